Source: an optimization exercise on an open RTL-to-GDS flow (aim: small area, a short achievable clock period and few clock cycles). Production flows keep margins and buffers that such runs may drop. RTL that was checked went through simulation tests only; none was proved equivalent to the original. The runs stand in the order in which they began. Some may have run side by side, so a run need not build on the results above it, and the first need not be the original design. Not every run is shown, and edits may drop behaviour that the tests do not exercise. For runs 2, 3, 8 and 16 to 19, only the layout was checked, not whether the RTL still works. Power and IR drop assume default switching activity.

==> design/flow/design.v <==
module udps_binstat (
    input  wire        clk,
    input  wire        rst,
    input  wire        s_valid,
    output wire        s_ready,
    input  wire [15:0] s_data,
    input  wire        s_last,
    output wire        r_valid,
    input  wire        r_ready,
    output reg  [63:0] r_min,
    output reg  [63:0] r_max,
    output reg  [63:0] r_mean
);
    localparam [2:0] S_ACC   = 3'd0;
    localparam [2:0] S_NORM  = 3'd1;
    localparam [2:0] S_DIV   = 3'd2;
    localparam [2:0] S_ROUND = 3'd3;
    localparam [2:0] S_OUT   = 3'd4;
    reg [2:0]  state;
    reg [15:0] mn, mx;
    reg [31:0] sum;
    reg [16:0] cnt;
    reg [31:0] divisor;       
    reg [32:0] rem;
    reg [55:0] quo;
    reg [5:0]  iter;
    reg signed [7:0] exp_diff;    
    assign s_ready = (state == S_ACC);
    assign r_valid = (state == S_OUT);
    wire s_fire = s_valid && s_ready;
    function [4:0] msb32(input [31:0] v);
        integer i;
        begin
            msb32 = 5'd0;
            for (i = 0; i < 32; i = i + 1)
                if (v[i]) msb32 = i[4:0];
        end
    endfunction
    function [63:0] f64_of_u16(input [15:0] v);
        reg [4:0]  e;
        reg [51:0] m;
        begin
            if (v == 16'd0) begin
                f64_of_u16 = 64'd0;
            end else begin
                e = msb32({16'd0, v});
                m = {36'd0, v} << (6'd52 - {1'b0, e});
                f64_of_u16 = {1'b0, 11'd1023 + {6'd0, e}, m};
            end
        end
    endfunction
    wire [4:0] ls = msb32(sum);
    wire [4:0] lc = msb32({15'd0, cnt});
    wire        q_top   = quo[55];
    wire [52:0] q_sig   = q_top ? quo[55:3] : quo[54:2];
    wire        q_guard = q_top ? quo[2] : quo[1];
    wire        q_stick = (q_top ? (quo[1] | quo[0]) : quo[0]) | (rem != 33'd0);
    wire        q_up    = q_guard && (q_stick || q_sig[0]);
    wire [53:0] q_rnd   = {1'b0, q_sig} + {53'd0, q_up};
    wire signed [9:0] q_exp = {{2{exp_diff[7]}}, exp_diff} - (q_top ? 10'sd0 : 10'sd1)
                              + (q_rnd[53] ? 10'sd1 : 10'sd0);
    wire [51:0] q_frac  = q_rnd[53] ? q_rnd[52:1] : q_rnd[51:0];
    wire [10:0] q_bexp  = {q_exp[9], q_exp} + 11'd1023;
    always @(posedge clk) begin
        if (rst) begin
            state    <= S_ACC;
            mn       <= 16'd0;
            mx       <= 16'd0;
            sum      <= 32'd0;
            cnt      <= 17'd0;
            divisor  <= 32'd0;
            rem      <= 33'd0;
            quo      <= 56'd0;
            iter     <= 6'd0;
            exp_diff <= 8'sd0;
            r_min    <= 64'd0;
            r_max    <= 64'd0;
            r_mean   <= 64'd0;
        end else begin
            case (state)
            S_ACC: begin
                if (s_fire) begin
                    if (cnt == 17'd0 || s_data < mn) mn <= s_data;
                    if (cnt == 17'd0 || s_data > mx) mx <= s_data;
                    sum <= sum + {16'd0, s_data};
                    cnt <= cnt + 17'd1;
                    if (s_last) state <= S_NORM;
                end
            end
            S_NORM: begin
                r_min <= f64_of_u16(mn);
                r_max <= f64_of_u16(mx);
                if (sum == 32'd0) begin
                    r_mean <= 64'd0;
                    state  <= S_OUT;
                end else begin
                    rem      <= {1'b0, sum << (5'd31 - ls)};
                    divisor  <= {15'd0, cnt} << (5'd31 - lc);
                    exp_diff <= $signed({3'd0, ls}) - $signed({3'd0, lc});
                    quo      <= 56'd0;
                    iter     <= 6'd0;
                    state    <= S_DIV;
                end
            end
            S_DIV: begin
                if (rem >= {1'b0, divisor}) begin
                    quo <= {quo[54:0], 1'b1};
                    rem <= (rem - {1'b0, divisor}) << 1;
                end else begin
                    quo <= {quo[54:0], 1'b0};
                    rem <= rem << 1;
                end
                iter <= iter + 6'd1;
                if (iter == 6'd55) state <= S_ROUND;
            end
            S_ROUND: begin
                r_mean <= {1'b0, q_bexp, q_frac};
                state  <= S_OUT;
            end
            S_OUT: begin
                if (r_ready) begin
                    sum   <= 32'd0;
                    cnt   <= 17'd0;
                    state <= S_ACC;
                end
            end
            default: state <= S_ACC;
            endcase
        end
    end
endmodule
==> design/flow/run.sh <==
#!/bin/bash
# synth_recipe.tcl (not shown) runs the flow's synth.tcl, then flattens the netlist and writes it again
# the make line also repeats each setting of config.mk as NAME=value (left out here)
make -C /OpenROAD-flow-scripts/flow DESIGN_CONFIG=/design/flow/config.mk WORK_HOME=/design/flow/orfs CLKGATE_MAP_FILE= SYNTH_SCRIPT=/design/flow/synth_recipe.tcl finish
==> design/flow/config.mk <==
export PLATFORM = sky130hd
export DESIGN_NAME = udps_binstat
export DESIGN_NICKNAME = udps_binstat
export VERILOG_FILES = /design/flow/design.v
export SDC_FILE = /design/flow/constraint.sdc
export NUM_CORES = 4
export LEC_CHECK = 0
export CAP_MARGIN = 20
export CORE_MARGIN = 2
export CORE_UTILIZATION = 40
export PLACE_DENSITY = 0.6
export SLEW_MARGIN = 20
==> design/flow/constraint.sdc <==
create_clock -name core_clock -period 8.0 [get_ports {clk}]
set_input_delay 1.6000 -clock core_clock [delete_from_list [all_inputs] [get_ports {clk}]]
set_output_delay 1.6000 -clock core_clock [all_outputs]
set_load 0.01 [all_outputs]
==> out/summary.md, run 1 <==
CTS
* **clk latency of the worst-skew pair** 570 ps
* **CTS sink count** 336
* **post-cts repair resize count** 0
* **clock tree from TritonCTS** built
* **buffers from clock root to sink, at most** 3
* **number of buffers created by CTS** 40
* **H-tree levels** 2
* **count of hold-fix buffers inserted at cts** 0
* **buffers inserted by post-CTS timing repair** 0
* **cell at the root of the clock tree** clkbuf_16
* **Clock Pin Slew Worst Setup and Hold Paths** 60 ps

STA
* **maximum clock skew at final layout** 22.9 ps
* **Tmin final** 5880 ps
* **final worst-path cycle share** 73.6%
* **Setup Total Neg Slack** 0 ps
* **worst hold margin** 454 ps
* **unrepaired setup endpoints after global routing** false
* **Relative slew margins** 26.6%
* **number of hold violations in the final report** 0
* **maximum clock frequency** 170 MHz
* **transition time of the tightest slew-check pin** 1090 ps
* **total of endpoints with negative setup slack in the final report** 0
* **Max Transition Viols Final** 0

Yosys
* **Synthesis Warnings** 1
* **Seq/Total Area, Yosys** 28.4%
* **ys async rst share** 0%
* **flip-flop and latch count after synthesis** 336
* **cell area after synthesis** 23700 µm²
* **number of distinct library cells after synthesis** 98
* **post-synthesis instance total** 3061
* **most instantiated flip-flop cell in the synthesis netlist** dfxtp_1
* **number of enable flip-flop cells after synthesis** 0
* **share of the synthesized area in the top cell type** 28.4%
* **leading area contributor after synthesis** dfxtp_1
* **mean instance size in the synthesized netlist** 7.74 µm²
* **synth top area cells** dfxtp_1 (28%), mux2i_1 (7.1%), a21oi_1 (6.2%)

Critical path
* **startpoint of the most critical register-to-register path** quo[55]$_SDFFE_PP0P_
* **worst reg2reg setup slack** 2120 ps
* **data required time of the critical path** 8430 ps
* **Arrival @ worst endpoint** 6310 ps
* **launch point of the critical path** quo[55]$_SDFFE_PP0P_
* **crit end category** flop
* **Crit Path Max Fanout** 70
* **end of the worst register-to-register path** r_mean[62]$_SDFFE_PP0P_
* **classification of the worst setup path** flop to flop
* **kind of start point of the critical path** flop
* **path depth of the worst reg2reg path** 22

Place
* **last weighted congestion value of the routability-driven placer** 0.901
* **number of placed instances with taps included** 3791
* **total half-perimeter wirelength after legalization and detailed placement** 52.3 mm
* **count of buffers from port buffering** 147

Drt
* **antenna viol nets, final** 0
* **uppermost layer routed** met4
* **drt via density** 5.93
* **final routed wire length divided by cell count** 18.9 µm
* **number of design-rule violations left by the first detailed-router iteration** 1887
* **remaining routing DRC violations** 0
* **routed metal-1 wirelength** 33.8 mm
* **Detail Route met2 WL** 33.3 mm
* **total met3 wirelength after detailed routing** 4.15 mm
* **first-pass iteration count of the detailed router** 8
* **via total after detailed routing** 22927
* **aggregate routed wire length** 73.2 mm

Global routing
* **total gr overflow** 0
* **total routing resource utilization after global routing** 23.2%
* **first-pass GRT wire length** 117 mm
* **via count of the first global-routing pass** 21155
* **pin count of the biggest net entering global routing** 185
* **initial antenna violation count** 1

Job
* **max-capacitance violation count** 0

Power and ir drop
* **power per unit of standard cell area** 234 nW/µm²
* **total power** 6.23 mW
* **worst voltage drop across the vdd grid** 0.157 mV
* **leakage power** 9.87 nW

Finish
* **Final #Nets** 3187
* **fraction of layout cells with a size suffix above 1** 6.11%
* **number of antenna diodes** 0
* **signed area change from the synthesized netlist to the final layout** 12.6%
* **Layout Cells excl Fill** 3866

Floorplanning
* **die area** 61200 µm²
* **Horiz. Die Dim** 247 µm
* **cell row count** 89
* **overall die height** 247 µm
* **I/O pins** 215
* **effective utilization at floorplan** 40.3%
* **Core ar.** 58800 µm²

Worst hold path
* **type of the worst min-delay path** flop to flop
* **worst hold path stage count** 2
* **Hold Path End** divisor[2]$_SDFFE_PP0P_
* **Hold Startpoint** divisor[2]$_SDFFE_PP0P_

Status
* **run status** complete, no violations

==> worst max-delay path: stages, from the launching register on <==
cell,delay [ps]
dfxtp_4,840
mux2_2,320
nor3_1,60
a31oi_1,150
ha_1,210
nand2_1,70
a2111o_1,430
nor4b_2,580
and4_1,310
nand3_1,180
ha_1,330
inv_1,40
ha_1,190
fa_1,400
a21oi_1,160
nor2_1,50
nor2_1,160
xnor2_1,120
or3_1,430
or3_1,350
o211a_1,150
a21oi_1,110
nor2_1,50
==> registers in the layout (all words and copies together) (netlist names) <==
| name | flops |
|---|---|
| iter | 6 |
| r_mean | 63 |
| cnt | 17 |
| quo | 56 |
| rem | 33 |
| r_max | 28 |
| divisor | 32 |
| state | 3 |
| exp_diff | 6 |
| r_min | 28 |
| mn | 16 |
| sum | 32 |
| mx | 16 |
==> power breakdown <==
| part | switching [mW] | internal (mW) | leakage, nW |
|---|---|---|---|
| Clock | 0.792 | 1.13 | 0.665 |
| Combinational | 1.53 | 0.922 | 6.48 |
| Sequential | 0.111 | 1.75 | 2.72 |
==> cell families (layout without fill, tap and decap cells) <==
group | after synthesis | after routing | synth area share, %
AND/OR/NAND/NOR | 1058 | 1058 | 21.4
AO/OA/AOI/OAI | 858 | 858 | 23.6
buffers and inverters | 401 | 367 | 7.85
flip-flops | 336 | 336 | 28.4
multiplexers | 206 | 206 | 9.57
adder cells (fa/ha/maj) | 105 | 105 | 5.67
XOR/XNOR | 96 | 96 | 3.55
other | 1 | 67 | 0.0158
==> cells in the final DEF (no fill, tap or decap), types with 14 or more instances in the layout <==
master,instances
clkbuf_16,42
a211oi_1,36
a31oi_1,39
a311oi_1,15
clkdlybuf4s50_1,146
nor4_1,30
and3_1,20
o21a_1,19
a21oi_1,290
xnor2_1,53
o211ai_1,19
conb_1,67
a22oi_1,70
nor3_1,73
a21o_1,32
nand2_1,268
nand4_1,26
nand3_1,122
nor2b_1,44
nand2b_1,30
xor2_1,43
a221oi_1,30
ha_1,101
or3_1,25
dfxtp_1,335
mux2_2,24
and2_1,31
mux2i_1,168
o21ai_0,128
buf_4,25
inv_1,114
nor2_1,320
mux4_2,14
==> per-stage QoR <==
step,utilization [%],setup WS [ps],cell area [µm²]
after floorplan,-,1880,23900
after global placement,42.9,2300,25200
after detailed placement,42.9,2160,25200
after CTS,45.3,2150,26600
after global routing,45.4,1680,26700
final,45.4,2120,26700
==> worst max path at each step <==
stage	end	slack, ps	depth (start not counted)
2_1_floorplan	r_mean[62]$_SDFFE_PP0P_	1880	29
3_3_place_gp	r_mean[62]$_SDFFE_PP0P_	2300	22
3_5_place_dp	r_mean[62]$_SDFFE_PP0P_	2160	22
4_1_cts	r_mean[62]$_SDFFE_PP0P_	2150	22
5_1_grt	r_mean[62]$_SDFFE_PP0P_	1680	22
6_report	r_mean[62]$_SDFFE_PP0P_	2120	22
==> synth_stat cells, drive strengths merged, types with 8 or more instances <==
master	n
a211oi	37
a21o	33
a21oi	293
a221oi	30
a22o	12
a22oi	70
a311oi	16
a31oi	39
a32oi	10
and2	34
and3	20
buf	120
clkbuf	162
dfxtp	336
ha	101
inv	118
mux2	24
mux2i	168
mux4	14
nand2	270
nand2b	30
nand3	123
nand4	27
nor2	324
nor2b	45
nor3	76
nor3b	9
nor4	33
o2111ai	10
o211ai	19
o21a	19
o21ai	137
o21bai	11
o22ai	12
o31ai	8
o32ai	8
or2	9
or3	26
xnor2	53
xor2	43
==> layout make-up <==
cell class | instances | area, µm²
timing repair buffer | 174 | 1710
fill | 5873 | 32100
clock inverter | 23 | 233
tap | 773 | 967
multi-input combinational | 2390 | 15400
inverter | 119 | 447
clock buffer | 51 | 1150
sequential | 336 | 6730
==> metal layers <==
layer / GRT usage, % / up-vias
met4: 7.06 / 0
met5: 0 / -
met3: 2.58 / 136
li1: - / 10993
met2: 36.7 / 782
met1: 33.0 / 11016
Testbench counts, summed over its fixed seeds: cycles 117,604.
==> run 2, diff against run 1 <==
==> design/flow/design.v (replaced) <==
module udps_binstat (
    input  wire        clk,
    input  wire        rst,
    input  wire        s_valid,
    output wire        s_ready,
    input  wire [15:0] s_data,
    input  wire        s_last,
    output wire        r_valid,
    input  wire        r_ready,
    output reg  [63:0] r_min,
    output reg  [63:0] r_max,
    output wire [63:0] r_mean
);
    parameter K = 4;                      
    localparam N  = (53 + K - 1) / K;     
    localparam L  = N * K;                
    localparam EX = L - 53;               
    reg        acc_has;                   
    reg        acc_full;                  
    reg [15:0] mn, mx;
    reg [31:0] sum;
    reg [16:0] cnt;
    reg        busy;
    reg        rv;
    reg [16:0] rem;
    reg [L-1:0] y;                        
    reg [15:1] dv;                        
    reg [3:0]  it;
    reg [10:0] mexp;
    wire div_free = ~busy & (~rv | r_ready);
    wire load     = acc_full & div_free;
    assign s_ready = ~acc_full | div_free;
    assign r_valid = rv;
    wire s_fire = s_valid & s_ready;
    wire first  = ~acc_has;
    function [4:0] msb32(input [31:0] v);
        integer i;
        begin
            msb32 = 5'd0;
            for (i = 0; i < 32; i = i + 1)
                if (v[i]) msb32 = i[4:0];
        end
    endfunction
    function [63:0] f64_of_u16(input [15:0] v);
        reg [4:0]  e;
        reg [15:0] m;
        begin
            if (v == 16'd0) begin
                f64_of_u16 = 64'd0;
            end else begin
                e = msb32({16'd0, v});
                m = v << (5'd15 - e);
                f64_of_u16 = {1'b0, 11'd1023 + {7'd0, e[3:0]}, m[14:0], 37'd0};
            end
        end
    endfunction
    wire [4:0]  ls   = msb32(sum);
    wire [4:0]  lc   = msb32({15'd0, cnt});
    wire [31:0] sn   = sum << (~ls);                    
    wire [16:0] cn   = cnt << (5'd16 - lc);             
    wire        qtop = (sn[31:15] >= cn);               
    wire        zero = ~sn[31];
    wire        fast = zero | (cn[15:0] == 16'd0);      
    wire [6:0]  e7   = {2'b00, ls} - {2'b00, lc} - 7'd1 + {6'd0, qtop};
    wire [10:0] bexp = 11'd1023 + {{4{e7[6]}}, e7};
    wire [L+52:0] yq1 = {{L{1'b0}}, sn[15:0], 21'd0, cn[16:1]} << EX;
    wire [L+52:0] yq0 = {{L{1'b0}}, sn[14:0], 22'd0, cn[16:1]} << EX;
    reg [16:0]  r_n;
    reg [L-1:0] y_n;
    reg [17:0]  t;
    integer j;
    always @(*) begin
        r_n = rem;
        y_n = y;
        for (j = 0; j < K; j = j + 1) begin
            t = {r_n, y_n[L-1]} - {1'b0, 1'b1, dv, 1'b0};
            if (!t[17]) begin
                r_n = t[16:0];
                y_n = {y_n[L-2:0], 1'b1};
            end else begin
                r_n = {r_n[15:0], y_n[L-1]};
                y_n = {y_n[L-2:0], 1'b0};
            end
        end
    end
    wire tie;
    generate
        if (EX > 0) begin : g_ex
            assign tie = (rem == 17'd0) & (y[EX-1:0] == {EX{1'b0}});
        end else begin : g_noex
            assign tie = (rem == 17'd0);
        end
    endgenerate
    assign r_mean = {1'b0, mexp, y[L-2:L-52], y[L-53] & ~tie};
    always @(posedge clk) begin
        if (rst) begin
            acc_has  <= 1'b0;
            acc_full <= 1'b0;
            busy     <= 1'b0;
            rv       <= 1'b0;
        end else begin
            if (s_fire) begin
                acc_has  <= ~s_last;
                acc_full <= s_last;
            end else if (load) begin
                acc_full <= 1'b0;
            end
            if (load) begin
                busy <= ~fast;
                rv   <= fast;
            end else if (busy) begin
                if (it == 4'd0) begin
                    busy <= 1'b0;
                    rv   <= 1'b1;
                end
            end else if (r_ready) begin
                rv <= 1'b0;
            end
        end
    end
    always @(posedge clk) begin
        if (s_fire) begin
            if (first || s_data < mn) mn <= s_data;
            if (first || s_data > mx) mx <= s_data;
            sum <= (first ? 32'd0 : sum) + {16'd0, s_data};
            cnt <= first ? 17'd1 : cnt + 17'd1;
        end
        if (load) begin
            r_min <= f64_of_u16(mn);
            r_max <= f64_of_u16(mx);
            mexp  <= zero ? 11'd0 : bexp;
            dv    <= cn[15:1];
            it    <= N - 1;
            if (fast) begin
                rem <= 17'd0;
                y   <= {sn, {(L-32){1'b0}}};
            end else if (qtop) begin
                rem <= {1'b0, sn[31:16]};
                y   <= yq1[L-1:0];
            end else begin
                rem <= sn[31:15];
                y   <= yq0[L-1:0];
            end
        end else if (busy) begin
            rem <= r_n;
            y   <= y_n;
            it  <= it - 4'd1;
        end
    end
endmodule
==> run 2 against run 1 <==
- global-route usage up 0.90 points
- the layout now fails its checks (setup timing)
- wire length is 8.8% lower
- cell area fell by 3.8%
- final cell count decreased by 14%
- critical path depth increased by 35
- maximum frequency fell by 45%
==> out/summary.md, run 2 <==
Finish
* **number of antenna diodes** 0, unchanged
* **biggest registers after layout** y x56, sum x32
* **signed area change from the synthesized netlist to the final layout** 21.8%
* **most frequent cells in the layout** buf_4 (288), edfxtp_1 (226), nor2_1 (215), nand2_1 (188), inv_1 (138)
* **Non-Filler Cell Area, Final** 25600 µm², -3.8%
* **Final #Nets** 2798, -12%
* **fraction of layout cells with a size suffix above 1** 19.0%, +13 points
* **most flop-heavy register** y
* **flip-flop count of the largest register after layout** 56, -11%
* **most frequent standard cell in the layout excluding fill and tap cells** buf_4

Global routing
* **initial antenna violation count** 0, -1
* **via count of the first global-routing pass** 17839, -16%
* **first-pass GRT wire length** 103 mm, -12%
* **total gr overflow** 0, unchanged
* **pin count of the biggest net entering global routing** 74, -60%
* **total routing resource utilization after global routing** 24.1%, +0.90 points

Place
* **cell area after placement** 24100 µm², -4.5%
* **total half-perimeter wirelength after legalization and detailed placement** 51.8 mm, -1.0%
* **count of buffers from port buffering** 137, -6.8%
* **last weighted congestion value of the routability-driven placer** 0.947, +5.0%

Drt
* **final routed wire length divided by cell count** 20.0 µm, +5.5%
* **drt via density** 5.49, -7.4%
* **number of design-rule violations left by the first detailed-router iteration** 1066, -44%
* **first-pass iteration count of the detailed router** 6, -2
* **remaining routing DRC violations** 0, unchanged
* **antenna viol nets, final** 0, unchanged
* **via total after detailed routing** 18352, -20%
* **aggregate routed wire length** 66.7 mm, -8.8%

Critical path
* **data required time of the critical path** 8310 ps, -120 ps
* **worst reg2reg setup slack** -2670 ps, -4790 ps
* **critical path's top delay family** compound AO/OA/AOI/OAI gates
* **Crit Path Max Fanout** 6, -91%
* **path depth of the worst reg2reg path** 57, +160%
* **Setup crit end** rem[11]$_DFFE_PP_
* **crit end category** flop
* **Critical Path Max Stage Delay** 410 ps, -430 ps
* **end of the worst register-to-register path** rem[11]$_DFFE_PP_
* **most common cell type on the critical path** buf_4
* **Arrival @ worst endpoint** 10990 ps, +4680 ps
* **count of cell instances traversed by the critical path** 57, +160%
* **count of buffering cells on the critical path with inverters included** 25, +24
* **Max stage delay cell, worst path** edfxtp_1
* **launch point of the critical path** rem[0]$_DFFE_PP_
* **startpoint of the most critical register-to-register path** rem[0]$_DFFE_PP_
* **classification of the worst setup path** flop to flop
* **kind of start point of the critical path** flop

CTS
* **clk latency of the worst-skew pair** 580 ps, about the same
* **CTS sink count** 234, -30%
* **Clock Pin Slew Worst Setup and Hold Paths** 60 ps, about the same
* **buffers from clock root to sink, at most** 3, unchanged
* **H-tree levels** 1, -1
* **number of buffers created by CTS** 27, -33%
* **count of hold-fix buffers inserted at cts** 0, unchanged
* **cell at the root of the clock tree** clkbuf_16
* **clock tree from TritonCTS** built

Yosys
* **Synthesis Warnings** 1, unchanged
* **cell area after synthesis** 21100 µm², -11%
* **flip-flop and latch count after synthesis** 234, -30%
* **number of enable flip-flop cells after synthesis** 226, +226
* **Seq/Total Area, Yosys** 33.0%, +4.6 points
* **leading area contributor after synthesis** edfxtp_1
* **most used standard cells in the synthesized netlist** edfxtp_1 (226), nor2_1 (216), nand2_1 (191), a21oi_1 (141)
* **ys async rst share** 0%, unchanged
* **most instantiated flip-flop cell in the synthesis netlist** edfxtp_1
* **dominant cell by count in the synthesized netlist** edfxtp_1
* **post-synthesis instance total** 2345, -23%
* **mean instance size in the synthesized netlist** 8.98 µm², +16%
* **share of the synthesized area in the top cell type** 32.2%, +3.9 points
* **synth top area cells** edfxtp_1 (32%), ha_1 (8.3%), mux2i_1 (6.4%)
* **number of distinct library cells after synthesis** 96, -2.0%

STA
* **Relative slew margins** 24.6%, -2.0 points
* **maximum clock skew at final layout** 24.4 ps, +1.48 ps
* **Tmin final** 10670 ps, +4790 ps
* **number of hold violations in the final report** 0, unchanged
* **Max Transition Viols Final** 0, unchanged
* **transition time of the tightest slew-check pin** 1110 ps, +21.2 ps
* **post-route setup slack** -2670 ps, -4790 ps
* **final worst-path cycle share** 133%, +60 points
* **maximum clock frequency** 93.7 MHz, -45%
* **unrepaired setup endpoints after global routing** true
* **total of endpoints with negative setup slack in the final report** 17, +17

Worst hold path
* **Hold Startpoint** it[1]$_SDFFE_PP0P_
* **worst hold path stage count** 2, unchanged
* **type of the worst min-delay path** flop to flop

Floorplanning
* **cell row count** 84, -5.6%
* **overall die height** 233 µm, -5.7%
* **I/O pins** 215, unchanged
* **Core ar.** 52300 µm², -11%
* **die area** 54500 µm², -11%
* **effective utilization at floorplan** 40.2%, -0.080 points
* **Horiz. Die Dim** 233 µm, -5.7%

Status
* **run status** finished with violations
* **SO Viols** setup timing

Job
* **max-capacitance violation count** 0, unchanged

==> run 2: cell count changes in the layout (fill, tap and decap cells not counted), moves of 36 or more <==
| cell | previous run | this run |
|---|---|---|
| mux2i_1 | 168 | 132 |
| a22oi_1 | 70 | 4 |
| nand3_1 | 122 | 47 |
| o21ai_0 | 128 | 79 |
| nor2_1 | 320 | 215 |
| nand2_1 | 268 | 188 |
| dfxtp_1 | 335 | 8 |
| edfxtp_1 | 0 | 226 |
| buf_4 | 25 | 288 |
| a21oi_1 | 290 | 132 |
==> run 2: metal layers <==
metal | wire length, µm | global-route usage [%] | vias up | share of wire (%)
met4 | 2650 | 9.20 | 0 | 4.0
met5 | 0 | 0 | - | 0
met3 | 2640 | 2.20 | 129 | 4.0
met2 | 31500 | 40.1 | 484 | 47
li1 | - | - | 8918 | -
met1 | 29900 | 32.4 | 8821 | 45
==> run 2: cells by family after synthesis <==
kind of cell / after synthesis / share of synthesized area (%)
buffers and inverters: 401 / 9.88
other: 1 / 0.0178
DFF: 234 / 33.0
adders and majority gates: 145 / 8.83
xor gates and xnor gates: 90 / 3.87
and+or+nand+nor: 715 / 16.2
muxes: 199 / 10.2
AOI/OAI and AO/OA: 560 / 18.0
==> run 2: worst min path at each step <==
| stage | slack, ps | to |
|---|---|---|
| 2_1_floorplan | 450 | it[1]$_SDFFE_PP0P_ |
| 3_3_place_gp | 460 | it[1]$_SDFFE_PP0P_ |
| 3_5_place_dp | 490 | it[1]$_SDFFE_PP0P_ |
| 4_1_cts | 500 | it[1]$_SDFFE_PP0P_ |
| 5_1_grt | 510 | it[1]$_SDFFE_PP0P_ |
| 6_report | 490 | it[1]$_SDFFE_PP0P_ |
==> run 2: timing repair <==
item,in CTS,in global routing
setup buffers,45,5
endpoints found under the setup margin,18,18
pin swaps,29,6
resized for setup,35,20
cloned,0,0
==> run 2: worst reg2reg max path, delay by kind of cell (launching register included) <==
kind,cells,cell delay (ps)
mux,3,1020
xor+xnor,1,200
buf+inv,25,3090
fa+ha+maj,4,990
flops,1,410
compound gates,16,3660
simple gates,8,1060
==> run 2: through the flow <==
step | hold slack [ps] | util (%) | worst slack [ps] | std cells | TNS (ps)
floorplan | 448 | - | -2770 | 2421 | -45090
global placement | 464 | 46.0 | -3030 | 3243 | -49840
detailed placement | 488 | 46.0 | -3280 | 3243 | -54340
CTS | 496 | 48.8 | -2550 | 3337 | -41820
global route | 514 | 49.0 | -3040 | 3341 | -50480
finish | 488 | 49.0 | -2670 | 3341 | -43720
==> run 2: final cells by class <==
cell class / instances / area [µm²]
Fill cell: 4908 / 26700
Clock buffer: 34 / 773
Timing Repair Buffer: 432 / 3630
Sequential cell: 234 / 6950
Multi-Input combinational cell: 1786 / 12700
Tap cell: 688 / 861
Clock inverter: 16 / 164
Inverter: 151 / 569
Power of run 2 is not shown: default switching activity piles up to over one toggle a cycle in this logic, so the estimate is an artifact.
==> run 3, diff against run 2 <==
--- a/design/flow/design.v
+++ b/design/flow/design.v
@@ -13,3 +13,3 @@
 );
-    parameter K = 4;                      
+    parameter K = 3;                      
     localparam N  = (53 + K - 1) / K;     
==> run 3 against run 2 <==
- register-to-register slack better by 2900 ps
- final cell count down 7.4%
- utilization down 2.5 points
- clock skew down 9.9 ps
- die area down 2.7%
- wire length down 7.4%
- now clean on timing, DRC and antenna
- setup slack better by 2900 ps
- cell area down 8.6%
- synthesized cell count down 1.5%
==> out/summary.md, run 3 <==
CTS
* **count of hold-fix buffers inserted at cts** 0, unchanged
* **cell at the root of the clock tree** clkbuf_16
* **buffers from clock root to sink, at most** 3, unchanged
* **clock tree from TritonCTS** built
* **CTS sink count** 232, -0.85%
* **clk latency of the worst-skew pair** 590 ps, about the same
* **H-tree levels** 1, unchanged
* **number of buffers created by CTS** 27, unchanged
* **Clock Pin Slew Worst Setup and Hold Paths** 60 ps, about the same

Floorplanning
* **Core ar.** 50400 µm², -3.8%
* **die area** 53000 µm², -2.7%
* **cell row count** 82, -2.4%
* **I/O pins** 215, unchanged
* **effective utilization at floorplan** 40.6%, +0.42 points
* **Horiz. Die Dim** 230 µm, -1.4%
* **overall die height** 230 µm, -1.4%

Global routing
* **total routing resource utilization after global routing** 22.4%, -1.7 points
* **first-pass GRT wire length** 95.9 mm, -7.0%
* **layer carrying the most global-route usage** met2
* **GRT met2 Usage** 38.2%, -1.9 points
* **total gr overflow** 0, unchanged
* **via count of the first global-routing pass** 17149, -3.9%
* **initial antenna violation count** 0, unchanged
* **pin count of the biggest net entering global routing** 72, -2.7%
* **met3 capacity usage during global routing** 3.14%, +0.94 points
* **met1 Use GR** 29.3%, -3.1 points

Critical path
* **crit end category** flop
* **Crit Path Max Fanout** 7, +1
* **data required time of the critical path** 8420 ps, +110 ps
* **worst reg2reg setup slack** 250 ps, +2920 ps
* **count of buffering cells on the critical path with inverters included** 3, -88%
* **classification of the worst setup path** flop to flop
* **critical path's top delay family** compound AO/OA/AOI/OAI gates
* **Critical Path Max Stage Delay** 420 ps, about the same
* **Arrival @ worst endpoint** 8170 ps, -2820 ps
* **Max stage delay cell, worst path** edfxtp_1
* **kind of start point of the critical path** flop
* **most common cell type on the critical path** o211ai_1

Finish
* **signed area change from the synthesized netlist to the final layout** 14.5%
* **biggest registers after layout** y x54, sum x32
* **Fill cells** 4850, -1.2%
* **flip-flop count of the largest register after layout** 54, -3.6%
* **most frequent standard cell in the layout excluding fill and tap cells** edfxtp_1
* **most flop-heavy register** y
* **fraction of layout cells with a size suffix above 1** 10.9%, -8.1 points
* **core occupancy in the finished layout** 46.5%, -2.5 points
* **number of antenna diodes** 0, unchanged
* **Layout Cells excl Fill** 3093, -7.4%
* **Final #Nets** 2552, -8.8%
* **most frequent cells in the layout** edfxtp_1 (224), nor2_1 (196), nand2_1 (173), a21oi_1 (153), clkdlybuf4s50_1 (137)

Place
* **total half-perimeter wirelength after legalization and detailed placement** 46.7 mm, -9.8%
* **count of buffers from port buffering** 137, unchanged
* **number of placed instances with taps included** 3029, -6.6%
* **last weighted congestion value of the routability-driven placer** 0.944, -0.25%

Yosys
* **Synthesis Warnings** 1, unchanged
* **leading area contributor after synthesis** edfxtp_1
* **Seq/Total Area, Yosys** 33.6%, +0.64 points
* **dominant cell by count in the synthesized netlist** edfxtp_1
* **flip-flop and latch count after synthesis** 232, -0.85%
* **share of the synthesized area in the top cell type** 32.9%, +0.62 points
* **synth top area cells** edfxtp_1 (33%), ha_1 (7.6%), buf_4 (5.0%)
* **post-synthesis instance total** 2309, -1.5%
* **number of enable flip-flop cells after synthesis** 224, -0.88%
* **ys async rst share** 0%, unchanged
* **most instantiated flip-flop cell in the synthesis netlist** edfxtp_1
* **mean instance size in the synthesized netlist** 8.87 µm², -1.2%
* **number of distinct library cells after synthesis** 98, +2.1%
* **cell area after synthesis** 20500 µm², -2.7%
* **most used standard cells in the synthesized netlist** edfxtp_1 (224), nor2_1 (198), nand2_1 (175), a21oi_1 (155), buf_4 (137)

STA
* **unrepaired setup endpoints after global routing** true
* **total of endpoints with negative setup slack in the final report** 0, -17
* **maximum clock skew at final layout** 14.5 ps, -9.89 ps
* **transition time of the tightest slew-check pin** 1030 ps, -83.7 ps
* **Relative slew margins** 31.3%, +6.8 points
* **number of hold violations in the final report** 0, unchanged
* **maximum clock frequency** 129 MHz, +38%
* **Tmin final** 7750 ps, -2920 ps
* **Max Transition Viols Final** 0, unchanged
* **final worst-path cycle share** 96.9%, -37 points

Drt
* **first-pass iteration count of the detailed router** 6, unchanged
* **via total after detailed routing** 17804, -3.0%
* **number of design-rule violations left by the first detailed-router iteration** 1421, +33%
* **antenna viol nets, final** 0, unchanged
* **final routed wire length divided by cell count** 20.0 µm, about the same
* **aggregate routed wire length** 61.8 mm, -7.4%
* **drt via density** 5.76, +4.8%
* **remaining routing DRC violations** 0, unchanged

Worst hold path
* **type of the worst min-delay path** flop to flop

Status
* **run status** complete, no violations

Job
* **max-capacitance violation count** 0, unchanged

-- run 3: cell types whose count changed in the layout (fill, tap and decap cells not counted), sizes merged, moves of 15 or more --
cell and change:
inv -17, mux2i -38, ha -15, nand2 -15, nor2 -16, buf -194
o211ai +15, nand3 +20, mux2 -20
-- run 3: layout make-up --
type	instances	area (µm²)	area share, %
Multi-Input combinational cell	1765	12100	51.7
Sequential cell	232	6890	29.4
Timing Repair Buffer	239	2180	9.29
Tap cell	672	841	3.59
Clock buffer	30	687	2.93
Inverter	137	518	2.21
Clock inverter	18	205	0.875
-- run 3: logic make-up (layout without fill, tap and decap cells) --
logic type               Yosys count  count (layout)  share of synthesized area (%)
XOR/XNOR                          80              80                           3.46
adder cells (fa/ha/maj)          130             130                           8.12
flip-flops                       232             232                           33.6
AND/OR/NAND/NOR                  713             713                           16.9
AO/OA/AOI/OAI                    625             625                           20.6
buffers and inverters            388             424                           9.83
multiplexers                     140             140                           7.44
other                              1              77                         0.0183
-- run 3: repair_timing --
action / in CTS / in global routing
setup buffers: 0 / 15
setup endpoints to repair: 16 / 17
resized for setup: 2 / 41
pin swaps: 0 / 24
gates cloned: 0 / 1
-- run 3: worst register-to-register path: cells and delay by family (launching register included) --
| family | cells | cell delay [ps] |
|---|---|---|
| DFF | 1 | 420 |
| muxes | 2 | 720 |
| xor gates and xnor gates | 2 | 670 |
| AOI/OAI and AO/OA | 18 | 3950 |
| buffers and inverters | 3 | 320 |
| and+or+nand+nor | 5 | 440 |
| adders and majority gates | 4 | 1090 |
-- run 3: layer usage --
layer / share of wire, % / vias up
met3: 5.8 / 115
met2: 48 / 596
met4: 3.0 / 0
met1: 43 / 8583
li1: - / 8510
met5: 0 / -
-- run 3: final timing paths --
kind,start,to,cells after the start
max,rem[0]$_DFFE_PP_,rem[2]$_DFFE_PP_,34
min,it[1]$_SDFFE_PP0P_,it[1]$_SDFFE_PP0P_,2
max reg2reg,rem[0]$_DFFE_PP_,rem[2]$_DFFE_PP_,34
min reg2reg,it[1]$_SDFFE_PP0P_,it[1]$_SDFFE_PP0P_,2
-- run 3: per-stage QoR --
step                TNS (ps)  hold slack (ps)  setup WS (ps)  instance area, µm²
floorplan                  0              450           6.65               20800
global placement        -136              484          -66.0               22200
detailed placement     -3010              490           -244               22200
CTS                    -35.8              499          -19.0               23100
global route            -448              540          -89.9               23400
finish                     0              496            251               23400
Power of run 3 is not shown: the default activity estimate is doubtful for this run.
==> run 4, diff against run 3 <==
--- a/design/flow/design.v
+++ b/design/flow/design.v
@@ -23,2 +23,3 @@
     reg        busy;
+    reg        nar;                       
     reg        rv;
@@ -27,4 +28,6 @@
     reg [15:1] dv;                        
-    reg [3:0]  it;
-    reg [10:0] mexp;
+    reg [5:0]  it;
+    reg [6:0]  eb;                        
+    reg        qt;
+    reg        zr;
     wire div_free = ~busy & (~rv | r_ready);
@@ -35,8 +38,26 @@
     wire first  = ~acc_has;
-    function [4:0] msb32(input [31:0] v);
-        integer i;
-        begin
-            msb32 = 5'd0;
-            for (i = 0; i < 32; i = i + 1)
-                if (v[i]) msb32 = i[4:0];
+    function [36:0] norm32(input [31:0] v);
+        reg [31:0] x;
+        reg [4:0]  z;
+        begin
+            x = v;
+            z[4] = (x[31:16] == 16'd0); if (z[4]) x = x << 16;
+            z[3] = (x[31:24] ==  8'd0); if (z[3]) x = x << 8;
+            z[2] = (x[31:28] ==  4'd0); if (z[2]) x = x << 4;
+            z[1] = (x[31:30] ==  2'd0); if (z[1]) x = x << 2;
+            z[0] = ~x[31];              if (z[0]) x = x << 1;
+            norm32 = {z, x};
+        end
+    endfunction
+    function [21:0] norm17(input [16:0] v);
+        reg [16:0] x;
+        reg [4:0]  z;
+        begin
+            x = v;
+            z[4] = (x[16:1]  == 16'd0); if (z[4]) x = x << 16;
+            z[3] = (x[16:9]  ==  8'd0); if (z[3]) x = x << 8;
+            z[2] = (x[16:13] ==  4'd0); if (z[2]) x = x << 4;
+            z[1] = (x[16:15] ==  2'd0); if (z[1]) x = x << 2;
+            z[0] = ~x[16];              if (z[0]) x = x << 1;
+            norm17 = {z, x};
         end
@@ -44,18 +65,22 @@
     function [63:0] f64_of_u16(input [15:0] v);
-        reg [4:0]  e;
-        reg [15:0] m;
-        begin
-            if (v == 16'd0) begin
+        reg [15:0] x;
+        reg [3:0]  z;
+        begin
+            x = v;
+            z[3] = (x[15:8]  == 8'd0); if (z[3]) x = x << 8;
+            z[2] = (x[15:12] == 4'd0); if (z[2]) x = x << 4;
+            z[1] = (x[15:14] == 2'd0); if (z[1]) x = x << 2;
+            z[0] = ~x[15];             if (z[0]) x = x << 1;
+            if (!x[15])
                 f64_of_u16 = 64'd0;
-            end else begin
-                e = msb32({16'd0, v});
-                m = v << (5'd15 - e);
-                f64_of_u16 = {1'b0, 11'd1023 + {7'd0, e[3:0]}, m[14:0], 37'd0};
-            end
-        end
-    endfunction
-    wire [4:0]  ls   = msb32(sum);
-    wire [4:0]  lc   = msb32({15'd0, cnt});
-    wire [31:0] sn   = sum << (~ls);                    
-    wire [16:0] cn   = cnt << (5'd16 - lc);             
+            else
+                f64_of_u16 = {1'b0, 11'd1038 - {7'd0, z}, x[14:0], 37'd0};
+        end
+    endfunction
+    wire [36:0] ns   = norm32(sum);
+    wire [21:0] nc   = norm17(cnt);
+    wire [4:0]  zs   = ns[36:32];                       
+    wire [4:0]  zc   = nc[21:17];                       
+    wire [31:0] sn   = ns[31:0];                        
+    wire [16:0] cn   = nc[16:0];                        
     wire        qtop = (sn[31:15] >= cn);               
@@ -63,9 +88,37 @@
     wire        fast = zero | (cn[15:0] == 16'd0);      
-    wire [6:0]  e7   = {2'b00, ls} - {2'b00, lc} - 7'd1 + {6'd0, qtop};
-    wire [10:0] bexp = 11'd1023 + {{4{e7[6]}}, e7};
+    wire        narw = (cn[10:1] == 10'd0);
+    wire [6:0]  e7   = 7'd14 - {2'b00, zs} + {2'b00, zc};
+    wire [6:0]  ex   = eb + {6'd0, qt};
+    wire [10:0] bexp = zr ? 11'd0 : 11'd1023 + {{4{ex[6]}}, ex};
     wire [L+52:0] yq1 = {{L{1'b0}}, sn[15:0], 21'd0, cn[16:1]} << EX;
     wire [L+52:0] yq0 = {{L{1'b0}}, sn[14:0], 22'd0, cn[16:1]} << EX;
+    function [16:0] sub16(input [15:0] a, input [15:0] b);
+        reg [15:0] g, p, gg, pp, gn, pn;
+        reg [16:0] c;
+        integer i, d;
+        begin
+            g = a & ~b;
+            p = ~(a ^ b);
+            gg = g; pp = p;
+            gg[0] = g[0] | p[0];
+            for (d = 1; d < 16; d = d * 2) begin
+                gn = gg; pn = pp;
+                for (i = d; i < 16; i = i + 1) begin
+                    gn[i] = gg[i] | (pp[i] & gg[i-d]);
+                    pn[i] = pp[i] & pp[i-d];
+                end
+                gg = gn; pp = pn;
+            end
+            c = {gg, 1'b1};
+            sub16 = {c[16], p ^ c[15:0]};
+        end
+    endfunction
+    wire [16:0] tw  = sub16(rem[15:0], {1'b1, dv});
+    wire        gw  = rem[16] | tw[16];
+    wire [16:0] r_w = gw ? {tw[15:0], y[L-1]} : {rem[15:0], y[L-1]};
+    wire [L-1:0] y_w = {y[L-2:0], gw};
     reg [16:0]  r_n;
     reg [L-1:0] y_n;
-    reg [17:0]  t;
+    reg [7:0]   tn;
+    reg         ge;
     integer j;
@@ -75,10 +128,6 @@
         for (j = 0; j < K; j = j + 1) begin
-            t = {r_n, y_n[L-1]} - {1'b0, 1'b1, dv, 1'b0};
-            if (!t[17]) begin
-                r_n = t[16:0];
-                y_n = {y_n[L-2:0], 1'b1};
-            end else begin
-                r_n = {r_n[15:0], y_n[L-1]};
-                y_n = {y_n[L-2:0], 1'b0};
-            end
+            tn  = {1'b0, r_n[16:10]} - {3'b001, dv[15:11]};
+            ge  = ~tn[7];
+            r_n = ge ? {tn[5:0], r_n[9:0], y_n[L-1]} : {r_n[15:0], y_n[L-1]};
+            y_n = {y_n[L-2:0], ge};
         end
@@ -93,3 +142,3 @@
     endgenerate
-    assign r_mean = {1'b0, mexp, y[L-2:L-52], y[L-53] & ~tie};
+    assign r_mean = {1'b0, bexp, y[L-2:L-52], y[L-53] & ~tie};
     always @(posedge clk) begin
@@ -111,3 +160,3 @@
             end else if (busy) begin
-                if (it == 4'd0) begin
+                if (it == 6'd0) begin
                     busy <= 1'b0;
@@ -130,5 +179,8 @@
             r_max <= f64_of_u16(mx);
-            mexp  <= zero ? 11'd0 : bexp;
+            eb    <= e7;
+            qt    <= qtop;
+            zr    <= zero;
+            nar   <= narw;
             dv    <= cn[15:1];
-            it    <= N - 1;
+            it    <= narw ? N - 1 : L - 1;
             if (fast) begin
@@ -144,5 +196,5 @@
         end else if (busy) begin
-            rem <= r_n;
-            y   <= y_n;
-            it  <= it - 4'd1;
+            rem <= nar ? r_n : r_w;
+            y   <= nar ? y_n : y_w;
+            it  <= it - 6'd1;
         end
==> run 4 against run 3 <==
- largest cell class unchanged
- global-route usage down 1.3 points
- area after synthesis is 5.3% lower
- via count shrank 11%
- synthesized cell count fell by 9.2%
- wire length down 12%
- sequential share of layout area is 3.0 points higher
- critical endpoint is now y[41]$_DFFE_PP_
- count of clock-buffer cells in the layout decreased by 1
- cell area down 8.4%
- still clean on timing, DRC and antenna
==> out/summary.md, run 4 <==
Yosys
* **post-synthesis instance total** 2097, -9.2%
* **cell area after synthesis** 19400 µm², -5.3%
* **most used standard cells in the synthesized netlist** edfxtp_1 (229), nor2_1 (147), mux2i_1 (144), buf_4 (140), a21oi_1 (132)
* **leading area contributor after synthesis** edfxtp_1
* **Seq/Total Area, Yosys** 35.9%, +2.2 points
* **number of enable flip-flop cells after synthesis** 229, +2.2%
* **ys async rst share** 0%, unchanged
* **flip-flop and latch count after synthesis** 233, +0.43%
* **mean instance size in the synthesized netlist** 9.25 µm², +4.3%
* **share of the synthesized area in the top cell type** 35.5%, +2.6 points
* **synth top area cells** edfxtp_1 (35%), mux2i_1 (7.4%), ha_1 (6.8%)
* **Synthesis Warnings** 1, unchanged
* **dominant cell by count in the synthesized netlist** edfxtp_1
* **most instantiated flip-flop cell in the synthesis netlist** edfxtp_1
* **number of distinct library cells after synthesis** 96, -2.0%

CTS
* **clock tree from TritonCTS** built
* **Clock Pin Slew Worst Setup and Hold Paths** 70 ps, about the same
* **number of buffers created by CTS** 27, unchanged
* **cell at the root of the clock tree** clkbuf_16
* **clk latency of the worst-skew pair** 560 ps, -30 ps
* **CTS sink count** 233, +0.43%
* **count of hold-fix buffers inserted at cts** 0, unchanged
* **buffers from clock root to sink, at most** 3, unchanged
* **H-tree levels** 1, unchanged
* **post-cts repair resize count** 0, -2
* **buffers inserted by post-CTS timing repair** 0, unchanged

STA
* **final worst-path cycle share** 91.2%, -5.7 points
* **maximum clock skew at final layout** 17.9 ps, +3.34 ps
* **unrepaired setup endpoints after global routing** false
* **Relative slew margins** 27.0%, -4.3 points
* **total of endpoints with negative setup slack in the final report** 0, unchanged
* **maximum clock frequency** 137 MHz, +6.2%
* **number of hold violations in the final report** 0, unchanged
* **Setup Total Neg Slack** 0 ps, unchanged
* **transition time of the tightest slew-check pin** 1090 ps, +57.1 ps
* **Max Transition Viols Final** 0, unchanged
* **Tmin final** 7300 ps, -452 ps

Power and ir drop
* **total power** 4.21 mW
* **power per unit of standard cell area** 196 nW/µm²
* **leakage power** 8.33 nW
* **worst voltage drop across the vdd grid** 0.146 mV

Worst hold path
* **Hold Startpoint** busy$_SDFF_PP0_
* **Hold Path End** rv$_SDFFE_PP0P_
* **type of the worst min-delay path** flop to flop
* **worst hold path stage count** 1, -1

Floorplanning
* **Core ar.** 47800 µm², -5.0%
* **Horiz. Die Dim** 224 µm, -2.6%
* **overall die height** 224 µm, -2.6%
* **effective utilization at floorplan** 40.5%, -0.11 points
* **die area** 50300 µm², -5.2%
* **cell row count** 80, -2.4%
* **I/O pins** 215, unchanged

Drt
* **drt via density** 5.75, -0.12%
* **antenna viol nets, final** 0, unchanged
* **aggregate routed wire length** 54.7 mm, -12%
* **final routed wire length divided by cell count** 19.9 µm, -0.64%
* **first-pass iteration count of the detailed router** 6, unchanged
* **via total after detailed routing** 15822, -11%
* **number of design-rule violations left by the first detailed-router iteration** 1615, +14%
* **remaining routing DRC violations** 0, unchanged

Global routing
* **via count of the first global-routing pass** 15077, -12%
* **pin count of the biggest net entering global routing** 83, +15%
* **initial antenna violation count** 0, unchanged
* **total routing resource utilization after global routing** 21.1%, -1.3 points
* **first-pass GRT wire length** 85.5 mm, -11%
* **total gr overflow** 0, unchanged

Critical path
* **path depth of the worst reg2reg path** 19, -44%
* **data required time of the critical path** 8380 ps, -40 ps
* **Crit Path Max Fanout** 28, +21
* **Arrival @ worst endpoint** 7680 ps, -490 ps
* **startpoint of the most critical register-to-register path** sum[12]$_DFFE_PP_
* **crit end category** flop
* **worst reg2reg setup slack** 700 ps, +450 ps
* **kind of start point of the critical path** flop
* **end of the worst register-to-register path** y[41]$_DFFE_PP_
* **classification of the worst setup path** flop to flop

Finish
* **most frequent cells in the layout** edfxtp_1 (229), nor2_1 (146), mux2i_1 (144), clkdlybuf4s50_1 (137), a21oi_1 (131)
* **most frequent standard cell in the layout excluding fill and tap cells** edfxtp_1
* **biggest registers after layout** y x54, sum x32
* **number of antenna diodes** 0, unchanged
* **fraction of layout cells with a size suffix above 1** 6.79%, -4.1 points
* **Final #Nets** 2248, -12%
* **most flop-heavy register** y
* **signed area change from the synthesized netlist to the final layout** 10.7%
* **flip-flop count of the largest register after layout** 54, unchanged

Place
* **last weighted congestion value of the routability-driven placer** 0.939, -0.52%
* **count of buffers from port buffering** 137, unchanged
* **total half-perimeter wirelength after legalization and detailed placement** 40.8 mm, -13%

Status
* **run status** complete, no violations

Job
* **max-capacitance violation count** 0, unchanged

[run 4: cell types whose count changed after synthesis, moves of 19 or more]
cell,delta
a21oi_1,-23
ha_1,-19
mux2i_1,+48
nand2_1,-45
nor2_1,-51
o211ai_1,-19
o22ai_1,+33
o31ai_1,-22
[run 4: cell type report]
| class | instances | area, µm² |
|---|---|---|
| Clock buffer | 29 | 683 |
| Clock inverter | 21 | 211 |
| Fill cell | 4624 | 26400 |
| Inverter | 120 | 455 |
| Multi-Input combinational cell | 1571 | 10800 |
| Sequential cell | 233 | 6960 |
| Tap cell | 615 | 769 |
| Timing Repair Buffer | 163 | 1590 |
[run 4: logic make-up (layout without fill, tap and decap cells)]
logic type                 after synthesis  in the layout  synth area share [%]
AOI/OAI and AO/OA                      560            560                  19.1
xor gates and xnor gates                70             70                  3.16
adders and majority gates              111            111                  7.39
buffers and inverters                  369            333                  10.2
DFF                                    233            233                  35.9
muxes                                  174            174                  9.17
other                                    1             77                0.0193
and+or+nand+nor                        579            579                  15.1
[run 4: worst max path at each step]
| stage | startpoint | end | slack (ps) |
|---|---|---|---|
| final | sum[12]$_DFFE_PP_ | y[41]$_DFFE_PP_ | 700 |
| after global routing | dv[12]$_DFFE_PP_ | rem[16]$_DFFE_PP_ | 70 |
| after CTS | dv[12]$_DFFE_PP_ | rem[16]$_DFFE_PP_ | 740 |
| after detailed placement | dv[12]$_DFFE_PP_ | rem[16]$_DFFE_PP_ | 790 |
| after global placement | sum[28]$_DFFE_PP_ | y[41]$_DFFE_PP_ | 960 |
| after floorplan | rem[12]$_DFFE_PP_ | rem[15]$_DFFE_PP_ | 2060 |
[run 4: layer usage]
metal / share of wire, % / global-route usage [%]
met1: 47 / 31.1
met2: 44 / 32.3
met5: 0 / 0
met3: 5.7 / 2.68
met4: 2.7 / 6.20
[run 4: where the power goes]
group          switching, mW  internal (mW)  total [mW]
Clock                  0.521          0.745        1.27
Combinational          0.813          0.549        1.36
Sequential             0.110           1.47        1.58
[run 4: critical path, cell delays in order (launching register included)]
cell and delay, ps:
edfxtp_1 520, nor4_1 590, a2111oi_0 220, a2111oi_0 720, o21bai_2 420, a21oi_1 200, o21ai_4 660, inv_2 260
mux2i_1 300, inv_1 120, ha_1 210, a2111oi_0 440, a21oi_1 130, a2111oi_0 500, o31ai_1 220, a31oi_4 530
inv_1 440, nor3_1 270, a21oi_1 60, a221oi_1 300
[run 4: stage by stage]
step	util [%]	cells	area [µm²]	hold slack [ps]	setup slack, ps
global route	44.9	2752	21500	579	65.6
CTS	44.8	2751	21400	551	740
detailed placement	42.9	2701	20500	538	790
finish	44.9	2752	21500	546	703
floorplan	-	2173	19700	485	2060
global placement	42.9	2701	20500	525	962
Testbench counts for the RTL of run 4, summed over its fixed seeds: cycles 25,150.
==> run 5, diff against run 4 <==
--- a/design/flow/design.v
+++ b/design/flow/design.v
@@ -13,6 +13,6 @@
 );
-    parameter K = 3;                      
-    localparam N  = (53 + K - 1) / K;     
-    localparam L  = N * K;                
-    localparam EX = L - 53;               
+    parameter R = 2;                      
+    localparam K = 2 * R;                 
+    localparam N = (54 + K - 1) / K;      
+    localparam L = N * K;                 
     reg        acc_has;                   
@@ -23,11 +23,11 @@
     reg        busy;
+    reg        rv;
     reg        nar;                       
-    reg        rv;
-    reg [16:0] rem;
+    reg [16:0] rem;                       
     reg [L-1:0] y;                        
     reg [15:1] dv;                        
+    reg [7:0]  d3;                        
     reg [5:0]  it;
     reg [6:0]  eb;                        
-    reg        qt;
-    reg        zr;
+    reg        zr;                        
     wire div_free = ~busy & (~rv | r_ready);
@@ -79,17 +79,2 @@
     endfunction
-    wire [36:0] ns   = norm32(sum);
-    wire [21:0] nc   = norm17(cnt);
-    wire [4:0]  zs   = ns[36:32];                       
-    wire [4:0]  zc   = nc[21:17];                       
-    wire [31:0] sn   = ns[31:0];                        
-    wire [16:0] cn   = nc[16:0];                        
-    wire        qtop = (sn[31:15] >= cn);               
-    wire        zero = ~sn[31];
-    wire        fast = zero | (cn[15:0] == 16'd0);      
-    wire        narw = (cn[10:1] == 10'd0);
-    wire [6:0]  e7   = 7'd14 - {2'b00, zs} + {2'b00, zc};
-    wire [6:0]  ex   = eb + {6'd0, qt};
-    wire [10:0] bexp = zr ? 11'd0 : 11'd1023 + {{4{ex[6]}}, ex};
-    wire [L+52:0] yq1 = {{L{1'b0}}, sn[15:0], 21'd0, cn[16:1]} << EX;
-    wire [L+52:0] yq0 = {{L{1'b0}}, sn[14:0], 22'd0, cn[16:1]} << EX;
     function [16:0] sub16(input [15:0] a, input [15:0] b);
@@ -115,2 +100,11 @@
     endfunction
+    wire [36:0] ns   = norm32(sum);
+    wire [21:0] nc   = norm17(cnt);
+    wire [4:0]  zs   = ns[36:32];                       
+    wire [4:0]  zc   = nc[21:17];                       
+    wire [31:0] sn   = ns[31:0];
+    wire [16:0] cn   = nc[16:0];
+    wire        zero = ~sn[31];
+    wire        fast = zero | (cn[15:0] == 16'd0);      
+    wire        narw = (cn[10:1] == 10'd0);
     wire [16:0] tw  = sub16(rem[15:0], {1'b1, dv});
@@ -119,6 +113,8 @@
     wire [L-1:0] y_w = {y[L-2:0], gw};
+    wire [5:0]  dn = {1'b1, dv[15:11]};
     reg [16:0]  r_n;
     reg [L-1:0] y_n;
-    reg [7:0]   tn;
-    reg         ge;
+    reg [8:0]   t1, t2, t3;
+    reg         g1, g2, g3;
+    reg [5:0]   sel;
     integer j;
@@ -127,18 +123,33 @@
         y_n = y;
-        for (j = 0; j < K; j = j + 1) begin
-            tn  = {1'b0, r_n[16:10]} - {3'b001, dv[15:11]};
-            ge  = ~tn[7];
-            r_n = ge ? {tn[5:0], r_n[9:0], y_n[L-1]} : {r_n[15:0], y_n[L-1]};
-            y_n = {y_n[L-2:0], ge};
+        for (j = 0; j < R; j = j + 1) begin
+            t1  = {1'b0, r_n[16:9]} - {3'b000, dn};
+            t2  = {1'b0, r_n[16:9]} - {2'b00, dn, 1'b0};
+            t3  = {1'b0, r_n[16:9]} - {1'b0, d3};
+            g1  = ~t1[8];
+            g2  = ~t2[8];
+            g3  = ~t3[8];
+            sel = g3 ? t3[5:0] : g2 ? t2[5:0] : g1 ? t1[5:0] : r_n[14:9];
+            r_n = {sel, r_n[8:0], y_n[L-1:L-2]};
+            y_n = {y_n[L-3:0], g2, (g1 & ~g2) | g3};
         end
     end
-    wire tie;
+    wire [L-1:0] y_s  = nar ? y_n : y_w;
+    wire         q1   = y_s[K-1];
+    wire [16:0]  rc   = q1 ? {1'b1, dv, 1'b0} : {2'b01, dv};
+    wire         inj  = nar ? (it == N - 1) : (it == L - K);
+    wire [L+16:0] rcs = {{L{1'b0}}, rc} << (L - 54 + K);
+    wire [L-1:0] y_d  = inj ? (y_s | rcs[L-1:0]) : y_s;
+    wire         qh   = y[L-1];
+    wire [51:0]  frac = qh ? y[L-2:L-53] : y[L-3:L-54];
+    wire         tie;
     generate
-        if (EX > 0) begin : g_ex
-            assign tie = (rem == 17'd0) & (y[EX-1:0] == {EX{1'b0}});
+        if (L > 54) begin : g_ex
+            assign tie = (rem == 17'd0) & (y[L-55:0] == {(L-54){1'b0}}) & ~(qh & y[L-54]);
         end else begin : g_noex
-            assign tie = (rem == 17'd0);
+            assign tie = (rem == 17'd0) & ~(qh & y[L-54]);
         end
     endgenerate
-    assign r_mean = {1'b0, bexp, y[L-2:L-52], y[L-53] & ~tie};
+    wire [6:0]   ex   = eb + {6'd0, qh};
+    wire [10:0]  bexp = zr ? 11'd0 : 11'd1023 + {{4{ex[6]}}, ex};
+    assign r_mean = {1'b0, bexp, frac[51:1], frac[0] & ~tie};
     always @(posedge clk) begin
@@ -179,4 +190,3 @@
             r_max <= f64_of_u16(mx);
-            eb    <= e7;
-            qt    <= qtop;
+            eb    <= 7'd14 - {2'b00, zs} + {2'b00, zc};
             zr    <= zero;
@@ -184,2 +194,3 @@
             dv    <= cn[15:1];
+            d3    <= {2'b00, cn[16:11]} + {1'b0, cn[16:11], 1'b0};
             it    <= narw ? N - 1 : L - 1;
@@ -188,8 +199,5 @@
                 y   <= {sn, {(L-32){1'b0}}};
-            end else if (qtop) begin
+            end else begin
                 rem <= {1'b0, sn[31:16]};
-                y   <= yq1[L-1:0];
-            end else begin
-                rem <= sn[31:15];
-                y   <= yq0[L-1:0];
+                y   <= {sn[15:0], {(L-16){1'b0}}};
             end
@@ -197,3 +205,3 @@
             rem <= nar ? r_n : r_w;
-            y   <= nar ? y_n : y_w;
+            y   <= y_d;
             it  <= it - 6'd1;
==> run 5 against run 4 <==
- still clean on timing, DRC and antenna
- clock skew is 0.82 ps lower
- non-clock buffer count rose by 4
- power rose by 8.6%
- worst hold slack better by 41 ps
- global-route usage rose by 1.3 points
==> out/summary.md, run 5 <==
Finish
* **number of antenna diodes** 0, unchanged
* **flip-flop count of the largest register after layout** 56, +3.7%
* **signed area change from the synthesized netlist to the final layout** 13.0%
* **fraction of layout cells with a size suffix above 1** 8.58%, +1.8 points
* **Layout Cells excl Fill** 2992, +8.7%
* **most flop-heavy register** y
* **most frequent cells in the layout** edfxtp_1 (237), nand2_1 (186), nor2_1 (171), a21oi_1 (157), o21ai_0 (141)
* **most frequent standard cell in the layout excluding fill and tap cells** edfxtp_1
* **Non-Filler Cell Area, Final** 22900 µm², +6.7%
* **Final #Nets** 2447, +8.9%
* **biggest registers after layout** y x56, sum x32

STA
* **transition time of the tightest slew-check pin** 1010 ps, -79.1 ps
* **number of hold violations in the final report** 0, unchanged
* **total of endpoints with negative setup slack in the final report** 0, unchanged
* **maximum clock frequency** 159 MHz, +16%
* **Setup Total Neg Slack** 0 ps, unchanged
* **final worst-path cycle share** 78.6%, -13 points
* **Max Transition Viols Final** 0, unchanged
* **Relative slew margins** 31.1%, +4.0 points
* **unrepaired setup endpoints after global routing** false
* **maximum clock skew at final layout** 17.0 ps, -0.818 ps
* **Tmin final** 6290 ps, -1010 ps
* **worst hold margin** 588 ps, +41.2 ps

Global routing
* **total routing resource utilization after global routing** 22.4%, +1.3 points
* **first-pass GRT wire length** 95.1 mm, +11%
* **pin count of the biggest net entering global routing** 80, -3.6%
* **total gr overflow** 0, unchanged
* **via count of the first global-routing pass** 16276, +8.0%
* **initial antenna violation count** 0, unchanged

Drt
* **drt via density** 5.76, +0.15%
* **first-pass iteration count of the detailed router** 5, -1
* **number of design-rule violations left by the first detailed-router iteration** 1629, +0.87%
* **final routed wire length divided by cell count** 20.3 µm, +2.1%
* **via total after detailed routing** 17228, +8.9%
* **antenna viol nets, final** 0, unchanged
* **aggregate routed wire length** 60.7 mm, +11%
* **remaining routing DRC violations** 0, unchanged

Critical path
* **classification of the worst setup path** flop to flop
* **launch point of the critical path** rem[9]$_DFFE_PP_
* **Crit Path Max Fanout** 5, -82%
* **Arrival @ worst endpoint** 6590 ps, -1090 ps
* **path depth of the worst reg2reg path** 19, unchanged
* **crit end category** flop
* **data required time of the critical path** 8300 ps, -80 ps
* **startpoint of the most critical register-to-register path** rem[9]$_DFFE_PP_
* **kind of start point of the critical path** flop

Yosys
* **Synthesis Warnings** 1, unchanged
* **leading area contributor after synthesis** edfxtp_1
* **flip-flop and latch count after synthesis** 241, +3.4%
* **share of the synthesized area in the top cell type** 35.1%, -0.35 points
* **mean instance size in the synthesized netlist** 9.11 µm², -1.5%
* **cell area after synthesis** 20300 µm², +4.5%
* **Seq/Total Area, Yosys** 35.5%, -0.36 points
* **most instantiated flip-flop cell in the synthesis netlist** edfxtp_1
* **number of enable flip-flop cells after synthesis** 237, +3.5%
* **most used standard cells in the synthesized netlist** edfxtp_1 (237), nand2_1 (186), nor2_1 (171), a21oi_1 (158), o21ai_0 (142)
* **dominant cell by count in the synthesized netlist** edfxtp_1
* **post-synthesis instance total** 2225, +6.1%
* **synth top area cells** edfxtp_1 (35%), ha_1 (7.2%), mux2i_1 (5.3%)
* **ys async rst share** 0%, unchanged
* **number of distinct library cells after synthesis** 93, -3.1%

Power and ir drop
* **worst voltage drop across the vdd grid** 0.150 mV, +2.8%
* **power per unit of standard cell area** 200 nW/µm², +1.8%
* **leakage power** 8.83 nW, +6.0%

CTS
* **clk latency of the worst-skew pair** 580 ps, +20 ps
* **post-cts repair resize count** 0, unchanged
* **H-tree levels** 1, unchanged
* **buffers from clock root to sink, at most** 3, unchanged
* **cell at the root of the clock tree** clkbuf_16
* **buffers inserted by post-CTS timing repair** 0, unchanged
* **number of buffers created by CTS** 29, +7.4%
* **Clock Pin Slew Worst Setup and Hold Paths** 60 ps, about the same
* **clock tree from TritonCTS** built
* **CTS sink count** 241, +3.4%
* **count of hold-fix buffers inserted at cts** 0, unchanged

Place
* **cell area after placement** 21900 µm², +6.9%
* **last weighted congestion value of the routability-driven placer** 0.931, -0.84%
* **number of placed instances with taps included** 2938, +8.8%
* **total half-perimeter wirelength after legalization and detailed placement** 45.3 mm, +11%
* **count of buffers from port buffering** 137, unchanged

Floorplanning
* **die area** 52500 µm², +4.4%
* **effective utilization at floorplan** 40.5%, -0.050 points
* **overall die height** 229 µm, +2.2%
* **I/O pins** 215, unchanged
* **cell row count** 82, +2.5%
* **Horiz. Die Dim** 229 µm, +2.2%
* **Core ar.** 50100 µm², +4.6%

Job
* **max-capacitance violation count** 0, unchanged

Worst hold path
* **type of the worst min-delay path** flop to flop
* **worst hold path stage count** 2, +1
* **Hold Startpoint** rv$_SDFFE_PP0P_

Status
* **run status** complete, no violations

==> run 5: logic make-up after synthesis <==
| logic type | Yosys count | synth area share, % |
|---|---|---|
| buffers and inverters | 323 | 7.67 |
| multiplexers | 191 | 10.1 |
| other | 1 | 0.0185 |
| flip-flops | 241 | 35.5 |
| adder cells (fa/ha/maj) | 126 | 8.15 |
| AND/OR/NAND/NOR | 654 | 15.6 |
| XOR/XNOR | 88 | 3.80 |
| AO/OA/AOI/OAI | 601 | 19.2 |
==> run 5: area by class of cell <==
type                    count  area, µm²
fillers                  4920      27200
multi-input cells        1737      11900
flip-flops and latches    241       7200
repair buffers            167       1610
well taps                 672        841
clock buffers              37        766
inverters                 124        470
clock inverters            14        156
==> run 5: per-layer routing <==
layer / wire length (µm) / part of all wire, % / global-route usage [%]
met1: 28600 / 47 / 33.6
met2: 26500 / 44 / 33.9
met3: 4430 / 7.3 / 2.93
met4: 1190 / 2.0 / 5.26
met5: 0 / 0 / 0
==> run 5: worst max-delay path, cell delays in order, from the launching register on <==
cell       delay, ps
edfxtp_1         430
inv_1            130
ha_1             260
fa_1             260
nor2b_1           80
o31a_1           260
o21ai_0          450
nand2_1          230
a22o_1           290
mux2i_1          490
ha_1             380
nor2b_1          140
o21a_1           180
o21ai_0          310
nand2b_1         160
a211oi_1         600
o21bai_1         300
mux2_2           330
a2111oi_0        590
o31ai_1          140
==> run 5: worst paths after layout <==
check                                    endpoint  slack [ps]
worst max-delay path            rem[15]$_DFFE_PP_        1710
worst min-delay path              rv$_SDFFE_PP0P_         590
worst max register to register  rem[15]$_DFFE_PP_        1710
worst min register to register    rv$_SDFFE_PP0P_         590
==> run 5: where the power goes <==
| part | internal (mW) | switching [mW] | leakage, nW |
|---|---|---|---|
| logic | 0.655 | 0.915 | 6.10 |
| clock network | 0.769 | 0.554 | 0.451 |
| registers | 1.54 | 0.140 | 2.28 |
==> run 5: metrics by stage <==
| stage | power [mW] | setup WS [ps] | utilization (%) |
|---|---|---|---|
| finish | 4.57 | 1710 | 45.8 |
| global placement | 3.24 | 1900 | 43.8 |
| floorplan | 2.78 | 2480 | - |
| CTS | 4.59 | 1850 | 45.7 |
| detailed placement | 3.25 | 1880 | 43.8 |
| global route | 4.82 | 1280 | 45.8 |
Testbench counts for the RTL of run 5, summed over its fixed seeds: cycles 21,538.
==> run 6, diff against run 5 <==
--- a/design/flow/design.v
+++ b/design/flow/design.v
@@ -29,3 +29,5 @@
     reg [7:0]  d3;                        
-    reg [5:0]  it;
+    reg [5:0]  it;                        
+    reg [2:0]  ph;                        
+    reg [K-2:0] qs;                       
     reg [6:0]  eb;                        
@@ -109,6 +111,23 @@
     wire        narw = (cn[10:1] == 10'd0);
+    wire        yb  = y[L - 1 - ph];
     wire [16:0] tw  = sub16(rem[15:0], {1'b1, dv});
     wire        gw  = rem[16] | tw[16];
-    wire [16:0] r_w = gw ? {tw[15:0], y[L-1]} : {rem[15:0], y[L-1]};
-    wire [L-1:0] y_w = {y[L-2:0], gw};
+    wire [16:0] r_w = gw ? {tw[15:0], yb} : {rem[15:0], yb};
+    wire        gend = nar | (ph == K - 1);
+    wire [L-1:0] y_w = {y[L-K-1:0], qs, gw};
+    function ge8(input [7:0] a, input [7:0] b);
+        reg [7:0] gt, eq;
+        reg gt10, eq10, gt32, eq32, gt54, eq54, gt76, eq76, gt30, eq30, gt74, eq74;
+        begin
+            gt = a & ~b;
+            eq = ~(a ^ b);
+            gt10 = gt[1] | eq[1] & gt[0];  eq10 = eq[1] & eq[0];
+            gt32 = gt[3] | eq[3] & gt[2];  eq32 = eq[3] & eq[2];
+            gt54 = gt[5] | eq[5] & gt[4];  eq54 = eq[5] & eq[4];
+            gt76 = gt[7] | eq[7] & gt[6];  eq76 = eq[7] & eq[6];
+            gt30 = gt32 | eq32 & gt10;     eq30 = eq32 & eq10;
+            gt74 = gt76 | eq76 & gt54;     eq74 = eq76 & eq54;
+            ge8  = gt74 | eq74 & (gt30 | eq30);
+        end
+    endfunction
     wire [5:0]  dn = {1'b1, dv[15:11]};
@@ -116,3 +135,3 @@
     reg [L-1:0] y_n;
-    reg [8:0]   t1, t2, t3;
+    reg [7:0]   u, t1, t2, t3;
     reg         g1, g2, g3;
@@ -124,9 +143,10 @@
         for (j = 0; j < R; j = j + 1) begin
-            t1  = {1'b0, r_n[16:9]} - {3'b000, dn};
-            t2  = {1'b0, r_n[16:9]} - {2'b00, dn, 1'b0};
-            t3  = {1'b0, r_n[16:9]} - {1'b0, d3};
-            g1  = ~t1[8];
-            g2  = ~t2[8];
-            g3  = ~t3[8];
-            sel = g3 ? t3[5:0] : g2 ? t2[5:0] : g1 ? t1[5:0] : r_n[14:9];
+            u   = r_n[16:9];
+            g1  = ge8(u, {2'b00, dn});
+            g2  = ge8(u, {1'b0, dn, 1'b0});
+            g3  = ge8(u, d3);
+            t1  = u - {2'b00, dn};
+            t2  = u - {1'b0, dn, 1'b0};
+            t3  = u - d3;
+            sel = g3 ? t3[5:0] : g2 ? t2[5:0] : g1 ? t1[5:0] : u[5:0];
             r_n = {sel, r_n[8:0], y_n[L-1:L-2]};
@@ -138,3 +158,3 @@
     wire [16:0]  rc   = q1 ? {1'b1, dv, 1'b0} : {2'b01, dv};
-    wire         inj  = nar ? (it == N - 1) : (it == L - K);
+    wire         inj  = gend & (it == N - 1);
     wire [L+16:0] rcs = {{L{1'b0}}, rc} << (L - 54 + K);
@@ -143,13 +163,5 @@
     wire [51:0]  frac = qh ? y[L-2:L-53] : y[L-3:L-54];
-    wire         tie;
-    generate
-        if (L > 54) begin : g_ex
-            assign tie = (rem == 17'd0) & (y[L-55:0] == {(L-54){1'b0}}) & ~(qh & y[L-54]);
-        end else begin : g_noex
-            assign tie = (rem == 17'd0) & ~(qh & y[L-54]);
-        end
-    endgenerate
     wire [6:0]   ex   = eb + {6'd0, qh};
     wire [10:0]  bexp = zr ? 11'd0 : 11'd1023 + {{4{ex[6]}}, ex};
-    assign r_mean = {1'b0, bexp, frac[51:1], frac[0] & ~tie};
+    assign r_mean = {1'b0, bexp, frac};
     always @(posedge clk) begin
@@ -171,3 +183,3 @@
             end else if (busy) begin
-                if (it == 6'd0) begin
+                if (gend && it == 6'd0) begin
                     busy <= 1'b0;
@@ -195,3 +207,4 @@
             d3    <= {2'b00, cn[16:11]} + {1'b0, cn[16:11], 1'b0};
-            it    <= narw ? N - 1 : L - 1;
+            it    <= N - 1;
+            ph    <= 3'd0;
             if (fast) begin
@@ -205,4 +218,10 @@
             rem <= nar ? r_n : r_w;
-            y   <= y_d;
-            it  <= it - 6'd1;
+            qs  <= {qs, gw};
+            if (gend) begin
+                y  <= y_d;
+                it <= it - 6'd1;
+                ph <= 3'd0;
+            end else begin
+                ph <= ph + 3'd1;
+            end
         end
--- a/design/flow/config.mk
+++ b/design/flow/config.mk
@@ -11,2 +11,3 @@
 export PLACE_DENSITY = 0.6
+export SETUP_SLACK_MARGIN = 2.5
 export SLEW_MARGIN = 20
==> run 6 against run 5 <==
- area after synthesis decreased by 2.3%
- final cell count decreased by 3.0%
- die area decreased by 2.2%
- critical path depth decreased by 3
- maximum frequency increased by 22%
- combinational power increased by 43%
- setup slack improved by 1100 ps
- global-route usage decreased by 0.89 points
- via count decreased by 5.9%
- critical path type unchanged
- largest power group is now combinational logic
==> out/summary.md, run 6 <==
Worst hold path
* **Hold Startpoint** qs[1]$_DFFE_PP_
* **type of the worst min-delay path** flop to flop
* **Hold Path End** qs[2]$_DFFE_PP_
* **worst hold path stage count** 0, -2

Yosys
* **synth top area cells** edfxtp_1 (35%), ha_1 (7.7%), a21oi_1 (4.2%)
* **mean instance size in the synthesized netlist** 9.24 µm², +1.4%
* **cell area after synthesis** 19800 µm², -2.3%
* **most instantiated flip-flop cell in the synthesis netlist** edfxtp_1
* **dominant cell by count in the synthesized netlist** edfxtp_1
* **Seq/Total Area, Yosys** 36.8%, +1.3 points
* **number of distinct library cells after synthesis** 100, +7.5%
* **flip-flop and latch count after synthesis** 247, +2.5%
* **post-synthesis instance total** 2145, -3.6%
* **ys async rst share** 0%, unchanged
* **share of the synthesized area in the top cell type** 35.5%, +0.36 points
* **Synthesis Warnings** 1, unchanged
* **number of enable flip-flop cells after synthesis** 234, -1.3%
* **leading area contributor after synthesis** edfxtp_1
* **most used standard cells in the synthesized netlist** edfxtp_1 (234), nand2_1 (187), a21oi_1 (167), o21ai_0 (149), nor2_1 (148)

Power and ir drop
* **sw power** 2.02 mW, +25%
* **share of power burned in combinational logic** 41.9%, +7.6 points
* **clock share of power** 25.5%, -3.4 points
* **total power** 5.38 mW, +18%
* **Int Power** 3.36 mW, +13%
* **power per unit of standard cell area** 240 nW/µm², +20%
* **Switching Fraction** 37.5%, +2.3 points
* **Flop pwr share** 32.7%, -4.0 points
* **leakage power** 8.83 nW, about the same
* **worst voltage drop across the vdd grid** 0.137 mV, -8.7%

Finish
* **Final #Nets** 2371, -3.1%
* **flip-flop count of the largest register after layout** 56, unchanged
* **most frequent cells in the layout** edfxtp_1 (234), nand2_1 (184), a21oi_1 (167), nor2_1 (148), o21ai_0 (148)
* **biggest registers after layout** y x56, sum x32
* **most flop-heavy register** y
* **number of antenna diodes** 0, unchanged
* **most frequent standard cell in the layout excluding fill and tap cells** edfxtp_1
* **signed area change from the synthesized netlist to the final layout** 13.0%, about the same
* **Non-Filler Cell Area, Final** 22400 µm², -2.2%
* **fraction of layout cells with a size suffix above 1** 8.75%, +0.18 points

STA
* **maximum clock frequency** 194 MHz, +22%
* **final worst-path cycle share** 64.4%, -14 points
* **Tmin final** 5150 ps, -1140 ps
* **number of hold violations in the final report** 0, unchanged
* **total of endpoints with negative setup slack in the final report** 0, unchanged
* **Setup Total Neg Slack** 0 ps, unchanged
* **transition time of the tightest slew-check pin** 1020 ps, +15.9 ps
* **unrepaired setup endpoints after global routing** true
* **worst hold margin** 463 ps, -125 ps
* **Max Transition Viols Final** 0, unchanged
* **maximum clock skew at final layout** 29.3 ps, +12.2 ps
* **Relative slew margins** 31.7%, +0.68 points

Job
* **max-capacitance violation count** 0, unchanged

Critical path
* **classification of the worst setup path** flop to flop
* **Arrival @ worst endpoint** 5460 ps, -1130 ps
* **path depth of the worst reg2reg path** 16, -3
* **startpoint of the most critical register-to-register path** dv[12]$_DFFE_PP_
* **data required time of the critical path** 8310 ps, about the same
* **worst reg2reg setup slack** 2850 ps, +1140 ps
* **kind of start point of the critical path** flop
* **crit end category** flop
* **Crit Path Max Fanout** 10, +5
* **end of the worst register-to-register path** rem[14]$_DFFE_PP_

Place
* **last weighted congestion value of the routability-driven placer** 0.911, -2.2%
* **total half-perimeter wirelength after legalization and detailed placement** 42.0 mm, -7.2%
* **cell area after placement** 21400 µm², -2.5%
* **count of buffers from port buffering** 137, unchanged

CTS
* **Clock Pin Slew Worst Setup and Hold Paths** 60 ps, about the same
* **clock tree from TritonCTS** built
* **clk latency of the worst-skew pair** 580 ps, about the same
* **CTS sink count** 247, +2.5%
* **buffers from clock root to sink, at most** 3, unchanged
* **cell at the root of the clock tree** clkbuf_16
* **buffers inserted by post-CTS timing repair** 0, unchanged
* **H-tree levels** 1, unchanged
* **count of hold-fix buffers inserted at cts** 0, unchanged
* **number of buffers created by CTS** 30, +3.4%

Floorplanning
* **overall die height** 227 µm, -1.1%
* **Core ar.** 49000 µm², -2.2%
* **effective utilization at floorplan** 40.5%, about the same
* **die area** 51300 µm², -2.2%
* **cell row count** 81, -1.2%
* **Horiz. Die Dim** 227 µm, -1.1%
* **I/O pins** 215, unchanged

Drt
* **antenna viol nets, final** 0, unchanged
* **first-pass iteration count of the detailed router** 6, +1
* **drt via density** 5.59, -3.0%
* **aggregate routed wire length** 56.0 mm, -7.8%
* **number of design-rule violations left by the first detailed-router iteration** 1568, -3.7%
* **final routed wire length divided by cell count** 19.3 µm, -5.0%
* **via total after detailed routing** 16215, -5.9%
* **remaining routing DRC violations** 0, unchanged

Global routing
* **total routing resource utilization after global routing** 21.5%, -0.89 points
* **total gr overflow** 0, unchanged
* **first-pass GRT wire length** 87.7 mm, -7.8%
* **pin count of the biggest net entering global routing** 80, unchanged
* **via count of the first global-routing pass** 15263, -6.2%
* **initial antenna violation count** 0, unchanged

Status
* **run status** complete, no violations

-- run 6: cells by family after synthesis --
| family | Yosys count | share of synthesized area [%] |
|---|---|---|
| and+or+nand+nor | 621 | 15.6 |
| xor gates and xnor gates | 97 | 4.29 |
| adders and majority gates | 132 | 8.71 |
| other | 1 | 0.0189 |
| muxes | 140 | 7.63 |
| AOI/OAI and AO/OA | 589 | 19.0 |
| DFF | 247 | 36.8 |
| buffers and inverters | 318 | 8.00 |
-- run 6: worst max-delay path: stages (launching register included) --
cell and delay, ps:
edfxtp_1 510, inv_1 270, ha_1 340, a21o_1 190
a21o_1 170, a21o_1 180, o21ai_0 270, buf_4 230
mux2_2 340, o21ai_0 490, ha_1 390, a21oi_1 170
o21ai_0 110, a21oi_1 570, or3_1 210, o21ai_0 70
or3_1 360
-- run 6: area by class of cell --
| type | count | area [µm²] |
|---|---|---|
| fillers | 4663 | 26600 |
| inverters | 124 | 474 |
| flip-flops and latches | 247 | 7290 |
| well taps | 664 | 831 |
| clock inverters | 11 | 133 |
| repair buffers | 159 | 1540 |
| multi-input cells | 1656 | 11300 |
| clock buffers | 42 | 837 |
-- run 6: how the worst max path moves through the flow --
| stage | start | end | slack (ps) | depth (start not counted) |
|---|---|---|---|---|
| after floorplan | r_ready | d3[0]$_DFFE_PP_ | 2760 | 7 |
| after global placement | s_data[0] | sum[30]$_DFFE_PP_ | 2690 | 15 |
| after detailed placement | s_data[1] | sum[26]$_DFFE_PP_ | 2630 | 14 |
| after CTS | sum[25]$_DFFE_PP_ | eb[4]$_DFFE_PP_ | 2630 | 15 |
| after global routing | sum[30]$_DFFE_PP_ | eb[4]$_DFFE_PP_ | 2490 | 16 |
| final | dv[12]$_DFFE_PP_ | rem[14]$_DFFE_PP_ | 2850 | 16 |
-- run 6: routing by layer --
metal,share of wire [%],GRT usage [%],up-vias,wire [µm]
li1,-,-,7853,-
met1,48,31.9,7801,26700
met2,45,33.9,491,25300
met3,5.3,2.27,70,2940
met4,1.7,4.16,0,975
met5,0,0,-,0
-- run 6: power by group through the flow --
| stage | Clock (mW) | Combinational [mW] | Sequential [mW] |
|---|---|---|---|
| final | 1.37 | 2.25 | 1.76 |
| after global routing | 1.44 | 2.50 | 1.77 |
| after CTS | 1.40 | 2.24 | 1.75 |
| after detailed placement | 0 | 2.23 | 1.78 |
| after global placement | 0 | 2.20 | 1.78 |
| after floorplan | 0 | 1.70 | 1.71 |
-- run 6: timing repair --
action,in CTS,in global routing
hold endpoints to repair,0,0
gates resized for setup,0,6
endpoints found under the setup margin,0,17
-- run 6: per-stage QoR --
stage,instances,worst slack [ps],utilization [%]
after floorplan,2221,2760,-
after global placement,2849,2690,43.7
after detailed placement,2850,2630,43.7
after CTS,2903,2630,45.7
after global routing,2903,2490,45.8
final,2903,2850,45.8
Testbench counts for the RTL of run 6, summed over its fixed seeds: cycles 21,538.
==> run 7, diff against run 6 <==
--- a/design/flow/config.mk
+++ b/design/flow/config.mk
@@ -11,3 +11,3 @@
 export PLACE_DENSITY = 0.6
-export SETUP_SLACK_MARGIN = 2.5
+export SETUP_SLACK_MARGIN = 4.5
 export SLEW_MARGIN = 20
==> run 7 against run 6 <==
- die area is the same
- final cell count grew 9.6%
- non-clock buffer count grew 270
- combinational power grew 58%
- utilization grew 9.9 points
- count of clock-buffer cells in the layout shrank 9
- area after synthesis is the same
- synthesized cell count is the same
- global-route usage grew 3.2 points
- sequential share of layout area shrank 5.8 points
- worst hold slack lost 14 ps
- register-to-register slack gained 910 ps
==> out/summary.md, run 7 <==
Status
* **run status** complete, no violations

Finish
* **most frequent standard cell in the layout excluding fill and tap cells** edfxtp_1
* **flip-flop count of the largest register after layout** 56, unchanged
* **number of antenna diodes** 0, unchanged
* **signed area change from the synthesized netlist to the final layout** 37.4%
* **most frequent cells in the layout** edfxtp_1 (234), buf_4 (210), nand2_1 (170), nor2_1 (138), a21oi_1 (134)
* **Fill cells** 4161, -11%
* **biggest registers after layout** y x56, sum x32
* **area of combinational cells with multiple inputs** 13400 µm², +19%
* **most flop-heavy register** y
* **core occupancy in the finished layout** 55.6%, +9.9 points
* **Sequential cell area** 7290 µm², unchanged
* **fraction of layout cells with a size suffix above 1** 31.7%, +23 points
* **Final #Nets** 2650, +12%

Power and ir drop
* **leakage power** 10.9 nW, +24%
* **sw power** 2.58 mW, +28%
* **clock share of power** 21.5%, -4.0 points
* **Switching Fraction** 38.2%, +0.74 points
* **power per unit of standard cell area** 248 nW/µm², +3.3%
* **Flop pwr share** 25.9%, -6.8 points
* **share of power burned in combinational logic** 52.7%, +11 points
* **Int Power** 4.17 mW, +24%
* **worst voltage drop across the vdd grid** 0.205 mV, +50%

Yosys
* **number of enable flip-flop cells after synthesis** 234, unchanged
* **post-synthesis adder-cell area fraction** 8.71%, unchanged
* **Synthesis Warnings** 1, unchanged
* **most used standard cells in the synthesized netlist** edfxtp_1 (234), nand2_1 (187), a21oi_1 (167), o21ai_0 (149), nor2_1 (148)
* **dominant cell by count in the synthesized netlist** edfxtp_1
* **multiplexer share of the synthesized area** 7.63%, unchanged
* **synthesized-area fraction occupied by and/or/nand/nor cells** 15.6%, unchanged
* **Seq/Total Area, Yosys** 36.8%, unchanged
* **mean instance size in the synthesized netlist** 9.24 µm², unchanged
* **post-synthesis instance total** 2145, unchanged
* **leading area contributor after synthesis** edfxtp_1
* **number of distinct library cells after synthesis** 100, unchanged
* **most instantiated flip-flop cell in the synthesis netlist** edfxtp_1
* **ys async rst share** 0%, unchanged
* **cell area after synthesis** 19800 µm², unchanged
* **compound-cell area share of the yosys netlist** 19.0%, unchanged
* **share of the synthesized area in the top cell type** 35.5%, unchanged
* **flip-flop and latch count after synthesis** 247, unchanged
* **XOR/XNOR Fraction of Synth Area** 4.29%, unchanged
* **main combinational cell family by area after synthesis** compound AO/OA/AOI/OAI gates
* **synth top area cells** edfxtp_1 (35%), ha_1 (7.7%), a21oi_1 (4.2%)

Global routing
* **total routing resource utilization after global routing** 24.7%, +3.2 points
* **total gr overflow** 0, unchanged
* **via count of the first global-routing pass** 17214, +13%
* **first-pass GRT wire length** 99.8 mm, +14%
* **initial antenna violation count** 0, unchanged
* **pin count of the biggest net entering global routing** 69, -14%

CTS
* **clock tree from TritonCTS** built
* **clk latency of the worst-skew pair** 600 ps, +20 ps
* **buffers from clock root to sink, at most** 3, unchanged
* **number of buffers created by CTS** 29, -3.3%
* **CTS sink count** 247, unchanged
* **count of hold-fix buffers inserted at cts** 0, unchanged
* **Clock Pin Slew Worst Setup and Hold Paths** 60 ps, about the same
* **H-tree levels** 1, unchanged
* **cell at the root of the clock tree** clkbuf_16

Critical path
* **Crit Path Max Fanout** 6, -4
* **data required time of the critical path** 8310 ps, about the same
* **Arrival @ worst endpoint** 4550 ps, -910 ps
* **crit end category** flop
* **kind of start point of the critical path** flop
* **classification of the worst setup path** flop to flop

Floorplanning
* **Core ar.** 49000 µm², unchanged
* **Horiz. Die Dim** 227 µm, unchanged
* **overall die height** 227 µm, unchanged
* **effective utilization at floorplan** 40.5%, unchanged
* **die area** 51300 µm², unchanged
* **I/O pins** 215, unchanged
* **cell row count** 81, unchanged

STA
* **maximum clock skew at final layout** 33.3 ps, +4.00 ps
* **Max Transition Viols Final** 0, unchanged
* **unrepaired setup endpoints after global routing** true
* **Tmin final** 4240 ps, -910 ps
* **Relative slew margins** 22.4%, -9.4 points
* **number of hold violations in the final report** 0, unchanged
* **maximum clock frequency** 236 MHz, +21%
* **final worst-path cycle share** 53.0%, -11 points
* **total of endpoints with negative setup slack in the final report** 0, unchanged
* **transition time of the tightest slew-check pin** 1150 ps, +125 ps
* **Setup Total Neg Slack** 0 ps, unchanged

Drt
* **remaining routing DRC violations** 0, unchanged
* **number of design-rule violations left by the first detailed-router iteration** 1491, -4.9%
* **antenna viol nets, final** 0, unchanged
* **final routed wire length divided by cell count** 20.8 µm, +8.0%
* **via total after detailed routing** 18151, +12%
* **aggregate routed wire length** 66.2 mm, +18%
* **drt via density** 5.70, +2.1%
* **first-pass iteration count of the detailed router** 5, -1

Place
* **total half-perimeter wirelength after legalization and detailed placement** 43.1 mm, +2.7%
* **count of buffers from port buffering** 137, unchanged
* **last weighted congestion value of the routability-driven placer** 0.935, +2.6%

Job
* **max-capacitance violation count** 0, unchanged

Worst hold path
* **type of the worst min-delay path** flop to flop

[run 7: cell count changes in the layout (fill, tap and decap cells not counted), moves of 21 or more]
| cell | delta |
|---|---|
| a21oi_1 | -33 |
| o21ai_0 | -54 |
| buf_6 | +106 |
| ha_4 | +25 |
| ha_1 | -30 |
| o21ai_2 | +25 |
| clkdlybuf4s50_1 | -81 |
| buf_4 | +188 |
| a21oi_2 | +21 |
[run 7: power groups by stage]
stage | Combinational [mW] | Sequential (mW) | Clock, mW
detailed placement | 2.41 | 1.78 | 0
finish | 3.56 | 1.75 | 1.45
global route | 3.78 | 1.76 | 1.52
CTS | 3.04 | 1.74 | 1.47
floorplan | 1.86 | 1.71 | 0
global placement | 2.39 | 1.78 | 0
[run 7: cells by family after synthesis]
| logic type | Yosys count |
|---|---|
| and+or+nand+nor | 621 |
| adders and majority gates | 132 |
| AOI/OAI and AO/OA | 589 |
| DFF | 247 |
| muxes | 140 |
| xor gates and xnor gates | 97 |
| buffers and inverters | 318 |
| other | 1 |
[run 7: critical path, cell delays in order (launching register included)]
cell      delay, ps
edfxtp_1        500
ha_1            360
o21a_1          140
o211ai_1        200
a21oi_1          90
a211o_2         370
nor2_1          130
a21oi_1          60
mux2_4          280
o21ai_4         250
buf_6           140
buf_6            90
ha_4            200
nand2_4          60
o21ai_4          60
a211o_4         380
mux2i_4         210
o21ai_2          90
or3_1           380
[run 7: timing repair]
action,in CTS,in global routing
endpoints found under the setup margin,329,258
pin swaps,90,103
gates cloned,16,2
setup buffers,186,83
gates resized for setup,578,191
[run 7: layer usage]
metal | vias to the layer above | GRT usage, % | routed length, µm | part of all wire [%]
li1 | 8432 | - | - | -
met1 | 8841 | 34.2 | 28600 | 43
met2 | 691 | 39.8 | 31100 | 47
met3 | 187 | 2.85 | 4070 | 6.1
met4 | 0 | 8.87 | 2420 | 3.7
met5 | - | 0 | 0 | 0
[run 7: per-stage QoR]
step                cell area, µm²  hold WS (ps)  setup slack, ps  power (mW)  instances
global placement             21900           433             3100        4.17       2843
CTS                          25700           447             3830        6.25       3097
global route                 27200           456             3690        7.05       3182
floorplan                    20800           427             4090        3.57       2221
detailed placement           21900           433             3020        4.19       2843
finish                       27200           449             3760        6.76       3182
[run 7: final cells by class]
cell class / count / area share, %
multi-input cells: 1665 / 49.3
flip-flops and latches: 247 / 26.8
repair buffers: 429 / 15.2
well taps: 664 / 3.05
clock buffers: 33 / 2.72
inverters: 124 / 1.90
clock inverters: 19 / 1.05
repair inverters: 1 / 0.0322
[run 7: final timing paths]
| path | start | end | slack, ps | cells after the start |
|---|---|---|---|---|
| hold reg to reg | qs[1]$_DFFE_PP_ | qs[2]$_DFFE_PP_ | 450 | 0 |
| setup / recovery | rem[10]$_DFFE_PP_ | rem[14]$_DFFE_PP_ | 3760 | 18 |
| setup reg to reg | rem[10]$_DFFE_PP_ | rem[14]$_DFFE_PP_ | 3760 | 18 |
| hold / removal | qs[1]$_DFFE_PP_ | qs[2]$_DFFE_PP_ | 450 | 0 |
==> run 8, diff against run 7 <==
--- a/design/flow/design.v
+++ b/design/flow/design.v
@@ -13,3 +13,3 @@
 );
-    parameter R = 2;                      
+    parameter R = 3;                      
     localparam K = 2 * R;                 
--- a/design/flow/config.mk
+++ b/design/flow/config.mk
@@ -11,3 +11,3 @@
 export PLACE_DENSITY = 0.6
-export SETUP_SLACK_MARGIN = 4.5
+export SETUP_SLACK_MARGIN = 3.0
 export SLEW_MARGIN = 20
==> run 8 against run 7 <==
- clock power fell by 6%
- still clean on timing, DRC and antenna
- worst hold slack improved by 11 ps
- via count fell by 0.40%
- die area rose by 4.7%
- first-iteration DRC count fell by 0.40%
- non-clock buffer count fell by 192
- synthesized cell count rose by 5.8%
- final cell count fell by 1.7%
- largest cell class unchanged
- register-to-register slack got worse by 1800 ps
- sequential power barely moved
- clock skew fell by 10 ps
==> out/summary.md, run 8 <==
Global routing
* **GRT met2 Usage** 40.0%, +0.17 points
* **total routing resource utilization after global routing** 24.0%, -0.73 points
* **layer carrying the most global-route usage** met2
* **total gr overflow** 0, unchanged
* **via count of the first global-routing pass** 17455, +1.4%
* **first-pass GRT wire length** 102 mm, +2.2%
* **pin count of the biggest net entering global routing** 69, unchanged
* **initial antenna violation count** 0, unchanged
* **met3 capacity usage during global routing** 2.38%, -0.47 points
* **met1 Use GR** 32.7%, -1.5 points

Drt
* **via total after detailed routing** 18078, -0.40%
* **number of design-rule violations left by the first detailed-router iteration** 1485, -0.40%
* **aggregate routed wire length** 66.6 mm, +0.51%
* **first-pass iteration count of the detailed router** 5, unchanged
* **remaining routing DRC violations** 0, unchanged
* **drt via density** 5.78, +1.3%
* **final routed wire length divided by cell count** 21.3 µm, +2.2%
* **antenna viol nets, final** 0, unchanged

Yosys
* **Synthesis Warnings** 1, unchanged
* **number of distinct library cells after synthesis** 92, -8.0%
* **synth top area cells** edfxtp_1 (34%), ha_1 (8.6%), a21oi_1 (3.9%)
* **dominant cell by count in the synthesized netlist** edfxtp_1
* **share of the synthesized area in the top cell type** 33.8%, -1.6 points
* **ys async rst share** 0%, unchanged
* **most instantiated flip-flop cell in the synthesis netlist** edfxtp_1
* **post-synthesis instance total** 2269, +5.8%
* **most used standard cells in the synthesized netlist** edfxtp_1 (234), nor2_1 (191), nand2_1 (189), a21oi_1 (160), ha_1 (143)
* **cell area after synthesis** 20800 µm², +4.8%
* **Seq/Total Area, Yosys** 35.1%, -1.7 points
* **number of enable flip-flop cells after synthesis** 234, unchanged
* **leading area contributor after synthesis** edfxtp_1
* **mean instance size in the synthesized netlist** 9.15 µm², -0.93%
* **flip-flop and latch count after synthesis** 247, unchanged

Critical path
* **Max stage delay cell, worst path** or4_4
* **Critical Path Max Stage Delay** 530 ps, +30 ps
* **data required time of the critical path** 8330 ps, +20 ps
* **classification of the worst setup path** flop to flop
* **Crit Path Max Fanout** 6, unchanged
* **kind of start point of the critical path** flop
* **crit end category** flop
* **Arrival @ worst endpoint** 6410 ps, +1860 ps

Finish
* **core occupancy in the finished layout** 48.2%, -7.4 points
* **signed area change from the synthesized netlist to the final layout** 19.1%
* **most frequent cells in the layout** edfxtp_1 (234), nor2_1 (186), nand2_1 (182), a21oi_1 (148), clkdlybuf4s50_1 (132)
* **Layout Cells excl Fill** 3129, -1.7%
* **Non-Filler Cell Area, Final** 24700 µm², -9.1%
* **most flop-heavy register** y
* **number of antenna diodes** 0, unchanged
* **Final #Nets** 2602, -1.8%
* **most frequent standard cell in the layout excluding fill and tap cells** edfxtp_1
* **fraction of layout cells with a size suffix above 1** 15.2%, -16 points
* **Fill cells** 4894, +18%
* **biggest registers after layout** y x54, sum x32
* **flip-flop count of the largest register after layout** 54, -3.6%

Place
* **cell area after placement** 22600 µm², +3.2%
* **number of placed instances with taps included** 2992, +5.2%
* **worst setup slack after placement** 1250 ps, -1780 ps
* **count of buffers from port buffering** 137, unchanged
* **last weighted congestion value of the routability-driven placer** 0.944, +0.98%
* **total half-perimeter wirelength after legalization and detailed placement** 49.0 mm, +14%

Floorplanning
* **cell row count** 83, +2.5%
* **overall die height** 232 µm, +2.3%
* **Horiz. Die Dim** 232 µm, +2.3%
* **Core ar.** 51300 µm², +4.8%
* **die area** 53700 µm², +4.7%
* **I/O pins** 215, unchanged
* **effective utilization at floorplan** 40.5%, about the same

CTS
* **buffers from clock root to sink, at most** 3, unchanged
* **CTS sink count** 247, unchanged
* **number of buffers created by CTS** 31, +6.9%
* **H-tree levels** 1, unchanged
* **cell at the root of the clock tree** clkbuf_16
* **clock tree from TritonCTS** built
* **Clock Pin Slew Worst Setup and Hold Paths** 60 ps, about the same
* **clk latency of the worst-skew pair** 590 ps, about the same

STA
* **post-route setup slack** 1920 ps, -1840 ps
* **Relative slew margins** 34.2%, +12 points
* **Setup Total Neg Slack** 0 ps, unchanged
* **maximum clock skew at final layout** 23.2 ps, -10.0 ps
* **unrepaired setup endpoints after global routing** true
* **final worst-path cycle share** 76.0%, +23 points
* **Tmin final** 6080 ps, +1840 ps
* **number of hold violations in the final report** 0, unchanged
* **worst hold margin** 460 ps, +11.3 ps
* **maximum clock frequency** 165 MHz, -30%
* **transition time of the tightest slew-check pin** 987 ps, -162 ps
* **total of endpoints with negative setup slack in the final report** 0, unchanged
* **Max Transition Viols Final** 0, unchanged

Status
* **run status** complete, no violations

Power and ir drop
* **power per unit of standard cell area** 375 nW/µm², +51%
* **leakage power** 9.80 nW, -11%
* **share of power burned in combinational logic** 66.4%, +14 points
* **sw power** 4.23 mW, +64%
* **Int Power** 5.04 mW, +21%
* **worst voltage drop across the vdd grid** 0.419 mV, +100%
* **total power** 9.27 mW, +37%
* **Flop pwr share** 18.9%, -7.0 points
* **clock share of power** 14.7%, -6.8 points
* **Switching Fraction** 45.6%, +7.4 points

Job
* **max-capacitance violation count** 0, unchanged

Worst hold path
* **type of the worst min-delay path** flop to flop

[run 8: cell types whose count changed after synthesis, moves of 16 or more]
cell,change
a211oi_1,+18
a31oi_1,+16
and2_1,-21
buf_2,-18
ha_1,+21
nor2_1,+43
o21ai_0,-34
o21ai_1,+19
[run 8: cell families (layout without fill, tap and decap cells)]
group	after synthesis	count (layout)	synth area share [%]
compound gates	647	648	20.6
xor+xnor	105	105	4.43
fa+ha+maj	156	156	9.87
other cells	1	77	0.0181
simple gates	634	634	14.4
flops	247	247	35.1
mux	146	146	7.71
buf+inv	333	436	7.90
[run 8: worst paths after layout]
path | from | to | slack, ps | cells past startpoint
setup / recovery | rem[13]$_DFFE_PP_ | rem[16]$_SDFFCE_PP0P_ | 1920 | 28
hold / removal | qs[3]$_DFFE_PP_ | qs[4]$_DFFE_PP_ | 460 | 0
setup reg to reg | rem[13]$_DFFE_PP_ | rem[16]$_SDFFCE_PP0P_ | 1920 | 28
hold reg to reg | qs[3]$_DFFE_PP_ | qs[4]$_DFFE_PP_ | 460 | 0
[run 8: area by class of cell]
class,instances,area [µm²],area share [%]
repair buffers,237,2190,8.86
well taps,680,851,3.44
clock buffers,41,833,3.37
inverters,142,563,2.28
flip-flops and latches,247,7290,29.5
clock inverters,16,136,0.551
multi-input cells,1766,12900,52.1
[run 8: power by group through the flow]
stage | sequential, mW | clock (mW) | combinational, mW
2_1_floorplan | 1.71 | 0 | 3.67
3_3_place_gp | 1.80 | 0 | 4.73
3_5_place_dp | 1.81 | 0 | 4.74
4_1_cts | 1.77 | 1.38 | 5.74
5_1_grt | 1.77 | 1.43 | 6.58
6_report | 1.76 | 1.36 | 6.15
[run 8: critical path: cells and delay by family, from the launching register on]
kind	cells	cell delay [ps]
flops	1	520
simple gates	7	1440
fa+ha+maj	3	740
mux	1	340
buf+inv	2	270
compound gates	15	2500
[run 8: timing repair]
action                     4_1_cts  5_1_grt
hold buffers                     0        0
pin swaps                       42       14
cloned                           2        0
setup endpoints to repair       67       79
gates resized for setup         87       33
setup buffers                   51       27
[run 8: metal layers]
metal / up-vias / routed length (µm)
li1: 8509 / -
met1: 8823 / 29800
met2: 615 / 31100
met3: 131 / 3470
met4: 0 / 2240
met5: - / 0
==> run 9, diff against run 8 <==
--- a/design/flow/design.v
+++ b/design/flow/design.v
@@ -13,3 +13,3 @@
 );
-    parameter R = 3;                      
+    parameter R = 2;                      
     localparam K = 2 * R;                 
--- a/design/flow/config.mk
+++ b/design/flow/config.mk
@@ -11,3 +11,3 @@
 export PLACE_DENSITY = 0.6
-export SETUP_SLACK_MARGIN = 3.0
+export SETUP_SLACK_MARGIN = 3.5
 export SLEW_MARGIN = 20
==> run 9 against run 8 <==
- combinational power is 57% lower
- critical path depth is 23 lower
- sequential share of layout area up 1.4 points
- still clean on timing, DRC and antenna
- count of clock-buffer cells in the layout is 10 lower
- sequential cell count did not move
- first-iteration DRC count grew 4.8%
- final cell count is 4.0% lower
- via count is 6.7% lower
- clock power shrank 4%
==> out/summary.md, run 9 <==
STA
* **transition time of the tightest slew-check pin** 1060 ps, +73.7 ps
* **post-route setup slack** 3580 ps, +1660 ps
* **Max Transition Viols Final** 0, unchanged
* **number of hold violations in the final report** 0, unchanged
* **Tmin final** 4420 ps, -1660 ps
* **final worst-path cycle share** 55.3%, -21 points
* **Setup Total Neg Slack** 0 ps, unchanged
* **Relative slew margins** 28.6%, -5.6 points
* **maximum clock frequency** 226 MHz, +37%
* **unrepaired setup endpoints after global routing** false
* **total of endpoints with negative setup slack in the final report** 0, unchanged
* **maximum clock skew at final layout** 22.8 ps, -0.473 ps
* **worst hold margin** 452 ps, -7.75 ps

Yosys
* **number of distinct library cells after synthesis** 100, +8.7%
* **most instantiated flip-flop cell in the synthesis netlist** edfxtp_1
* **post-synthesis instance total** 2145, -5.5%
* **Synthesis Warnings** 1, unchanged
* **dominant cell by count in the synthesized netlist** edfxtp_1
* **synth top area cells** edfxtp_1 (35%), ha_1 (7.7%), a21oi_1 (4.2%)
* **most used standard cells in the synthesized netlist** edfxtp_1 (234), nand2_1 (187), a21oi_1 (167), o21ai_0 (149), nor2_1 (148)
* **ys async rst share** 0%, unchanged
* **cell area after synthesis** 19800 µm², -4.6%
* **mean instance size in the synthesized netlist** 9.24 µm², +0.94%
* **flip-flop and latch count after synthesis** 247, unchanged
* **Seq/Total Area, Yosys** 36.8%, +1.7 points
* **leading area contributor after synthesis** edfxtp_1
* **number of enable flip-flop cells after synthesis** 234, unchanged
* **share of the synthesized area in the top cell type** 35.5%, +1.6 points

Power and ir drop
* **total power** 5.71 mW, -38%
* **leakage power** 9.43 nW, -3.8%
* **power per unit of standard cell area** 242 nW/µm², -36%
* **worst voltage drop across the vdd grid** 0.172 mV, -59%

Floorplanning
* **I/O pins** 215, unchanged
* **overall die height** 227 µm, -2.3%
* **die area** 51300 µm², -4.5%
* **Horiz. Die Dim** 227 µm, -2.3%
* **Core ar.** 49000 µm², -4.6%
* **effective utilization at floorplan** 40.5%, about the same
* **cell row count** 81, -2.4%

CTS
* **buffers from clock root to sink, at most** 3, unchanged
* **CTS sink count** 247, unchanged
* **number of buffers created by CTS** 29, -6.5%
* **Clock Pin Slew Worst Setup and Hold Paths** 60 ps, about the same
* **clk latency of the worst-skew pair** 580 ps, about the same
* **cell at the root of the clock tree** clkbuf_16
* **clock tree from TritonCTS** built
* **H-tree levels** 1, unchanged
* **count of hold-fix buffers inserted at cts** 0, unchanged

Finish
* **Fill cells** 4661, -4.8%
* **Sequential cell area** 7290 µm², unchanged
* **most flop-heavy register** y
* **area of combinational cells with multiple inputs** 11800 µm², -8.6%
* **most frequent standard cell in the layout excluding fill and tap cells** edfxtp_1
* **Final #Nets** 2470, -5.1%
* **Layout Cells excl Fill** 3004, -4.0%
* **biggest registers after layout** y x56, sum x32
* **flip-flop count of the largest register after layout** 56, +3.7%
* **number of antenna diodes** 0, unchanged
* **signed area change from the synthesized netlist to the final layout** 19.3%
* **fraction of layout cells with a size suffix above 1** 15.2%, -0.017 points
* **most frequent cells in the layout** edfxtp_1 (234), nand2_1 (182), a21oi_1 (157), nor2_1 (145), o21ai_0 (140)

Worst hold path
* **Hold Startpoint** qs[0]$_DFFE_PP_
* **type of the worst min-delay path** flop to flop

Drt
* **antenna viol nets, final** 0, unchanged
* **via total after detailed routing** 16863, -6.7%
* **aggregate routed wire length** 58.8 mm, -12%
* **first-pass iteration count of the detailed router** 7, +2
* **remaining routing DRC violations** 0, unchanged
* **final routed wire length divided by cell count** 19.6 µm, -8.0%
* **number of design-rule violations left by the first detailed-router iteration** 1556, +4.8%
* **drt via density** 5.61, -2.8%

Job
* **max-capacitance violation count** 0, unchanged

Global routing
* **pin count of the biggest net entering global routing** 80, +16%
* **via count of the first global-routing pass** 15688, -10%
* **total routing resource utilization after global routing** 21.9%, -2.1 points
* **total gr overflow** 0, unchanged
* **first-pass GRT wire length** 89.0 mm, -13%
* **initial antenna violation count** 0, unchanged

Critical path
* **ordered cell list for the critical path** clkdlybuf4s50_1, inv_1, a21oi_4, nand2b_4, dlygate4sd2_1
* **Max stage delay cell, worst path** clkdlybuf4s50_1
* **Arrival @ worst endpoint** 2820 ps, -3590 ps
* **startpoint of the most critical register-to-register path** sum[22]$_DFFE_PP_
* **Critical Path Max Stage Delay** 450 ps, -80 ps
* **crit end category** primary output
* **Crit Path Max Fanout** 2, -4
* **classification of the worst setup path** input pin to primary output
* **data required time of the critical path** 6400 ps, -1930 ps
* **kind of start point of the critical path** input pin
* **launch point of the critical path** r_ready

Place
* **count of buffers from port buffering** 137, unchanged
* **worst setup slack after placement** 2610 ps, +1370 ps
* **last weighted congestion value of the routability-driven placer** 0.910, -3.6%
* **number of placed instances with taps included** 2850, -4.7%
* **total half-perimeter wirelength after legalization and detailed placement** 42.0 mm, -14%

Status
* **run status** complete, no violations

[run 9: changes by cell type in the layout (fill, tap and decap cells not counted), moves of 16 or more]
cell,change
a31oi_1,-16
and2_1,+22
buf_4,+16
nor2_1,-41
o21ai_0,+32
o21ai_1,-18
[run 9: cell families (layout without fill, tap and decap cells)]
| kind of cell | Yosys count | in the layout | share of synthesized area (%) |
|---|---|---|---|
| AOI/OAI and AO/OA | 589 | 592 | 19.0 |
| xor gates and xnor gates | 97 | 97 | 4.29 |
| adders and majority gates | 132 | 132 | 8.71 |
| buffers and inverters | 318 | 433 | 8.00 |
| DFF | 247 | 247 | 36.8 |
| muxes | 140 | 140 | 7.63 |
| other | 1 | 77 | 0.0189 |
| and+or+nand+nor | 621 | 622 | 15.6 |
[run 9: path summary, 6_finish.rpt]
| kind | end | slack (ps) | depth (start not counted) |
|---|---|---|---|
| hold reg to reg | qs[1]$_DFFE_PP_ | 450 | 0 |
| hold / removal | qs[1]$_DFFE_PP_ | 450 | 0 |
| setup reg to reg | y[37]$_DFFE_PP_ | 3610 | 11 |
| setup / recovery | s_ready | 3580 | 5 |
[run 9: area by class of cell]
| cell class | count | area share, % |
|---|---|---|
| inverter | 124 | 2.12 |
| timing repair buffer | 255 | 9.84 |
| clock buffer | 31 | 3.10 |
| sequential | 247 | 30.8 |
| tap | 664 | 3.51 |
| clock inverter | 23 | 0.815 |
| multi-input combinational | 1660 | 49.8 |
[run 9: metrics by stage]
step | instance area, µm² | util, %
finish | 23600 | 48.3
global route | 23600 | 48.3
CTS | 22900 | 46.8
detailed placement | 21400 | 43.7
global placement | 21400 | 43.7
floorplan | 20100 | -
[run 9: routing by layer]
metal	GRT usage, %	up-vias	part of all wire [%]
met2	34.6	608	46
li1	-	8064	-
met1	31.4	8108	46
met3	2.66	83	6.0
met5	0	-	0
met4	6.22	0	2.5
[run 9: power by group]
part | internal (mW) | switching [mW] | total [mW]
Sequential | 1.60 | 0.149 | 1.75
Clock | 0.733 | 0.571 | 1.30
Combinational | 1.17 | 1.49 | 2.65
[run 9: critical path, delay by kind of cell]
family | cells | cell delay [ps]
AO/OA/AOI/OAI | 1 | 200
buffers and inverters | 3 | 810
AND/OR/NAND/NOR | 1 | 200
[run 9: what timing repair did]
action,4_1_cts,5_1_grt
pin swaps,8,18
setup buffers,37,57
resized for setup,68,65
gates cloned,3,3
endpoints found under the setup margin,106,84
Testbench counts for the RTL of run 9, summed over its fixed seeds: cycles 21,538.
==> run 10, diff against run 9 <==
--- a/design/flow/config.mk
+++ b/design/flow/config.mk
@@ -11,3 +11,3 @@
 export PLACE_DENSITY = 0.6
-export SETUP_SLACK_MARGIN = 3.5
+export SETUP_SLACK_MARGIN = 4.0
 export SLEW_MARGIN = 20
==> run 10 against run 9 <==
- still clean on timing, DRC and antenna
- worst hold slack gained 16 ps
- first-iteration DRC count grew 4.6%
- sequential power hardly changed
- clock skew decreased by 8.1 ps
- largest cell class unchanged
- highest routed layer unchanged
==> out/summary.md, run 10 <==
Global routing
* **GRT met2 Usage** 36.8%, +2.2 points
* **total routing resource utilization after global routing** 23.3%, +1.4 points
* **initial antenna violation count** 0, unchanged
* **total gr overflow** 0, unchanged
* **layer carrying the most global-route usage** met2
* **met1 Use GR** 33.8%, +2.4 points
* **pin count of the biggest net entering global routing** 78, -2.5%
* **first-pass GRT wire length** 94.2 mm, +5.9%
* **met3 capacity usage during global routing** 2.90%, +0.25 points
* **via count of the first global-routing pass** 16336, +4.1%

Critical path
* **data required time of the critical path** 6400 ps, about the same
* **startpoint of the most critical register-to-register path** cnt[7]$_SDFFCE_PN0P_
* **end of the worst register-to-register path** rem[13]$_DFFE_PP_
* **kind of start point of the critical path** flop
* **path depth of the worst reg2reg path** 18, +7
* **Crit Path Max Fanout** 3, +1
* **worst reg2reg setup slack** 3820 ps, +210 ps
* **classification of the worst setup path** flop to primary output
* **crit end category** primary output
* **Arrival @ worst endpoint** 2600 ps, -220 ps

Yosys
* **share of the synthesized area in the top cell type** 35.5%, unchanged
* **number of distinct library cells after synthesis** 100, unchanged
* **compound-cell area share of the yosys netlist** 19.0%, unchanged
* **most used standard cells in the synthesized netlist** edfxtp_1 (234), nand2_1 (187), a21oi_1 (167), o21ai_0 (149), nor2_1 (148)
* **cell area after synthesis** 19800 µm², unchanged
* **leading area contributor after synthesis** edfxtp_1
* **post-synthesis adder-cell area fraction** 8.71%, unchanged
* **most instantiated flip-flop cell in the synthesis netlist** edfxtp_1
* **Synthesis Warnings** 1, unchanged
* **mean instance size in the synthesized netlist** 9.24 µm², unchanged
* **synth top area cells** edfxtp_1 (35%), ha_1 (7.7%), a21oi_1 (4.2%)
* **main combinational cell family by area after synthesis** compound AO/OA/AOI/OAI gates
* **XOR/XNOR Fraction of Synth Area** 4.29%, unchanged
* **synthesized-area fraction occupied by and/or/nand/nor cells** 15.6%, unchanged
* **multiplexer share of the synthesized area** 7.63%, unchanged
* **Seq/Total Area, Yosys** 36.8%, unchanged
* **post-synthesis instance total** 2145, unchanged
* **number of enable flip-flop cells after synthesis** 234, unchanged
* **dominant cell by count in the synthesized netlist** edfxtp_1
* **ys async rst share** 0%, unchanged
* **flip-flop and latch count after synthesis** 247, unchanged

STA
* **maximum clock frequency** 238 MHz, +5.3%
* **maximum clock skew at final layout** 14.7 ps, -8.10 ps
* **Setup Total Neg Slack** 0 ps, unchanged
* **Relative slew margins** 35.0%, +6.4 points
* **unrepaired setup endpoints after global routing** true
* **transition time of the tightest slew-check pin** 974 ps, -86.2 ps
* **post-route setup slack** 3800 ps, +222 ps
* **Max Transition Viols Final** 0, unchanged
* **total of endpoints with negative setup slack in the final report** 0, unchanged
* **final worst-path cycle share** 52.5%, -2.8 points
* **number of hold violations in the final report** 0, unchanged
* **Tmin final** 4200 ps, -222 ps

Power and ir drop
* **worst voltage drop across the vdd grid** 0.188 mV, +9.1%
* **power per unit of standard cell area** 248 nW/µm², +2.8%
* **leakage power** 10.0 nW, +6.2%

Floorplanning
* **overall die height** 227 µm, unchanged
* **Horiz. Die Dim** 227 µm, unchanged
* **die area** 51300 µm², unchanged
* **cell row count** 81, unchanged
* **I/O pins** 215, unchanged
* **effective utilization at floorplan** 40.5%, unchanged
* **Core ar.** 49000 µm², unchanged

Worst hold path
* **type of the worst min-delay path** flop to flop
* **worst hold path stage count** 0, unchanged
* **Hold Startpoint** qs[1]$_DFFE_PP_
* **Hold Path End** qs[2]$_DFFE_PP_

Drt
* **remaining routing DRC violations** 0, unchanged
* **aggregate routed wire length** 62.3 mm, +6.0%
* **antenna viol nets, final** 0, unchanged
* **final routed wire length divided by cell count** 20.2 µm, +3.0%
* **via total after detailed routing** 17490, +3.7%
* **drt via density** 5.66, +0.86%
* **first-pass iteration count of the detailed router** 7, unchanged
* **number of design-rule violations left by the first detailed-router iteration** 1627, +4.6%

Job
* **max-capacitance violation count** 0, unchanged

Finish
* **flip-flop count of the largest register after layout** 56, unchanged
* **number of antenna diodes** 0, unchanged
* **most frequent cells in the layout** edfxtp_1 (234), nand2_1 (177), buf_4 (172), nor2_1 (141), a21oi_1 (139)
* **Non-Filler Cell Area, Final** 25200 µm², +6.8%
* **biggest registers after layout** y x56, sum x32
* **signed area change from the synthesized netlist to the final layout** 27.4%
* **most frequent standard cell in the layout excluding fill and tap cells** edfxtp_1
* **fraction of layout cells with a size suffix above 1** 23.6%, +8.4 points
* **most flop-heavy register** y
* **Final #Nets** 2556, +3.5%

CTS
* **clock tree from TritonCTS** built
* **H-tree levels** 1, unchanged
* **cell at the root of the clock tree** clkbuf_16
* **count of hold-fix buffers inserted at cts** 0, unchanged
* **number of buffers created by CTS** 29, unchanged
* **clk latency of the worst-skew pair** 570 ps, about the same
* **Clock Pin Slew Worst Setup and Hold Paths** 60 ps, about the same
* **buffers from clock root to sink, at most** 3, unchanged
* **CTS sink count** 247, unchanged

Status
* **run status** complete, no violations

Place
* **cell area after placement** 21400 µm², +0.19%
* **count of buffers from port buffering** 137, unchanged
* **last weighted congestion value of the routability-driven placer** 0.929, +2.0%
* **worst setup slack after placement** 2610 ps, -3.73 ps
* **total half-perimeter wirelength after legalization and detailed placement** 42.8 mm, +1.8%

run 10: cell counts after synthesis:
Identical to the previous run, type by type.
run 10: worst max-delay path by stage:
| stage | from | end | depth (start not counted) |
|---|---|---|---|
| after floorplan | s_data[1] | mx[0]$_DFFE_PP_ | 12 |
| after global placement | sum[25]$_DFFE_PP_ | eb[6]$_DFFE_PP_ | 15 |
| after detailed placement | sum[25]$_DFFE_PP_ | eb[6]$_DFFE_PP_ | 15 |
| after CTS | y[55]$_DFFE_PP_ | r_mean[58] | 9 |
| after global routing | cnt[7]$_SDFFCE_PN0P_ | rem[14]$_DFFE_PP_ | 18 |
| final | y[55]$_DFFE_PP_ | r_mean[61] | 9 |
run 10: cell type report:
| class | count | area [µm²] |
|---|---|---|
| well taps | 664 | 831 |
| flip-flops and latches | 247 | 7290 |
| inverters | 124 | 498 |
| multi-input cells | 1663 | 12700 |
| repair buffers | 337 | 2980 |
| fillers | 4437 | 23700 |
| clock buffers | 34 | 744 |
| clock inverters | 19 | 154 |
| repair inverters | 1 | 6.26 |
run 10: worst max-delay path: stages, from the launching register on:
cell and delay (ps):
edfxtp_1 490, ha_4 230, ha_4 190, xor2_4 180, nor3_4 250, nand4_1 150
buf_4 170, buf_6 100, a21oi_2 110, buf_2 160
run 10: repair_timing:
action,CTS,global route
gates cloned,6,5
hold endpoints to repair,0,0
pin swaps,57,76
setup endpoints to repair,277,166
setup buffers,116,63
gates resized for setup,230,161
run 10: kinds of logic after synthesis:
kind of cell	Yosys count
flops	247
simple gates	621
mux	140
fa+ha+maj	132
compound gates	589
other cells	1
buf+inv	318
xor+xnor	97
run 10: metal layers:
metal | routed length, µm | vias up | share of wire (%)
li1 | - | 8253 | -
met1 | 28100 | 8476 | 45
met2 | 28700 | 658 | 46
met3 | 3980 | 103 | 6.4
met4 | 1470 | 0 | 2.4
met5 | 0 | - | 0
run 10: through the flow:
stage / std cells / hold slack [ps] / total power [mW] / utilization [%]
after global placement: 2846 / 435 / 4.01 / 43.8
after global routing: 3089 / 472 / 6.60 / 51.6
after detailed placement: 2846 / 443 / 4.03 / 43.8
after CTS: 3021 / 457 / 5.91 / 49.2
after floorplan: 2221 / 427 / 3.44 / -
final: 3089 / 469 / 6.27 / 51.6
run 10: where the power goes:
group | total, mW | switching [mW] | internal (mW)
Combinational | 3.23 | 1.74 | 1.50
Sequential | 1.75 | 0.143 | 1.60
Clock | 1.29 | 0.561 | 0.727
==> run 11, diff against run 10 <==
--- a/design/flow/config.mk
+++ b/design/flow/config.mk
@@ -9,5 +9,5 @@
 export CORE_MARGIN = 2
-export CORE_UTILIZATION = 40
-export PLACE_DENSITY = 0.6
-export SETUP_SLACK_MARGIN = 4.0
+export CORE_UTILIZATION = 55
+export PLACE_DENSITY = 0.75
+export SETUP_SLACK_MARGIN = 3.5
 export SLEW_MARGIN = 20
==> run 11 against run 10 <==
- critical endpoint is now rem[14]$_DFFE_PP_
- setup slack worse by 320 ps
- area after synthesis unchanged
- critical path depth increased by 8
- non-clock buffer count decreased by 101
- first-iteration DRC count increased by 16%
- die area down 27%
- sequential power is essentially flat
- worst hold slack lost 21 ps
- cell area decreased by 8.6%
==> out/summary.md, run 11 <==
Status
* **run status** complete, no violations

Floorplanning
* **effective utilization at floorplan** 55.8%, +15 points
* **die area** 37600 µm², -27%
* **I/O pins** 215, unchanged
* **Horiz. Die Dim** 194 µm, -14%
* **overall die height** 194 µm, -14%
* **Core ar.** 35500 µm², -28%
* **cell row count** 69, -15%

Finish
* **flip-flop count of the largest register after layout** 56, unchanged
* **fraction of layout cells with a size suffix above 1** 14.1%, -9.6 points
* **number of antenna diodes** 0, unchanged
* **Final #Nets** 2450, -4.1%
* **most frequent standard cell in the layout excluding fill and tap cells** edfxtp_1
* **core occupancy in the finished layout** 65.0%, +13 points
* **biggest registers after layout** y x56, sum x32
* **most frequent cells in the layout** edfxtp_1 (234), nand2_1 (183), a21oi_1 (157), nor2_1 (147), o21ai_0 (139)
* **Fill cells** 2912, -34%
* **most flop-heavy register** y
* **signed area change from the synthesized netlist to the final layout** 16.5%

Drt
* **number of design-rule violations left by the first detailed-router iteration** 1894, +16%
* **final routed wire length divided by cell count** 20.1 µm, -0.28%
* **via total after detailed routing** 17129, -2.1%
* **remaining routing DRC violations** 0, unchanged
* **antenna viol nets, final** 0, unchanged
* **first-pass iteration count of the detailed router** 5, -2
* **aggregate routed wire length** 55.9 mm, -10%
* **drt via density** 6.16, +8.9%

Critical path
* **data required time of the critical path** 8280 ps, +1880 ps
* **kind of start point of the critical path** flop
* **classification of the worst setup path** flop to flop
* **crit end category** flop
* **Crit Path Max Fanout** 11, +8
* **Arrival @ worst endpoint** 4800 ps, +2200 ps

Global routing
* **first-pass GRT wire length** 86.4 mm, -8.3%
* **met1 Use GR** 41.4%, +7.6 points
* **met3 capacity usage during global routing** 3.90%, +0.99 points
* **via count of the first global-routing pass** 15760, -3.5%
* **GRT met2 Usage** 43.8%, +6.9 points
* **total gr overflow** 0, unchanged
* **layer carrying the most global-route usage** met2
* **initial antenna violation count** 0, unchanged
* **pin count of the biggest net entering global routing** 74, -5.1%
* **total routing resource utilization after global routing** 28.0%, +4.7 points

CTS
* **Clock Pin Slew Worst Setup and Hold Paths** 70 ps, about the same
* **number of buffers created by CTS** 27, -6.9%
* **CTS sink count** 247, unchanged
* **clk latency of the worst-skew pair** 560 ps, about the same
* **buffers from clock root to sink, at most** 3, unchanged
* **H-tree levels** 1, unchanged
* **clock tree from TritonCTS** built
* **cell at the root of the clock tree** clkbuf_16

STA
* **unrepaired setup endpoints after global routing** true
* **maximum clock skew at final layout** 34.5 ps, +19.8 ps
* **Tmin final** 4520 ps, +322 ps
* **Max Transition Viols Final** 0, unchanged
* **number of hold violations in the final report** 0, unchanged
* **final worst-path cycle share** 56.5%, +4.0 points
* **transition time of the tightest slew-check pin** 880 ps, -94.7 ps
* **maximum clock frequency** 221 MHz, -7.1%
* **total of endpoints with negative setup slack in the final report** 0, unchanged
* **Relative slew margins** 41.4%, +6.3 points
* **Setup Total Neg Slack** 0 ps, unchanged

Place
* **last weighted congestion value of the routability-driven placer** 1.02, +10%
* **count of buffers from port buffering** 137, unchanged
* **total half-perimeter wirelength after legalization and detailed placement** 40.2 mm, -6.0%

Power and ir drop
* **power per unit of standard cell area** 236 nW/µm², -5.0%
* **worst voltage drop across the vdd grid** 0.254 mV, +35%
* **leakage power** 9.31 nW, -7.0%

Yosys
* **most instantiated flip-flop cell in the synthesis netlist** edfxtp_1
* **most used standard cells in the synthesized netlist** edfxtp_1 (234), nand2_1 (187), a21oi_1 (167), o21ai_0 (149), nor2_1 (148)
* **number of distinct library cells after synthesis** 100, unchanged
* **Seq/Total Area, Yosys** 36.8%, unchanged
* **mean instance size in the synthesized netlist** 9.24 µm², unchanged
* **dominant cell by count in the synthesized netlist** edfxtp_1
* **number of enable flip-flop cells after synthesis** 234, unchanged
* **cell area after synthesis** 19800 µm², unchanged
* **synth top area cells** edfxtp_1 (35%), ha_1 (7.7%), a21oi_1 (4.2%)
* **Synthesis Warnings** 1, unchanged
* **ys async rst share** 0%, unchanged
* **post-synthesis instance total** 2145, unchanged
* **flip-flop and latch count after synthesis** 247, unchanged
* **share of the synthesized area in the top cell type** 35.5%, unchanged
* **leading area contributor after synthesis** edfxtp_1

Job
* **max-capacitance violation count** 0, unchanged

Worst hold path
* **type of the worst min-delay path** flop to flop

==> run 11: kinds of logic (layout without fill, tap and decap cells) <==
kind of cell	count (synthesis)	after routing	synth area share, %
xor+xnor	97	97	4.29
other cells	1	77	0.0189
mux	140	140	7.63
buf+inv	318	411	8.00
compound gates	589	592	19.0
flops	247	247	36.8
fa+ha+maj	132	132	8.71
simple gates	621	622	15.6
==> run 11: cell type report <==
class | instances | area [µm²] | share of cell area [%]
multi-input cells | 1660 | 11700 | 50.8
flip-flops and latches | 247 | 7290 | 31.6
repair buffers | 236 | 2150 | 9.31
clock buffers | 31 | 732 | 3.17
well taps | 461 | 577 | 2.50
inverters | 124 | 493 | 2.14
clock inverters | 19 | 116 | 0.504
repair inverters | 1 | 6.26 | 0.0271
==> run 11: final timing paths <==
path                               from  slack [ps]  depth (start not counted)                end
setup / recovery  cnt[15]$_SDFFCE_PN0P_        3480                         17  rem[14]$_DFFE_PP_
hold / removal          qs[0]$_DFFE_PP_         450                          0    qs[1]$_DFFE_PP_
setup reg to reg  cnt[15]$_SDFFCE_PN0P_        3480                         17  rem[14]$_DFFE_PP_
hold reg to reg         qs[0]$_DFFE_PP_         450                          0    qs[1]$_DFFE_PP_
==> run 11: layer usage <==
metal	part of all wire [%]	wire (µm)	vias to the layer above
met5	0	0	-
li1	-	-	8016
met4	2.3	1270	0
met1	45	25000	8272
met2	45	25400	747
met3	7.5	4200	94
==> run 11: stage by stage <==
step	instance area (µm²)	power (mW)	hold WS [ps]	std cells	setup WS (ps)
2_1_floorplan	20100	3.41	427	2221	3630
3_3_place_gp	21100	3.93	436	2645	2700
3_5_place_dp	21100	3.99	438	2646	2460
4_1_cts	22400	5.25	449	2719	3270
5_1_grt	23100	5.73	479	2779	3300
6_report	23100	5.44	447	2779	3480
==> run 11: worst max-delay path, stage by stage (launching register included) <==
cell	delay (ps)
edfxtp_1	480
buf_4	190
nor4_2	460
a21boi_4	180
o21ai_4	300
clkinv_4	180
mux2i_1	270
mux2_2	220
nor2_1	40
or2_4	270
inv_2	70
ha_1	140
o211ai_1	90
or4_4	610
and2_4	230
nand2_8	120
o21ai_1	70
or3_1	340
==> run 11: power by group <==
group | switching, mW | total [mW] | internal (mW)
Sequential | 0.145 | 1.75 | 1.60
Combinational | 1.43 | 2.49 | 1.06
Clock | 0.542 | 1.20 | 0.658
==> run 11: what timing repair did <==
item                       in CTS  in global routing
resized for setup              45                 64
cloned                          3                  2
setup endpoints to repair     100                 94
hold buffers                    0                  0
pin swaps                      10                 13
setup buffers                  20                 58
==> run 12, diff against run 11 <==
--- a/design/flow/config.mk
+++ b/design/flow/config.mk
@@ -7,6 +7,7 @@
 export LEC_CHECK = 0
+export ABC_AREA = 1
 export CAP_MARGIN = 20
 export CORE_MARGIN = 2
-export CORE_UTILIZATION = 55
-export PLACE_DENSITY = 0.75
+export CORE_UTILIZATION = 40
+export PLACE_DENSITY = 0.6
 export SETUP_SLACK_MARGIN = 3.5
==> run 12 against run 11 <==
- critical path depth decreased by 11
- register-to-register slack improved by 350 ps
- wire length decreased by 1.7%
- clock power increased by 14%
- combinational power decreased by 8.0%
- cell area decreased by 2.0%
- utilization decreased by 19 points
- die area increased by 35%
- setup slack improved by 110 ps
- sequential share of layout area increased by 0.64 points
- first-iteration DRC count decreased by 28%
- critical endpoint is now s_ready
==> out/summary.md, run 12 <==
Finish
* **most frequent cells in the layout** nand2_1 (671), inv_1 (334), edfxtp_1 (234), o21ai_0 (218), a21oi_1 (169)
* **number of antenna diodes** 0, unchanged
* **biggest registers after layout** y x56, sum x32
* **most frequent standard cell in the layout excluding fill and tap cells** nand2_1
* **flip-flop count of the largest register after layout** 56, unchanged
* **signed area change from the synthesized netlist to the final layout** 15.3%
* **fraction of layout cells with a size suffix above 1** 7.12%, -6.9 points
* **Final #Nets** 2870, +17%
* **most flop-heavy register** y

CTS
* **number of buffers created by CTS** 29, +7.4%
* **cell at the root of the clock tree** clkbuf_16
* **CTS sink count** 247, unchanged
* **Clock Pin Slew Worst Setup and Hold Paths** 60 ps, about the same
* **clock tree from TritonCTS** built
* **H-tree levels** 1, unchanged
* **buffers from clock root to sink, at most** 3, unchanged
* **clk latency of the worst-skew pair** 580 ps, +20 ps

Critical path
* **crit end category** primary output
* **end of the worst register-to-register path** eb[6]$_DFFE_PP_
* **path depth of the worst reg2reg path** 24, +7
* **data required time of the critical path** 6400 ps, -1880 ps
* **startpoint of the most critical register-to-register path** sum[22]$_DFFE_PP_
* **Arrival @ worst endpoint** 2810 ps, -1990 ps
* **ordered cell list for the critical path** clkdlybuf4s50_1, inv_2, a21oi_1, inv_1, nand2_1, dlygate4sd2_1
* **Critical Path Max Stage Delay** 470 ps, -140 ps
* **count of buffering cells on the critical path with inverters included** 4, +1
* **critical path's top delay family** buffers and inverters
* **kind of start point of the critical path** input pin
* **launch point of the critical path** r_ready
* **count of cell instances traversed by the critical path** 6, -11
* **classification of the worst setup path** input pin to primary output
* **Max stage delay cell, worst path** clkdlybuf4s50_1
* **Setup crit end** s_ready
* **Crit Path Max Fanout** 3, -8
* **worst reg2reg setup slack** 3830 ps, +350 ps

Floorplanning
* **die area** 50800 µm², +35%
* **cell row count** 81, +17%
* **overall die height** 225 µm, +16%
* **Core ar.** 48600 µm², +37%
* **effective utilization at floorplan** 40.3%, -16 points
* **Horiz. Die Dim** 225 µm, +16%
* **I/O pins** 215, unchanged

Power and ir drop
* **total power** 5.37 mW, -1.4%
* **power per unit of standard cell area** 237 nW/µm², +0.60%
* **leakage power** 10.4 nW, +11%
* **worst voltage drop across the vdd grid** 0.136 mV, -46%

Yosys
* **mean instance size in the synthesized netlist** 7.55 µm², -18%
* **dominant cell by count in the synthesized netlist** nand2_1
* **post-synthesis instance total** 2599, +21%
* **most instantiated flip-flop cell in the synthesis netlist** edfxtp_1
* **share of the synthesized area in the top cell type** 35.8%, +0.36 points
* **leading area contributor after synthesis** edfxtp_1
* **number of enable flip-flop cells after synthesis** 234, unchanged
* **synth top area cells** edfxtp_1 (36%), nand2_1 (13%), ha_1 (7.8%)
* **cell area after synthesis** 19600 µm², -1.0%
* **Seq/Total Area, Yosys** 37.2%, +0.38 points
* **ys async rst share** 0%, unchanged
* **number of distinct library cells after synthesis** 60, -40%
* **flip-flop and latch count after synthesis** 247, unchanged
* **Synthesis Warnings** 1, unchanged
* **most used standard cells in the synthesized netlist** nand2_1 (678), inv_1 (338), edfxtp_1 (234), o21ai_0 (232), a21oi_1 (174)

STA
* **maximum clock skew at final layout** 26.8 ps, -7.66 ps
* **number of hold violations in the final report** 0, unchanged
* **Tmin final** 4410 ps, -111 ps
* **Max Transition Viols Final** 0, unchanged
* **worst hold margin** 455 ps, +7.85 ps
* **Relative slew margins** 32.3%, -9.1 points
* **final worst-path cycle share** 55.1%, -1.4 points
* **unrepaired setup endpoints after global routing** true
* **total of endpoints with negative setup slack in the final report** 0, unchanged
* **Setup Total Neg Slack** 0 ps, unchanged
* **transition time of the tightest slew-check pin** 1010 ps, +134 ps
* **maximum clock frequency** 227 MHz, +2.5%

Place
* **count of buffers from port buffering** 137, unchanged
* **total half-perimeter wirelength after legalization and detailed placement** 42.1 mm, +4.6%
* **last weighted congestion value of the routability-driven placer** 0.929, -9.1%

Job
* **max-capacitance violation count** 0, unchanged

Status
* **run status** complete, no violations

Global routing
* **met3 capacity usage during global routing** 2.65%, -1.2 points
* **initial antenna violation count** 0, unchanged
* **total routing resource utilization after global routing** 20.7%, -7.3 points
* **total gr overflow** 0, unchanged
* **via count of the first global-routing pass** 15832, +0.46%
* **GRT met2 Usage** 32.6%, -11 points
* **first-pass GRT wire length** 84.4 mm, -2.3%
* **layer carrying the most global-route usage** met2
* **pin count of the biggest net entering global routing** 73, -1.4%
* **met1 Use GR** 29.7%, -12 points

Worst hold path
* **type of the worst min-delay path** flop to flop

Drt
* **drt via density** 5.17, -16%
* **final routed wire length divided by cell count** 16.3 µm, -19%
* **number of design-rule violations left by the first detailed-router iteration** 1371, -28%
* **antenna viol nets, final** 0, unchanged
* **aggregate routed wire length** 54.9 mm, -1.7%
* **first-pass iteration count of the detailed router** 6, +1
* **remaining routing DRC violations** 0, unchanged
* **via total after detailed routing** 17366, +1.4%

run 12: through the flow:
stage                     instances  setup WS [ps]  util, %  instance area (µm²)
final                          3362           3590     46.5                22600
after global routing           3362           3450     46.5                22600
after CTS                      3337           3480     45.7                22300
after detailed placement       3276           2450     43.5                21100
after global placement         3276           2590     43.5                21100
after floorplan                2675           3540        -                19900
run 12: worst min path at each step:
stage,slack (ps),from,end,cells past startpoint
global placement,430,qs[1]$_DFFE_PP_,qs[2]$_DFFE_PP_,0
detailed placement,440,qs[1]$_DFFE_PP_,qs[2]$_DFFE_PP_,0
global route,480,qs[1]$_DFFE_PP_,qs[2]$_DFFE_PP_,0
finish,460,qs[1]$_DFFE_PP_,qs[2]$_DFFE_PP_,0
CTS,450,qs[1]$_DFFE_PP_,qs[2]$_DFFE_PP_,0
floorplan,420,qs[1]$_DFFE_PP_,qs[2]$_DFFE_PP_,0
run 12: final cells by class:
type / instances / area, µm²
Timing Repair inverter: 2 / 15.0
Fill cell: 4820 / 26000
Tap cell: 622 / 778
Clock buffer: 30 / 729
Sequential cell: 247 / 7290
Timing Repair Buffer: 183 / 1710
Clock inverter: 24 / 244
Inverter: 351 / 1350
Multi-Input combinational cell: 1903 / 10500
run 12: per-layer routing:
layer | part of all wire (%) | vias to the layer above
li1 | - | 8739
met1 | 47 | 8163
met2 | 45 | 404
met3 | 5.2 | 60
met4 | 2.3 | 0
met5 | 0 | -
run 12: cell families (layout without fill, tap and decap cells):
family / after synthesis / after routing / synth area share (%)
flops: 247 / 247 / 37.2
other cells: 1 / 77 / 0.0191
buf+inv: 527 / 590 / 12.1
fa+ha+maj: 132 / 132 / 8.80
compound gates: 527 / 527 / 14.7
mux: 7 / 7 / 0.364
simple gates: 1075 / 1077 / 23.2
xor+xnor: 83 / 83 / 3.71
run 12: power breakdown:
part           internal [mW]  switching [mW]
clock network          0.794           0.576
logic                  0.824            1.46
registers               1.60           0.106
total                   3.22            2.15
run 12: repair_timing:
item / in CTS / in global routing
pin swaps: 4 / 10
gates resized for setup: 34 / 65
endpoints found under the setup margin: 88 / 104
hold buffers: 0 / 0
gates cloned: 0 / 4
setup buffers: 7 / 21
==> run 13, diff against run 12 <==
--- a/design/flow/config.mk
+++ b/design/flow/config.mk
@@ -12,3 +12,3 @@
 export PLACE_DENSITY = 0.6
-export SETUP_SLACK_MARGIN = 3.5
+export SETUP_SLACK_MARGIN = 3.0
 export SLEW_MARGIN = 20
==> run 13 against run 12 <==
- sequential cell count stayed put
- still clean
- die area unchanged
- largest cell class unchanged
- count of clock-buffer cells in the layout rose by 4
- wire length down 1.8%
- via count decreased by 0.85%
- clock skew grew 17 ps
- area after synthesis is the same
- cell area is 2.1% lower
- utilization is 0.95 points lower
- power shrank 2.6%
==> out/summary.md, run 13 <==
CTS
* **number of buffers created by CTS** 28, -3.4%
* **Clock Pin Slew Worst Setup and Hold Paths** 60 ps, about the same
* **CTS sink count** 247, unchanged
* **clk latency of the worst-skew pair** 580 ps, about the same
* **cell at the root of the clock tree** clkbuf_16
* **buffers from clock root to sink, at most** 3, unchanged
* **count of hold-fix buffers inserted at cts** 0, unchanged
* **H-tree levels** 1, unchanged
* **clock tree from TritonCTS** built

Yosys
* **number of enable flip-flop cells after synthesis** 234, unchanged
* **mean instance size in the synthesized netlist** 7.55 µm², unchanged
* **post-synthesis instance total** 2599, unchanged
* **Seq/Total Area, Yosys** 37.2%, unchanged
* **Synthesis Warnings** 1, unchanged
* **cell area after synthesis** 19600 µm², unchanged
* **ys async rst share** 0%, unchanged
* **most used standard cells in the synthesized netlist** nand2_1 (678), inv_1 (338), edfxtp_1 (234), o21ai_0 (232), a21oi_1 (174)
* **number of distinct library cells after synthesis** 60, unchanged
* **most instantiated flip-flop cell in the synthesis netlist** edfxtp_1
* **flip-flop and latch count after synthesis** 247, unchanged
* **dominant cell by count in the synthesized netlist** nand2_1
* **share of the synthesized area in the top cell type** 35.8%, unchanged
* **synth top area cells** edfxtp_1 (36%), nand2_1 (13%), ha_1 (7.8%)
* **leading area contributor after synthesis** edfxtp_1

Drt
* **drt via density** 5.17, about the same
* **number of design-rule violations left by the first detailed-router iteration** 1369, -0.15%
* **first-pass iteration count of the detailed router** 5, -1
* **via total after detailed routing** 17218, -0.85%
* **final routed wire length divided by cell count** 16.2 µm, -0.85%
* **aggregate routed wire length** 54.0 mm, -1.8%
* **remaining routing DRC violations** 0, unchanged
* **antenna viol nets, final** 0, unchanged

STA
* **unrepaired setup endpoints after global routing** false
* **Tmin final** 4750 ps, +337 ps
* **total of endpoints with negative setup slack in the final report** 0, unchanged
* **final worst-path cycle share** 59.3%, +4.2 points
* **transition time of the tightest slew-check pin** 1100 ps, +84.6 ps
* **Relative slew margins** 26.8%, -5.5 points
* **maximum clock skew at final layout** 44.0 ps, +17.2 ps
* **Max Transition Viols Final** 0, unchanged
* **number of hold violations in the final report** 0, unchanged
* **Setup Total Neg Slack** 0 ps, unchanged
* **maximum clock frequency** 211 MHz, -7.1%

Place
* **cell area after placement** 21100 µm², about the same
* **last weighted congestion value of the routability-driven placer** 0.890, -4.2%
* **count of buffers from port buffering** 137, unchanged
* **total half-perimeter wirelength after legalization and detailed placement** 42.0 mm, -0.28%
* **number of placed instances with taps included** 3275, -0.031%

Finish
* **number of antenna diodes** 0, unchanged
* **most frequent cells in the layout** nand2_1 (672), inv_1 (337), edfxtp_1 (234), o21ai_0 (226), a21oi_1 (173)
* **most frequent standard cell in the layout excluding fill and tap cells** nand2_1
* **Non-Filler Cell Area, Final** 22200 µm², -2.1%
* **fraction of layout cells with a size suffix above 1** 4.87%, -2.2 points
* **biggest registers after layout** y x56, sum x32
* **signed area change from the synthesized netlist to the final layout** 13.0%
* **Final #Nets** 2840, -1.0%
* **Layout Cells excl Fill** 3331, -0.92%
* **most flop-heavy register** y
* **flip-flop count of the largest register after layout** 56, unchanged

Floorplanning
* **die area** 50800 µm², unchanged
* **Horiz. Die Dim** 225 µm, unchanged
* **cell row count** 81, unchanged
* **Core ar.** 48600 µm², unchanged
* **effective utilization at floorplan** 40.3%, unchanged
* **overall die height** 225 µm, unchanged
* **I/O pins** 215, unchanged

Status
* **run status** complete, no violations

Critical path
* **kind of start point of the critical path** input pin
* **crit end category** primary output
* **data required time of the critical path** 6400 ps, about the same
* **classification of the worst setup path** input pin to primary output
* **Arrival @ worst endpoint** 3150 ps, +340 ps
* **Crit Path Max Fanout** 3, unchanged

Power and ir drop
* **clock share of power** 24.5%, -1.0 points
* **leakage power** 10.1 nW, -2.4%
* **power per unit of standard cell area** 236 nW/µm², -0.57%
* **total power** 5.23 mW, -2.6%
* **share of power burned in combinational logic** 42.8%, +0.2 points
* **Flop pwr share** 32.7%, +0.8 points
* **Int Power** 3.14 mW, -2.5%
* **Switching Fraction** 39.9%, -0.048 points
* **sw power** 2.09 mW, -2.7%
* **worst voltage drop across the vdd grid** 0.134 mV, -1.8%

Global routing
* **pin count of the biggest net entering global routing** 98, +34%
* **total routing resource utilization after global routing** 20.6%, -0.097 points
* **via count of the first global-routing pass** 15647, -1.2%
* **first-pass GRT wire length** 84.0 mm, -0.49%
* **total gr overflow** 0, unchanged
* **initial antenna violation count** 0, unchanged

Job
* **max-capacitance violation count** 0, unchanged

Worst hold path
* **type of the worst min-delay path** flop to flop

-- run 13: cell counts after synthesis --
No cell type changed its count.
-- run 13: routing by layer --
| layer | share of wire (%) | GRT usage, % |
|---|---|---|
| met5 | 0 | 0 |
| met4 | 2.7 | 6.17 |
| met3 | 5.2 | 2.80 |
| met2 | 45 | 32.3 |
| met1 | 47 | 29.6 |
-- run 13: critical path: stages --
cell	delay, ps
clkdlybuf4s50_1	450
inv_1	110
a21oi_1	160
inv_1	100
nand2_1	160
clkdlybuf4s50_1	570
-- run 13: path summary, 6_finish.rpt --
kind	startpoint	end	slack [ps]	depth (start not counted)
min reg2reg	qs[1]$_DFFE_PP_	qs[2]$_DFFE_PP_	460	0
max	r_ready	s_ready	3250	6
max reg2reg	sum[18]$_DFFE_PP_	eb[4]$_DFFE_PP_	3460	23
min	qs[1]$_DFFE_PP_	qs[2]$_DFFE_PP_	460	0
-- run 13: what timing repair did --
action	in CTS	in global routing
hold endpoints to repair	0	0
setup buffers	0	4
pin swaps	0	3
setup endpoints to repair	56	62
resized for setup	6	20
-- run 13: power groups by stage --
| stage | clock, mW | combinational [mW] | sequential (mW) |
|---|---|---|---|
| floorplan | 0 | 1.61 | 1.70 |
| global placement | 0 | 2.14 | 1.73 |
| detailed placement | 0 | 2.17 | 1.74 |
| CTS | 1.31 | 2.19 | 1.71 |
| global route | 1.35 | 2.53 | 1.72 |
| finish | 1.28 | 2.24 | 1.71 |
-- run 13: cell type report --
class,instances,area (µm²)
multi-input cells,1901,10300
clock inverters,18,159
flip-flops and latches,247,7290
well taps,622,778
repair buffers,158,1530
inverters,351,1330
fillers,4932,26500
clock buffers,34,743
-- run 13: cell families (layout without fill, tap and decap cells) --
logic type	after synthesis	in the layout	share of synthesized area [%]
AND/OR/NAND/NOR	1075	1075	23.2
AO/OA/AOI/OAI	527	527	14.7
buffers and inverters	527	561	12.1
flip-flops	247	247	37.2
adder cells (fa/ha/maj)	132	132	8.80
XOR/XNOR	83	83	3.71
multiplexers	7	7	0.364
other	1	77	0.0191
-- run 13: stage by stage --
step | hold slack, ps | worst slack [ps] | util (%)
after CTS | 447 | 3020 | 45.4
final | 457 | 3250 | 45.5
after global placement | 428 | 2600 | 43.4
after detailed placement | 432 | 2510 | 43.5
after global routing | 477 | 3020 | 45.5
after floorplan | 421 | 3130 | -
==> run 14, diff against run 13 <==
--- a/design/flow/config.mk
+++ b/design/flow/config.mk
@@ -12,3 +12,3 @@
 export PLACE_DENSITY = 0.6
-export SETUP_SLACK_MARGIN = 3.0
+export SETUP_SLACK_MARGIN = 4.0
 export SLEW_MARGIN = 20
==> run 14 against run 13 <==
- sequential cell count did not move
- via count rose by 4.5%
- clock power rose by 5%
- clock skew fell by 17 ps
- global-route usage rose by 1.4 points
- setup slack improved by 550 ps
- sequential share of layout area fell by 2.6 points
- synthesized cell count did not move
- wire length rose by 9.3%
- power rose by 9.4%
- final cell count rose by 3.7%
- highest routed layer unchanged
==> out/summary.md, run 14 <==
Status
* **run status** complete, no violations

Drt
* **drt via density** 5.21, +0.78%
* **remaining routing DRC violations** 0, unchanged
* **aggregate routed wire length** 59.0 mm, +9.3%
* **via total after detailed routing** 17993, +4.5%
* **final routed wire length divided by cell count** 17.1 µm, +5.4%
* **antenna viol nets, final** 0, unchanged
* **first-pass iteration count of the detailed router** 6, +1
* **number of design-rule violations left by the first detailed-router iteration** 1440, +5.2%

Critical path
* **path depth of the worst reg2reg path** 24, +4.3%
* **classification of the worst setup path** flop to primary output
* **data required time of the critical path** 6400 ps, about the same
* **Crit Path Max Fanout** 3, unchanged
* **Arrival @ worst endpoint** 2600 ps, -550 ps
* **Max stage delay cell, worst path** edfxtp_1
* **kind of start point of the critical path** flop
* **Critical Path Max Stage Delay** 430 ps, -140 ps
* **crit end category** primary output
* **end of the worst register-to-register path** eb[6]$_DFFE_PP_
* **most common cell type on the critical path** ha_4
* **ordered cell list for the critical path** buf_12, ha_4, ha_4, xor2_2, nor2_1, nand4_1, or2_4, a21oi_1, buf_2
* **startpoint of the most critical register-to-register path** sum[31]$_DFFE_PP_
* **worst reg2reg setup slack** 4190 ps, +730 ps

Finish
* **biggest registers after layout** y x56, sum x32
* **Final #Nets** 2962, +4.3%
* **most flop-heavy register** y
* **number of antenna diodes** 0, unchanged
* **signed area change from the synthesized netlist to the final layout** 22.8%
* **fraction of layout cells with a size suffix above 1** 14.0%, +9.1 points
* **most frequent cells in the layout** nand2_1 (655), inv_1 (319), edfxtp_1 (234), o21ai_0 (185), a21oi_1 (156)
* **most frequent standard cell in the layout excluding fill and tap cells** nand2_1
* **Non-Filler Cell Area, Final** 24100 µm², +8.7%
* **flip-flop count of the largest register after layout** 56, unchanged
* **Fill cells** 4825, -2.2%

Global routing
* **via count of the first global-routing pass** 16387, +4.7%
* **pin count of the biggest net entering global routing** 108, +10%
* **initial antenna violation count** 1, +1
* **first-pass GRT wire length** 89.2 mm, +6.2%
* **total gr overflow** 0, unchanged
* **total routing resource utilization after global routing** 22.0%, +1.4 points

STA
* **transition time of the tightest slew-check pin** 887 ps, -211 ps
* **maximum clock skew at final layout** 27.1 ps, -16.9 ps
* **Tmin final** 4200 ps, -549 ps
* **final worst-path cycle share** 52.5%, -6.9 points
* **Setup Total Neg Slack** 0 ps, unchanged
* **worst hold margin** 460 ps, +2.90 ps
* **unrepaired setup endpoints after global routing** true
* **number of hold violations in the final report** 0, unchanged
* **total of endpoints with negative setup slack in the final report** 0, unchanged
* **Max Transition Viols Final** 0, unchanged
* **maximum clock frequency** 238 MHz, +13%
* **Relative slew margins** 40.9%, +14 points

Power and ir drop
* **leakage power** 11.0 nW, +9.2%
* **power per unit of standard cell area** 237 nW/µm², +0.57%
* **worst voltage drop across the vdd grid** 0.170 mV, +27%

CTS
* **CTS sink count** 247, unchanged
* **clk latency of the worst-skew pair** 580 ps, about the same
* **Clock Pin Slew Worst Setup and Hold Paths** 60 ps, about the same
* **cell at the root of the clock tree** clkbuf_16
* **clock tree from TritonCTS** built
* **number of buffers created by CTS** 29, +3.6%
* **buffers from clock root to sink, at most** 3, unchanged
* **count of hold-fix buffers inserted at cts** 0, unchanged
* **H-tree levels** 1, unchanged

Floorplanning
* **effective utilization at floorplan** 40.3%, unchanged
* **Horiz. Die Dim** 225 µm, unchanged
* **cell row count** 81, unchanged
* **I/O pins** 215, unchanged
* **Core ar.** 48600 µm², unchanged
* **die area** 50800 µm², unchanged
* **overall die height** 225 µm, unchanged

Yosys
* **mean instance size in the synthesized netlist** 7.55 µm², unchanged
* **flip-flop and latch count after synthesis** 247, unchanged
* **share of the synthesized area in the top cell type** 35.8%, unchanged
* **ys async rst share** 0%, unchanged
* **number of distinct library cells after synthesis** 60, unchanged
* **synth top area cells** edfxtp_1 (36%), nand2_1 (13%), ha_1 (7.8%)
* **cell area after synthesis** 19600 µm², unchanged
* **most instantiated flip-flop cell in the synthesis netlist** edfxtp_1
* **dominant cell by count in the synthesized netlist** nand2_1
* **Seq/Total Area, Yosys** 37.2%, unchanged
* **post-synthesis instance total** 2599, unchanged
* **Synthesis Warnings** 1, unchanged
* **leading area contributor after synthesis** edfxtp_1
* **most used standard cells in the synthesized netlist** nand2_1 (678), inv_1 (338), edfxtp_1 (234), o21ai_0 (232), a21oi_1 (174)
* **number of enable flip-flop cells after synthesis** 234, unchanged

Worst hold path
* **Hold Startpoint** qs[1]$_DFFE_PP_
* **type of the worst min-delay path** flop to flop
* **worst hold path stage count** 0, unchanged
* **Hold Path End** qs[2]$_DFFE_PP_

Place
* **last weighted congestion value of the routability-driven placer** 0.898, +0.97%
* **count of buffers from port buffering** 137, unchanged
* **total half-perimeter wirelength after legalization and detailed placement** 42.7 mm, +1.8%
* **cell area after placement** 21200 µm², +0.18%

Job
* **max-capacitance violation count** 0, unchanged

[run 14: cell counts after synthesis]
No cell type changed its count.
[run 14: stage by stage]
step | cells | total power [mW] | utilization, % | worst slack [ps]
5_1_grt | 3454 | 6.10 | 49.5 | 3700
6_report | 3454 | 5.72 | 49.5 | 3800
4_1_cts | 3375 | 5.41 | 47.0 | 3700
3_5_place_dp | 3274 | 3.90 | 43.5 | 2450
3_3_place_gp | 3274 | 3.87 | 43.5 | 2520
2_1_floorplan | 2675 | 3.31 | - | 4020
[run 14: power breakdown]
part	internal, mW	switching [mW]
combinational	1.03	1.63
clock	0.791	0.553
sequential	1.60	0.104
[run 14: routing by layer]
metal / wire [µm] / GRT usage, %
met5: 0 / 0
met4: 948 / 4.38
met3: 2990 / 1.92
met2: 26900 / 34.8
met1: 28200 / 32.9
[run 14: how the worst max path moves through the flow]
stage	start	end	slack, ps	depth (start not counted)
after floorplan	s_data[0]	sum[26]$_DFFE_PP_	4020	16
after global placement	sum[17]$_DFFE_PP_	eb[6]$_DFFE_PP_	2520	20
after detailed placement	sum[20]$_DFFE_PP_	eb[6]$_DFFE_PP_	2450	20
after CTS	y[55]$_DFFE_PP_	r_mean[58]	3700	13
after global routing	y[55]$_DFFE_PP_	r_mean[58]	3700	12
final	y[55]$_DFFE_PP_	r_mean[57]	3800	9
[run 14: cells by family after synthesis]
family,synth area share [%]
AO/OA/AOI/OAI,14.7
adder cells (fa/ha/maj),8.80
XOR/XNOR,3.71
multiplexers,0.364
flip-flops,37.2
buffers and inverters,12.1
other,0.0191
AND/OR/NAND/NOR,23.2
[run 14: area by class of cell]
class	instances	area, µm²	share of cell area, %
well taps	622	778	3.23
repair inverters	2	16.3	0.0675
flip-flops and latches	247	7290	30.3
inverters	351	1380	5.74
repair buffers	268	2390	9.91
clock buffers	36	752	3.12
clock inverters	18	185	0.769
multi-input cells	1910	11300	46.9
[run 14: repair_timing]
action / in CTS / in global routing
gates cloned: 7 / 7
endpoints found under the setup margin: 203 / 140
setup buffers: 40 / 72
pin swaps: 23 / 54
resized for setup: 218 / 162
[run 14: worst max-delay path: cells and delay by family, from the launching register on]
family          cells  cell delay (ps)
compound gates      1              160
buf+inv             2              340
xor+xnor            1              170
simple gates        3              580
flops               1              430
fa+ha+maj           2              350
==> run 15, diff against run 14 <==
--- a/design/flow/design.v
+++ b/design/flow/design.v
@@ -29,7 +29,6 @@
     reg [7:0]  d3;                        
-    reg [5:0]  it;                        
-    reg [2:0]  ph;                        
+    reg [3:0]  it;                        
+    reg [1:0]  ph;                        
     reg [K-2:0] qs;                       
     reg [6:0]  eb;                        
-    reg        zr;                        
     wire div_free = ~busy & (~rv | r_ready);
@@ -164,2 +163,3 @@
     wire [6:0]   ex   = eb + {6'd0, qh};
+    wire         zr   = ~(y[L-1] | y[L-2]);           
     wire [10:0]  bexp = zr ? 11'd0 : 11'd1023 + {{4{ex[6]}}, ex};
@@ -183,3 +183,3 @@
             end else if (busy) begin
-                if (gend && it == 6'd0) begin
+                if (gend && it == 4'd0) begin
                     busy <= 1'b0;
@@ -203,3 +203,2 @@
             eb    <= 7'd14 - {2'b00, zs} + {2'b00, zc};
-            zr    <= zero;
             nar   <= narw;
@@ -208,3 +207,3 @@
             it    <= N - 1;
-            ph    <= 3'd0;
+            ph    <= 2'd0;
             if (fast) begin
@@ -221,6 +220,6 @@
                 y  <= y_d;
-                it <= it - 6'd1;
-                ph <= 3'd0;
+                it <= it - 4'd1;
+                ph <= 2'd0;
             end else begin
-                ph <= ph + 3'd1;
+                ph <= ph + 2'd1;
             end
--- a/design/flow/config.mk
+++ b/design/flow/config.mk
@@ -12,3 +12,3 @@
 export PLACE_DENSITY = 0.6
-export SETUP_SLACK_MARGIN = 4.0
+export SETUP_SLACK_MARGIN = 3.5
 export SLEW_MARGIN = 20
==> run 15 against run 14 <==
- still clean on timing, DRC and antenna
- utilization down 2.1 points
- synthesized cell count down 0.46%
- critical path depth up 2
- first-iteration DRC count down 8.3%
- count of clock-buffer cells in the layout up 2
- sequential cell count down 4
- maximum frequency down 5.9%
- clock skew up 8.5 ps
- sequential share of layout area up 1.4 points
- highest routed layer unchanged
==> out/summary.md, run 15 <==
CTS
* **Clock Pin Slew Worst Setup and Hold Paths** 60 ps, about the same
* **count of hold-fix buffers inserted at cts** 0, unchanged
* **clock tree from TritonCTS** built
* **H-tree levels** 1, unchanged
* **buffers from clock root to sink, at most** 3, unchanged
* **clk latency of the worst-skew pair** 580 ps, about the same
* **CTS sink count** 243, -1.6%
* **number of buffers created by CTS** 29, unchanged
* **cell at the root of the clock tree** clkbuf_16

Drt
* **remaining routing DRC violations** 0, unchanged
* **number of design-rule violations left by the first detailed-router iteration** 1321, -8.3%
* **via total after detailed routing** 17264, -4.1%
* **final routed wire length divided by cell count** 16.2 µm, -5.2%
* **first-pass iteration count of the detailed router** 6, unchanged
* **antenna viol nets, final** 0, unchanged
* **aggregate routed wire length** 54.4 mm, -7.9%
* **drt via density** 5.14, -1.2%

Yosys
* **post-synthesis instance total** 2587, -0.46%
* **most used standard cells in the synthesized netlist** nand2_1 (698), inv_1 (337), o21ai_0 (243), edfxtp_1 (233), a21oi_1 (170)
* **number of enable flip-flop cells after synthesis** 233, -0.43%
* **leading area contributor after synthesis** edfxtp_1
* **ys async rst share** 0%, unchanged
* **share of the synthesized area in the top cell type** 35.9%, +0.12 points
* **flip-flop and latch count after synthesis** 243, -1.6%
* **Seq/Total Area, Yosys** 37.0%, -0.18 points
* **most instantiated flip-flop cell in the synthesis netlist** edfxtp_1
* **Synthesis Warnings** 1, unchanged
* **mean instance size in the synthesized netlist** 7.52 µm², -0.29%
* **cell area after synthesis** 19500 µm², -0.75%
* **synth top area cells** edfxtp_1 (36%), nand2_1 (13%), ha_1 (7.8%)
* **number of distinct library cells after synthesis** 59, -1.7%
* **dominant cell by count in the synthesized netlist** nand2_1

Floorplanning
* **I/O pins** 215, unchanged
* **cell row count** 80, -1.2%
* **Horiz. Die Dim** 225 µm, -0.37%
* **effective utilization at floorplan** 40.7%, +0.37 points
* **overall die height** 225 µm, -0.37%
* **Core ar.** 47800 µm², -1.6%
* **die area** 50400 µm², -0.73%

Critical path
* **worst reg2reg setup slack** 3770 ps, -420 ps
* **Crit Path Max Fanout** 14, +11
* **Setup crit end** r_mean[60]
* **ordered cell list for the critical path** buf_12, ha_2, ha_4, inv_1, ha_2, inv_1, nor2_4, nand3_4, a21oi_2, buf_4, dlygate4sd2_1
* **count of buffering cells on the critical path with inverters included** 5, +3
* **crit end category** primary output
* **critical path's top delay family** buffers and inverters
* **Max stage delay cell, worst path** edfxtp_1
* **startpoint of the most critical register-to-register path** dv[12]$_DFFE_PP_
* **end of the worst register-to-register path** rem[16]$_SDFFCE_PP0P_
* **classification of the worst setup path** flop to primary output
* **path depth of the worst reg2reg path** 21, -13%
* **data required time of the critical path** 6400 ps, about the same
* **Arrival @ worst endpoint** 2860 ps, +260 ps
* **kind of start point of the critical path** flop
* **Critical Path Max Stage Delay** 430 ps, about the same
* **launch point of the critical path** y[55]$_DFFE_PP_
* **count of cell instances traversed by the critical path** 11, +2

Place
* **count of buffers from port buffering** 137, unchanged
* **worst setup slack after placement** 1820 ps, -629 ps
* **total half-perimeter wirelength after legalization and detailed placement** 40.6 mm, -4.9%
* **last weighted congestion value of the routability-driven placer** 0.897, -0.11%
* **cell area after placement** 21000 µm², -0.96%

Worst hold path
* **type of the worst min-delay path** flop to flop
* **worst hold path stage count** 0, unchanged

Global routing
* **pin count of the biggest net entering global routing** 87, -19%
* **via count of the first global-routing pass** 15856, -3.2%
* **total routing resource utilization after global routing** 21.0%, -1.0 points
* **initial antenna violation count** 0, -1
* **first-pass GRT wire length** 85.4 mm, -4.3%
* **total gr overflow** 0, unchanged

STA
* **Tmin final** 4460 ps, +261 ps
* **Relative slew margins** 33.7%, -7.1 points
* **number of hold violations in the final report** 0, unchanged
* **total of endpoints with negative setup slack in the final report** 0, unchanged
* **post-route setup slack** 3540 ps, -261 ps
* **maximum clock frequency** 224 MHz, -5.9%
* **maximum clock skew at final layout** 35.6 ps, +8.45 ps
* **final worst-path cycle share** 55.7%, +3.3 points
* **unrepaired setup endpoints after global routing** true
* **Max Transition Viols Final** 0, unchanged
* **transition time of the tightest slew-check pin** 994 ps, +107 ps
* **Setup Total Neg Slack** 0 ps, unchanged

Finish
* **biggest registers after layout** y x56, sum x32
* **core occupancy in the finished layout** 47.5%, -2.1 points
* **fraction of layout cells with a size suffix above 1** 8.14%, -5.8 points
* **number of antenna diodes** 0, unchanged
* **Sequential cell area** 7200 µm², -1.3%
* **most frequent standard cell in the layout excluding fill and tap cells** nand2_1
* **area of combinational cells with multiple inputs** 10600 µm², -6.6%
* **flip-flop count of the largest register after layout** 56, unchanged
* **most frequent cells in the layout** nand2_1 (686), inv_1 (333), edfxtp_1 (233), o21ai_0 (230), a21oi_1 (164)
* **Non-Filler Cell Area, Final** 22700 µm², -5.7%
* **Final #Nets** 2871, -3.1%
* **Fill cells** 4760, -1.3%
* **most flop-heavy register** y
* **signed area change from the synthesized netlist to the final layout** 16.7%

Power and ir drop
* **worst voltage drop across the vdd grid** 0.164 mV, -3.4%
* **leakage power** 10.4 nW, -5.8%
* **power per unit of standard cell area** 198 nW/µm², -17%

Job
* **max-capacitance violation count** 0, unchanged

Status
* **run status** complete, no violations

run 15: cell type report:
type                            instances  area share (%)
Multi-Input combinational cell       1899            46.5
Inverter                              345            5.84
Timing Repair Buffer                  200            8.48
Sequential cell                       243            31.7
Clock inverter                         16           0.700
Tap cell                              615            3.39
Clock buffer                           38            3.43
run 15: repair_timing:
item / in CTS / in global routing
gates resized for setup: 61 / 60
endpoints found under the hold margin: 0 / 0
cloned: 3 / 0
endpoints found under the setup margin: 75 / 79
pin swaps: 9 / 10
setup buffers: 11 / 31
run 15: cell families after synthesis:
logic type,after synthesis,share of synthesized area [%]
adder cells (fa/ha/maj),132,8.87
buffers and inverters,521,12.1
multiplexers,6,0.321
AO/OA/AOI/OAI,520,14.5
XOR/XNOR,79,3.55
flip-flops,243,37.0
other,1,0.0193
AND/OR/NAND/NOR,1085,23.6
run 15: worst min-delay path by stage:
stage	slack (ps)	to	start
global placement	430	qs[2]$_DFFE_PP_	qs[1]$_DFFE_PP_
floorplan	420	qs[2]$_DFFE_PP_	qs[1]$_DFFE_PP_
finish	460	qs[2]$_DFFE_PP_	qs[1]$_DFFE_PP_
CTS	460	qs[2]$_DFFE_PP_	qs[1]$_DFFE_PP_
global route	470	qs[2]$_DFFE_PP_	qs[1]$_DFFE_PP_
detailed placement	440	qs[2]$_DFFE_PP_	qs[1]$_DFFE_PP_
run 15: per-stage QoR:
stage	power [mW]	hold WS, ps	std cells
floorplan	2.70	421	2663
global placement	3.04	432	3257
detailed placement	3.07	445	3257
CTS	4.44	458	3325
global route	4.77	467	3356
finish	4.49	464	3356
run 15: report_power, final:
| part | leakage (nW) | switching (mW) | internal (mW) |
|---|---|---|---|
| Clock | 0.465 | 0.548 | 0.780 |
| Combinational | 7.63 | 0.967 | 0.573 |
| Sequential | 2.30 | 0.0789 | 1.54 |
| Total | 10.4 | 1.59 | 2.89 |
run 15: metal layers:
layer / wire [µm] / track usage, %
met5: 0 / 0
met4: 1260 / 5.43
met3: 2640 / 2.26
met2: 24200 / 33.3
met1: 26300 / 30.7
Testbench counts for the RTL of run 15, summed over its fixed seeds: cycles 21,538.
==> run 16, diff against run 15 <==
--- a/design/flow/design.v
+++ b/design/flow/design.v
@@ -199,19 +199,3 @@
         end
-        if (load) begin
-            r_min <= f64_of_u16(mn);
-            r_max <= f64_of_u16(mx);
-            eb    <= 7'd14 - {2'b00, zs} + {2'b00, zc};
-            nar   <= narw;
-            dv    <= cn[15:1];
-            d3    <= {2'b00, cn[16:11]} + {1'b0, cn[16:11], 1'b0};
-            it    <= N - 1;
-            ph    <= 2'd0;
-            if (fast) begin
-                rem <= 17'd0;
-                y   <= {sn, {(L-32){1'b0}}};
-            end else begin
-                rem <= {1'b0, sn[31:16]};
-                y   <= {sn[15:0], {(L-16){1'b0}}};
-            end
-        end else if (busy) begin
+        if (busy) begin
             rem <= nar ? r_n : r_w;
@@ -225,2 +209,20 @@
             end
+        end else if (load) begin
+            it  <= N - 1;
+            ph  <= 2'd0;
+            if (fast) begin
+                rem <= 17'd0;
+                y   <= {sn, {(L-32){1'b0}}};
+            end else begin
+                rem <= {1'b0, sn[31:16]};
+                y   <= {sn[15:0], {(L-16){1'b0}}};
+            end
+        end
+        if (load) begin
+            r_min <= f64_of_u16(mn);
+            r_max <= f64_of_u16(mx);
+            eb    <= 7'd14 - {2'b00, zs} + {2'b00, zc};
+            nar   <= narw;
+            dv    <= cn[15:1];
+            d3    <= {2'b00, cn[16:11]} + {1'b0, cn[16:11], 1'b0};
         end
==> run 16 against run 15 <==
- clock power grew 4%
- maximum frequency shrank 0.47%
- critical path depth shrank 2
- largest power group unchanged
- worst hold slack lost 13 ps
- cell area shrank 0.86%
- sequential cell count is the same
- via count shrank 1.0%
- combinational power shrank 8%
- sequential share of layout area grew 0.55 points
- critical path type unchanged
==> out/summary.md, run 16 <==
Place
* **total half-perimeter wirelength after legalization and detailed placement** 40.0 mm, -1.5%
* **cell area after placement** 20900 µm², -0.28%
* **last weighted congestion value of the routability-driven placer** 0.908, +1.3%
* **count of buffers from port buffering** 137, unchanged
* **number of placed instances with taps included** 3222, -1.1%

Yosys
* **ys async rst share** 0%, unchanged
* **share of the synthesized area in the top cell type** 37.0%, +1.1 points
* **most instantiated flip-flop cell in the synthesis netlist** edfxtp_1
* **Seq/Total Area, Yosys** 37.4%, +0.45 points
* **mean instance size in the synthesized netlist** 7.60 µm², +1.1%
* **number of enable flip-flop cells after synthesis** 239, +2.6%
* **dominant cell by count in the synthesized netlist** nand2_1
* **flip-flop and latch count after synthesis** 243, unchanged
* **Synthesis Warnings** 1, unchanged
* **cell area after synthesis** 19400 µm², -0.38%
* **leading area contributor after synthesis** edfxtp_1
* **post-synthesis instance total** 2550, -1.4%
* **synth top area cells** edfxtp_1 (37%), nand2_1 (12%), ha_1 (7.9%)
* **most used standard cells in the synthesized netlist** nand2_1 (597), inv_1 (339), o21ai_0 (275), edfxtp_1 (239), a21oi_1 (171)
* **number of distinct library cells after synthesis** 63, +6.8%

STA
* **maximum clock skew at final layout** 13.9 ps, -21.7 ps
* **transition time of the tightest slew-check pin** 892 ps, -103 ps
* **Tmin final** 4480 ps, +21.0 ps
* **Max Transition Viols Final** 0, unchanged
* **worst hold margin** 451 ps, -13.1 ps
* **total of endpoints with negative setup slack in the final report** 0, unchanged
* **unrepaired setup endpoints after global routing** true
* **maximum clock frequency** 223 MHz, -0.47%
* **Relative slew margins** 40.4%, +6.7 points
* **Setup Total Neg Slack** 0 ps, unchanged
* **final worst-path cycle share** 56.0%, +0.26 points
* **number of hold violations in the final report** 0, unchanged

Worst hold path
* **Hold Startpoint** qs[0]$_DFFE_PP_
* **type of the worst min-delay path** flop to flop

Power and ir drop
* **worst voltage drop across the vdd grid** 0.160 mV, -2.8%
* **Int Power** 2.90 mW, +0.12%
* **share of power burned in combinational logic** 32.3%, -2.0 points
* **clock share of power** 31.3%, +1.7 points
* **Flop pwr share** 36.5%, +0.4 points
* **leakage power** 10.2 nW, -1.6%
* **Switching Fraction** 34.2%, -1.3 points
* **total power** 4.40 mW, -1.9%
* **sw power** 1.51 mW, -5.6%
* **power per unit of standard cell area** 195 nW/µm², -1.1%

Floorplanning
* **effective utilization at floorplan** 40.5%, -0.15 points
* **cell row count** 80, unchanged
* **Core ar.** 47800 µm², unchanged
* **die area** 50300 µm², -0.37%
* **Horiz. Die Dim** 224 µm, -0.18%
* **overall die height** 224 µm, -0.18%
* **I/O pins** 215, unchanged

Global routing
* **first-pass GRT wire length** 84.2 mm, -1.4%
* **pin count of the biggest net entering global routing** 70, -20%
* **total gr overflow** 0, unchanged
* **initial antenna violation count** 0, unchanged
* **total routing resource utilization after global routing** 20.6%, -0.42 points
* **via count of the first global-routing pass** 16262, +2.6%

Drt
* **drt via density** 5.16, +0.27%
* **aggregate routed wire length** 53.7 mm, -1.3%
* **via total after detailed routing** 17088, -1.0%
* **first-pass iteration count of the detailed router** 7, +1
* **final routed wire length divided by cell count** 16.2 µm, about the same
* **number of design-rule violations left by the first detailed-router iteration** 1277, -3.3%
* **antenna viol nets, final** 0, unchanged
* **remaining routing DRC violations** 0, unchanged

CTS
* **buffers from clock root to sink, at most** 3, unchanged
* **Clock Pin Slew Worst Setup and Hold Paths** 60 ps, about the same
* **cell at the root of the clock tree** clkbuf_16
* **CTS sink count** 243, unchanged
* **clock tree from TritonCTS** built
* **count of hold-fix buffers inserted at cts** 0, unchanged
* **clk latency of the worst-skew pair** 580 ps, about the same
* **number of buffers created by CTS** 30, +3.4%
* **H-tree levels** 1, unchanged

Critical path
* **classification of the worst setup path** flop to primary output
* **count of buffering cells on the critical path with inverters included** 2, -3
* **ordered cell list for the critical path** buf_12, ha_1, ha_1, nor2_1, nor2_4, nor2_1, nand3_1, a21oi_1, clkdlybuf4s50_1
* **data required time of the critical path** 6400 ps, about the same
* **critical path's top delay family** buffers and inverters
* **Arrival @ worst endpoint** 2880 ps, +20 ps
* **Crit Path Max Fanout** 14, unchanged
* **startpoint of the most critical register-to-register path** dv[12]$_DFFE_PP_
* **crit end category** primary output
* **Max stage delay cell, worst path** clkdlybuf4s50_1
* **Critical Path Max Stage Delay** 560 ps, +130 ps
* **kind of start point of the critical path** flop
* **launch point of the critical path** y[55]$_DFFE_PP_

Finish
* **most flop-heavy register** y
* **Layout Cells excl Fill** 3313, -1.3%
* **signed area change from the synthesized netlist to the final layout** 16.1%
* **Final #Nets** 2829, -1.5%
* **Non-Filler Cell Area, Final** 22500 µm², -0.86%
* **flip-flop count of the largest register after layout** 56, unchanged
* **fraction of layout cells with a size suffix above 1** 7.30%, -0.83 points
* **number of antenna diodes** 0, unchanged
* **most frequent cells in the layout** nand2_1 (593), inv_1 (332), o21ai_0 (261), edfxtp_1 (239), a21oi_1 (168)
* **biggest registers after layout** y x56, sum x32
* **most frequent standard cell in the layout excluding fill and tap cells** nand2_1

Job
* **max-capacitance violation count** 0, unchanged

Status
* **run status** complete, no violations

-- run 16: cell count changes after synthesis, moves of 7 or more --
cell      delta
clkbuf_1     +8
nand2_1    -101
nand4_1      -9
nor2_1      +24
o21ai_0     +32
o21ai_1      +7
-- run 16: kinds of logic after synthesis --
logic type	share of synthesized area [%]
mux	0.316
compound gates	15.4
simple gates	21.9
buf+inv	12.3
fa+ha+maj	8.97
flops	37.4
xor+xnor	3.57
other cells	0.0193
-- run 16: what timing repair did --
| action | 4_1_cts | 5_1_grt |
|---|---|---|
| setup endpoints to repair | 71 | 77 |
| pin swaps | 2 | 10 |
| gates resized for setup | 37 | 57 |
| gates cloned | 4 | 4 |
| setup buffers | 4 | 24 |
-- run 16: layout make-up --
cell class                      count  area, µm²
Multi-Input combinational cell   1861      10300
Clock inverter                     14        181
Sequential cell                   243       7260
Inverter                          350       1340
Timing Repair Buffer              189       1840
Fill cell                        4730      25300
Tap cell                          615        769
Clock buffer                       41        812
-- run 16: path summary, 6_finish.rpt --
check	to	slack (ps)	depth (start not counted)
max	r_mean[55]	3520	9
min	qs[1]$_DFFE_PP_	450	0
max reg2reg	rem[13]$_DFFE_PP_	3780	25
min reg2reg	qs[1]$_DFFE_PP_	450	0
-- run 16: per-layer routing --
metal	vias up	GRT usage, %	part of all wire, %
li1	8592	-	-
met1	7968	28.0	45
met2	446	34.9	48
met3	82	2.32	4.7
met4	0	5.60	2.3
met5	-	0	0
-- run 16: metrics by stage --
step	utilization, %	setup slack, ps
3_3_place_gp	43.7	2870
4_1_cts	46.2	3500
5_1_grt	47.1	3380
2_1_floorplan	-	3780
6_report	47.1	3520
3_5_place_dp	43.7	2700
-- run 16: power groups by stage --
stage | combinational, mW | sequential (mW) | clock (mW)
3_3_place_gp | 1.31 | 1.63 | 0
2_1_floorplan | 0.967 | 1.61 | 0
5_1_grt | 1.60 | 1.61 | 1.45
3_5_place_dp | 1.32 | 1.63 | 0
4_1_cts | 1.35 | 1.60 | 1.41
6_report | 1.42 | 1.60 | 1.38
-- run 16: worst reg2reg max path, delay by kind of cell (launching register included) --
kind	cells	cell delay, ps
fa+ha+maj	2	700
compound gates	7	1090
simple gates	10	900
buf+inv	6	810
flops	1	490
==> run 17, diff against run 16 <==
--- a/design/flow/design.v
+++ b/design/flow/design.v
@@ -162,5 +162,4 @@
     wire [51:0]  frac = qh ? y[L-2:L-53] : y[L-3:L-54];
-    wire [6:0]   ex   = eb + {6'd0, qh};
     wire         zr   = ~(y[L-1] | y[L-2]);           
-    wire [10:0]  bexp = zr ? 11'd0 : 11'd1023 + {{4{ex[6]}}, ex};
+    wire [10:0]  bexp = zr ? 11'd0 : 11'd1023 + {{4{eb[6]}}, eb};
     assign r_mean = {1'b0, bexp, frac};
@@ -204,2 +203,3 @@
                 y  <= y_d;
+                if (inj) eb <= eb + {6'd0, q1};
                 it <= it - 4'd1;
@@ -223,3 +223,3 @@
             r_max <= f64_of_u16(mx);
-            eb    <= 7'd14 - {2'b00, zs} + {2'b00, zc};
+            eb    <= (fast ? 7'd15 : 7'd14) - {2'b00, zs} + {2'b00, zc};
             nar   <= narw;
==> run 17 against run 16 <==
- clock power shrank 9%
- final cell count increased by 1.8%
- largest cell class unchanged
- utilization grew 0.60 points
- critical path depth rose by 22
- power shrank 1.5%
- sequential power about the same
- cell area increased by 3.0%
- still clean
==> out/summary.md, run 17 <==
Critical path
* **launch point of the critical path** sum[29]$_DFFE_PP_
* **crit end category** flop
* **path depth of the worst reg2reg path** 31, +24%
* **Critical Path Max Stage Delay** 430 ps, -130 ps
* **most common cell type on the critical path** nand3_1
* **data required time of the critical path** 8290 ps, +1890 ps
* **classification of the worst setup path** flop to flop
* **count of buffering cells on the critical path with inverters included** 4, +2
* **Max stage delay cell, worst path** edfxtp_1
* **Crit Path Max Fanout** 29, +15
* **critical path's top delay family** simple AND/OR/NAND/NOR gates
* **kind of start point of the critical path** flop
* **worst reg2reg setup slack** 3030 ps, -750 ps
* **end of the worst register-to-register path** eb[5]$_DFFE_PP_
* **startpoint of the most critical register-to-register path** sum[29]$_DFFE_PP_
* **Arrival @ worst endpoint** 5260 ps, +2380 ps

Floorplanning
* **overall die height** 225 µm, +0.53%
* **effective utilization at floorplan** 40.3%, -0.23 points
* **Horiz. Die Dim** 225 µm, +0.53%
* **Core ar.** 48600 µm², +1.7%
* **die area** 50800 µm², +1.1%
* **I/O pins** 215, unchanged
* **cell row count** 81, +1.3%

STA
* **Relative slew margins** 28.1%, -12 points
* **transition time of the tightest slew-check pin** 1070 ps, +180 ps
* **Setup Total Neg Slack** 0 ps, unchanged
* **unrepaired setup endpoints after global routing** true
* **final worst-path cycle share** 62.1%, +6.1 points
* **maximum clock skew at final layout** 29.4 ps, +15.5 ps
* **worst hold margin** 470 ps, +18.8 ps
* **Max Transition Viols Final** 0, unchanged
* **maximum clock frequency** 201 MHz, -9.9%
* **total of endpoints with negative setup slack in the final report** 0, unchanged
* **Tmin final** 4970 ps, +491 ps
* **number of hold violations in the final report** 0, unchanged

Yosys
* **number of enable flip-flop cells after synthesis** 239, unchanged
* **post-synthesis instance total** 2567, +0.67%
* **synthesized-area fraction occupied by and/or/nand/nor cells** 23.2%, +1.3 points
* **synth top area cells** edfxtp_1 (37%), nand2_1 (12%), ha_1 (7.9%)
* **Synthesis Warnings** 1, unchanged
* **mean instance size in the synthesized netlist** 7.64 µm², +0.42%
* **flip-flop and latch count after synthesis** 243, unchanged
* **post-synthesis adder-cell area fraction** 8.87%, -0.097 points
* **ys async rst share** 0%, unchanged
* **most used standard cells in the synthesized netlist** nand2_1 (637), inv_1 (335), edfxtp_1 (239), o21ai_0 (238), nand3_1 (162)
* **Seq/Total Area, Yosys** 37.0%, -0.40 points
* **XOR/XNOR Fraction of Synth Area** 3.31%, -0.26 points
* **share of the synthesized area in the top cell type** 36.6%, -0.40 points
* **main combinational cell family by area after synthesis** simple AND/OR/NAND/NOR gates
* **most instantiated flip-flop cell in the synthesis netlist** edfxtp_1
* **cell area after synthesis** 19600 µm², +1.1%
* **number of distinct library cells after synthesis** 62, -1.6%
* **compound-cell area share of the yosys netlist** 15.1%, -0.31 points
* **dominant cell by count in the synthesized netlist** nand2_1
* **leading area contributor after synthesis** edfxtp_1
* **multiplexer share of the synthesized area** 0.306%, -0.0098 points

CTS
* **H-tree levels** 1, unchanged
* **buffers from clock root to sink, at most** 3, unchanged
* **number of buffers created by CTS** 29, -3.3%
* **cell at the root of the clock tree** clkbuf_16
* **Clock Pin Slew Worst Setup and Hold Paths** 60 ps, about the same
* **clk latency of the worst-skew pair** 580 ps, about the same
* **clock tree from TritonCTS** built
* **CTS sink count** 243, unchanged

Global routing
* **total routing resource utilization after global routing** 21.1%, +0.48 points
* **total gr overflow** 0, unchanged
* **via count of the first global-routing pass** 16235, -0.17%
* **initial antenna violation count** 0, unchanged
* **first-pass GRT wire length** 85.9 mm, +2.0%
* **pin count of the biggest net entering global routing** 108, +54%

Worst hold path
* **Hold Path End** qs[2]$_DFFE_PP_
* **Hold Startpoint** qs[1]$_DFFE_PP_
* **type of the worst min-delay path** flop to flop
* **worst hold path stage count** 0, unchanged

Finish
* **biggest registers after layout** y x56, sum x32
* **most frequent cells in the layout** nand2_1 (621), inv_1 (320), edfxtp_1 (239), o21ai_0 (213), nand3_1 (160)
* **most frequent standard cell in the layout excluding fill and tap cells** nand2_1
* **Final #Nets** 2888, +2.1%
* **fraction of layout cells with a size suffix above 1** 10.3%, +3.0 points
* **flip-flop count of the largest register after layout** 56, unchanged
* **most flop-heavy register** y
* **number of antenna diodes** 0, unchanged
* **signed area change from the synthesized netlist to the final layout** 18.3%

Drt
* **via total after detailed routing** 17334, +1.4%
* **remaining routing DRC violations** 0, unchanged
* **antenna viol nets, final** 0, unchanged
* **first-pass iteration count of the detailed router** 6, -1
* **aggregate routed wire length** 54.5 mm, +1.6%
* **drt via density** 5.14, -0.39%
* **number of design-rule violations left by the first detailed-router iteration** 1379, +8.0%
* **final routed wire length divided by cell count** 16.2 µm, -0.21%

Power and ir drop
* **leakage power** 10.4 nW, +2.2%
* **power per unit of standard cell area** 187 nW/µm², -4.3%
* **worst voltage drop across the vdd grid** 0.185 mV, +16%

Place
* **count of buffers from port buffering** 137, unchanged
* **last weighted congestion value of the routability-driven placer** 0.908, about the same
* **total half-perimeter wirelength after legalization and detailed placement** 41.4 mm, +3.4%

Job
* **max-capacitance violation count** 0, unchanged

Status
* **run status** complete, no violations

==> run 17: cells by family (layout without fill, tap and decap cells) <==
group,Yosys count,count (layout)
AOI/OAI and AO/OA,529,529
buffers and inverters,518,625
DFF,243,243
adders and majority gates,133,133
xor gates and xnor gates,74,74
muxes,6,6
other,1,77
and+or+nand+nor,1063,1065
==> run 17: repair_timing <==
item,4_1_cts,5_1_grt
resized for setup,82,54
pin swaps,47,42
hold buffers,0,0
cloned,2,1
setup buffers,55,19
setup endpoints to repair,58,23
==> run 17: report_power, final <==
group / total (mW) / internal, mW / switching (mW) / leakage, nW
Sequential: 1.59 / 1.53 / 0.0640 / 2.31
Combinational: 1.49 / 0.565 / 0.922 / 7.72
Clock: 1.26 / 0.729 / 0.526 / 0.415
Total: 4.33 / 2.82 / 1.51 / 10.4
==> run 17: metal layers <==
metal	global-route usage [%]	wire length [µm]
met2	35.1	25900
met3	2.43	2460
met5	0	0
met1	28.6	24600
met4	6.99	1580
==> run 17: worst max-delay path by stage <==
stage                                  to  slack (ps)  cells after the start
final                     eb[5]$_DFFE_PP_        3030                     31
after global routing      eb[5]$_DFFE_PP_        2680                     37
after CTS                 eb[5]$_DFFE_PP_        3090                     36
after detailed placement  eb[5]$_DFFE_PP_        1840                     34
after global placement    eb[5]$_DFFE_PP_        2020                     34
after floorplan           eb[5]$_DFFE_PP_        3060                     40
==> run 17: area by class of cell <==
class                           instances  area (µm²)
Multi-Input combinational cell       1884       10700
Sequential cell                       243        7260
Tap cell                              622         778
Clock buffer                           40         767
Fill cell                            4816       25500
Inverter                              346        1370
Clock inverter                          9         109
Timing Repair Buffer                  230        2170
==> run 17: through the flow <==
stage / area [µm²] / utilization [%] / setup slack (ps) / total power [mW] / std cells
finish: 23200 / 47.7 / 3030 / 4.33 / 3374
CTS: 22800 / 46.9 / 3090 / 4.30 / 3354
floorplan: 20000 / - / 3060 / 2.59 / 2643
global route: 23200 / 47.7 / 2680 / 4.60 / 3374
detailed placement: 21200 / 43.6 / 1840 / 2.96 / 3248
global placement: 21200 / 43.6 / 2020 / 2.94 / 3248
==> run 18, diff against run 17 <==
--- a/design/flow/config.mk
+++ b/design/flow/config.mk
@@ -12,3 +12,3 @@
 export PLACE_DENSITY = 0.6
-export SETUP_SLACK_MARGIN = 3.5
+export SETUP_SLACK_MARGIN = 3.75
 export SLEW_MARGIN = 20
==> run 18 against run 17 <==
- maximum frequency rose by 0.70%
- utilization rose by 0.93 points
- die area did not move
- sequential share of layout area fell by 0.60 points
- area after synthesis did not move
- via count rose by 0.81%
- clock skew fell by 11 ps
==> out/summary.md, run 18 <==
STA
* **Tmin final** 4940 ps, -34.5 ps
* **Max Transition Viols Final** 0, unchanged
* **maximum clock skew at final layout** 18.0 ps, -11.4 ps
* **unrepaired setup endpoints after global routing** true
* **Setup Total Neg Slack** 0 ps, unchanged
* **maximum clock frequency** 203 MHz, +0.70%
* **number of hold violations in the final report** 0, unchanged
* **worst hold margin** 461 ps, -9.05 ps
* **transition time of the tightest slew-check pin** 965 ps, -107 ps
* **post-route setup slack** 3060 ps, +34.5 ps
* **total of endpoints with negative setup slack in the final report** 0, unchanged
* **final worst-path cycle share** 61.7%, -0.43 points
* **Relative slew margins** 35.7%, +7.6 points

Critical path
* **Arrival @ worst endpoint** 5230 ps, -30 ps
* **kind of start point of the critical path** flop
* **data required time of the critical path** 8300 ps, about the same
* **Crit Path Max Fanout** 8, -72%
* **critical path's top delay family** simple AND/OR/NAND/NOR gates
* **crit end category** flop
* **Setup crit end** eb[5]$_DFFE_PP_
* **count of cell instances traversed by the critical path** 38, +23%
* **worst reg2reg setup slack** 3060 ps, +30 ps
* **classification of the worst setup path** flop to flop
* **startpoint of the most critical register-to-register path** cnt[9]$_SDFFCE_PN0P_
* **Max stage delay cell, worst path** edfxtp_1
* **launch point of the critical path** cnt[9]$_SDFFCE_PN0P_
* **most common cell type on the critical path** nand2_2
* **Critical Path Max Stage Delay** 430 ps, about the same
* **count of buffering cells on the critical path with inverters included** 6, +2
* **end of the worst register-to-register path** eb[5]$_DFFE_PP_
* **path depth of the worst reg2reg path** 38, +23%

Place
* **last weighted congestion value of the routability-driven placer** 0.914, +0.65%
* **number of placed instances with taps included** 3248, unchanged
* **total half-perimeter wirelength after legalization and detailed placement** 40.8 mm, -1.3%
* **count of buffers from port buffering** 137, unchanged
* **worst setup slack after placement** 1870 ps, +27.4 ps

Finish
* **flip-flop count of the largest register after layout** 56, unchanged
* **fraction of layout cells with a size suffix above 1** 12.6%, +2.3 points
* **Final #Nets** 2911, +0.80%
* **Layout Cells excl Fill** 3402, +0.83%
* **most frequent standard cell in the layout excluding fill and tap cells** nand2_1
* **most flop-heavy register** y
* **number of antenna diodes** 0, unchanged
* **most frequent cells in the layout** nand2_1 (610), inv_1 (316), edfxtp_1 (239), o21ai_0 (203), nand3_1 (159)
* **Fill cells** 4733, -1.7%
* **signed area change from the synthesized netlist to the final layout** 20.6%
* **biggest registers after layout** y x56, sum x32

CTS
* **CTS sink count** 243, unchanged
* **clk latency of the worst-skew pair** 580 ps, about the same
* **cell at the root of the clock tree** clkbuf_16
* **buffers from clock root to sink, at most** 3, unchanged
* **number of buffers created by CTS** 31, +6.9%
* **Clock Pin Slew Worst Setup and Hold Paths** 60 ps, about the same
* **clock tree from TritonCTS** built
* **H-tree levels** 1, unchanged

Job
* **max-capacitance violation count** 0, unchanged

Yosys
* **most used standard cells in the synthesized netlist** nand2_1 (637), inv_1 (335), edfxtp_1 (239), o21ai_0 (238), nand3_1 (162)
* **flip-flop and latch count after synthesis** 243, unchanged
* **number of distinct library cells after synthesis** 62, unchanged
* **post-synthesis adder-cell area fraction** 8.87%, unchanged
* **post-synthesis instance total** 2567, unchanged
* **leading area contributor after synthesis** edfxtp_1
* **share of the synthesized area in the top cell type** 36.6%, unchanged
* **most instantiated flip-flop cell in the synthesis netlist** edfxtp_1
* **dominant cell by count in the synthesized netlist** nand2_1
* **Seq/Total Area, Yosys** 37.0%, unchanged
* **Synthesis Warnings** 1, unchanged
* **synth top area cells** edfxtp_1 (37%), nand2_1 (12%), ha_1 (7.9%)
* **synthesized-area fraction occupied by and/or/nand/nor cells** 23.2%, unchanged
* **main combinational cell family by area after synthesis** simple AND/OR/NAND/NOR gates
* **XOR/XNOR Fraction of Synth Area** 3.31%, unchanged
* **compound-cell area share of the yosys netlist** 15.1%, unchanged
* **ys async rst share** 0%, unchanged
* **multiplexer share of the synthesized area** 0.306%, unchanged
* **cell area after synthesis** 19600 µm², unchanged
* **mean instance size in the synthesized netlist** 7.64 µm², unchanged
* **number of enable flip-flop cells after synthesis** 239, unchanged

Power and ir drop
* **worst voltage drop across the vdd grid** 0.180 mV, -2.4%
* **Switching Fraction** 34.3%, -0.63 points
* **Flop pwr share** 35.1%, -1.6 points
* **power per unit of standard cell area** 192 nW/µm², +2.8%
* **total power** 4.54 mW, +4.8%
* **leakage power** 10.7 nW, +2.0%
* **sw power** 1.56 mW, +2.9%
* **clock share of power** 31.6%, +2.6 points
* **share of power burned in combinational logic** 33.3%, -1.0 points
* **Int Power** 2.99 mW, +5.8%

Drt
* **remaining routing DRC violations** 0, unchanged
* **final routed wire length divided by cell count** 16.2 µm, about the same
* **drt via density** 5.14, about the same
* **first-pass iteration count of the detailed router** 6, unchanged
* **via total after detailed routing** 17474, +0.81%
* **aggregate routed wire length** 55.0 mm, +0.90%
* **antenna viol nets, final** 0, unchanged
* **number of design-rule violations left by the first detailed-router iteration** 1247, -9.6%

Floorplanning
* **Core ar.** 48600 µm², unchanged
* **die area** 50800 µm², unchanged
* **Horiz. Die Dim** 225 µm, unchanged
* **I/O pins** 215, unchanged
* **overall die height** 225 µm, unchanged
* **effective utilization at floorplan** 40.3%, unchanged
* **cell row count** 81, unchanged

Global routing
* **total routing resource utilization after global routing** 21.0%, -0.12 points
* **via count of the first global-routing pass** 16398, +1.0%
* **total gr overflow** 0, unchanged
* **initial antenna violation count** 0, unchanged
* **pin count of the biggest net entering global routing** 107, -0.93%
* **first-pass GRT wire length** 86.2 mm, +0.35%

Status
* **run status** complete, no violations

Worst hold path
* **type of the worst min-delay path** flop to flop

[run 18: cell counts after synthesis]
No cell type changed its count.
[run 18: area by class of cell]
type / count / area (µm²) / share of cell area, %
timing repair buffer: 250 / 2300 / 9.74
inverter: 346 / 1370 / 5.80
clock buffer: 40 / 850 / 3.59
sequential: 243 / 7260 / 30.7
clock inverter: 16 / 200 / 0.847
multi-input combinational: 1885 / 10900 / 46.0
tap: 622 / 778 / 3.29
[run 18: power groups by stage]
stage               sequential [mW]  combinational, mW  clock [mW]
floorplan                      1.60              0.989           0
global placement               1.62               1.31           0
detailed placement             1.62               1.33           0
CTS                            1.59               1.41        1.46
global route                   1.60               1.70        1.51
finish                         1.59               1.51        1.44
[run 18: worst min-delay path by stage]
stage | start | to | slack [ps] | depth (start not counted)
detailed placement | qs[0]$_DFFE_PP_ | qs[1]$_DFFE_PP_ | 440 | 0
global placement | qs[0]$_DFFE_PP_ | qs[1]$_DFFE_PP_ | 440 | 0
CTS | qs[0]$_DFFE_PP_ | qs[1]$_DFFE_PP_ | 460 | 0
floorplan | qs[0]$_DFFE_PP_ | qs[1]$_DFFE_PP_ | 430 | 0
global route | qs[1]$_DFFE_PP_ | qs[2]$_DFFE_PP_ | 480 | 0
finish | qs[0]$_DFFE_PP_ | qs[1]$_DFFE_PP_ | 460 | 0
[run 18: logic make-up after synthesis]
| family | count (synthesis) |
|---|---|
| adders and majority gates | 133 |
| muxes | 6 |
| and+or+nand+nor | 1063 |
| buffers and inverters | 518 |
| AOI/OAI and AO/OA | 529 |
| DFF | 243 |
| other | 1 |
| xor gates and xnor gates | 74 |
[run 18: routing by layer]
metal	track usage [%]	vias to the layer above	share of wire [%]
li1	-	8817	-
met5	0	-	0
met4	5.21	0	2.5
met2	35.4	375	48
met1	28.8	8202	45
met3	2.33	80	4.6
[run 18: what timing repair did]
action | in CTS | in global routing
cloned | 1 | 3
gates resized for setup | 88 | 93
hold buffers | 0 | 0
pin swaps | 42 | 57
setup buffers | 49 | 45
endpoints found under the setup margin | 79 | 51
[run 18: stage by stage]
stage | util (%) | area, µm²
after global placement | 43.7 | 21200
final | 48.6 | 23600
after detailed placement | 43.7 | 21200
after CTS | 47.2 | 23000
after global routing | 48.6 | 23600
after floorplan | - | 20000
[run 18: worst reg2reg max path, delay by kind of cell (launching register included)]
kind	cells	cell delay, ps
and+or+nand+nor	24	2300
buffers and inverters	6	580
adders and majority gates	4	780
xor gates and xnor gates	1	160
AOI/OAI and AO/OA	3	410
DFF	1	430
==> run 19, diff against run 18 <==
--- a/design/flow/design.v
+++ b/design/flow/design.v
@@ -9,4 +9,4 @@
     input  wire        r_ready,
-    output reg  [63:0] r_min,
-    output reg  [63:0] r_max,
+    output wire [63:0] r_min,
+    output wire [63:0] r_max,
     output wire [63:0] r_mean
@@ -21,3 +21,4 @@
     reg [31:0] sum;
-    reg [16:0] cnt;
+    reg [16:0] cn;                        
+    reg [4:0]  zc;                        
     reg        busy;
@@ -32,2 +33,3 @@
     reg [K-2:0] qs;                       
+    reg [15:0] mnq, mxq;                  
     reg [6:0]  eb;                        
@@ -38,2 +40,8 @@
     wire s_fire = s_valid & s_ready;
+    reg [16:0] lowmask;
+    integer m;
+    always @(*)
+        for (m = 0; m < 17; m = m + 1)
+            lowmask[m] = (m < zc);
+    wire [17:0] cn_inc = {1'b0, cn | lowmask} + 18'd1;
     wire first  = ~acc_has;
@@ -50,15 +58,2 @@
             norm32 = {z, x};
-        end
-    endfunction
-    function [21:0] norm17(input [16:0] v);
-        reg [16:0] x;
-        reg [4:0]  z;
-        begin
-            x = v;
-            z[4] = (x[16:1]  == 16'd0); if (z[4]) x = x << 16;
-            z[3] = (x[16:9]  ==  8'd0); if (z[3]) x = x << 8;
-            z[2] = (x[16:13] ==  4'd0); if (z[2]) x = x << 4;
-            z[1] = (x[16:15] ==  2'd0); if (z[1]) x = x << 2;
-            z[0] = ~x[16];              if (z[0]) x = x << 1;
-            norm17 = {z, x};
         end
@@ -102,8 +97,5 @@
     wire [36:0] ns   = norm32(sum);
-    wire [21:0] nc   = norm17(cnt);
     wire [4:0]  zs   = ns[36:32];                       
-    wire [4:0]  zc   = nc[21:17];                       
     wire [31:0] sn   = ns[31:0];
-    wire [16:0] cn   = nc[16:0];
-    wire        zero = ~sn[31];
+    wire        zero = (sum == 32'd0);
     wire        fast = zero | (cn[15:0] == 16'd0);      
@@ -165,2 +157,4 @@
     assign r_mean = {1'b0, bexp, frac};
+    assign r_min  = f64_of_u16(mnq);
+    assign r_max  = f64_of_u16(mxq);
     always @(posedge clk) begin
@@ -196,3 +190,6 @@
             sum <= (first ? 32'd0 : sum) + {16'd0, s_data};
-            cnt <= first ? 17'd1 : cnt + 17'd1;
+            if (first || cn_inc[17]) cn <= 17'h10000;
+            else                     cn <= cn_inc[16:0];
+            if (first)               zc <= 5'd16;
+            else if (cn_inc[17])     zc <= zc - 5'd1;
         end
@@ -221,4 +218,4 @@
         if (load) begin
-            r_min <= f64_of_u16(mn);
-            r_max <= f64_of_u16(mx);
+            mnq   <= mn;
+            mxq   <= mx;
             eb    <= (fast ? 7'd15 : 7'd14) - {2'b00, zs} + {2'b00, zc};
--- a/design/flow/config.mk
+++ b/design/flow/config.mk
@@ -12,3 +12,3 @@
 export PLACE_DENSITY = 0.6
-export SETUP_SLACK_MARGIN = 3.75
+export SETUP_SLACK_MARGIN = 4.0
 export SLEW_MARGIN = 20
==> run 19 against run 18 <==
- still clean
- cell area rose by 5.2%
- wire length up 7.3%
- register-to-register slack gained 740 ps
- count of clock-buffer cells in the layout fell by 10
- sequential share of layout area fell by 2.6 points
- setup slack gained 290 ps
- via count increased by 4.2%
- clock power fell by 19%
- sequential cell count is 9 lower
- critical path type is now flop to primary output
==> out/summary.md, run 19 <==
Status
* **run status** complete, no violations

Critical path
* **ordered cell list for the critical path** nor2_1, nand2_1, nor2_4, a21oi_4, and2_4, nand2_8, o21ai_4, nor2_4, clkinvlp_4, nor3_4, ha_2, inv_1, nand2_1, inv_1, buf_2
* **crit end category** primary output
* **kind of start point of the critical path** flop
* **data required time of the critical path** 6400 ps, -1900 ps
* **Crit Path Max Fanout** 6, -2
* **path depth of the worst reg2reg path** 28, -26%
* **startpoint of the most critical register-to-register path** sum[31]$_DFFE_PP_
* **Critical Path Max Stage Delay** 410 ps, -20 ps
* **Arrival @ worst endpoint** 3040 ps, -2190 ps
* **classification of the worst setup path** flop to primary output
* **Max stage delay cell, worst path** edfxtp_1
* **worst reg2reg setup slack** 3800 ps, +740 ps
* **end of the worst register-to-register path** eb[5]$_DFFE_PP_

CTS
* **clock tree from TritonCTS** built
* **buffers from clock root to sink, at most** 3, unchanged
* **clk latency of the worst-skew pair** 540 ps, -40 ps
* **count of hold-fix buffers inserted at cts** 0, unchanged
* **Clock Pin Slew Worst Setup and Hold Paths** 60 ps, about the same
* **CTS sink count** 234, -3.7%
* **H-tree levels** 1, unchanged
* **number of buffers created by CTS** 26, -16%
* **cell at the root of the clock tree** clkbuf_16

Yosys
* **most instantiated flip-flop cell in the synthesis netlist** edfxtp_1
* **share of the synthesized area in the top cell type** 36.5%, -0.087 points
* **most used standard cells in the synthesized netlist** nand2_1 (631), inv_1 (334), edfxtp_1 (230), nor2_1 (208), o21ai_0 (199)
* **leading area contributor after synthesis** edfxtp_1
* **cell area after synthesis** 18900 µm², -3.5%
* **Seq/Total Area, Yosys** 36.9%, -0.072 points
* **number of distinct library cells after synthesis** 56, -9.7%
* **number of enable flip-flop cells after synthesis** 230, -3.8%
* **Synthesis Warnings** 1, unchanged
* **flip-flop and latch count after synthesis** 234, -3.7%
* **ys async rst share** 0%, unchanged
* **post-synthesis instance total** 2538, -1.1%
* **synth top area cells** edfxtp_1 (37%), nand2_1 (13%), ha_1 (8.2%)
* **dominant cell by count in the synthesized netlist** nand2_1
* **mean instance size in the synthesized netlist** 7.45 µm², -2.4%

Floorplanning
* **Horiz. Die Dim** 221 µm, -1.8%
* **overall die height** 221 µm, -1.8%
* **effective utilization at floorplan** 40.5%, +0.23 points
* **cell row count** 79, -2.5%
* **I/O pins** 215, unchanged
* **die area** 49000 µm², -3.5%
* **Core ar.** 46700 µm², -4.1%

Global routing
* **first-pass GRT wire length** 90.1 mm, +4.5%
* **total routing resource utilization after global routing** 22.6%, +1.6 points
* **pin count of the biggest net entering global routing** 89, -17%
* **initial antenna violation count** 1, +1
* **total gr overflow** 0, unchanged
* **via count of the first global-routing pass** 17111, +4.3%

Power and ir drop
* **power per unit of standard cell area** 166 nW/µm², -14%
* **total power** 4.11 mW, -9.4%
* **leakage power** 11.1 nW, +4.2%
* **worst voltage drop across the vdd grid** 0.153 mV, -15%

Finish
* **most flop-heavy register** y
* **most frequent standard cell in the layout excluding fill and tap cells** nand2_1
* **fraction of layout cells with a size suffix above 1** 22.9%, +10 points
* **core occupancy in the finished layout** 53.3%, +4.7 points
* **most frequent cells in the layout** nand2_1 (580), inv_1 (297), edfxtp_1 (230), nor2_1 (167), nand3_1 (166)
* **signed area change from the synthesized netlist to the final layout** 31.5%
* **Layout Cells excl Fill** 3482, +2.4%
* **Non-Filler Cell Area, Final** 24900 µm², +5.2%
* **flip-flop count of the largest register after layout** 56, unchanged
* **Final #Nets** 3012, +3.5%
* **biggest registers after layout** y x56, sum x32

Drt
* **number of design-rule violations left by the first detailed-router iteration** 1327, +6.4%
* **remaining routing DRC violations** 0, unchanged
* **drt via density** 5.23, +1.8%
* **final routed wire length divided by cell count** 17.0 µm, +4.8%
* **antenna viol nets, final** 0, unchanged
* **first-pass iteration count of the detailed router** 25, +19
* **aggregate routed wire length** 59.0 mm, +7.3%
* **via total after detailed routing** 18212, +4.2%

STA
* **Setup Total Neg Slack** 0 ps, unchanged
* **number of hold violations in the final report** 0, unchanged
* **maximum clock frequency** 215 MHz, +6.3%
* **worst hold margin** 448 ps, -12.6 ps
* **Max Transition Viols Final** 0, unchanged
* **Tmin final** 4640 ps, -294 ps
* **maximum clock skew at final layout** 12.3 ps, -5.74 ps
* **unrepaired setup endpoints after global routing** true
* **Relative slew margins** 34.3%, -1.4 points
* **transition time of the tightest slew-check pin** 981 ps, +16.8 ps
* **total of endpoints with negative setup slack in the final report** 0, unchanged
* **final worst-path cycle share** 58.0%, -3.7 points
* **post-route setup slack** 3360 ps, +294 ps

Place
* **number of placed instances with taps included** 3211, -1.1%
* **worst setup slack after placement** 2430 ps, +561 ps
* **last weighted congestion value of the routability-driven placer** 0.936, +2.4%
* **cell area after placement** 20500 µm², -3.6%
* **total half-perimeter wirelength after legalization and detailed placement** 41.4 mm, +1.4%
* **count of buffers from port buffering** 137, unchanged

Worst hold path
* **type of the worst min-delay path** flop to flop
* **Hold Startpoint** mx[0]$_DFFE_PP_
* **worst hold path stage count** 0, unchanged
* **Hold Path End** mxq[0]$_DFFE_PP_

Job
* **max-capacitance violation count** 0, unchanged

run 19: cell count changes after synthesis, moves of 6 or more:
cell / delta
nor2_1: +50
o21ai_0: -39
nand3_1: +25
a21oi_1: +13
edfxtp_1: -9
o22ai_2: -9
o221ai_1: -8
a31oi_1: -6
mux2i_1: -6
nand2_1: -6
nand4_1: -6
nor2_4: -6
run 19: worst max-delay path by stage:
| stage | start | end | slack [ps] | depth (start not counted) |
|---|---|---|---|---|
| 3_3_place_gp | mnq[8]$_DFFE_PP_ | r_min[42] | 2540 | 13 |
| 3_5_place_dp | mnq[10]$_DFFE_PP_ | r_min[50] | 2430 | 13 |
| 2_1_floorplan | r_ready | it[0]$_SDFFCE_PN1P_ | 4020 | 6 |
| 4_1_cts | mxq[15]$_DFFE_PP_ | r_max[55] | 3450 | 15 |
| 6_report | mxq[10]$_DFFE_PP_ | r_max[55] | 3360 | 15 |
| 5_1_grt | mxq[10]$_DFFE_PP_ | r_max[55] | 3180 | 15 |
run 19: kinds of logic after synthesis:
kind of cell	share of synthesized area, %
and+or+nand+nor	24.6
buffers and inverters	12.2
AOI/OAI and AO/OA	13.5
DFF	36.9
adders and majority gates	9.26
xor gates and xnor gates	3.52
other	0.0198
run 19: routing by layer:
layer / vias up / share of wire, % / GRT usage (%) / wire (µm)
met3: 113 / 4.2 / 1.99 / 2480
met2: 490 / 49 / 38.8 / 29000
met4: 0 / 2.8 / 7.28 / 1660
li1: 8895 / - / - / -
met5: - / 0 / 0 / 0
met1: 8714 / 44 / 30.2 / 25800
run 19: layout make-up:
class | instances | area (µm²)
Fill cell | 4321 | 21800
Multi-Input combinational cell | 1877 | 11600
Sequential cell | 234 | 6990
Timing Repair Buffer | 372 | 3400
Inverter | 345 | 1350
Tap cell | 607 | 759
Clock buffer | 30 | 687
Clock inverter | 14 | 114
Timing Repair inverter | 1 | 7.51
Antenna cell | 2 | 5.00
run 19: where the power goes:
| group | total [mW] | switching (mW) | internal (mW) |
|---|---|---|---|
| Combinational | 1.43 | 0.860 | 0.566 |
| Sequential | 1.53 | 0.0669 | 1.46 |
| Clock | 1.16 | 0.491 | 0.671 |
run 19: repair_timing:
action | in CTS | in global routing
cloned | 7 | 2
endpoints found under the setup margin | 142 | 120
setup buffers | 128 | 88
gates resized for setup | 502 | 263
pin swaps | 92 | 135
run 19: critical path: cells and delay by family, from the launching register on:
kind,cells,cell delay (ps)
buffers and inverters,4,380
DFF,1,410
adders and majority gates,1,310
and+or+nand+nor,8,1220
AOI/OAI and AO/OA,2,180
==> run 20, diff against run 19 <==
--- a/design/flow/design.v
+++ b/design/flow/design.v
@@ -9,4 +9,4 @@
     input  wire        r_ready,
-    output wire [63:0] r_min,
-    output wire [63:0] r_max,
+    output reg  [63:0] r_min,
+    output reg  [63:0] r_max,
     output wire [63:0] r_mean
@@ -33,3 +33,2 @@
     reg [K-2:0] qs;                       
-    reg [15:0] mnq, mxq;                  
     reg [6:0]  eb;                        
@@ -157,4 +156,2 @@
     assign r_mean = {1'b0, bexp, frac};
-    assign r_min  = f64_of_u16(mnq);
-    assign r_max  = f64_of_u16(mxq);
     always @(posedge clk) begin
@@ -218,4 +215,4 @@
         if (load) begin
-            mnq   <= mn;
-            mxq   <= mx;
+            r_min <= f64_of_u16(mn);
+            r_max <= f64_of_u16(mx);
             eb    <= (fast ? 7'd15 : 7'd14) - {2'b00, zs} + {2'b00, zc};
--- a/design/flow/config.mk
+++ b/design/flow/config.mk
@@ -12,3 +12,3 @@
 export PLACE_DENSITY = 0.6
-export SETUP_SLACK_MARGIN = 4.0
+export SETUP_SLACK_MARGIN = 3.5
 export SLEW_MARGIN = 20
==> run 20 against run 19 <==
- synthesized cell count shrank 1.6%
- wire length decreased by 9.5%
- global-route usage down 1.8 points
- die area rose by 1.6%
- maximum frequency increased by 4.5%
- register-to-register slack got worse by 120 ps
- final cell count fell by 5.4%
- count of clock-buffer cells in the layout is 8 higher
- first-iteration DRC count up 12%
- critical path type is now input pin to primary output
- largest power group unchanged
- highest routed layer unchanged
==> out/summary.md, run 20 <==
Status
* **run status** complete, no violations

Drt
* **aggregate routed wire length** 53.4 mm, -9.5%
* **drt via density** 5.18, -0.97%
* **first-pass iteration count of the detailed router** 6, -76%
* **antenna viol nets, final** 0, unchanged
* **number of design-rule violations left by the first detailed-router iteration** 1490, +12%
* **remaining routing DRC violations** 0, unchanged
* **via total after detailed routing** 17057, -6.3%
* **final routed wire length divided by cell count** 16.2 µm, -4.3%

STA
* **Tmin final** 4440 ps, -199 ps
* **worst hold margin** 451 ps, +2.77 ps
* **maximum clock skew at final layout** 18.9 ps, +6.60 ps
* **total of endpoints with negative setup slack in the final report** 0, unchanged
* **maximum clock frequency** 225 MHz, +4.5%
* **number of hold violations in the final report** 0, unchanged
* **post-route setup slack** 3560 ps, +199 ps
* **transition time of the tightest slew-check pin** 1030 ps, +44.4 ps
* **Relative slew margins** 31.4%, -2.9 points
* **final worst-path cycle share** 55.5%, -2.5 points
* **Setup Total Neg Slack** 0 ps, unchanged
* **unrepaired setup endpoints after global routing** true
* **Max Transition Viols Final** 0, unchanged

Power and ir drop
* **Switching Fraction** 33.1%, -1.4 points
* **share of power burned in combinational logic** 29.4%, -5.3 points
* **sw power** 1.38 mW, -2.6%
* **clock share of power** 32.0%, +3.8 points
* **leakage power** 10.2 nW, -8.6%
* **Flop pwr share** 38.7%, +1.6 points
* **total power** 4.18 mW, +1.5%
* **power per unit of standard cell area** 186 nW/µm², +12%
* **Int Power** 2.80 mW, +3.7%
* **worst voltage drop across the vdd grid** 0.169 mV, +10%

Yosys
* **number of enable flip-flop cells after synthesis** 244, +6.1%
* **dominant cell by count in the synthesized netlist** nand2_1
* **Seq/Total Area, Yosys** 38.5%, +1.6 points
* **number of distinct library cells after synthesis** 56, unchanged
* **Synthesis Warnings** 1, unchanged
* **leading area contributor after synthesis** edfxtp_1
* **share of the synthesized area in the top cell type** 38.1%, +1.6 points
* **XOR/XNOR Fraction of Synth Area** 3.74%, +0.22 points
* **multiplexer share of the synthesized area** 0.208%, +0.21 points
* **most instantiated flip-flop cell in the synthesis netlist** edfxtp_1
* **flip-flop and latch count after synthesis** 248, +6.0%
* **main combinational cell family by area after synthesis** simple AND/OR/NAND/NOR gates
* **cell area after synthesis** 19200 µm², +1.6%
* **synth top area cells** edfxtp_1 (38%), nand2_1 (12%), ha_1 (8.2%)
* **most used standard cells in the synthesized netlist** nand2_1 (636), inv_1 (326), edfxtp_1 (244), o21ai_0 (186), nand3_1 (185)
* **synthesized-area fraction occupied by and/or/nand/nor cells** 23.4%, -1.1 points
* **post-synthesis instance total** 2498, -1.6%
* **compound-cell area share of the yosys netlist** 13.2%, -0.26 points
* **post-synthesis adder-cell area fraction** 9.24%, -0.020 points
* **mean instance size in the synthesized netlist** 7.70 µm², +3.3%
* **ys async rst share** 0%, unchanged

Floorplanning
* **effective utilization at floorplan** 40.4%, -0.10 points
* **overall die height** 223 µm, +0.81%
* **Core ar.** 47500 µm², +1.9%
* **Horiz. Die Dim** 223 µm, +0.81%
* **cell row count** 80, +1.3%
* **die area** 49800 µm², +1.6%
* **I/O pins** 215, unchanged

Finish
* **number of antenna diodes** 0, -2
* **core occupancy in the finished layout** 47.2%, -6.1 points
* **flip-flop count of the largest register after layout** 56, unchanged
* **signed area change from the synthesized netlist to the final layout** 16.8%
* **fraction of layout cells with a size suffix above 1** 7.69%, -15 points
* **most flop-heavy register** y
* **biggest registers after layout** y x56, sum x32
* **Final #Nets** 2813, -6.6%
* **most frequent cells in the layout** nand2_1 (625), inv_1 (317), edfxtp_1 (244), nand3_1 (183), o21ai_0 (179)
* **most frequent standard cell in the layout excluding fill and tap cells** nand2_1

Place
* **total half-perimeter wirelength after legalization and detailed placement** 40.4 mm, -2.5%
* **last weighted congestion value of the routability-driven placer** 0.928, -0.78%
* **worst setup slack after placement** 2730 ps, +299 ps
* **count of buffers from port buffering** 137, unchanged

Global routing
* **total gr overflow** 0, unchanged
* **pin count of the biggest net entering global routing** 89, unchanged
* **via count of the first global-routing pass** 15998, -6.5%
* **total routing resource utilization after global routing** 20.8%, -1.8 points
* **first-pass GRT wire length** 83.9 mm, -6.8%
* **initial antenna violation count** 0, -1

CTS
* **number of buffers created by CTS** 29, +12%
* **H-tree levels** 1, unchanged
* **buffers from clock root to sink, at most** 3, unchanged
* **Clock Pin Slew Worst Setup and Hold Paths** 50 ps, about the same
* **clk latency of the worst-skew pair** 570 ps, +30 ps
* **CTS sink count** 248, +6.0%
* **clock tree from TritonCTS** built
* **cell at the root of the clock tree** clkbuf_16

Critical path
* **end of the worst register-to-register path** eb[5]$_DFFE_PP_
* **data required time of the critical path** 6400 ps, about the same
* **worst reg2reg setup slack** 3680 ps, -120 ps
* **startpoint of the most critical register-to-register path** sum[20]$_DFFE_PP_
* **crit end category** primary output
* **Crit Path Max Fanout** 2, -4
* **path depth of the worst reg2reg path** 30, +7.1%
* **kind of start point of the critical path** input pin
* **Arrival @ worst endpoint** 2840 ps, -200 ps
* **classification of the worst setup path** input pin to primary output

Worst hold path
* **worst hold path stage count** 0, unchanged
* **Hold Path End** dv[8]$_DFFE_PP_
* **Hold Startpoint** cn[8]$_SDFFCE_PN0P_
* **type of the worst min-delay path** flop to flop

Job
* **max-capacitance violation count** 0, unchanged

run 20: stage by stage:
step	area, µm²	std cells
after CTS	21900	3241
after floorplan	19500	2574
after detailed placement	20800	3184
final	22400	3293
after global routing	22400	3293
after global placement	20800	3184
run 20: kinds of logic after synthesis:
| logic type | after synthesis |
|---|---|
| AND/OR/NAND/NOR | 1077 |
| flip-flops | 248 |
| multiplexers | 4 |
| XOR/XNOR | 82 |
| buffers and inverters | 495 |
| AO/OA/AOI/OAI | 455 |
| adder cells (fa/ha/maj) | 136 |
| other | 1 |
run 20: worst max path at each step:
| stage | from | slack [ps] | endpoint | cells past startpoint |
|---|---|---|---|---|
| 4_1_cts | sum[28]$_DFFE_PP_ | 3350 | eb[5]$_DFFE_PP_ | 28 |
| 2_1_floorplan | r_ready | 3370 | it[0]$_SDFFCE_PN1P_ | 6 |
| 6_report | r_ready | 3560 | s_ready | 6 |
| 3_5_place_dp | s_data[1] | 2730 | sum[30]$_DFFE_PP_ | 14 |
| 3_3_place_gp | sum[16]$_DFFE_PP_ | 2910 | eb[5]$_DFFE_PP_ | 26 |
| 5_1_grt | sum[20]$_DFFE_PP_ | 3320 | eb[5]$_DFFE_PP_ | 31 |
run 20: worst max-delay path: stages:
cell,delay [ps]
clkdlybuf4s15_2,250
inv_8,30
a21oi_2,220
nor2_2,110
inv_1,90
clkdlybuf4s50_1,540
run 20: area by class of cell:
type | count | area [µm²]
Timing Repair inverter | 1 | 7.51
Sequential cell | 248 | 7410
Fill cell | 4672 | 25100
Clock inverter | 15 | 180
Tap cell | 615 | 769
Multi-Input combinational cell | 1833 | 10100
Timing Repair Buffer | 208 | 1960
Inverter | 335 | 1280
Clock buffer | 38 | 759
run 20: metal layers:
metal	global-route usage [%]	share of wire (%)	up-vias
met5	0	0	-
met4	4.59	2.1	0
met3	2.15	5.1	80
met2	35.4	48	498
met1	28.6	45	7993
li1	-	-	8486
run 20: power by group through the flow:
stage,Clock [mW],Sequential [mW],Combinational (mW)
6_report,1.34,1.62,1.23
5_1_grt,1.41,1.62,1.38
4_1_cts,1.36,1.62,1.17
3_5_place_dp,0,1.65,1.16
3_3_place_gp,0,1.64,1.14
2_1_floorplan,0,1.62,0.849
run 20: timing repair:
item | in CTS | in global routing
hold buffers | 0 | 0
gates resized for setup | 16 | 50
pin swaps | 1 | 12
cloned | 2 | 2
setup buffers | 2 | 50
setup endpoints to repair | 19 | 28
Testbench counts for the RTL of run 20, summed over its fixed seeds: cycles 21,538.
==> run 21, diff against run 20 <==
--- a/design/flow/config.mk
+++ b/design/flow/config.mk
@@ -12,3 +12,3 @@
 export PLACE_DENSITY = 0.6
-export SETUP_SLACK_MARGIN = 3.5
+export SETUP_SLACK_MARGIN = 3.75
 export SLEW_MARGIN = 20
==> run 21 against run 20 <==
- still clean on timing, DRC and antenna
- via count increased by 0.83%
- setup slack improved by 170 ps
- sequential power about the same
- utilization increased by 0.68 points
- synthesized cell count unchanged
- maximum frequency increased by 3.9%
- area after synthesis unchanged
- power decreased by 0.56%
- clock skew increased by 7.2 ps
- register-to-register slack improved by 120 ps
- critical path type unchanged
- cell area increased by 1.4%
- critical path depth unchanged
==> out/summary.md, run 21 <==
Yosys
* **number of distinct library cells after synthesis** 56, unchanged
* **leading area contributor after synthesis** edfxtp_1
* **share of the synthesized area in the top cell type** 38.1%, unchanged
* **ys async rst share** 0%, unchanged
* **Synthesis Warnings** 1, unchanged
* **cell area after synthesis** 19200 µm², unchanged
* **synth top area cells** edfxtp_1 (38%), nand2_1 (12%), ha_1 (8.2%)
* **mean instance size in the synthesized netlist** 7.70 µm², unchanged
* **flip-flop and latch count after synthesis** 248, unchanged
* **dominant cell by count in the synthesized netlist** nand2_1
* **Seq/Total Area, Yosys** 38.5%, unchanged
* **most instantiated flip-flop cell in the synthesis netlist** edfxtp_1
* **post-synthesis instance total** 2498, unchanged
* **most used standard cells in the synthesized netlist** nand2_1 (636), inv_1 (326), edfxtp_1 (244), o21ai_0 (186), nand3_1 (185)
* **number of enable flip-flop cells after synthesis** 244, unchanged

Critical path
* **critical path's top delay family** buffers and inverters
* **count of cell instances traversed by the critical path** 6, unchanged
* **Critical Path Max Stage Delay** 310 ps, -230 ps
* **data required time of the critical path** 6400 ps, about the same
* **classification of the worst setup path** input pin to primary output
* **Max stage delay cell, worst path** dlygate4sd2_1
* **kind of start point of the critical path** input pin
* **count of buffering cells on the critical path with inverters included** 4, unchanged
* **ordered cell list for the critical path** clkdlybuf4s15_2, inv_8, a21oi_2, nor2_1, inv_1, dlygate4sd2_1
* **path depth of the worst reg2reg path** 30, unchanged
* **crit end category** primary output
* **Crit Path Max Fanout** 2, unchanged
* **Arrival @ worst endpoint** 2680 ps, -160 ps

Job
* **max-capacitance violation count** 0, unchanged

Finish
* **number of antenna diodes** 0, unchanged
* **biggest registers after layout** y x56, sum x32
* **most frequent cells in the layout** nand2_1 (613), inv_1 (314), edfxtp_1 (244), nand3_1 (176), o21ai_0 (175)
* **fraction of layout cells with a size suffix above 1** 9.47%, +1.8 points
* **signed area change from the synthesized netlist to the final layout** 18.5%
* **flip-flop count of the largest register after layout** 56, unchanged
* **most flop-heavy register** y
* **Final #Nets** 2829, +0.57%
* **most frequent standard cell in the layout excluding fill and tap cells** nand2_1
* **core occupancy in the finished layout** 47.9%, +0.68 points
* **Fill cells** 4609, -1.3%

Drt
* **antenna viol nets, final** 0, unchanged
* **via total after detailed routing** 17199, +0.83%
* **aggregate routed wire length** 53.6 mm, +0.37%
* **number of design-rule violations left by the first detailed-router iteration** 1316, -12%
* **final routed wire length divided by cell count** 16.2 µm, about the same
* **remaining routing DRC violations** 0, unchanged
* **first-pass iteration count of the detailed router** 6, unchanged
* **drt via density** 5.20, +0.38%

CTS
* **CTS sink count** 248, unchanged
* **number of buffers created by CTS** 29, unchanged
* **buffers from clock root to sink, at most** 3, unchanged
* **clock tree from TritonCTS** built
* **clk latency of the worst-skew pair** 580 ps, about the same
* **Clock Pin Slew Worst Setup and Hold Paths** 70 ps, +20 ps
* **cell at the root of the clock tree** clkbuf_16
* **H-tree levels** 1, unchanged

STA
* **Setup Total Neg Slack** 0 ps, unchanged
* **transition time of the tightest slew-check pin** 1010 ps, -13.9 ps
* **unrepaired setup endpoints after global routing** true
* **maximum clock frequency** 234 MHz, +3.9%
* **worst hold margin** 448 ps, -2.97 ps
* **total of endpoints with negative setup slack in the final report** 0, unchanged
* **Max Transition Viols Final** 0, unchanged
* **Relative slew margins** 32.4%, +0.93 points
* **number of hold violations in the final report** 0, unchanged
* **Tmin final** 4280 ps, -167 ps
* **maximum clock skew at final layout** 26.1 ps, +7.22 ps
* **final worst-path cycle share** 53.5%, -2.1 points

Power and ir drop
* **leakage power** 10.3 nW, +1.2%
* **total power** 4.15 mW, -0.56%
* **power per unit of standard cell area** 182 nW/µm², -2.0%
* **worst voltage drop across the vdd grid** 0.187 mV, +10%

Floorplanning
* **die area** 49800 µm², unchanged
* **overall die height** 223 µm, unchanged
* **cell row count** 80, unchanged
* **Horiz. Die Dim** 223 µm, unchanged
* **effective utilization at floorplan** 40.4%, unchanged
* **I/O pins** 215, unchanged
* **Core ar.** 47500 µm², unchanged

Global routing
* **pin count of the biggest net entering global routing** 69, -22%
* **initial antenna violation count** 0, unchanged
* **total gr overflow** 0, unchanged
* **first-pass GRT wire length** 83.8 mm, -0.18%
* **via count of the first global-routing pass** 15985, -0.081%
* **total routing resource utilization after global routing** 20.8%, -0.030 points

Place
* **total half-perimeter wirelength after legalization and detailed placement** 40.3 mm, about the same
* **last weighted congestion value of the routability-driven placer** 0.947, +2.0%
* **count of buffers from port buffering** 137, unchanged

Worst hold path
* **type of the worst min-delay path** flop to flop
* **worst hold path stage count** 0, unchanged

Status
* **run status** complete, no violations

[run 21: cell counts after synthesis]
Identical to the previous run, type by type.
[run 21: cell families (layout without fill, tap and decap cells)]
logic type,count (synthesis),after routing,synth area share (%)
mux,4,4,0.208
simple gates,1077,1081,23.4
xor+xnor,82,82,3.74
flops,248,248,38.5
other cells,1,77,0.0195
fa+ha+maj,136,136,9.24
buf+inv,495,610,11.6
compound gates,455,455,13.2
[run 21: worst paths after layout]
kind                startpoint               to  slack (ps)
max                    r_ready          s_ready        3720
min            qs[0]$_DFFE_PP_  qs[1]$_DFFE_PP_         450
min reg2reg    qs[0]$_DFFE_PP_  qs[1]$_DFFE_PP_         450
max reg2reg  sum[28]$_DFFE_PP_  eb[5]$_DFFE_PP_        3800
[run 21: metal layers]
layer	share of wire [%]	vias to the layer above	wire, µm	track usage [%]
li1	-	8545	-	-
met1	45	8055	23900	28.1
met2	47	513	25200	34.7
met5	0	-	0	0
met3	5.4	86	2900	2.75
met4	3.0	0	1620	6.00
[run 21: report_power, final]
part / total, mW / internal [mW] / switching, mW / leakage (nW)
registers: 1.62 / 1.55 / 0.0694 / 2.34
clock network: 1.27 / 0.728 / 0.543 / 0.433
logic: 1.27 / 0.481 / 0.786 / 7.50
[run 21: final cells by class]
type | count | area (µm²) | share of cell area [%]
well taps | 615 | 769 | 3.38
clock buffers | 35 | 748 | 3.29
multi-input cells | 1835 | 10300 | 45.4
repair inverters | 1 | 7.51 | 0.0330
clock inverters | 17 | 149 | 0.654
repair buffers | 222 | 2070 | 9.11
flip-flops and latches | 248 | 7410 | 32.5
inverters | 335 | 1280 | 5.62
[run 21: per-stage QoR]
step           instance area, µm²  std cells  worst slack [ps]
2_1_floorplan               19500       2574              3370
3_3_place_gp                20800       3182              2920
3_5_place_dp                20800       3182              2740
4_1_cts                     22000       3249              3550
5_1_grt                     22800       3308              3460
6_report                    22800       3308              3720
[run 21: timing repair]
action                     CTS  global route
hold buffers                 0             0
pin swaps                    7            45
gates resized for setup     32            95
cloned                       3             3
setup endpoints to repair   42            74
setup buffers               12            56
==> run 22, diff against run 21 <==
--- a/design/flow/config.mk
+++ b/design/flow/config.mk
@@ -12,3 +12,3 @@
 export PLACE_DENSITY = 0.6
-export SETUP_SLACK_MARGIN = 3.75
+export SETUP_SLACK_MARGIN = 4.0
 export SLEW_MARGIN = 20
==> run 22 against run 21 <==
- register-to-register slack gained 40 ps
- power grew 3.7%
- die area is the same
- still clean
- first-iteration DRC count grew 16%
- wire length grew 3.4%
==> out/summary.md, run 22 <==
Drt
* **final routed wire length divided by cell count** 16.6 µm, +2.3%
* **first-pass iteration count of the detailed router** 6, unchanged
* **aggregate routed wire length** 55.4 mm, +3.4%
* **drt via density** 5.20, about the same
* **remaining routing DRC violations** 0, unchanged
* **number of design-rule violations left by the first detailed-router iteration** 1527, +16%
* **via total after detailed routing** 17377, +1.0%
* **antenna viol nets, final** 0, unchanged

Power and ir drop
* **share of power burned in combinational logic** 31.7%, +1.2 points
* **Switching Fraction** 33.5%, -0.18 points
* **Flop pwr share** 37.5%, -1.4 points
* **sw power** 1.44 mW, +3.2%
* **clock share of power** 30.8%, +0.2 points
* **power per unit of standard cell area** 184 nW/µm², +0.69%
* **leakage power** 10.5 nW, +2.4%
* **Int Power** 2.87 mW, +4.0%
* **worst voltage drop across the vdd grid** 0.161 mV, -14%

Finish
* **fraction of layout cells with a size suffix above 1** 13.1%, +3.6 points
* **most frequent cells in the layout** nand2_1 (598), inv_1 (306), edfxtp_1 (244), nand3_1 (173), o21ai_0 (169)
* **flip-flop count of the largest register after layout** 56, unchanged
* **most frequent standard cell in the layout excluding fill and tap cells** nand2_1
* **signed area change from the synthesized netlist to the final layout** 22.0%
* **most flop-heavy register** y
* **Sequential cell area** 7410 µm², unchanged
* **Final #Nets** 2865, +1.3%
* **Fill cells** 4606, -0.065%
* **number of antenna diodes** 0, unchanged
* **area of combinational cells with multiple inputs** 10700 µm², +3.3%
* **biggest registers after layout** y x56, sum x32

Yosys
* **multiplexer share of the synthesized area** 0.208%, unchanged
* **number of enable flip-flop cells after synthesis** 244, unchanged
* **synthesized-area fraction occupied by and/or/nand/nor cells** 23.4%, unchanged
* **dominant cell by count in the synthesized netlist** nand2_1
* **compound-cell area share of the yosys netlist** 13.2%, unchanged
* **most instantiated flip-flop cell in the synthesis netlist** edfxtp_1
* **main combinational cell family by area after synthesis** simple AND/OR/NAND/NOR gates
* **mean instance size in the synthesized netlist** 7.70 µm², unchanged
* **Synthesis Warnings** 1, unchanged
* **post-synthesis adder-cell area fraction** 9.24%, unchanged
* **Seq/Total Area, Yosys** 38.5%, unchanged
* **leading area contributor after synthesis** edfxtp_1
* **synth top area cells** edfxtp_1 (38%), nand2_1 (12%), ha_1 (8.2%)
* **cell area after synthesis** 19200 µm², unchanged
* **post-synthesis instance total** 2498, unchanged
* **flip-flop and latch count after synthesis** 248, unchanged
* **number of distinct library cells after synthesis** 56, unchanged
* **ys async rst share** 0%, unchanged
* **XOR/XNOR Fraction of Synth Area** 3.74%, unchanged
* **most used standard cells in the synthesized netlist** nand2_1 (636), inv_1 (326), edfxtp_1 (244), o21ai_0 (186), nand3_1 (185)
* **share of the synthesized area in the top cell type** 38.1%, unchanged

STA
* **final worst-path cycle share** 52.0%, -1.5 points
* **Max Transition Viols Final** 0, unchanged
* **worst hold margin** 450 ps, +1.96 ps
* **number of hold violations in the final report** 0, unchanged
* **transition time of the tightest slew-check pin** 1020 ps, +6.62 ps
* **maximum clock skew at final layout** 19.5 ps, -6.60 ps
* **unrepaired setup endpoints after global routing** true
* **Setup Total Neg Slack** 0 ps, unchanged
* **Tmin final** 4160 ps, -118 ps
* **Relative slew margins** 31.9%, -0.44 points
* **total of endpoints with negative setup slack in the final report** 0, unchanged
* **maximum clock frequency** 241 MHz, +2.8%

Floorplanning
* **cell row count** 80, unchanged
* **effective utilization at floorplan** 40.4%, unchanged
* **die area** 49800 µm², unchanged
* **overall die height** 223 µm, unchanged
* **Horiz. Die Dim** 223 µm, unchanged
* **I/O pins** 215, unchanged
* **Core ar.** 47500 µm², unchanged

Critical path
* **Arrival @ worst endpoint** 4480 ps, +1800 ps
* **most common cell type on the critical path** nand2_2
* **data required time of the critical path** 8320 ps, +1920 ps
* **startpoint of the most critical register-to-register path** sum[20]$_DFFE_PP_
* **end of the worst register-to-register path** eb[5]$_DFFE_PP_
* **path depth of the worst reg2reg path** 29, -3.3%
* **kind of start point of the critical path** flop
* **classification of the worst setup path** flop to flop
* **Crit Path Max Fanout** 5, +3
* **Max stage delay cell, worst path** edfxtp_1
* **Critical Path Max Stage Delay** 400 ps, +90 ps
* **worst reg2reg setup slack** 3840 ps, +40 ps
* **crit end category** flop

Worst hold path
* **Hold Startpoint** cn[8]$_SDFFCE_PN0P_
* **Hold Path End** dv[8]$_DFFE_PP_
* **type of the worst min-delay path** flop to flop
* **worst hold path stage count** 0, unchanged

CTS
* **clk latency of the worst-skew pair** 560 ps, -20 ps
* **H-tree levels** 1, unchanged
* **number of buffers created by CTS** 29, unchanged
* **cell at the root of the clock tree** clkbuf_16
* **count of hold-fix buffers inserted at cts** 0, unchanged
* **buffers from clock root to sink, at most** 3, unchanged
* **Clock Pin Slew Worst Setup and Hold Paths** 60 ps, about the same
* **CTS sink count** 248, unchanged
* **clock tree from TritonCTS** built

Status
* **run status** complete, no violations

Global routing
* **total routing resource utilization after global routing** 21.1%, +0.36 points
* **total gr overflow** 0, unchanged
* **pin count of the biggest net entering global routing** 70, +1.4%
* **via count of the first global-routing pass** 16272, +1.8%
* **initial antenna violation count** 0, unchanged
* **first-pass GRT wire length** 84.6 mm, +0.99%

Job
* **max-capacitance violation count** 0, unchanged

Place
* **last weighted congestion value of the routability-driven placer** 0.944, -0.27%
* **total half-perimeter wirelength after legalization and detailed placement** 40.3 mm, about the same
* **count of buffers from port buffering** 137, unchanged

==> run 22: cell counts after synthesis <==
No cell type changed its count.
==> run 22: critical path: cells and delay by family, from the launching register on <==
kind / cells / cell delay (ps)
flops: 1 / 400
compound gates: 4 / 700
simple gates: 17 / 1690
xor+xnor: 1 / 170
fa+ha+maj: 3 / 580
buf+inv: 4 / 350
==> run 22: power groups by stage <==
stage | Sequential, mW | Combinational, mW | Clock [mW]
2_1_floorplan | 1.62 | 0.849 | 0
3_3_place_gp | 1.65 | 1.14 | 0
3_5_place_dp | 1.65 | 1.16 | 0
4_1_cts | 1.61 | 1.24 | 1.36
5_1_grt | 1.62 | 1.52 | 1.40
6_report | 1.61 | 1.37 | 1.33
==> run 22: worst max path at each step <==
stage                                  from                   to  slack (ps)  cells past startpoint
after CTS                 sum[29]$_DFFE_PP_      eb[5]$_DFFE_PP_        3860                     30
after global placement    sum[16]$_DFFE_PP_      eb[5]$_DFFE_PP_        2930                     26
after floorplan                     r_ready  it[0]$_SDFFCE_PN1P_        3370                      6
final                     sum[20]$_DFFE_PP_      eb[5]$_DFFE_PP_        3840                     29
after detailed placement  sum[16]$_DFFE_PP_      eb[5]$_DFFE_PP_        2770                     26
after global routing      sum[20]$_DFFE_PP_      eb[5]$_DFFE_PP_        3490                     29
==> run 22: cells by family after synthesis <==
kind of cell               after synthesis
muxes                                    4
AOI/OAI and AO/OA                      455
other                                    1
xor gates and xnor gates                82
and+or+nand+nor                       1077
DFF                                    248
adders and majority gates              136
buffers and inverters                  495
==> run 22: per-layer routing <==
metal / wire [µm] / global-route usage (%)
met4: 1740 / 6.93
met3: 2950 / 2.82
met1: 24100 / 28.1
met2: 26600 / 35.5
met5: 0 / 0
==> run 22: per-stage QoR <==
step	total power [mW]	worst slack, ps	utilization [%]	instance area [µm²]	std cells
3_3_place_gp	2.78	2930	43.8	20800	3183
2_1_floorplan	2.47	3370	-	19500	2574
5_1_grt	4.54	3490	49.3	23500	3344
3_5_place_dp	2.80	2770	43.8	20800	3183
4_1_cts	4.21	3860	47.3	22500	3293
6_report	4.31	3840	49.3	23500	3344
==> run 22: layout make-up <==
cell class                      count  share of cell area [%]
Clock buffer                       32                    3.14
Clock inverter                     20                   0.864
Inverter                          335                    5.51
Multi-Input combinational cell   1836                    45.5
Sequential cell                   248                    31.6
Tap cell                          615                    3.28
Timing Repair Buffer              257                    10.1
Timing Repair inverter              1                  0.0213
==> run 22: repair_timing <==
action,CTS,global route
endpoints found under the setup margin,158,76
setup buffers,52,50
pin swaps,21,60
endpoints found under the hold margin,0,0
cloned,6,1
gates resized for setup,78,132
==> run 23, diff against run 22 <==
--- a/design/flow/config.mk
+++ b/design/flow/config.mk
@@ -11,4 +11,5 @@
 export CORE_UTILIZATION = 40
+export CTS_BUF_LIST = sky130_fd_sc_hd__clkbuf_8
 export PLACE_DENSITY = 0.6
-export SETUP_SLACK_MARGIN = 4.0
+export SETUP_SLACK_MARGIN = 3.75
 export SLEW_MARGIN = 20
==> run 23 against run 22 <==
- final cell count about the same
- critical path depth down 23
- register-to-register slack worse by 50 ps
- area after synthesis unchanged
==> out/summary.md, run 23 <==
Floorplanning
* **effective utilization at floorplan** 40.4%, unchanged
* **die area** 49800 µm², unchanged
* **Core ar.** 47500 µm², unchanged
* **Horiz. Die Dim** 223 µm, unchanged
* **cell row count** 80, unchanged
* **overall die height** 223 µm, unchanged
* **I/O pins** 215, unchanged

Drt
* **first-pass iteration count of the detailed router** 6, unchanged
* **remaining routing DRC violations** 0, unchanged
* **number of design-rule violations left by the first detailed-router iteration** 1337, -12%
* **final routed wire length divided by cell count** 16.2 µm, -2.4%
* **drt via density** 5.22, +0.48%
* **aggregate routed wire length** 54.1 mm, -2.5%
* **antenna viol nets, final** 0, unchanged
* **via total after detailed routing** 17444, +0.39%

Place
* **cell area after placement** 20800 µm², about the same
* **total half-perimeter wirelength after legalization and detailed placement** 40.3 mm, about the same
* **last weighted congestion value of the routability-driven placer** 0.947, +0.28%
* **count of buffers from port buffering** 137, unchanged

Critical path
* **end of the worst register-to-register path** eb[5]$_DFFE_PP_
* **Crit Path Max Fanout** 2, -3
* **Arrival @ worst endpoint** 2680 ps, -1800 ps
* **startpoint of the most critical register-to-register path** sum[26]$_DFFE_PP_
* **kind of start point of the critical path** input pin
* **crit end category** primary output
* **data required time of the critical path** 6400 ps, -1920 ps
* **worst reg2reg setup slack** 3790 ps, -50 ps
* **path depth of the worst reg2reg path** 31, +6.9%
* **classification of the worst setup path** input pin to primary output

STA
* **Tmin final** 4280 ps, +122 ps
* **Max Transition Viols Final** 0, unchanged
* **total of endpoints with negative setup slack in the final report** 0, unchanged
* **Relative slew margins** 33.1%, +1.1 points
* **number of hold violations in the final report** 0, unchanged
* **unrepaired setup endpoints after global routing** true
* **maximum clock frequency** 234 MHz, -2.8%
* **Setup Total Neg Slack** 0 ps, unchanged
* **final worst-path cycle share** 53.5%, +1.5 points
* **maximum clock skew at final layout** 46.7 ps, +27.2 ps
* **transition time of the tightest slew-check pin** 1000 ps, -16.9 ps

Global routing
* **pin count of the biggest net entering global routing** 69, -1.4%
* **via count of the first global-routing pass** 16285, +0.080%
* **first-pass GRT wire length** 84.6 mm, about the same
* **initial antenna violation count** 0, unchanged
* **total gr overflow** 0, unchanged
* **total routing resource utilization after global routing** 21.1%, about the same

CTS
* **Clock Pin Slew Worst Setup and Hold Paths** 50 ps, about the same
* **H-tree levels** 2, +1
* **number of buffers created by CTS** 46, +59%
* **clk latency of the worst-skew pair** 620 ps, +60 ps
* **clock tree from TritonCTS** built
* **cell at the root of the clock tree** clkbuf_8
* **CTS sink count** 248, unchanged
* **count of hold-fix buffers inserted at cts** 0, unchanged
* **buffers from clock root to sink, at most** 3, unchanged

Finish
* **flip-flop count of the largest register after layout** 56, unchanged
* **fraction of layout cells with a size suffix above 1** 10.3%, -2.8 points
* **signed area change from the synthesized netlist to the final layout** 19.1%
* **most flop-heavy register** y
* **Non-Filler Cell Area, Final** 22900 µm², -2.4%
* **number of antenna diodes** 0, unchanged
* **biggest registers after layout** y x56, sum x32
* **Final #Nets** 2848, -0.59%
* **most frequent cells in the layout** nand2_1 (611), inv_1 (321), edfxtp_1 (244), o21ai_0 (175), nand3_1 (173)
* **most frequent standard cell in the layout excluding fill and tap cells** nand2_1

Yosys
* **most used standard cells in the synthesized netlist** nand2_1 (636), inv_1 (326), edfxtp_1 (244), o21ai_0 (186), nand3_1 (185)
* **number of distinct library cells after synthesis** 56, unchanged
* **most instantiated flip-flop cell in the synthesis netlist** edfxtp_1
* **post-synthesis instance total** 2498, unchanged
* **leading area contributor after synthesis** edfxtp_1
* **ys async rst share** 0%, unchanged
* **mean instance size in the synthesized netlist** 7.70 µm², unchanged
* **synth top area cells** edfxtp_1 (38%), nand2_1 (12%), ha_1 (8.2%)
* **number of enable flip-flop cells after synthesis** 244, unchanged
* **share of the synthesized area in the top cell type** 38.1%, unchanged
* **flip-flop and latch count after synthesis** 248, unchanged
* **cell area after synthesis** 19200 µm², unchanged
* **Seq/Total Area, Yosys** 38.5%, unchanged
* **Synthesis Warnings** 1, unchanged
* **dominant cell by count in the synthesized netlist** nand2_1

Worst hold path
* **worst hold path stage count** 0, unchanged
* **type of the worst min-delay path** flop to flop
* **Hold Startpoint** cn[8]$_SDFFCE_PN0P_
* **Hold Path End** dv[8]$_DFFE_PP_

Power and ir drop
* **leakage power** 10.4 nW, -1.3%
* **worst voltage drop across the vdd grid** 0.153 mV, -5.0%
* **total power** 4.24 mW, -1.5%
* **power per unit of standard cell area** 185 nW/µm², +0.90%

Job
* **max-capacitance violation count** 0, unchanged

Status
* **run status** complete, no violations

==> run 23: worst max-delay path by stage <==
stage,from,endpoint,slack (ps),cells past startpoint
global route,sum[26]$_DFFE_PP_,eb[5]$_DFFE_PP_,3490,32
finish,r_ready,s_ready,3720,6
global placement,sum[16]$_DFFE_PP_,eb[5]$_DFFE_PP_,2920,26
detailed placement,sum[16]$_DFFE_PP_,eb[5]$_DFFE_PP_,2740,26
CTS,sum[26]$_DFFE_PP_,eb[5]$_DFFE_PP_,3570,29
floorplan,r_ready,it[0]$_SDFFCE_PN1P_,3370,6
==> run 23: power by group <==
part / switching [mW] / leakage (nW) / internal, mW / total [mW]
registers: 0.0692 / 2.34 / 1.55 / 1.62
clock network: 0.567 / 0.529 / 0.798 / 1.36
logic: 0.786 / 7.52 / 0.475 / 1.26
total: 1.42 / 10.4 / 2.82 / 4.24
==> run 23: kinds of logic after synthesis <==
family	Yosys count	synth area share, %
AO/OA/AOI/OAI	455	13.2
XOR/XNOR	82	3.74
adder cells (fa/ha/maj)	136	9.24
buffers and inverters	495	11.6
flip-flops	248	38.5
multiplexers	4	0.208
other	1	0.0195
AND/OR/NAND/NOR	1077	23.4
==> run 23: layer usage <==
| layer | track usage [%] | up-vias | routed length (µm) |
|---|---|---|---|
| met5 | 0 | - | 0 |
| li1 | - | 8602 | - |
| met3 | 3.67 | 107 | 3460 |
| met4 | 6.58 | 0 | 1570 |
| met2 | 35.2 | 592 | 25700 |
| met1 | 27.9 | 8143 | 23400 |
==> run 23: per-stage QoR <==
| stage | util, % | setup slack [ps] | std cells | hold slack [ps] |
|---|---|---|---|---|
| after floorplan | - | 3370 | 2574 | 426 |
| after global placement | 43.8 | 2920 | 3182 | 437 |
| after detailed placement | 43.8 | 2740 | 3182 | 436 |
| after CTS | 46.5 | 3570 | 3287 | 430 |
| after global routing | 48.1 | 3490 | 3341 | 445 |
| final | 48.1 | 3720 | 3341 | 423 |
==> run 23: what timing repair did <==
action | in CTS | in global routing
resized for setup | 33 | 90
pin swaps | 8 | 49
gates cloned | 6 | 2
setup buffers | 16 | 52
setup endpoints to repair | 67 | 48
==> run 23: cell type report <==
type                    instances  area (µm²)
well taps                     615         769
repair buffers                222        2090
multi-input cells            1837       10300
repair inverters                1        7.51
inverters                     335        1280
flip-flops and latches        248        7410
clock buffers                  46         633
fillers                      4628       24700
clock inverters                37         367
==> run 23: critical path, stage by stage <==
cell and delay [ps]:
clkdlybuf4s15_2 230, inv_8 60, a21oi_2 80, nor2_1 270
inv_1 140, dlygate4sd2_1 310
==> run 24, diff against run 23 <==
--- a/design/flow/config.mk
+++ b/design/flow/config.mk
@@ -11,3 +11,4 @@
 export CORE_UTILIZATION = 40
-export CTS_BUF_LIST = sky130_fd_sc_hd__clkbuf_8
+export CTS_BUF_LIST = sky130_fd_sc_hd__clkbuf_4
+export CTS_CLUSTER_SIZE = 30
 export PLACE_DENSITY = 0.6
==> run 24 against run 23 <==
- worst hold slack gained 16 ps
- largest power group unchanged
- via count grew 0.30%
- utilization fell by 0.17 points
- still clean
- global-route usage is 0.13 points higher
- clock power is 9% lower
- register-to-register slack worse by 170 ps
- critical endpoint is now eb[5]$_DFFE_PP_
- area after synthesis stayed put
- cell area shrank 0.36%
- highest routed layer unchanged
==> out/summary.md, run 24 <==
Drt
* **drt via density** 5.17, -0.94%
* **aggregate routed wire length** 54.1 mm, about the same
* **first-pass iteration count of the detailed router** 7, +1
* **number of design-rule violations left by the first detailed-router iteration** 1417, +6.0%
* **remaining routing DRC violations** 0, unchanged
* **via total after detailed routing** 17497, +0.30%
* **final routed wire length divided by cell count** 16.0 µm, -1.3%
* **antenna viol nets, final** 0, unchanged

Critical path
* **path depth of the worst reg2reg path** 30, -3.2%
* **kind of start point of the critical path** flop
* **data required time of the critical path** 8510 ps, +2110 ps
* **Critical Path Max Stage Delay** 420 ps, +110 ps
* **Crit Path Max Fanout** 5, +3
* **classification of the worst setup path** flop to flop
* **Max stage delay cell, worst path** edfxtp_1
* **Arrival @ worst endpoint** 4890 ps, +2210 ps
* **crit end category** flop
* **most common cell type on the critical path** nor2_1

Power and ir drop
* **leakage power** 10.3 nW, -0.39%
* **power per unit of standard cell area** 181 nW/µm², -2.6%
* **worst voltage drop across the vdd grid** 0.0966 mV, -37%

STA
* **Max Transition Viols Final** 0, unchanged
* **unrepaired setup endpoints after global routing** true
* **number of hold violations in the final report** 0, unchanged
* **total of endpoints with negative setup slack in the final report** 0, unchanged
* **Tmin final** 4380 ps, +99.8 ps
* **worst hold margin** 439 ps, +16.1 ps
* **Relative slew margins** 33.0%, -0.045 points
* **Setup Total Neg Slack** 0 ps, unchanged
* **maximum clock frequency** 228 MHz, -2.3%
* **final worst-path cycle share** 54.7%, +1.2 points
* **maximum clock skew at final layout** 54.9 ps, +8.21 ps
* **transition time of the tightest slew-check pin** 1000 ps, +0.681 ps

Global routing
* **total gr overflow** 0, unchanged
* **initial antenna violation count** 2, +2
* **via count of the first global-routing pass** 16433, +0.91%
* **total routing resource utilization after global routing** 21.2%, +0.13 points
* **first-pass GRT wire length** 84.8 mm, +0.24%
* **pin count of the biggest net entering global routing** 69, unchanged

Status
* **run status** complete, no violations

Yosys
* **most instantiated flip-flop cell in the synthesis netlist** edfxtp_1
* **Synthesis Warnings** 1, unchanged
* **flip-flop and latch count after synthesis** 248, unchanged
* **leading area contributor after synthesis** edfxtp_1
* **cell area after synthesis** 19200 µm², unchanged
* **synth top area cells** edfxtp_1 (38%), nand2_1 (12%), ha_1 (8.2%)
* **number of enable flip-flop cells after synthesis** 244, unchanged
* **most used standard cells in the synthesized netlist** nand2_1 (636), inv_1 (326), edfxtp_1 (244), o21ai_0 (186), nand3_1 (185)
* **dominant cell by count in the synthesized netlist** nand2_1
* **share of the synthesized area in the top cell type** 38.1%, unchanged
* **post-synthesis instance total** 2498, unchanged
* **number of distinct library cells after synthesis** 56, unchanged
* **Seq/Total Area, Yosys** 38.5%, unchanged
* **mean instance size in the synthesized netlist** 7.70 µm², unchanged
* **ys async rst share** 0%, unchanged

CTS
* **count of hold-fix buffers inserted at cts** 0, unchanged
* **CTS sink count** 248, unchanged
* **cell at the root of the clock tree** clkbuf_4
* **clock tree from TritonCTS** built
* **buffers from clock root to sink, at most** 3, unchanged
* **number of buffers created by CTS** 72, +57%
* **clk latency of the worst-skew pair** 790 ps, +170 ps
* **H-tree levels** 3, +1
* **Clock Pin Slew Worst Setup and Hold Paths** 70 ps, +20 ps

Finish
* **most frequent cells in the layout** nand2_1 (617), inv_1 (315), edfxtp_1 (244), o21ai_0 (176), nand3_1 (173)
* **flip-flop count of the largest register after layout** 56, unchanged
* **signed area change from the synthesized netlist to the final layout** 18.6%
* **most flop-heavy register** y
* **biggest registers after layout** y x56, sum x32
* **most frequent standard cell in the layout excluding fill and tap cells** nand2_1
* **area of combinational cells with multiple inputs** 10400 µm², +0.19%
* **Fill cells** 4661, +0.71%
* **Final #Nets** 2867, +0.67%
* **Sequential cell area** 7410 µm², unchanged
* **fraction of layout cells with a size suffix above 1** 11.8%, +1.5 points

Floorplanning
* **I/O pins** 215, unchanged
* **overall die height** 223 µm, unchanged
* **Core ar.** 47500 µm², unchanged
* **cell row count** 80, unchanged
* **effective utilization at floorplan** 40.4%, unchanged
* **Horiz. Die Dim** 223 µm, unchanged
* **die area** 49800 µm², unchanged

Place
* **last weighted congestion value of the routability-driven placer** 0.947, unchanged
* **total half-perimeter wirelength after legalization and detailed placement** 40.3 mm, unchanged
* **count of buffers from port buffering** 137, unchanged

Job
* **max-capacitance violation count** 0, unchanged

Worst hold path
* **type of the worst min-delay path** flop to flop
* **worst hold path stage count** 0, unchanged

## run 24: cell counts after synthesis
No cell type changed its count.
## run 24: final cells by class
type | count | share of cell area [%]
Antenna cell | 5 | 0.0549
Inverter | 335 | 5.61
Clock inverter | 22 | 0.658
Timing Repair inverter | 1 | 0.0329
Multi-Input combinational cell | 1834 | 45.4
Timing Repair Buffer | 218 | 8.92
Clock buffer | 105 | 3.46
Sequential cell | 248 | 32.5
Tap cell | 615 | 3.37
## run 24: routing by layer
metal | GRT usage [%] | routed length [µm] | up-vias
met4 | 7.34 | 1290 | 0
met3 | 4.12 | 3480 | 88
met5 | 0 | 0 | -
met1 | 27.8 | 23300 | 8157
li1 | - | - | 8686
met2 | 35.1 | 26000 | 566
## run 24: where the power goes
group / internal [mW] / switching [mW] / total [mW]
logic: 0.478 / 0.785 / 1.26
clock network: 0.667 / 0.571 / 1.24
registers: 1.55 / 0.0690 / 1.62
total: 2.69 / 1.43 / 4.12
## run 24: metrics by stage
stage | util [%] | cells | worst slack, ps | power [mW] | cell area, µm²
3_3_place_gp | 43.8 | 3182 | 2920 | 2.78 | 20800
4_1_cts | 46.4 | 3330 | 3550 | 4.08 | 22000
6_report | 48.0 | 3383 | 3620 | 4.12 | 22800
2_1_floorplan | - | 2574 | 3370 | 2.47 | 19500
3_5_place_dp | 43.8 | 3182 | 2740 | 2.80 | 20800
5_1_grt | 48.0 | 3383 | 3310 | 4.39 | 22800
## run 24: final timing paths
kind / slack [ps] / startpoint / endpoint
max: 3620 / sum[28]$_DFFE_PP_ / eb[5]$_DFFE_PP_
min reg2reg: 440 / cn[8]$_SDFFCE_PN0P_ / dv[8]$_DFFE_PP_
max reg2reg: 3620 / sum[28]$_DFFE_PP_ / eb[5]$_DFFE_PP_
min: 440 / cn[8]$_SDFFCE_PN0P_ / dv[8]$_DFFE_PP_
## run 24: logic make-up (layout without fill, tap and decap cells)
group,after synthesis,after routing,share of synthesized area (%)
buf+inv,495,681,11.6
xor+xnor,82,82,3.74
fa+ha+maj,136,136,9.24
flops,248,248,38.5
mux,4,4,0.208
simple gates,1077,1080,23.4
other cells,1,82,0.0195
compound gates,455,455,13.2
## run 24: critical path: cells and delay by family (launching register included)
kind | cells | cell delay [ps]
xor gates and xnor gates | 1 | 160
DFF | 1 | 420
AOI/OAI and AO/OA | 3 | 470
adders and majority gates | 3 | 690
and+or+nand+nor | 19 | 1970
buffers and inverters | 4 | 410
## run 24: repair_timing
item,CTS,global route
setup endpoints to repair,79,50
gates cloned,4,1
hold endpoints to repair,0,0
pin swaps,7,42
setup buffers,17,47
resized for setup,31,91
==> run 25, diff against run 24 <==
--- a/design/flow/design.v
+++ b/design/flow/design.v
@@ -36,3 +36,3 @@
     wire load     = acc_full & div_free;
-    assign s_ready = ~acc_full | div_free;
+    assign s_ready = ~acc_full | (~busy & ~rv);
     assign r_valid = rv;
@@ -95,4 +95,29 @@
     endfunction
+    function [5:0] lz8(input [7:0] v);    
+        begin
+            casez (v)
+                8'b1???????: lz8 = 6'd0;
+                8'b01??????: lz8 = 6'd1;
+                8'b001?????: lz8 = 6'd2;
+                8'b0001????: lz8 = 6'd3;
+                8'b00001???: lz8 = 6'd4;
+                8'b000001??: lz8 = 6'd5;
+                8'b0000001?: lz8 = 6'd6;
+                8'b00000001: lz8 = 6'd7;
+                default:     lz8 = 6'd32;
+            endcase
+        end
+    endfunction
+    function [4:0] lz32(input [31:0] v);
+        reg [5:0] a, b, c, d;
+        begin
+            a = lz8(v[31:24]); b = lz8(v[23:16]); c = lz8(v[15:8]); d = lz8(v[7:0]);
+            if (!a[5])      lz32 = {2'b00, a[2:0]};
+            else if (!b[5]) lz32 = {2'b01, b[2:0]};
+            else if (!c[5]) lz32 = {2'b10, c[2:0]};
+            else            lz32 = {2'b11, d[2:0]};
+        end
+    endfunction
     wire [36:0] ns   = norm32(sum);
-    wire [4:0]  zs   = ns[36:32];                       
+    wire [4:0]  zs   = lz32(sum);                       
     wire [31:0] sn   = ns[31:0];
--- a/design/flow/config.mk
+++ b/design/flow/config.mk
@@ -11,4 +11,2 @@
 export CORE_UTILIZATION = 40
-export CTS_BUF_LIST = sky130_fd_sc_hd__clkbuf_4
-export CTS_CLUSTER_SIZE = 30
 export PLACE_DENSITY = 0.6
==> run 25 against run 24 <==
- register-to-register slack better by 320 ps
- wire length is 6.6% higher
- setup slack better by 210 ps
- still clean
- via count is 1.5% higher
- critical endpoint is now r_mean[58]
==> out/summary.md, run 25 <==
Global routing
* **total routing resource utilization after global routing** 21.9%, +0.65 points
* **initial antenna violation count** 0, -2
* **total gr overflow** 0, unchanged
* **pin count of the biggest net entering global routing** 68, -1.4%
* **first-pass GRT wire length** 89.2 mm, +5.3%
* **via count of the first global-routing pass** 16275, -0.96%

Yosys
* **dominant cell by count in the synthesized netlist** nand2_1
* **multiplexer share of the synthesized area** 0.152%, -0.057 points
* **number of enable flip-flop cells after synthesis** 244, unchanged
* **XOR/XNOR Fraction of Synth Area** 3.32%, -0.42 points
* **ys async rst share** 0%, unchanged
* **mean instance size in the synthesized netlist** 7.57 µm², -1.6%
* **cell area after synthesis** 19800 µm², +3.1%
* **compound-cell area share of the yosys netlist** 13.2%, +0.042 points
* **number of distinct library cells after synthesis** 58, +3.6%
* **Seq/Total Area, Yosys** 37.4%, -1.2 points
* **share of the synthesized area in the top cell type** 37.0%, -1.1 points
* **post-synthesis adder-cell area fraction** 9.03%, -0.21 points
* **most used standard cells in the synthesized netlist** nand2_1 (664), inv_1 (349), edfxtp_1 (244), nand3_1 (200), o21ai_0 (192)
* **Synthesis Warnings** 1, unchanged
* **synth top area cells** edfxtp_1 (37%), nand2_1 (13%), ha_1 (8.0%)
* **most instantiated flip-flop cell in the synthesis netlist** edfxtp_1
* **flip-flop and latch count after synthesis** 248, unchanged
* **post-synthesis instance total** 2616, +4.7%
* **main combinational cell family by area after synthesis** simple AND/OR/NAND/NOR gates
* **leading area contributor after synthesis** edfxtp_1
* **synthesized-area fraction occupied by and/or/nand/nor cells** 25.0%, +1.6 points

CTS
* **number of buffers created by CTS** 29, -60%
* **buffers from clock root to sink, at most** 3, unchanged
* **cell at the root of the clock tree** clkbuf_16
* **CTS sink count** 248, unchanged
* **H-tree levels** 1, -2
* **clock tree from TritonCTS** built
* **clk latency of the worst-skew pair** 570 ps, -220 ps
* **Clock Pin Slew Worst Setup and Hold Paths** 60 ps, about the same

Power and ir drop
* **worst voltage drop across the vdd grid** 0.162 mV, +68%
* **power per unit of standard cell area** 198 nW/µm², +9.8%
* **total power** 4.52 mW, +9.8%
* **leakage power** 10.4 nW, +0.45%

Finish
* **flip-flop count of the largest register after layout** 56, unchanged
* **most flop-heavy register** y
* **signed area change from the synthesized netlist to the final layout** 15.0%
* **biggest registers after layout** y x56, sum x32
* **number of antenna diodes** 0, -5
* **core occupancy in the finished layout** 46.6%, -1.4 points
* **Fill cells** 4800, +3.0%
* **Final #Nets** 2908, +1.4%
* **most frequent standard cell in the layout excluding fill and tap cells** nand2_1
* **most frequent cells in the layout** nand2_1 (662), inv_1 (343), edfxtp_1 (244), nand3_1 (198), o21ai_0 (188)
* **fraction of layout cells with a size suffix above 1** 6.57%, -5.2 points

Drt
* **number of design-rule violations left by the first detailed-router iteration** 1593, +12%
* **remaining routing DRC violations** 0, unchanged
* **drt via density** 5.17, about the same
* **first-pass iteration count of the detailed router** 5, -2
* **via total after detailed routing** 17768, +1.5%
* **final routed wire length divided by cell count** 16.8 µm, +4.9%
* **antenna viol nets, final** 0, unchanged
* **aggregate routed wire length** 57.6 mm, +6.6%

Place
* **last weighted congestion value of the routability-driven placer** 0.943, -0.45%
* **total half-perimeter wirelength after legalization and detailed placement** 44.5 mm, +10%
* **worst setup slack after placement** 3260 ps, +524 ps
* **count of buffers from port buffering** 137, unchanged

Critical path
* **kind of start point of the critical path** flop
* **Arrival @ worst endpoint** 2570 ps, -2320 ps
* **crit end category** primary output
* **data required time of the critical path** 6400 ps, -2110 ps
* **classification of the worst setup path** flop to primary output
* **Crit Path Max Fanout** 10, +5

STA
* **maximum clock skew at final layout** 28.0 ps, -27.0 ps
* **post-route setup slack** 3830 ps, +212 ps
* **Tmin final** 4170 ps, -212 ps
* **transition time of the tightest slew-check pin** 926 ps, -76.5 ps
* **total of endpoints with negative setup slack in the final report** 0, unchanged
* **Max Transition Viols Final** 0, unchanged
* **final worst-path cycle share** 52.1%, -2.6 points
* **unrepaired setup endpoints after global routing** true
* **Relative slew margins** 38.1%, +5.1 points
* **Setup Total Neg Slack** 0 ps, unchanged
* **number of hold violations in the final report** 0, unchanged
* **maximum clock frequency** 240 MHz, +5.1%

Floorplanning
* **Horiz. Die Dim** 227 µm, +1.5%
* **I/O pins** 215, unchanged
* **Core ar.** 49000 µm², +3.0%
* **cell row count** 81, +1.3%
* **overall die height** 227 µm, +1.5%
* **die area** 51300 µm², +3.0%
* **effective utilization at floorplan** 40.5%, +0.049 points

Status
* **run status** complete, no violations

Job
* **max-capacitance violation count** 0, unchanged

Worst hold path
* **type of the worst min-delay path** flop to flop

run 25: cell count changes in the layout (fill, tap and decap cells not counted), moves of 25 or more:
| cell | delta |
|---|---|
| buf_4 | -28 |
| clkbuf_16 | +29 |
| clkbuf_4 | -105 |
| inv_1 | +28 |
| nand2_1 | +45 |
| nand3_1 | +25 |
run 25: routing by layer:
layer,GRT usage (%),routed length (µm),up-vias
met3,2.27,3310,73
met1,31.5,27100,8328
li1,-,-,8832
met2,35.1,26000,535
met4,5.65,1190,0
met5,0,0,-
run 25: timing repair:
action,in CTS,in global routing
endpoints found under the setup margin,101,61
gates cloned,2,1
setup buffers,10,24
hold buffers,0,0
pin swaps,2,8
resized for setup,9,32
run 25: where the power goes:
| part | total, mW | switching, mW | internal, mW |
|---|---|---|---|
| Sequential | 1.67 | 0.0923 | 1.58 |
| Clock | 1.30 | 0.546 | 0.757 |
| Combinational | 1.55 | 0.984 | 0.564 |
| Total | 4.52 | 1.62 | 2.90 |
run 25: path summary, 6_finish.rpt:
kind / startpoint / end / slack, ps / cells after the start
setup / recovery: y[55]$_DFFE_PP_ / r_mean[58] / 3830 / 4
hold / removal: qs[0]$_DFFE_PP_ / qs[1]$_DFFE_PP_ / 460 / 0
setup reg to reg: dv[12]$_DFFE_PP_ / rem[11]$_DFFE_PP_ / 3940 / 27
hold reg to reg: qs[0]$_DFFE_PP_ / qs[1]$_DFFE_PP_ / 460 / 0
run 25: cell type report:
type / instances / area, µm² / share of cell area (%)
Multi-Input combinational cell: 1924 / 10500 / 46.1
Sequential cell: 248 / 7410 / 32.5
Timing Repair Buffer: 186 / 1760 / 7.74
Inverter: 360 / 1360 / 5.97
Tap cell: 664 / 831 / 3.64
Clock buffer: 33 / 741 / 3.25
Clock inverter: 20 / 179 / 0.785
Timing Repair inverter: 1 / 7.51 / 0.0329
run 25: through the flow:
stage / instances / cell area (µm²) / hold WS, ps
2_1_floorplan: 2692 / 20100 / 427
3_3_place_gp: 3346 / 21400 / 437
3_5_place_dp: 3346 / 21400 / 441
4_1_cts: 3411 / 22500 / 453
5_1_grt: 3436 / 22800 / 471
6_report: 3436 / 22800 / 463
run 25: worst max-delay path: stages (launching register included):
cell and delay, ps:
edfxtp_1 490, nor2_1 740, a21oi_1 150, o21a_1 160, clkdlybuf4s50_1 470
run 25: logic make-up after synthesis:
family,Yosys count
multiplexers,3
other,1
AO/OA/AOI/OAI,473
flip-flops,248
XOR/XNOR,75
buffers and inverters,522
AND/OR/NAND/NOR,1157
adder cells (fa/ha/maj),137
Testbench counts for the RTL of run 25, summed over its fixed seeds: cycles 22,060.
==> run 26, diff against run 25 <==
--- a/design/flow/design.v
+++ b/design/flow/design.v
@@ -36,3 +36,3 @@
     wire load     = acc_full & div_free;
-    assign s_ready = ~acc_full | (~busy & ~rv);
+    assign s_ready = ~acc_full | div_free;
     assign r_valid = rv;
@@ -95,29 +95,4 @@
     endfunction
-    function [5:0] lz8(input [7:0] v);    
-        begin
-            casez (v)
-                8'b1???????: lz8 = 6'd0;
-                8'b01??????: lz8 = 6'd1;
-                8'b001?????: lz8 = 6'd2;
-                8'b0001????: lz8 = 6'd3;
-                8'b00001???: lz8 = 6'd4;
-                8'b000001??: lz8 = 6'd5;
-                8'b0000001?: lz8 = 6'd6;
-                8'b00000001: lz8 = 6'd7;
-                default:     lz8 = 6'd32;
-            endcase
-        end
-    endfunction
-    function [4:0] lz32(input [31:0] v);
-        reg [5:0] a, b, c, d;
-        begin
-            a = lz8(v[31:24]); b = lz8(v[23:16]); c = lz8(v[15:8]); d = lz8(v[7:0]);
-            if (!a[5])      lz32 = {2'b00, a[2:0]};
-            else if (!b[5]) lz32 = {2'b01, b[2:0]};
-            else if (!c[5]) lz32 = {2'b10, c[2:0]};
-            else            lz32 = {2'b11, d[2:0]};
-        end
-    endfunction
     wire [36:0] ns   = norm32(sum);
-    wire [4:0]  zs   = lz32(sum);                       
+    wire [4:0]  zs   = ns[36:32];                       
     wire [31:0] sn   = ns[31:0];
==> design/flow/flow/run.sh (new file) <==
#!/bin/bash
# The standard layout, with buf_2 as the buffer that buffer_ports puts on
# every input and output port (the default picks a delay buffer,
# clkdlybuf4s50_1, which is larger and slower).
set -e
cp standard.sh standard_sh_copy.log
export BUFFER_PORTS_ARGS="-buffer_cell sky130_fd_sc_hd__buf_2"
bash standard.sh > standard.log 2>&1
==> design/flow/standard.sh (new file) <==
#!/bin/bash
# synth_recipe.tcl (not shown) runs the flow's synth.tcl, then flattens the netlist and writes it again
# the make line also repeats each setting of config.mk as NAME=value (left out here)
make -C /OpenROAD-flow-scripts/flow DESIGN_CONFIG=/design/flow/config.mk WORK_HOME=/design/flow/orfs CLKGATE_MAP_FILE= SYNTH_SCRIPT=/design/flow/synth_recipe.tcl "${@:-finish}"
removed: design/flow/run.sh
==> run 26 against run 25 <==
- clock power grew 5%
- die area decreased by 2.9%
- final cell count shrank 3.6%
- critical endpoint is now eb[5]$_DFFE_PP_
- sequential power fell by 4%
- worst hold slack worse by 12 ps
- wire length down 6.8%
- highest routed layer unchanged
- sequential share of layout area increased by 0.90 points
- cell area is 2.7% lower
==> out/summary.md, run 26 <==
Status
* **run status** complete, no violations

Global routing
* **first-pass GRT wire length** 82.6 mm, -7.5%
* **via count of the first global-routing pass** 15904, -2.3%
* **total gr overflow** 0, unchanged
* **total routing resource utilization after global routing** 20.5%, -1.3 points
* **pin count of the biggest net entering global routing** 88, +29%
* **initial antenna violation count** 0, unchanged

Drt
* **remaining routing DRC violations** 0, unchanged
* **uppermost layer routed** met4
* **aggregate routed wire length** 53.7 mm, -6.8%
* **drt via density** 5.12, -0.93%
* **total met3 wirelength after detailed routing** 2.50 mm, -24%
* **Detail Route met2 WL** 26.0 mm, -0.26%
* **routed metal-1 wirelength** 23.9 mm, -12%
* **antenna viol nets, final** 0, unchanged
* **number of design-rule violations left by the first detailed-router iteration** 1262, -21%
* **via total after detailed routing** 16972, -4.5%
* **final routed wire length divided by cell count** 16.2 µm, -3.4%
* **first-pass iteration count of the detailed router** 5, unchanged

Yosys
* **cell area after synthesis** 19200 µm², -3.0%
* **ys async rst share** 0%, unchanged
* **number of distinct library cells after synthesis** 56, -3.4%
* **Seq/Total Area, Yosys** 38.5%, +1.2 points
* **most used standard cells in the synthesized netlist** nand2_1 (636), inv_1 (326), edfxtp_1 (244), o21ai_0 (186), nand3_1 (185)
* **post-synthesis instance total** 2498, -4.5%
* **leading area contributor after synthesis** edfxtp_1
* **number of enable flip-flop cells after synthesis** 244, unchanged
* **dominant cell by count in the synthesized netlist** nand2_1
* **flip-flop and latch count after synthesis** 248, unchanged
* **synth top area cells** edfxtp_1 (38%), nand2_1 (12%), ha_1 (8.2%)
* **Synthesis Warnings** 1, unchanged
* **most instantiated flip-flop cell in the synthesis netlist** edfxtp_1
* **mean instance size in the synthesized netlist** 7.70 µm², +1.6%
* **share of the synthesized area in the top cell type** 38.1%, +1.1 points

Critical path
* **data required time of the critical path** 8340 ps, +1940 ps
* **crit end category** flop
* **Max stage delay cell, worst path** edfxtp_1
* **Crit Path Max Fanout** 9, -1
* **kind of start point of the critical path** flop
* **Critical Path Max Stage Delay** 420 ps, -320 ps
* **Arrival @ worst endpoint** 4530 ps, +1960 ps
* **classification of the worst setup path** flop to flop

STA
* **worst hold margin** 450 ps, -12.5 ps
* **Tmin final** 4190 ps, +19.1 ps
* **number of hold violations in the final report** 0, unchanged
* **transition time of the tightest slew-check pin** 1060 ps, +130 ps
* **maximum clock frequency** 239 MHz, -0.46%
* **unrepaired setup endpoints after global routing** true
* **maximum clock skew at final layout** 30.0 ps, +2.00 ps
* **final worst-path cycle share** 52.3%, +0.24 points
* **post-route setup slack** 3810 ps, -19.1 ps
* **total of endpoints with negative setup slack in the final report** 0, unchanged
* **Relative slew margins** 29.4%, -8.7 points
* **Max Transition Viols Final** 0, unchanged
* **Setup Total Neg Slack** 0 ps, unchanged

Finish
* **signed area change from the synthesized netlist to the final layout** 15.4%
* **flip-flop count of the largest register after layout** 56, unchanged
* **most flop-heavy register** y
* **most frequent standard cell in the layout excluding fill and tap cells** nand2_1
* **most frequent cells in the layout** nand2_1 (616), inv_1 (310), edfxtp_1 (244), o21ai_0 (179), nand3_1 (177)
* **fraction of layout cells with a size suffix above 1** 14.9%, +8.4 points
* **Final #Nets** 2832, -2.6%
* **biggest registers after layout** y x56, sum x32
* **number of antenna diodes** 0, unchanged

Place
* **count of buffers from port buffering** 137, unchanged
* **total half-perimeter wirelength after legalization and detailed placement** 40.3 mm, -9.4%
* **last weighted congestion value of the routability-driven placer** 0.952, +1.0%
* **worst setup slack after placement** 2720 ps, -546 ps

CTS
* **Clock Pin Slew Worst Setup and Hold Paths** 60 ps, about the same
* **cell at the root of the clock tree** clkbuf_16
* **clock tree from TritonCTS** built
* **number of buffers created by CTS** 30, +3.4%
* **CTS sink count** 248, unchanged
* **buffers from clock root to sink, at most** 3, unchanged
* **clk latency of the worst-skew pair** 590 ps, +20 ps
* **H-tree levels** 1, unchanged

Power and ir drop
* **total power** 4.21 mW, -6.9%
* **worst voltage drop across the vdd grid** 0.174 mV, +7.2%
* **leakage power** 10.3 nW, -0.98%
* **power per unit of standard cell area** 190 nW/µm², -4.3%

Floorplanning
* **die area** 49800 µm², -2.9%
* **I/O pins** 215, unchanged
* **Core ar.** 47500 µm², -2.9%
* **effective utilization at floorplan** 40.4%, -0.049 points
* **overall die height** 223 µm, -1.5%
* **Horiz. Die Dim** 223 µm, -1.5%
* **cell row count** 80, -1.2%

Job
* **max-capacitance violation count** 0, unchanged

Worst hold path
* **type of the worst min-delay path** flop to flop

[run 26: critical path: cells and delay by family (launching register included)]
kind,cells,cell delay (ps)
AOI/OAI and AO/OA,4,620
xor gates and xnor gates,1,160
adders and majority gates,3,670
buffers and inverters,3,320
DFF,1,420
and+or+nand+nor,17,1750
[run 26: final cells by class]
| cell class | instances | area [µm²] |
|---|---|---|
| inverters | 335 | 1290 |
| clock inverters | 21 | 219 |
| clock buffers | 34 | 766 |
| fillers | 4690 | 25400 |
| well taps | 615 | 769 |
| flip-flops and latches | 248 | 7410 |
| multi-input cells | 1835 | 10300 |
| repair inverters | 1 | 5.00 |
| repair buffers | 224 | 1410 |
[run 26: timing repair]
action                                 in CTS  in global routing
pin swaps                                  10                 35
hold buffers                                0                  0
endpoints found under the hold margin       0                  0
setup endpoints to repair                  14                 57
resized for setup                          31                 83
gates cloned                                4                  2
setup buffers                              17                 49
[run 26: metrics by stage]
| stage | cells | utilization (%) | instance area, µm² |
|---|---|---|---|
| final | 3313 | 46.7 | 22200 |
| after global routing | 3313 | 46.7 | 22200 |
| after CTS | 3262 | 45.1 | 21500 |
| after detailed placement | 3186 | 42.4 | 20200 |
| after global placement | 3185 | 42.4 | 20200 |
| after floorplan | 2574 | - | 19500 |
[run 26: report_power, final]
group          switching [mW]  internal [mW]
registers              0.0674           1.55
logic                   0.794          0.440
clock network           0.571          0.789
total                    1.43           2.78
[run 26: kinds of logic (layout without fill, tap and decap cells)]
| family | after synthesis | count (layout) | share of synthesized area, % |
|---|---|---|---|
| simple gates | 1077 | 1081 | 23.4 |
| buf+inv | 495 | 615 | 11.6 |
| compound gates | 455 | 455 | 13.2 |
| flops | 248 | 248 | 38.5 |
| fa+ha+maj | 136 | 136 | 9.24 |
| xor+xnor | 82 | 82 | 3.74 |
| mux | 4 | 4 | 0.208 |
| other cells | 1 | 77 | 0.0195 |
[run 26: path summary, 6_finish.rpt]
path,depth (start not counted),startpoint,slack [ps],to
max reg2reg,28,sum[29]$_DFFE_PP_,3810,eb[5]$_DFFE_PP_
min,0,cn[1]$_SDFFCE_PN0P_,450,dv[1]$_DFFE_PP_
min reg2reg,0,cn[1]$_SDFFCE_PN0P_,450,dv[1]$_DFFE_PP_
max,28,sum[29]$_DFFE_PP_,3810,eb[5]$_DFFE_PP_
[run 26: per-layer routing]
metal	track usage, %	up-vias
met1	27.7	7970
met3	2.53	86
met2	35.0	396
met5	0	-
met4	5.15	0
li1	-	8520
Testbench counts for the RTL of run 26, summed over its fixed seeds: cycles 21,538.
==> run 27, diff against run 26 <==
--- a/design/flow/design.v
+++ b/design/flow/design.v
@@ -36,3 +36,3 @@
     wire load     = acc_full & div_free;
-    assign s_ready = ~acc_full | div_free;
+    assign s_ready = ~acc_full | (~busy & ~rv);
     assign r_valid = rv;
@@ -95,4 +95,29 @@
     endfunction
+    function [5:0] lz8(input [7:0] v);    
+        begin
+            casez (v)
+                8'b1???????: lz8 = 6'd0;
+                8'b01??????: lz8 = 6'd1;
+                8'b001?????: lz8 = 6'd2;
+                8'b0001????: lz8 = 6'd3;
+                8'b00001???: lz8 = 6'd4;
+                8'b000001??: lz8 = 6'd5;
+                8'b0000001?: lz8 = 6'd6;
+                8'b00000001: lz8 = 6'd7;
+                default:     lz8 = 6'd32;
+            endcase
+        end
+    endfunction
+    function [4:0] lz32(input [31:0] v);
+        reg [5:0] a, b, c, d;
+        begin
+            a = lz8(v[31:24]); b = lz8(v[23:16]); c = lz8(v[15:8]); d = lz8(v[7:0]);
+            if (!a[5])      lz32 = {2'b00, a[2:0]};
+            else if (!b[5]) lz32 = {2'b01, b[2:0]};
+            else if (!c[5]) lz32 = {2'b10, c[2:0]};
+            else            lz32 = {2'b11, d[2:0]};
+        end
+    endfunction
     wire [36:0] ns   = norm32(sum);
-    wire [4:0]  zs   = ns[36:32];                       
+    wire [4:0]  zs   = lz32(sum);                       
     wire [31:0] sn   = ns[31:0];
--- a/design/flow/config.mk
+++ b/design/flow/config.mk
@@ -12,3 +12,3 @@
 export PLACE_DENSITY = 0.6
-export SETUP_SLACK_MARGIN = 3.75
+export SETUP_SLACK_MARGIN = 4.0
 export SLEW_MARGIN = 20
==> run 27 against run 26 <==
- still clean on timing, DRC and antenna
- critical path depth fell by 6
- global-route usage rose by 1.4 points
- sequential power rose by 3%
- maximum frequency rose by 5.6%
- highest routed layer unchanged
==> out/summary.md, run 27 <==
Status
* **run status** complete, no violations

CTS
* **clk latency of the worst-skew pair** 570 ps, -20 ps
* **cell at the root of the clock tree** clkbuf_16
* **number of buffers created by CTS** 30, unchanged
* **clock tree from TritonCTS** built
* **Clock Pin Slew Worst Setup and Hold Paths** 60 ps, about the same
* **H-tree levels** 1, unchanged
* **buffers from clock root to sink, at most** 3, unchanged
* **CTS sink count** 248, unchanged

Yosys
* **flip-flop and latch count after synthesis** 248, unchanged
* **compound-cell area share of the yosys netlist** 13.2%, +0.042 points
* **post-synthesis adder-cell area fraction** 9.03%, -0.21 points
* **most used standard cells in the synthesized netlist** nand2_1 (664), inv_1 (349), edfxtp_1 (244), nand3_1 (200), o21ai_0 (192)
* **dominant cell by count in the synthesized netlist** nand2_1
* **most instantiated flip-flop cell in the synthesis netlist** edfxtp_1
* **synthesized-area fraction occupied by and/or/nand/nor cells** 25.0%, +1.6 points
* **number of distinct library cells after synthesis** 58, +3.6%
* **ys async rst share** 0%, unchanged
* **synth top area cells** edfxtp_1 (37%), nand2_1 (13%), ha_1 (8.0%)
* **post-synthesis instance total** 2616, +4.7%
* **XOR/XNOR Fraction of Synth Area** 3.32%, -0.42 points
* **leading area contributor after synthesis** edfxtp_1
* **main combinational cell family by area after synthesis** simple AND/OR/NAND/NOR gates
* **mean instance size in the synthesized netlist** 7.57 µm², -1.6%
* **number of enable flip-flop cells after synthesis** 244, unchanged
* **share of the synthesized area in the top cell type** 37.0%, -1.1 points
* **Seq/Total Area, Yosys** 37.4%, -1.2 points
* **cell area after synthesis** 19800 µm², +3.1%
* **Synthesis Warnings** 1, unchanged
* **multiplexer share of the synthesized area** 0.152%, -0.057 points

Drt
* **antenna viol nets, final** 0, unchanged
* **first-pass iteration count of the detailed router** 5, unchanged
* **via total after detailed routing** 17892, +5.4%
* **aggregate routed wire length** 57.6 mm, +7.2%
* **final routed wire length divided by cell count** 16.7 µm, +3.2%
* **remaining routing DRC violations** 0, unchanged
* **number of design-rule violations left by the first detailed-router iteration** 1506, +19%
* **drt via density** 5.20, +1.4%

STA
* **maximum clock skew at final layout** 13.1 ps, -16.9 ps
* **post-route setup slack** 4040 ps, +222 ps
* **worst hold margin** 459 ps, +8.58 ps
* **number of hold violations in the final report** 0, unchanged
* **Setup Total Neg Slack** 0 ps, unchanged
* **total of endpoints with negative setup slack in the final report** 0, unchanged
* **maximum clock frequency** 252 MHz, +5.6%
* **Max Transition Viols Final** 0, unchanged
* **final worst-path cycle share** 49.6%, -2.8 points
* **Relative slew margins** 37.1%, +7.7 points
* **unrepaired setup endpoints after global routing** true
* **Tmin final** 3960 ps, -222 ps
* **transition time of the tightest slew-check pin** 941 ps, -115 ps

Floorplanning
* **Core ar.** 49000 µm², +3.0%
* **cell row count** 81, +1.3%
* **effective utilization at floorplan** 40.5%, +0.049 points
* **overall die height** 227 µm, +1.5%
* **Horiz. Die Dim** 227 µm, +1.5%
* **I/O pins** 215, unchanged
* **die area** 51300 µm², +3.0%

Critical path
* **launch point of the critical path** sum[31]$_DFFE_PP_
* **critical path's top delay family** compound AO/OA/AOI/OAI gates
* **startpoint of the most critical register-to-register path** sum[31]$_DFFE_PP_
* **data required time of the critical path** 8320 ps, -20 ps
* **most common cell type on the critical path** nor2_1
* **Crit Path Max Fanout** 9, unchanged
* **ordered cell list for the critical path** nor2_1, nand2_2, nor2_4, buf_6, inv_1, o221ai_1, o21ai_1, a41oi_1, ha_2, ha_1, xor2_1, ha_1, a21oi_1, inv_1, a31oi_2, nor2_1, nor2_1, inv_1, a21oi_2, nor2_1, o21ai_1, nand2_1
* **Critical Path Max Stage Delay** 460 ps, +40 ps
* **Max stage delay cell, worst path** edfxtp_1
* **crit end category** flop
* **kind of start point of the critical path** flop
* **count of buffering cells on the critical path with inverters included** 4, +1
* **Arrival @ worst endpoint** 4280 ps, -250 ps
* **classification of the worst setup path** flop to flop

Power and ir drop
* **power per unit of standard cell area** 205 nW/µm², +7.8%
* **total power** 4.57 mW, +8.6%
* **leakage power** 10.5 nW, +1.7%
* **worst voltage drop across the vdd grid** 0.156 mV, -10%

Finish
* **Layout Cells excl Fill** 3443, +3.9%
* **Final #Nets** 2914, +2.9%
* **number of antenna diodes** 0, unchanged
* **fraction of layout cells with a size suffix above 1** 12.4%, -2.5 points
* **biggest registers after layout** y x56, sum x32
* **Non-Filler Cell Area, Final** 22400 µm², +0.77%
* **core occupancy in the finished layout** 45.7%, -0.99 points
* **most frequent standard cell in the layout excluding fill and tap cells** nand2_1
* **most frequent cells in the layout** nand2_1 (656), inv_1 (340), edfxtp_1 (244), nand3_1 (199), o21ai_0 (184)
* **most flop-heavy register** y
* **signed area change from the synthesized netlist to the final layout** 12.8%
* **flip-flop count of the largest register after layout** 56, unchanged

Worst hold path
* **Hold Startpoint** qs[1]$_DFFE_PP_
* **type of the worst min-delay path** flop to flop

Place
* **worst setup slack after placement** 3210 ps, +490 ps
* **cell area after placement** 20800 µm², +2.9%
* **number of placed instances with taps included** 3345, +5.0%
* **count of buffers from port buffering** 137, unchanged
* **last weighted congestion value of the routability-driven placer** 0.955, +0.25%
* **total half-perimeter wirelength after legalization and detailed placement** 43.6 mm, +8.3%

Global routing
* **first-pass GRT wire length** 88.7 mm, +7.4%
* **total gr overflow** 0, unchanged
* **initial antenna violation count** 0, unchanged
* **total routing resource utilization after global routing** 21.9%, +1.4 points
* **pin count of the biggest net entering global routing** 65, -26%
* **via count of the first global-routing pass** 16447, +3.4%

Job
* **max-capacitance violation count** 0, unchanged

## run 27: changes by cell type after synthesis, moves of 8 or more
cell,previous run,this run
nand4_1,14,26
nand3_1,185,200
a31oi_1,5,13
nor3_1,21,36
inv_1,326,349
nand2_1,636,664
## run 27: layout make-up
| class | count | area [µm²] |
|---|---|---|
| Clock inverter | 23 | 218 |
| Clock buffer | 32 | 779 |
| Timing Repair Buffer | 193 | 1130 |
| Sequential cell | 248 | 7410 |
| Inverter | 360 | 1360 |
| Fill cell | 4943 | 26600 |
| Tap cell | 664 | 831 |
| Multi-Input combinational cell | 1923 | 10600 |
## run 27: layer usage
| layer | wire length, µm | vias to the layer above | track usage [%] | share of wire, % |
|---|---|---|---|---|
| met4 | 1460 | 0 | 6.52 | 2.5 |
| met3 | 3480 | 82 | 2.75 | 6.0 |
| met1 | 26600 | 8405 | 31.1 | 46 |
| met5 | 0 | - | 0 | 0 |
| met2 | 26000 | 543 | 34.8 | 45 |
| li1 | - | 8862 | - | - |
## run 27: cells by family after synthesis
family,Yosys count
fa+ha+maj,137
simple gates,1157
flops,248
other cells,1
xor+xnor,75
compound gates,473
buf+inv,522
mux,3
## run 27: where the power goes
group | internal [mW] | total, mW | switching [mW]
sequential | 1.58 | 1.66 | 0.0835
clock | 0.827 | 1.38 | 0.555
combinational | 0.527 | 1.53 | 1.00
## run 27: timing repair
item	in CTS	in global routing
setup endpoints to repair	95	63
gates resized for setup	14	54
hold buffers	0	0
setup buffers	19	22
cloned	1	0
pin swaps	3	11
## run 27: worst paths after layout
kind                           to  slack (ps)  cells past startpoint
setup / recovery  eb[5]$_DFFE_PP_        4040                     22
hold / removal    qs[2]$_DFFE_PP_         460                      0
setup reg to reg  eb[5]$_DFFE_PP_        4040                     22
hold reg to reg   qs[2]$_DFFE_PP_         460                      0
Testbench counts for the RTL of run 27, summed over its fixed seeds: cycles 22,060.
==> run 28, diff against run 27 <==
==> design/flow/run.sh (new file) <==
#!/bin/bash
# synth_recipe.tcl (not shown) runs the flow's synth.tcl, then flattens the netlist and writes it again
# the make line also repeats each setting of config.mk as NAME=value (left out here)
make -C /OpenROAD-flow-scripts/flow DESIGN_CONFIG=/design/flow/config.mk WORK_HOME=/design/flow/orfs CLKGATE_MAP_FILE= SYNTH_SCRIPT=/design/flow/synth_recipe.tcl finish
removed: design/flow/flow/run.sh
removed: design/flow/standard.sh
==> run 28 against run 27 <==
- still clean on timing, DRC and antenna
- sequential share of layout area decreased by 1.5 points
- via count is 0.99% higher
- sequential power about the same
- cell area is 4.8% higher
- final cell count rose by 0.67%
- sequential cell count is the same
- critical path depth decreased by 19
- critical endpoint is now r_mean[7]
- largest power group unchanged
==> out/summary.md, run 28 <==
Worst hold path
* **type of the worst min-delay path** flop to flop

Yosys
* **leading area contributor after synthesis** edfxtp_1
* **post-synthesis adder-cell area fraction** 9.03%, unchanged
* **mean instance size in the synthesized netlist** 7.57 µm², unchanged
* **synthesized-area fraction occupied by and/or/nand/nor cells** 25.0%, unchanged
* **post-synthesis instance total** 2616, unchanged
* **Synthesis Warnings** 1, unchanged
* **cell area after synthesis** 19800 µm², unchanged
* **most used standard cells in the synthesized netlist** nand2_1 (664), inv_1 (349), edfxtp_1 (244), nand3_1 (200), o21ai_0 (192)
* **Seq/Total Area, Yosys** 37.4%, unchanged
* **compound-cell area share of the yosys netlist** 13.2%, unchanged
* **main combinational cell family by area after synthesis** simple AND/OR/NAND/NOR gates
* **number of distinct library cells after synthesis** 58, unchanged
* **flip-flop and latch count after synthesis** 248, unchanged
* **ys async rst share** 0%, unchanged
* **dominant cell by count in the synthesized netlist** nand2_1
* **XOR/XNOR Fraction of Synth Area** 3.32%, unchanged
* **multiplexer share of the synthesized area** 0.152%, unchanged
* **most instantiated flip-flop cell in the synthesis netlist** edfxtp_1
* **share of the synthesized area in the top cell type** 37.0%, unchanged
* **synth top area cells** edfxtp_1 (37%), nand2_1 (13%), ha_1 (8.0%)
* **number of enable flip-flop cells after synthesis** 244, unchanged

CTS
* **cell at the root of the clock tree** clkbuf_16
* **Clock Pin Slew Worst Setup and Hold Paths** 70 ps, about the same
* **count of hold-fix buffers inserted at cts** 0, unchanged
* **buffers from clock root to sink, at most** 3, unchanged
* **H-tree levels** 1, unchanged
* **number of buffers created by CTS** 29, -3.3%
* **clock tree from TritonCTS** built
* **CTS sink count** 248, unchanged
* **clk latency of the worst-skew pair** 580 ps, about the same

Place
* **last weighted congestion value of the routability-driven placer** 0.931, -2.4%
* **number of placed instances with taps included** 3345, unchanged
* **worst setup slack after placement** 3220 ps, +10.5 ps
* **total half-perimeter wirelength after legalization and detailed placement** 44.0 mm, +0.88%
* **cell area after placement** 21400 µm², +3.3%
* **count of buffers from port buffering** 137, unchanged

Global routing
* **initial antenna violation count** 1, +1
* **via count of the first global-routing pass** 16591, +0.88%
* **total gr overflow** 0, unchanged
* **pin count of the biggest net entering global routing** 55, -15%
* **first-pass GRT wire length** 90.6 mm, +2.1%
* **total routing resource utilization after global routing** 22.2%, +0.35 points

STA
* **unrepaired setup endpoints after global routing** true
* **Max Transition Viols Final** 0, unchanged
* **maximum clock frequency** 252 MHz, about the same
* **Tmin final** 3960 ps, -0.720 ps
* **transition time of the tightest slew-check pin** 1000 ps, +61.3 ps
* **total of endpoints with negative setup slack in the final report** 0, unchanged
* **final worst-path cycle share** 49.6%, about the same
* **Relative slew margins** 33.0%, -4.1 points
* **number of hold violations in the final report** 0, unchanged
* **post-route setup slack** 4040 ps, +0.720 ps
* **Setup Total Neg Slack** 0 ps, unchanged
* **maximum clock skew at final layout** 13.2 ps, +0.131 ps

Drt
* **final routed wire length divided by cell count** 16.9 µm, +0.85%
* **aggregate routed wire length** 58.5 mm, +1.5%
* **remaining routing DRC violations** 0, unchanged
* **antenna viol nets, final** 0, unchanged
* **via total after detailed routing** 18070, +0.99%
* **number of design-rule violations left by the first detailed-router iteration** 1749, +16%
* **first-pass iteration count of the detailed router** 5, unchanged
* **drt via density** 5.21, +0.32%

Critical path
* **Arrival @ worst endpoint** 2360 ps, -1920 ps
* **Critical Path Max Stage Delay** 620 ps, +160 ps
* **critical path's top delay family** buffers and inverters
* **crit end category** primary output
* **Crit Path Max Fanout** 12, +3
* **data required time of the critical path** 6400 ps, -1920 ps
* **ordered cell list for the critical path** buf_4, o21ai_0, clkdlybuf4s50_1
* **count of buffering cells on the critical path with inverters included** 2, -2
* **classification of the worst setup path** flop to primary output
* **Max stage delay cell, worst path** clkdlybuf4s50_1
* **kind of start point of the critical path** flop

Status
* **run status** complete, no violations

Finish
* **most frequent standard cell in the layout excluding fill and tap cells** nand2_1
* **Non-Filler Cell Area, Final** 23400 µm², +4.8%
* **Layout Cells excl Fill** 3466, +0.67%
* **number of antenna diodes** 0, unchanged
* **signed area change from the synthesized netlist to the final layout** 18.3%
* **most frequent cells in the layout** nand2_1 (654), inv_1 (339), edfxtp_1 (244), nand3_1 (199), o21ai_0 (179)
* **fraction of layout cells with a size suffix above 1** 9.03%, -3.4 points
* **flip-flop count of the largest register after layout** 56, unchanged
* **Final #Nets** 2938, +0.82%
* **most flop-heavy register** y
* **biggest registers after layout** y x56, sum x32

Floorplanning
* **I/O pins** 215, unchanged
* **Core ar.** 49000 µm², unchanged
* **effective utilization at floorplan** 40.5%, unchanged
* **die area** 51300 µm², unchanged
* **Horiz. Die Dim** 227 µm, unchanged
* **cell row count** 81, unchanged
* **overall die height** 227 µm, unchanged

Power and ir drop
* **leakage power** 10.8 nW, +3.6%
* **power per unit of standard cell area** 199 nW/µm², -2.8%
* **worst voltage drop across the vdd grid** 0.180 mV, +15%

Job
* **max-capacitance violation count** 0, unchanged

[run 28: cell counts after synthesis]
Identical to the previous run, type by type.
[run 28: layout make-up]
class	count	area, µm²
fillers	4817	25500
flip-flops and latches	248	7410
clock buffers	35	748
repair buffers	216	2080
repair inverters	2	12.5
inverters	360	1370
well taps	664	831
multi-input cells	1923	10800
clock inverters	18	198
[run 28: what timing repair did]
item / CTS / global route
resized for setup: 46 / 98
pin swaps: 5 / 15
gates cloned: 4 / 1
setup buffers: 29 / 34
endpoints found under the setup margin: 115 / 106
[run 28: cell families (layout without fill, tap and decap cells)]
kind of cell / count (synthesis) / count (layout)
flops: 248 / 248
other cells: 1 / 77
buf+inv: 522 / 631
fa+ha+maj: 137 / 137
simple gates: 1157 / 1158
mux: 3 / 3
compound gates: 473 / 473
xor+xnor: 75 / 75
[run 28: final timing paths]
| kind | start | endpoint | slack [ps] | cells past startpoint |
|---|---|---|---|---|
| hold / removal | qs[1]$_DFFE_PP_ | qs[2]$_DFFE_PP_ | 450 | 0 |
| setup / recovery | y[55]$_DFFE_PP_ | r_mean[7] | 4040 | 3 |
| setup reg to reg | sum[30]$_DFFE_PP_ | eb[5]$_DFFE_PP_ | 4170 | 22 |
| hold reg to reg | qs[1]$_DFFE_PP_ | qs[2]$_DFFE_PP_ | 450 | 0 |
[run 28: metal layers]
layer	part of all wire (%)	routed length (µm)	GRT usage, %	up-vias
met5	0.022	13	0	-
met4	2.0	1200	5.24	2
met3	6.4	3740	3.17	74
met2	45	26500	35.2	568
met1	46	27000	32.1	8530
li1	-	-	-	8896
[run 28: stage by stage]
stage / hold slack (ps) / util (%) / total power, mW
6_report: 448 / 47.9 / 4.66
3_3_place_gp: 433 / 43.8 / 3.15
5_1_grt: 463 / 47.9 / 4.92
2_1_floorplan: 427 / - / 2.71
3_5_place_dp: 442 / 43.8 / 3.17
4_1_cts: 448 / 46.6 / 4.59
[run 28: power breakdown]
part / leakage [nW] / switching [mW] / internal [mW]
sequential: 2.36 / 0.0891 / 1.58
clock: 0.450 / 0.559 / 0.792
combinational: 8.04 / 1.02 / 0.618
==> run 29, diff against run 28 <==
==> design/flow/flow/run.sh (new file) <==
#!/bin/bash
# The standard layout, with buf_2 as the buffer that buffer_ports puts on
# every input and output port (the default picks a delay buffer,
# clkdlybuf4s50_1, which is larger and slower).
set -e
cp standard.sh standard_sh_copy.log
export BUFFER_PORTS_ARGS="-buffer_cell sky130_fd_sc_hd__buf_2"
bash standard.sh > standard.log 2>&1
==> design/flow/standard.sh (new file) <==
#!/bin/bash
# synth_recipe.tcl (not shown) runs the flow's synth.tcl, then flattens the netlist and writes it again
# the make line also repeats each setting of config.mk as NAME=value (left out here)
make -C /OpenROAD-flow-scripts/flow DESIGN_CONFIG=/design/flow/config.mk WORK_HOME=/design/flow/orfs CLKGATE_MAP_FILE= SYNTH_SCRIPT=/design/flow/synth_recipe.tcl "${@:-finish}"
--- a/design/flow/config.mk
+++ b/design/flow/config.mk
@@ -12,3 +12,3 @@
 export PLACE_DENSITY = 0.6
-export SETUP_SLACK_MARGIN = 4.0
+export SETUP_SLACK_MARGIN = 4.5
 export SLEW_MARGIN = 20
removed: design/flow/run.sh
==> run 29 against run 28 <==
- count of clock-buffer cells in the layout fell by 1
- synthesized cell count did not move
- global-route usage rose by 0.27 points
- power rose by 3.7%
- cell area rose by 3.4%
- setup slack improved by 400 ps
- non-clock buffer count rose by 92
- utilization rose by 1.6 points
- register-to-register slack improved by 270 ps
- critical path depth rose by 24
- clock skew fell by 2.0 ps
- worst hold slack improved by 11 ps
- critical path type is now flop to flop
- critical endpoint is now rem[15]$_DFFE_PP_
- highest routed layer is now met4
==> out/summary.md, run 29 <==
Finish
* **flip-flop count of the largest register after layout** 56, unchanged
* **biggest registers after layout** y x56, sum x32
* **most frequent standard cell in the layout excluding fill and tap cells** nand2_1
* **number of antenna diodes** 0, unchanged
* **area of combinational cells with multiple inputs** 11500 µm², +7.1%
* **Fill cells** 4761, -1.2%
* **Sequential cell area** 7410 µm², unchanged
* **fraction of layout cells with a size suffix above 1** 21.2%, +12 points
* **most flop-heavy register** y
* **signed area change from the synthesized netlist to the final layout** 22.3%
* **Final #Nets** 3031, +3.2%
* **most frequent cells in the layout** nand2_1 (621), inv_1 (319), edfxtp_1 (244), nand3_1 (187), o21ai_0 (162)

Critical path
* **startpoint of the most critical register-to-register path** rem[12]$_DFFE_PP_
* **crit end category** flop
* **Arrival @ worst endpoint** 3890 ps, +1530 ps
* **count of buffering cells on the critical path with inverters included** 6, +4
* **launch point of the critical path** rem[12]$_DFFE_PP_
* **most common cell type on the critical path** nand2_1
* **classification of the worst setup path** flop to flop
* **data required time of the critical path** 8330 ps, +1930 ps
* **kind of start point of the critical path** flop
* **Critical Path Max Stage Delay** 500 ps, -120 ps
* **Crit Path Max Fanout** 5, -7
* **critical path's top delay family** simple AND/OR/NAND/NOR gates
* **Max stage delay cell, worst path** edfxtp_1

Place
* **count of buffers from port buffering** 137, unchanged
* **worst setup slack after placement** 3450 ps, +227 ps
* **total half-perimeter wirelength after legalization and detailed placement** 43.0 mm, -2.3%
* **last weighted congestion value of the routability-driven placer** 0.979, +5.1%

STA
* **Tmin final** 3560 ps, -403 ps
* **maximum clock frequency** 281 MHz, +11%
* **final worst-path cycle share** 44.5%, -5.0 points
* **Max Transition Viols Final** 0, unchanged
* **maximum clock skew at final layout** 11.2 ps, -2.01 ps
* **total of endpoints with negative setup slack in the final report** 0, unchanged
* **number of hold violations in the final report** 0, unchanged
* **unrepaired setup endpoints after global routing** true
* **Relative slew margins** 25.8%, -7.2 points
* **post-route setup slack** 4440 ps, +403 ps
* **transition time of the tightest slew-check pin** 1110 ps, +110 ps
* **Setup Total Neg Slack** 0 ps, unchanged

Yosys
* **dominant cell by count in the synthesized netlist** nand2_1
* **post-synthesis instance total** 2616, unchanged
* **most used standard cells in the synthesized netlist** nand2_1 (664), inv_1 (349), edfxtp_1 (244), nand3_1 (200), o21ai_0 (192)
* **mean instance size in the synthesized netlist** 7.57 µm², unchanged
* **Seq/Total Area, Yosys** 37.4%, unchanged
* **ys async rst share** 0%, unchanged
* **share of the synthesized area in the top cell type** 37.0%, unchanged
* **flip-flop and latch count after synthesis** 248, unchanged
* **Synthesis Warnings** 1, unchanged
* **synth top area cells** edfxtp_1 (37%), nand2_1 (13%), ha_1 (8.0%)
* **number of distinct library cells after synthesis** 58, unchanged
* **leading area contributor after synthesis** edfxtp_1
* **cell area after synthesis** 19800 µm², unchanged
* **most instantiated flip-flop cell in the synthesis netlist** edfxtp_1
* **number of enable flip-flop cells after synthesis** 244, unchanged

Drt
* **drt via density** 5.21, about the same
* **first-pass iteration count of the detailed router** 6, +1
* **remaining routing DRC violations** 0, unchanged
* **via total after detailed routing** 18535, +2.6%
* **number of design-rule violations left by the first detailed-router iteration** 1517, -13%
* **antenna viol nets, final** 0, unchanged
* **final routed wire length divided by cell count** 17.0 µm, +0.64%
* **aggregate routed wire length** 60.4 mm, +3.3%

Power and ir drop
* **worst voltage drop across the vdd grid** 0.181 mV, +0.76%
* **leakage power** 11.2 nW, +3.0%
* **power per unit of standard cell area** 199 nW/µm², +0.25%

CTS
* **Clock Pin Slew Worst Setup and Hold Paths** 60 ps, about the same
* **buffers from clock root to sink, at most** 3, unchanged
* **H-tree levels** 1, unchanged
* **number of buffers created by CTS** 29, unchanged
* **clk latency of the worst-skew pair** 580 ps, about the same
* **clock tree from TritonCTS** built
* **count of hold-fix buffers inserted at cts** 0, unchanged
* **CTS sink count** 248, unchanged
* **cell at the root of the clock tree** clkbuf_16

Global routing
* **via count of the first global-routing pass** 16965, +2.3%
* **total routing resource utilization after global routing** 22.5%, +0.27 points
* **first-pass GRT wire length** 91.9 mm, +1.5%
* **initial antenna violation count** 0, -1
* **total gr overflow** 0, unchanged
* **pin count of the biggest net entering global routing** 77, +40%

Floorplanning
* **Core ar.** 49000 µm², unchanged
* **Horiz. Die Dim** 227 µm, unchanged
* **I/O pins** 215, unchanged
* **die area** 51300 µm², unchanged
* **cell row count** 81, unchanged
* **overall die height** 227 µm, unchanged
* **effective utilization at floorplan** 40.5%, unchanged

Worst hold path
* **Hold Startpoint** qs[1]$_DFFE_PP_
* **type of the worst min-delay path** flop to flop

Status
* **run status** complete, no violations

Job
* **max-capacitance violation count** 0, unchanged

## run 29: changes by cell type in the layout (fill, tap and decap cells not counted), sizes merged
cell | before | now
nor2 | 180 | 181
clkdlybuf4s50 | 101 | 0
clkinvlp | 8 | 3
bufinv | 4 | 2
clkinv | 12 | 17
nand2 | 677 | 678
dlymetal6s2s | 24 | 0
dlygate4sd2 | 12 | 0
clkbuf | 35 | 36
bufbuf | 2 | 0
buf | 77 | 306
## run 29: logic make-up after synthesis
group	after synthesis	synth area share, %
muxes	3	0.152
and+or+nand+nor	1157	25.0
other	1	0.0189
AOI/OAI and AO/OA	473	13.2
DFF	248	37.4
buffers and inverters	522	11.8
xor gates and xnor gates	75	3.32
adders and majority gates	137	9.03
## run 29: path summary, 6_finish.rpt
path | end | slack, ps | depth (start not counted)
min | qs[2]$_DFFE_PP_ | 460 | 0
max reg2reg | rem[15]$_DFFE_PP_ | 4440 | 27
max | rem[15]$_DFFE_PP_ | 4440 | 27
min reg2reg | qs[2]$_DFFE_PP_ | 460 | 0
## run 29: metrics by stage
step	utilization (%)	cell area (µm²)	instances	total power, mW	hold WS, ps
detailed placement	42.6	20800	3343	3.12	439
finish	49.5	24200	3557	4.83	458
global route	49.5	24200	3557	5.10	469
CTS	47.0	23000	3483	4.61	454
floorplan	-	20200	2692	2.73	427
global placement	42.6	20800	3343	3.10	437
## run 29: layout make-up
cell class                 count  area share (%)
inverter                     360            5.78
timing repair buffer         308            8.91
tap                          664            3.43
multi-input combinational   1925            47.7
clock buffer                  34            3.07
sequential                   248            30.6
clock inverter                17           0.547
timing repair inverter         1          0.0310
## run 29: per-layer routing
| metal | routed length (µm) | up-vias | GRT usage, % |
|---|---|---|---|
| met5 | 0 | - | 0 |
| met2 | 27200 | 611 | 35.0 |
| met3 | 3890 | 90 | 3.34 |
| met1 | 27900 | 8746 | 32.5 |
| met4 | 1400 | 0 | 6.18 |
| li1 | - | 9088 | - |
## run 29: where the power goes
part	switching, mW	internal (mW)
clock network	0.541	0.722
logic	1.17	0.736
registers	0.0835	1.58
## run 29: timing repair
item,in CTS,in global routing
setup buffers,87,70
endpoints found under the setup margin,148,146
gates resized for setup,135,173
endpoints found under the hold margin,0,0
pin swaps,38,88
cloned,2,4
==> run 30, diff against run 29 <==
--- a/design/flow/config.mk
+++ b/design/flow/config.mk
@@ -12,3 +12,3 @@
 export PLACE_DENSITY = 0.6
-export SETUP_SLACK_MARGIN = 4.5
+export SETUP_SLACK_MARGIN = 4.25
 export SLEW_MARGIN = 20
==> run 30 against run 29 <==
- sequential share of layout area increased by 1.7 points
- final cell count shrank 2.3%
- wire length shrank 5.1%
- clock skew up 1.5 ps
- setup slack worse by 140 ps
- critical path depth fell by 5
- critical path type unchanged
- largest power group is now registers
==> out/summary.md, run 30 <==
CTS
* **buffers from clock root to sink, at most** 3, unchanged
* **CTS sink count** 248, unchanged
* **Clock Pin Slew Worst Setup and Hold Paths** 60 ps, about the same
* **clk latency of the worst-skew pair** 570 ps, about the same
* **count of hold-fix buffers inserted at cts** 0, unchanged
* **H-tree levels** 1, unchanged
* **cell at the root of the clock tree** clkbuf_16
* **number of buffers created by CTS** 30, +3.4%
* **clock tree from TritonCTS** built

Drt
* **drt via density** 5.15, -1.1%
* **total met3 wirelength after detailed routing** 3.30 mm, -15%
* **via total after detailed routing** 17915, -3.3%
* **remaining routing DRC violations** 0, unchanged
* **first-pass iteration count of the detailed router** 5, -1
* **antenna viol nets, final** 0, unchanged
* **number of design-rule violations left by the first detailed-router iteration** 1483, -2.2%
* **Detail Route met2 WL** 25.9 mm, -4.5%
* **aggregate routed wire length** 57.3 mm, -5.1%
* **uppermost layer routed** met5
* **final routed wire length divided by cell count** 16.5 µm, -2.9%
* **routed metal-1 wirelength** 26.2 mm, -6.2%

Floorplanning
* **I/O pins** 215, unchanged
* **effective utilization at floorplan** 40.5%, unchanged
* **die area** 51300 µm², unchanged
* **Horiz. Die Dim** 227 µm, unchanged
* **cell row count** 81, unchanged
* **Core ar.** 49000 µm², unchanged
* **overall die height** 227 µm, unchanged

Worst hold path
* **Hold Path End** qs[1]$_DFFE_PP_
* **Hold Startpoint** qs[0]$_DFFE_PP_
* **type of the worst min-delay path** flop to flop
* **worst hold path stage count** 0, unchanged

Finish
* **biggest registers after layout** y x56, sum x32
* **most frequent standard cell in the layout excluding fill and tap cells** nand2_1
* **Final #Nets** 2948, -2.7%
* **fraction of layout cells with a size suffix above 1** 15.2%, -6.0 points
* **signed area change from the synthesized netlist to the final layout** 15.8%
* **most frequent cells in the layout** nand2_1 (641), inv_1 (332), edfxtp_1 (244), nand3_1 (193), o21ai_0 (185)
* **flip-flop count of the largest register after layout** 56, unchanged
* **number of antenna diodes** 0, unchanged
* **most flop-heavy register** y

Yosys
* **synth top area cells** edfxtp_1 (37%), nand2_1 (13%), ha_1 (8.0%)
* **number of enable flip-flop cells after synthesis** 244, unchanged
* **number of distinct library cells after synthesis** 58, unchanged
* **ys async rst share** 0%, unchanged
* **share of the synthesized area in the top cell type** 37.0%, unchanged
* **Seq/Total Area, Yosys** 37.4%, unchanged
* **Synthesis Warnings** 1, unchanged
* **most used standard cells in the synthesized netlist** nand2_1 (664), inv_1 (349), edfxtp_1 (244), nand3_1 (200), o21ai_0 (192)
* **mean instance size in the synthesized netlist** 7.57 µm², unchanged
* **cell area after synthesis** 19800 µm², unchanged
* **most instantiated flip-flop cell in the synthesis netlist** edfxtp_1
* **flip-flop and latch count after synthesis** 248, unchanged
* **post-synthesis instance total** 2616, unchanged
* **dominant cell by count in the synthesized netlist** nand2_1
* **leading area contributor after synthesis** edfxtp_1

STA
* **unrepaired setup endpoints after global routing** true
* **maximum clock frequency** 270 MHz, -3.7%
* **Relative slew margins** 33.3%, +7.5 points
* **number of hold violations in the final report** 0, unchanged
* **Setup Total Neg Slack** 0 ps, unchanged
* **Tmin final** 3700 ps, +137 ps
* **worst hold margin** 490 ps, +31.9 ps
* **maximum clock skew at final layout** 12.6 ps, +1.46 ps
* **Max Transition Viols Final** 0, unchanged
* **total of endpoints with negative setup slack in the final report** 0, unchanged
* **final worst-path cycle share** 46.2%, +1.7 points
* **transition time of the tightest slew-check pin** 1000 ps, -112 ps

Critical path
* **worst reg2reg setup slack** 4300 ps, -140 ps
* **Arrival @ worst endpoint** 4020 ps, +130 ps
* **launch point of the critical path** sum[31]$_DFFE_PP_
* **classification of the worst setup path** flop to flop
* **Crit Path Max Fanout** 5, unchanged
* **kind of start point of the critical path** flop
* **end of the worst register-to-register path** eb[5]$_DFFE_PP_
* **startpoint of the most critical register-to-register path** sum[31]$_DFFE_PP_
* **crit end category** flop
* **data required time of the critical path** 8320 ps, about the same
* **path depth of the worst reg2reg path** 22, -19%

Power and ir drop
* **worst voltage drop across the vdd grid** 0.152 mV, -16%
* **leakage power** 10.7 nW, -4.4%
* **power per unit of standard cell area** 205 nW/µm², +3.0%

Place
* **total half-perimeter wirelength after legalization and detailed placement** 42.7 mm, -0.75%
* **last weighted congestion value of the routability-driven placer** 0.944, -3.5%
* **count of buffers from port buffering** 137, unchanged

Global routing
* **via count of the first global-routing pass** 16363, -3.5%
* **total gr overflow** 0, unchanged
* **pin count of the biggest net entering global routing** 89, +16%
* **initial antenna violation count** 2, +2
* **total routing resource utilization after global routing** 21.4%, -1.1 points
* **first-pass GRT wire length** 87.2 mm, -5.1%

Job
* **max-capacitance violation count** 0, unchanged

Status
* **run status** complete, no violations

[run 30: cell counts after synthesis]
No cell type changed its count.
[run 30: final cells by class]
type	count	area (µm²)
Sequential cell	248	7410
Multi-Input combinational cell	1924	10900
Tap cell	664	831
Timing Repair Buffer	225	1390
Clock buffer	37	798
Inverter	360	1390
Timing Repair inverter	1	7.51
Clock inverter	17	210
Fill cell	4815	26000
[run 30: kinds of logic (layout without fill, tap and decap cells)]
logic type	Yosys count	after routing	share of synthesized area (%)
simple gates	1157	1158	25.0
xor+xnor	75	75	3.32
compound gates	473	474	13.2
mux	3	3	0.152
flops	248	248	37.4
buf+inv	522	640	11.8
other cells	1	77	0.0189
fa+ha+maj	137	137	9.03
[run 30: critical path, cell delays in order, from the launching register on]
cell      delay, ps
edfxtp_1        450
nor2_2          180
nand2_2         140
nor2_4          130
buf_4           160
inv_1            80
o221ai_1         80
o21ai_0         110
a41oi_1         220
ha_1            210
ha_2            210
xor2_2          210
ha_4            250
a21oi_1         140
inv_1            60
a31oi_2         170
nor2_1           80
nor2_1           90
inv_1            60
a21oi_2         140
nor2_1           60
o21ai_1         160
nand2_1          70
[run 30: stage by stage]
step / setup WS [ps] / util [%] / cell area [µm²] / cells / total power [mW]
final: 4300 / 46.9 / 23000 / 3476 / 4.71
after detailed placement: 3340 / 42.4 / 20800 / 3346 / 3.09
after CTS: 4180 / 45.4 / 22200 / 3433 / 4.57
after floorplan: 4250 / - / 20100 / 2692 / 2.72
after global placement: 3460 / 42.4 / 20800 / 3346 / 3.07
after global routing: 4040 / 46.9 / 23000 / 3476 / 4.97
[run 30: worst max path at each step]
stage | to | slack (ps) | depth (start not counted)
floorplan | mn[0]$_DFFE_PP_ | 4250 | 9
global placement | eb[5]$_DFFE_PP_ | 3460 | 20
finish | eb[5]$_DFFE_PP_ | 4300 | 22
detailed placement | eb[5]$_DFFE_PP_ | 3340 | 20
CTS | eb[5]$_DFFE_PP_ | 4180 | 22
global route | eb[5]$_DFFE_PP_ | 4040 | 22
[run 30: layer usage]
metal  vias up  GRT usage [%]
met2       544           34.3
met5         -              0
met1      8341           29.6
met3       103           2.98
met4         4           7.36
li1       8923              -
[run 30: power breakdown]
part | leakage, nW | switching [mW] | internal, mW
sequential | 2.36 | 0.0846 | 1.58
combinational | 7.83 | 1.04 | 0.594
clock | 0.490 | 0.551 | 0.862
total | 10.7 | 1.68 | 3.03
[run 30: repair_timing]
| action | in CTS | in global routing |
|---|---|---|
| setup endpoints to repair | 84 | 107 |
| gates cloned | 3 | 0 |
| gates resized for setup | 48 | 93 |
| pin swaps | 7 | 22 |
| setup buffers | 30 | 43 |
==> run 31, diff against run 30 <==
==> design/flow/flow/run.sh (replaced) <==
#!/bin/bash
# The standard layout, with buf_1 as the buffer that buffer_ports puts on
# every input and output port (the default picks a delay buffer,
# clkdlybuf4s50_1, which is larger and slower).
set -e
cp standard.sh standard_sh_copy.log
export BUFFER_PORTS_ARGS="-buffer_cell sky130_fd_sc_hd__buf_1"
bash standard.sh > standard.log 2>&1
==> run 31 against run 30 <==
- sequential share of layout area is 0.19 points higher
- via count increased by 0.62%
- combinational power hardly changed
- utilization fell by 0.27 points
- clock power is 9.9% lower
- synthesized cell count unchanged
- worst hold slack got worse by 5.3 ps
- sequential power is essentially flat
- die area is the same
==> out/summary.md, run 31 <==
Yosys
* **post-synthesis instance total** 2616, unchanged
* **share of the synthesized area in the top cell type** 37.0%, unchanged
* **Seq/Total Area, Yosys** 37.4%, unchanged
* **XOR/XNOR Fraction of Synth Area** 3.32%, unchanged
* **compound-cell area share of the yosys netlist** 13.2%, unchanged
* **flip-flop and latch count after synthesis** 248, unchanged
* **leading area contributor after synthesis** edfxtp_1
* **multiplexer share of the synthesized area** 0.152%, unchanged
* **mean instance size in the synthesized netlist** 7.57 µm², unchanged
* **dominant cell by count in the synthesized netlist** nand2_1
* **number of distinct library cells after synthesis** 58, unchanged
* **synthesized-area fraction occupied by and/or/nand/nor cells** 25.0%, unchanged
* **number of enable flip-flop cells after synthesis** 244, unchanged
* **most used standard cells in the synthesized netlist** nand2_1 (664), inv_1 (349), edfxtp_1 (244), nand3_1 (200), o21ai_0 (192)
* **cell area after synthesis** 19800 µm², unchanged
* **Synthesis Warnings** 1, unchanged
* **synth top area cells** edfxtp_1 (37%), nand2_1 (13%), ha_1 (8.0%)
* **ys async rst share** 0%, unchanged
* **post-synthesis adder-cell area fraction** 9.03%, unchanged
* **most instantiated flip-flop cell in the synthesis netlist** edfxtp_1
* **main combinational cell family by area after synthesis** simple AND/OR/NAND/NOR gates

Power and ir drop
* **leakage power** 10.3 nW, -3.8%
* **share of power burned in combinational logic** 36.1%, +1.4 points
* **total power** 4.59 mW, -2.5%
* **clock share of power** 27.6%, -2.4 points
* **sw power** 1.69 mW, +0.72%
* **worst voltage drop across the vdd grid** 0.175 mV, +15%
* **Flop pwr share** 36.2%, +0.9 points
* **power per unit of standard cell area** 201 nW/µm², -1.9%
* **Switching Fraction** 36.7%, +1.2 points
* **Int Power** 2.91 mW, -4.2%

Critical path
* **crit end category** flop
* **end of the worst register-to-register path** rem[11]$_DFFE_PP_
* **worst reg2reg setup slack** 4390 ps, +90 ps
* **kind of start point of the critical path** input pin
* **Critical Path Max Stage Delay** 440 ps, about the same
* **Crit Path Max Fanout** 4, -1
* **startpoint of the most critical register-to-register path** d3[0]$_DFFE_PP_
* **Max stage delay cell, worst path** fa_1
* **classification of the worst setup path** input pin to flop
* **Arrival @ worst endpoint** 3980 ps, -40 ps
* **ordered cell list for the critical path** buf_1, ha_1, inv_1, fa_1, o211ai_1, buf_4, a21boi_0, o21bai_1, nand3b_1, nor2_1, nand2_1, xor2_1
* **path depth of the worst reg2reg path** 24, +9.1%
* **data required time of the critical path** 8310 ps, about the same

CTS
* **clk latency of the worst-skew pair** 560 ps, about the same
* **cell at the root of the clock tree** clkbuf_16
* **buffers from clock root to sink, at most** 3, unchanged
* **CTS sink count** 248, unchanged
* **Clock Pin Slew Worst Setup and Hold Paths** 70 ps, about the same
* **count of hold-fix buffers inserted at cts** 0, unchanged
* **number of buffers created by CTS** 29, -3.3%
* **clock tree from TritonCTS** built
* **H-tree levels** 1, unchanged

Floorplanning
* **die area** 51300 µm², unchanged
* **I/O pins** 215, unchanged
* **cell row count** 81, unchanged
* **Horiz. Die Dim** 227 µm, unchanged
* **overall die height** 227 µm, unchanged
* **effective utilization at floorplan** 40.5%, unchanged
* **Core ar.** 49000 µm², unchanged

Finish
* **flip-flop count of the largest register after layout** 56, unchanged
* **biggest registers after layout** y x56, sum x32
* **most flop-heavy register** y
* **Fill cells** 4848, +0.69%
* **most frequent cells in the layout** nand2_1 (640), inv_1 (329), edfxtp_1 (244), nand3_1 (196), o21ai_0 (183)
* **most frequent standard cell in the layout excluding fill and tap cells** nand2_1
* **area of combinational cells with multiple inputs** 11000 µm², +1.1%
* **number of antenna diodes** 0, unchanged
* **fraction of layout cells with a size suffix above 1** 11.0%, -4.3 points
* **Layout Cells excl Fill** 3475, -0.029%
* **Final #Nets** 2948, unchanged
* **core occupancy in the finished layout** 46.6%, -0.27 points
* **signed area change from the synthesized netlist to the final layout** 15.2%
* **Sequential cell area** 7410 µm², unchanged

STA
* **number of hold violations in the final report** 0, unchanged
* **total of endpoints with negative setup slack in the final report** 0, unchanged
* **Max Transition Viols Final** 0, unchanged
* **unrepaired setup endpoints after global routing** true
* **maximum clock skew at final layout** 9.74 ps, -2.89 ps
* **Tmin final** 3670 ps, -28.7 ps
* **Setup Total Neg Slack** 0 ps, unchanged
* **maximum clock frequency** 273 MHz, +0.78%
* **transition time of the tightest slew-check pin** 978 ps, -23.2 ps
* **Relative slew margins** 34.7%, +1.4 points
* **final worst-path cycle share** 45.9%, -0.36 points

Global routing
* **pin count of the biggest net entering global routing** 89, unchanged
* **via count of the first global-routing pass** 16239, -0.76%
* **total routing resource utilization after global routing** 21.4%, -0.047 points
* **initial antenna violation count** 0, -2
* **total gr overflow** 0, unchanged
* **first-pass GRT wire length** 87.3 mm, about the same

Drt
* **via total after detailed routing** 18026, +0.62%
* **drt via density** 5.19, +0.65%
* **final routed wire length divided by cell count** 16.4 µm, -0.19%
* **remaining routing DRC violations** 0, unchanged
* **first-pass iteration count of the detailed router** 5, unchanged
* **antenna viol nets, final** 0, unchanged
* **aggregate routed wire length** 57.1 mm, -0.22%
* **number of design-rule violations left by the first detailed-router iteration** 1474, -0.61%

Place
* **number of placed instances with taps included** 3345, -0.030%
* **count of buffers from port buffering** 137, unchanged
* **total half-perimeter wirelength after legalization and detailed placement** 42.5 mm, -0.59%
* **last weighted congestion value of the routability-driven placer** 0.947, +0.30%

Worst hold path
* **Hold Startpoint** qs[0]$_DFFE_PP_
* **Hold Path End** qs[1]$_DFFE_PP_
* **type of the worst min-delay path** flop to flop
* **worst hold path stage count** 0, unchanged

Status
* **run status** complete, no violations

Job
* **max-capacitance violation count** 0, unchanged

==> run 31: cell count changes in the layout (fill, tap and decap cells not counted), sizes merged <==
cell	delta
clkinv	+4
a21oi	-1
clkbuf	-1
nor2	+1
bufinv	-4
==> run 31: cells by family after synthesis <==
family                     after synthesis
and+or+nand+nor                       1157
buffers and inverters                  522
AOI/OAI and AO/OA                      473
DFF                                    248
adders and majority gates              137
xor gates and xnor gates                75
muxes                                    3
other                                    1
==> run 31: area by class of cell <==
cell class / instances / share of cell area, %
Timing Repair Buffer: 226 / 5.44
Clock buffer: 35 / 3.45
Tap cell: 664 / 3.64
Inverter: 360 / 6.09
Multi-Input combinational cell: 1924 / 48.4
Clock inverter: 17 / 0.499
Sequential cell: 248 / 32.5
Timing Repair inverter: 1 / 0.0329
==> run 31: worst max-delay path, delay by kind of cell <==
| family | cells | cell delay [ps] |
|---|---|---|
| adders and majority gates | 2 | 690 |
| AOI/OAI and AO/OA | 3 | 580 |
| buffers and inverters | 3 | 450 |
| xor gates and xnor gates | 1 | 150 |
| and+or+nand+nor | 3 | 500 |
==> run 31: timing repair <==
action / CTS / global route
resized for setup: 53 / 119
setup buffers: 33 / 42
pin swaps: 12 / 31
setup endpoints to repair: 89 / 186
cloned: 2 / 1
==> run 31: worst max path at each step <==
| stage | startpoint | endpoint | slack (ps) |
|---|---|---|---|
| 6_report | s_data[0] | sum[28]$_DFFE_PP_ | 4330 |
| 5_1_grt | d3[0]$_DFFE_PP_ | rem[14]$_DFFE_PP_ | 4140 |
| 4_1_cts | sum[27]$_DFFE_PP_ | eb[5]$_DFFE_PP_ | 4230 |
| 3_5_place_dp | sum[29]$_DFFE_PP_ | eb[5]$_DFFE_PP_ | 3030 |
| 3_3_place_gp | sum[24]$_DFFE_PP_ | eb[5]$_DFFE_PP_ | 3120 |
| 2_1_floorplan | s_data[1] | mn[0]$_DFFE_PP_ | 4250 |
==> run 31: power groups by stage <==
| stage | Combinational [mW] | Clock (mW) | Sequential (mW) |
|---|---|---|---|
| 3_5_place_dp | 1.37 | 0 | 1.69 |
| 4_1_cts | 1.46 | 1.30 | 1.66 |
| 2_1_floorplan | 1.05 | 0 | 1.67 |
| 5_1_grt | 1.84 | 1.35 | 1.67 |
| 3_3_place_gp | 1.36 | 0 | 1.69 |
| 6_report | 1.66 | 1.27 | 1.66 |
==> run 31: stage by stage <==
step	hold WS, ps	instance area (µm²)	worst slack [ps]
2_1_floorplan	427	20100	4250
5_1_grt	475	22800	4140
3_5_place_dp	465	20600	3030
3_3_place_gp	465	20600	3120
6_report	485	22800	4330
4_1_cts	471	22000	4230
==> run 31: per-layer routing <==
layer | vias up | share of wire [%] | GRT usage, %
li1 | 8918 | - | -
met1 | 8456 | 46 | 30.4
met2 | 555 | 46 | 34.7
met3 | 97 | 5.7 | 2.32
met4 | 0 | 2.5 | 5.33
met5 | - | 0 | 0
==> run 32, diff against run 31 <==
--- a/design/flow/config.mk
+++ b/design/flow/config.mk
@@ -12,3 +12,3 @@
 export PLACE_DENSITY = 0.6
-export SETUP_SLACK_MARGIN = 4.25
+export SETUP_SLACK_MARGIN = 4.4
 export SLEW_MARGIN = 20
==> run 32 against run 31 <==
- register-to-register slack improved by 40 ps
- utilization rose by 1.7 points
- cell area rose by 3.6%
- global-route usage rose by 0.92 points
- power rose by 5.3%
- setup slack improved by 96 ps
- sequential power barely moved
- critical path type is now flop to flop
- largest cell class unchanged
==> out/summary.md, run 32 <==
Drt
* **uppermost layer routed** met4
* **total met3 wirelength after detailed routing** 3.90 mm, +19%
* **number of design-rule violations left by the first detailed-router iteration** 1475, +0.068%
* **remaining routing DRC violations** 0, unchanged
* **first-pass iteration count of the detailed router** 8, +3
* **final routed wire length divided by cell count** 17.0 µm, +3.6%
* **aggregate routed wire length** 60.0 mm, +5.0%
* **via total after detailed routing** 18322, +1.6%
* **routed metal-1 wirelength** 27.4 mm, +4.5%
* **Detail Route met2 WL** 27.4 mm, +4.5%
* **antenna viol nets, final** 0, unchanged
* **drt via density** 5.20, +0.31%

Floorplanning
* **die area** 51300 µm², unchanged
* **effective utilization at floorplan** 40.5%, unchanged
* **I/O pins** 215, unchanged
* **cell row count** 81, unchanged
* **overall die height** 227 µm, unchanged
* **Core ar.** 49000 µm², unchanged
* **Horiz. Die Dim** 227 µm, unchanged

Critical path
* **launch point of the critical path** rem[12]$_DFFE_PP_
* **kind of start point of the critical path** flop
* **Crit Path Max Fanout** 7, +3
* **path depth of the worst reg2reg path** 23, -4.2%
* **worst reg2reg setup slack** 4430 ps, +40 ps
* **classification of the worst setup path** flop to flop
* **crit end category** flop
* **startpoint of the most critical register-to-register path** rem[12]$_DFFE_PP_
* **Setup crit end** rem[14]$_DFFE_PP_
* **data required time of the critical path** 8320 ps, about the same
* **Arrival @ worst endpoint** 3890 ps, -90 ps
* **end of the worst register-to-register path** rem[14]$_DFFE_PP_

Global routing
* **total gr overflow** 0, unchanged
* **pin count of the biggest net entering global routing** 61, -31%
* **initial antenna violation count** 0, unchanged
* **via count of the first global-routing pass** 16615, +2.3%
* **total routing resource utilization after global routing** 22.3%, +0.92 points
* **first-pass GRT wire length** 90.7 mm, +3.9%

Yosys
* **number of enable flip-flop cells after synthesis** 244, unchanged
* **synth top area cells** edfxtp_1 (37%), nand2_1 (13%), ha_1 (8.0%)
* **most instantiated flip-flop cell in the synthesis netlist** edfxtp_1
* **share of the synthesized area in the top cell type** 37.0%, unchanged
* **post-synthesis instance total** 2616, unchanged
* **Synthesis Warnings** 1, unchanged
* **most used standard cells in the synthesized netlist** nand2_1 (664), inv_1 (349), edfxtp_1 (244), nand3_1 (200), o21ai_0 (192)
* **ys async rst share** 0%, unchanged
* **number of distinct library cells after synthesis** 58, unchanged
* **flip-flop and latch count after synthesis** 248, unchanged
* **cell area after synthesis** 19800 µm², unchanged
* **Seq/Total Area, Yosys** 37.4%, unchanged
* **dominant cell by count in the synthesized netlist** nand2_1
* **leading area contributor after synthesis** edfxtp_1
* **mean instance size in the synthesized netlist** 7.57 µm², unchanged

STA
* **post-route setup slack** 4430 ps, +95.5 ps
* **final worst-path cycle share** 44.7%, -1.2 points
* **Relative slew margins** 37.8%, +3.2 points
* **transition time of the tightest slew-check pin** 930 ps, -47.2 ps
* **number of hold violations in the final report** 0, unchanged
* **maximum clock skew at final layout** 29.3 ps, +19.6 ps
* **maximum clock frequency** 280 MHz, +2.7%
* **Max Transition Viols Final** 0, unchanged
* **Setup Total Neg Slack** 0 ps, unchanged
* **unrepaired setup endpoints after global routing** true
* **Tmin final** 3570 ps, -95.5 ps
* **total of endpoints with negative setup slack in the final report** 0, unchanged

CTS
* **CTS sink count** 248, unchanged
* **clock tree from TritonCTS** built
* **cell at the root of the clock tree** clkbuf_16
* **Clock Pin Slew Worst Setup and Hold Paths** 60 ps, about the same
* **buffers from clock root to sink, at most** 3, unchanged
* **H-tree levels** 1, unchanged
* **number of buffers created by CTS** 29, unchanged
* **clk latency of the worst-skew pair** 580 ps, +20 ps

Finish
* **most flop-heavy register** y
* **Non-Filler Cell Area, Final** 23600 µm², +3.6%
* **most frequent cells in the layout** nand2_1 (626), inv_1 (320), edfxtp_1 (244), nand3_1 (184), o21ai_0 (174)
* **flip-flop count of the largest register after layout** 56, unchanged
* **Layout Cells excl Fill** 3521, +1.3%
* **number of antenna diodes** 0, unchanged
* **fraction of layout cells with a size suffix above 1** 14.7%, +3.7 points
* **biggest registers after layout** y x56, sum x32
* **Final #Nets** 2996, +1.6%
* **most frequent standard cell in the layout excluding fill and tap cells** nand2_1
* **signed area change from the synthesized netlist to the final layout** 19.3%

Worst hold path
* **type of the worst min-delay path** flop to flop

Job
* **max-capacitance violation count** 0, unchanged

Power and ir drop
* **worst voltage drop across the vdd grid** 0.153 mV, -12%
* **power per unit of standard cell area** 205 nW/µm², +1.6%
* **leakage power** 10.6 nW, +3.4%
* **total power** 4.84 mW, +5.3%

Place
* **number of placed instances with taps included** 3343, -0.060%
* **cell area after placement** 20600 µm², about the same
* **total half-perimeter wirelength after legalization and detailed placement** 43.2 mm, +1.8%
* **count of buffers from port buffering** 137, unchanged
* **last weighted congestion value of the routability-driven placer** 0.966, +2.0%
* **worst setup slack after placement** 3480 ps, +446 ps

Status
* **run status** complete, no violations

run 32: cell counts after synthesis:
Identical to the previous run, type by type.
run 32: critical path: stages, from the launching register on:
cell and delay, ps:
edfxtp_1 540, buf_6 190, ha_4 230, nand2_1 70, inv_2 40, nand2_1 80
nand3_2 90, a21oi_4 190, buf_4 140, buf_4 110, inv_2 40, nand3_1 100
nand2_4 100, ha_4 260, inv_4 70, o21bai_4 80, a221oi_4 360, inv_2 150
a21oi_2 130, nand2_1 70, nand2_1 90, nand2_1 60, nand2_1 60, nand2_1 60
run 32: per-layer routing:
metal / GRT usage, % / up-vias
met5: 0 / -
met4: 5.45 / 0
met3: 3.25 / 97
met2: 35.5 / 627
met1: 31.8 / 8581
li1: - / 9017
run 32: logic make-up (layout without fill, tap and decap cells):
logic type / Yosys count / in the layout / share of synthesized area (%)
AND/OR/NAND/NOR: 1157 / 1159 / 25.0
buffers and inverters: 522 / 685 / 11.8
AO/OA/AOI/OAI: 473 / 473 / 13.2
flip-flops: 248 / 248 / 37.4
adder cells (fa/ha/maj): 137 / 137 / 9.03
XOR/XNOR: 75 / 75 / 3.32
multiplexers: 3 / 3 / 0.152
other: 1 / 77 / 0.0189
run 32: per-stage QoR:
stage | hold WS, ps | util (%)
final | 467 | 48.3
after global routing | 480 | 48.3
after CTS | 467 | 45.9
after detailed placement | 453 | 42.0
after global placement | 446 | 42.0
after floorplan | 427 | -
run 32: final cells by class:
| class | instances | area, µm² |
|---|---|---|
| clock buffers | 32 | 737 |
| repair inverters | 1 | 7.51 |
| well taps | 664 | 831 |
| multi-input cells | 1924 | 11400 |
| flip-flops and latches | 248 | 7410 |
| fillers | 4797 | 25300 |
| inverters | 360 | 1390 |
| clock inverters | 18 | 186 |
| repair buffers | 274 | 1660 |
run 32: what timing repair did:
action                     4_1_cts  5_1_grt
setup endpoints to repair      126      164
gates cloned                     3        1
gates resized for setup        102      172
hold buffers                     0        0
pin swaps                       23       73
setup buffers                   62       62
run 32: how the worst min path moves through the flow:
stage,start,to,slack [ps],cells after the start
6_report,qs[0]$_DFFE_PP_,qs[1]$_DFFE_PP_,470,0
5_1_grt,qs[0]$_DFFE_PP_,qs[1]$_DFFE_PP_,480,0
4_1_cts,qs[0]$_DFFE_PP_,qs[1]$_DFFE_PP_,470,0
3_5_place_dp,qs[0]$_DFFE_PP_,qs[1]$_DFFE_PP_,450,0
3_3_place_gp,qs[0]$_DFFE_PP_,qs[1]$_DFFE_PP_,450,0
2_1_floorplan,qs[0]$_DFFE_PP_,qs[1]$_DFFE_PP_,430,0
run 32: power breakdown:
part	internal [mW]	switching, mW
Sequential	1.58	0.0888
Combinational	0.690	1.15
Clock	0.783	0.543

==> re-timing with driven ports <==
In the flow no input, the clock included, has a driving cell. The finished layouts below were timed again as built, in two steps. Step 1 (the two cells are an assumption about what drives the block):
set clk [get_ports {clk}]
set_driving_cell -lib_cell sky130_fd_sc_hd__clkbuf_16 $clk
set_driving_cell -lib_cell sky130_fd_sc_hd__buf_2 [delete_from_list [all_inputs] $clk]
Step 2 adds t to the input delays and takes it off the output delays; t is the mean of the earliest and latest rising clock arrival at the registers after step 1. Input paths then give back, and output paths get back, about the clock's delay inside the block. a / b / c = no drivers / after step 1 / after step 2; a / b = the first two.
| run | t (ns) | setup WS [ns] | worst register clock-pin slew, ns |
|---|---|---|---|
| run 1 | 0.616 | 2.115 / 2.115 / 2.115 | 0.07 / 0.07 |
| run 2 | 0.620 | -2.673 / -2.673 / -2.673 | 0.07 / 0.07 |
| run 3 | 0.639 | 0.251 / 0.251 / 0.251 | 0.07 / 0.07 |
| run 4 | 0.611 | 0.703 / 0.703 / 0.703 | 0.07 / 0.07 |
| run 5 | 0.627 | 1.711 / 1.711 / 1.711 | 0.07 / 0.07 |
| run 6 | 0.622 | 2.851 / 2.851 / 2.610 | 0.07 / 0.07 |
| run 7 | 0.634 | 3.761 / 3.761 / 3.641 | 0.07 / 0.07 |
| run 8 | 0.627 | 1.924 / 1.924 / 1.924 | 0.06 / 0.06 |
| run 9 | 0.619 | 3.580 / 3.552 / 3.121 | 0.07 / 0.07 |
| run 10 | 0.626 | 3.802 / 3.743 / 3.587 | 0.06 / 0.06 |
| run 11 | 0.598 | 3.480 / 3.463 / 3.218 | 0.07 / 0.07 |
| run 12 | 0.621 | 3.591 / 3.539 / 3.191 | 0.07 / 0.07 |
| run 13 | 0.603 | 3.254 / 3.228 / 2.818 | 0.07 / 0.07 |
| run 14 | 0.625 | 3.803 / 3.745 / 3.524 | 0.07 / 0.07 |
| run 15 | 0.619 | 3.542 / 3.491 / 3.243 | 0.07 / 0.07 |
| run 16 | 0.629 | 3.521 / 3.464 / 3.180 | 0.06 / 0.06 |
| run 17 | 0.615 | 3.030 / 3.030 / 3.030 | 0.07 / 0.07 |
| run 18 | 0.621 | 3.064 / 3.064 / 3.064 | 0.06 / 0.06 |
| run 19 | 0.596 | 3.358 / 3.301 / 3.675 | 0.06 / 0.06 |
| run 20 | 0.613 | 3.557 / 3.531 / 3.142 | 0.06 / 0.06 |
| run 21 | 0.617 | 3.724 / 3.701 / 3.354 | 0.07 / 0.07 |
| run 22 | 0.610 | 3.842 / 3.842 / 3.592 | 0.07 / 0.07 |
| run 23 | 0.649 | 3.721 / 3.698 / 3.392 | 0.07 / 0.07 |
| run 24 | 0.811 | 3.621 / 3.621 / 3.164 | 0.07 / 0.07 |
| run 25 | 0.615 | 3.833 / 3.777 / 3.399 | 0.06 / 0.06 |
| run 26 | 0.630 | 3.814 / 3.814 / 3.377 | 0.07 / 0.07 |
| run 27 | 0.621 | 4.035 / 4.035 / 3.685 | 0.07 / 0.07 |
| run 28 | 0.627 | 4.036 / 3.980 / 3.593 | 0.07 / 0.07 |
| run 29 | 0.628 | 4.439 / 4.417 / 4.093 | 0.07 / 0.07 |
| run 30 | 0.625 | 4.302 / 4.302 / 3.850 | 0.07 / 0.07 |
| run 31 | 0.613 | 4.331 / 4.342 / 3.748 | 0.07 / 0.07 |
| run 32 | 0.619 | 4.427 / 4.427 / 3.953 | 0.07 / 0.07 |
For run 31, which loses most, drivers alone change the setup slack by +0.011 ns; drivers and shift together by -0.583 ns.
